From an optimization exercise on the open Yosys and OpenROAD flow, aimed at small area, a short achievable clock period and few clock cycles per item; shortcuts taken in it are not production practice. At most, simulation tests tie the RTL to the original design; equivalence was not proved. Order is by start time. A run may have started before the one above it ended, and the first run may already hold edits. The series may have gaps, and a smaller design here may also do less where the tests do not look. Only the layout flow was run in runs 4 and 21; the RTL was not checked for function there. No activity file was given, so power comes from the tool's default toggle rates.

==> design/flow/run.sh <==
#!/bin/bash
# synth_recipe.tcl (not shown) runs the flow's synth.tcl, then flattens the netlist and writes it again
# the make line also repeats each setting of config.mk as NAME=value (left out here)
make -C /OpenROAD-flow-scripts/flow DESIGN_CONFIG=/design/flow/config.mk WORK_HOME=/design/flow/orfs CLKGATE_MAP_FILE= SYNTH_SCRIPT=/design/flow/synth_recipe.tcl finish
==> design/flow/constraint.sdc <==
create_clock -name core_clock -period 70.0 [get_ports {clk}]
set_input_delay 14.0000 -clock core_clock [delete_from_list [all_inputs] [get_ports {clk}]]
set_output_delay 14.0000 -clock core_clock [all_outputs]
set_load 0.01 [all_outputs]
==> design/flow/design.v <==
module si4464_rf_encoder #(
    parameter [31:0] FREQ_MIN_HZ    = 32'd400000000,
    parameter [31:0] FREQ_MAX_HZ    = 32'd406000000,
    parameter [31:0] BAND_MID_HZ    = 32'd403000000,
    parameter [7:0]  INT_LOW        = 8'd61,
    parameter [7:0]  INT_HIGH       = 8'd62,
    parameter [31:0] REF_DIVISOR_HZ = 32'd6500000,
    parameter [31:0] XTAL_FREQ_HZ   = 32'd26000000
) (
    input  wire        clk,
    input  wire        rst,         
    input  wire        in_valid,
    output wire        in_ready,
    input  wire [63:0] in_word,     
    input  wire [31:0] in_rb,       
    output reg         out_valid,
    input  wire        out_ready,
    output reg  [3:0]  out_status,  
    output reg  [2:0]  out_len,     
    output reg  [39:0] out_data     
);
    localparam [7:0] OPC_APPLY_FREQUENCY = 8'h11;
    localparam [7:0] OPC_SET_DATA_RATE   = 8'h12;
    localparam [3:0] ST_OK        = 4'd0;
    localparam [3:0] ST_FREQ_OOR  = 4'd3;
    localparam [3:0] ST_DR_OOR    = 4'd9;
    localparam [3:0] ST_ILLEGAL   = 4'd13;
    assign in_ready = !out_valid || out_ready;
    wire [7:0]  opc     = in_word[63:56];
    wire        is_freq = (opc == OPC_APPLY_FREQUENCY);
    wire        is_dr   = (opc == OPC_SET_DATA_RATE) && (in_word[55:16] == 40'd0);
    wire [31:0] freq_hz = in_word[31:0];
    wire [23:0] adj     = in_word[55:32];
    wire        freq_in_band = (freq_hz >= FREQ_MIN_HZ) && (freq_hz <= FREQ_MAX_HZ);
    wire [7:0]  band_n       = (freq_hz < BAND_MID_HZ) ? INT_LOW : INT_HIGH;
    wire [31:0] band_base = band_n * REF_DIVISOR_HZ;
    wire [31:0] freq_diff = freq_hz - band_base;
    wire [52:0] w0_num    = {freq_diff, 20'd0} + {21'd0, REF_DIVISOR_HZ};
    wire [52:0] w0_den    = {20'd0, REF_DIVISOR_HZ, 1'b0};
    wire [52:0] w0        = w0_num / w0_den;
    wire signed [54:0] w_adj  = $signed({2'b00, w0}) + $signed(adj);
    wire               w_ok   = (w_adj >= 0) && (w_adj < 55'sd268435456);
    wire [27:0]        w_word = w_adj[27:0];
    wire [39:0] freq_payload = {band_n - 8'd1, 4'd0, w_word[27:24],
                                w_word[23:16], w_word[15:8], w_word[7:0]};
    wire [15:0] bps      = in_word[15:0];
    wire [1:0]  osr_sel  = in_rb[27:26];
    wire [25:0] nco_mode = in_rb[25:0];
    reg  [5:0]  txosr;
    always @(*) begin
        case (osr_sel)
            2'd1:    txosr = 6'd40;
            2'd2:    txosr = 6'd20;
            default: txosr = 6'd10;
        endcase
    end
    wire [25:0] dr_q    = nco_mode / XTAL_FREQ_HZ;
    wire [21:0] dr_rate = bps * txosr;
    wire [47:0] dr      = dr_q * dr_rate;
    wire        dr_ok   = (dr < 48'd16777216);
    reg [3:0]  res_status;
    reg [2:0]  res_len;
    reg [39:0] res_data;
    always @(*) begin
        res_status = ST_ILLEGAL;
        res_len    = 3'd0;
        res_data   = 40'd0;
        if (is_freq) begin
            if (freq_in_band && w_ok) begin
                res_status = ST_OK;
                res_len    = 3'd5;
                res_data   = freq_payload;
            end else begin
                res_status = ST_FREQ_OOR;
            end
        end else if (is_dr) begin
            if (dr_ok) begin
                res_status = ST_OK;
                res_len    = 3'd3;
                res_data   = {dr[23:0], 16'd0};
            end else begin
                res_status = ST_DR_OOR;
            end
        end
    end
    always @(posedge clk) begin
        if (rst) begin
            out_valid  <= 1'b0;
            out_status <= 4'd0;
            out_len    <= 3'd0;
            out_data   <= 40'd0;
        end else if (in_ready) begin
            out_valid <= in_valid;
            if (in_valid) begin
                out_status <= res_status;
                out_len    <= res_len;
                out_data   <= res_data;
            end
        end
    end
endmodule
==> design/flow/config.mk <==
export PLATFORM = sky130hd
export DESIGN_NAME = si4464_rf_encoder
export DESIGN_NICKNAME = si4464_rf_encoder
export VERILOG_FILES = /design/flow/design.v
export SDC_FILE = /design/flow/constraint.sdc
export NUM_CORES = 4
export LEC_CHECK = 0
export CAP_MARGIN = 20
export CORE_MARGIN = 2
export CORE_UTILIZATION = 40
export PLACE_DENSITY = 0.6
export SLEW_MARGIN = 20
==> qor.yml, run 1 <==
run_status:
  outcome: "timing/DRC/antenna clean"
yosys:
  synthTopCellsByArea: "xnor2_1 9.2%, ha_1 6.8%, nor2_1 5.4%, nand2_1 5.0%, a21oi_1 4.5%"
  ys_seq_elements: 48
  synth_top_area_cell: "xnor2_1"
  yosysWarnings: 1
  synth_area_um2: 38270
  synth_top_area_share_pct: 9.155
  yosysUniqueCellTypes: 206
  yosysSeqAreaShare_pct: 2.511
  netlist_instances: 5378
  synth_edf_count: 0
  synth-main-ff-cell: "dfxtp_1"
  synthArstFlopShare_pct: 0
  avgSynthCellArea_um2: 7.115
  synth_nets: 5738
sta:
  finalCritPeriodShare_pct: 95.39
  slew_headroom_pct: 30.63
  clock.fmax_ghz: 0.01498
  setup_viol: 0
  slew_viol_final: 0
  fin_setup_tns_ns: 0
  worst_pin_slew_ns: 1.033
  fin_crit_ns: 66.77
  skew_ns: 0.01243
  hold_violations: 0
setup_path:
  slowest_delay_ns: 0.75
  rr_startpoint: "out_valid"
  critPathKind: "input pin to flop"
  worst_setup_path_end_kind: "flop"
  r2r_end: "out_data[34]"
  rr_worst_depth: 6
  slowest_stage: "nor4_2"
  worstPathArrival_ns: 67.00
  worstPathRequired_ns: 70.22
  startpoint_type: "input pin"
  ff2ff_setup_slack_ns: 67.70
  critPathMostFrequentCell: "a21oi_1"
  cp_max_fo: 17
clock_tree:
  cts_root_buffer: "clkbuf_16"
  cts.clk_slew.worst_paths_ns: 0.06
  cts_max_level: 2
  clockBufferDepth: 2
  clk_latency_ns: 0.31
  cts_buffers: 5
  cts.sink_count: 48
  cts_tree: "done"
drt:
  vias: 44140
  ant_nets: 0
  drt_first_pass_iters: 5
  vias_per_cell: 5.877
  drt_wl_total_um: 134300
  wl_per_cell_um: 17.88
  drt_iter0_markers: 3570
  drc: 0
finish:
  drive_gt1_share_pct: 23.72
  num-fill-cells: 9559
  register_area_um2: 960.9
  nNetsFinal: 6602
  finalNonFillerCells: 7510
  utilization_pct: 49.68
  multiInputGateArea_um2: 35010
  mostFrequentLayoutCell: "buf_4"
  fin_area_um2: 47130
  final_cell_mix: "933 x buf_4, 549 x nor2_1, 510 x nand2_1"
  syn_to_final_growth_pct: 23.18
grt:
  grt_pass1_wl_um: 215900
  grt_usage_pct: 26.14
  overflow: 0
  grt_max_degree: 49
  grt_pass1_vias: 41580
  grt_antenna_before_repair: 3
hold_path:
  hold_path.class: "flop to flop"
  hold_end: "out_data[13]"
  hp-start: "out_data[13]"
  whs_path_depth: 2
die:
  io_pins: 149
  die_width_um: 313.3
  dieArea_um2: 98150
  start_util_pct: 40.33
  die_y_um: 313.3
  core_region_area_um2: 94870
  rows: 113
placed_design:
  hpwl_um: 112900
  placed_cell_area_um2: 46520
  place_inst: 7477
  numPortBuffers: 137
  gp_congestion: 0.9728
run:
  maxCapViolations: 0
per-stage QoR:
| step | worst slack, ns | hold slack (ns) |
|---|---|---|
| 2_1_floorplan | 5.359 | 0.4761 |
| 3_3_place_gp | 1.986 | 0.4384 |
| 3_5_place_dp | 1.717 | 0.4438 |
| 4_1_cts | 1.794 | 0.4509 |
| 5_1_grt | -0.03683 | 0.4726 |
| 6_report | 3.228 | 0.4542 |
cell families (layout without fill, tap and decap cells):
kind of cell | count (synthesis) | count (layout) | synth area share (%)
AOI/OAI and AO/OA | 1715 | 1715 | 34.28
xor gates and xnor gates | 546 | 546 | 13.00
adders and majority gates | 264 | 264 | 9.630
buffers and inverters | 467 | 1332 | 6.801
DFF | 48 | 48 | 2.511
muxes | 146 | 146 | 4.202
other | 0 | 2 | 0
and+or+nand+nor | 2192 | 2192 | 29.58
metal layers:
metal	GRT usage, %	vias up	part of all wire (%)
met3	1.933	199	5.2
met2	44.69	1250	46
met4	8.786	0	3.6
met1	34.68	20800	45
li1	-	21900	-
met5	0	-	0
worst max-delay path, delay by kind of cell:
kind / cells / cell delay [ns]
AND/OR/NAND/NOR: 56 / 16.17
multiplexers: 9 / 2.55
AO/OA/AOI/OAI: 113 / 25.54
XOR/XNOR: 6 / 1.22
buffers and inverters: 30 / 4.94
adder cells (fa/ha/maj): 9 / 2.36
what timing repair did:
action,in CTS,in global routing
hold buffers,0,0
endpoints found under the setup margin,0,37
resized for setup,0,46
setup buffers,0,23
flip-flops by register name, indices dropped and copies added, names as in the netlist:
register and flops:
out_len 3, out_valid 1, out_data 40, out_status 4
worst max-delay path by stage:
stage           startpoint          to  slack [ns]  cells after the start
2_1_floorplan   in_word[8]  out_len[0]        5.36                    237
3_3_place_gp   in_word[22]  out_len[2]        1.99                    218
3_5_place_dp   in_word[22]  out_len[0]        1.72                    222
4_1_cts        in_word[22]  out_len[0]        1.79                    221
5_1_grt         in_word[7]  out_len[2]       -0.04                    225
6_report        in_word[6]  out_len[0]        3.23                    223
layout make-up:
type | instances | share of cell area (%)
diodes | 2 | 0.01062
multi-input cells | 4863 | 74.28
repair buffers | 1071 | 17.80
clock inverters | 2 | 0.03185
inverters | 253 | 2.182
clock buffers | 6 | 0.2947
well taps | 1265 | 3.358
flip-flops and latches | 48 | 2.039
cell usage after synthesis, types with 76 or more instances:
library cell and n:
mux2i_1 92, nor2_1 550, nand3_1 192, and2_1 95, o21ai_0 207, nor3_1 184, a211oi_1 76, a21oi_1 342
inv_1 219, ha_1 208, xnor2_1 400, xor2_1 125, clkbuf_1 79, nand2_1 511
Testbench counts, summed over its fixed seeds: cycles 16,008, items 16,000.
Power of run 1 is left out: the tool's default activity adds up to more than one toggle a clock period on the data nets, which glitch-free logic cannot reach.
==> run 2: changes to the inputs <==
==> design/flow/design.v (replaced) <==
module si4464_rf_encoder #(
    parameter [31:0] FREQ_MIN_HZ    = 32'd400000000,
    parameter [31:0] FREQ_MAX_HZ    = 32'd406000000,
    parameter [31:0] BAND_MID_HZ    = 32'd403000000,
    parameter [7:0]  INT_LOW        = 8'd61,
    parameter [7:0]  INT_HIGH       = 8'd62,
    parameter [31:0] REF_DIVISOR_HZ = 32'd6500000,
    parameter [31:0] XTAL_FREQ_HZ   = 32'd26000000
) (
    input  wire        clk,
    input  wire        rst,         
    input  wire        in_valid,
    output wire        in_ready,
    input  wire [63:0] in_word,     
    input  wire [31:0] in_rb,       
    output reg         out_valid,
    input  wire        out_ready,
    output wire [3:0]  out_status,  
    output wire [2:0]  out_len,     
    output wire [39:0] out_data     
);
    assign in_ready = !out_valid || out_ready;
    wire [7:0]  opc     = in_word[63:56];
    wire        is_freq = (opc == 8'h11);
    wire        is_dr   = (opc == 8'h12) && (in_word[55:16] == 40'd0);
    wire [31:0] freq_hz = in_word[31:0];
    wire [23:0] adj     = in_word[55:32];
    wire        freq_in_band = (freq_hz >= FREQ_MIN_HZ) && (freq_hz <= FREQ_MAX_HZ);
    wire        band_low     = (freq_hz < BAND_MID_HZ);    
    wire [22:0] x  = freq_hz[22:0];
    wire [22:0] xn = ~x;
    reg  [44:0] w_base;
    always @(*) begin
        if (!band_low)
            w_base = 45'h1ff91b86d9db;
        else if (freq_hz[27])
            w_base = 45'h791b86d9d7;
        else
            w_base = 45'h1fd3ea9e3558;
    end
    wire [44:0] w_sum =
        45'd0 + (x >> 16) +
        (x >> 13) +
        (x >> 10) +
        (x >> 8) +
        (x >> 4) +
        (xn >> 2) +
        {x, 1'd0} +
        {xn, 5'd0} +
        {x, 7'd0} +
        {x, 9'd0} +
        {x, 11'd0} +
        {x, 14'd0} +
        {x, 16'd0} +
        w_base + {{1{adj[23]}}, adj, 20'd0};
    wire [24:0] w_adj  = w_sum[44:20];    
    wire        freq_ok = freq_in_band && !w_adj[24];
    wire [15:0] bps      = in_word[15:0];
    wire [1:0]  osr_sel  = in_rb[27:26];
    wire [25:0] nco_mode = in_rb[25:0];
    wire        q2 = (nco_mode >= 26'd52000000);
    wire        q1 = (nco_mode >= 26'd26000000) && !q2;
    wire [18:0] bps5 = {bps, 2'b00} + {3'b000, bps};
    reg  [22:0] dr;
    always @(*) begin
        case ({q2, osr_sel})
            3'b000, 3'b011: dr = {3'd0, bps5, 1'b0};
            3'b010, 3'b100, 3'b111: dr = {2'd0, bps5, 2'b0};
            3'b001, 3'b110: dr = {1'd0, bps5, 3'b0};
            default: dr = {bps5, 4'b0};          
        endcase
        if (!q1 && !q2) dr = 23'd0;
    end
    reg        r_fok, r_dok, r_fbad, r_nhi;
    reg [23:0] r_val;
    always @(posedge clk) begin
        if (rst)
            out_valid <= 1'b0;
        else if (in_ready)
            out_valid <= in_valid;
    end
    always @(posedge clk) begin
        if (in_ready) begin
            r_fok  <= is_freq && freq_ok;
            r_fbad <= is_freq && !freq_ok;
            r_dok  <= is_dr;
            r_nhi  <= !band_low;
            r_val  <= is_freq ? w_adj[23:0] : {1'b0, dr};
        end
    end
    wire r_ill = !(r_fok || r_fbad || r_dok);
    assign out_status = {r_ill, r_ill, r_fbad, r_fbad || r_ill};
    assign out_len    = {r_fok, r_dok, r_fok || r_dok};
    assign out_data[39:32] = r_fok ? {7'b0011110, r_nhi} :
                             r_dok ? r_val[23:16] : 8'd0;
    assign out_data[31:24] = r_dok ? r_val[15:8] : 8'd0;
    assign out_data[23:16] = r_fok ? r_val[23:16] :
                             r_dok ? r_val[7:0] : 8'd0;
    assign out_data[15:0]  = r_fok ? r_val[15:0] : 16'd0;
endmodule
==> qor.yml, run 2 <==
drt:
  wl_per_cell_um: 18.91  # +5.8%
  vias_per_cell: 5.361  # -8.8%
  drt_iter0_markers: 603  # -83%
  drc: 0  # unchanged
  ant_nets: 0  # unchanged
  wl_met3_um: 2612  # -63%
  wl_met1_um: 14140  # -77%
  met2WireLength_um: 14560  # -77%
  vias: 9093  # -79%
  drt_wl_total_um: 32080  # -76%
  highest_layer: "met4"
  drt_first_pass_iters: 7  # +2
finish:
  largest_reg_flops: 24  # -40%
  syn_to_final_growth_pct: 18.44
  mostFrequentLayoutCell: "inv_1"
  regMostFlops: "r_val"
  nNetsFinal: 1770  # -73%
  fin_area_um2: 13160  # -72%
  num-fill-cells: 2666  # -72%
  diodes: 0  # -2
  utilization_pct: 47.78  # -1.9 points
  final_cell_mix: "231 x inv_1, 204 x fa_1, 149 x ha_1"
  drive_gt1_share_pct: 2.883  # -21 points
die:
  die_width_um: 170.7  # -46%
  start_util_pct: 40.34  # about the same
  dieArea_um2: 29140  # -70%
  core_region_area_um2: 27550  # -71%
  io_pins: 149  # unchanged
  rows: 61  # -46%
  die_y_um: 170.7  # -46%
run:
  maxCapViolations: 0  # unchanged
sta:
  setup_viol: 0  # unchanged
  hold_violations: 0  # unchanged
  skew_ns: 0.004661  # -0.007769 ns
  slew_headroom_pct: 25.42  # -5.2 points
  slew_viol_final: 0  # unchanged
  worst_pin_slew_ns: 1.119  # +0.08565 ns
  finalCritPeriodShare_pct: 42.10  # -53 points
  fin_setup_tns_ns: 0  # unchanged
  fin_crit_ns: 29.47  # -37.30 ns
  clock.fmax_ghz: 0.03393  # +130%
  rsz0062_at_grt: "no"
yosys:
  synth-main-ff-cell: "edfxtp_1"
  netlist_instances: 1181  # -78%
  avgSynthCellArea_um2: 9.411  # +32%
  yosysUniqueCellTypes: 66  # -68%
  synth_top_area_share_pct: 36.74  # +28 points
  synth_edf_count: 28  # +28
  yosysMostFrequentCell: "inv_1"
  synthArstFlopShare_pct: 0  # unchanged
  netlist_top_cells_count: "231 x inv_1, 204 x fa_1, 149 x ha_1"
  yosysWarnings: 1  # unchanged
  synth_area_um2: 11110  # -71%
  yosysSeqAreaShare_pct: 7.745  # +5.2 points
  synth_nets: 1634  # -72%
  ys_seq_elements: 29  # -40%
  synth_top_area_cell: "fa_1"
  synthTopCellsByArea: "fa_1 37%, ha_1 17%, inv_1 7.8%, edfxtp_1 7.6%, a21oi_1 2.8%"
power:
  power.switching_uw: 295.9
  pwr-share-seq_pct: 4.3
  p_comb_share_pct: 90.6
  swShare_pct: 54.61
  cell_internal_pwr_uw: 245.9
  powerDensity_nw_per_um2: 41.16
  ir_drop_uv: 23.37
  p_leak_nw: 6.130
  clkPwrFrac_pct: 5.1
setup_path:
  critPathMostFrequentCell: "clkdlybuf4s50_1"
  slowest_delay_ns: 0.61  # -0.14 ns
  crit_chain: "clkdlybuf4s50_1 -> nand2b_1 -> buf_4 -> clkdlybuf4s50_1"
  ff2ff_setup_slack_ns: 68.94  # +1.24 ns
  worst_setup_path_end_kind: "primary output"
  critPathKind: "input pin to primary output"
  slowest_stage: "clkdlybuf4s50_1"
  worstPathArrival_ns: 15.47  # -51.53 ns
  startpoint_type: "input pin"
  cp_max_fo: 30  # +13
  worstPathRequired_ns: 56.00  # -14.22 ns
clock_tree:
  clockBufferDepth: 2  # unchanged
  cts_setup_buffers: 0  # unchanged
  clk_latency_ns: 0.27  # -0.04 ns
  cts.clk_slew.worst_paths_ns: 0.05  # about the same
  cts_buffers: 5  # unchanged
  cts_tree: "done"
  cts.sink_count: 29  # -40%
  cts_max_level: 2  # unchanged
  cts_root_buffer: "clkbuf_16"
  cts_hold_buffers: 0  # unchanged
  post_cts_resized: 0  # unchanged
grt:
  grt_usage_pct: 22.80  # -3.3 points
  grt_max_degree: 41  # -16%
  grt_pass1_wl_um: 50650  # -77%
  grt_antenna_before_repair: 0  # -3
  grt_pass1_vias: 9186  # -78%
  overflow: 0  # unchanged
run_status:
  outcome: "timing/DRC/antenna clean"
placed_design:
  placed_cell_area_um2: 12970  # -72%
  hpwl_um: 26980  # -76%
  numPortBuffers: 137  # unchanged
  gp_congestion: 0.9099  # -6.5%
hold_path:
  hold_path.class: "flop to flop"
[run 2: kinds of logic after synthesis]
family,share of synthesized area [%]
and+or+nand+nor,11.36
muxes,1.283
AOI/OAI and AO/OA,13.97
buffers and inverters,8.882
DFF,7.745
adders and majority gates,53.61
xor gates and xnor gates,3.152
[run 2: critical path: cells and delay by family]
kind / cells / cell delay, ns
buffers and inverters: 3 / 1.38
AND/OR/NAND/NOR: 1 / 0.09
[run 2: layer usage]
metal | GRT usage [%] | vias to the layer above
li1 | - | 4249
met1 | 31.46 | 4433
met2 | 36.38 | 366
met3 | 4.811 | 45
met4 | 6.243 | 0
met5 | 0 | -
[run 2: final timing paths]
kind / start / end / cells after the start
worst max-delay path: out_ready / in_ready / 4
worst min-delay path: out_valid / out_valid / 3
worst max register to register: out_valid / r_val[0] / 2
worst min register to register: out_valid / out_valid / 3
[run 2: final cells by class]
cell class,instances,area (µm²),share of cell area (%)
Sequential cell,29,860.8,6.539
Clock inverter,3,65.06,0.4942
Multi-Input combinational cell,894,9266,70.39
Clock buffer,5,125.1,0.9505
Tap cell,378,473.0,3.593
Timing Repair Buffer,154,1499,11.39
Inverter,233,874.6,6.644
[run 2: per-stage QoR]
stage	worst slack, ns	std cells	power [mW]	hold slack, ns
finish	40.53	1696	0.5418	0.8213
detailed placement	40.50	1688	0.5066	0.8362
CTS	40.50	1696	0.5392	0.8446
floorplan	41.19	1181	0.3743	1.274
global placement	40.51	1688	0.5022	0.8121
global route	40.43	1696	0.6050	0.8757
[run 2: power groups by stage]
stage	clock network, mW	logic [mW]	registers (mW)
global placement	0	0.478	0.0238
CTS	0.0279	0.488	0.0235
detailed placement	0	0.483	0.0238
floorplan	0	0.351	0.0230
finish	0.0275	0.491	0.0234
global route	0.0288	0.552	0.0238
Testbench counts for the RTL of run 2, summed over its fixed seeds: cycles 16,008, items 16,000.
==> run 3: changes to the inputs <==
==> design/flow/design.v (replaced) <==
module si4464_rf_encoder #(
    parameter [31:0] FREQ_MIN_HZ    = 32'd400000000,
    parameter [31:0] FREQ_MAX_HZ    = 32'd406000000,
    parameter [31:0] BAND_MID_HZ    = 32'd403000000,
    parameter [7:0]  INT_LOW        = 8'd61,
    parameter [7:0]  INT_HIGH       = 8'd62,
    parameter [31:0] REF_DIVISOR_HZ = 32'd6500000,
    parameter [31:0] XTAL_FREQ_HZ   = 32'd26000000
) (
    input  wire        clk,
    input  wire        rst,         
    input  wire        in_valid,
    output wire        in_ready,
    input  wire [63:0] in_word,     
    input  wire [31:0] in_rb,       
    output reg         out_valid,
    input  wire        out_ready,
    output wire [3:0]  out_status,  
    output wire [2:0]  out_len,     
    output wire [39:0] out_data     
);
    wire [7:0]  opc     = in_word[63:56];
    wire        is_freq = (opc == 8'h11);
    wire        is_dr   = (opc == 8'h12) && (in_word[55:16] == 40'd0);
    wire [31:0] freq_hz = in_word[31:0];
    wire [23:0] adj     = in_word[55:32];
    wire        freq_in_band = (freq_hz >= FREQ_MIN_HZ) && (freq_hz <= FREQ_MAX_HZ);
    wire        low          = (freq_hz < BAND_MID_HZ);    
    wire [21:0] x   = freq_hz[21:0];
    wire [21:0] xn  = ~x;
    wire        f27 = freq_hz[27];
    wire [15:0] bps      = in_word[15:0];
    wire [1:0]  osr_sel  = in_rb[27:26];
    wire [25:0] nco_mode = in_rb[25:0];
    wire        q_nz = (nco_mode >= 26'd26000000);     
    wire        q2   = (nco_mode >= 26'd52000000);     
    reg  [1:0]  t;
    always @(*) begin
        case (osr_sel)
            2'd1:    t = q2 ? 2'd3 : 2'd2;
            2'd2:    t = q2 ? 2'd2 : 2'd1;
            default: t = q2 ? 2'd1 : 2'd0;
        endcase
    end
    wire [18:0] bps_t = {3'd0, bps} << t;
    wire [20:0] dr_a  = {bps_t, 2'b00};
    wire [18:0] dr_b  = bps_t;
    wire        sel_d = opc[1] && q_nz;
    wire        sel_f = !opc[1];
    wire ha0_s, ha0_c;
    assign ha0_s = !f27;
    assign ha0_c = f27;
    wire ha1_s, ha1_c;
    assign ha1_s = !x[20];
    assign ha1_c = x[20];
    wire ha2_s, ha2_c;
    si4464_ha u_ha2 (.a(x[21]), .b(x[19]), .s(ha2_s), .co(ha2_c));
    wire ha3_s, ha3_c;
    si4464_ha u_ha3 (.a(f27), .b(x[20]), .s(ha3_s), .co(ha3_c));
    wire ha4_s, ha4_c;
    assign ha4_s = !x[21];
    assign ha4_c = x[21];
    wire ha5_s, ha5_c;
    si4464_ha u_ha5 (.a(f27), .b(x[17]), .s(ha5_s), .co(ha5_c));
    wire ha6_s, ha6_c;
    assign ha6_s = !!f27;
    assign ha6_c = !f27;
    wire fa0_s, fa0_c;
    assign fa0_s = !(!f27 ^ x[16]);
    assign fa0_c = !f27 | x[16];
    wire fa1_s, fa1_c;
    assign fa1_s = !(x[17] ^ x[14]);
    assign fa1_c = x[17] | x[14];
    wire ha7_s, ha7_c;
    si4464_ha u_ha7 (.a(x[11]), .b(x[9]), .s(ha7_s), .co(ha7_c));
    wire fa2_s, fa2_c;
    assign fa2_s = !(x[18] ^ x[15]);
    assign fa2_c = x[18] | x[15];
    wire fa3_s, fa3_c;
    si4464_fa u_fa3 (.a(x[12]), .b(x[10]), .c(x[6]), .s(fa3_s), .co(fa3_c));
    wire ha8_s, ha8_c;
    si4464_ha u_ha8 (.a(x[1]), .b(xn[4]), .s(ha8_s), .co(ha8_c));
    wire fa4_s, fa4_c;
    si4464_fa u_fa4 (.a(x[19]), .b(x[16]), .c(x[13]), .s(fa4_s), .co(fa4_c));
    wire fa5_s, fa5_c;
    si4464_fa u_fa5 (.a(x[11]), .b(x[7]), .c(x[2]), .s(fa5_s), .co(fa5_c));
    wire fa6_s, fa6_c;
    assign fa6_s = !(x[20] ^ x[17]);
    assign fa6_c = x[20] | x[17];
    wire fa7_s, fa7_c;
    si4464_fa u_fa7 (.a(x[14]), .b(x[12]), .c(x[8]), .s(fa7_s), .co(fa7_c));
    wire fa8_s, fa8_c;
    si4464_fa u_fa8 (.a(x[21]), .b(x[18]), .c(x[15]), .s(fa8_s), .co(fa8_c));
    wire fa9_s, fa9_c;
    si4464_fa u_fa9 (.a(x[13]), .b(x[9]), .c(x[4]), .s(fa9_s), .co(fa9_c));
    wire fa10_s, fa10_c;
    si4464_fa u_fa10 (.a(f27), .b(x[19]), .c(x[16]), .s(fa10_s), .co(fa10_c));
    wire fa11_s, fa11_c;
    si4464_fa u_fa11 (.a(x[14]), .b(x[10]), .c(x[5]), .s(fa11_s), .co(fa11_c));
    wire fa12_s, fa12_c;
    assign fa12_s = !(x[20] ^ x[17]);
    assign fa12_c = x[20] | x[17];
    wire fa13_s, fa13_c;
    si4464_fa u_fa13 (.a(x[15]), .b(x[11]), .c(x[6]), .s(fa13_s), .co(fa13_c));
    wire ha9_s, ha9_c;
    si4464_ha u_ha9 (.a(x[0]), .b(xn[9]), .s(ha9_s), .co(ha9_c));
    wire fa14_s, fa14_c;
    assign fa14_s = !(x[21] ^ x[18]);
    assign fa14_c = x[21] | x[18];
    wire fa15_s, fa15_c;
    si4464_fa u_fa15 (.a(x[16]), .b(x[12]), .c(x[7]), .s(fa15_s), .co(fa15_c));
    wire fa16_s, fa16_c;
    si4464_fa u_fa16 (.a(x[1]), .b(xn[10]), .c(xn[3]), .s(fa16_s), .co(fa16_c));
    wire fa17_s, fa17_c;
    si4464_fa u_fa17 (.a(ha0_s), .b(x[19]), .c(x[17]), .s(fa17_s), .co(fa17_c));
    wire fa18_s, fa18_c;
    si4464_fa u_fa18 (.a(x[13]), .b(x[8]), .c(x[2]), .s(fa18_s), .co(fa18_c));
    wire fa19_s, fa19_c;
    si4464_fa u_fa19 (.a(x[0]), .b(xn[11]), .c(xn[4]), .s(fa19_s), .co(fa19_c));
    wire fa20_s, fa20_c;
    si4464_fa u_fa20 (.a(ha0_c), .b(x[18]), .c(x[14]), .s(fa20_s), .co(fa20_c));
    wire fa21_s, fa21_c;
    si4464_fa u_fa21 (.a(x[9]), .b(x[3]), .c(x[1]), .s(fa21_s), .co(fa21_c));
    wire fa22_s, fa22_c;
    si4464_fa u_fa22 (.a(ha1_s), .b(xn[12]), .c(xn[5]), .s(fa22_s), .co(fa22_c));
    wire fa23_s, fa23_c;
    si4464_fa u_fa23 (.a(x[15]), .b(x[10]), .c(x[4]), .s(fa23_s), .co(fa23_c));
    wire fa24_s, fa24_c;
    si4464_fa u_fa24 (.a(x[2]), .b(x[0]), .c(ha1_c), .s(fa24_s), .co(fa24_c));
    wire fa25_s, fa25_c;
    si4464_fa u_fa25 (.a(xn[13]), .b(xn[6]), .c(ha2_s), .s(fa25_s), .co(fa25_c));
    wire fa26_s, fa26_c;
    si4464_fa u_fa26 (.a(x[16]), .b(x[11]), .c(x[5]), .s(fa26_s), .co(fa26_c));
    wire fa27_s, fa27_c;
    si4464_fa u_fa27 (.a(x[3]), .b(x[1]), .c(xn[14]), .s(fa27_s), .co(fa27_c));
    wire fa28_s, fa28_c;
    si4464_fa u_fa28 (.a(xn[7]), .b(ha3_s), .c(ha2_c), .s(fa28_s), .co(fa28_c));
    wire fa29_s, fa29_c;
    si4464_fa u_fa29 (.a(x[21]), .b(x[17]), .c(x[12]), .s(fa29_s), .co(fa29_c));
    wire fa30_s, fa30_c;
    si4464_fa u_fa30 (.a(x[6]), .b(x[4]), .c(x[2]), .s(fa30_s), .co(fa30_c));
    wire fa31_s, fa31_c;
    si4464_fa u_fa31 (.a(xn[15]), .b(xn[8]), .c(ha3_c), .s(fa31_s), .co(fa31_c));
    wire fa32_s, fa32_c;
    si4464_fa u_fa32 (.a(f27), .b(x[18]), .c(x[13]), .s(fa32_s), .co(fa32_c));
    wire fa33_s, fa33_c;
    si4464_fa u_fa33 (.a(x[7]), .b(x[5]), .c(x[3]), .s(fa33_s), .co(fa33_c));
    wire fa34_s, fa34_c;
    si4464_fa u_fa34 (.a(x[0]), .b(xn[16]), .c(xn[9]), .s(fa34_s), .co(fa34_c));
    wire fa35_s, fa35_c;
    assign fa35_s = !(x[19] ^ x[14]);
    assign fa35_c = x[19] | x[14];
    wire fa36_s, fa36_c;
    si4464_fa u_fa36 (.a(x[8]), .b(x[6]), .c(x[4]), .s(fa36_s), .co(fa36_c));
    wire fa37_s, fa37_c;
    si4464_fa u_fa37 (.a(x[1]), .b(xn[17]), .c(xn[10]), .s(fa37_s), .co(fa37_c));
    wire fa38_s, fa38_c;
    si4464_fa u_fa38 (.a(x[20]), .b(x[15]), .c(x[9]), .s(fa38_s), .co(fa38_c));
    wire fa39_s, fa39_c;
    si4464_fa u_fa39 (.a(x[7]), .b(x[5]), .c(x[2]), .s(fa39_s), .co(fa39_c));
    wire fa40_s, fa40_c;
    si4464_fa u_fa40 (.a(x[0]), .b(xn[18]), .c(xn[11]), .s(fa40_s), .co(fa40_c));
    wire fa41_s, fa41_c;
    si4464_fa u_fa41 (.a(x[16]), .b(x[10]), .c(x[8]), .s(fa41_s), .co(fa41_c));
    wire fa42_s, fa42_c;
    si4464_fa u_fa42 (.a(x[6]), .b(x[3]), .c(x[1]), .s(fa42_s), .co(fa42_c));
    wire fa43_s, fa43_c;
    si4464_fa u_fa43 (.a(ha4_s), .b(xn[19]), .c(xn[12]), .s(fa43_s), .co(fa43_c));
    wire fa44_s, fa44_c;
    si4464_fa u_fa44 (.a(x[11]), .b(x[9]), .c(x[7]), .s(fa44_s), .co(fa44_c));
    wire fa45_s, fa45_c;
    si4464_fa u_fa45 (.a(x[4]), .b(x[2]), .c(ha4_c), .s(fa45_s), .co(fa45_c));
    wire fa46_s, fa46_c;
    si4464_fa u_fa46 (.a(xn[20]), .b(xn[13]), .c(ha5_s), .s(fa46_s), .co(fa46_c));
    wire fa47_s, fa47_c;
    si4464_fa u_fa47 (.a(x[18]), .b(x[12]), .c(x[10]), .s(fa47_s), .co(fa47_c));
    wire fa48_s, fa48_c;
    si4464_fa u_fa48 (.a(x[8]), .b(x[5]), .c(x[3]), .s(fa48_s), .co(fa48_c));
    wire fa49_s, fa49_c;
    si4464_fa u_fa49 (.a(xn[21]), .b(xn[14]), .c(ha5_c), .s(fa49_s), .co(fa49_c));
    wire fa50_s, fa50_c;
    si4464_fa u_fa50 (.a(ha6_s), .b(adj[0]), .c(x[19]), .s(fa50_s), .co(fa50_c));
    wire fa51_s, fa51_c;
    si4464_fa u_fa51 (.a(x[13]), .b(x[11]), .c(x[9]), .s(fa51_s), .co(fa51_c));
    wire fa52_s, fa52_c;
    si4464_fa u_fa52 (.a(x[6]), .b(x[4]), .c(xn[15]), .s(fa52_s), .co(fa52_c));
    wire fa53_s, fa53_c;
    si4464_fa u_fa53 (.a(ha6_c), .b(adj[1]), .c(x[20]), .s(fa53_s), .co(fa53_c));
    wire fa54_s, fa54_c;
    si4464_fa u_fa54 (.a(x[14]), .b(x[12]), .c(x[10]), .s(fa54_s), .co(fa54_c));
    wire fa55_s, fa55_c;
    si4464_fa u_fa55 (.a(x[7]), .b(x[5]), .c(xn[16]), .s(fa55_s), .co(fa55_c));
    wire fa56_s, fa56_c;
    si4464_fa u_fa56 (.a(adj[2]), .b(x[21]), .c(x[15]), .s(fa56_s), .co(fa56_c));
    wire fa57_s, fa57_c;
    si4464_fa u_fa57 (.a(x[13]), .b(x[11]), .c(x[8]), .s(fa57_s), .co(fa57_c));
    wire ha10_s, ha10_c;
    si4464_ha u_ha10 (.a(x[6]), .b(xn[17]), .s(ha10_s), .co(ha10_c));
    wire fa58_s, fa58_c;
    si4464_fa u_fa58 (.a(f27), .b(adj[3]), .c(x[16]), .s(fa58_s), .co(fa58_c));
    wire fa59_s, fa59_c;
    si4464_fa u_fa59 (.a(x[14]), .b(x[12]), .c(x[9]), .s(fa59_s), .co(fa59_c));
    wire ha11_s, ha11_c;
    si4464_ha u_ha11 (.a(x[7]), .b(xn[18]), .s(ha11_s), .co(ha11_c));
    wire fa60_s, fa60_c;
    assign fa60_s = !(adj[4] ^ x[17]);
    assign fa60_c = adj[4] | x[17];
    wire fa61_s, fa61_c;
    si4464_fa u_fa61 (.a(x[15]), .b(x[13]), .c(x[10]), .s(fa61_s), .co(fa61_c));
    wire ha12_s, ha12_c;
    si4464_ha u_ha12 (.a(x[8]), .b(xn[19]), .s(ha12_s), .co(ha12_c));
    wire fa62_s, fa62_c;
    assign fa62_s = !(adj[5] ^ x[18]);
    assign fa62_c = adj[5] | x[18];
    wire fa63_s, fa63_c;
    si4464_fa u_fa63 (.a(x[16]), .b(x[14]), .c(x[11]), .s(fa63_s), .co(fa63_c));
    wire ha13_s, ha13_c;
    si4464_ha u_ha13 (.a(x[9]), .b(xn[20]), .s(ha13_s), .co(ha13_c));
    wire fa64_s, fa64_c;
    si4464_fa u_fa64 (.a(adj[6]), .b(x[19]), .c(x[17]), .s(fa64_s), .co(fa64_c));
    wire fa65_s, fa65_c;
    si4464_fa u_fa65 (.a(x[15]), .b(x[12]), .c(x[10]), .s(fa65_s), .co(fa65_c));
    wire fa66_s, fa66_c;
    si4464_fa u_fa66 (.a(!f27), .b(adj[7]), .c(x[20]), .s(fa66_s), .co(fa66_c));
    wire ha14_s, ha14_c;
    si4464_ha u_ha14 (.a(x[18]), .b(x[16]), .s(ha14_s), .co(ha14_c));
    wire fa67_s, fa67_c;
    si4464_fa u_fa67 (.a(adj[8]), .b(x[21]), .c(x[19]), .s(fa67_s), .co(fa67_c));
    wire ha15_s, ha15_c;
    si4464_ha u_ha15 (.a(f27), .b(adj[9]), .s(ha15_s), .co(ha15_c));
    wire fa68_s, fa68_c;
    si4464_fa u_fa68 (.a(x[13]), .b(x[10]), .c(x[8]), .s(fa68_s), .co(fa68_c));
    wire fa69_s, fa69_c;
    si4464_fa u_fa69 (.a(x[5]), .b(x[0]), .c(xn[3]), .s(fa69_s), .co(fa69_c));
    wire ha16_s, ha16_c;
    si4464_ha u_ha16 (.a(fa0_c), .b(fa1_s), .s(ha16_s), .co(ha16_c));
    wire fa70_s, fa70_c;
    si4464_fa u_fa70 (.a(fa1_c), .b(fa2_s), .c(ha7_c), .s(fa70_s), .co(fa70_c));
    wire fa71_s, fa71_c;
    si4464_fa u_fa71 (.a(ha8_s), .b(fa3_s), .c(!low), .s(fa71_s), .co(fa71_c));
    wire fa72_s, fa72_c;
    si4464_fa u_fa72 (.a(xn[5]), .b(fa2_c), .c(ha8_c), .s(fa72_s), .co(fa72_c));
    wire fa73_s, fa73_c;
    si4464_fa u_fa73 (.a(fa3_c), .b(fa4_s), .c(fa5_s), .s(fa73_s), .co(fa73_c));
    wire fa74_s, fa74_c;
    si4464_fa u_fa74 (.a(x[3]), .b(xn[6]), .c(fa6_s), .s(fa74_s), .co(fa74_c));
    wire fa75_s, fa75_c;
    si4464_fa u_fa75 (.a(fa4_c), .b(fa5_c), .c(fa7_s), .s(fa75_s), .co(fa75_c));
    wire fa76_s, fa76_c;
    si4464_fa u_fa76 (.a(xn[7]), .b(xn[0]), .c(fa6_c), .s(fa76_s), .co(fa76_c));
    wire fa77_s, fa77_c;
    si4464_fa u_fa77 (.a(fa7_c), .b(fa8_s), .c(fa9_s), .s(fa77_s), .co(fa77_c));
    wire fa78_s, fa78_c;
    si4464_fa u_fa78 (.a(xn[8]), .b(xn[1]), .c(fa8_c), .s(fa78_s), .co(fa78_c));
    wire fa79_s, fa79_c;
    si4464_fa u_fa79 (.a(fa9_c), .b(fa10_s), .c(fa11_s), .s(fa79_s), .co(fa79_c));
    wire fa80_s, fa80_c;
    si4464_fa u_fa80 (.a(xn[2]), .b(fa12_s), .c(ha9_s), .s(fa80_s), .co(fa80_c));
    wire fa81_s, fa81_c;
    si4464_fa u_fa81 (.a(fa10_c), .b(fa11_c), .c(fa13_s), .s(fa81_s), .co(fa81_c));
    wire fa82_s, fa82_c;
    si4464_fa u_fa82 (.a(fa12_c), .b(fa14_s), .c(ha9_c), .s(fa82_s), .co(fa82_c));
    wire fa83_s, fa83_c;
    si4464_fa u_fa83 (.a(fa13_c), .b(fa15_s), .c(fa16_s), .s(fa83_s), .co(fa83_c));
    wire fa84_s, fa84_c;
    si4464_fa u_fa84 (.a(fa14_c), .b(fa15_c), .c(fa17_s), .s(fa84_s), .co(fa84_c));
    wire fa85_s, fa85_c;
    si4464_fa u_fa85 (.a(fa18_s), .b(fa16_c), .c(fa19_s), .s(fa85_s), .co(fa85_c));
    wire fa86_s, fa86_c;
    si4464_fa u_fa86 (.a(fa17_c), .b(fa18_c), .c(fa20_s), .s(fa86_s), .co(fa86_c));
    wire fa87_s, fa87_c;
    si4464_fa u_fa87 (.a(fa21_s), .b(fa19_c), .c(fa22_s), .s(fa87_s), .co(fa87_c));
    wire fa88_s, fa88_c;
    si4464_fa u_fa88 (.a(fa20_c), .b(fa21_c), .c(fa23_s), .s(fa88_s), .co(fa88_c));
    wire fa89_s, fa89_c;
    si4464_fa u_fa89 (.a(fa24_s), .b(fa22_c), .c(fa25_s), .s(fa89_s), .co(fa89_c));
    wire fa90_s, fa90_c;
    si4464_fa u_fa90 (.a(fa23_c), .b(fa24_c), .c(fa26_s), .s(fa90_s), .co(fa90_c));
    wire fa91_s, fa91_c;
    si4464_fa u_fa91 (.a(fa27_s), .b(fa25_c), .c(fa28_s), .s(fa91_s), .co(fa91_c));
    wire fa92_s, fa92_c;
    si4464_fa u_fa92 (.a(fa26_c), .b(fa29_s), .c(fa30_s), .s(fa92_s), .co(fa92_c));
    wire fa93_s, fa93_c;
    si4464_fa u_fa93 (.a(fa27_c), .b(fa28_c), .c(fa31_s), .s(fa93_s), .co(fa93_c));
    wire fa94_s, fa94_c;
    si4464_fa u_fa94 (.a(fa29_c), .b(fa30_c), .c(fa32_s), .s(fa94_s), .co(fa94_c));
    wire fa95_s, fa95_c;
    si4464_fa u_fa95 (.a(fa33_s), .b(fa34_s), .c(fa31_c), .s(fa95_s), .co(fa95_c));
    wire fa96_s, fa96_c;
    si4464_fa u_fa96 (.a(fa35_s), .b(fa32_c), .c(fa33_c), .s(fa96_s), .co(fa96_c));
    wire fa97_s, fa97_c;
    si4464_fa u_fa97 (.a(fa36_s), .b(fa34_c), .c(fa37_s), .s(fa97_s), .co(fa97_c));
    wire fa98_s, fa98_c;
    si4464_fa u_fa98 (.a(fa35_c), .b(fa36_c), .c(fa38_s), .s(fa98_s), .co(fa98_c));
    wire fa99_s, fa99_c;
    si4464_fa u_fa99 (.a(fa39_s), .b(fa37_c), .c(fa40_s), .s(fa99_s), .co(fa99_c));
    wire fa100_s, fa100_c;
    si4464_fa u_fa100 (.a(fa38_c), .b(fa39_c), .c(fa41_s), .s(fa100_s), .co(fa100_c));
    wire fa101_s, fa101_c;
    si4464_fa u_fa101 (.a(fa42_s), .b(fa40_c), .c(fa43_s), .s(fa101_s), .co(fa101_c));
    wire fa102_s, fa102_c;
    si4464_fa u_fa102 (.a(fa41_c), .b(fa42_c), .c(fa44_s), .s(fa102_s), .co(fa102_c));
    wire fa103_s, fa103_c;
    si4464_fa u_fa103 (.a(fa45_s), .b(fa43_c), .c(fa46_s), .s(fa103_s), .co(fa103_c));
    wire fa104_s, fa104_c;
    si4464_fa u_fa104 (.a(fa44_c), .b(fa45_c), .c(fa47_s), .s(fa104_s), .co(fa104_c));
    wire fa105_s, fa105_c;
    si4464_fa u_fa105 (.a(fa48_s), .b(fa46_c), .c(fa49_s), .s(fa105_s), .co(fa105_c));
    wire fa106_s, fa106_c;
    si4464_fa u_fa106 (.a(fa47_c), .b(fa48_c), .c(fa50_s), .s(fa106_s), .co(fa106_c));
    wire fa107_s, fa107_c;
    si4464_fa u_fa107 (.a(fa51_s), .b(fa52_s), .c(fa49_c), .s(fa107_s), .co(fa107_c));
    wire fa108_s, fa108_c;
    si4464_fa u_fa108 (.a(fa50_c), .b(fa51_c), .c(fa53_s), .s(fa108_s), .co(fa108_c));
    wire fa109_s, fa109_c;
    si4464_fa u_fa109 (.a(fa54_s), .b(fa52_c), .c(fa55_s), .s(fa109_s), .co(fa109_c));
    wire fa110_s, fa110_c;
    si4464_fa u_fa110 (.a(ha10_s), .b(fa53_c), .c(fa54_c), .s(fa110_s), .co(fa110_c));
    wire fa111_s, fa111_c;
    si4464_fa u_fa111 (.a(fa56_s), .b(fa57_s), .c(fa55_c), .s(fa111_s), .co(fa111_c));
    wire fa112_s, fa112_c;
    si4464_fa u_fa112 (.a(ha11_s), .b(ha10_c), .c(fa56_c), .s(fa112_s), .co(fa112_c));
    wire fa113_s, fa113_c;
    si4464_fa u_fa113 (.a(fa57_c), .b(fa58_s), .c(fa59_s), .s(fa113_s), .co(fa113_c));
    wire fa114_s, fa114_c;
    si4464_fa u_fa114 (.a(fa60_s), .b(ha12_s), .c(ha11_c), .s(fa114_s), .co(fa114_c));
    wire fa115_s, fa115_c;
    si4464_fa u_fa115 (.a(fa58_c), .b(fa59_c), .c(fa61_s), .s(fa115_s), .co(fa115_c));
    wire fa116_s, fa116_c;
    si4464_fa u_fa116 (.a(fa60_c), .b(fa62_s), .c(ha13_s), .s(fa116_s), .co(fa116_c));
    wire fa117_s, fa117_c;
    si4464_fa u_fa117 (.a(ha12_c), .b(fa61_c), .c(fa63_s), .s(fa117_s), .co(fa117_c));
    wire fa118_s, fa118_c;
    si4464_fa u_fa118 (.a(xn[21]), .b(fa62_c), .c(ha13_c), .s(fa118_s), .co(fa118_c));
    wire fa119_s, fa119_c;
    si4464_fa u_fa119 (.a(fa63_c), .b(fa64_s), .c(fa65_s), .s(fa119_s), .co(fa119_c));
    wire fa120_s, fa120_c;
    si4464_fa u_fa120 (.a(x[13]), .b(x[11]), .c(ha14_s), .s(fa120_s), .co(fa120_c));
    wire fa121_s, fa121_c;
    si4464_fa u_fa121 (.a(fa64_c), .b(fa65_c), .c(fa66_s), .s(fa121_s), .co(fa121_c));
    wire fa122_s, fa122_c;
    si4464_fa u_fa122 (.a(x[17]), .b(x[14]), .c(x[12]), .s(fa122_s), .co(fa122_c));
    wire fa123_s, fa123_c;
    si4464_fa u_fa123 (.a(ha14_c), .b(fa66_c), .c(fa67_s), .s(fa123_s), .co(fa123_c));
    wire fa124_s, fa124_c;
    si4464_fa u_fa124 (.a(x[20]), .b(x[18]), .c(x[15]), .s(fa124_s), .co(fa124_c));
    wire fa125_s, fa125_c;
    si4464_fa u_fa125 (.a(x[13]), .b(ha15_s), .c(fa67_c), .s(fa125_s), .co(fa125_c));
    wire fa126_s, fa126_c;
    si4464_fa u_fa126 (.a(adj[10]), .b(x[21]), .c(x[19]), .s(fa126_s), .co(fa126_c));
    wire fa127_s, fa127_c;
    si4464_fa u_fa127 (.a(x[16]), .b(x[14]), .c(ha15_c), .s(fa127_s), .co(fa127_c));
    wire fa128_s, fa128_c;
    assign fa128_s = !(f27 ^ adj[11]);
    assign fa128_c = f27 | adj[11];
    wire fa129_s, fa129_c;
    si4464_fa u_fa129 (.a(x[20]), .b(x[17]), .c(x[15]), .s(fa129_s), .co(fa129_c));
    wire fa130_s, fa130_c;
    si4464_fa u_fa130 (.a(adj[12]), .b(x[21]), .c(x[18]), .s(fa130_s), .co(fa130_c));
    wire fa131_s, fa131_c;
    assign fa131_s = !(f27 ^ adj[13]);
    assign fa131_c = f27 | adj[13];
    wire ha17_s, ha17_c;
    assign ha17_s = !adj[14];
    assign ha17_c = adj[14];
    wire ha18_s, ha18_c;
    si4464_ha u_ha18 (.a(x[4]), .b(xn[2]), .s(ha18_s), .co(ha18_c));
    wire fa132_s, fa132_c;
    si4464_fa u_fa132 (.a(ha7_s), .b(fa68_c), .c(ha16_s), .s(fa132_s), .co(fa132_c));
    wire fa133_s, fa133_c;
    si4464_fa u_fa133 (.a(fa69_c), .b(ha16_c), .c(fa70_s), .s(fa133_s), .co(fa133_c));
    wire fa134_s, fa134_c;
    si4464_fa u_fa134 (.a(fa70_c), .b(fa72_s), .c(fa73_s), .s(fa134_s), .co(fa134_c));
    wire fa135_s, fa135_c;
    si4464_fa u_fa135 (.a(fa74_s), .b(fa72_c), .c(fa73_c), .s(fa135_s), .co(fa135_c));
    wire fa136_s, fa136_c;
    si4464_fa u_fa136 (.a(fa76_s), .b(fa74_c), .c(fa75_c), .s(fa136_s), .co(fa136_c));
    wire fa137_s, fa137_c;
    si4464_fa u_fa137 (.a(fa76_c), .b(fa78_s), .c(fa77_c), .s(fa137_s), .co(fa137_c));
    wire fa138_s, fa138_c;
    si4464_fa u_fa138 (.a(fa80_s), .b(fa78_c), .c(fa79_c), .s(fa138_s), .co(fa138_c));
    wire fa139_s, fa139_c;
    si4464_fa u_fa139 (.a(fa80_c), .b(fa82_s), .c(fa81_c), .s(fa139_s), .co(fa139_c));
    wire fa140_s, fa140_c;
    si4464_fa u_fa140 (.a(fa82_c), .b(fa84_s), .c(fa83_c), .s(fa140_s), .co(fa140_c));
    wire fa141_s, fa141_c;
    si4464_fa u_fa141 (.a(fa84_c), .b(fa86_s), .c(fa85_c), .s(fa141_s), .co(fa141_c));
    wire fa142_s, fa142_c;
    si4464_fa u_fa142 (.a(fa86_c), .b(fa88_s), .c(fa87_c), .s(fa142_s), .co(fa142_c));
    wire fa143_s, fa143_c;
    si4464_fa u_fa143 (.a(fa88_c), .b(fa90_s), .c(fa89_c), .s(fa143_s), .co(fa143_c));
    wire fa144_s, fa144_c;
    si4464_fa u_fa144 (.a(fa90_c), .b(fa92_s), .c(fa91_c), .s(fa144_s), .co(fa144_c));
    wire fa145_s, fa145_c;
    si4464_fa u_fa145 (.a(fa92_c), .b(fa94_s), .c(fa95_s), .s(fa145_s), .co(fa145_c));
    wire fa146_s, fa146_c;
    si4464_fa u_fa146 (.a(fa96_s), .b(fa94_c), .c(fa97_s), .s(fa146_s), .co(fa146_c));
    wire fa147_s, fa147_c;
    si4464_fa u_fa147 (.a(fa96_c), .b(fa98_s), .c(fa97_c), .s(fa147_s), .co(fa147_c));
    wire fa148_s, fa148_c;
    si4464_fa u_fa148 (.a(fa98_c), .b(fa100_s), .c(fa99_c), .s(fa148_s), .co(fa148_c));
    wire fa149_s, fa149_c;
    si4464_fa u_fa149 (.a(fa100_c), .b(fa102_s), .c(fa101_c), .s(fa149_s), .co(fa149_c));
    wire fa150_s, fa150_c;
    si4464_fa u_fa150 (.a(fa102_c), .b(fa104_s), .c(fa103_c), .s(fa150_s), .co(fa150_c));
    wire fa151_s, fa151_c;
    si4464_fa u_fa151 (.a(fa104_c), .b(fa106_s), .c(fa107_s), .s(fa151_s), .co(fa151_c));
    wire fa152_s, fa152_c;
    si4464_fa u_fa152 (.a(fa106_c), .b(fa108_s), .c(fa109_s), .s(fa152_s), .co(fa152_c));
    wire fa153_s, fa153_c;
    si4464_fa u_fa153 (.a(fa110_s), .b(fa108_c), .c(fa111_s), .s(fa153_s), .co(fa153_c));
    wire fa154_s, fa154_c;
    si4464_fa u_fa154 (.a(fa110_c), .b(fa112_s), .c(fa113_s), .s(fa154_s), .co(fa154_c));
    wire fa155_s, fa155_c;
    si4464_fa u_fa155 (.a(fa114_s), .b(fa112_c), .c(fa113_c), .s(fa155_s), .co(fa155_c));
    wire fa156_s, fa156_c;
    si4464_fa u_fa156 (.a(fa114_c), .b(fa116_s), .c(fa115_c), .s(fa156_s), .co(fa156_c));
    wire fa157_s, fa157_c;
    si4464_fa u_fa157 (.a(fa116_c), .b(fa118_s), .c(fa117_c), .s(fa157_s), .co(fa157_c));
    wire fa158_s, fa158_c;
    si4464_fa u_fa158 (.a(fa120_s), .b(fa118_c), .c(fa119_c), .s(fa158_s), .co(fa158_c));
    wire fa159_s, fa159_c;
    si4464_fa u_fa159 (.a(fa122_s), .b(fa120_c), .c(fa121_c), .s(fa159_s), .co(fa159_c));
    wire fa160_s, fa160_c;
    si4464_fa u_fa160 (.a(fa122_c), .b(fa124_s), .c(fa125_s), .s(fa160_s), .co(fa160_c));
    wire fa161_s, fa161_c;
    si4464_fa u_fa161 (.a(fa124_c), .b(fa126_s), .c(fa127_s), .s(fa161_s), .co(fa161_c));
    wire fa162_s, fa162_c;
    si4464_fa u_fa162 (.a(fa128_s), .b(fa126_c), .c(fa129_s), .s(fa162_s), .co(fa162_c));
    wire fa163_s, fa163_c;
    si4464_fa u_fa163 (.a(x[16]), .b(fa128_c), .c(fa129_c), .s(fa163_s), .co(fa163_c));
    wire fa164_s, fa164_c;
    si4464_fa u_fa164 (.a(x[19]), .b(x[17]), .c(fa131_s), .s(fa164_s), .co(fa164_c));
    wire fa165_s, fa165_c;
    si4464_fa u_fa165 (.a(ha17_s), .b(x[20]), .c(x[18]), .s(fa165_s), .co(fa165_c));
    wire fa166_s, fa166_c;
    si4464_fa u_fa166 (.a(adj[15]), .b(ha17_c), .c(x[21]), .s(fa166_s), .co(fa166_c));
    wire ha19_s, ha19_c;
    si4464_ha u_ha19 (.a(f27), .b(adj[16]), .s(ha19_s), .co(ha19_c));
    wire ha20_s, ha20_c;
    assign ha20_s = !adj[17];
    assign ha20_c = adj[17];
    wire ha21_s, ha21_c;
    si4464_ha u_ha21 (.a(fa0_s), .b(ha18_s), .s(ha21_s), .co(ha21_c));
    wire fa167_s, fa167_c;
    si4464_fa u_fa167 (.a(ha18_c), .b(fa69_s), .c(fa132_s), .s(fa167_s), .co(fa167_c));
    wire fa168_s, fa168_c;
    si4464_fa u_fa168 (.a(fa132_c), .b(fa71_s), .c(fa133_s), .s(fa168_s), .co(fa168_c));
    wire fa169_s, fa169_c;
    si4464_fa u_fa169 (.a(fa71_c), .b(fa133_c), .c(fa134_s), .s(fa169_s), .co(fa169_c));
    wire fa170_s, fa170_c;
    si4464_fa u_fa170 (.a(fa75_s), .b(fa135_s), .c(fa134_c), .s(fa170_s), .co(fa170_c));
    wire fa171_s, fa171_c;
    si4464_fa u_fa171 (.a(fa77_s), .b(fa135_c), .c(fa136_s), .s(fa171_s), .co(fa171_c));
    wire fa172_s, fa172_c;
    si4464_fa u_fa172 (.a(fa79_s), .b(fa136_c), .c(fa137_s), .s(fa172_s), .co(fa172_c));
    wire fa173_s, fa173_c;
    si4464_fa u_fa173 (.a(fa81_s), .b(fa137_c), .c(fa138_s), .s(fa173_s), .co(fa173_c));
    wire fa174_s, fa174_c;
    si4464_fa u_fa174 (.a(fa83_s), .b(fa138_c), .c(fa139_s), .s(fa174_s), .co(fa174_c));
    wire fa175_s, fa175_c;
    si4464_fa u_fa175 (.a(fa85_s), .b(fa139_c), .c(fa140_s), .s(fa175_s), .co(fa175_c));
    wire fa176_s, fa176_c;
    si4464_fa u_fa176 (.a(fa87_s), .b(fa140_c), .c(fa141_s), .s(fa176_s), .co(fa176_c));
    wire fa177_s, fa177_c;
    si4464_fa u_fa177 (.a(fa89_s), .b(fa141_c), .c(fa142_s), .s(fa177_s), .co(fa177_c));
    wire fa178_s, fa178_c;
    si4464_fa u_fa178 (.a(fa91_s), .b(fa142_c), .c(fa143_s), .s(fa178_s), .co(fa178_c));
    wire fa179_s, fa179_c;
    si4464_fa u_fa179 (.a(fa93_s), .b(fa143_c), .c(fa144_s), .s(fa179_s), .co(fa179_c));
    wire fa180_s, fa180_c;
    si4464_fa u_fa180 (.a(fa93_c), .b(fa144_c), .c(fa145_s), .s(fa180_s), .co(fa180_c));
    wire fa181_s, fa181_c;
    si4464_fa u_fa181 (.a(fa95_c), .b(fa146_s), .c(fa145_c), .s(fa181_s), .co(fa181_c));
    wire fa182_s, fa182_c;
    si4464_fa u_fa182 (.a(fa99_s), .b(fa147_s), .c(fa146_c), .s(fa182_s), .co(fa182_c));
    wire fa183_s, fa183_c;
    si4464_fa u_fa183 (.a(fa101_s), .b(fa147_c), .c(fa148_s), .s(fa183_s), .co(fa183_c));
    wire fa184_s, fa184_c;
    si4464_fa u_fa184 (.a(fa103_s), .b(fa148_c), .c(fa149_s), .s(fa184_s), .co(fa184_c));
    wire fa185_s, fa185_c;
    si4464_fa u_fa185 (.a(fa105_s), .b(fa149_c), .c(fa150_s), .s(fa185_s), .co(fa185_c));
    wire fa186_s, fa186_c;
    si4464_fa u_fa186 (.a(fa105_c), .b(fa150_c), .c(fa151_s), .s(fa186_s), .co(fa186_c));
    wire fa187_s, fa187_c;
    si4464_fa u_fa187 (.a(fa107_c), .b(fa152_s), .c(fa151_c), .s(fa187_s), .co(fa187_c));
    wire fa188_s, fa188_c;
    si4464_fa u_fa188 (.a(fa109_c), .b(fa153_s), .c(fa152_c), .s(fa188_s), .co(fa188_c));
    wire fa189_s, fa189_c;
    si4464_fa u_fa189 (.a(fa111_c), .b(fa154_s), .c(fa153_c), .s(fa189_s), .co(fa189_c));
    wire fa190_s, fa190_c;
    si4464_fa u_fa190 (.a(fa115_s), .b(fa155_s), .c(fa154_c), .s(fa190_s), .co(fa190_c));
    wire fa191_s, fa191_c;
    si4464_fa u_fa191 (.a(fa117_s), .b(fa155_c), .c(fa156_s), .s(fa191_s), .co(fa191_c));
    wire fa192_s, fa192_c;
    si4464_fa u_fa192 (.a(fa119_s), .b(fa156_c), .c(fa157_s), .s(fa192_s), .co(fa192_c));
    wire fa193_s, fa193_c;
    si4464_fa u_fa193 (.a(fa121_s), .b(fa157_c), .c(fa158_s), .s(fa193_s), .co(fa193_c));
    wire fa194_s, fa194_c;
    si4464_fa u_fa194 (.a(fa123_s), .b(fa158_c), .c(fa159_s), .s(fa194_s), .co(fa194_c));
    wire fa195_s, fa195_c;
    si4464_fa u_fa195 (.a(fa123_c), .b(fa159_c), .c(fa160_s), .s(fa195_s), .co(fa195_c));
    wire fa196_s, fa196_c;
    si4464_fa u_fa196 (.a(fa125_c), .b(fa161_s), .c(fa160_c), .s(fa196_s), .co(fa196_c));
    wire fa197_s, fa197_c;
    si4464_fa u_fa197 (.a(fa127_c), .b(fa162_s), .c(fa161_c), .s(fa197_s), .co(fa197_c));
    wire fa198_s, fa198_c;
    si4464_fa u_fa198 (.a(fa130_s), .b(fa163_s), .c(fa162_c), .s(fa198_s), .co(fa198_c));
    wire fa199_s, fa199_c;
    si4464_fa u_fa199 (.a(fa130_c), .b(fa164_s), .c(fa163_c), .s(fa199_s), .co(fa199_c));
    wire fa200_s, fa200_c;
    si4464_fa u_fa200 (.a(fa131_c), .b(fa165_s), .c(fa164_c), .s(fa200_s), .co(fa200_c));
    wire fa201_s, fa201_c;
    si4464_fa u_fa201 (.a(x[19]), .b(fa165_c), .c(fa166_s), .s(fa201_s), .co(fa201_c));
    wire fa202_s, fa202_c;
    si4464_fa u_fa202 (.a(x[20]), .b(ha19_s), .c(fa166_c), .s(fa202_s), .co(fa202_c));
    wire fa203_s, fa203_c;
    si4464_fa u_fa203 (.a(ha20_s), .b(x[21]), .c(ha19_c), .s(fa203_s), .co(fa203_c));
    wire fa204_s, fa204_c;
    si4464_fa u_fa204 (.a(f27), .b(adj[18]), .c(ha20_c), .s(fa204_s), .co(fa204_c));
    wire fa205_s, fa205_c;
    assign fa205_s = !(adj[19] ^ low);
    assign fa205_c = adj[19] | low;
    wire ha22_s, ha22_c;
    assign ha22_s = !adj[20];
    assign ha22_c = adj[20];
    wire ha23_s, ha23_c;
    assign ha23_s = !adj[21];
    assign ha23_c = adj[21];
    wire ha24_s, ha24_c;
    assign ha24_s = !adj[22];
    assign ha24_c = adj[22];
    wire g0 = ha21_s & fa68_s;
    wire p0 = ha21_s | fa68_s;
    wire g1 = fa167_s & ha21_c;
    wire p1 = fa167_s | ha21_c;
    wire g2 = fa168_s & fa167_c;
    wire p2 = fa168_s | fa167_c;
    wire g3 = fa169_s & fa168_c;
    wire p3 = fa169_s | fa168_c;
    wire g4 = fa170_s & fa169_c;
    wire p4 = fa170_s | fa169_c;
    wire g5 = fa171_s & fa170_c;
    wire p5 = fa171_s | fa170_c;
    wire g6 = fa172_s & fa171_c;
    wire p6 = fa172_s | fa171_c;
    wire g7 = fa173_s & fa172_c;
    wire p7 = fa173_s | fa172_c;
    wire g8 = fa174_s & fa173_c;
    wire p8 = fa174_s | fa173_c;
    wire g9 = fa175_s & fa174_c;
    wire p9 = fa175_s | fa174_c;
    wire g10 = fa176_s & fa175_c;
    wire p10 = fa176_s | fa175_c;
    wire g11 = fa177_s & fa176_c;
    wire p11 = fa177_s | fa176_c;
    wire g12 = fa178_s & fa177_c;
    wire p12 = fa178_s | fa177_c;
    wire g13 = fa179_s & fa178_c;
    wire p13 = fa179_s | fa178_c;
    wire g14 = fa180_s & fa179_c;
    wire p14 = fa180_s | fa179_c;
    wire g15 = fa181_s & fa180_c;
    wire p15 = fa181_s | fa180_c;
    wire g16 = fa182_s & fa181_c;
    wire p16 = fa182_s | fa181_c;
    wire g17 = fa183_s & fa182_c;
    wire p17 = fa183_s | fa182_c;
    wire g18 = fa184_s & fa183_c;
    wire p18 = fa184_s | fa183_c;
    wire g19 = fa185_s & fa184_c;
    wire p19 = fa185_s | fa184_c;
    wire a20 = (sel_f & fa186_s) | (sel_d & dr_a[0]);
    wire b20 = (sel_f & fa185_c) | (sel_d & dr_b[0]);
    wire g20 = a20 & b20;
    wire p20 = a20 ^ b20;
    wire a21 = (sel_f & fa187_s) | (sel_d & dr_a[1]);
    wire b21 = (sel_f & fa186_c) | (sel_d & dr_b[1]);
    wire g21 = a21 & b21;
    wire p21 = a21 ^ b21;
    wire a22 = (sel_f & fa188_s) | (sel_d & dr_a[2]);
    wire b22 = (sel_f & fa187_c) | (sel_d & dr_b[2]);
    wire g22 = a22 & b22;
    wire p22 = a22 ^ b22;
    wire a23 = (sel_f & fa189_s) | (sel_d & dr_a[3]);
    wire b23 = (sel_f & fa188_c) | (sel_d & dr_b[3]);
    wire g23 = a23 & b23;
    wire p23 = a23 ^ b23;
    wire a24 = (sel_f & fa190_s) | (sel_d & dr_a[4]);
    wire b24 = (sel_f & fa189_c) | (sel_d & dr_b[4]);
    wire g24 = a24 & b24;
    wire p24 = a24 ^ b24;
    wire a25 = (sel_f & fa191_s) | (sel_d & dr_a[5]);
    wire b25 = (sel_f & fa190_c) | (sel_d & dr_b[5]);
    wire g25 = a25 & b25;
    wire p25 = a25 ^ b25;
    wire a26 = (sel_f & fa192_s) | (sel_d & dr_a[6]);
    wire b26 = (sel_f & fa191_c) | (sel_d & dr_b[6]);
    wire g26 = a26 & b26;
    wire p26 = a26 ^ b26;
    wire a27 = (sel_f & fa193_s) | (sel_d & dr_a[7]);
    wire b27 = (sel_f & fa192_c) | (sel_d & dr_b[7]);
    wire g27 = a27 & b27;
    wire p27 = a27 ^ b27;
    wire a28 = (sel_f & fa194_s) | (sel_d & dr_a[8]);
    wire b28 = (sel_f & fa193_c) | (sel_d & dr_b[8]);
    wire g28 = a28 & b28;
    wire p28 = a28 ^ b28;
    wire a29 = (sel_f & fa195_s) | (sel_d & dr_a[9]);
    wire b29 = (sel_f & fa194_c) | (sel_d & dr_b[9]);
    wire g29 = a29 & b29;
    wire p29 = a29 ^ b29;
    wire a30 = (sel_f & fa196_s) | (sel_d & dr_a[10]);
    wire b30 = (sel_f & fa195_c) | (sel_d & dr_b[10]);
    wire g30 = a30 & b30;
    wire p30 = a30 ^ b30;
    wire a31 = (sel_f & fa197_s) | (sel_d & dr_a[11]);
    wire b31 = (sel_f & fa196_c) | (sel_d & dr_b[11]);
    wire g31 = a31 & b31;
    wire p31 = a31 ^ b31;
    wire a32 = (sel_f & fa198_s) | (sel_d & dr_a[12]);
    wire b32 = (sel_f & fa197_c) | (sel_d & dr_b[12]);
    wire g32 = a32 & b32;
    wire p32 = a32 ^ b32;
    wire a33 = (sel_f & fa199_s) | (sel_d & dr_a[13]);
    wire b33 = (sel_f & fa198_c) | (sel_d & dr_b[13]);
    wire g33 = a33 & b33;
    wire p33 = a33 ^ b33;
    wire a34 = (sel_f & fa200_s) | (sel_d & dr_a[14]);
    wire b34 = (sel_f & fa199_c) | (sel_d & dr_b[14]);
    wire g34 = a34 & b34;
    wire p34 = a34 ^ b34;
    wire a35 = (sel_f & fa201_s) | (sel_d & dr_a[15]);
    wire b35 = (sel_f & fa200_c) | (sel_d & dr_b[15]);
    wire g35 = a35 & b35;
    wire p35 = a35 ^ b35;
    wire a36 = (sel_f & fa202_s) | (sel_d & dr_a[16]);
    wire b36 = (sel_f & fa201_c) | (sel_d & dr_b[16]);
    wire g36 = a36 & b36;
    wire p36 = a36 ^ b36;
    wire a37 = (sel_f & fa203_s) | (sel_d & dr_a[17]);
    wire b37 = (sel_f & fa202_c) | (sel_d & dr_b[17]);
    wire g37 = a37 & b37;
    wire p37 = a37 ^ b37;
    wire a38 = (sel_f & fa204_s) | (sel_d & dr_a[18]);
    wire b38 = (sel_f & fa203_c) | (sel_d & dr_b[18]);
    wire g38 = a38 & b38;
    wire p38 = a38 ^ b38;
    wire a39 = (sel_f & fa205_s) | (sel_d & dr_a[19]);
    wire b39 = (sel_f & fa204_c) | (sel_d & 1'b0);
    wire g39 = a39 & b39;
    wire p39 = a39 ^ b39;
    wire a40 = (sel_f & ha22_s) | (sel_d & dr_a[20]);
    wire b40 = (sel_f & fa205_c) | (sel_d & 1'b0);
    wire g40 = a40 & b40;
    wire p40 = a40 ^ b40;
    wire a41 = (sel_f & ha23_s) | (sel_d & 1'b0);
    wire b41 = (sel_f & ha22_c) | (sel_d & 1'b0);
    wire g41 = a41 & b41;
    wire p41 = a41 ^ b41;
    wire a42 = ha24_s;
    wire b42 = ha23_c;
    wire g42 = a42 & b42;
    wire p42 = a42 ^ b42;
    wire a43 = !adj[23];
    wire b43 = ha24_c;
    wire g43 = a43 & b43;
    wire p43 = a43 ^ b43;
    wire a44 = 1'b1;
    wire b44 = 1'b0;
    wire g44 = a44 & b44;
    wire p44 = a44 ^ b44;
    wire m0_g = g1 | (p1 & g0);
    wire m1_g = g2 | (p2 & m0_g);
    wire m2_g = g4 | (p4 & g3);
    wire m2_p = p4 & p3;
    wire m3_g = m2_g | (m2_p & m1_g);
    wire m4_g = g6 | (p6 & g5);
    wire m4_p = p6 & p5;
    wire m5_g = g7 | (p7 & m4_g);
    wire m5_p = p7 & m4_p;
    wire m6_g = g9 | (p9 & g8);
    wire m6_p = p9 & p8;
    wire m7_g = m6_g | (m6_p & m5_g);
    wire m7_p = m6_p & m5_p;
    wire m8_g = m7_g | (m7_p & m3_g);
    wire m9_g = g11 | (p11 & g10);
    wire m9_p = p11 & p10;
    wire m10_g = g12 | (p12 & m9_g);
    wire m10_p = p12 & m9_p;
    wire m11_g = g14 | (p14 & g13);
    wire m11_p = p14 & p13;
    wire m12_g = m11_g | (m11_p & m10_g);
    wire m12_p = m11_p & m10_p;
    wire m13_g = g16 | (p16 & g15);
    wire m13_p = p16 & p15;
    wire m14_g = g17 | (p17 & m13_g);
    wire m14_p = p17 & m13_p;
    wire m15_g = g19 | (p19 & g18);
    wire m15_p = p19 & p18;
    wire m16_g = m15_g | (m15_p & m14_g);
    wire m16_p = m15_p & m14_p;
    wire m17_g = m16_g | (m16_p & m12_g);
    wire m17_p = m16_p & m12_p;
    wire m18_g = m17_g | (m17_p & m8_g);
    wire cin = sel_f & m18_g;
    wire m19_g = g21 | (p21 & g20);
    wire m19_p = p21 & p20;
    wire m20_g = g23 | (p23 & g22);
    wire m20_p = p23 & p22;
    wire m21_g = g25 | (p25 & g24);
    wire m21_p = p25 & p24;
    wire m22_g = g27 | (p27 & g26);
    wire m22_p = p27 & p26;
    wire m23_g = g29 | (p29 & g28);
    wire m23_p = p29 & p28;
    wire m24_g = g31 | (p31 & g30);
    wire m24_p = p31 & p30;
    wire m25_g = g33 | (p33 & g32);
    wire m25_p = p33 & p32;
    wire m26_g = g35 | (p35 & g34);
    wire m26_p = p35 & p34;
    wire m27_g = g37 | (p37 & g36);
    wire m27_p = p37 & p36;
    wire m28_g = g39 | (p39 & g38);
    wire m28_p = p39 & p38;
    wire m29_g = g41 | (p41 & g40);
    wire m29_p = p41 & p40;
    wire m30_g = g43 | (p43 & g42);
    wire m30_p = p43 & p42;
    wire m31_g = g22 | (p22 & m19_g);
    wire m31_p = p22 & m19_p;
    wire m32_g = m20_g | (m20_p & m19_g);
    wire m32_p = m20_p & m19_p;
    wire m33_g = g26 | (p26 & m21_g);
    wire m33_p = p26 & m21_p;
    wire m34_g = m22_g | (m22_p & m21_g);
    wire m34_p = m22_p & m21_p;
    wire m35_g = g30 | (p30 & m23_g);
    wire m35_p = p30 & m23_p;
    wire m36_g = m24_g | (m24_p & m23_g);
    wire m36_p = m24_p & m23_p;
    wire m37_g = g34 | (p34 & m25_g);
    wire m37_p = p34 & m25_p;
    wire m38_g = m26_g | (m26_p & m25_g);
    wire m38_p = m26_p & m25_p;
    wire m39_g = g38 | (p38 & m27_g);
    wire m39_p = p38 & m27_p;
    wire m40_g = m28_g | (m28_p & m27_g);
    wire m40_p = m28_p & m27_p;
    wire m41_g = g42 | (p42 & m29_g);
    wire m41_p = p42 & m29_p;
    wire m42_g = m30_g | (m30_p & m29_g);
    wire m42_p = m30_p & m29_p;
    wire m43_g = g24 | (p24 & m32_g);
    wire m43_p = p24 & m32_p;
    wire m44_g = m21_g | (m21_p & m32_g);
    wire m44_p = m21_p & m32_p;
    wire m45_g = m33_g | (m33_p & m32_g);
    wire m45_p = m33_p & m32_p;
    wire m46_g = m34_g | (m34_p & m32_g);
    wire m46_p = m34_p & m32_p;
    wire m47_g = g32 | (p32 & m36_g);
    wire m47_p = p32 & m36_p;
    wire m48_g = m25_g | (m25_p & m36_g);
    wire m48_p = m25_p & m36_p;
    wire m49_g = m37_g | (m37_p & m36_g);
    wire m49_p = m37_p & m36_p;
    wire m50_g = m38_g | (m38_p & m36_g);
    wire m50_p = m38_p & m36_p;
    wire m51_g = g40 | (p40 & m40_g);
    wire m51_p = p40 & m40_p;
    wire m52_g = m29_g | (m29_p & m40_g);
    wire m52_p = m29_p & m40_p;
    wire m53_g = m41_g | (m41_p & m40_g);
    wire m53_p = m41_p & m40_p;
    wire m54_g = m42_g | (m42_p & m40_g);
    wire m54_p = m42_p & m40_p;
    wire m55_g = g28 | (p28 & m46_g);
    wire m55_p = p28 & m46_p;
    wire m56_g = m23_g | (m23_p & m46_g);
    wire m56_p = m23_p & m46_p;
    wire m57_g = m35_g | (m35_p & m46_g);
    wire m57_p = m35_p & m46_p;
    wire m58_g = m36_g | (m36_p & m46_g);
    wire m58_p = m36_p & m46_p;
    wire m59_g = m47_g | (m47_p & m46_g);
    wire m59_p = m47_p & m46_p;
    wire m60_g = m48_g | (m48_p & m46_g);
    wire m60_p = m48_p & m46_p;
    wire m61_g = m49_g | (m49_p & m46_g);
    wire m61_p = m49_p & m46_p;
    wire m62_g = m50_g | (m50_p & m46_g);
    wire m62_p = m50_p & m46_p;
    wire m63_g = g36 | (p36 & m62_g);
    wire m63_p = p36 & m62_p;
    wire m64_g = m27_g | (m27_p & m62_g);
    wire m64_p = m27_p & m62_p;
    wire m65_g = m39_g | (m39_p & m62_g);
    wire m65_p = m39_p & m62_p;
    wire m66_g = m40_g | (m40_p & m62_g);
    wire m66_p = m40_p & m62_p;
    wire m67_g = m51_g | (m51_p & m62_g);
    wire m67_p = m51_p & m62_p;
    wire m68_g = m52_g | (m52_p & m62_g);
    wire m68_p = m52_p & m62_p;
    wire m69_g = m53_g | (m53_p & m62_g);
    wire m69_p = m53_p & m62_p;
    wire m70_g = m54_g | (m54_p & m62_g);
    wire m70_p = m54_p & m62_p;
    wire c20 = cin;
    wire c21 = g20 | (p20 & cin);
    wire c22 = m19_g | (m19_p & cin);
    wire c23 = m31_g | (m31_p & cin);
    wire c24 = m32_g | (m32_p & cin);
    wire c25 = m43_g | (m43_p & cin);
    wire c26 = m44_g | (m44_p & cin);
    wire c27 = m45_g | (m45_p & cin);
    wire c28 = m46_g | (m46_p & cin);
    wire c29 = m55_g | (m55_p & cin);
    wire c30 = m56_g | (m56_p & cin);
    wire c31 = m57_g | (m57_p & cin);
    wire c32 = m58_g | (m58_p & cin);
    wire c33 = m59_g | (m59_p & cin);
    wire c34 = m60_g | (m60_p & cin);
    wire c35 = m61_g | (m61_p & cin);
    wire c36 = m62_g | (m62_p & cin);
    wire c37 = m63_g | (m63_p & cin);
    wire c38 = m64_g | (m64_p & cin);
    wire c39 = m65_g | (m65_p & cin);
    wire c40 = m66_g | (m66_p & cin);
    wire c41 = m67_g | (m67_p & cin);
    wire c42 = m68_g | (m68_p & cin);
    wire c43 = m69_g | (m69_p & cin);
    wire c44 = m70_g | (m70_p & cin);
    wire [24:0] sum = {p44 ^ c44, p43 ^ c43, p42 ^ c42, p41 ^ c41, p40 ^ c40, p39 ^ c39, p38 ^ c38, p37 ^ c37, p36 ^ c36, p35 ^ c35, p34 ^ c34, p33 ^ c33, p32 ^ c32, p31 ^ c31, p30 ^ c30, p29 ^ c29, p28 ^ c28, p27 ^ c27, p26 ^ c26, p25 ^ c25, p24 ^ c24, p23 ^ c23, p22 ^ c22, p21 ^ c21, p20 ^ c20};
    wire        freq_ok = freq_in_band && !sum[24];
    wire [1:0]  res_kind = !is_freq ? (is_dr ? 2'd1 : 2'd3) : (freq_ok ? 2'd0 : 2'd2);
    wire [26:0] res      = {res_kind, !low, sum[23:0]};
    reg        full, wp, rp;
    reg [26:0] e0, e1;
    assign in_ready = !full;
    wire accept = in_valid && !full;
    wire take   = out_valid && out_ready;
    always @(posedge clk) begin
        if (rst) begin
            out_valid <= 1'b0;
            full      <= 1'b0;
            wp        <= 1'b0;
            rp        <= 1'b0;
        end else begin
            if (accept) wp <= !wp;
            if (take)   rp <= !rp;
            if (accept && !take) begin
                out_valid <= 1'b1;
                full      <= out_valid;
            end else if (take && !accept) begin
                out_valid <= full;
                full      <= 1'b0;
            end
        end
    end
    always @(posedge clk) begin
        if (!full && !wp) e0 <= res;
        if (!full && wp)  e1 <= res;
    end
    wire [26:0] cur   = rp ? e1 : e0;
    wire        r_fok  = (cur[26:25] == 2'd0);
    wire        r_dok  = (cur[26:25] == 2'd1);
    wire        r_fbad = (cur[26:25] == 2'd2);
    wire        r_ill  = (cur[26:25] == 2'd3);
    wire        r_nhi  = cur[24];
    wire [23:0] v      = cur[23:0];
    wire [23:0] dr     = {1'b0, v[21:0], 1'b0};
    assign out_status = {r_ill, r_ill, r_fbad, cur[26]};
    assign out_len    = {r_fok, r_dok, !cur[26]};
    assign out_data[39:32] = r_fok ? {7'b0011110, r_nhi} :
                             r_dok ? dr[23:16] : 8'd0;
    assign out_data[31:24] = r_dok ? dr[15:8] : 8'd0;
    assign out_data[23:16] = r_fok ? v[23:16] :
                             r_dok ? dr[7:0] : 8'd0;
    assign out_data[15:0]  = r_fok ? v[15:0] : 16'd0;
endmodule
module si4464_fa (input wire a, input wire b, input wire c,
                  output wire s, output wire co);
    assign s  = a ^ b ^ c;
    assign co = (a & b) | (a & c) | (b & c);
endmodule
module si4464_ha (input wire a, input wire b, output wire s, output wire co);
    assign s  = a ^ b;
    assign co = a & b;
endmodule
--- a/design/flow/config.mk
+++ b/design/flow/config.mk
@@ -11,2 +11,3 @@
 export PLACE_DENSITY = 0.6
 export SLEW_MARGIN = 20
+export SYNTH_HIERARCHICAL = 1
==> qor.yml, run 3 <==
finish:
  utilization_pct: 48.86  # +1.1 points
  finalNonFillerCells: 1336  # -21%
  mostFrequentLayoutCell: "fa_1"
  num-fill-cells: 2309  # -13%
  top_regs: "e0 (27), e1 (27)"
  nNetsFinal: 1357  # -23%
  syn_to_final_growth_pct: 21.14
  drive_gt1_share_pct: 6.225  # +3.3 points
  diodes: 0  # unchanged
  final_cell_mix: "195 x fa_1, 135 x clkdlybuf4s50_1, 109 x inv_1"
sta:
  fin_setup_tns_ns: 0  # unchanged
  hold_slack_ns: 0.5470  # -0.2742 ns
  finalCritPeriodShare_pct: 28.22  # -14 points
  slew_headroom_pct: 29.88  # +4.5 points
  worst_pin_slew_ns: 1.048  # -0.07024 ns
  setup_viol: 0  # unchanged
  hold_violations: 0  # unchanged
  fin_crit_ns: 19.76  # -9.716 ns
  slew_viol_final: 0  # unchanged
  skew_ns: 0.009316  # +0.004654 ns
  clock.fmax_ghz: 0.05062  # +49%
  rsz0062_at_grt: "no"
placed_design:
  hpwl_um: 20840  # -23%
  gp_congestion: 0.8575  # -5.8%
  numPortBuffers: 136  # -0.73%
  place_inst: 1320  # -22%
grt:
  grt_max_degree: 53  # +29%
  grt_pass1_wl_um: 42060  # -17%
  overflow: 0  # unchanged
  grt_usage_pct: 21.06  # -1.7 points
  grt_pass1_vias: 7683  # -16%
  grt_antenna_before_repair: 0  # unchanged
clock_tree:
  cts_max_level: 3  # +1
  post_cts_resized: 0  # unchanged
  clockBufferDepth: 2  # unchanged
  cts_buffers: 9  # +4
  cts_hold_buffers: 0  # unchanged
  cts.clk_slew.worst_paths_ns: 0.05  # about the same
  cts_tree: "done"
  cts_setup_buffers: 0  # unchanged
  clk_latency_ns: 0.32  # +0.05 ns
  cts.sink_count: 58  # +100%
  cts_root_buffer: "clkbuf_16"
drt:
  ant_nets: 0  # unchanged
  vias_per_cell: 5.335  # -0.50%
  drc: 0  # unchanged
  met2WireLength_um: 12060  # -17%
  wl_met1_um: 11420  # -19%
  drt_wl_total_um: 25710  # -20%
  wl_per_cell_um: 19.25  # +1.8%
  wl_met3_um: 1824  # -30%
  highest_layer: "met4"
  drt_first_pass_iters: 4  # -3
  vias: 7127  # -22%
  drt_iter0_markers: 478  # -21%
yosys:
  yosysWarnings: 7  # +6
  netlist_top_cells_count: "195 x fa_1, 109 x inv_1, 68 x nor2_1"
  synth_edf_count: 54  # +93%
  yosysMostFrequentCell: "fa_1"
  yosysSeqAreaShare_pct: 17.50  # +9.8 points
  synth-main-ff-cell: "edfxtp_1"
  synth_top_area_share_pct: 40.15  # +3.4 points
  yosysUniqueCellTypes: 66  # unchanged
  netlist_instances: 875  # -26%
  synth_area_um2: 9722  # -13%
  synth_top_area_cell: "fa_1"
  ys_seq_elements: 58  # +100%
  synthTopCellsByArea: "fa_1 40%, edfxtp_1 17%, ha_1 7.1%, inv_1 4.2%, mux2i_1 3.7%"
  synthArstFlopShare_pct: 0  # unchanged
  synth_nets: 1225  # -25%
  avgSynthCellArea_um2: 11.11  # +18%
setup_path:
  startpoint_type: "input pin"
  critPathKind: "input pin to flop"
  rr_worst_depth: 2  # unchanged
  worstPathRequired_ns: 70.05  # +14.05 ns
  slowest_delay_ns: 1.16  # +0.55 ns
  critPathMostFrequentCell: "fa_1"
  slowest_stage: "clkdlybuf4s50_1"
  worst_setup_path_end_kind: "flop"
  worstPathArrival_ns: 19.81  # +4.34 ns
  cp_max_fo: 13  # -57%
  crit_chain: "clkdlybuf4s50_1 -> inv_1 -> fa_1 -> fa_1 -> fa_1 -> fa_1 -> o22ai_1 -> nor2_1 -> o221ai_1 -> a2111oi_2 -> a21oi_4 -> o31ai_4 -> a21oi_2 -> a311o_1"
  ff2ff_setup_slack_ns: 68.63  # -0.31 ns
power:
  powerDensity_nw_per_um2: 27.81  # -32%
  p_leak_nw: 4.670  # -24%
  ir_drop_uv: 16.70  # -29%
die:
  die_y_um: 159.9  # -6.3%
  core_region_area_um2: 24110  # -13%
  dieArea_um2: 25570  # -12%
  io_pins: 149  # unchanged
  rows: 57  # -6.6%
  start_util_pct: 40.33  # about the same
  die_width_um: 159.9  # -6.3%
hold_path:
  hold_path.class: "flop to flop"
  whs_path_depth: 2  # -1
run:
  maxCapViolations: 0  # unchanged
run_status:
  outcome: "timing/DRC/antenna clean"
-- run 3: cell types whose count changed after synthesis, moves of 15 or more --
cell      previous run  this run
nor2_1              50        68
nand2_1             70        44
a21oi_1             62        27
o21ai_0             43        15
and2_1              32         2
ha_1               149        55
edfxtp_1            28        54
mux2i_1             12        36
xnor2_1             28        13
inv_1              231       109
o21ai_1              0        37
a21o_1              30        10
-- run 3: worst paths after layout --
kind	end	from
worst max register to register	rp	rp
worst min-delay path	out_valid	out_valid
worst min register to register	out_valid	out_valid
worst max-delay path	e0[11]	in_word[21]
-- run 3: area by class of cell --
| class | instances | area, µm² | area share, % |
|---|---|---|---|
| clock buffer | 11 | 242.7 | 2.061 |
| clock inverter | 5 | 77.57 | 0.6587 |
| inverter | 109 | 409.1 | 3.474 |
| multi-input combinational | 678 | 7471 | 63.43 |
| sequential | 58 | 1703 | 14.46 |
| tap | 324 | 405.4 | 3.442 |
| timing repair buffer | 151 | 1469 | 12.47 |
-- run 3: cells by family (layout without fill, tap and decap cells) --
kind of cell,count (synthesis),count (layout),share of synthesized area [%]
AOI/OAI and AO/OA,173,173,12.45
xor gates and xnor gates,22,22,1.982
adders and majority gates,250,250,47.23
buffers and inverters,139,276,5.701
DFF,58,58,17.50
muxes,48,48,6.255
other,1,1,0.03857
and+or+nand+nor,184,184,8.842
-- run 3: power breakdown --
part / leakage (nW) / internal (mW) / total (mW) / switching [mW]
sequential: 0.550 / 0.0596 / 0.0642 / 0.00469
combinational: 3.96 / 0.0931 / 0.218 / 0.124
clock: 0.156 / 0.0319 / 0.0457 / 0.0138
total: 4.67 / 0.185 / 0.328 / 0.143
-- run 3: layer usage --
| layer | global-route usage (%) | up-vias |
|---|---|---|
| met5 | 0 | - |
| met4 | 4.218 | 0 |
| met2 | 34.55 | 259 |
| met1 | 28.83 | 3552 |
| li1 | - | 3281 |
| met3 | 5.013 | 35 |
-- run 3: metrics by stage --
step / cell area [µm²] / setup WS (ns) / power, mW
after detailed placement: 11460 / 49.89 / 0.2822
after floorplan: 9722 / 51.66 / 0.2214
final: 11780 / 50.24 / 0.3275
after global routing: 11780 / 49.89 / 0.3615
after CTS: 11780 / 50.18 / 0.3295
after global placement: 11460 / 49.87 / 0.2787
-- run 3: Yosys stat by module (local to each module, per instance) --
module             cells  area [µm²]
si4464_rf_encoder    665        5638
si4464_fa              1       20.02
si4464_ha              1       12.51
-- run 3: worst max-delay path: cells and delay by family --
kind | cells | cell delay [ns]
AOI/OAI and AO/OA | 7 | 2.03
adders and majority gates | 4 | 2.01
buffers and inverters | 2 | 1.59
and+or+nand+nor | 1 | 0.15
Testbench counts for the RTL of run 3, summed over its fixed seeds: cycles 16,008, items 16,000.
==> run 4: changes to the inputs <==
==> design/flow/design.v (replaced) <==
module si4464_rf_encoder #(
    parameter [31:0] FREQ_MIN_HZ    = 32'd400000000,
    parameter [31:0] FREQ_MAX_HZ    = 32'd406000000,
    parameter [31:0] BAND_MID_HZ    = 32'd403000000,
    parameter [7:0]  INT_LOW        = 8'd61,
    parameter [7:0]  INT_HIGH       = 8'd62,
    parameter [31:0] REF_DIVISOR_HZ = 32'd6500000,
    parameter [31:0] XTAL_FREQ_HZ   = 32'd26000000
) (
    input  wire        clk,
    input  wire        rst,         
    input  wire        in_valid,
    output wire        in_ready,
    input  wire [63:0] in_word,     
    input  wire [31:0] in_rb,       
    output reg         out_valid,
    input  wire        out_ready,
    output wire [3:0]  out_status,  
    output wire [2:0]  out_len,     
    output wire [39:0] out_data     
);
    wire [7:0]  opc     = in_word[63:56];
    wire        is_freq = (opc == 8'h11);
    wire        is_dr   = (opc == 8'h12) && (in_word[55:16] == 40'd0);
    wire [31:0] freq_hz = in_word[31:0];
    wire        in_band = (freq_hz >= FREQ_MIN_HZ) && (freq_hz <= FREQ_MAX_HZ);
    wire [1:0]  kind_in = is_freq ? (in_band ? 2'd0 : 2'd2) : (is_dr ? 2'd1 : 2'd3);
    wire [1:0]  osr_sel  = in_rb[27:26];
    wire [25:0] nco_mode = in_rb[25:0];
    wire        q_nz = (nco_mode >= 26'd26000000);     
    wire        q2   = (nco_mode >= 26'd52000000);     
    reg  [1:0]  t_in;
    always @(*) begin
        case (osr_sel)
            2'd1:    t_in = q2 ? 2'd3 : 2'd2;
            2'd2:    t_in = q2 ? 2'd2 : 2'd1;
            default: t_in = q2 ? 2'd1 : 2'd0;
        endcase
    end
    wire [23:0] adj_in = opc[1] ? {21'd0, q_nz, t_in} : in_word[55:32];
    reg         s1_valid;
    reg  [1:0]  s1_kind;
    reg         s1_low;
    reg  [21:0] s1_x;
    reg         s1_f27;
    reg  [23:0] s1_adj;
    wire [21:0] x   = s1_x;
    wire [21:0] xn  = ~x;
    wire        f27 = s1_f27;
    wire        low = s1_low;
    wire [23:0] adj = s1_adj;
    wire [15:0] bps   = s1_x[15:0];
    wire [1:0]  t     = s1_adj[1:0];
    wire [18:0] bps_t = {3'd0, bps} << t;
    wire [20:0] dr_a  = {bps_t, 2'b00};
    wire [18:0] dr_b  = bps_t;
    wire        sel_d = (s1_kind == 2'd1) && s1_adj[2];
    wire        sel_f = (s1_kind != 2'd1);
    wire ha0_s, ha0_c;
    si4464_ha u_ha0 (.a(x[19]), .b(x[17]), .s(ha0_s), .co(ha0_c));
    wire ha1_s, ha1_c;
    si4464_ha u_ha1 (.a(x[20]), .b(x[18]), .s(ha1_s), .co(ha1_c));
    wire ha2_s, ha2_c;
    si4464_ha u_ha2 (.a(x[21]), .b(x[19]), .s(ha2_s), .co(ha2_c));
    wire ha3_s, ha3_c;
    si4464_ha u_ha3 (.a(x[20]), .b(x[16]), .s(ha3_s), .co(ha3_c));
    wire ha4_s, ha4_c;
    si4464_ha u_ha4 (.a(x[21]), .b(x[16]), .s(ha4_s), .co(ha4_c));
    wire ha5_s, ha5_c;
    si4464_ha u_ha5 (.a(x[17]), .b(x[11]), .s(ha5_s), .co(ha5_c));
    wire ha6_s, ha6_c;
    si4464_ha u_ha6 (.a(x[19]), .b(x[13]), .s(ha6_s), .co(ha6_c));
    wire fa0_s, fa0_c;
    si4464_fa u_fa0 (.a(x[16]), .b(x[13]), .c(x[10]), .s(fa0_s), .co(fa0_c));
    wire fa1_s, fa1_c;
    si4464_fa u_fa1 (.a(x[17]), .b(x[14]), .c(x[11]), .s(fa1_s), .co(fa1_c));
    wire ha7_s, ha7_c;
    si4464_ha u_ha7 (.a(x[9]), .b(x[5]), .s(ha7_s), .co(ha7_c));
    wire fa2_s, fa2_c;
    si4464_fa u_fa2 (.a(x[18]), .b(x[15]), .c(x[12]), .s(fa2_s), .co(fa2_c));
    wire fa3_s, fa3_c;
    si4464_fa u_fa3 (.a(x[10]), .b(x[6]), .c(x[1]), .s(fa3_s), .co(fa3_c));
    wire ha8_s, ha8_c;
    assign ha8_s = !!low;
    assign ha8_c = !low;
    wire fa4_s, fa4_c;
    si4464_fa u_fa4 (.a(x[19]), .b(x[16]), .c(x[13]), .s(fa4_s), .co(fa4_c));
    wire fa5_s, fa5_c;
    si4464_fa u_fa5 (.a(x[11]), .b(x[7]), .c(x[2]), .s(fa5_s), .co(fa5_c));
    wire fa6_s, fa6_c;
    si4464_fa u_fa6 (.a(x[20]), .b(x[17]), .c(x[14]), .s(fa6_s), .co(fa6_c));
    wire fa7_s, fa7_c;
    si4464_fa u_fa7 (.a(x[12]), .b(x[8]), .c(x[3]), .s(fa7_s), .co(fa7_c));
    wire fa8_s, fa8_c;
    si4464_fa u_fa8 (.a(x[21]), .b(x[18]), .c(x[15]), .s(fa8_s), .co(fa8_c));
    wire fa9_s, fa9_c;
    si4464_fa u_fa9 (.a(x[13]), .b(x[9]), .c(x[4]), .s(fa9_s), .co(fa9_c));
    wire fa10_s, fa10_c;
    si4464_fa u_fa10 (.a(x[19]), .b(x[16]), .c(x[14]), .s(fa10_s), .co(fa10_c));
    wire fa11_s, fa11_c;
    si4464_fa u_fa11 (.a(x[10]), .b(x[5]), .c(f27), .s(fa11_s), .co(fa11_c));
    wire fa12_s, fa12_c;
    si4464_fa u_fa12 (.a(x[20]), .b(x[17]), .c(x[15]), .s(fa12_s), .co(fa12_c));
    wire fa13_s, fa13_c;
    si4464_fa u_fa13 (.a(x[11]), .b(x[6]), .c(x[0]), .s(fa13_s), .co(fa13_c));
    wire ha9_s, ha9_c;
    assign ha9_s = !xn[9];
    assign ha9_c = xn[9];
    wire fa14_s, fa14_c;
    si4464_fa u_fa14 (.a(x[21]), .b(x[18]), .c(x[16]), .s(fa14_s), .co(fa14_c));
    wire fa15_s, fa15_c;
    si4464_fa u_fa15 (.a(x[12]), .b(x[7]), .c(x[1]), .s(fa15_s), .co(fa15_c));
    wire fa16_s, fa16_c;
    assign fa16_s = !(xn[10] ^ xn[3]);
    assign fa16_c = xn[10] | xn[3];
    wire fa17_s, fa17_c;
    si4464_fa u_fa17 (.a(x[13]), .b(x[8]), .c(x[2]), .s(fa17_s), .co(fa17_c));
    wire fa18_s, fa18_c;
    assign fa18_s = !(x[0] ^ f27);
    assign fa18_c = x[0] | f27;
    wire fa19_s, fa19_c;
    si4464_fa u_fa19 (.a(xn[11]), .b(xn[4]), .c(ha0_s), .s(fa19_s), .co(fa19_c));
    wire fa20_s, fa20_c;
    si4464_fa u_fa20 (.a(x[14]), .b(x[9]), .c(x[3]), .s(fa20_s), .co(fa20_c));
    wire fa21_s, fa21_c;
    assign fa21_s = !(x[1] ^ xn[12]);
    assign fa21_c = x[1] | xn[12];
    wire fa22_s, fa22_c;
    si4464_fa u_fa22 (.a(xn[5]), .b(ha1_s), .c(ha0_c), .s(fa22_s), .co(fa22_c));
    wire fa23_s, fa23_c;
    si4464_fa u_fa23 (.a(x[15]), .b(x[10]), .c(x[4]), .s(fa23_s), .co(fa23_c));
    wire fa24_s, fa24_c;
    si4464_fa u_fa24 (.a(x[2]), .b(x[0]), .c(xn[13]), .s(fa24_s), .co(fa24_c));
    wire fa25_s, fa25_c;
    si4464_fa u_fa25 (.a(xn[6]), .b(ha2_s), .c(ha1_c), .s(fa25_s), .co(fa25_c));
    wire fa26_s, fa26_c;
    si4464_fa u_fa26 (.a(x[11]), .b(x[5]), .c(x[3]), .s(fa26_s), .co(fa26_c));
    wire fa27_s, fa27_c;
    si4464_fa u_fa27 (.a(x[1]), .b(f27), .c(xn[14]), .s(fa27_s), .co(fa27_c));
    wire fa28_s, fa28_c;
    si4464_fa u_fa28 (.a(xn[7]), .b(ha3_s), .c(ha2_c), .s(fa28_s), .co(fa28_c));
    wire fa29_s, fa29_c;
    si4464_fa u_fa29 (.a(x[21]), .b(x[17]), .c(x[12]), .s(fa29_s), .co(fa29_c));
    wire fa30_s, fa30_c;
    si4464_fa u_fa30 (.a(x[6]), .b(x[4]), .c(x[2]), .s(fa30_s), .co(fa30_c));
    wire fa31_s, fa31_c;
    si4464_fa u_fa31 (.a(xn[15]), .b(xn[8]), .c(ha3_c), .s(fa31_s), .co(fa31_c));
    wire fa32_s, fa32_c;
    si4464_fa u_fa32 (.a(x[18]), .b(x[13]), .c(x[7]), .s(fa32_s), .co(fa32_c));
    wire fa33_s, fa33_c;
    si4464_fa u_fa33 (.a(x[5]), .b(x[3]), .c(x[0]), .s(fa33_s), .co(fa33_c));
    wire fa34_s, fa34_c;
    si4464_fa u_fa34 (.a(f27), .b(xn[16]), .c(xn[9]), .s(fa34_s), .co(fa34_c));
    wire fa35_s, fa35_c;
    si4464_fa u_fa35 (.a(x[19]), .b(x[14]), .c(x[8]), .s(fa35_s), .co(fa35_c));
    wire fa36_s, fa36_c;
    si4464_fa u_fa36 (.a(x[6]), .b(x[4]), .c(x[1]), .s(fa36_s), .co(fa36_c));
    wire fa37_s, fa37_c;
    assign fa37_s = !(xn[17] ^ xn[10]);
    assign fa37_c = xn[17] | xn[10];
    wire fa38_s, fa38_c;
    si4464_fa u_fa38 (.a(x[20]), .b(x[15]), .c(x[9]), .s(fa38_s), .co(fa38_c));
    wire fa39_s, fa39_c;
    si4464_fa u_fa39 (.a(x[7]), .b(x[5]), .c(x[2]), .s(fa39_s), .co(fa39_c));
    wire fa40_s, fa40_c;
    si4464_fa u_fa40 (.a(x[0]), .b(xn[18]), .c(xn[11]), .s(fa40_s), .co(fa40_c));
    wire fa41_s, fa41_c;
    si4464_fa u_fa41 (.a(x[10]), .b(x[8]), .c(x[6]), .s(fa41_s), .co(fa41_c));
    wire fa42_s, fa42_c;
    assign fa42_s = !(x[3] ^ x[1]);
    assign fa42_c = x[3] | x[1];
    wire fa43_s, fa43_c;
    si4464_fa u_fa43 (.a(xn[19]), .b(xn[12]), .c(ha4_s), .s(fa43_s), .co(fa43_c));
    wire fa44_s, fa44_c;
    si4464_fa u_fa44 (.a(x[9]), .b(x[7]), .c(x[4]), .s(fa44_s), .co(fa44_c));
    wire fa45_s, fa45_c;
    si4464_fa u_fa45 (.a(x[2]), .b(f27), .c(xn[20]), .s(fa45_s), .co(fa45_c));
    wire fa46_s, fa46_c;
    si4464_fa u_fa46 (.a(xn[13]), .b(ha5_s), .c(ha4_c), .s(fa46_s), .co(fa46_c));
    wire fa47_s, fa47_c;
    si4464_fa u_fa47 (.a(x[18]), .b(x[12]), .c(x[10]), .s(fa47_s), .co(fa47_c));
    wire fa48_s, fa48_c;
    si4464_fa u_fa48 (.a(x[8]), .b(x[5]), .c(x[3]), .s(fa48_s), .co(fa48_c));
    wire fa49_s, fa49_c;
    si4464_fa u_fa49 (.a(xn[21]), .b(xn[14]), .c(ha5_c), .s(fa49_s), .co(fa49_c));
    wire fa50_s, fa50_c;
    si4464_fa u_fa50 (.a(x[11]), .b(x[9]), .c(x[6]), .s(fa50_s), .co(fa50_c));
    wire fa51_s, fa51_c;
    si4464_fa u_fa51 (.a(x[4]), .b(!f27), .c(adj[0]), .s(fa51_s), .co(fa51_c));
    wire fa52_s, fa52_c;
    assign fa52_s = !(xn[15] ^ ha6_s);
    assign fa52_c = xn[15] | ha6_s;
    wire fa53_s, fa53_c;
    si4464_fa u_fa53 (.a(x[20]), .b(x[14]), .c(x[12]), .s(fa53_s), .co(fa53_c));
    wire fa54_s, fa54_c;
    si4464_fa u_fa54 (.a(x[10]), .b(x[7]), .c(x[5]), .s(fa54_s), .co(fa54_c));
    wire fa55_s, fa55_c;
    si4464_fa u_fa55 (.a(adj[1]), .b(xn[16]), .c(ha6_c), .s(fa55_s), .co(fa55_c));
    wire fa56_s, fa56_c;
    si4464_fa u_fa56 (.a(x[21]), .b(x[15]), .c(x[13]), .s(fa56_s), .co(fa56_c));
    wire fa57_s, fa57_c;
    si4464_fa u_fa57 (.a(x[11]), .b(x[8]), .c(x[6]), .s(fa57_s), .co(fa57_c));
    wire ha10_s, ha10_c;
    si4464_ha u_ha10 (.a(adj[2]), .b(xn[17]), .s(ha10_s), .co(ha10_c));
    wire fa58_s, fa58_c;
    si4464_fa u_fa58 (.a(x[16]), .b(x[14]), .c(x[12]), .s(fa58_s), .co(fa58_c));
    wire fa59_s, fa59_c;
    si4464_fa u_fa59 (.a(x[9]), .b(x[7]), .c(f27), .s(fa59_s), .co(fa59_c));
    wire ha11_s, ha11_c;
    si4464_ha u_ha11 (.a(adj[3]), .b(xn[18]), .s(ha11_s), .co(ha11_c));
    wire fa60_s, fa60_c;
    si4464_fa u_fa60 (.a(x[17]), .b(x[15]), .c(x[13]), .s(fa60_s), .co(fa60_c));
    wire fa61_s, fa61_c;
    si4464_fa u_fa61 (.a(x[10]), .b(x[8]), .c(adj[4]), .s(fa61_s), .co(fa61_c));
    wire ha12_s, ha12_c;
    assign ha12_s = !xn[19];
    assign ha12_c = xn[19];
    wire fa62_s, fa62_c;
    si4464_fa u_fa62 (.a(x[18]), .b(x[16]), .c(x[14]), .s(fa62_s), .co(fa62_c));
    wire fa63_s, fa63_c;
    si4464_fa u_fa63 (.a(x[11]), .b(x[9]), .c(adj[5]), .s(fa63_s), .co(fa63_c));
    wire ha13_s, ha13_c;
    assign ha13_s = !xn[20];
    assign ha13_c = xn[20];
    wire fa64_s, fa64_c;
    si4464_fa u_fa64 (.a(x[19]), .b(x[17]), .c(x[15]), .s(fa64_s), .co(fa64_c));
    wire fa65_s, fa65_c;
    si4464_fa u_fa65 (.a(x[12]), .b(x[10]), .c(adj[6]), .s(fa65_s), .co(fa65_c));
    wire fa66_s, fa66_c;
    si4464_fa u_fa66 (.a(x[20]), .b(x[18]), .c(x[16]), .s(fa66_s), .co(fa66_c));
    wire ha14_s, ha14_c;
    si4464_ha u_ha14 (.a(x[13]), .b(x[11]), .s(ha14_s), .co(ha14_c));
    wire fa67_s, fa67_c;
    si4464_fa u_fa67 (.a(x[21]), .b(x[19]), .c(x[17]), .s(fa67_s), .co(fa67_c));
    wire ha15_s, ha15_c;
    si4464_ha u_ha15 (.a(x[20]), .b(x[18]), .s(ha15_s), .co(ha15_c));
    wire fa68_s, fa68_c;
    si4464_fa u_fa68 (.a(x[8]), .b(x[4]), .c(!f27), .s(fa68_s), .co(fa68_c));
    wire fa69_s, fa69_c;
    assign fa69_s = !(x[0] ^ xn[3]);
    assign fa69_c = x[0] | xn[3];
    wire ha16_s, ha16_c;
    si4464_ha u_ha16 (.a(ha7_s), .b(fa0_c), .s(ha16_s), .co(ha16_c));
    wire fa70_s, fa70_c;
    si4464_fa u_fa70 (.a(ha8_s), .b(xn[4]), .c(ha7_c), .s(fa70_s), .co(fa70_c));
    wire fa71_s, fa71_c;
    si4464_fa u_fa71 (.a(fa1_c), .b(fa2_s), .c(fa3_s), .s(fa71_s), .co(fa71_c));
    wire fa72_s, fa72_c;
    si4464_fa u_fa72 (.a(ha8_c), .b(xn[5]), .c(fa2_c), .s(fa72_s), .co(fa72_c));
    wire fa73_s, fa73_c;
    si4464_fa u_fa73 (.a(fa3_c), .b(fa4_s), .c(fa5_s), .s(fa73_s), .co(fa73_c));
    wire fa74_s, fa74_c;
    assign fa74_s = !(xn[6] ^ fa4_c);
    assign fa74_c = xn[6] | fa4_c;
    wire fa75_s, fa75_c;
    si4464_fa u_fa75 (.a(fa5_c), .b(fa6_s), .c(fa7_s), .s(fa75_s), .co(fa75_c));
    wire fa76_s, fa76_c;
    si4464_fa u_fa76 (.a(xn[7]), .b(xn[0]), .c(fa6_c), .s(fa76_s), .co(fa76_c));
    wire fa77_s, fa77_c;
    si4464_fa u_fa77 (.a(fa7_c), .b(fa8_s), .c(fa9_s), .s(fa77_s), .co(fa77_c));
    wire fa78_s, fa78_c;
    si4464_fa u_fa78 (.a(xn[8]), .b(xn[1]), .c(fa8_c), .s(fa78_s), .co(fa78_c));
    wire fa79_s, fa79_c;
    si4464_fa u_fa79 (.a(fa9_c), .b(fa10_s), .c(fa11_s), .s(fa79_s), .co(fa79_c));
    wire fa80_s, fa80_c;
    si4464_fa u_fa80 (.a(xn[2]), .b(ha9_s), .c(fa10_c), .s(fa80_s), .co(fa80_c));
    wire fa81_s, fa81_c;
    si4464_fa u_fa81 (.a(fa11_c), .b(fa12_s), .c(fa13_s), .s(fa81_s), .co(fa81_c));
    wire fa82_s, fa82_c;
    si4464_fa u_fa82 (.a(ha9_c), .b(fa16_s), .c(fa12_c), .s(fa82_s), .co(fa82_c));
    wire fa83_s, fa83_c;
    si4464_fa u_fa83 (.a(fa13_c), .b(fa14_s), .c(fa15_s), .s(fa83_s), .co(fa83_c));
    wire fa84_s, fa84_c;
    si4464_fa u_fa84 (.a(fa18_s), .b(fa16_c), .c(fa14_c), .s(fa84_s), .co(fa84_c));
    wire fa85_s, fa85_c;
    si4464_fa u_fa85 (.a(fa15_c), .b(fa17_s), .c(fa19_s), .s(fa85_s), .co(fa85_c));
    wire fa86_s, fa86_c;
    si4464_fa u_fa86 (.a(fa18_c), .b(fa21_s), .c(fa17_c), .s(fa86_s), .co(fa86_c));
    wire fa87_s, fa87_c;
    si4464_fa u_fa87 (.a(fa20_s), .b(fa19_c), .c(fa22_s), .s(fa87_s), .co(fa87_c));
    wire fa88_s, fa88_c;
    si4464_fa u_fa88 (.a(fa21_c), .b(fa20_c), .c(fa23_s), .s(fa88_s), .co(fa88_c));
    wire fa89_s, fa89_c;
    si4464_fa u_fa89 (.a(fa24_s), .b(fa22_c), .c(fa25_s), .s(fa89_s), .co(fa89_c));
    wire fa90_s, fa90_c;
    si4464_fa u_fa90 (.a(fa23_c), .b(fa26_s), .c(fa24_c), .s(fa90_s), .co(fa90_c));
    wire fa91_s, fa91_c;
    si4464_fa u_fa91 (.a(fa27_s), .b(fa25_c), .c(fa28_s), .s(fa91_s), .co(fa91_c));
    wire fa92_s, fa92_c;
    si4464_fa u_fa92 (.a(fa26_c), .b(fa29_s), .c(fa30_s), .s(fa92_s), .co(fa92_c));
    wire fa93_s, fa93_c;
    si4464_fa u_fa93 (.a(fa27_c), .b(fa28_c), .c(fa31_s), .s(fa93_s), .co(fa93_c));
    wire fa94_s, fa94_c;
    si4464_fa u_fa94 (.a(fa29_c), .b(fa30_c), .c(fa32_s), .s(fa94_s), .co(fa94_c));
    wire fa95_s, fa95_c;
    si4464_fa u_fa95 (.a(fa33_s), .b(fa34_s), .c(fa31_c), .s(fa95_s), .co(fa95_c));
    wire fa96_s, fa96_c;
    si4464_fa u_fa96 (.a(fa37_s), .b(fa32_c), .c(fa33_c), .s(fa96_s), .co(fa96_c));
    wire fa97_s, fa97_c;
    si4464_fa u_fa97 (.a(fa35_s), .b(fa36_s), .c(fa34_c), .s(fa97_s), .co(fa97_c));
    wire fa98_s, fa98_c;
    si4464_fa u_fa98 (.a(fa37_c), .b(fa35_c), .c(fa36_c), .s(fa98_s), .co(fa98_c));
    wire fa99_s, fa99_c;
    si4464_fa u_fa99 (.a(fa38_s), .b(fa39_s), .c(fa40_s), .s(fa99_s), .co(fa99_c));
    wire fa100_s, fa100_c;
    si4464_fa u_fa100 (.a(fa42_s), .b(fa38_c), .c(fa39_c), .s(fa100_s), .co(fa100_c));
    wire fa101_s, fa101_c;
    si4464_fa u_fa101 (.a(fa41_s), .b(fa40_c), .c(fa43_s), .s(fa101_s), .co(fa101_c));
    wire fa102_s, fa102_c;
    si4464_fa u_fa102 (.a(fa42_c), .b(fa41_c), .c(fa44_s), .s(fa102_s), .co(fa102_c));
    wire fa103_s, fa103_c;
    si4464_fa u_fa103 (.a(fa45_s), .b(fa43_c), .c(fa46_s), .s(fa103_s), .co(fa103_c));
    wire fa104_s, fa104_c;
    si4464_fa u_fa104 (.a(fa44_c), .b(fa47_s), .c(fa48_s), .s(fa104_s), .co(fa104_c));
    wire fa105_s, fa105_c;
    si4464_fa u_fa105 (.a(fa45_c), .b(fa46_c), .c(fa49_s), .s(fa105_s), .co(fa105_c));
    wire fa106_s, fa106_c;
    si4464_fa u_fa106 (.a(fa47_c), .b(fa48_c), .c(fa50_s), .s(fa106_s), .co(fa106_c));
    wire fa107_s, fa107_c;
    si4464_fa u_fa107 (.a(fa51_s), .b(fa52_s), .c(fa49_c), .s(fa107_s), .co(fa107_c));
    wire fa108_s, fa108_c;
    si4464_fa u_fa108 (.a(fa50_c), .b(fa51_c), .c(fa53_s), .s(fa108_s), .co(fa108_c));
    wire fa109_s, fa109_c;
    si4464_fa u_fa109 (.a(fa54_s), .b(fa52_c), .c(fa55_s), .s(fa109_s), .co(fa109_c));
    wire fa110_s, fa110_c;
    si4464_fa u_fa110 (.a(ha10_s), .b(fa53_c), .c(fa54_c), .s(fa110_s), .co(fa110_c));
    wire fa111_s, fa111_c;
    si4464_fa u_fa111 (.a(fa56_s), .b(fa57_s), .c(fa55_c), .s(fa111_s), .co(fa111_c));
    wire fa112_s, fa112_c;
    si4464_fa u_fa112 (.a(ha11_s), .b(ha10_c), .c(fa56_c), .s(fa112_s), .co(fa112_c));
    wire fa113_s, fa113_c;
    si4464_fa u_fa113 (.a(fa57_c), .b(fa58_s), .c(fa59_s), .s(fa113_s), .co(fa113_c));
    wire fa114_s, fa114_c;
    si4464_fa u_fa114 (.a(ha12_s), .b(ha11_c), .c(fa58_c), .s(fa114_s), .co(fa114_c));
    wire fa115_s, fa115_c;
    si4464_fa u_fa115 (.a(fa59_c), .b(fa60_s), .c(fa61_s), .s(fa115_s), .co(fa115_c));
    wire fa116_s, fa116_c;
    si4464_fa u_fa116 (.a(ha12_c), .b(ha13_s), .c(fa60_c), .s(fa116_s), .co(fa116_c));
    wire fa117_s, fa117_c;
    si4464_fa u_fa117 (.a(fa61_c), .b(fa62_s), .c(fa63_s), .s(fa117_s), .co(fa117_c));
    wire fa118_s, fa118_c;
    si4464_fa u_fa118 (.a(xn[21]), .b(ha13_c), .c(fa62_c), .s(fa118_s), .co(fa118_c));
    wire fa119_s, fa119_c;
    si4464_fa u_fa119 (.a(fa63_c), .b(fa64_s), .c(fa65_s), .s(fa119_s), .co(fa119_c));
    wire fa120_s, fa120_c;
    si4464_fa u_fa120 (.a(!f27), .b(adj[7]), .c(ha14_s), .s(fa120_s), .co(fa120_c));
    wire fa121_s, fa121_c;
    si4464_fa u_fa121 (.a(fa64_c), .b(fa65_c), .c(fa66_s), .s(fa121_s), .co(fa121_c));
    wire fa122_s, fa122_c;
    si4464_fa u_fa122 (.a(x[14]), .b(x[12]), .c(adj[8]), .s(fa122_s), .co(fa122_c));
    wire fa123_s, fa123_c;
    si4464_fa u_fa123 (.a(ha14_c), .b(fa66_c), .c(fa67_s), .s(fa123_s), .co(fa123_c));
    wire fa124_s, fa124_c;
    si4464_fa u_fa124 (.a(x[15]), .b(x[13]), .c(f27), .s(fa124_s), .co(fa124_c));
    wire fa125_s, fa125_c;
    si4464_fa u_fa125 (.a(adj[9]), .b(ha15_s), .c(fa67_c), .s(fa125_s), .co(fa125_c));
    wire fa126_s, fa126_c;
    si4464_fa u_fa126 (.a(x[21]), .b(x[19]), .c(x[16]), .s(fa126_s), .co(fa126_c));
    wire fa127_s, fa127_c;
    si4464_fa u_fa127 (.a(x[14]), .b(adj[10]), .c(ha15_c), .s(fa127_s), .co(fa127_c));
    wire fa128_s, fa128_c;
    si4464_fa u_fa128 (.a(x[20]), .b(x[17]), .c(x[15]), .s(fa128_s), .co(fa128_c));
    wire fa129_s, fa129_c;
    assign fa129_s = !(f27 ^ adj[11]);
    assign fa129_c = f27 | adj[11];
    wire fa130_s, fa130_c;
    si4464_fa u_fa130 (.a(x[21]), .b(x[18]), .c(x[16]), .s(fa130_s), .co(fa130_c));
    wire fa131_s, fa131_c;
    si4464_fa u_fa131 (.a(x[19]), .b(x[17]), .c(f27), .s(fa131_s), .co(fa131_c));
    wire ha17_s, ha17_c;
    si4464_ha u_ha17 (.a(x[20]), .b(x[18]), .s(ha17_s), .co(ha17_c));
    wire ha18_s, ha18_c;
    assign ha18_s = !xn[2];
    assign ha18_c = xn[2];
    wire fa132_s, fa132_c;
    si4464_fa u_fa132 (.a(fa69_s), .b(fa68_c), .c(fa1_s), .s(fa132_s), .co(fa132_c));
    wire fa133_s, fa133_c;
    si4464_fa u_fa133 (.a(fa69_c), .b(ha16_c), .c(fa70_s), .s(fa133_s), .co(fa133_c));
    wire fa134_s, fa134_c;
    si4464_fa u_fa134 (.a(fa70_c), .b(fa72_s), .c(fa71_c), .s(fa134_s), .co(fa134_c));
    wire fa135_s, fa135_c;
    si4464_fa u_fa135 (.a(fa74_s), .b(fa72_c), .c(fa73_c), .s(fa135_s), .co(fa135_c));
    wire fa136_s, fa136_c;
    si4464_fa u_fa136 (.a(fa74_c), .b(fa76_s), .c(fa75_c), .s(fa136_s), .co(fa136_c));
    wire fa137_s, fa137_c;
    si4464_fa u_fa137 (.a(fa76_c), .b(fa78_s), .c(fa77_c), .s(fa137_s), .co(fa137_c));
    wire fa138_s, fa138_c;
    si4464_fa u_fa138 (.a(fa78_c), .b(fa80_s), .c(fa79_c), .s(fa138_s), .co(fa138_c));
    wire fa139_s, fa139_c;
    si4464_fa u_fa139 (.a(fa80_c), .b(fa82_s), .c(fa81_c), .s(fa139_s), .co(fa139_c));
    wire fa140_s, fa140_c;
    si4464_fa u_fa140 (.a(fa82_c), .b(fa84_s), .c(fa83_c), .s(fa140_s), .co(fa140_c));
    wire fa141_s, fa141_c;
    si4464_fa u_fa141 (.a(fa84_c), .b(fa86_s), .c(fa85_c), .s(fa141_s), .co(fa141_c));
    wire fa142_s, fa142_c;
    si4464_fa u_fa142 (.a(fa86_c), .b(fa88_s), .c(fa87_c), .s(fa142_s), .co(fa142_c));
    wire fa143_s, fa143_c;
    si4464_fa u_fa143 (.a(fa88_c), .b(fa90_s), .c(fa89_c), .s(fa143_s), .co(fa143_c));
    wire fa144_s, fa144_c;
    si4464_fa u_fa144 (.a(fa92_s), .b(fa90_c), .c(fa91_c), .s(fa144_s), .co(fa144_c));
    wire fa145_s, fa145_c;
    si4464_fa u_fa145 (.a(fa92_c), .b(fa94_s), .c(fa95_s), .s(fa145_s), .co(fa145_c));
    wire fa146_s, fa146_c;
    si4464_fa u_fa146 (.a(fa96_s), .b(fa94_c), .c(fa97_s), .s(fa146_s), .co(fa146_c));
    wire fa147_s, fa147_c;
    si4464_fa u_fa147 (.a(fa96_c), .b(fa98_s), .c(fa97_c), .s(fa147_s), .co(fa147_c));
    wire fa148_s, fa148_c;
    si4464_fa u_fa148 (.a(fa98_c), .b(fa100_s), .c(fa99_c), .s(fa148_s), .co(fa148_c));
    wire fa149_s, fa149_c;
    si4464_fa u_fa149 (.a(fa100_c), .b(fa102_s), .c(fa101_c), .s(fa149_s), .co(fa149_c));
    wire fa150_s, fa150_c;
    si4464_fa u_fa150 (.a(fa102_c), .b(fa104_s), .c(fa103_c), .s(fa150_s), .co(fa150_c));
    wire fa151_s, fa151_c;
    si4464_fa u_fa151 (.a(fa104_c), .b(fa106_s), .c(fa107_s), .s(fa151_s), .co(fa151_c));
    wire fa152_s, fa152_c;
    si4464_fa u_fa152 (.a(fa106_c), .b(fa108_s), .c(fa107_c), .s(fa152_s), .co(fa152_c));
    wire fa153_s, fa153_c;
    si4464_fa u_fa153 (.a(fa110_s), .b(fa108_c), .c(fa111_s), .s(fa153_s), .co(fa153_c));
    wire fa154_s, fa154_c;
    si4464_fa u_fa154 (.a(fa110_c), .b(fa112_s), .c(fa113_s), .s(fa154_s), .co(fa154_c));
    wire fa155_s, fa155_c;
    si4464_fa u_fa155 (.a(fa112_c), .b(fa114_s), .c(fa113_c), .s(fa155_s), .co(fa155_c));
    wire fa156_s, fa156_c;
    si4464_fa u_fa156 (.a(fa114_c), .b(fa116_s), .c(fa115_c), .s(fa156_s), .co(fa156_c));
    wire fa157_s, fa157_c;
    si4464_fa u_fa157 (.a(fa116_c), .b(fa118_s), .c(fa117_c), .s(fa157_s), .co(fa157_c));
    wire fa158_s, fa158_c;
    si4464_fa u_fa158 (.a(fa120_s), .b(fa118_c), .c(fa119_c), .s(fa158_s), .co(fa158_c));
    wire fa159_s, fa159_c;
    si4464_fa u_fa159 (.a(fa122_s), .b(fa120_c), .c(fa121_c), .s(fa159_s), .co(fa159_c));
    wire fa160_s, fa160_c;
    si4464_fa u_fa160 (.a(fa122_c), .b(fa124_s), .c(fa125_s), .s(fa160_s), .co(fa160_c));
    wire fa161_s, fa161_c;
    si4464_fa u_fa161 (.a(fa124_c), .b(fa126_s), .c(fa127_s), .s(fa161_s), .co(fa161_c));
    wire fa162_s, fa162_c;
    si4464_fa u_fa162 (.a(fa129_s), .b(fa126_c), .c(fa128_s), .s(fa162_s), .co(fa162_c));
    wire fa163_s, fa163_c;
    si4464_fa u_fa163 (.a(adj[12]), .b(fa129_c), .c(fa128_c), .s(fa163_s), .co(fa163_c));
    wire fa164_s, fa164_c;
    assign fa164_s = !(adj[13] ^ fa130_c);
    assign fa164_c = adj[13] | fa130_c;
    wire fa165_s, fa165_c;
    assign fa165_s = !(adj[14] ^ ha17_s);
    assign fa165_c = adj[14] | ha17_s;
    wire fa166_s, fa166_c;
    si4464_fa u_fa166 (.a(x[21]), .b(x[19]), .c(adj[15]), .s(fa166_s), .co(fa166_c));
    wire ha19_s, ha19_c;
    si4464_ha u_ha19 (.a(x[20]), .b(f27), .s(ha19_s), .co(ha19_c));
    wire ha20_s, ha20_c;
    si4464_ha u_ha20 (.a(x[21]), .b(adj[17]), .s(ha20_s), .co(ha20_c));
    wire ha21_s, ha21_c;
    si4464_ha u_ha21 (.a(ha18_s), .b(fa68_s), .s(ha21_s), .co(ha21_c));
    wire fa167_s, fa167_c;
    si4464_fa u_fa167 (.a(ha18_c), .b(ha16_s), .c(fa132_s), .s(fa167_s), .co(fa167_c));
    wire fa168_s, fa168_c;
    si4464_fa u_fa168 (.a(fa132_c), .b(fa71_s), .c(fa133_s), .s(fa168_s), .co(fa168_c));
    wire fa169_s, fa169_c;
    si4464_fa u_fa169 (.a(fa73_s), .b(fa133_c), .c(fa134_s), .s(fa169_s), .co(fa169_c));
    wire fa170_s, fa170_c;
    si4464_fa u_fa170 (.a(fa75_s), .b(fa134_c), .c(fa135_s), .s(fa170_s), .co(fa170_c));
    wire fa171_s, fa171_c;
    si4464_fa u_fa171 (.a(fa77_s), .b(fa135_c), .c(fa136_s), .s(fa171_s), .co(fa171_c));
    wire fa172_s, fa172_c;
    si4464_fa u_fa172 (.a(fa79_s), .b(fa136_c), .c(fa137_s), .s(fa172_s), .co(fa172_c));
    wire fa173_s, fa173_c;
    si4464_fa u_fa173 (.a(fa81_s), .b(fa137_c), .c(fa138_s), .s(fa173_s), .co(fa173_c));
    wire fa174_s, fa174_c;
    si4464_fa u_fa174 (.a(fa83_s), .b(fa138_c), .c(fa139_s), .s(fa174_s), .co(fa174_c));
    wire fa175_s, fa175_c;
    si4464_fa u_fa175 (.a(fa85_s), .b(fa139_c), .c(fa140_s), .s(fa175_s), .co(fa175_c));
    wire fa176_s, fa176_c;
    si4464_fa u_fa176 (.a(fa87_s), .b(fa140_c), .c(fa141_s), .s(fa176_s), .co(fa176_c));
    wire fa177_s, fa177_c;
    si4464_fa u_fa177 (.a(fa89_s), .b(fa141_c), .c(fa142_s), .s(fa177_s), .co(fa177_c));
    wire fa178_s, fa178_c;
    si4464_fa u_fa178 (.a(fa91_s), .b(fa142_c), .c(fa143_s), .s(fa178_s), .co(fa178_c));
    wire fa179_s, fa179_c;
    si4464_fa u_fa179 (.a(fa93_s), .b(fa143_c), .c(fa144_s), .s(fa179_s), .co(fa179_c));
    wire fa180_s, fa180_c;
    si4464_fa u_fa180 (.a(fa93_c), .b(fa144_c), .c(fa145_s), .s(fa180_s), .co(fa180_c));
    wire fa181_s, fa181_c;
    si4464_fa u_fa181 (.a(fa95_c), .b(fa146_s), .c(fa145_c), .s(fa181_s), .co(fa181_c));
    wire fa182_s, fa182_c;
    si4464_fa u_fa182 (.a(fa99_s), .b(fa147_s), .c(fa146_c), .s(fa182_s), .co(fa182_c));
    wire fa183_s, fa183_c;
    si4464_fa u_fa183 (.a(fa101_s), .b(fa147_c), .c(fa148_s), .s(fa183_s), .co(fa183_c));
    wire fa184_s, fa184_c;
    si4464_fa u_fa184 (.a(fa103_s), .b(fa148_c), .c(fa149_s), .s(fa184_s), .co(fa184_c));
    wire fa185_s, fa185_c;
    si4464_fa u_fa185 (.a(fa105_s), .b(fa149_c), .c(fa150_s), .s(fa185_s), .co(fa185_c));
    wire fa186_s, fa186_c;
    si4464_fa u_fa186 (.a(fa105_c), .b(fa150_c), .c(fa151_s), .s(fa186_s), .co(fa186_c));
    wire fa187_s, fa187_c;
    si4464_fa u_fa187 (.a(fa109_s), .b(fa152_s), .c(fa151_c), .s(fa187_s), .co(fa187_c));
    wire fa188_s, fa188_c;
    si4464_fa u_fa188 (.a(fa109_c), .b(fa152_c), .c(fa153_s), .s(fa188_s), .co(fa188_c));
    wire fa189_s, fa189_c;
    si4464_fa u_fa189 (.a(fa111_c), .b(fa154_s), .c(fa153_c), .s(fa189_s), .co(fa189_c));
    wire fa190_s, fa190_c;
    si4464_fa u_fa190 (.a(fa115_s), .b(fa155_s), .c(fa154_c), .s(fa190_s), .co(fa190_c));
    wire fa191_s, fa191_c;
    si4464_fa u_fa191 (.a(fa117_s), .b(fa155_c), .c(fa156_s), .s(fa191_s), .co(fa191_c));
    wire fa192_s, fa192_c;
    si4464_fa u_fa192 (.a(fa119_s), .b(fa156_c), .c(fa157_s), .s(fa192_s), .co(fa192_c));
    wire fa193_s, fa193_c;
    si4464_fa u_fa193 (.a(fa121_s), .b(fa157_c), .c(fa158_s), .s(fa193_s), .co(fa193_c));
    wire fa194_s, fa194_c;
    si4464_fa u_fa194 (.a(fa123_s), .b(fa158_c), .c(fa159_s), .s(fa194_s), .co(fa194_c));
    wire fa195_s, fa195_c;
    si4464_fa u_fa195 (.a(fa123_c), .b(fa159_c), .c(fa160_s), .s(fa195_s), .co(fa195_c));
    wire fa196_s, fa196_c;
    si4464_fa u_fa196 (.a(fa125_c), .b(fa161_s), .c(fa160_c), .s(fa196_s), .co(fa196_c));
    wire fa197_s, fa197_c;
    si4464_fa u_fa197 (.a(fa127_c), .b(fa162_s), .c(fa161_c), .s(fa197_s), .co(fa197_c));
    wire fa198_s, fa198_c;
    si4464_fa u_fa198 (.a(fa130_s), .b(fa163_s), .c(fa162_c), .s(fa198_s), .co(fa198_c));
    wire fa199_s, fa199_c;
    si4464_fa u_fa199 (.a(fa131_s), .b(fa164_s), .c(fa163_c), .s(fa199_s), .co(fa199_c));
    wire fa200_s, fa200_c;
    si4464_fa u_fa200 (.a(fa131_c), .b(fa165_s), .c(fa164_c), .s(fa200_s), .co(fa200_c));
    wire fa201_s, fa201_c;
    si4464_fa u_fa201 (.a(ha17_c), .b(fa166_s), .c(fa165_c), .s(fa201_s), .co(fa201_c));
    wire fa202_s, fa202_c;
    si4464_fa u_fa202 (.a(adj[16]), .b(ha19_s), .c(fa166_c), .s(fa202_s), .co(fa202_c));
    wire fa203_s, fa203_c;
    assign fa203_s = !(ha20_s ^ ha19_c);
    assign fa203_c = ha20_s | ha19_c;
    wire fa204_s, fa204_c;
    si4464_fa u_fa204 (.a(f27), .b(adj[18]), .c(ha20_c), .s(fa204_s), .co(fa204_c));
    wire fa205_s, fa205_c;
    assign fa205_s = !(low ^ adj[19]);
    assign fa205_c = low | adj[19];
    wire ha22_s, ha22_c;
    assign ha22_s = !adj[20];
    assign ha22_c = adj[20];
    wire ha23_s, ha23_c;
    assign ha23_s = !adj[21];
    assign ha23_c = adj[21];
    wire ha24_s, ha24_c;
    assign ha24_s = !adj[22];
    assign ha24_c = adj[22];
    wire g0 = ha21_s & fa0_s;
    wire p0 = ha21_s | fa0_s;
    wire g1 = fa167_s & ha21_c;
    wire p1 = fa167_s | ha21_c;
    wire g2 = fa168_s & fa167_c;
    wire p2 = fa168_s | fa167_c;
    wire g3 = fa169_s & fa168_c;
    wire p3 = fa169_s | fa168_c;
    wire g4 = fa170_s & fa169_c;
    wire p4 = fa170_s | fa169_c;
    wire g5 = fa171_s & fa170_c;
    wire p5 = fa171_s | fa170_c;
    wire g6 = fa172_s & fa171_c;
    wire p6 = fa172_s | fa171_c;
    wire g7 = fa173_s & fa172_c;
    wire p7 = fa173_s | fa172_c;
    wire g8 = fa174_s & fa173_c;
    wire p8 = fa174_s | fa173_c;
    wire g9 = fa175_s & fa174_c;
    wire p9 = fa175_s | fa174_c;
    wire g10 = fa176_s & fa175_c;
    wire p10 = fa176_s | fa175_c;
    wire g11 = fa177_s & fa176_c;
    wire p11 = fa177_s | fa176_c;
    wire g12 = fa178_s & fa177_c;
    wire p12 = fa178_s | fa177_c;
    wire g13 = fa179_s & fa178_c;
    wire p13 = fa179_s | fa178_c;
    wire g14 = fa180_s & fa179_c;
    wire p14 = fa180_s | fa179_c;
    wire g15 = fa181_s & fa180_c;
    wire p15 = fa181_s | fa180_c;
    wire g16 = fa182_s & fa181_c;
    wire p16 = fa182_s | fa181_c;
    wire g17 = fa183_s & fa182_c;
    wire p17 = fa183_s | fa182_c;
    wire g18 = fa184_s & fa183_c;
    wire p18 = fa184_s | fa183_c;
    wire g19 = fa185_s & fa184_c;
    wire p19 = fa185_s | fa184_c;
    wire a20 = (sel_f & fa186_s) | (sel_d & dr_a[0]);
    wire b20 = (sel_f & fa185_c) | (sel_d & dr_b[0]);
    wire a21 = (sel_f & fa187_s) | (sel_d & dr_a[1]);
    wire b21 = (sel_f & fa186_c) | (sel_d & dr_b[1]);
    wire a22 = (sel_f & fa188_s) | (sel_d & dr_a[2]);
    wire b22 = (sel_f & fa187_c) | (sel_d & dr_b[2]);
    wire a23 = (sel_f & fa189_s) | (sel_d & dr_a[3]);
    wire b23 = (sel_f & fa188_c) | (sel_d & dr_b[3]);
    wire a24 = (sel_f & fa190_s) | (sel_d & dr_a[4]);
    wire b24 = (sel_f & fa189_c) | (sel_d & dr_b[4]);
    wire a25 = (sel_f & fa191_s) | (sel_d & dr_a[5]);
    wire b25 = (sel_f & fa190_c) | (sel_d & dr_b[5]);
    wire a26 = (sel_f & fa192_s) | (sel_d & dr_a[6]);
    wire b26 = (sel_f & fa191_c) | (sel_d & dr_b[6]);
    wire a27 = (sel_f & fa193_s) | (sel_d & dr_a[7]);
    wire b27 = (sel_f & fa192_c) | (sel_d & dr_b[7]);
    wire a28 = (sel_f & fa194_s) | (sel_d & dr_a[8]);
    wire b28 = (sel_f & fa193_c) | (sel_d & dr_b[8]);
    wire a29 = (sel_f & fa195_s) | (sel_d & dr_a[9]);
    wire b29 = (sel_f & fa194_c) | (sel_d & dr_b[9]);
    wire a30 = (sel_f & fa196_s) | (sel_d & dr_a[10]);
    wire b30 = (sel_f & fa195_c) | (sel_d & dr_b[10]);
    wire a31 = (sel_f & fa197_s) | (sel_d & dr_a[11]);
    wire b31 = (sel_f & fa196_c) | (sel_d & dr_b[11]);
    wire a32 = (sel_f & fa198_s) | (sel_d & dr_a[12]);
    wire b32 = (sel_f & fa197_c) | (sel_d & dr_b[12]);
    wire a33 = (sel_f & fa199_s) | (sel_d & dr_a[13]);
    wire b33 = (sel_f & fa198_c) | (sel_d & dr_b[13]);
    wire a34 = (sel_f & fa200_s) | (sel_d & dr_a[14]);
    wire b34 = (sel_f & fa199_c) | (sel_d & dr_b[14]);
    wire a35 = (sel_f & fa201_s) | (sel_d & dr_a[15]);
    wire b35 = (sel_f & fa200_c) | (sel_d & dr_b[15]);
    wire a36 = (sel_f & fa202_s) | (sel_d & dr_a[16]);
    wire b36 = (sel_f & fa201_c) | (sel_d & dr_b[16]);
    wire a37 = (sel_f & fa203_s) | (sel_d & dr_a[17]);
    wire b37 = (sel_f & fa202_c) | (sel_d & dr_b[17]);
    wire a38 = (sel_f & fa204_s) | (sel_d & dr_a[18]);
    wire b38 = (sel_f & fa203_c) | (sel_d & dr_b[18]);
    wire a39 = (sel_f & fa205_s) | (sel_d & dr_a[19]);
    wire b39 = (sel_f & fa204_c) | (sel_d & 1'b0);
    wire a40 = (sel_f & ha22_s) | (sel_d & dr_a[20]);
    wire b40 = (sel_f & fa205_c) | (sel_d & 1'b0);
    wire a41 = (sel_f & ha23_s) | (sel_d & 1'b0);
    wire b41 = (sel_f & ha22_c) | (sel_d & 1'b0);
    wire a42 = ha24_s;
    wire b42 = ha23_c;
    wire a43 = !adj[23];
    wire b43 = ha24_c;
    wire a44 = 1'b1;
    wire b44 = 1'b0;
    wire m0_g = g1 | (p1 & g0);
    wire m1_g = g2 | (p2 & m0_g);
    wire m2_g = g4 | (p4 & g3);
    wire m2_p = p4 & p3;
    wire m3_g = m2_g | (m2_p & m1_g);
    wire m4_g = g6 | (p6 & g5);
    wire m4_p = p6 & p5;
    wire m5_g = g7 | (p7 & m4_g);
    wire m5_p = p7 & m4_p;
    wire m6_g = g9 | (p9 & g8);
    wire m6_p = p9 & p8;
    wire m7_g = m6_g | (m6_p & m5_g);
    wire m7_p = m6_p & m5_p;
    wire m8_g = m7_g | (m7_p & m3_g);
    wire m9_g = g11 | (p11 & g10);
    wire m9_p = p11 & p10;
    wire m10_g = g12 | (p12 & m9_g);
    wire m10_p = p12 & m9_p;
    wire m11_g = g14 | (p14 & g13);
    wire m11_p = p14 & p13;
    wire m12_g = m11_g | (m11_p & m10_g);
    wire m12_p = m11_p & m10_p;
    wire m13_g = g16 | (p16 & g15);
    wire m13_p = p16 & p15;
    wire m14_g = g17 | (p17 & m13_g);
    wire m14_p = p17 & m13_p;
    wire m15_g = g19 | (p19 & g18);
    wire m15_p = p19 & p18;
    wire m16_g = m15_g | (m15_p & m14_g);
    wire m16_p = m15_p & m14_p;
    wire m17_g = m16_g | (m16_p & m12_g);
    wire m17_p = m16_p & m12_p;
    wire m18_g = m17_g | (m17_p & m8_g);
    wire c20 = sel_f & m18_g;
    wire s20, c21;
    si4464_fa u_r20 (.a(a20), .b(b20), .c(c20), .s(s20), .co(c21));
    wire s21, c22;
    si4464_fa u_r21 (.a(a21), .b(b21), .c(c21), .s(s21), .co(c22));
    wire s22, c23;
    si4464_fa u_r22 (.a(a22), .b(b22), .c(c22), .s(s22), .co(c23));
    wire s23, c24;
    si4464_fa u_r23 (.a(a23), .b(b23), .c(c23), .s(s23), .co(c24));
    wire s24, c25;
    si4464_fa u_r24 (.a(a24), .b(b24), .c(c24), .s(s24), .co(c25));
    wire s25, c26;
    si4464_fa u_r25 (.a(a25), .b(b25), .c(c25), .s(s25), .co(c26));
    wire s26, c27;
    si4464_fa u_r26 (.a(a26), .b(b26), .c(c26), .s(s26), .co(c27));
    wire s27, c28;
    si4464_fa u_r27 (.a(a27), .b(b27), .c(c27), .s(s27), .co(c28));
    wire s28, c29;
    si4464_fa u_r28 (.a(a28), .b(b28), .c(c28), .s(s28), .co(c29));
    wire s29, c30;
    si4464_fa u_r29 (.a(a29), .b(b29), .c(c29), .s(s29), .co(c30));
    wire s30, c31;
    si4464_fa u_r30 (.a(a30), .b(b30), .c(c30), .s(s30), .co(c31));
    wire s31, c32;
    si4464_fa u_r31 (.a(a31), .b(b31), .c(c31), .s(s31), .co(c32));
    wire s32, c33;
    si4464_fa u_r32 (.a(a32), .b(b32), .c(c32), .s(s32), .co(c33));
    wire s33, c34;
    si4464_fa u_r33 (.a(a33), .b(b33), .c(c33), .s(s33), .co(c34));
    wire s34, c35;
    si4464_fa u_r34 (.a(a34), .b(b34), .c(c34), .s(s34), .co(c35));
    wire s35, c36;
    si4464_fa u_r35 (.a(a35), .b(b35), .c(c35), .s(s35), .co(c36));
    wire s36, c37;
    si4464_fa u_r36 (.a(a36), .b(b36), .c(c36), .s(s36), .co(c37));
    wire s37, c38;
    si4464_fa u_r37 (.a(a37), .b(b37), .c(c37), .s(s37), .co(c38));
    wire s38, c39;
    si4464_fa u_r38 (.a(a38), .b(b38), .c(c38), .s(s38), .co(c39));
    wire s39, c40;
    si4464_fa u_r39 (.a(a39), .b(b39), .c(c39), .s(s39), .co(c40));
    wire s40, c41;
    si4464_fa u_r40 (.a(a40), .b(b40), .c(c40), .s(s40), .co(c41));
    wire s41, c42;
    si4464_fa u_r41 (.a(a41), .b(b41), .c(c41), .s(s41), .co(c42));
    wire s42, c43;
    si4464_fa u_r42 (.a(a42), .b(b42), .c(c42), .s(s42), .co(c43));
    wire s43, c44;
    si4464_fa u_r43 (.a(a43), .b(b43), .c(c43), .s(s43), .co(c44));
    wire s44 = a44 ^ b44 ^ c44;
    wire [24:0] sum = {s44, s43, s42, s41, s40, s39, s38, s37, s36, s35, s34, s33, s32, s31, s30, s29, s28, s27, s26, s25, s24, s23, s22, s21, s20};
    wire        r_fbad_f = (s1_kind == 2'd0) && sum[24];
    wire [28:0] res = {(s1_kind == 2'd0) && !sum[24], s1_kind == 2'd1,
                       (s1_kind == 2'd2) || r_fbad_f, s1_kind == 2'd3,
                       !low, sum[23:0]};
    reg [28:0] h, k;
    reg        k_valid, in_rdy;
    assign in_ready = in_rdy;
    wire take   = out_valid && out_ready;
    wire accept = in_valid && in_rdy;
    wire full   = out_valid && k_valid;
    wire move   = s1_valid && !full;        
    wire s1_en  = !(s1_valid && full);      
    wire h_en   = !out_valid || take;
    wire s1_valid_nx = s1_en ? accept : 1'b1;
    wire out_valid_nx = h_en ? (k_valid || move) : 1'b1;
    wire k_valid_nx = k_valid ? !take : (move && out_valid && !take);
    always @(posedge clk) begin
        if (rst) begin
            s1_valid  <= 1'b0;
            out_valid <= 1'b0;
            k_valid   <= 1'b0;
            in_rdy    <= 1'b1;
        end else begin
            s1_valid  <= s1_valid_nx;
            out_valid <= out_valid_nx;
            k_valid   <= k_valid_nx;
            in_rdy    <= !(s1_valid_nx && out_valid_nx && k_valid_nx);
        end
    end
    always @(posedge clk) begin
        if (s1_en) begin
            s1_kind <= kind_in;
            s1_low  <= (freq_hz < BAND_MID_HZ);
            s1_x    <= freq_hz[21:0];
            s1_f27  <= freq_hz[27];
            s1_adj  <= adj_in;
        end
    end
    always @(posedge clk) begin
        if (!k_valid) k <= res;
        if (h_en)     h <= k_valid ? k : res;
    end
    wire        r_fok  = h[28];
    wire        r_dok  = h[27];
    wire        r_fbad = h[26];
    wire        r_ill  = h[25];
    wire        r_nhi  = h[24];
    wire [23:0] v      = h[23:0];
    wire [23:0] dr     = {1'b0, v[21:0], 1'b0};
    assign out_status = {r_ill, r_ill, r_fbad, r_fbad || r_ill};
    assign out_len    = {r_fok, r_dok, r_fok || r_dok};
    assign out_data[39:32] = r_fok ? {7'b0011110, r_nhi} :
                             r_dok ? dr[23:16] : 8'd0;
    assign out_data[31:24] = r_dok ? dr[15:8] : 8'd0;
    assign out_data[23:16] = r_fok ? v[23:16] :
                             r_dok ? dr[7:0] : 8'd0;
    assign out_data[15:0]  = r_fok ? v[15:0] : 16'd0;
endmodule
module si4464_fa (input wire a, input wire b, input wire c,
                  output wire s, output wire co);
    assign s  = a ^ b ^ c;
    assign co = (a & b) | (a & c) | (b & c);
endmodule
module si4464_ha (input wire a, input wire b, output wire s, output wire co);
    assign s  = a ^ b;
    assign co = a & b;
endmodule
==> design/flow/flow/run.sh (new file) <==
#!/bin/bash
# The standard layout (standard.sh, all ORFS steps from synthesis to
# finish) with one change: the buffers that ORFS puts on every input and
# output port are the smallest buffer cell instead of clkdlybuf4s50_1.
set -euo pipefail
export BUFFER_PORTS_ARGS="-buffer_cell sky130_fd_sc_hd__buf_1"
bash standard.sh > standard.log 2>&1
==> design/flow/standard.sh (new file) <==
#!/bin/bash
# synth_recipe.tcl (not shown) runs the flow's synth.tcl, then flattens the netlist and writes it again
# the make line also repeats each setting of config.mk as NAME=value (left out here)
make -C /OpenROAD-flow-scripts/flow DESIGN_CONFIG=/design/flow/config.mk WORK_HOME=/design/flow/orfs CLKGATE_MAP_FILE= SYNTH_SCRIPT=/design/flow/synth_recipe.tcl "${@:-finish}"
removed: design/flow/run.sh
==> qor.yml, run 4 <==
sta:
  fin_setup_tns_ns: 0  # unchanged
  finalCritPeriodShare_pct: 22.63  # -5.6 points
  worst_pin_slew_ns: 1.063  # +0.01490 ns
  hold_slack_ns: 0.4661  # -0.08094 ns
  hold_violations: 0  # unchanged
  slew_viol_final: 0  # unchanged
  clock.fmax_ghz: 0.06314  # +25%
  slew_headroom_pct: 29.11  # -0.77 points
  fin_ws_ns: 54.16  # +3.917 ns
  fin_crit_ns: 15.84  # -3.917 ns
  rsz0062_at_grt: "no"
  skew_ns: 0.01083  # +0.001512 ns
  setup_viol: 0  # unchanged
die:
  core_region_area_um2: 25330  # +5.1%
  dieArea_um2: 27270  # +6.7%
  io_pins: 149  # unchanged
  start_util_pct: 41.01  # +0.68 points
  die_y_um: 165.1  # +3.3%
  die_width_um: 165.1  # +3.3%
  rows: 58  # +1.8%
setup_path:
  crit_chain: "nor2b_1 -> a22o_1 -> buf_1"
  worstPathArrival_ns: 1.84  # -17.97 ns
  worstPathBufferInverterCount: 1  # -1
  crit_family: "flip-flops"
  worstPathRequired_ns: 56.00  # -14.05 ns
  worst_setup_path_end_kind: "primary output"
  slowest_delay_ns: 0.95  # -0.21 ns
  slowest_stage: "edfxtp_1"
  startpoint_type: "flop"
  cp_max_fo: 39  # +26
  critPathKind: "flop to primary output"
placed_design:
  gp_congestion: 0.8816  # +2.8%
  place_inst: 1239  # -6.1%
  place_ws_ns: 54.39  # +4.498 ns
  hpwl_um: 19190  # -7.9%
  numPortBuffers: 136  # unchanged
yosys:
  yosysUniqueCellTypes: 56  # -15%
  synth_top_area_cell: "fa_1"
  synthTopCellsByArea: "fa_1 42%, edfxtp_1 23%, dfxtp_1 6.4%, ha_1 3.9%, mux2_2 2.7%"
  synth_top_area_share_pct: 41.83  # +1.7 points
  synthArstFlopShare_pct: 0  # unchanged
  avgSynthCellArea_um2: 13.11  # +18%
  synth_area_um2: 10390  # +6.8%
  netlist_top_cells_count: "217 x fa_1, 79 x edfxtp_1, 62 x inv_1"
  synth-main-ff-cell: "edfxtp_1"
  netlist_instances: 792  # -9.5%
  yosysMostFrequentCell: "fa_1"
  ys_seq_elements: 112  # +93%
  synth_nets: 1141  # -6.9%
  yosysWarnings: 7  # unchanged
  synth_edf_count: 79  # +46%
  yosysSeqAreaShare_pct: 29.20  # +12 points
clock_tree:
  cts.sink_count: 112  # +93%
  cts.clk_slew.worst_paths_ns: 0.08  # +0.03 ns
  cts_setup_buffers: 0  # unchanged
  cts_max_level: 3  # unchanged
  cts_root_buffer: "clkbuf_16"
  cts_hold_buffers: 0  # unchanged
  clk_latency_ns: 0.36  # +0.04 ns
  cts_tree: "done"
  post_cts_resized: 0  # unchanged
  clockBufferDepth: 2  # unchanged
  cts_buffers: 9  # unchanged
power:
  clkPwrFrac_pct: 13.6  # -0.3 points
  swShare_pct: 38.14  # -5.5 points
  pwr-share-seq_pct: 28.4  # +8.8 points
  powerDensity_nw_per_um2: 33.92  # +22%
  ir_drop_uv: 18.02  # +7.9%
  power.switching_uw: 149.3  # +4.5%
  cell_internal_pwr_uw: 242.2  # +31%
  p_comb_share_pct: 58.0  # -8.4 points
  p_leak_nw: 4.510  # -3.4%
finish:
  diodes: 0  # unchanged
  mostFrequentLayoutCell: "fa_1"
  nNetsFinal: 1269  # -6.5%
  drive_gt1_share_pct: 6.054  # -0.17 points
  syn_to_final_growth_pct: 11.10
  finalNonFillerCells: 1255  # -6.1%
  final_cell_mix: "217 x fa_1, 136 x buf_1, 79 x edfxtp_1"
  top_regs: "h (29), k (29), s1_adj (24)"
grt:
  overflow: 0  # unchanged
  grt_max_degree: 53  # unchanged
  grt_usage_pct: 19.48  # -1.6 points
  grt_pass1_wl_um: 39140  # -7.0%
  grt_pass1_vias: 7103  # -7.5%
  grt_antenna_before_repair: 0  # unchanged
drt:
  ant_nets: 0  # unchanged
  drt_wl_total_um: 24580  # -4.4%
  vias: 6555  # -8.0%
  drc: 0  # unchanged
  drt_iter0_markers: 405  # -15%
  vias_per_cell: 5.223  # -2.1%
  drt_first_pass_iters: 5  # +1
  wl_per_cell_um: 19.59  # +1.8%
run:
  maxCapViolations: 0  # unchanged
run_status:
  outcome: "timing/DRC/antenna clean"
hold_path:
  hold_path.class: "flop to flop"
[run 4: logic make-up after synthesis]
logic type	count (synthesis)	synth area share, %
AO/OA/AOI/OAI	129	8.264
buffers and inverters	90	3.698
adder cells (fa/ha/maj)	250	45.78
multiplexers	40	4.156
flip-flops	112	29.20
other	1	0.03611
AND/OR/NAND/NOR	170	8.867
[run 4: final timing paths]
path / cells past startpoint / slack, ns / from / endpoint
worst max-delay path: 3 / 54.16 / h[28] / out_data[32]
worst min register to register: 2 / 0.47 / k[25] / k[25]
worst max register to register: 36 / 55.47 / s1_x[19] / h[23]
worst min-delay path: 2 / 0.47 / k[25] / k[25]
[run 4: worst register-to-register path: cells and delay by family, from the launching register on]
kind | cells | cell delay [ns]
adders and majority gates | 30 | 12.09
DFF | 1 | 1.05
AOI/OAI and AO/OA | 5 | 0.89
muxes | 1 | 0.28
[run 4: stage by stage]
| step | util (%) | power, mW | instance area [µm²] |
|---|---|---|---|
| floorplan | - | 0.2764 | 10390 |
| global placement | 44.34 | 0.3393 | 11230 |
| detailed placement | 44.34 | 0.3441 | 11230 |
| CTS | 45.56 | 0.3989 | 11540 |
| global route | 45.56 | 0.4328 | 11540 |
| finish | 45.56 | 0.3914 | 11540 |
[run 4: area by class of cell]
| cell class | count | area (µm²) |
|---|---|---|
| Fill cell | 2289 | 13790 |
| Clock buffer | 10 | 229.0 |
| Sequential cell | 112 | 3033 |
| Tap cell | 330 | 412.9 |
| Inverter | 62 | 232.7 |
| Timing Repair Buffer | 145 | 578.1 |
| Multi-Input combinational cell | 590 | 6974 |
| Clock inverter | 6 | 78.83 |
[run 4: power by group through the flow]
stage	combinational [mW]	clock [mW]	sequential (mW)
after floorplan	0.169	0	0.108
after global placement	0.226	0	0.113
after detailed placement	0.231	0	0.113
after CTS	0.233	0.0545	0.112
after global routing	0.263	0.0566	0.113
final	0.227	0.0532	0.111
[run 4: metal layers]
layer / track usage (%) / vias up / share of wire [%]
met5: 0 / - / 0
met4: 5.731 / 0 / 2.0
met3: 3.871 / 33 / 5.8
met2: 32.92 / 208 / 50
met1: 25.57 / 3355 / 42
li1: - / 2959 / -
[run 4: per-module statistics from Yosys (local to each module, per instance)]
module	flip-flops and latches	times used	area [µm²]
si4464_ha	0	17	12.51
si4464_fa	0	217	20.02
si4464_rf_encoder	112	1	5829
==> run 5: changes to the inputs <==
--- a/design/flow/design.v
+++ b/design/flow/design.v
@@ -25,5 +25,4 @@
     wire [31:0] freq_hz = in_word[31:0];
     wire        in_band = (freq_hz >= FREQ_MIN_HZ) && (freq_hz <= FREQ_MAX_HZ);
-    wire [1:0]  kind_in = is_freq ? (in_band ? 2'd0 : 2'd2) : (is_dr ? 2'd1 : 2'd3);
     wire [1:0]  osr_sel  = in_rb[27:26];
     wire [25:0] nco_mode = in_rb[25:0];
@@ -40,6 +39,5 @@
     wire [23:0] adj_in = opc[1] ? {21'd0, q_nz, t_in} : in_word[55:32];
     reg         s1_valid;
-    reg  [1:0]  s1_kind;
-    reg         s1_low;
+    reg         s1_freq, s1_dr, s1_band;
     reg  [21:0] s1_x;
     reg         s1_f27;
@@ -48,5 +46,5 @@
     wire [21:0] xn  = ~x;
     wire        f27 = s1_f27;
-    wire        low = s1_low;
+    wire        low = !s1_f27 || (s1_x < 22'd346816);
     wire [23:0] adj = s1_adj;
     wire [15:0] bps   = s1_x[15:0];
@@ -55,6 +53,6 @@
     wire [20:0] dr_a  = {bps_t, 2'b00};
     wire [18:0] dr_b  = bps_t;
-    wire        sel_d = (s1_kind == 2'd1) && s1_adj[2];
-    wire        sel_f = (s1_kind != 2'd1);
+    wire        sel_d = s1_dr && s1_adj[2];
+    wire        sel_f = !s1_dr;
     wire ha0_s, ha0_c;
     si4464_ha u_ha0 (.a(x[19]), .b(x[17]), .s(ha0_s), .co(ha0_c));
@@ -82,6 +80,6 @@
     si4464_fa u_fa3 (.a(x[10]), .b(x[6]), .c(x[1]), .s(fa3_s), .co(fa3_c));
     wire ha8_s, ha8_c;
-    assign ha8_s = !!low;
-    assign ha8_c = !low;
+    assign ha8_s = !xn[4];
+    assign ha8_c = xn[4];
     wire fa4_s, fa4_c;
     si4464_fa u_fa4 (.a(x[19]), .b(x[16]), .c(x[13]), .s(fa4_s), .co(fa4_c));
@@ -243,9 +241,9 @@
     si4464_ha u_ha16 (.a(ha7_s), .b(fa0_c), .s(ha16_s), .co(ha16_c));
     wire fa70_s, fa70_c;
-    si4464_fa u_fa70 (.a(ha8_s), .b(xn[4]), .c(ha7_c), .s(fa70_s), .co(fa70_c));
+    si4464_fa u_fa70 (.a(ha8_s), .b(ha7_c), .c(fa1_c), .s(fa70_s), .co(fa70_c));
     wire fa71_s, fa71_c;
-    si4464_fa u_fa71 (.a(fa1_c), .b(fa2_s), .c(fa3_s), .s(fa71_s), .co(fa71_c));
+    si4464_fa u_fa71 (.a(fa2_s), .b(fa3_s), .c(!low), .s(fa71_s), .co(fa71_c));
     wire fa72_s, fa72_c;
-    si4464_fa u_fa72 (.a(ha8_c), .b(xn[5]), .c(fa2_c), .s(fa72_s), .co(fa72_c));
+    si4464_fa u_fa72 (.a(xn[5]), .b(ha8_c), .c(fa2_c), .s(fa72_s), .co(fa72_c));
     wire fa73_s, fa73_c;
     si4464_fa u_fa73 (.a(fa3_c), .b(fa4_s), .c(fa5_s), .s(fa73_s), .co(fa73_c));
@@ -378,5 +376,5 @@
     si4464_fa u_fa133 (.a(fa69_c), .b(ha16_c), .c(fa70_s), .s(fa133_s), .co(fa133_c));
     wire fa134_s, fa134_c;
-    si4464_fa u_fa134 (.a(fa70_c), .b(fa72_s), .c(fa71_c), .s(fa134_s), .co(fa134_c));
+    si4464_fa u_fa134 (.a(fa70_c), .b(fa72_s), .c(fa73_s), .s(fa134_s), .co(fa134_c));
     wire fa135_s, fa135_c;
     si4464_fa u_fa135 (.a(fa74_s), .b(fa72_c), .c(fa73_c), .s(fa135_s), .co(fa135_c));
@@ -456,7 +454,7 @@
     si4464_fa u_fa168 (.a(fa132_c), .b(fa71_s), .c(fa133_s), .s(fa168_s), .co(fa168_c));
     wire fa169_s, fa169_c;
-    si4464_fa u_fa169 (.a(fa73_s), .b(fa133_c), .c(fa134_s), .s(fa169_s), .co(fa169_c));
+    si4464_fa u_fa169 (.a(fa71_c), .b(fa133_c), .c(fa134_s), .s(fa169_s), .co(fa169_c));
     wire fa170_s, fa170_c;
-    si4464_fa u_fa170 (.a(fa75_s), .b(fa134_c), .c(fa135_s), .s(fa170_s), .co(fa170_c));
+    si4464_fa u_fa170 (.a(fa75_s), .b(fa135_s), .c(fa134_c), .s(fa170_s), .co(fa170_c));
     wire fa171_s, fa171_c;
     si4464_fa u_fa171 (.a(fa77_s), .b(fa135_c), .c(fa136_s), .s(fa171_s), .co(fa171_c));
@@ -529,6 +527,6 @@
     si4464_fa u_fa204 (.a(f27), .b(adj[18]), .c(ha20_c), .s(fa204_s), .co(fa204_c));
     wire fa205_s, fa205_c;
-    assign fa205_s = !(low ^ adj[19]);
-    assign fa205_c = low | adj[19];
+    assign fa205_s = !(adj[19] ^ low);
+    assign fa205_c = adj[19] | low;
     wire ha22_s, ha22_c;
     assign ha22_s = !adj[20];
@@ -714,9 +712,11 @@
     wire s44 = a44 ^ b44 ^ c44;
     wire [24:0] sum = {s44, s43, s42, s41, s40, s39, s38, s37, s36, s35, s34, s33, s32, s31, s30, s29, s28, s27, s26, s25, s24, s23, s22, s21, s20};
-    wire        r_fbad_f = (s1_kind == 2'd0) && sum[24];
-    wire [28:0] res = {(s1_kind == 2'd0) && !sum[24], s1_kind == 2'd1,
-                       (s1_kind == 2'd2) || r_fbad_f, s1_kind == 2'd3,
-                       !low, sum[23:0]};
+    wire        f_ok   = s1_freq && s1_band && !sum[24];
+    wire        f_bad  = s1_freq && !(s1_band && !sum[24]);
+    wire        ill    = !s1_freq && !s1_dr;
+    wire [23:0] val    = (f_ok || s1_dr) ? sum[23:0] : 24'd0;
+    wire [28:0] res    = {f_ok, s1_dr, f_bad, ill, !low, val};
     reg [28:0] h, k;
+    reg        h_isf, h_isd;
     reg        k_valid, in_rdy;
     assign in_ready = in_rdy;
@@ -745,6 +745,7 @@
     always @(posedge clk) begin
         if (s1_en) begin
-            s1_kind <= kind_in;
-            s1_low  <= (freq_hz < BAND_MID_HZ);
+            s1_freq <= is_freq;
+            s1_dr   <= is_dr;
+            s1_band <= in_band;
             s1_x    <= freq_hz[21:0];
             s1_f27  <= freq_hz[27];
@@ -752,7 +753,12 @@
         end
     end
+    wire [28:0] h_src = k_valid ? k : res;
     always @(posedge clk) begin
         if (!k_valid) k <= res;
-        if (h_en)     h <= k_valid ? k : res;
+        if (h_en) begin
+            h     <= h_src;
+            h_isf <= h_src[28] || h_src[26];    
+            h_isd <= h_src[27] || h_src[25];    
+        end
     end
     wire        r_fok  = h[28];
@@ -761,14 +767,14 @@
     wire        r_ill  = h[25];
     wire        r_nhi  = h[24];
-    wire [23:0] v      = h[23:0];
-    wire [23:0] dr     = {1'b0, v[21:0], 1'b0};
+    wire [23:0] v      = h[23:0];       
     assign out_status = {r_ill, r_ill, r_fbad, r_fbad || r_ill};
     assign out_len    = {r_fok, r_dok, r_fok || r_dok};
-    assign out_data[39:32] = r_fok ? {7'b0011110, r_nhi} :
-                             r_dok ? dr[23:16] : 8'd0;
-    assign out_data[31:24] = r_dok ? dr[15:8] : 8'd0;
-    assign out_data[23:16] = r_fok ? v[23:16] :
-                             r_dok ? dr[7:0] : 8'd0;
-    assign out_data[15:0]  = r_fok ? v[15:0] : 16'd0;
+    assign out_data[39:32] = {1'b0, r_dok && v[21], r_fok || (r_dok && v[20]),
+                              r_fok || (r_dok && v[19]), r_fok || (r_dok && v[18]),
+                              r_fok || (r_dok && v[17]), r_dok && v[16],
+                              (r_fok && r_nhi) || (r_dok && v[15])};
+    assign out_data[31:24] = r_dok ? v[14:7] : 8'd0;
+    assign out_data[23:16] = (r_fok ? v[23:16] : 8'd0) | (h_isd ? {v[6:0], 1'b0} : 8'd0);
+    assign out_data[15:0]  = h_isf ? v[15:0] : 16'd0;
 endmodule
 module si4464_fa (input wire a, input wire b, input wire c,
==> qor.yml, run 5 <==
sta:
  slew_viol_final: 0  # unchanged
  setup_viol: 0  # unchanged
  fin_setup_tns_ns: 0  # unchanged
  clock.fmax_ghz: 0.06463  # +2.4%
  hold_slack_ns: 0.4840  # +0.01791 ns
  rsz0062_at_grt: "no"
  fin_crit_ns: 15.47  # -0.3645 ns
  skew_ns: 0.009615  # -0.001212 ns
  finalCritPeriodShare_pct: 22.11  # -0.52 points
  slew_headroom_pct: 32.78  # +3.7 points
  worst_pin_slew_ns: 1.008  # -0.05515 ns
  hold_violations: 0  # unchanged
die:
  dieArea_um2: 27420  # +0.55%
  rows: 59  # +1.7%
  start_util_pct: 40.43  # -0.58 points
  die_y_um: 165.6  # +0.28%
  die_width_um: 165.6  # +0.28%
  core_region_area_um2: 25840  # +2.0%
  io_pins: 149  # unchanged
drt:
  vias_per_cell: 5.191  # -0.62%
  wl_per_cell_um: 19.02  # -2.9%
  drt_wl_total_um: 24720  # +0.59%
  ant_nets: 0  # unchanged
  drc: 0  # unchanged
  vias: 6748  # +2.9%
  drt_iter0_markers: 432  # +6.7%
  drt_first_pass_iters: 5  # unchanged
clock_tree:
  clockBufferDepth: 2  # unchanged
  clk_latency_ns: 0.41  # +0.05 ns
  cts_max_level: 4  # +1
  cts_buffers: 17  # +8
  cts.clk_slew.worst_paths_ns: 0.06  # -0.02 ns
  cts_setup_buffers: 0  # unchanged
  post_cts_resized: 0  # unchanged
  cts_hold_buffers: 0  # unchanged
  cts_root_buffer: "clkbuf_16"
  cts_tree: "done"
  cts.sink_count: 114  # +1.8%
yosys:
  synth_nets: 1158  # +1.5%
  synth_edf_count: 81  # +2.5%
  synth_top_area_cell: "fa_1"
  netlist_instances: 809  # +2.1%
  synth-main-ff-cell: "edfxtp_1"
  avgSynthCellArea_um2: 12.91  # -1.5%
  synth_top_area_share_pct: 41.59  # -0.24 points
  netlist_top_cells_count: "217 x fa_1, 97 x inv_1, 81 x edfxtp_1"
  synthTopCellsByArea: "fa_1 42%, edfxtp_1 23%, dfxtp_1 6.3%, ha_1 3.8%, inv_1 3.5%"
  synthArstFlopShare_pct: 0  # unchanged
  yosysWarnings: 7  # unchanged
  ys_seq_elements: 114  # +1.8%
  yosysUniqueCellTypes: 58  # +3.6%
  yosysSeqAreaShare_pct: 29.61  # +0.41 points
  synth_area_um2: 10450  # +0.57%
  yosysMostFrequentCell: "fa_1"
finish:
  syn_to_final_growth_pct: 14.52
  num-fill-cells: 2334  # +2.0%
  multiInputGateArea_um2: 6848  # -1.8%
  top_regs: "h (29), k (29), s1_adj (24)"
  diodes: 0  # unchanged
  register_area_um2: 3093  # +2.0%
  drive_gt1_share_pct: 5.803  # -0.25 points
  fin_area_um2: 11960  # +3.7%
  mostFrequentLayoutCell: "fa_1"
  utilization_pct: 46.30  # +0.74 points
  nNetsFinal: 1301  # +2.5%
  final_cell_mix: "217 x fa_1, 136 x buf_1, 97 x inv_1"
power:
  power.switching_uw: 142.2  # -4.7%
  powerDensity_nw_per_um2: 30.12  # -11%
  ir_drop_uv: 16.99  # -5.7%
  clkPwrFrac_pct: 24.1  # +11 points
  pwr-share-seq_pct: 22.0  # -6.4 points
  cell_internal_pwr_uw: 218.1  # -9.9%
  finalPower_uw: 360.3  # -8.0%
  p_leak_nw: 4.714  # +4.5%
  p_comb_share_pct: 53.9  # -4.1 points
  swShare_pct: 39.47  # +1.3 points
setup_path:
  crit_chain: "or2_2 -> buf_1"
  worstPathRequired_ns: 56.00  # about the same
  ff2ff_setup_slack_ns: 55.00  # -0.47 ns
  slowest_stage: "edfxtp_1"
  slowest_delay_ns: 0.58  # -0.37 ns
  worstPathArrival_ns: 1.47  # -0.37 ns
  worst_setup_path_end_kind: "primary output"
  cp_max_fo: 15  # -62%
  startpoint_type: "flop"
  critPathKind: "flop to primary output"
placed_design:
  gp_congestion: 0.8851  # +0.40%
  hpwl_um: 18990  # -1.0%
  placed_cell_area_um2: 11350  # +1.1%
  numPortBuffers: 136  # unchanged
grt:
  overflow: 0  # unchanged
  grt_antenna_before_repair: 0  # unchanged
  grt_usage_pct: 19.17  # -0.31 points
  grt_pass1_vias: 6968  # -1.9%
  grt_max_degree: 52  # -1.9%
  grt_pass1_wl_um: 38780  # -0.91%
hold_path:
  hold_path.class: "flop to flop"
run_status:
  outcome: "timing/DRC/antenna clean"
run:
  maxCapViolations: 0  # unchanged
run 5: cells by family (layout without fill, tap and decap cells):
| kind of cell | Yosys count | count (layout) | share of synthesized area [%] |
|---|---|---|---|
| other cells | 1 | 1 | 0.03590 |
| simple gates | 144 | 144 | 7.990 |
| fa+ha+maj | 251 | 251 | 45.63 |
| compound gates | 162 | 162 | 10.71 |
| flops | 114 | 114 | 29.61 |
| buf+inv | 125 | 281 | 4.875 |
| mux | 12 | 12 | 1.150 |
run 5: through the flow:
step,worst slack (ns),cells
finish,54.53,1300
floorplan,54.80,809
detailed placement,54.51,1268
global placement,54.47,1268
global route,54.40,1300
CTS,54.50,1300
run 5: per-module statistics from Yosys, one instance, submodules excluded:
module / cells inside / area (µm²) / times used / flops+latches
si4464_rf_encoder: 575 / 5888 / 1 / 114
si4464_fa: 1 / 20.02 / 217 / 0
si4464_ha: 1 / 12.51 / 17 / 0
run 5: worst paths after layout:
path,startpoint,end,depth (start not counted)
worst max-delay path,h[28],out_len[0],2
worst min-delay path,k[4],k[4],1
worst max register to register,s1_f27,h[10],39
worst min register to register,k[4],k[4],1
run 5: cell type report:
class | count | area share [%]
Timing Repair Buffer | 152 | 5.272
Inverter | 97 | 3.044
Clock buffer | 24 | 4.571
Multi-Input combinational cell | 570 | 57.25
Clock inverter | 8 | 0.5021
Sequential cell | 114 | 25.86
Tap cell | 335 | 3.504
run 5: power groups by stage:
stage	sequential [mW]	clock, mW	combinational (mW)
after floorplan	0.0802	0	0.137
after global placement	0.0808	0	0.190
after detailed placement	0.0809	0	0.194
after CTS	0.0795	0.0879	0.194
after global routing	0.0799	0.0917	0.219
final	0.0793	0.0866	0.194
run 5: critical path, delay by kind of cell (launching register included):
family	cells	cell delay, ns
buffers and inverters	1	0.13
DFF	1	0.58
and+or+nand+nor	1	0.36
run 5: layer usage:
| layer | track usage (%) | part of all wire, % | up-vias |
|---|---|---|---|
| li1 | - | - | 3087 |
| met1 | 28.73 | 47 | 3397 |
| met2 | 28.76 | 46 | 242 |
| met3 | 3.946 | 6.4 | 22 |
| met4 | 4.467 | 1.3 | 0 |
| met5 | 0 | 0 | - |
Testbench counts for the RTL of run 5, summed over its fixed seeds: cycles 16,016, items 16,000.
==> run 6: changes to the inputs <==
--- a/design/flow/config.mk
+++ b/design/flow/config.mk
@@ -9,4 +9,5 @@
 export CORE_MARGIN = 2
 export CORE_UTILIZATION = 40
+export CTS_BUF_LIST = sky130_fd_sc_hd__clkbuf_8
 export PLACE_DENSITY = 0.6
 export SLEW_MARGIN = 20
==> qor.yml, run 6 <==
drt:
  drt_iter0_markers: 408  # -5.6%
  drt_wl_total_um: 24730  # about the same
  ant_nets: 0  # unchanged
  vias: 6709  # -0.58%
  vias_per_cell: 5.161  # -0.58%
  drc: 0  # unchanged
  drt_first_pass_iters: 4  # -1
  wl_per_cell_um: 19.02  # about the same
power:
  p_leak_nw: 4.642  # -1.5%
  finalPower_uw: 341.3  # -5.3%
  ir_drop_uv: 16.67  # -1.9%
  powerDensity_nw_per_um2: 28.95  # -3.9%
yosys:
  yosysSeqAreaShare_pct: 29.61  # unchanged
  synthArstFlopShare_pct: 0  # unchanged
  yosysUniqueCellTypes: 58  # unchanged
  synthTopCellsByArea: "fa_1 42%, edfxtp_1 23%, dfxtp_1 6.3%, ha_1 3.8%, inv_1 3.5%"
  synth_edf_count: 81  # unchanged
  ys_seq_elements: 114  # unchanged
  yosysWarnings: 7  # unchanged
  synth_top_area_cell: "fa_1"
  netlist_top_cells_count: "217 x fa_1, 97 x inv_1, 81 x edfxtp_1"
  netlist_instances: 809  # unchanged
  avgSynthCellArea_um2: 12.91  # unchanged
  yosysMostFrequentCell: "fa_1"
  synth_nets: 1158  # unchanged
  synth-main-ff-cell: "edfxtp_1"
  synth_top_area_share_pct: 41.59  # unchanged
  synth_area_um2: 10450  # unchanged
setup_path:
  startpoint_type: "flop"
  worstPathRequired_ns: 56.00  # about the same
  crit_chain: "or2_2 -> buf_1"
  rr_startpoint: "s1_f27"
  r2r_end: "h[10]"
  rr_worst_depth: 39  # unchanged
  worst_setup_path_end_kind: "primary output"
  slowest_stage: "edfxtp_1"
  worstPathArrival_ns: 1.51  # +0.04 ns
  slowest_delay_ns: 0.59  # about the same
  cp_max_fo: 15  # unchanged
  ff2ff_setup_slack_ns: 55.03  # +0.03 ns
  critPathKind: "flop to primary output"
sta:
  fin_crit_ns: 15.51  # +0.03950 ns
  slew_viol_final: 0  # unchanged
  skew_ns: 0.01236  # +0.002748 ns
  hold_slack_ns: 0.4866  # +0.002591 ns
  rsz0062_at_grt: "no"
  clock.fmax_ghz: 0.06446  # -0.25%
  fin_setup_tns_ns: 0  # unchanged
  slew_headroom_pct: 35.03  # +2.2 points
  worst_pin_slew_ns: 0.9746  # -0.03367 ns
  fin_ws_ns: 54.49  # -0.03950 ns
  setup_viol: 0  # unchanged
  finalCritPeriodShare_pct: 22.16  # +0.056 points
  hold_violations: 0  # unchanged
clock_tree:
  cts_hold_buffers: 0  # unchanged
  cts_tree: "done"
  clockBufferDepth: 2  # unchanged
  cts_buffers: 17  # unchanged
  cts_root_buffer: "clkbuf_8"
  post_cts_resized: 0  # unchanged
  cts.clk_slew.worst_paths_ns: 0.08  # +0.02 ns
  clk_latency_ns: 0.44  # +0.03 ns
  cts_max_level: 4  # unchanged
  cts_setup_buffers: 0  # unchanged
  cts.sink_count: 114  # unchanged
hold_path:
  hold_end: "k[4]"
  hp-start: "k[4]"
  hold_path.class: "flop to flop"
  whs_path_depth: 1  # unchanged
grt:
  grt_pass1_wl_um: 38610  # -0.45%
  grt_antenna_before_repair: 0  # unchanged
  grt_usage_pct: 19.19  # +0.020 points
  grt_max_degree: 52  # unchanged
  overflow: 0  # unchanged
  grt_pass1_vias: 6972  # +0.057%
placed_design:
  numPortBuffers: 136  # unchanged
  place_ws_ns: 54.51  # unchanged
  gp_congestion: 0.8851  # unchanged
  place_inst: 1268  # unchanged
  hpwl_um: 18990  # unchanged
  placed_cell_area_um2: 11350  # unchanged
run_status:
  outcome: "timing/DRC/antenna clean"
finish:
  diodes: 0  # unchanged
  drive_gt1_share_pct: 5.803  # unchanged
  utilization_pct: 45.63  # -0.66 points
  nNetsFinal: 1301  # unchanged
  syn_to_final_growth_pct: 12.88
  finalNonFillerCells: 1300  # unchanged
  mostFrequentLayoutCell: "fa_1"
  top_regs: "h (29), k (29), s1_adj (24)"
  final_cell_mix: "217 x fa_1, 136 x buf_1, 99 x inv_1"
  num-fill-cells: 2358  # +1.0%
  fin_area_um2: 11790  # -1.4%
die:
  core_region_area_um2: 25840  # unchanged
  rows: 59  # unchanged
  die_width_um: 165.6  # unchanged
  start_util_pct: 40.43  # unchanged
  die_y_um: 165.6  # unchanged
  dieArea_um2: 27420  # unchanged
  io_pins: 149  # unchanged
run:
  maxCapViolations: 0  # unchanged
==> run 6: cell counts after synthesis <==
Identical to the previous run, type by type.
==> run 6: power by group <==
group | internal, mW | switching (mW) | leakage, nW
clock | 0.0397 | 0.0289 | 0.226
combinational | 0.0880 | 0.105 | 3.23
sequential | 0.0748 | 0.00444 | 1.18
total | 0.203 | 0.139 | 4.64
==> run 6: critical path, delay by kind of cell (launching register included) <==
kind	cells	cell delay, ns
simple gates	1	0.36
buf+inv	1	0.13
flops	1	0.59
==> run 6: Yosys stat by module (local to each module, per instance) <==
| module | cells inside | cell area (µm²) | flops+latches | copies in the design |
|---|---|---|---|---|
| si4464_rf_encoder | 575 | 5888 | 114 | 1 |
| si4464_fa | 1 | 20.02 | 0 | 217 |
| si4464_ha | 1 | 12.51 | 0 | 17 |
==> run 6: worst max-delay path by stage <==
stage / start / endpoint / slack [ns] / depth (start not counted)
after detailed placement: in_word[28] / s1_band / 54.51 / 6
after global placement: in_word[28] / s1_band / 54.47 / 6
after global routing: h[28] / out_len[0] / 54.34 / 2
after CTS: h[28] / out_len[0] / 54.45 / 2
final: h[28] / out_len[0] / 54.49 / 2
after floorplan: out_ready / h[0] / 54.80 / 1
==> run 6: final cells by class <==
class	count	area (µm²)	share of cell area, %
multi-input combinational	570	6848	58.08
sequential	114	3093	26.23
timing repair buffer	152	630.6	5.349
tap	335	419.2	3.555
inverter	97	364.1	3.088
clock buffer	18	247.7	2.101
clock inverter	14	187.7	1.592
==> run 6: cells by family after synthesis <==
group / Yosys count / synth area share, %
AND/OR/NAND/NOR: 144 / 7.990
other: 1 / 0.03590
multiplexers: 12 / 1.150
buffers and inverters: 125 / 4.875
AO/OA/AOI/OAI: 162 / 10.71
adder cells (fa/ha/maj): 251 / 45.63
flip-flops: 114 / 29.61
==> run 6: routing by layer <==
metal,global-route usage (%),up-vias,routed length [µm]
met5,0,-,0
met2,28.65,214,11230
met3,4.346,23,1527
met4,4.741,0,362
met1,28.50,3394,11600
li1,-,3078,-
==> run 7: changes to the inputs <==
--- a/design/flow/config.mk
+++ b/design/flow/config.mk
@@ -9,5 +9,6 @@
 export CORE_MARGIN = 2
 export CORE_UTILIZATION = 40
-export CTS_BUF_LIST = sky130_fd_sc_hd__clkbuf_8
+export CTS_CLUSTER_DIAMETER = 150
+export CTS_CLUSTER_SIZE = 30
 export PLACE_DENSITY = 0.6
 export SLEW_MARGIN = 20
==> qor.yml, run 7 <==
placed_design:
  hpwl_um: 18990  # unchanged
  place_inst: 1268  # unchanged
  numPortBuffers: 136  # unchanged
  gp_congestion: 0.8851  # unchanged
setup_path:
  cp_max_fo: 15  # unchanged
  worst_setup_path_end_kind: "primary output"
  slowest_stage: "edfxtp_1"
  worstPathArrival_ns: 1.47  # -0.04 ns
  startpoint_type: "flop"
  critPathKind: "flop to primary output"
  worstPathRequired_ns: 56.00  # about the same
  slowest_delay_ns: 0.58  # about the same
  crit_chain: "or2_2 -> buf_1"
yosys:
  synthTopCellsByArea: "fa_1 42%, edfxtp_1 23%, dfxtp_1 6.3%, ha_1 3.8%, inv_1 3.5%"
  netlist_top_cells_count: "217 x fa_1, 97 x inv_1, 81 x edfxtp_1"
  synth_edf_count: 81  # unchanged
  yosysWarnings: 7  # unchanged
  yosysMostFrequentCell: "fa_1"
  avgSynthCellArea_um2: 12.91  # unchanged
  synth-main-ff-cell: "edfxtp_1"
  synth_top_area_cell: "fa_1"
  ys_seq_elements: 114  # unchanged
  synth_area_um2: 10450  # unchanged
  synth_compound_area_share_pct: 10.71  # unchanged
  synth_nets: 1158  # unchanged
  yosys.area_share.xor_xnor_pct: 0  # unchanged
  yosys.area_share.simple_pct: 7.990  # unchanged
  synthMuxAreaShare_pct: 1.150  # unchanged
  synth-adder-area-share_pct: 45.63  # unchanged
  synth_comb_area_leader: "adder cells"
  yosysUniqueCellTypes: 58  # unchanged
  synthArstFlopShare_pct: 0  # unchanged
  yosysSeqAreaShare_pct: 29.61  # unchanged
  synth_top_area_share_pct: 41.59  # unchanged
  netlist_instances: 809  # unchanged
sta:
  hold_violations: 0  # unchanged
  worst_pin_slew_ns: 1.008  # +0.03367 ns
  skew_ns: 0.009615  # -0.002748 ns
  hold_slack_ns: 0.4840  # -0.002591 ns
  clock.fmax_ghz: 0.06463  # +0.26%
  slew_viol_final: 0  # unchanged
  setup_viol: 0  # unchanged
  finalCritPeriodShare_pct: 22.11  # -0.056 points
  fin_crit_ns: 15.47  # -0.03950 ns
  rsz0062_at_grt: "no"
  fin_setup_tns_ns: 0  # unchanged
  slew_headroom_pct: 32.78  # -2.2 points
finish:
  diodes: 0  # unchanged
  syn_to_final_growth_pct: 14.52
  drive_gt1_share_pct: 5.803  # unchanged
  mostFrequentLayoutCell: "fa_1"
  num-fill-cells: 2334  # -1.0%
  top_regs: "h (29), k (29), s1_adj (24)"
  final_cell_mix: "217 x fa_1, 136 x buf_1, 97 x inv_1"
  finalNonFillerCells: 1300  # unchanged
  nNetsFinal: 1301  # unchanged
  utilization_pct: 46.30  # +0.66 points
power:
  finalPower_uw: 360.3  # +5.6%
  cell_internal_pwr_uw: 218.1  # +7.7%
  pwr-share-seq_pct: 22.0  # -1.2 points
  p_leak_nw: 4.714  # +1.5%
  clkPwrFrac_pct: 24.1  # +4.0 points
  ir_drop_uv: 16.99  # +1.9%
  powerDensity_nw_per_um2: 30.12  # +4.0%
  swShare_pct: 39.47  # -1.2 points
  p_comb_share_pct: 53.9  # -2.8 points
  power.switching_uw: 142.2  # +2.4%
drt:
  wl_per_cell_um: 19.02  # about the same
  vias: 6748  # +0.58%
  drt_first_pass_iters: 5  # +1
  drt_wl_total_um: 24720  # about the same
  vias_per_cell: 5.191  # +0.58%
  drt_iter0_markers: 432  # +5.9%
  drc: 0  # unchanged
  ant_nets: 0  # unchanged
run_status:
  outcome: "timing/DRC/antenna clean"
clock_tree:
  cts_root_buffer: "clkbuf_16"
  post_cts_resized: 0  # unchanged
  clk_latency_ns: 0.41  # -0.03 ns
  cts_tree: "done"
  cts_buffers: 17  # unchanged
  cts_max_level: 4  # unchanged
  cts.clk_slew.worst_paths_ns: 0.06  # -0.02 ns
  cts_setup_buffers: 0  # unchanged
  cts.sink_count: 114  # unchanged
  clockBufferDepth: 2  # unchanged
  cts_hold_buffers: 0  # unchanged
die:
  core_region_area_um2: 25840  # unchanged
  dieArea_um2: 27420  # unchanged
  die_y_um: 165.6  # unchanged
  rows: 59  # unchanged
  io_pins: 149  # unchanged
  start_util_pct: 40.43  # unchanged
  die_width_um: 165.6  # unchanged
grt:
  overflow: 0  # unchanged
  grt_antenna_before_repair: 0  # unchanged
  grt_pass1_vias: 6968  # -0.057%
  grt_max_degree: 52  # unchanged
  grt_pass1_wl_um: 38780  # +0.45%
  grt_usage_pct: 19.17  # -0.020 points
hold_path:
  hold_path.class: "flop to flop"
run:
  maxCapViolations: 0  # unchanged
## run 7: final cells by class
type | instances | area, µm² | area share (%)
tap | 335 | 419.2 | 3.504
clock inverter | 8 | 60.06 | 0.5021
inverter | 97 | 364.1 | 3.044
sequential | 114 | 3093 | 25.86
multi-input combinational | 570 | 6848 | 57.25
clock buffer | 24 | 546.8 | 4.571
timing repair buffer | 152 | 630.6 | 5.272
## run 7: worst paths after layout
check,from,to,slack [ns],cells after the start
setup / recovery,h[28],out_len[0],54.53,2
hold / removal,k[4],k[4],0.48,1
setup reg to reg,s1_f27,h[10],55.00,39
hold reg to reg,k[4],k[4],0.48,1
## run 7: stage by stage
stage	setup slack [ns]	instance area, µm²
final	54.53	11960
after CTS	54.50	11960
after global routing	54.40	11960
after detailed placement	54.51	11350
after global placement	54.47	11350
after floorplan	54.80	10450
## run 7: Yosys stat by module (local to each module, per instance)
module,cells inside,flops+latches,times used
si4464_fa,1,0,217
si4464_rf_encoder,575,114,1
si4464_ha,1,0,17
## run 7: critical path, delay by kind of cell (launching register included)
kind,cells,cell delay [ns]
buf+inv,1,0.13
flops,1,0.58
simple gates,1,0.36
## run 7: metal layers
metal	global-route usage (%)	vias to the layer above	part of all wire, %
met2	28.76	242	46
met4	4.467	0	1.3
met1	28.73	3397	47
met5	0	-	0
li1	-	3087	-
met3	3.946	22	6.4
## run 7: kinds of logic after synthesis
| logic type | Yosys count |
|---|---|
| adder cells (fa/ha/maj) | 251 |
| multiplexers | 12 |
| AND/OR/NAND/NOR | 144 |
| flip-flops | 114 |
| buffers and inverters | 125 |
| AO/OA/AOI/OAI | 162 |
| other | 1 |
## run 7: power groups by stage
stage	Sequential, mW	Combinational (mW)	Clock [mW]
floorplan	0.0802	0.137	0
detailed placement	0.0809	0.194	0
global route	0.0799	0.219	0.0917
global placement	0.0808	0.190	0
finish	0.0793	0.194	0.0866
CTS	0.0795	0.194	0.0879
==> run 8: changes to the inputs <==
--- a/design/flow/config.mk
+++ b/design/flow/config.mk
@@ -9,4 +9,5 @@
 export CORE_MARGIN = 2
 export CORE_UTILIZATION = 40
+export CTS_BUF_LIST = sky130_fd_sc_hd__clkbuf_8
 export CTS_CLUSTER_DIAMETER = 150
 export CTS_CLUSTER_SIZE = 30
==> qor.yml, run 8 <==
run_status:
  outcome: "timing/DRC/antenna clean"
run:
  maxCapViolations: 0  # unchanged
setup_path:
  rr_worst_depth: 39  # unchanged
  critPathKind: "flop to primary output"
  slowest_stage: "edfxtp_1"
  startpoint_type: "flop"
  crit_chain: "or2_2 -> buf_1"
  worstPathRequired_ns: 56.00  # about the same
  worstPathArrival_ns: 1.51  # +0.04 ns
  worst_setup_path_end_kind: "primary output"
  cp_max_fo: 15  # unchanged
  slowest_delay_ns: 0.59  # about the same
power:
  ir_drop_uv: 16.67  # -1.9%
  power.switching_uw: 138.8  # -2.4%
  finalPower_uw: 341.3  # -5.3%
  clkPwrFrac_pct: 20.1  # -4.0 points
  cell_internal_pwr_uw: 202.5  # -7.1%
  powerDensity_nw_per_um2: 28.95  # -3.9%
  swShare_pct: 40.67  # +1.2 points
  p_leak_nw: 4.642  # -1.5%
  p_comb_share_pct: 56.7  # +2.8 points
  pwr-share-seq_pct: 23.2  # +1.2 points
yosys:
  synthArstFlopShare_pct: 0  # unchanged
  synth-main-ff-cell: "edfxtp_1"
  avgSynthCellArea_um2: 12.91  # unchanged
  netlist_instances: 809  # unchanged
  synthTopCellsByArea: "fa_1 42%, edfxtp_1 23%, dfxtp_1 6.3%, ha_1 3.8%, inv_1 3.5%"
  synth_edf_count: 81  # unchanged
  synth_area_um2: 10450  # unchanged
  synth_top_area_share_pct: 41.59  # unchanged
  yosysWarnings: 7  # unchanged
  yosysUniqueCellTypes: 58  # unchanged
  netlist_top_cells_count: "217 x fa_1, 97 x inv_1, 81 x edfxtp_1"
  ys_seq_elements: 114  # unchanged
  yosysSeqAreaShare_pct: 29.61  # unchanged
  synth_nets: 1158  # unchanged
  yosysMostFrequentCell: "fa_1"
  synth_top_area_cell: "fa_1"
sta:
  hold_violations: 0  # unchanged
  skew_ns: 0.01236  # +0.002748 ns
  slew_headroom_pct: 35.03  # +2.2 points
  clock.fmax_ghz: 0.06446  # -0.25%
  finalCritPeriodShare_pct: 22.16  # +0.056 points
  hold_slack_ns: 0.4866  # +0.002591 ns
  setup_viol: 0  # unchanged
  slew_viol_final: 0  # unchanged
  rsz0062_at_grt: "no"
  fin_crit_ns: 15.51  # +0.03950 ns
  worst_pin_slew_ns: 0.9746  # -0.03367 ns
  fin_setup_tns_ns: 0  # unchanged
drt:
  ant_nets: 0  # unchanged
  vias_per_cell: 5.161  # -0.58%
  drt_iter0_markers: 408  # -5.6%
  drt_first_pass_iters: 4  # -1
  vias: 6709  # -0.58%
  drt_wl_total_um: 24730  # about the same
  wl_per_cell_um: 19.02  # about the same
  drc: 0  # unchanged
hold_path:
  whs_path_depth: 1  # unchanged
  hold_path.class: "flop to flop"
placed_design:
  gp_congestion: 0.8851  # unchanged
  hpwl_um: 18990  # unchanged
  numPortBuffers: 136  # unchanged
  placed_cell_area_um2: 11350  # unchanged
finish:
  final_cell_mix: "217 x fa_1, 136 x buf_1, 99 x inv_1"
  fin_area_um2: 11790  # -1.4%
  drive_gt1_share_pct: 5.803  # unchanged
  top_regs: "h (29), k (29), s1_adj (24)"
  diodes: 0  # unchanged
  mostFrequentLayoutCell: "fa_1"
  nNetsFinal: 1301  # unchanged
  syn_to_final_growth_pct: 12.88
clock_tree:
  cts_setup_buffers: 0  # unchanged
  cts_root_buffer: "clkbuf_8"
  clockBufferDepth: 2  # unchanged
  post_cts_resized: 0  # unchanged
  cts_hold_buffers: 0  # unchanged
  clk_latency_ns: 0.44  # +0.03 ns
  cts_max_level: 4  # unchanged
  cts.sink_count: 114  # unchanged
  cts_buffers: 17  # unchanged
  cts.clk_slew.worst_paths_ns: 0.08  # +0.02 ns
  cts_tree: "done"
die:
  dieArea_um2: 27420  # unchanged
  io_pins: 149  # unchanged
  start_util_pct: 40.43  # unchanged
  die_y_um: 165.6  # unchanged
  die_width_um: 165.6  # unchanged
  core_region_area_um2: 25840  # unchanged
  rows: 59  # unchanged
grt:
  grt_usage_pct: 19.19  # +0.020 points
  grt_max_degree: 52  # unchanged
  grt_pass1_vias: 6972  # +0.057%
  grt_antenna_before_repair: 0  # unchanged
  grt_pass1_wl_um: 38610  # -0.45%
  overflow: 0  # unchanged
-- run 8: cell counts after synthesis --
No cell type changed its count.
-- run 8: cell type report --
| type | instances | area [µm²] |
|---|---|---|
| fill | 2358 | 14050 |
| multi-input combinational | 570 | 6848 |
| tap | 335 | 419.2 |
| sequential | 114 | 3093 |
| clock inverter | 14 | 187.7 |
| inverter | 97 | 364.1 |
| timing repair buffer | 152 | 630.6 |
| clock buffer | 18 | 247.7 |
-- run 8: cells by family after synthesis --
| kind of cell | share of synthesized area (%) |
|---|---|
| buffers and inverters | 4.875 |
| and+or+nand+nor | 7.990 |
| DFF | 29.61 |
| muxes | 1.150 |
| adders and majority gates | 45.63 |
| other | 0.03590 |
| AOI/OAI and AO/OA | 10.71 |
-- run 8: per-module statistics from Yosys, one instance, submodules excluded --
module	cells inside	times used
si4464_fa	1	217
si4464_ha	1	17
si4464_rf_encoder	575	1
-- run 8: metrics by stage --
| step | setup slack, ns | util [%] | cells |
|---|---|---|---|
| after detailed placement | 54.51 | 43.95 | 1268 |
| after CTS | 54.45 | 45.63 | 1300 |
| final | 54.49 | 45.63 | 1300 |
| after floorplan | 54.80 | - | 809 |
| after global routing | 54.34 | 45.63 | 1300 |
| after global placement | 54.47 | 43.95 | 1268 |
-- run 8: path summary, 6_finish.rpt --
kind                end    from  slack (ns)
max          out_len[0]   h[28]       54.49
min                k[4]    k[4]        0.49
min reg2reg        k[4]    k[4]        0.49
max reg2reg       h[10]  s1_f27       55.03
-- run 8: power by group through the flow --
stage / sequential [mW] / combinational [mW] / clock (mW)
after CTS: 0.0794 / 0.194 / 0.0701
after global routing: 0.0798 / 0.219 / 0.0735
after global placement: 0.0808 / 0.190 / 0
after floorplan: 0.0802 / 0.137 / 0
after detailed placement: 0.0809 / 0.194 / 0
final: 0.0792 / 0.193 / 0.0687
-- run 8: routing by layer --
| layer | vias to the layer above | routed length [µm] | global-route usage (%) |
|---|---|---|---|
| met5 | - | 0 | 0 |
| met4 | 0 | 362 | 4.741 |
| met3 | 23 | 1527 | 4.346 |
| met2 | 214 | 11230 | 28.65 |
| met1 | 3394 | 11600 | 28.50 |
| li1 | 3078 | - | - |
-- run 8: critical path: cells and delay by family (launching register included) --
| kind | cells | cell delay (ns) |
|---|---|---|
| and+or+nand+nor | 1 | 0.36 |
| DFF | 1 | 0.59 |
| buffers and inverters | 1 | 0.13 |
==> run 9: changes to the inputs <==
--- a/design/flow/design.v
+++ b/design/flow/design.v
@@ -712,11 +712,9 @@
     wire s44 = a44 ^ b44 ^ c44;
     wire [24:0] sum = {s44, s43, s42, s41, s40, s39, s38, s37, s36, s35, s34, s33, s32, s31, s30, s29, s28, s27, s26, s25, s24, s23, s22, s21, s20};
-    wire        f_ok   = s1_freq && s1_band && !sum[24];
-    wire        f_bad  = s1_freq && !(s1_band && !sum[24]);
-    wire        ill    = !s1_freq && !s1_dr;
-    wire [23:0] val    = (f_ok || s1_dr) ? sum[23:0] : 24'd0;
-    wire [28:0] res    = {f_ok, s1_dr, f_bad, ill, !low, val};
-    reg [28:0] h, k;
-    reg        h_isf, h_isd;
+    wire        f_ok = s1_freq && s1_band && !sum[24];
+    wire [1:0]  res_kind = f_ok ? 2'd0 : s1_dr ? 2'd1 : s1_freq ? 2'd2 : 2'd3;
+    wire [26:0] res = {res_kind, !low, sum[23:0]};
+    reg [26:0] h, k;
+    reg        h_fok, h_nfok, h_dok, h_ndok, h_ok, h_fbad, h_ill;
     reg        k_valid, in_rdy;
     assign in_ready = in_rdy;
@@ -753,28 +751,30 @@
         end
     end
-    wire [28:0] h_src = k_valid ? k : res;
+    wire [26:0] h_src  = k_valid ? k : res;
+    wire [1:0]  h_kind = h_src[26:25];
     always @(posedge clk) begin
         if (!k_valid) k <= res;
         if (h_en) begin
-            h     <= h_src;
-            h_isf <= h_src[28] || h_src[26];    
-            h_isd <= h_src[27] || h_src[25];    
+            h      <= h_src;
+            h_fok  <= (h_kind == 2'd0);
+            h_nfok <= (h_kind != 2'd0);
+            h_dok  <= (h_kind == 2'd1);
+            h_ndok <= (h_kind != 2'd1);
+            h_ok   <= !h_kind[1];
+            h_fbad <= (h_kind == 2'd2);
+            h_ill  <= (h_kind == 2'd3);
         end
     end
-    wire        r_fok  = h[28];
-    wire        r_dok  = h[27];
-    wire        r_fbad = h[26];
-    wire        r_ill  = h[25];
     wire        r_nhi  = h[24];
-    wire [23:0] v      = h[23:0];       
-    assign out_status = {r_ill, r_ill, r_fbad, r_fbad || r_ill};
-    assign out_len    = {r_fok, r_dok, r_fok || r_dok};
-    assign out_data[39:32] = {1'b0, r_dok && v[21], r_fok || (r_dok && v[20]),
-                              r_fok || (r_dok && v[19]), r_fok || (r_dok && v[18]),
-                              r_fok || (r_dok && v[17]), r_dok && v[16],
-                              (r_fok && r_nhi) || (r_dok && v[15])};
-    assign out_data[31:24] = r_dok ? v[14:7] : 8'd0;
-    assign out_data[23:16] = (r_fok ? v[23:16] : 8'd0) | (h_isd ? {v[6:0], 1'b0} : 8'd0);
-    assign out_data[15:0]  = h_isf ? v[15:0] : 16'd0;
+    wire [23:0] v      = h[23:0];
+    assign out_status = {h_ill, h_ill, h_fbad, !h_ok};
+    assign out_len    = {h_fok, h_dok, h_ok};
+    assign out_data[39:32] = {1'b0, h_dok && v[21], h_fok || (h_dok && v[20]),
+                              h_fok || (h_dok && v[19]), h_fok || (h_dok && v[18]),
+                              h_fok || (h_dok && v[17]), h_dok && v[16],
+                              (h_fok && r_nhi) || (h_dok && v[15])};
+    assign out_data[31:24] = h_dok ? v[14:7] : 8'd0;
+    assign out_data[23:16] = (h_fok ? v[23:16] : 8'd0) | (!h_ndok ? {v[6:0], 1'b0} : 8'd0);
+    assign out_data[15:0]  = !h_nfok ? v[15:0] : 16'd0;
 endmodule
 module si4464_fa (input wire a, input wire b, input wire c,
--- a/design/flow/config.mk
+++ b/design/flow/config.mk
@@ -9,7 +9,4 @@
 export CORE_MARGIN = 2
 export CORE_UTILIZATION = 40
-export CTS_BUF_LIST = sky130_fd_sc_hd__clkbuf_8
-export CTS_CLUSTER_DIAMETER = 150
-export CTS_CLUSTER_SIZE = 30
 export PLACE_DENSITY = 0.6
 export SLEW_MARGIN = 20
==> qor.yml, run 9 <==
run_status:
  outcome: "timing/DRC/antenna clean"
yosys:
  ys_seq_elements: 113  # -0.88%
  yosysSeqAreaShare_pct: 29.61  # about the same
  netlist_instances: 809  # unchanged
  synth_top_area_cell: "fa_1"
  synth_edf_count: 82  # +1.2%
  synth-main-ff-cell: "edfxtp_1"
  synth_area_um2: 10410  # -0.31%
  avgSynthCellArea_um2: 12.87  # -0.31%
  synth_nets: 1158  # unchanged
  yosysWarnings: 7  # unchanged
  synthArstFlopShare_pct: 0  # unchanged
  synthTopCellsByArea: "fa_1 42%, edfxtp_1 24%, dfxtp_1 6.0%, inv_1 3.9%, ha_1 3.8%"
  synth_top_area_share_pct: 41.72  # +0.13 points
  netlist_top_cells_count: "217 x fa_1, 109 x inv_1, 82 x edfxtp_1"
  yosysMostFrequentCell: "fa_1"
  yosysUniqueCellTypes: 56  # -3.4%
setup_path:
  startpoint_type: "input pin"
  rr_startpoint: "s1_f27"
  ff2ff_setup_slack_ns: 54.81  # -0.22 ns
  worst_setup_path_end_kind: "flop"
  worstPathRequired_ns: 70.27  # +14.27 ns
  critPathMostFrequentCell: "o41ai_1"
  cp_max_fo: 5  # -10
  crit_chain: "buf_1 -> nor4b_1 -> a41oi_1 -> o41ai_1 -> a21oi_1 -> o41ai_1 -> and3_1"
  r2r_end: "h_fok"
  critPathKind: "input pin to flop"
  slowest_stage: "o41ai_1"
  slowest_delay_ns: 0.34  # -0.25 ns
  worstPathArrival_ns: 15.76  # +14.25 ns
  rr_worst_depth: 42  # +7.7%
drt:
  drt_iter0_markers: 413  # +1.2%
  drc: 0  # unchanged
  drt_first_pass_iters: 5  # +1
  wl_per_cell_um: 18.30  # -3.8%
  ant_nets: 0  # unchanged
  vias_per_cell: 5.051  # -2.1%
  drt_wl_total_um: 23920  # -3.2%
  vias: 6602  # -1.6%
clock_tree:
  cts.sink_count: 113  # -0.88%
  clk_latency_ns: 0.41  # -0.03 ns
  cts_tree: "done"
  cts_max_level: 4  # unchanged
  cts.clk_slew.worst_paths_ns: 0.05  # -0.03 ns
  cts_hold_buffers: 0  # unchanged
  cts_root_buffer: "clkbuf_16"
  post_cts_resized: 0  # unchanged
  clockBufferDepth: 2  # unchanged
  cts_buffers: 17  # unchanged
  cts_setup_buffers: 0  # unchanged
power:
  finalPower_uw: 412.9  # +21%
  powerDensity_nw_per_um2: 34.62  # +20%
  ir_drop_uv: 18.55  # +11%
  p_leak_nw: 4.706  # +1.4%
die:
  rows: 59  # unchanged
  io_pins: 149  # unchanged
  start_util_pct: 40.30  # -0.13 points
  dieArea_um2: 27340  # -0.31%
  die_y_um: 165.3  # -0.15%
  core_region_area_um2: 25840  # unchanged
  die_width_um: 165.3  # -0.15%
finish:
  num-fill-cells: 2367  # +0.38%
  syn_to_final_growth_pct: 14.54
  top_regs: "k (27), h (25), s1_adj (24)"
  regMostFlops: "k"
  drive_gt1_share_pct: 8.436  # +2.6 points
  utilization_pct: 46.16  # +0.53 points
  finalNonFillerCells: 1307  # +0.54%
  diodes: 0  # unchanged
  final_cell_mix: "217 x fa_1, 136 x buf_1, 109 x inv_1"
  mostFrequentLayoutCell: "fa_1"
  fin_area_um2: 11930  # +1.2%
  largest_reg_flops: 27
  nNetsFinal: 1308  # +0.54%
placed_design:
  gp_congestion: 0.8583  # -3.0%
  numPortBuffers: 136  # unchanged
  place_inst: 1275  # +0.55%
  hpwl_um: 18820  # -0.91%
  placed_cell_area_um2: 11380  # +0.19%
grt:
  grt_max_degree: 52  # unchanged
  grt_pass1_vias: 6829  # -2.1%
  overflow: 0  # unchanged
  grt_usage_pct: 18.53  # -0.66 points
  grt_antenna_before_repair: 0  # unchanged
  grt_pass1_wl_um: 37500  # -2.9%
sta:
  slew_viol_final: 0  # unchanged
  hold_violations: 0  # unchanged
  setup_viol: 0  # unchanged
  slew_headroom_pct: 36.96  # +1.9 points
  worst_pin_slew_ns: 0.9456  # -0.02901 ns
  fin_setup_tns_ns: 0  # unchanged
  finalCritPeriodShare_pct: 22.13  # -0.028 points
  rsz0062_at_grt: "no"
  skew_ns: 0.01118  # -0.001181 ns
  fin_crit_ns: 15.49  # -0.01950 ns
  clock.fmax_ghz: 0.06454  # +0.13%
hold_path:
  whs_path_depth: 1  # unchanged
  hold_end: "k[2]"
  hp-start: "k[2]"
  hold_path.class: "flop to flop"
run:
  maxCapViolations: 0  # unchanged
-- run 9: cell count changes after synthesis, moves of 8 or more --
cell | before | now
a22o_1 | 32 | 1
and2_1 | 29 | 12
inv_1 | 97 | 109
mux2_2 | 0 | 25
nor2_1 | 14 | 24
nor2b_1 | 26 | 34
-- run 9: power by group --
group	switching [mW]	leakage (nW)	total (mW)	internal (mW)
combinational	0.117	3.30	0.225	0.108
sequential	0.00790	1.15	0.109	0.101
clock	0.0301	0.257	0.0789	0.0488
total	0.155	4.71	0.413	0.258
-- run 9: modules after synthesis (local to each module, per instance) --
module,copies in the design,cells
si4464_ha,17,1
si4464_rf_encoder,1,575
si4464_fa,217,1
-- run 9: final cells by class --
| class | instances | area, µm² | share of cell area, % |
|---|---|---|---|
| clock buffer | 20 | 436.7 | 3.661 |
| clock inverter | 12 | 113.9 | 0.9547 |
| inverter | 109 | 409.1 | 3.431 |
| multi-input combinational | 562 | 6804 | 57.05 |
| sequential | 113 | 3083 | 25.85 |
| tap | 335 | 419.2 | 3.514 |
| timing repair buffer | 156 | 660.6 | 5.539 |
-- run 9: cells by family (layout without fill, tap and decap cells) --
| group | Yosys count | in the layout | synth area share [%] |
|---|---|---|---|
| buffers and inverters | 134 | 297 | 5.095 |
| adder cells (fa/ha/maj) | 253 | 253 | 45.99 |
| flip-flops | 113 | 113 | 29.61 |
| other | 1 | 1 | 0.03601 |
| AND/OR/NAND/NOR | 139 | 139 | 7.306 |
| multiplexers | 38 | 38 | 3.953 |
| AO/OA/AOI/OAI | 131 | 131 | 8.015 |
-- run 9: worst max-delay path: cells and delay by family --
kind | cells | cell delay (ns)
AOI/OAI and AO/OA | 4 | 0.96
buffers and inverters | 1 | 0.27
and+or+nand+nor | 2 | 0.53
-- run 9: layer usage --
layer	up-vias	GRT usage, %	share of wire [%]
li1	3028	-	-
met1	3275	27.14	46
met2	273	28.28	45
met3	26	4.021	7.3
met4	0	4.624	1.4
met5	-	0	0
-- run 9: metrics by stage --
step	setup WS (ns)	hold WS, ns
detailed placement	54.10	0.4619
global route	54.07	0.4839
finish	54.51	0.4744
CTS	54.50	0.4757
floorplan	54.74	0.4461
global placement	54.10	0.4558
-- run 9: worst max-delay path by stage --
stage                     cells after the start         from      end  slack, ns
after floorplan                               5  in_word[22]  s1_band      54.74
after global placement                        7  in_word[27]  s1_band      54.10
after detailed placement                      7  in_word[27]  s1_band      54.10
after CTS                                     7  in_word[27]  s1_band      54.50
after global routing                         40       s1_f27    h_dok      54.07
final                                         7  in_word[27]  s1_band      54.51
Testbench counts for the RTL of run 9, summed over its fixed seeds: cycles 16,016, items 16,000.
==> run 10: changes to the inputs <==
==> design/flow/flow/run.sh (replaced) <==
#!/bin/bash
set -euo pipefail
export BUFFER_PORTS_ARGS="-buffer_cell sky130_fd_sc_hd__buf_1"
export CTS_ARGS="-sink_clustering_enable -repair_clock_nets -dont_use_dummy_load"
bash standard.sh > standard.log 2>&1
==> qor.yml, run 10 <==
clock_tree:
  cts_root_buffer: "clkbuf_16"
  clockBufferDepth: 2  # unchanged
  cts.sink_count: 113  # unchanged
  post_cts_resized: 0  # unchanged
  cts_max_level: 4  # unchanged
  clk_latency_ns: 0.41  # about the same
  cts_setup_buffers: 0  # unchanged
  cts_buffers: 17  # unchanged
  cts_tree: "done"
  cts_hold_buffers: 0  # unchanged
  cts.clk_slew.worst_paths_ns: 0.04  # about the same
sta:
  fin_ws_ns: 54.48  # -0.02580 ns
  setup_viol: 0  # unchanged
  skew_ns: 0.02223  # +0.01105 ns
  slew_viol_final: 0  # unchanged
  worst_pin_slew_ns: 0.9440  # -0.001556 ns
  finalCritPeriodShare_pct: 22.17  # +0.037 points
  rsz0062_at_grt: "no"
  fin_crit_ns: 15.52  # +0.02580 ns
  slew_headroom_pct: 37.07  # +0.10 points
  fin_setup_tns_ns: 0  # unchanged
  clock.fmax_ghz: 0.06444  # -0.17%
  hold_violations: 0  # unchanged
grt:
  grt_antenna_before_repair: 0  # unchanged
  grt_usage_pct: 18.40  # -0.13 points
  grt_pass1_vias: 6779  # -0.73%
  overflow: 0  # unchanged
  grt_max_degree: 52  # unchanged
  grt_pass1_wl_um: 37210  # -0.77%
drt:
  drt_first_pass_iters: 6  # +1
  drc: 0  # unchanged
  drt_iter0_markers: 355  # -14%
  wl_per_cell_um: 18.41  # +0.60%
  drt_wl_total_um: 23790  # -0.55%
  vias: 6597  # -0.076%
  vias_per_cell: 5.106  # +1.1%
  ant_nets: 0  # unchanged
power:
  swShare_pct: 37.11  # -0.36 points
  ir_drop_uv: 18.10  # -2.4%
  cell_internal_pwr_uw: 250.9  # -2.8%
  p_comb_share_pct: 56.2  # +1.7 points
  clkPwrFrac_pct: 16.5  # -2.6 points
  p_leak_nw: 4.659  # -1.0%
  power.switching_uw: 148.0  # -4.3%
  powerDensity_nw_per_um2: 33.80  # -2.4%
  pwr-share-seq_pct: 27.3  # +0.9 points
finish:
  diodes: 0  # unchanged
  nNetsFinal: 1308  # unchanged
  regMostFlops: "k"
  top_regs: "k (27), h (25), s1_adj (24)"
  finalNonFillerCells: 1292  # -1.1%
  syn_to_final_growth_pct: 13.34
  largest_reg_flops: 27  # unchanged
  mostFrequentLayoutCell: "fa_1"
  final_cell_mix: "217 x fa_1, 136 x buf_1, 109 x inv_1"
  drive_gt1_share_pct: 7.315  # -1.1 points
die:
  die_y_um: 165.3  # unchanged
  io_pins: 149  # unchanged
  start_util_pct: 40.30  # unchanged
  die_width_um: 165.3  # unchanged
  rows: 59  # unchanged
  dieArea_um2: 27340  # unchanged
  core_region_area_um2: 25840  # unchanged
yosys:
  synthArstFlopShare_pct: 0  # unchanged
  yosys.area_share.xor_xnor_pct: 0  # unchanged
  yosysWarnings: 7  # unchanged
  synth-main-ff-cell: "edfxtp_1"
  avgSynthCellArea_um2: 12.87  # unchanged
  ys_seq_elements: 113  # unchanged
  synth-adder-area-share_pct: 45.99  # unchanged
  synth_top_area_cell: "fa_1"
  yosysSeqAreaShare_pct: 29.61  # unchanged
  synth_comb_area_leader: "adder cells"
  synth_compound_area_share_pct: 8.015  # unchanged
  yosysMostFrequentCell: "fa_1"
  synth_area_um2: 10410  # unchanged
  synth_top_area_share_pct: 41.72  # unchanged
  synth_nets: 1158  # unchanged
  synth_edf_count: 82  # unchanged
  synthMuxAreaShare_pct: 3.953  # unchanged
  yosysUniqueCellTypes: 56  # unchanged
  yosys.area_share.simple_pct: 7.306  # unchanged
  netlist_instances: 809  # unchanged
  netlist_top_cells_count: "217 x fa_1, 109 x inv_1, 82 x edfxtp_1"
  synthTopCellsByArea: "fa_1 42%, edfxtp_1 24%, dfxtp_1 6.0%, inv_1 3.9%, ha_1 3.8%"
setup_path:
  r2r_end: "h_dok"
  rr_worst_depth: 40  # -4.8%
  critPathKind: "input pin to flop"
  worst_setup_path_end_kind: "flop"
  crit_chain: "buf_1 -> nor4b_1 -> a41oi_1 -> o41ai_1 -> a21oi_1 -> o41ai_1 -> and3_1"
  slowest_delay_ns: 0.34  # about the same
  critPathMostFrequentCell: "o41ai_1"
  ff2ff_setup_slack_ns: 54.84  # +0.03 ns
  crit_family: "compound AO/OA/AOI/OAI gates"
  worstPathBufferInverterCount: 1  # unchanged
  cp_max_fo: 5  # unchanged
  rr_startpoint: "s1_f27"
  startpoint_type: "input pin"
  slowest_stage: "o41ai_1"
  worstPathArrival_ns: 15.77  # about the same
  startpoint: "in_word[27]"
  worstPathRequired_ns: 70.25  # -0.02 ns
placed_design:
  numPortBuffers: 136  # unchanged
  place_ws_ns: 54.10  # unchanged
  place_inst: 1275  # unchanged
  gp_congestion: 0.8583  # unchanged
  hpwl_um: 18820  # unchanged
run:
  maxCapViolations: 0  # unchanged
hold_path:
  hold_end: "k[22]"
  whs_path_depth: 1  # unchanged
  hold_path.class: "flop to flop"
  hp-start: "k[22]"
run_status:
  outcome: "timing/DRC/antenna clean"
==> run 10: cell counts after synthesis <==
No cell type changed its count.
==> run 10: layout make-up <==
| type | count | area (µm²) |
|---|---|---|
| well taps | 335 | 419.2 |
| flip-flops and latches | 113 | 3083 |
| multi-input cells | 562 | 6804 |
| repair buffers | 156 | 660.6 |
| clock buffers | 17 | 425.4 |
| inverters | 109 | 409.1 |
| fillers | 2377 | 14040 |
==> run 10: worst max path at each step <==
stage,slack [ns],cells after the start,end
floorplan,54.74,5,s1_band
global placement,54.10,7,s1_band
detailed placement,54.10,7,s1_band
CTS,54.49,7,s1_band
global route,54.09,40,h_dok
finish,54.48,7,s1_band
==> run 10: cells by family after synthesis <==
logic type      after synthesis
simple gates                139
flops                       113
buf+inv                     134
other cells                   1
fa+ha+maj                   253
compound gates              131
mux                          38
==> run 10: worst reg2reg max path: cells and delay by family (launching register included) <==
family / cells / cell delay [ns]
compound gates: 4 / 1.00
fa+ha+maj: 31 / 12.23
buf+inv: 3 / 0.55
flops: 1 / 0.84
simple gates: 2 / 0.31
==> run 10: metrics by stage <==
| stage | power, mW | area, µm² | utilization [%] | hold WS (ns) |
|---|---|---|---|---|
| 5_1_grt | 0.4404 | 11800 | 45.68 | 0.4824 |
| 6_report | 0.3989 | 11800 | 45.68 | 0.4707 |
| 2_1_floorplan | 0.2724 | 10410 | - | 0.4461 |
| 3_3_place_gp | 0.3321 | 11380 | 44.03 | 0.4558 |
| 3_5_place_dp | 0.3358 | 11380 | 44.03 | 0.4619 |
| 4_1_cts | 0.4032 | 11800 | 45.68 | 0.4747 |
==> run 10: modules after synthesis (local to each module, per instance) <==
| module | cells inside | flops+latches |
|---|---|---|
| si4464_fa | 1 | 0 |
| si4464_ha | 1 | 0 |
| si4464_rf_encoder | 575 | 113 |
==> run 10: layer usage <==
layer / GRT usage, % / vias up / wire, µm
li1: - / 3009 / -
met1: 27.08 / 3317 / 11300
met2: 28.24 / 250 / 10750
met3: 3.796 / 21 / 1492
met4: 4.310 / 0 / 250
met5: 0 / - / 0
==> run 10: power groups by stage <==
stage	combinational, mW	clock (mW)	sequential (mW)
after CTS	0.227	0.0672	0.109
final	0.224	0.0658	0.109
after floorplan	0.164	0	0.108
after global routing	0.260	0.0696	0.111
after detailed placement	0.226	0	0.110
after global placement	0.223	0	0.110
==> run 11: changes to the inputs <==
==> design/flow/flow/run.sh (replaced) <==
#!/bin/bash
set -euo pipefail
export BUFFER_PORTS_ARGS="-buffer_cell sky130_fd_sc_hd__buf_1"
export CTS_ARGS="-sink_clustering_enable -repair_clock_nets -dont_use_dummy_load -buf_list sky130_fd_sc_hd__clkbuf_8 -root_buf sky130_fd_sc_hd__clkbuf_16"
bash standard.sh > standard.log 2>&1
==> qor.yml, run 11 <==
clock_tree:
  cts_max_level: 4  # unchanged
  cts_hold_buffers: 0  # unchanged
  cts_tree: "done"
  cts.clk_slew.worst_paths_ns: 0.05  # about the same
  post_cts_resized: 0  # unchanged
  cts_setup_buffers: 0  # unchanged
  cts.sink_count: 113  # unchanged
  cts_buffers: 17  # unchanged
  clockBufferDepth: 2  # unchanged
  clk_latency_ns: 0.37  # -0.04 ns
  cts_root_buffer: "clkbuf_16"
drt:
  drt_iter0_markers: 373  # +5.1%
  wl_per_cell_um: 18.44  # +0.14%
  vias: 6572  # -0.38%
  ant_nets: 0  # unchanged
  vias_per_cell: 5.087  # -0.38%
  drt_wl_total_um: 23820  # +0.14%
  drt_first_pass_iters: 4  # -2
  drc: 0  # unchanged
power:
  pwr-share-seq_pct: 28.9  # +1.6 points
  p_comb_share_pct: 59.5  # +3.3 points
  ir_drop_uv: 17.04  # -5.9%
  powerDensity_nw_per_um2: 32.41  # -4.1%
  clkPwrFrac_pct: 11.6  # -4.9 points
  power.switching_uw: 144.9  # -2.1%
  swShare_pct: 38.47  # +1.4 points
  cell_internal_pwr_uw: 231.7  # -7.6%
  p_leak_nw: 4.577  # -1.8%
grt:
  grt_antenna_before_repair: 0  # unchanged
  grt_pass1_vias: 6768  # -0.16%
  grt_pass1_wl_um: 37180  # about the same
  overflow: 0  # unchanged
  grt_max_degree: 52  # unchanged
  grt_usage_pct: 18.43  # +0.028 points
sta:
  finalCritPeriodShare_pct: 22.23  # +0.058 points
  slew_viol_final: 0  # unchanged
  skew_ns: 0.03389  # +0.01166 ns
  worst_pin_slew_ns: 0.9370  # -0.007024 ns
  fin_setup_tns_ns: 0  # unchanged
  setup_viol: 0  # unchanged
  rsz0062_at_grt: "no"
  clock.fmax_ghz: 0.06427  # -0.26%
  fin_crit_ns: 15.56  # +0.04060 ns
  slew_headroom_pct: 37.54  # +0.47 points
  fin_ws_ns: 54.44  # -0.04060 ns
  hold_violations: 0  # unchanged
yosys:
  synth_edf_count: 82  # unchanged
  avgSynthCellArea_um2: 12.87  # unchanged
  synth_area_um2: 10410  # unchanged
  synth_top_area_share_pct: 41.72  # unchanged
  netlist_top_cells_count: "217 x fa_1, 109 x inv_1, 82 x edfxtp_1"
  netlist_instances: 809  # unchanged
  synth_top_area_cell: "fa_1"
  yosysUniqueCellTypes: 56  # unchanged
  yosysMostFrequentCell: "fa_1"
  synth-main-ff-cell: "edfxtp_1"
  ys_seq_elements: 113  # unchanged
  synth_nets: 1158  # unchanged
  yosysWarnings: 7  # unchanged
  synthArstFlopShare_pct: 0  # unchanged
  yosysSeqAreaShare_pct: 29.61  # unchanged
  synthTopCellsByArea: "fa_1 42%, edfxtp_1 24%, dfxtp_1 6.0%, inv_1 3.9%, ha_1 3.8%"
placed_design:
  placed_cell_area_um2: 11380  # unchanged
  place_ws_ns: 54.10  # unchanged
  hpwl_um: 18820  # unchanged
  numPortBuffers: 136  # unchanged
  gp_congestion: 0.8583  # unchanged
  place_inst: 1275  # unchanged
finish:
  mostFrequentLayoutCell: "fa_1"
  num-fill-cells: 2397  # +0.84%
  finalNonFillerCells: 1292  # unchanged
  final_cell_mix: "217 x fa_1, 136 x buf_1, 109 x inv_1"
  fin_area_um2: 11620  # -1.5%
  largest_reg_flops: 27  # unchanged
  utilization_pct: 44.98  # -0.70 points
  syn_to_final_growth_pct: 11.61
  drive_gt1_share_pct: 7.315  # unchanged
  diodes: 0  # unchanged
  top_regs: "k (27), h (25), s1_adj (24)"
  regMostFlops: "k"
  nNetsFinal: 1308  # unchanged
die:
  core_region_area_um2: 25840  # unchanged
  die_width_um: 165.3  # unchanged
  die_y_um: 165.3  # unchanged
  rows: 59  # unchanged
  dieArea_um2: 27340  # unchanged
  io_pins: 149  # unchanged
  start_util_pct: 40.30  # unchanged
hold_path:
  hold_path.class: "flop to flop"
setup_path:
  critPathMostFrequentCell: "o41ai_1"
  slowest_stage: "o41ai_1"
  worst_setup_path_end_kind: "flop"
  worstPathRequired_ns: 70.20  # -0.05 ns
  critPathKind: "input pin to flop"
  cp_max_fo: 5  # unchanged
  ff2ff_setup_slack_ns: 54.84  # about the same
  slowest_delay_ns: 0.33  # about the same
  crit_chain: "buf_1 -> nor4b_1 -> a41oi_1 -> o41ai_1 -> a21oi_1 -> o41ai_1 -> and3_1"
  worstPathArrival_ns: 15.76  # about the same
  startpoint_type: "input pin"
run_status:
  outcome: "timing/DRC/antenna clean"
run:
  maxCapViolations: 0  # unchanged
run 11: cell types whose count changed in the layout (fill, tap and decap cells not counted):
cell	previous run	this run
clkbuf_16	17	1
clkbuf_8	0	16
run 11: modules after synthesis, one instance, submodules excluded:
module / flops+latches / times used / area, µm² / cells
si4464_fa: 0 / 217 / 20.02 / 1
si4464_ha: 0 / 17 / 12.51 / 1
si4464_rf_encoder: 113 / 1 / 5856 / 575
run 11: worst max-delay path: cells and delay by family:
kind	cells	cell delay (ns)
AOI/OAI and AO/OA	4	0.95
buffers and inverters	1	0.28
and+or+nand+nor	2	0.52
run 11: final timing paths:
path                                  start  endpoint  depth (start not counted)
worst max-delay path            in_word[27]   s1_band                          7
worst min-delay path                  k[22]     k[22]                          1
worst max register to register       s1_f27     h_fok                         42
worst min register to register        k[22]     k[22]                          1
run 11: final cells by class:
type	count	area (µm²)	share of cell area (%)
Multi-Input combinational cell	562	6804	58.55
Timing Repair Buffer	156	660.6	5.685
Clock buffer	17	245.2	2.110
Sequential cell	113	3083	26.53
Tap cell	335	419.2	3.607
Inverter	109	409.1	3.521
run 11: kinds of logic after synthesis:
kind of cell	count (synthesis)	synth area share [%]
AND/OR/NAND/NOR	139	7.306
AO/OA/AOI/OAI	131	8.015
multiplexers	38	3.953
adder cells (fa/ha/maj)	253	45.99
other	1	0.03601
flip-flops	113	29.61
buffers and inverters	134	5.095
run 11: stage by stage:
step / total power [mW] / hold slack [ns]
final: 0.3766 / 0.4717
after global routing: 0.4182 / 0.4835
after CTS: 0.3807 / 0.4750
after detailed placement: 0.3358 / 0.4619
after global placement: 0.3321 / 0.4558
after floorplan: 0.2724 / 0.4461
run 11: power by group through the flow:
stage | Sequential [mW] | Clock (mW) | Combinational (mW)
after floorplan | 0.108 | 0 | 0.164
after global placement | 0.110 | 0 | 0.223
after detailed placement | 0.110 | 0 | 0.226
final | 0.109 | 0.0437 | 0.224
after CTS | 0.109 | 0.0451 | 0.227
after global routing | 0.111 | 0.0479 | 0.260
run 11: routing by layer:
layer  share of wire, %  routed length, µm  global-route usage, %  up-vias
met2                 45              10760                  28.24      244
met3                6.5               1539                  4.471       20
met4                1.0                242                  3.840        0
li1                   -                  -                      -     3014
met1                 47              11280                  26.91     3294
met5                  0                  0                      0        -
==> run 12: changes to the inputs <==
--- a/design/flow/design.v
+++ b/design/flow/design.v
@@ -24,5 +24,6 @@
     wire        is_dr   = (opc == 8'h12) && (in_word[55:16] == 40'd0);
     wire [31:0] freq_hz = in_word[31:0];
-    wire        in_band = (freq_hz >= FREQ_MIN_HZ) && (freq_hz <= FREQ_MAX_HZ);
+    wire        hi_ok   = (freq_hz[31:28] == 4'd1) &&
+                          (freq_hz[27] ? (freq_hz[26:22] == 5'd0) : (freq_hz[26:22] == 5'd31));
     wire [1:0]  osr_sel  = in_rb[27:26];
     wire [25:0] nco_mode = in_rb[25:0];
@@ -39,5 +40,5 @@
     wire [23:0] adj_in = opc[1] ? {21'd0, q_nz, t_in} : in_word[55:32];
     reg         s1_valid;
-    reg         s1_freq, s1_dr, s1_band;
+    reg         s1_freq, s1_dr, s1_hi;
     reg  [21:0] s1_x;
     reg         s1_f27;
@@ -46,4 +47,5 @@
     wire [21:0] xn  = ~x;
     wire        f27 = s1_f27;
+    wire        s1_band = s1_hi && (s1_f27 ? (s1_x <= 22'd3346816) : (s1_x >= 22'd1541120));
     wire        low = !s1_f27 || (s1_x < 22'd346816);
     wire [23:0] adj = s1_adj;
@@ -745,5 +747,5 @@
             s1_freq <= is_freq;
             s1_dr   <= is_dr;
-            s1_band <= in_band;
+            s1_hi   <= hi_ok;
             s1_x    <= freq_hz[21:0];
             s1_f27  <= freq_hz[27];
--- a/design/flow/flow/run.sh
+++ b/design/flow/flow/run.sh
@@ -1,3 +1,10 @@
 #!/bin/bash
+# The standard layout: standard.sh runs every ORFS step from
+# synthesis to finish (its output is in standard.log, each tool's own log in
+# orfs/logs/). Two settings differ from the defaults:
+#  - the buffer ORFS puts on every input and output port is buf_1, the
+#    smallest buffer, instead of clkdlybuf4s50_1;
+#  - clock tree synthesis uses clkbuf_8 below a clkbuf_16 root and inserts
+#    no dummy loads.
 set -euo pipefail
 export BUFFER_PORTS_ARGS="-buffer_cell sky130_fd_sc_hd__buf_1"
==> qor.yml, run 12 <==
power:
  powerDensity_nw_per_um2: 33.55  # +3.5%
  clkPwrFrac_pct: 11.8  # +0.2 points
  ir_drop_uv: 21.34  # +25%
  p_comb_share_pct: 60.4  # +0.9 points
  pwr-share-seq_pct: 27.8  # -1.1 points
  swShare_pct: 39.76  # +1.3 points
  power.switching_uw: 155.4  # +7.3%
  cell_internal_pwr_uw: 235.5  # +1.6%
  p_leak_nw: 4.538  # -0.86%
setup_path:
  startpoint_type: "flop"
  startpoint: "h_fok"
  cp_max_fo: 14  # +9
  rr_startpoint: "s1_f27"
  worst_setup_path_end_kind: "primary output"
  crit_chain: "a22o_1 -> buf_1"
  worstPathRequired_ns: 56.00  # -14.20 ns
  slowest_delay_ns: 0.64  # +0.31 ns
  slowest_stage: "edfxtp_1"
  critPathKind: "flop to primary output"
  worstPathArrival_ns: 1.41  # -14.35 ns
sta:
  hold_violations: 0  # unchanged
  slew_headroom_pct: 33.67  # -3.9 points
  fin_setup_tns_ns: 0  # unchanged
  skew_ns: 0.03513  # +0.001240 ns
  worst_pin_slew_ns: 0.9949  # +0.05797 ns
  finalCritPeriodShare_pct: 22.01  # -0.22 points
  rsz0062_at_grt: "no"
  slew_viol_final: 0  # unchanged
  fin_ws_ns: 54.59  # +0.1546 ns
  clock.fmax_ghz: 0.06491  # +1.0%
  fin_crit_ns: 15.41  # -0.1546 ns
  setup_viol: 0  # unchanged
yosys:
  yosysWarnings: 7  # unchanged
  netlist_instances: 819  # +1.2%
  yosysUniqueCellTypes: 56  # unchanged
  synthTopCellsByArea: "fa_1 41%, edfxtp_1 24%, dfxtp_1 5.9%, ha_1 3.8%, inv_1 3.8%"
  synth-main-ff-cell: "edfxtp_1"
  synth_top_area_share_pct: 41.49  # -0.23 points
  yosysMostFrequentCell: "fa_1"
  synthArstFlopShare_pct: 0  # unchanged
  synth_edf_count: 82  # unchanged
  ys_seq_elements: 113  # unchanged
  netlist_top_cells_count: "217 x fa_1, 106 x inv_1, 82 x edfxtp_1"
  avgSynthCellArea_um2: 12.79  # -0.66%
  synth_top_area_cell: "fa_1"
  synth_area_um2: 10470  # +0.56%
  yosysSeqAreaShare_pct: 29.44  # -0.17 points
  synth_nets: 1168  # +0.86%
finish:
  finalNonFillerCells: 1297  # +0.39%
  multiInputGateArea_um2: 6857  # +0.77%
  top_regs: "k (27), h (25), s1_adj (24)"
  diodes: 0  # unchanged
  final_cell_mix: "217 x fa_1, 136 x buf_1, 106 x inv_1"
  num-fill-cells: 2364  # -1.4%
  mostFrequentLayoutCell: "fa_1"
  syn_to_final_growth_pct: 11.30
  largest_reg_flops: 27  # unchanged
  drive_gt1_share_pct: 7.380  # +0.066 points
  regMostFlops: "k"
  register_area_um2: 3083  # unchanged
  nNetsFinal: 1313  # +0.38%
drt:
  wl_per_cell_um: 19.32  # +4.8%
  vias: 6708  # +2.1%
  ant_nets: 0  # unchanged
  drt_wl_total_um: 25060  # +5.2%
  drt_iter0_markers: 413  # +11%
  vias_per_cell: 5.172  # +1.7%
  drt_first_pass_iters: 5  # +1
  drc: 0  # unchanged
grt:
  grt_pass1_wl_um: 39950  # +7.4%
  grt_max_degree: 55  # +5.8%
  grt_pass1_vias: 7142  # +5.5%
  grt_usage_pct: 19.05  # +0.61 points
  grt_antenna_before_repair: 0  # unchanged
  overflow: 0  # unchanged
die:
  die_y_um: 165.8  # +0.28%
  io_pins: 149  # unchanged
  rows: 59  # unchanged
  start_util_pct: 40.41  # +0.11 points
  die_width_um: 165.8  # +0.28%
  core_region_area_um2: 25910  # +0.29%
  dieArea_um2: 27490  # +0.55%
clock_tree:
  cts_hold_buffers: 0  # unchanged
  clk_latency_ns: 0.37  # about the same
  clockBufferDepth: 2  # unchanged
  post_cts_resized: 0  # unchanged
  cts_setup_buffers: 0  # unchanged
  cts.sink_count: 113  # unchanged
  cts_tree: "done"
  cts_buffers: 17  # unchanged
  cts_root_buffer: "clkbuf_16"
  cts_max_level: 4  # unchanged
  cts.clk_slew.worst_paths_ns: 0.07  # +0.02 ns
placed_design:
  gp_congestion: 0.8578  # about the same
  hpwl_um: 19080  # +1.4%
  place_inst: 1280  # +0.39%
  numPortBuffers: 136  # unchanged
  place_ws_ns: 54.32  # +0.2262 ns
hold_path:
  hp-start: "k[24]"
  hold_path.class: "flop to flop"
run_status:
  outcome: "timing/DRC/antenna clean"
run:
  maxCapViolations: 0  # unchanged
run 12: per-layer routing:
| metal | GRT usage [%] | up-vias | share of wire (%) |
|---|---|---|---|
| li1 | - | 3051 | - |
| met1 | 27.19 | 3372 | 45 |
| met2 | 29.95 | 258 | 47 |
| met3 | 3.599 | 27 | 6.4 |
| met4 | 5.558 | 0 | 1.5 |
| met5 | 0 | - | 0 |
run 12: power groups by stage:
stage	clock network [mW]	logic, mW	registers, mW
final	0.0460	0.236	0.109
after global routing	0.0507	0.272	0.110
after CTS	0.0483	0.237	0.109
after detailed placement	0	0.236	0.110
after global placement	0	0.231	0.110
after floorplan	0	0.167	0.109
run 12: worst paths after layout:
kind                  end  slack [ns]  cells past startpoint
max          out_data[32]       54.59                      2
min                 k[24]        0.46                      2
max reg2reg        h_ndok       54.87                     39
min reg2reg         k[24]        0.46                      2
run 12: layout make-up:
class	instances	area share, %
flip-flops and latches	113	26.45
inverters	106	3.414
clock buffers	17	2.104
well taps	335	3.596
repair buffers	155	5.604
multi-input cells	571	58.83
run 12: cells by family (layout without fill, tap and decap cells):
group | Yosys count | count (layout) | share of synthesized area, %
other cells | 1 | 1 | 0.03581
compound gates | 143 | 143 | 8.878
flops | 113 | 113 | 29.44
simple gates | 140 | 140 | 7.289
buf+inv | 135 | 278 | 5.126
fa+ha+maj | 250 | 250 | 45.41
mux | 37 | 37 | 3.824
run 12: per-stage QoR:
stage	utilization, %	hold WS (ns)	total power, mW	cell area [µm²]
2_1_floorplan	-	0.4225	0.2758	10470
3_3_place_gp	44.03	0.4458	0.3404	11410
3_5_place_dp	44.03	0.4422	0.3462	11410
4_1_cts	44.98	0.4607	0.3943	11650
5_1_grt	44.98	0.4872	0.4328	11650
6_report	44.98	0.4604	0.3910	11650
run 12: critical path, delay by kind of cell, from the launching register on:
kind | cells | cell delay (ns)
buf+inv | 1 | 0.16
flops | 1 | 0.64
compound gates | 1 | 0.25
run 12: modules after synthesis (local to each module, per instance):
module / cells / area (µm²) / copies in the design
si4464_rf_encoder: 585 / 5914 / 1
si4464_fa: 1 / 20.02 / 217
si4464_ha: 1 / 12.51 / 17
Testbench counts for the RTL of run 12, summed over its fixed seeds: cycles 16,016, items 16,000.
==> run 13: changes to the inputs <==
--- a/design/flow/flow/run.sh
+++ b/design/flow/flow/run.sh
@@ -9,4 +9,4 @@
 set -euo pipefail
 export BUFFER_PORTS_ARGS="-buffer_cell sky130_fd_sc_hd__buf_1"
-export CTS_ARGS="-sink_clustering_enable -repair_clock_nets -dont_use_dummy_load -buf_list sky130_fd_sc_hd__clkbuf_8 -root_buf sky130_fd_sc_hd__clkbuf_16"
+export CTS_ARGS="-sink_clustering_enable -repair_clock_nets -dont_use_dummy_load -buf_list sky130_fd_sc_hd__clkbuf_8 -root_buf sky130_fd_sc_hd__clkbuf_16 -sink_clustering_size 30 -sink_clustering_max_diameter 250"
 bash standard.sh > standard.log 2>&1
==> qor.yml, run 13 <==
run_status:
  outcome: "timing/DRC/antenna clean"
yosys:
  synth-main-ff-cell: "edfxtp_1"
  yosysSeqAreaShare_pct: 29.44  # unchanged
  synth_comb_area_leader: "adder cells"
  yosys.area_share.xor_xnor_pct: 0  # unchanged
  yosysWarnings: 7  # unchanged
  synthMuxAreaShare_pct: 3.824  # unchanged
  synth-adder-area-share_pct: 45.41  # unchanged
  netlist_top_cells_count: "217 x fa_1, 106 x inv_1, 82 x edfxtp_1"
  synth_edf_count: 82  # unchanged
  synth_top_area_share_pct: 41.49  # unchanged
  synth_compound_area_share_pct: 8.878  # unchanged
  synth_top_area_cell: "fa_1"
  synth_nets: 1168  # unchanged
  yosysUniqueCellTypes: 56  # unchanged
  avgSynthCellArea_um2: 12.79  # unchanged
  yosysMostFrequentCell: "fa_1"
  ys_seq_elements: 113  # unchanged
  synthTopCellsByArea: "fa_1 41%, edfxtp_1 24%, dfxtp_1 5.9%, ha_1 3.8%, inv_1 3.8%"
  synth_area_um2: 10470  # unchanged
  synthArstFlopShare_pct: 0  # unchanged
  yosys.area_share.simple_pct: 7.289  # unchanged
  netlist_instances: 819  # unchanged
clock_tree:
  cts.sink_count: 113  # unchanged
  clockBufferDepth: 2  # unchanged
  clk_latency_ns: 0.37  # about the same
  cts.clk_slew.worst_paths_ns: 0.07  # about the same
  cts_max_level: 4  # unchanged
  cts_root_buffer: "clkbuf_16"
  cts_tree: "done"
  cts_setup_buffers: 0  # unchanged
  cts_hold_buffers: 0  # unchanged
  post_cts_resized: 0  # unchanged
  cts_buffers: 17  # unchanged
finish:
  largest_reg_flops: 27  # unchanged
  mostFrequentLayoutCell: "fa_1"
  drive_gt1_share_pct: 7.380  # unchanged
  syn_to_final_growth_pct: 11.30  # unchanged
  regMostFlops: "k"
  final_cell_mix: "217 x fa_1, 136 x buf_1, 106 x inv_1"
  top_regs: "k (27), h (25), s1_adj (24)"
  nNetsFinal: 1313  # unchanged
  diodes: 0  # unchanged
setup_path:
  startpoint: "h_fok"
  cp_max_fo: 14  # unchanged
  worst_setup_path_end_kind: "primary output"
  worstPathRequired_ns: 56.00  # about the same
  ff2ff_setup_slack_ns: 54.87  # about the same
  worstPathArrival_ns: 1.41  # about the same
  critPathKind: "flop to primary output"
  r2r_end: "h_ndok"
  startpoint_type: "flop"
  rr_startpoint: "s1_f27"
  rr_worst_depth: 39  # unchanged
sta:
  slew_headroom_pct: 33.67  # unchanged
  fin_crit_ns: 15.41  # unchanged
  hold_violations: 0  # unchanged
  hold_slack_ns: 0.4604  # unchanged
  slew_viol_final: 0  # unchanged
  skew_ns: 0.03513  # unchanged
  setup_viol: 0  # unchanged
  clock.fmax_ghz: 0.06491  # unchanged
  worst_pin_slew_ns: 0.9949  # unchanged
  fin_setup_tns_ns: 0  # unchanged
  rsz0062_at_grt: "no"
  finalCritPeriodShare_pct: 22.01  # unchanged
drt:
  vias_per_cell: 5.172  # unchanged
  wl_per_cell_um: 19.32  # unchanged
  drt_wl_total_um: 25060  # unchanged
  vias: 6708  # unchanged
  drt_iter0_markers: 413  # unchanged
  ant_nets: 0  # unchanged
  drt_first_pass_iters: 5  # unchanged
  drc: 0  # unchanged
die:
  core_region_area_um2: 25910  # unchanged
  dieArea_um2: 27490  # unchanged
  io_pins: 149  # unchanged
  rows: 59  # unchanged
  die_width_um: 165.8  # unchanged
  start_util_pct: 40.41  # unchanged
  die_y_um: 165.8  # unchanged
hold_path:
  hp-start: "k[24]"
  hold_path.class: "flop to flop"
  hold_end: "k[24]"
  whs_path_depth: 2  # unchanged
grt:
  grt_pass1_wl_um: 39950  # unchanged
  grt_max_degree: 55  # unchanged
  overflow: 0  # unchanged
  grt_pass1_vias: 7142  # unchanged
  grt_antenna_before_repair: 0  # unchanged
  grt_usage_pct: 19.05  # unchanged
power:
  p_leak_nw: 4.538  # unchanged
  ir_drop_uv: 21.34  # unchanged
  powerDensity_nw_per_um2: 33.55  # unchanged
placed_design:
  numPortBuffers: 136  # unchanged
  gp_congestion: 0.8578  # unchanged
  hpwl_um: 19080  # unchanged
run:
  maxCapViolations: 0  # unchanged
[run 13: cell families (layout without fill, tap and decap cells)]
| logic type | after synthesis | after routing |
|---|---|---|
| fa+ha+maj | 250 | 250 |
| compound gates | 143 | 143 |
| simple gates | 140 | 140 |
| buf+inv | 135 | 278 |
| flops | 113 | 113 |
| mux | 37 | 37 |
| other cells | 1 | 1 |
[run 13: metrics by stage]
step	setup WS (ns)	std cells	cell area (µm²)	power, mW	util (%)
CTS	54.56	1297	11650	0.3943	44.98
floorplan	54.68	819	10470	0.2758	-
detailed placement	54.32	1280	11410	0.3462	44.03
finish	54.59	1297	11650	0.3910	44.98
global route	54.30	1297	11650	0.4328	44.98
global placement	54.40	1280	11410	0.3404	44.03
[run 13: routing by layer]
metal | track usage [%] | share of wire (%) | vias to the layer above
li1 | - | - | 3051
met1 | 27.19 | 45 | 3372
met2 | 29.95 | 47 | 258
met3 | 3.599 | 6.4 | 27
met4 | 5.558 | 1.5 | 0
met5 | 0 | 0 | -
[run 13: worst max path at each step]
stage                    to  slack [ns]  cells past startpoint
2_1_floorplan     s1_adj[1]       54.68                      6
3_3_place_gp      s1_adj[1]       54.40                      7
3_5_place_dp      s1_adj[1]       54.32                      7
4_1_cts        out_data[32]       54.56                      2
5_1_grt              h_ndok       54.30                     39
6_report       out_data[32]       54.59                      2
[run 13: per-module statistics from Yosys (local to each module, per instance)]
module | cell area, µm² | times used | flip-flops and latches
si4464_ha | 12.51 | 17 | 0
si4464_rf_encoder | 5914 | 1 | 113
si4464_fa | 20.02 | 217 | 0
[run 13: worst max-delay path, cell delays in order, from the launching register on]
cell      delay [ns]
edfxtp_1        0.64
a22o_1          0.25
buf_1           0.16
[run 13: final cells by class]
class / count / area (µm²)
Timing Repair Buffer: 155 / 653.1
Multi-Input combinational cell: 571 / 6857
Sequential cell: 113 / 3083
Clock buffer: 17 / 245.2
Inverter: 106 / 397.9
Fill cell: 2364 / 14260
Tap cell: 335 / 419.2
[run 13: where the power goes]
group | switching, mW | internal, mW | total [mW]
sequential | 0.00767 | 0.101 | 0.109
combinational | 0.124 | 0.112 | 0.236
clock | 0.0233 | 0.0227 | 0.0460
total | 0.155 | 0.236 | 0.391
==> run 14: changes to the inputs <==
--- a/design/flow/flow/run.sh
+++ b/design/flow/flow/run.sh
@@ -9,4 +9,4 @@
 set -euo pipefail
 export BUFFER_PORTS_ARGS="-buffer_cell sky130_fd_sc_hd__buf_1"
-export CTS_ARGS="-sink_clustering_enable -repair_clock_nets -dont_use_dummy_load -buf_list sky130_fd_sc_hd__clkbuf_8 -root_buf sky130_fd_sc_hd__clkbuf_16 -sink_clustering_size 30 -sink_clustering_max_diameter 250"
+export CTS_ARGS="-sink_clustering_enable -repair_clock_nets -dont_use_dummy_load -buf_list sky130_fd_sc_hd__clkbuf_8 -root_buf sky130_fd_sc_hd__clkbuf_16"
 bash standard.sh > standard.log 2>&1
--- a/design/flow/config.mk
+++ b/design/flow/config.mk
@@ -9,4 +9,6 @@
 export CORE_MARGIN = 2
 export CORE_UTILIZATION = 40
+export GPL_ROUTABILITY_DRIVEN = 0
+export GPL_TIMING_DRIVEN = 0
 export PLACE_DENSITY = 0.6
 export SLEW_MARGIN = 20
==> qor.yml, run 14 <==
yosys:
  synthTopCellsByArea: "fa_1 41%, edfxtp_1 24%, dfxtp_1 5.9%, ha_1 3.8%, inv_1 3.8%"
  synth-main-ff-cell: "edfxtp_1"
  synth_edf_count: 82  # unchanged
  synth_top_area_share_pct: 41.49  # unchanged
  ys_seq_elements: 113  # unchanged
  synth_area_um2: 10470  # unchanged
  netlist_instances: 819  # unchanged
  yosysMostFrequentCell: "fa_1"
  synth_nets: 1168  # unchanged
  yosysUniqueCellTypes: 56  # unchanged
  yosysSeqAreaShare_pct: 29.44  # unchanged
  yosysWarnings: 7  # unchanged
  avgSynthCellArea_um2: 12.79  # unchanged
  synth_top_area_cell: "fa_1"
  netlist_top_cells_count: "217 x fa_1, 106 x inv_1, 82 x edfxtp_1"
  synthArstFlopShare_pct: 0  # unchanged
finish:
  final_cell_mix: "217 x fa_1, 139 x buf_1, 106 x inv_1"
  largest_reg_flops: 27  # unchanged
  diodes: 0  # unchanged
  nNetsFinal: 1329  # +1.2%
  mostFrequentLayoutCell: "fa_1"
  top_regs: "k (27), h (25), s1_adj (24)"
  syn_to_final_growth_pct: 12.28
  regMostFlops: "k"
  drive_gt1_share_pct: 7.055  # -0.33 points
clock_tree:
  cts_buffers: 17  # unchanged
  cts.sink_count: 113  # unchanged
  cts.clk_slew.worst_paths_ns: 0.06  # about the same
  clockBufferDepth: 2  # unchanged
  cts_max_level: 4  # unchanged
  cts_hold_buffers: 0  # unchanged
  cts_setup_buffers: 0  # unchanged
  cts_tree: "done"
  post_cts_resized: 0  # unchanged
  clk_latency_ns: 0.37  # about the same
  cts_root_buffer: "clkbuf_16"
drt:
  drt_iter0_markers: 421  # +1.9%
  drt_wl_total_um: 25820  # +3.0%
  ant_nets: 0  # unchanged
  drc: 0  # unchanged
  vias: 6837  # +1.9%
  drt_first_pass_iters: 5  # unchanged
  vias_per_cell: 5.207  # +0.68%
  wl_per_cell_um: 19.67  # +1.8%
grt:
  grt_pass1_vias: 7317  # +2.5%
  grt_usage_pct: 19.59  # +0.54 points
  overflow: 0  # unchanged
  grt_max_degree: 47  # -15%
  grt_antenna_before_repair: 0  # unchanged
  grt_pass1_wl_um: 41140  # +3.0%
setup_path:
  startpoint_type: "flop"
  worstPathRequired_ns: 56.00  # about the same
  critPathKind: "flop to primary output"
  worst_setup_path_end_kind: "primary output"
  rr_worst_depth: 39  # unchanged
  cp_max_fo: 10  # -4
  rr_startpoint: "s1_f27"
  ff2ff_setup_slack_ns: 54.85  # -0.02 ns
  r2r_end: "h_ndok"
  worstPathArrival_ns: 1.55  # +0.14 ns
power:
  pwr-share-seq_pct: 28.3  # +0.5 points
  clkPwrFrac_pct: 11.6  # -0.2 points
  p_leak_nw: 4.567  # +0.65%
  swShare_pct: 40.19  # +0.43 points
  p_comb_share_pct: 60.1  # -0.3 points
  finalPower_uw: 394.8  # +0.99%
  power.switching_uw: 158.7  # +2.1%
  cell_internal_pwr_uw: 236.2  # +0.27%
  ir_drop_uv: 20.03  # -6.1%
  powerDensity_nw_per_um2: 33.58  # +0.11%
die:
  core_region_area_um2: 25910  # unchanged
  die_y_um: 165.8  # unchanged
  die_width_um: 165.8  # unchanged
  start_util_pct: 40.41  # unchanged
  dieArea_um2: 27490  # unchanged
  io_pins: 149  # unchanged
  rows: 59  # unchanged
placed_design:
  numPortBuffers: 136  # unchanged
  hpwl_um: 20310  # +6.5%
sta:
  hold_violations: 0  # unchanged
  slew_headroom_pct: 25.67  # -8.0 points
  skew_ns: 0.02650  # -0.008627 ns
  finalCritPeriodShare_pct: 22.21  # +0.20 points
  rsz0062_at_grt: "no"
  fin_crit_ns: 15.55  # +0.1405 ns
  slew_viol_final: 0  # unchanged
  fin_setup_tns_ns: 0  # unchanged
  worst_pin_slew_ns: 1.115  # +0.1201 ns
  clock.fmax_ghz: 0.06433  # -0.90%
  setup_viol: 0  # unchanged
hold_path:
  hp-start: "k[16]"
  whs_path_depth: 1  # -1
  hold_path.class: "flop to flop"
  hold_end: "k[16]"
run:
  maxCapViolations: 0  # unchanged
run_status:
  outcome: "timing/DRC/antenna clean"
[run 14: modules after synthesis (local to each module, per instance)]
module	times used	cells	flops+latches	cell area, µm²
si4464_rf_encoder	1	585	113	5914
si4464_ha	17	1	0	12.51
si4464_fa	217	1	0	20.02
[run 14: how the worst max path moves through the flow]
stage,start,end,slack [ns],depth (start not counted)
2_1_floorplan,in_rb[8],s1_adj[1],54.68,6
3_3_place_gp,out_ready,h[0],54.35,2
3_5_place_dp,in_rb[8],s1_adj[1],54.33,7
4_1_cts,h_dok,out_data[28],54.43,3
5_1_grt,s1_f27,h_ndok,54.15,39
6_report,h_dok,out_data[28],54.45,3
[run 14: cell families (layout without fill, tap and decap cells)]
group | Yosys count | count (layout) | synth area share (%)
AOI/OAI and AO/OA | 143 | 143 | 8.878
adders and majority gates | 250 | 250 | 45.41
buffers and inverters | 135 | 294 | 5.126
DFF | 113 | 113 | 29.44
muxes | 37 | 37 | 3.824
other | 1 | 1 | 0.03581
and+or+nand+nor | 140 | 140 | 7.289
[run 14: stage by stage]
| stage | util, % | area, µm² | setup slack (ns) | hold slack [ns] | instances |
|---|---|---|---|---|---|
| floorplan | - | 10470 | 54.68 | 0.4225 | 819 |
| global placement | 44.00 | 11400 | 54.35 | 0.4430 | 1290 |
| detailed placement | 44.26 | 11470 | 54.33 | 0.4452 | 1293 |
| CTS | 45.20 | 11710 | 54.43 | 0.4673 | 1310 |
| global route | 45.38 | 11760 | 54.15 | 0.4877 | 1313 |
| finish | 45.38 | 11760 | 54.45 | 0.4694 | 1313 |
[run 14: metal layers]
metal / vias up / GRT usage [%] / part of all wire [%]
met2: 263 / 30.83 / 46
met3: 34 / 3.980 / 5.9
li1: 3086 / - / -
met5: - / 0 / 0
met4: 0 / 5.784 / 1.8
met1: 3454 / 27.71 / 46
[run 14: cell type report]
| type | count | area (µm²) |
|---|---|---|
| fill | 2371 | 14150 |
| multi-input combinational | 571 | 6868 |
| sequential | 113 | 3083 |
| timing repair buffer | 142 | 605.6 |
| tap | 335 | 419.2 |
| inverter | 106 | 397.9 |
| clock buffer | 17 | 245.2 |
| buffer | 29 | 138.9 |
[run 14: critical path, cell delays in order, from the launching register on]
cell      delay (ns)
edfxtp_1        0.52
clkbuf_1        0.33
and2_1          0.19
buf_1           0.15
[run 14: power by group through the flow]
stage	sequential [mW]	combinational (mW)	clock (mW)
3_3_place_gp	0.113	0.230	0
4_1_cts	0.113	0.237	0.0478
2_1_floorplan	0.109	0.167	0
5_1_grt	0.114	0.269	0.0502
6_report	0.112	0.237	0.0458
3_5_place_dp	0.114	0.235	0
==> run 15: changes to the inputs <==
--- a/design/flow/config.mk
+++ b/design/flow/config.mk
@@ -9,5 +9,4 @@
 export CORE_MARGIN = 2
 export CORE_UTILIZATION = 40
-export GPL_ROUTABILITY_DRIVEN = 0
 export GPL_TIMING_DRIVEN = 0
 export PLACE_DENSITY = 0.6
==> qor.yml, run 15 <==
power:
  p_comb_share_pct: 60.1  # about the same
  cell_internal_pwr_uw: 236.2  # unchanged
  clkPwrFrac_pct: 11.6  # about the same
  finalPower_uw: 394.8  # unchanged
  ir_drop_uv: 20.03  # unchanged
  power.switching_uw: 158.7  # unchanged
  swShare_pct: 40.19  # unchanged
  powerDensity_nw_per_um2: 33.58  # unchanged
  pwr-share-seq_pct: 28.3  # about the same
  p_leak_nw: 4.567  # unchanged
yosys:
  synth-main-ff-cell: "edfxtp_1"
  avgSynthCellArea_um2: 12.79  # unchanged
  netlist_instances: 819  # unchanged
  synthArstFlopShare_pct: 0  # unchanged
  synth_nets: 1168  # unchanged
  yosysMostFrequentCell: "fa_1"
  synth_area_um2: 10470  # unchanged
  yosysWarnings: 7  # unchanged
  netlist_top_cells_count: "217 x fa_1, 106 x inv_1, 82 x edfxtp_1"
  synth_edf_count: 82  # unchanged
  yosysSeqAreaShare_pct: 29.44  # unchanged
  ys_seq_elements: 113  # unchanged
  synthTopCellsByArea: "fa_1 41%, edfxtp_1 24%, dfxtp_1 5.9%, ha_1 3.8%, inv_1 3.8%"
  synth_top_area_cell: "fa_1"
  synth_top_area_share_pct: 41.49  # unchanged
  yosysUniqueCellTypes: 56  # unchanged
sta:
  fin_ws_ns: 54.45  # unchanged
  fin_setup_tns_ns: 0  # unchanged
  slew_headroom_pct: 25.67  # unchanged
  finalCritPeriodShare_pct: 22.21  # unchanged
  hold_slack_ns: 0.4694  # unchanged
  skew_ns: 0.02650  # unchanged
  clock.fmax_ghz: 0.06433  # unchanged
  setup_viol: 0  # unchanged
  slew_viol_final: 0  # unchanged
  rsz0062_at_grt: "no"
  hold_violations: 0  # unchanged
  worst_pin_slew_ns: 1.115  # unchanged
  fin_crit_ns: 15.55  # unchanged
clock_tree:
  cts_max_level: 4  # unchanged
  cts.sink_count: 113  # unchanged
  cts_buffers: 17  # unchanged
  cts_hold_buffers: 0  # unchanged
  clockBufferDepth: 2  # unchanged
  cts_setup_buffers: 0  # unchanged
  cts.clk_slew.worst_paths_ns: 0.06  # about the same
  clk_latency_ns: 0.37  # about the same
  cts_tree: "done"
  cts_root_buffer: "clkbuf_16"
  post_cts_resized: 0  # unchanged
setup_path:
  worst_setup_path_end_kind: "primary output"
  critPathKind: "flop to primary output"
  cp_max_fo: 10  # unchanged
  worstPathRequired_ns: 56.00  # about the same
  startpoint_type: "flop"
  worstPathArrival_ns: 1.55  # about the same
placed_design:
  hpwl_um: 20310  # unchanged
  place_inst: 1293  # unchanged
  gp_congestion: 0.8815
  numPortBuffers: 136  # unchanged
  place_ws_ns: 54.33  # unchanged
  placed_cell_area_um2: 11470  # unchanged
drt:
  drc: 0  # unchanged
  drt_wl_total_um: 25820  # unchanged
  drt_iter0_markers: 421  # unchanged
  ant_nets: 0  # unchanged
  drt_first_pass_iters: 5  # unchanged
  wl_per_cell_um: 19.67  # unchanged
  vias_per_cell: 5.207  # unchanged
  vias: 6837  # unchanged
grt:
  grt_max_degree: 47  # unchanged
  grt_busiest_layer: "met2"
  grt_usage_pct: 19.59  # unchanged
  overflow: 0  # unchanged
  grt_pass1_vias: 7317  # unchanged
  grt_antenna_before_repair: 0  # unchanged
  grt_pass1_wl_um: 41140  # unchanged
  gr-usage-met1_pct: 27.71  # unchanged
  met2_usage_pct: 30.83  # unchanged
  grtUsageMet3_pct: 3.980  # unchanged
finish:
  diodes: 0  # unchanged
  utilization_pct: 45.38  # unchanged
  syn_to_final_growth_pct: 12.28  # unchanged
  fin_area_um2: 11760  # unchanged
  nNetsFinal: 1329  # unchanged
  final_cell_mix: "217 x fa_1, 139 x buf_1, 106 x inv_1"
  largest_reg_flops: 27  # unchanged
  num-fill-cells: 2371  # unchanged
  drive_gt1_share_pct: 7.055  # unchanged
  regMostFlops: "k"
  mostFrequentLayoutCell: "fa_1"
  finalNonFillerCells: 1313  # unchanged
  top_regs: "k (27), h (25), s1_adj (24)"
die:
  dieArea_um2: 27490  # unchanged
  die_y_um: 165.8  # unchanged
  start_util_pct: 40.41  # unchanged
  rows: 59  # unchanged
  io_pins: 149  # unchanged
  core_region_area_um2: 25910  # unchanged
  die_width_um: 165.8  # unchanged
run_status:
  outcome: "timing/DRC/antenna clean"
run:
  maxCapViolations: 0  # unchanged
hold_path:
  hold_path.class: "flop to flop"
## run 15: worst paths after layout
check / from / end / slack [ns] / cells after the start
setup / recovery: h_dok / out_data[28] / 54.45 / 3
hold / removal: k[16] / k[16] / 0.47 / 1
setup reg to reg: s1_f27 / h_ndok / 54.85 / 39
hold reg to reg: k[16] / k[16] / 0.47 / 1
## run 15: worst max-delay path, stage by stage, from the launching register on
cell and delay [ns]:
edfxtp_1 0.52, clkbuf_1 0.33, and2_1 0.19, buf_1 0.15
## run 15: kinds of logic after synthesis
logic type,share of synthesized area (%)
other,0.03581
and+or+nand+nor,7.289
muxes,3.824
adders and majority gates,45.41
buffers and inverters,5.126
AOI/OAI and AO/OA,8.878
DFF,29.44
## run 15: layout make-up
cell class              count  area, µm²  area share (%)
repair buffers            142      605.6           5.151
well taps                 335      419.2           3.565
clock buffers              17      245.2           2.086
multi-input cells         571       6868           58.41
inverters                 106      397.9           3.384
flip-flops and latches    113       3083           26.22
plain buffers              29      138.9           1.181
## run 15: power by group through the flow
stage | logic, mW | registers [mW] | clock network, mW
floorplan | 0.167 | 0.109 | 0
global placement | 0.230 | 0.113 | 0
detailed placement | 0.235 | 0.114 | 0
CTS | 0.237 | 0.113 | 0.0478
global route | 0.269 | 0.114 | 0.0502
finish | 0.237 | 0.112 | 0.0458
## run 15: routing by layer
metal	vias up	wire length (µm)
met4	0	460
li1	3086	-
met1	3454	11850
met3	34	1511
met5	-	0
met2	263	12010
## run 15: modules after synthesis, one instance, submodules excluded
| module | copies in the design | cell area, µm² |
|---|---|---|
| si4464_rf_encoder | 1 | 5914 |
| si4464_ha | 17 | 12.51 |
| si4464_fa | 217 | 20.02 |
==> run 16: changes to the inputs <==
--- a/design/flow/flow/run.sh
+++ b/design/flow/flow/run.sh
@@ -9,4 +9,4 @@
 set -euo pipefail
 export BUFFER_PORTS_ARGS="-buffer_cell sky130_fd_sc_hd__buf_1"
-export CTS_ARGS="-sink_clustering_enable -repair_clock_nets -dont_use_dummy_load -buf_list sky130_fd_sc_hd__clkbuf_8 -root_buf sky130_fd_sc_hd__clkbuf_16"
+export CTS_ARGS="-repair_clock_nets -dont_use_dummy_load -buf_list sky130_fd_sc_hd__clkbuf_8 -root_buf sky130_fd_sc_hd__clkbuf_16"
 bash standard.sh > standard.log 2>&1
--- a/design/flow/config.mk
+++ b/design/flow/config.mk
@@ -9,5 +9,4 @@
 export CORE_MARGIN = 2
 export CORE_UTILIZATION = 40
-export GPL_TIMING_DRIVEN = 0
 export PLACE_DENSITY = 0.6
 export SLEW_MARGIN = 20
==> qor.yml, run 16 <==
clock_tree:
  cts_hold_buffers: 0  # unchanged
  cts_setup_buffers: 0  # unchanged
  clk_latency_ns: 0.37  # about the same
  cts.clk_slew.worst_paths_ns: 0.07  # about the same
  clockBufferDepth: 2  # unchanged
  cts_tree: "done"
  post_cts_resized: 0  # unchanged
  cts_buffers: 17  # unchanged
  cts_root_buffer: "clkbuf_16"
  cts_max_level: 4  # unchanged
  cts.sink_count: 113  # unchanged
sta:
  hold_slack_ns: 0.4604  # -0.008966 ns
  slew_headroom_pct: 33.67  # +8.0 points
  fin_crit_ns: 15.41  # -0.1405 ns
  fin_setup_tns_ns: 0  # unchanged
  skew_ns: 0.03513  # +0.008627 ns
  rsz0062_at_grt: "no"
  hold_violations: 0  # unchanged
  worst_pin_slew_ns: 0.9949  # -0.1201 ns
  slew_viol_final: 0  # unchanged
  finalCritPeriodShare_pct: 22.01  # -0.20 points
  setup_viol: 0  # unchanged
  clock.fmax_ghz: 0.06491  # +0.91%
grt:
  met2_usage_pct: 29.95  # -0.88 points
  grt_max_degree: 55  # +17%
  grt_usage_pct: 19.05  # -0.54 points
  grt_busiest_layer: "met2"
  grtUsageMet3_pct: 3.599  # -0.38 points
  gr-usage-met1_pct: 27.19  # -0.53 points
  overflow: 0  # unchanged
  grt_pass1_vias: 7142  # -2.4%
  grt_antenna_before_repair: 0  # unchanged
  grt_pass1_wl_um: 39950  # -2.9%
yosys:
  ys_seq_elements: 113  # unchanged
  netlist_top_cells_count: "217 x fa_1, 106 x inv_1, 82 x edfxtp_1"
  synth_nets: 1168  # unchanged
  synth_edf_count: 82  # unchanged
  synthTopCellsByArea: "fa_1 41%, edfxtp_1 24%, dfxtp_1 5.9%, ha_1 3.8%, inv_1 3.8%"
  yosysWarnings: 7  # unchanged
  avgSynthCellArea_um2: 12.79  # unchanged
  synth_top_area_cell: "fa_1"
  netlist_instances: 819  # unchanged
  yosysMostFrequentCell: "fa_1"
  synthArstFlopShare_pct: 0  # unchanged
  synth_top_area_share_pct: 41.49  # unchanged
  yosysUniqueCellTypes: 56  # unchanged
  synth-main-ff-cell: "edfxtp_1"
  synth_area_um2: 10470  # unchanged
  yosysSeqAreaShare_pct: 29.44  # unchanged
die:
  die_y_um: 165.8  # unchanged
  die_width_um: 165.8  # unchanged
  start_util_pct: 40.41  # unchanged
  io_pins: 149  # unchanged
  dieArea_um2: 27490  # unchanged
  core_region_area_um2: 25910  # unchanged
  rows: 59  # unchanged
placed_design:
  numPortBuffers: 136  # unchanged
  placed_cell_area_um2: 11410  # -0.50%
  hpwl_um: 19080  # -6.1%
  gp_congestion: 0.8578  # -2.7%
finish:
  fin_area_um2: 11650  # -0.87%
  diodes: 0  # unchanged
  drive_gt1_share_pct: 7.380  # +0.33 points
  syn_to_final_growth_pct: 11.30
  nNetsFinal: 1313  # -1.2%
  num-fill-cells: 2364  # -0.30%
  multiInputGateArea_um2: 6857  # -0.16%
  mostFrequentLayoutCell: "fa_1"
  regMostFlops: "k"
  utilization_pct: 44.98  # -0.40 points
  largest_reg_flops: 27  # unchanged
  final_cell_mix: "217 x fa_1, 136 x buf_1, 106 x inv_1"
  top_regs: "k (27), h (25), s1_adj (24)"
  register_area_um2: 3083  # unchanged
setup_path:
  slowest_stage: "edfxtp_1"
  cp_max_fo: 14  # +4
  worstPathBufferInverterCount: 1  # -1
  worstPathArrival_ns: 1.41  # -0.14 ns
  worst_setup_path_end_kind: "primary output"
  critPathKind: "flop to primary output"
  slowest_delay_ns: 0.64  # +0.12 ns
  crit_chain: "a22o_1 -> buf_1"
  startpoint_type: "flop"
  crit_family: "flip-flops"
  worstPathRequired_ns: 56.00  # about the same
drt:
  wl_per_cell_um: 19.32  # -1.8%
  drt_first_pass_iters: 5  # unchanged
  vias_per_cell: 5.172  # -0.68%
  drc: 0  # unchanged
  drt_iter0_markers: 413  # -1.9%
  ant_nets: 0  # unchanged
  vias: 6708  # -1.9%
  drt_wl_total_um: 25060  # -3.0%
power:
  ir_drop_uv: 21.34  # +6.5%
  finalPower_uw: 391.0  # -0.98%
  powerDensity_nw_per_um2: 33.55  # -0.11%
  p_leak_nw: 4.538  # -0.65%
run_status:
  outcome: "timing/DRC/antenna clean"
hold_path:
  hold_path.class: "flop to flop"
run:
  maxCapViolations: 0  # unchanged
## run 16: cell types whose count changed in the layout (fill, tap and decap cells not counted), sizes merged
cell / delta
clkbuf: -16
buf: +1
clkdlybuf4s18: -1
## run 16: per-stage QoR
stage,setup WS (ns),instances
after detailed placement,54.32,1280
after floorplan,54.68,819
after global routing,54.30,1297
after global placement,54.40,1280
final,54.59,1297
after CTS,54.56,1297
## run 16: cell type report
cell class / instances / share of cell area [%]
multi-input combinational: 571 / 58.83
sequential: 113 / 26.45
timing repair buffer: 155 / 5.604
tap: 335 / 3.596
inverter: 106 / 3.414
clock buffer: 17 / 2.104
## run 16: cells by family after synthesis
logic type | share of synthesized area [%]
other | 0.03581
AOI/OAI and AO/OA | 8.878
buffers and inverters | 5.126
and+or+nand+nor | 7.289
muxes | 3.824
DFF | 29.44
adders and majority gates | 45.41
## run 16: modules after synthesis (local to each module, per instance)
module,cells,area [µm²],flops+latches
si4464_fa,1,20.02,0
si4464_ha,1,12.51,0
si4464_rf_encoder,585,5914,113
## run 16: worst paths after layout
path	from	endpoint	slack, ns	depth (start not counted)
max	h_fok	out_data[32]	54.59	2
min	k[24]	k[24]	0.46	2
max reg2reg	s1_f27	h_ndok	54.87	39
min reg2reg	k[24]	k[24]	0.46	2
## run 16: power by group
group          internal [mW]  total, mW  switching (mW)
Combinational          0.112      0.236           0.124
Clock                 0.0227     0.0460          0.0233
Sequential             0.101      0.109         0.00767
Total                  0.236      0.391           0.155
## run 16: per-layer routing
layer | wire length, µm | part of all wire, %
met5 | 0 | 0
met4 | 388 | 1.5
met3 | 1613 | 6.4
met2 | 11670 | 47
met1 | 11390 | 45
## run 16: worst register-to-register path, delay by kind of cell (launching register included)
kind	cells	cell delay [ns]
AO/OA/AOI/OAI	7	1.80
flip-flops	1	0.91
AND/OR/NAND/NOR	2	0.18
adder cells (fa/ha/maj)	28	11.38
buffers and inverters	2	0.59
==> run 17: changes to the inputs <==
--- a/design/flow/flow/run.sh
+++ b/design/flow/flow/run.sh
@@ -9,4 +9,4 @@
 set -euo pipefail
 export BUFFER_PORTS_ARGS="-buffer_cell sky130_fd_sc_hd__buf_1"
-export CTS_ARGS="-repair_clock_nets -dont_use_dummy_load -buf_list sky130_fd_sc_hd__clkbuf_8 -root_buf sky130_fd_sc_hd__clkbuf_16"
+export CTS_ARGS="-sink_clustering_enable -repair_clock_nets -dont_use_dummy_load -buf_list sky130_fd_sc_hd__clkbuf_4 -root_buf sky130_fd_sc_hd__clkbuf_16"
 bash standard.sh > standard.log 2>&1
==> qor.yml, run 17 <==
grt:
  grt_pass1_wl_um: 39860  # -0.23%
  grt_max_degree: 55  # unchanged
  grt_antenna_before_repair: 0  # unchanged
  overflow: 0  # unchanged
  grt_usage_pct: 18.98  # -0.062 points
  grt_pass1_vias: 7131  # -0.15%
die:
  core_region_area_um2: 25910  # unchanged
  start_util_pct: 40.41  # unchanged
  io_pins: 149  # unchanged
  die_y_um: 165.8  # unchanged
  rows: 59  # unchanged
  die_width_um: 165.8  # unchanged
  dieArea_um2: 27490  # unchanged
yosys:
  yosysUniqueCellTypes: 56  # unchanged
  netlist_instances: 819  # unchanged
  synthTopCellsByArea: "fa_1 41%, edfxtp_1 24%, dfxtp_1 5.9%, ha_1 3.8%, inv_1 3.8%"
  yosysMostFrequentCell: "fa_1"
  synthArstFlopShare_pct: 0  # unchanged
  netlist_top_cells_count: "217 x fa_1, 106 x inv_1, 82 x edfxtp_1"
  synth_nets: 1168  # unchanged
  yosysSeqAreaShare_pct: 29.44  # unchanged
  synth_area_um2: 10470  # unchanged
  synth-main-ff-cell: "edfxtp_1"
  synth_top_area_share_pct: 41.49  # unchanged
  synth_edf_count: 82  # unchanged
  avgSynthCellArea_um2: 12.79  # unchanged
  yosysWarnings: 7  # unchanged
  synth_top_area_cell: "fa_1"
  ys_seq_elements: 113  # unchanged
hold_path:
  hold_path.class: "flop to flop"
power:
  p_leak_nw: 4.496  # -0.91%
  cell_internal_pwr_uw: 225.8  # -4.1%
  swShare_pct: 40.54  # +0.78 points
  p_comb_share_pct: 62.4  # +2.0 points
  pwr-share-seq_pct: 28.5  # +0.7 points
  power.switching_uw: 154.0  # -0.94%
  powerDensity_nw_per_um2: 32.87  # -2.0%
  clkPwrFrac_pct: 9.1  # -2.7 points
  ir_drop_uv: 17.98  # -16%
finish:
  top_regs: "k (27), h (25), s1_adj (24)"
  nNetsFinal: 1313  # unchanged
  diodes: 0  # unchanged
  final_cell_mix: "217 x fa_1, 136 x buf_1, 106 x inv_1"
  regMostFlops: "k"
  drive_gt1_share_pct: 7.380  # unchanged
  syn_to_final_growth_pct: 10.35
  largest_reg_flops: 27  # unchanged
  fin_area_um2: 11550  # -0.86%
  mostFrequentLayoutCell: "fa_1"
sta:
  slew_viol_final: 0  # unchanged
  finalCritPeriodShare_pct: 21.99  # about the same
  rsz0062_at_grt: "no"
  skew_ns: 0.05654  # +0.02141 ns
  setup_viol: 0  # unchanged
  slew_headroom_pct: 35.22  # +1.5 points
  fin_crit_ns: 15.40  # -0.009200 ns
  clock.fmax_ghz: 0.06495  # about the same
  worst_pin_slew_ns: 0.9718  # -0.02319 ns
  fin_setup_tns_ns: 0  # unchanged
  hold_violations: 0  # unchanged
setup_path:
  worstPathRequired_ns: 56.00  # about the same
  worst_setup_path_end_kind: "primary output"
  slowest_delay_ns: 0.65  # about the same
  worstPathArrival_ns: 1.40  # about the same
  crit_chain: "a22o_1 -> buf_1"
  worstPathBufferInverterCount: 1  # unchanged
  slowest_stage: "edfxtp_1"
  crit_family: "flip-flops"
  startpoint_type: "flop"
  cp_max_fo: 14  # unchanged
  critPathKind: "flop to primary output"
drt:
  drt_iter0_markers: 382  # -7.5%
  vias_per_cell: 5.193  # +0.40%
  drt_first_pass_iters: 5  # unchanged
  ant_nets: 0  # unchanged
  drc: 0  # unchanged
  wl_per_cell_um: 19.17  # -0.81%
  drt_wl_total_um: 24860  # -0.81%
  vias: 6735  # +0.40%
run_status:
  outcome: "timing/DRC/antenna clean"
clock_tree:
  post_cts_resized: 0  # unchanged
  cts_root_buffer: "clkbuf_16"
  clk_latency_ns: 0.37  # about the same
  cts_buffers: 17  # unchanged
  cts_max_level: 4  # unchanged
  cts.sink_count: 113  # unchanged
  cts_setup_buffers: 0  # unchanged
  clockBufferDepth: 2  # unchanged
  cts_hold_buffers: 0  # unchanged
  cts.clk_slew.worst_paths_ns: 0.11  # +0.04 ns
  cts_tree: "done"
placed_design:
  numPortBuffers: 136  # unchanged
  hpwl_um: 19080  # unchanged
  gp_congestion: 0.8578  # unchanged
  placed_cell_area_um2: 11410  # unchanged
run:
  maxCapViolations: 0  # unchanged
-- run 17: cell counts after synthesis --
Identical to the previous run, type by type.
-- run 17: per-layer routing --
| layer | vias up | part of all wire [%] | track usage [%] |
|---|---|---|---|
| met1 | 3389 | 45 | 27.06 |
| met3 | 23 | 6.8 | 3.599 |
| li1 | 3049 | - | - |
| met5 | - | 0 | 0 |
| met2 | 274 | 47 | 29.98 |
| met4 | 0 | 1.4 | 5.331 |
-- run 17: final timing paths --
path	cells past startpoint	end	start	slack, ns
setup / recovery	2	out_data[32]	h_fok	54.60
hold / removal	2	k[24]	k[24]	0.47
setup reg to reg	39	h_ndok	s1_f27	54.86
hold reg to reg	2	k[24]	k[24]	0.47
-- run 17: area by class of cell --
type	instances	area (µm²)
fill	2377	14360
multi-input combinational	571	6857
sequential	113	3083
timing repair buffer	155	653.1
tap	335	419.2
inverter	106	397.9
clock buffer	17	145.1
-- run 17: kinds of logic (layout without fill, tap and decap cells) --
group,after synthesis,in the layout,synth area share [%]
compound gates,143,143,8.878
fa+ha+maj,250,250,45.41
buf+inv,135,278,5.126
flops,113,113,29.44
mux,37,37,3.824
other cells,1,1,0.03581
simple gates,140,140,7.289
-- run 17: power groups by stage --
stage	registers, mW	clock network (mW)	logic [mW]
6_report	0.108	0.0346	0.237
3_3_place_gp	0.110	0	0.231
3_5_place_dp	0.110	0	0.236
5_1_grt	0.110	0.0396	0.272
2_1_floorplan	0.109	0	0.167
4_1_cts	0.109	0.0368	0.237
-- run 17: worst register-to-register path: cells and delay by family (launching register included) --
| family | cells | cell delay, ns |
|---|---|---|
| simple gates | 2 | 0.18 |
| fa+ha+maj | 28 | 11.41 |
| compound gates | 7 | 1.88 |
| flops | 1 | 0.87 |
| buf+inv | 2 | 0.57 |
-- run 17: modules after synthesis (local to each module, per instance) --
module             area [µm²]  cells inside  flops+latches
si4464_rf_encoder        5914           585            113
si4464_fa               20.02             1              0
si4464_ha               12.51             1              0
-- run 17: metrics by stage --
| step | power [mW] | hold slack (ns) | std cells | util (%) | setup WS, ns |
|---|---|---|---|---|---|
| after floorplan | 0.2758 | 0.4225 | 819 | - | 54.68 |
| after global placement | 0.3404 | 0.4458 | 1280 | 44.03 | 54.40 |
| after detailed placement | 0.3462 | 0.4422 | 1280 | 44.03 | 54.32 |
| after CTS | 0.3825 | 0.4699 | 1297 | 44.59 | 54.55 |
| after global routing | 0.4214 | 0.4948 | 1297 | 44.59 | 54.30 |
| final | 0.3798 | 0.4683 | 1297 | 44.59 | 54.60 |
==> run 18: changes to the inputs <==
--- a/design/flow/flow/run.sh
+++ b/design/flow/flow/run.sh
@@ -9,4 +9,4 @@
 set -euo pipefail
 export BUFFER_PORTS_ARGS="-buffer_cell sky130_fd_sc_hd__buf_1"
-export CTS_ARGS="-sink_clustering_enable -repair_clock_nets -dont_use_dummy_load -buf_list sky130_fd_sc_hd__clkbuf_4 -root_buf sky130_fd_sc_hd__clkbuf_16"
+export CTS_ARGS="-sink_clustering_enable -repair_clock_nets -dont_use_dummy_load -buf_list \"sky130_fd_sc_hd__clkbuf_4 sky130_fd_sc_hd__clkbuf_8\" -root_buf sky130_fd_sc_hd__clkbuf_16"
 bash standard.sh > standard.log 2>&1
==> qor.yml, run 18 <==
run_status:
  outcome: "timing/DRC/antenna clean"
finish:
  utilization_pct: 44.98  # +0.39 points
  drive_gt1_share_pct: 7.380  # unchanged
  diodes: 0  # unchanged
  mostFrequentLayoutCell: "fa_1"
  largest_reg_flops: 27  # unchanged
  regMostFlops: "k"
  nNetsFinal: 1313  # unchanged
  multiInputGateArea_um2: 6857  # unchanged
  syn_to_final_growth_pct: 11.30
  finalNonFillerCells: 1297  # unchanged
  final_cell_mix: "217 x fa_1, 136 x buf_1, 106 x inv_1"
  num-fill-cells: 2364  # -0.55%
  register_area_um2: 3083  # unchanged
  top_regs: "k (27), h (25), s1_adj (24)"
grt:
  grt_pass1_vias: 7142  # +0.15%
  grt_max_degree: 55  # unchanged
  grt_usage_pct: 19.05  # +0.062 points
  overflow: 0  # unchanged
  grt_pass1_wl_um: 39950  # +0.23%
  grt_antenna_before_repair: 0  # unchanged
yosys:
  ys_seq_elements: 113  # unchanged
  synth_nets: 1168  # unchanged
  netlist_instances: 819  # unchanged
  synth-main-ff-cell: "edfxtp_1"
  yosysWarnings: 7  # unchanged
  synth_area_um2: 10470  # unchanged
  avgSynthCellArea_um2: 12.79  # unchanged
  synthArstFlopShare_pct: 0  # unchanged
  netlist_top_cells_count: "217 x fa_1, 106 x inv_1, 82 x edfxtp_1"
  synth_edf_count: 82  # unchanged
  yosysSeqAreaShare_pct: 29.44  # unchanged
  synth_top_area_share_pct: 41.49  # unchanged
  synthTopCellsByArea: "fa_1 41%, edfxtp_1 24%, dfxtp_1 5.9%, ha_1 3.8%, inv_1 3.8%"
  yosysUniqueCellTypes: 56  # unchanged
  synth_top_area_cell: "fa_1"
  yosysMostFrequentCell: "fa_1"
sta:
  worst_pin_slew_ns: 0.9949  # +0.02319 ns
  fin_crit_ns: 15.41  # +0.009200 ns
  slew_headroom_pct: 33.67  # -1.5 points
  slew_viol_final: 0  # unchanged
  rsz0062_at_grt: "no"
  hold_violations: 0  # unchanged
  clock.fmax_ghz: 0.06491  # about the same
  finalCritPeriodShare_pct: 22.01  # about the same
  fin_setup_tns_ns: 0  # unchanged
  skew_ns: 0.03513  # -0.02141 ns
  setup_viol: 0  # unchanged
drt:
  drt_iter0_markers: 413  # +8.1%
  vias_per_cell: 5.172  # -0.40%
  ant_nets: 0  # unchanged
  drt_wl_total_um: 25060  # +0.81%
  drc: 0  # unchanged
  drt_first_pass_iters: 5  # unchanged
  vias: 6708  # -0.40%
  wl_per_cell_um: 19.32  # +0.81%
placed_design:
  numPortBuffers: 136  # unchanged
  place_inst: 1280  # unchanged
  hpwl_um: 19080  # unchanged
  gp_congestion: 0.8578  # unchanged
power:
  p_leak_nw: 4.538  # +0.92%
  powerDensity_nw_per_um2: 33.55  # +2.1%
  ir_drop_uv: 21.34  # +19%
die:
  start_util_pct: 40.41  # unchanged
  core_region_area_um2: 25910  # unchanged
  die_y_um: 165.8  # unchanged
  dieArea_um2: 27490  # unchanged
  die_width_um: 165.8  # unchanged
  rows: 59  # unchanged
  io_pins: 149  # unchanged
setup_path:
  cp_max_fo: 14  # unchanged
  worstPathArrival_ns: 1.41  # about the same
  r2r_end: "h_ndok"
  rr_startpoint: "s1_f27"
  critPathKind: "flop to primary output"
  ff2ff_setup_slack_ns: 54.87  # about the same
  startpoint_type: "flop"
  worstPathRequired_ns: 56.00  # about the same
  worst_setup_path_end_kind: "primary output"
  rr_worst_depth: 39  # unchanged
clock_tree:
  clockBufferDepth: 2  # unchanged
  cts_setup_buffers: 0  # unchanged
  cts_max_level: 4  # unchanged
  post_cts_resized: 0  # unchanged
  cts_tree: "done"
  clk_latency_ns: 0.37  # about the same
  cts.sink_count: 113  # unchanged
  cts.clk_slew.worst_paths_ns: 0.07  # -0.04 ns
  cts_root_buffer: "clkbuf_16"
  cts_buffers: 17  # unchanged
  cts_hold_buffers: 0  # unchanged
hold_path:
  whs_path_depth: 2  # unchanged
  hp-start: "k[24]"
  hold_path.class: "flop to flop"
  hold_end: "k[24]"
run:
  maxCapViolations: 0  # unchanged
[run 18: power breakdown]
part / leakage (nW) / total, mW / switching [mW] / internal, mW
combinational: 3.26 / 0.236 / 0.124 / 0.112
clock: 0.127 / 0.0460 / 0.0233 / 0.0227
sequential: 1.15 / 0.109 / 0.00767 / 0.101
total: 4.54 / 0.391 / 0.155 / 0.236
[run 18: cell families (layout without fill, tap and decap cells)]
logic type      count (synthesis)  in the layout  synth area share, %
flops                         113            113                29.44
buf+inv                       135            278                5.126
simple gates                  140            140                7.289
mux                            37             37                3.824
fa+ha+maj                     250            250                45.41
other cells                     1              1              0.03581
compound gates                143            143                8.878
[run 18: critical path, cell delays in order, from the launching register on]
cell      delay, ns
edfxtp_1       0.64
a22o_1         0.25
buf_1          0.16
[run 18: worst max-delay path by stage]
stage	start	endpoint	slack [ns]	depth (start not counted)
floorplan	in_rb[8]	s1_adj[1]	54.68	6
global placement	in_rb[8]	s1_adj[1]	54.40	7
detailed placement	in_rb[8]	s1_adj[1]	54.32	7
CTS	h_fok	out_data[32]	54.56	2
global route	s1_f27	h_ndok	54.30	39
finish	h_fok	out_data[32]	54.59	2
[run 18: cell type report]
type                    instances  share of cell area [%]
multi-input cells             571                   58.83
clock buffers                  17                   2.104
flip-flops and latches        113                   26.45
repair buffers                155                   5.604
well taps                     335                   3.596
inverters                     106                   3.414
[run 18: Yosys stat by module, one instance, submodules excluded]
module,area [µm²],copies in the design
si4464_fa,20.02,217
si4464_ha,12.51,17
si4464_rf_encoder,5914,1
[run 18: metrics by stage]
| stage | worst slack [ns] | hold slack [ns] | total power [mW] | cell area [µm²] |
|---|---|---|---|---|
| after CTS | 54.56 | 0.4607 | 0.3943 | 11650 |
| after global routing | 54.30 | 0.4872 | 0.4328 | 11650 |
| after detailed placement | 54.32 | 0.4422 | 0.3462 | 11410 |
| final | 54.59 | 0.4604 | 0.3910 | 11650 |
| after global placement | 54.40 | 0.4458 | 0.3404 | 11410 |
| after floorplan | 54.68 | 0.4225 | 0.2758 | 10470 |
[run 18: per-layer routing]
| metal | wire length [µm] | vias up | GRT usage, % | share of wire [%] |
|---|---|---|---|---|
| met5 | 0 | - | 0 | 0 |
| met4 | 388 | 0 | 5.558 | 1.5 |
| met3 | 1613 | 27 | 3.599 | 6.4 |
| met2 | 11670 | 258 | 29.95 | 47 |
| met1 | 11390 | 3372 | 27.19 | 45 |
| li1 | - | 3051 | - | - |
==> run 19: changes to the inputs <==
--- a/design/flow/flow/run.sh
+++ b/design/flow/flow/run.sh
@@ -9,4 +9,4 @@
 set -euo pipefail
 export BUFFER_PORTS_ARGS="-buffer_cell sky130_fd_sc_hd__buf_1"
-export CTS_ARGS="-sink_clustering_enable -repair_clock_nets -dont_use_dummy_load -buf_list \"sky130_fd_sc_hd__clkbuf_4 sky130_fd_sc_hd__clkbuf_8\" -root_buf sky130_fd_sc_hd__clkbuf_16"
+export CTS_ARGS="-sink_clustering_enable -repair_clock_nets -dont_use_dummy_load -buf_list sky130_fd_sc_hd__clkbuf_4 -sink_clustering_size 8 -sink_clustering_max_diameter 50 -root_buf sky130_fd_sc_hd__clkbuf_16"
 bash standard.sh > standard.log 2>&1
==> qor.yml, run 19 <==
yosys:
  synth_top_area_share_pct: 41.49  # unchanged
  yosysMostFrequentCell: "fa_1"
  synth_area_um2: 10470  # unchanged
  avgSynthCellArea_um2: 12.79  # unchanged
  yosysWarnings: 7  # unchanged
  synth-main-ff-cell: "edfxtp_1"
  synthTopCellsByArea: "fa_1 41%, edfxtp_1 24%, dfxtp_1 5.9%, ha_1 3.8%, inv_1 3.8%"
  synth_edf_count: 82  # unchanged
  synth_nets: 1168  # unchanged
  ys_seq_elements: 113  # unchanged
  yosysSeqAreaShare_pct: 29.44  # unchanged
  synthArstFlopShare_pct: 0  # unchanged
  netlist_top_cells_count: "217 x fa_1, 106 x inv_1, 82 x edfxtp_1"
  netlist_instances: 819  # unchanged
  synth_top_area_cell: "fa_1"
  yosysUniqueCellTypes: 56  # unchanged
sta:
  hold_violations: 0  # unchanged
  worst_pin_slew_ns: 0.9718  # -0.02319 ns
  slew_headroom_pct: 35.22  # +1.5 points
  finalCritPeriodShare_pct: 21.99  # about the same
  setup_viol: 0  # unchanged
  clock.fmax_ghz: 0.06495  # about the same
  fin_crit_ns: 15.40  # -0.009200 ns
  slew_viol_final: 0  # unchanged
  fin_setup_tns_ns: 0  # unchanged
  rsz0062_at_grt: "no"
  skew_ns: 0.05654  # +0.02141 ns
drt:
  drt_iter0_markers: 382  # -7.5%
  vias_per_cell: 5.193  # +0.40%
  drt_first_pass_iters: 5  # unchanged
  ant_nets: 0  # unchanged
  vias: 6735  # +0.40%
  wl_per_cell_um: 19.17  # -0.81%
  drt_wl_total_um: 24860  # -0.81%
  drc: 0  # unchanged
setup_path:
  startpoint_type: "flop"
  cp_max_fo: 14  # unchanged
  slowest_stage: "edfxtp_1"
  worstPathArrival_ns: 1.40  # about the same
  worstPathBufferInverterCount: 1  # unchanged
  rr_worst_depth: 39  # unchanged
  cp.depth: 2  # unchanged
  crit_chain: "a22o_1 -> buf_1"
  slowest_delay_ns: 0.65  # about the same
  worst_setup_path_end_kind: "primary output"
  crit_family: "flip-flops"
  worstPathRequired_ns: 56.00  # about the same
  critPathKind: "flop to primary output"
hold_path:
  hold_path.class: "flop to flop"
  whs_path_depth: 2  # unchanged
die:
  die_width_um: 165.8  # unchanged
  io_pins: 149  # unchanged
  die_y_um: 165.8  # unchanged
  core_region_area_um2: 25910  # unchanged
  rows: 59  # unchanged
  dieArea_um2: 27490  # unchanged
  start_util_pct: 40.41  # unchanged
grt:
  grt_max_degree: 55  # unchanged
  overflow: 0  # unchanged
  grt_pass1_wl_um: 39860  # -0.23%
  grt_pass1_vias: 7131  # -0.15%
  grt_usage_pct: 18.98  # -0.062 points
  grt_antenna_before_repair: 0  # unchanged
run_status:
  outcome: "timing/DRC/antenna clean"
finish:
  nNetsFinal: 1313  # unchanged
  regMostFlops: "k"
  diodes: 0  # unchanged
  utilization_pct: 44.59  # -0.39 points
  top_regs: "k (27), h (25), s1_adj (24)"
  mostFrequentLayoutCell: "fa_1"
  final_cell_mix: "217 x fa_1, 136 x buf_1, 106 x inv_1"
  drive_gt1_share_pct: 7.380  # unchanged
  syn_to_final_growth_pct: 10.35
  largest_reg_flops: 27  # unchanged
  fin_area_um2: 11550  # -0.86%
  num-fill-cells: 2377  # +0.55%
placed_design:
  gp_congestion: 0.8578  # unchanged
  placed_cell_area_um2: 11410  # unchanged
  hpwl_um: 19080  # unchanged
  numPortBuffers: 136  # unchanged
run:
  maxCapViolations: 0  # unchanged
clock_tree:
  post_cts_resized: 0  # unchanged
  cts.sink_count: 113  # unchanged
  cts_max_level: 4  # unchanged
  cts.clk_slew.worst_paths_ns: 0.11  # +0.04 ns
  clk_latency_ns: 0.37  # about the same
  clockBufferDepth: 2  # unchanged
  cts_buffers: 17  # unchanged
  cts_setup_buffers: 0  # unchanged
  cts_hold_buffers: 0  # unchanged
  cts_root_buffer: "clkbuf_16"
  cts_tree: "done"
power:
  powerDensity_nw_per_um2: 32.87  # -2.0%
  p_leak_nw: 4.496  # -0.91%
  ir_drop_uv: 17.98  # -16%
==> run 19: worst paths after layout <==
check | slack, ns | start | to
worst max-delay path | 54.60 | h_fok | out_data[32]
worst min-delay path | 0.47 | k[24] | k[24]
worst max register to register | 54.86 | s1_f27 | h_ndok
worst min register to register | 0.47 | k[24] | k[24]
==> run 19: logic make-up after synthesis <==
logic type      count (synthesis)  synth area share, %
other cells                     1              0.03581
compound gates                143                8.878
flops                         113                29.44
fa+ha+maj                     250                45.41
simple gates                  140                7.289
mux                            37                3.824
buf+inv                       135                5.126
==> run 19: worst register-to-register path: cells and delay by family, from the launching register on <==
kind            cells  cell delay, ns
flops               1            0.87
compound gates      7            1.88
fa+ha+maj          28           11.41
simple gates        2            0.18
buf+inv             2            0.57
==> run 19: layout make-up <==
| cell class | instances | area, µm² | share of cell area (%) |
|---|---|---|---|
| Multi-Input combinational cell | 571 | 6857 | 59.34 |
| Inverter | 106 | 397.9 | 3.443 |
| Sequential cell | 113 | 3083 | 26.68 |
| Timing Repair Buffer | 155 | 653.1 | 5.652 |
| Tap cell | 335 | 419.2 | 3.628 |
| Clock buffer | 17 | 145.1 | 1.256 |
==> run 19: metal layers <==
metal  share of wire [%]  track usage, %  vias to the layer above
met3                 6.8           3.599                       23
li1                    -               -                     3049
met1                  45           27.06                     3389
met5                   0               0                        -
met2                  47           29.98                      274
met4                 1.4           5.331                        0
==> run 19: where the power goes <==
part | switching, mW | leakage [nW] | internal (mW)
Clock | 0.0213 | 0.0859 | 0.0132
Combinational | 0.125 | 3.26 | 0.112
Sequential | 0.00766 | 1.15 | 0.101
==> run 19: modules after synthesis (local to each module, per instance) <==
module | copies in the design | flip-flops and latches
si4464_ha | 17 | 0
si4464_rf_encoder | 1 | 113
si4464_fa | 217 | 0
==> run 19: per-stage QoR <==
| stage | total power, mW | setup WS (ns) | std cells | hold slack [ns] |
|---|---|---|---|---|
| 4_1_cts | 0.3825 | 54.55 | 1297 | 0.4699 |
| 5_1_grt | 0.4214 | 54.30 | 1297 | 0.4948 |
| 6_report | 0.3798 | 54.60 | 1297 | 0.4683 |
| 2_1_floorplan | 0.2758 | 54.68 | 819 | 0.4225 |
| 3_3_place_gp | 0.3404 | 54.40 | 1280 | 0.4458 |
| 3_5_place_dp | 0.3462 | 54.32 | 1280 | 0.4422 |
==> run 20: changes to the inputs <==
--- a/design/flow/flow/run.sh
+++ b/design/flow/flow/run.sh
@@ -9,4 +9,4 @@
 set -euo pipefail
 export BUFFER_PORTS_ARGS="-buffer_cell sky130_fd_sc_hd__buf_1"
-export CTS_ARGS="-sink_clustering_enable -repair_clock_nets -dont_use_dummy_load -buf_list sky130_fd_sc_hd__clkbuf_4 -sink_clustering_size 8 -sink_clustering_max_diameter 50 -root_buf sky130_fd_sc_hd__clkbuf_16"
+export CTS_ARGS="-sink_clustering_enable -repair_clock_nets -dont_use_dummy_load -buf_list sky130_fd_sc_hd__clkbuf_8 -root_buf sky130_fd_sc_hd__clkbuf_16"
 bash standard.sh > standard.log 2>&1
--- a/design/flow/config.mk
+++ b/design/flow/config.mk
@@ -8,6 +8,6 @@
 export CAP_MARGIN = 20
 export CORE_MARGIN = 2
-export CORE_UTILIZATION = 40
-export PLACE_DENSITY = 0.6
+export CORE_UTILIZATION = 60
+export PLACE_DENSITY = 0.75
 export SLEW_MARGIN = 20
 export SYNTH_HIERARCHICAL = 1
==> qor.yml, run 20 <==
clock_tree:
  cts_tree: "done"
  cts.clk_slew.worst_paths_ns: 0.06  # -0.05 ns
  cts_max_level: 4  # unchanged
  cts.sink_count: 113  # unchanged
  cts_hold_buffers: 0  # unchanged
  cts_setup_buffers: 0  # unchanged
  cts_buffers: 17  # unchanged
  clk_latency_ns: 0.36  # about the same
  post_cts_resized: 0  # unchanged
  cts_root_buffer: "clkbuf_16"
  clockBufferDepth: 2  # unchanged
finish:
  drive_gt1_share_pct: 7.477  # +0.096 points
  largest_reg_flops: 27  # unchanged
  mostFrequentLayoutCell: "fa_1"
  top_regs: "k (27), h (25), s1_adj (24)"
  syn_to_final_growth_pct: 10.06
  nNetsFinal: 1314  # +0.076%
  multiInputGateArea_um2: 6857  # unchanged
  fin_area_um2: 11520  # -0.26%
  register_area_um2: 3083  # unchanged
  diodes: 0  # unchanged
  num-fill-cells: 1332  # -44%
  utilization_pct: 67.10  # +23 points
  regMostFlops: "k"
  final_cell_mix: "217 x fa_1, 136 x buf_1, 106 x inv_1"
setup_path:
  crit_family: "flip-flops"
  startpoint_type: "flop"
  worst_setup_path_end_kind: "primary output"
  rr_startpoint: "s1_x[6]"
  r2r_end: "h_ndok"
  cp_max_fo: 16  # +2
  critPathKind: "flop to primary output"
  worstPathBufferInverterCount: 1  # unchanged
  slowest_delay_ns: 0.58  # -0.07 ns
  worstPathRequired_ns: 56.00  # about the same
  startpoint: "h_dok"
  ff2ff_setup_slack_ns: 54.76  # -0.10 ns
  rr_worst_depth: 41  # +5.1%
  slowest_stage: "edfxtp_1"
  crit_chain: "a22o_1 -> buf_1"
  worstPathArrival_ns: 1.35  # -0.05 ns
yosys:
  yosys.area_share.xor_xnor_pct: 0  # unchanged
  ys_seq_elements: 113  # unchanged
  netlist_instances: 819  # unchanged
  netlist_top_cells_count: "217 x fa_1, 106 x inv_1, 82 x edfxtp_1"
  yosysMostFrequentCell: "fa_1"
  synth_area_um2: 10470  # unchanged
  synthTopCellsByArea: "fa_1 41%, edfxtp_1 24%, dfxtp_1 5.9%, ha_1 3.8%, inv_1 3.8%"
  synthArstFlopShare_pct: 0  # unchanged
  synthMuxAreaShare_pct: 3.824  # unchanged
  synth_nets: 1168  # unchanged
  yosysWarnings: 7  # unchanged
  yosysSeqAreaShare_pct: 29.44  # unchanged
  synth_top_area_cell: "fa_1"
  synth_compound_area_share_pct: 8.878  # unchanged
  synth_comb_area_leader: "adder cells"
  yosysUniqueCellTypes: 56  # unchanged
  avgSynthCellArea_um2: 12.79  # unchanged
  synth_edf_count: 82  # unchanged
  synth-main-ff-cell: "edfxtp_1"
  synth_top_area_share_pct: 41.49  # unchanged
  yosys.area_share.simple_pct: 7.289  # unchanged
  synth-adder-area-share_pct: 45.41  # unchanged
power:
  ir_drop_uv: 17.98  # about the same
  p_leak_nw: 4.542  # +1.0%
  powerDensity_nw_per_um2: 33.28  # +1.2%
placed_design:
  gp_congestion: 0.9463  # +10%
  hpwl_um: 18130  # -5.0%
  numPortBuffers: 136  # unchanged
  placed_cell_area_um2: 11280  # -1.1%
grt:
  grt_antenna_before_repair: 0  # unchanged
  overflow: 0  # unchanged
  grt_usage_pct: 27.91  # +8.9 points
  grt_pass1_vias: 7353  # +3.1%
  grt_pass1_wl_um: 37650  # -5.6%
  grt_max_degree: 55  # unchanged
sta:
  fin_crit_ns: 15.35  # -0.04810 ns
  fin_setup_tns_ns: 0  # unchanged
  hold_slack_ns: 0.4718  # +0.003492 ns
  slew_headroom_pct: 29.50  # -5.7 points
  hold_violations: 0  # unchanged
  skew_ns: 0.02839  # -0.02815 ns
  slew_viol_final: 0  # unchanged
  rsz0062_at_grt: "no"
  setup_viol: 0  # unchanged
  worst_pin_slew_ns: 1.031  # +0.05906 ns
  finalCritPeriodShare_pct: 21.93  # -0.069 points
  clock.fmax_ghz: 0.06515  # +0.31%
hold_path:
  hp-start: "k[11]"
  hold_end: "k[11]"
  whs_path_depth: 1  # -1
  hold_path.class: "flop to flop"
drt:
  vias: 6882  # +2.2%
  ant_nets: 0  # unchanged
  drc: 0  # unchanged
  drt_wl_total_um: 23650  # -4.9%
  drt_iter0_markers: 552  # +45%
  drt_first_pass_iters: 5  # unchanged
  wl_per_cell_um: 19.91  # +3.9%
  vias_per_cell: 5.793  # +12%
die:
  rows: 48  # -19%
  dieArea_um2: 18520  # -33%
  io_pins: 149  # unchanged
  die_y_um: 136.1  # -18%
  core_region_area_um2: 17180  # -34%
  die_width_um: 136.1  # -18%
  start_util_pct: 60.96  # +21 points
run:
  maxCapViolations: 0  # unchanged
run_status:
  outcome: "timing/DRC/antenna clean"
[run 20: layout make-up]
cell class | instances | area share (%)
clock buffers | 17 | 2.128
inverters | 106 | 3.452
multi-input cells | 571 | 59.49
flip-flops and latches | 113 | 26.75
well taps | 225 | 2.443
repair buffers | 156 | 5.732
[run 20: metal layers]
layer / part of all wire [%] / vias up / track usage, %
met5: 0 / - / 0
met4: 3.5 / 0 / 10.76
met3: 8.2 / 64 / 7.345
met2: 51 / 288 / 47.32
met1: 38 / 3474 / 34.51
li1: - / 3056 / -
[run 20: cells by family after synthesis]
logic type,after synthesis
flip-flops,113
buffers and inverters,135
other,1
AO/OA/AOI/OAI,143
multiplexers,37
adder cells (fa/ha/maj),250
AND/OR/NAND/NOR,140
[run 20: Yosys stat by module (local to each module, per instance)]
| module | cells inside | flip-flops and latches | area, µm² | times used |
|---|---|---|---|---|
| si4464_ha | 1 | 0 | 12.51 | 17 |
| si4464_rf_encoder | 585 | 113 | 5914 | 1 |
| si4464_fa | 1 | 0 | 20.02 | 217 |
[run 20: worst max-delay path by stage]
stage | to | cells past startpoint
2_1_floorplan | s1_adj[1] | 6
3_3_place_gp | s1_adj[1] | 7
3_5_place_dp | s1_adj[1] | 7
4_1_cts | out_data[1] | 2
5_1_grt | h_ndok | 39
6_report | out_data[32] | 2
[run 20: through the flow]
stage | std cells | total power, mW | worst slack, ns
2_1_floorplan | 819 | 0.2758 | 54.68
3_3_place_gp | 1171 | 0.3305 | 54.36
3_5_place_dp | 1171 | 0.3421 | 54.35
4_1_cts | 1188 | 0.3869 | 54.62
5_1_grt | 1188 | 0.4207 | 54.33
6_report | 1188 | 0.3835 | 54.65
[run 20: where the power goes]
| part | total, mW | internal, mW | switching [mW] | leakage [nW] |
|---|---|---|---|---|
| sequential | 0.109 | 0.101 | 0.00802 | 1.15 |
| clock | 0.0443 | 0.0227 | 0.0217 | 0.127 |
| combinational | 0.230 | 0.111 | 0.120 | 3.27 |
==> run 21: changes to the inputs <==
--- a/design/flow/design.v
+++ b/design/flow/design.v
@@ -718,5 +718,5 @@
     wire [26:0] res = {res_kind, !low, sum[23:0]};
     reg [26:0] h, k;
-    reg        h_fok, h_nfok, h_dok, h_ndok, h_ok, h_fbad, h_ill;
+    reg        h_fok, h_nfok, h_dok, h_ndok, h_fbad;
     reg        k_valid, in_rdy;
     assign in_ready = in_rdy;
@@ -763,13 +763,13 @@
             h_dok  <= (h_kind == 2'd1);
             h_ndok <= (h_kind != 2'd1);
-            h_ok   <= !h_kind[1];
             h_fbad <= (h_kind == 2'd2);
-            h_ill  <= (h_kind == 2'd3);
         end
     end
     wire        r_nhi  = h[24];
     wire [23:0] v      = h[23:0];
-    assign out_status = {h_ill, h_ill, h_fbad, !h_ok};
-    assign out_len    = {h_fok, h_dok, h_ok};
+    wire        r_nok = h_nfok && h_ndok;           
+    wire        r_ill = r_nok && !h_fbad;
+    assign out_status = {r_ill, r_ill, h_fbad, r_nok};
+    assign out_len    = {h_fok, h_dok, !r_nok};
     assign out_data[39:32] = {1'b0, h_dok && v[21], h_fok || (h_dok && v[20]),
                               h_fok || (h_dok && v[19]), h_fok || (h_dok && v[18]),
--- a/design/flow/config.mk
+++ b/design/flow/config.mk
@@ -8,6 +8,6 @@
 export CAP_MARGIN = 20
 export CORE_MARGIN = 2
-export CORE_UTILIZATION = 60
-export PLACE_DENSITY = 0.75
+export CORE_UTILIZATION = 40
+export PLACE_DENSITY = 0.6
 export SLEW_MARGIN = 20
 export SYNTH_HIERARCHICAL = 1
==> qor.yml, run 21 <==
placed_design:
  gp_congestion: 0.8574  # -9.4%
  hpwl_um: 19070  # +5.2%
  numPortBuffers: 143  # +5.1%
drt:
  drt_iter0_markers: 380  # -31%
  vias_per_cell: 5.234  # -9.6%
  wl_per_cell_um: 19.22  # -3.5%
  vias: 6831  # -0.74%
  ant_nets: 0  # unchanged
  drt_first_pass_iters: 5  # unchanged
  drt_wl_total_um: 25080  # +6.0%
  drc: 0  # unchanged
clock_tree:
  cts_hold_buffers: 0  # unchanged
  cts_buffers: 9  # -8
  cts.sink_count: 111  # -1.8%
  cts_max_level: 3  # -1
  post_cts_resized: 0  # unchanged
  cts_setup_buffers: 0  # unchanged
  clockBufferDepth: 2  # unchanged
  cts_root_buffer: "clkbuf_16"
  clk_latency_ns: 0.37  # about the same
  cts_tree: "done"
  cts.clk_slew.worst_paths_ns: 0.08  # +0.02 ns
setup_path:
  worstPathArrival_ns: 1.55  # +0.20 ns
  worst_setup_path_end_kind: "primary output"
  crit_chain: "nand2_1 -> nor2_1 -> buf_1"
  r2r_end: "h_ndok"
  slowest_delay_ns: 0.68  # +0.10 ns
  cp_max_fo: 17  # +1
  worstPathRequired_ns: 56.00  # about the same
  rr_startpoint: "s1_f27"
  critPathKind: "flop to primary output"
  slowest_stage: "edfxtp_1"
  ff2ff_setup_slack_ns: 55.33  # +0.57 ns
  startpoint_type: "flop"
  rr_worst_depth: 39  # -4.9%
grt:
  grt_usage_pct: 19.06  # -8.9 points
  grt_antenna_before_repair: 0  # unchanged
  overflow: 0  # unchanged
  grt_pass1_wl_um: 40390  # +7.3%
  grt_pass1_vias: 7377  # +0.33%
  grt_max_degree: 53  # -3.6%
yosys:
  synthTopCellsByArea: "fa_1 41%, edfxtp_1 23%, dfxtp_1 5.9%, ha_1 3.8%, inv_1 3.7%"
  yosysSeqAreaShare_pct: 28.83  # -0.61 points
  synthMuxAreaShare_pct: 4.128  # +0.30 points
  yosys.area_share.simple_pct: 7.911  # +0.62 points
  synth_area_um2: 10490  # +0.14%
  synth_top_area_share_pct: 41.43  # -0.059 points
  synth_comb_area_leader: "adder cells"
  synth_compound_area_share_pct: 8.829  # -0.049 points
  yosysWarnings: 7  # unchanged
  synth-main-ff-cell: "edfxtp_1"
  synth_top_area_cell: "fa_1"
  synth_nets: 1173  # +0.43%
  ys_seq_elements: 111  # -1.8%
  avgSynthCellArea_um2: 12.73  # -0.46%
  synthArstFlopShare_pct: 0  # unchanged
  netlist_instances: 824  # +0.61%
  netlist_top_cells_count: "217 x fa_1, 103 x inv_1, 80 x edfxtp_1"
  synth-adder-area-share_pct: 45.34  # -0.065 points
  yosys.area_share.xor_xnor_pct: 0  # unchanged
  yosysUniqueCellTypes: 59  # +5.4%
  synth_edf_count: 80  # -2.4%
  yosysMostFrequentCell: "fa_1"
power:
  power.switching_uw: 145.1  # -2.7%
  cell_internal_pwr_uw: 230.3  # -1.7%
  p_leak_nw: 4.539  # about the same
  pwr-share-seq_pct: 28.7  # +0.2 points
  p_comb_share_pct: 59.4  # -0.6 points
  powerDensity_nw_per_um2: 32.09  # -3.6%
  finalPower_uw: 375.5  # -2.1%
  swShare_pct: 38.66  # -0.25 points
  clkPwrFrac_pct: 11.9  # +0.3 points
  ir_drop_uv: 15.96  # -11%
die:
  die_width_um: 165.9  # +22%
  dieArea_um2: 27530  # +49%
  rows: 59  # +23%
  start_util_pct: 40.47  # -20 points
  core_region_area_um2: 25910  # +51%
  die_y_um: 165.9  # +22%
  io_pins: 149  # unchanged
sta:
  fin_setup_tns_ns: 0  # unchanged
  hold_violations: 0  # unchanged
  rsz0062_at_grt: "no"
  slew_headroom_pct: 33.99  # +4.5 points
  fin_crit_ns: 15.55  # +0.2051 ns
  worst_pin_slew_ns: 0.9902  # -0.04058 ns
  clock.fmax_ghz: 0.06430  # -1.3%
  setup_viol: 0  # unchanged
  skew_ns: 0.02260  # -0.005794 ns
  finalCritPeriodShare_pct: 22.22  # +0.29 points
  slew_viol_final: 0  # unchanged
finish:
  top_regs: "k (27), h (25), s1_adj (24)"
  mostFrequentLayoutCell: "fa_1"
  largest_reg_flops: 27  # unchanged
  syn_to_final_growth_pct: 11.57
  drive_gt1_share_pct: 6.186  # -1.3 points
  final_cell_mix: "217 x fa_1, 143 x buf_1, 103 x inv_1"
  nNetsFinal: 1321  # +0.53%
  regMostFlops: "k"
  diodes: 0  # unchanged
  num-fill-cells: 2383  # +79%
hold_path:
  whs_path_depth: 1  # unchanged
  hp-start: "k[2]"
  hold_end: "k[2]"
  hold_path.class: "flop to flop"
run:
  maxCapViolations: 0  # unchanged
run_status:
  outcome: "timing/DRC/antenna clean"
[run 21: cell types whose count changed in the layout (fill, tap and decap cells not counted), moves of 4 or more]
cell and change:
o22ai_1 +4, or2_2 -4, nor2_1 +4, a31oi_1 +7
buf_1 +7, clkbuf_8 -16, clkbuf_16 +8
[run 21: how the worst max path moves through the flow]
stage / from / to / slack, ns
after detailed placement: in_word[16] / s1_dr / 54.50
after floorplan: in_rb[22] / s1_adj[0] / 54.80
after CTS: h_nfok / out_status[2] / 54.42
after global placement: in_word[16] / s1_dr / 54.57
final: h_nfok / out_status[2] / 54.45
after global routing: h_nfok / out_status[3] / 54.25
[run 21: final cells by class]
cell class              count  area [µm²]  share of cell area, %
well taps                 335       419.2                  3.582
inverters                 103       386.6                  3.304
repair buffers            164       694.4                  5.935
flip-flops and latches    111        3023                  25.84
multi-input cells         583        6952                  59.42
clock buffers               9       225.2                  1.925
[run 21: per-module statistics from Yosys (local to each module, per instance)]
module / flip-flops and latches / copies in the design
si4464_fa: 0 / 217
si4464_ha: 0 / 17
si4464_rf_encoder: 111 / 1
[run 21: per-stage QoR]
stage	hold WS (ns)	instances	cell area, µm²	utilization, %	setup slack [ns]
floorplan	0.4461	824	10490	-	54.80
global placement	0.4560	1296	11470	44.29	54.57
detailed placement	0.4585	1296	11470	44.29	54.50
CTS	0.4744	1305	11700	45.15	54.42
global route	0.4922	1305	11700	45.15	54.25
finish	0.4709	1305	11700	45.15	54.45
[run 21: cells by family after synthesis]
logic type	Yosys count
buffers and inverters	130
DFF	111
adders and majority gates	250
and+or+nand+nor	148
AOI/OAI and AO/OA	144
other	1
muxes	40
[run 21: power by group through the flow]
stage,sequential (mW),clock [mW],combinational (mW)
2_1_floorplan,0.108,0,0.166
3_3_place_gp,0.109,0,0.223
3_5_place_dp,0.109,0,0.227
4_1_cts,0.108,0.0460,0.228
5_1_grt,0.109,0.0485,0.257
6_report,0.108,0.0447,0.223
[run 21: worst max-delay path: cells and delay by family (launching register included)]
| family | cells | cell delay (ns) |
|---|---|---|
| buf+inv | 1 | 0.17 |
| flops | 1 | 0.68 |
| simple gates | 2 | 0.34 |
[run 21: per-layer routing]
layer,vias up,GRT usage [%],part of all wire (%)
li1,3097,-,-
met1,3485,24.73,42
met2,229,33.32,51
met3,20,3.908,6.2
met4,0,3.856,1.1
met5,-,0,0
==> run 22: changes to the inputs <==
--- a/design/flow/design.v
+++ b/design/flow/design.v
@@ -718,5 +718,5 @@
     wire [26:0] res = {res_kind, !low, sum[23:0]};
     reg [26:0] h, k;
-    reg        h_fok, h_nfok, h_dok, h_ndok, h_fbad;
+    reg        h_fok, h_nfok, h_dok, h_ndok, h_ok, h_fbad, h_ill;
     reg        k_valid, in_rdy;
     assign in_ready = in_rdy;
@@ -763,13 +763,13 @@
             h_dok  <= (h_kind == 2'd1);
             h_ndok <= (h_kind != 2'd1);
+            h_ok   <= !h_kind[1];
             h_fbad <= (h_kind == 2'd2);
+            h_ill  <= (h_kind == 2'd3);
         end
     end
     wire        r_nhi  = h[24];
     wire [23:0] v      = h[23:0];
-    wire        r_nok = h_nfok && h_ndok;           
-    wire        r_ill = r_nok && !h_fbad;
-    assign out_status = {r_ill, r_ill, h_fbad, r_nok};
-    assign out_len    = {h_fok, h_dok, !r_nok};
+    assign out_status = {h_ill, h_ill, h_fbad, !h_ok};
+    assign out_len    = {h_fok, h_dok, h_ok};
     assign out_data[39:32] = {1'b0, h_dok && v[21], h_fok || (h_dok && v[20]),
                               h_fok || (h_dok && v[19]), h_fok || (h_dok && v[18]),
--- a/design/flow/flow/run.sh
+++ b/design/flow/flow/run.sh
@@ -9,4 +9,4 @@
 set -euo pipefail
 export BUFFER_PORTS_ARGS="-buffer_cell sky130_fd_sc_hd__buf_1"
-export CTS_ARGS="-sink_clustering_enable -repair_clock_nets -dont_use_dummy_load -buf_list sky130_fd_sc_hd__clkbuf_8 -root_buf sky130_fd_sc_hd__clkbuf_16"
+export CTS_ARGS="-sink_clustering_enable -repair_clock_nets -dont_use_dummy_load -buf_list sky130_fd_sc_hd__clkbuf_4 -sink_buffer_max_cap_derate 0.5 -root_buf sky130_fd_sc_hd__clkbuf_16"
 bash standard.sh > standard.log 2>&1
==> qor.yml, run 22 <==
placed_design:
  numPortBuffers: 136  # -4.9%
  hpwl_um: 19080  # about the same
  place_inst: 1280  # -1.2%
  gp_congestion: 0.8578  # about the same
yosys:
  synth_edf_count: 82  # +2.5%
  ys_seq_elements: 113  # +1.8%
  synth_compound_area_share_pct: 8.878  # +0.049 points
  synthMuxAreaShare_pct: 3.824  # -0.30 points
  synth-main-ff-cell: "edfxtp_1"
  yosys.area_share.simple_pct: 7.289  # -0.62 points
  yosys.area_share.xor_xnor_pct: 0  # unchanged
  yosysMostFrequentCell: "fa_1"
  yosysUniqueCellTypes: 56  # -5.1%
  synth_comb_area_leader: "adder cells"
  synth-adder-area-share_pct: 45.41  # +0.065 points
  synth_area_um2: 10470  # -0.14%
  synth_top_area_share_pct: 41.49  # +0.059 points
  yosysWarnings: 7  # unchanged
  avgSynthCellArea_um2: 12.79  # +0.47%
  netlist_instances: 819  # -0.61%
  synth_top_area_cell: "fa_1"
  netlist_top_cells_count: "217 x fa_1, 106 x inv_1, 82 x edfxtp_1"
  synth_nets: 1168  # -0.43%
  yosysSeqAreaShare_pct: 29.44  # +0.61 points
  synthTopCellsByArea: "fa_1 41%, edfxtp_1 24%, dfxtp_1 5.9%, ha_1 3.8%, inv_1 3.8%"
  synthArstFlopShare_pct: 0  # unchanged
finish:
  nNetsFinal: 1313  # -0.61%
  final_cell_mix: "217 x fa_1, 136 x buf_1, 106 x inv_1"
  finalNonFillerCells: 1297  # -0.61%
  mostFrequentLayoutCell: "fa_1"
  num-fill-cells: 2377  # -0.25%
  largest_reg_flops: 27  # unchanged
  regMostFlops: "k"
  syn_to_final_growth_pct: 10.35
  drive_gt1_share_pct: 7.380  # +1.2 points
  top_regs: "k (27), h (25), s1_adj (24)"
  diodes: 0  # unchanged
run:
  maxCapViolations: 0  # unchanged
sta:
  finalCritPeriodShare_pct: 21.99  # -0.22 points
  hold_violations: 0  # unchanged
  fin_crit_ns: 15.40  # -0.1570 ns
  worst_pin_slew_ns: 0.9718  # -0.01847 ns
  skew_ns: 0.05654  # +0.03394 ns
  clock.fmax_ghz: 0.06495  # +1.0%
  slew_headroom_pct: 35.22  # +1.2 points
  setup_viol: 0  # unchanged
  slew_viol_final: 0  # unchanged
  rsz0062_at_grt: "no"
  fin_setup_tns_ns: 0  # unchanged
grt:
  grt_pass1_vias: 7131  # -3.3%
  grt_pass1_wl_um: 39860  # -1.3%
  grt_max_degree: 55  # +3.8%
  overflow: 0  # unchanged
  grt_usage_pct: 18.98  # -0.075 points
  grt_antenna_before_repair: 0  # unchanged
die:
  dieArea_um2: 27490  # -0.14%
  start_util_pct: 40.41  # -0.058 points
  die_width_um: 165.8  # about the same
  rows: 59  # unchanged
  core_region_area_um2: 25910  # unchanged
  die_y_um: 165.8  # about the same
  io_pins: 149  # unchanged
clock_tree:
  cts_hold_buffers: 0  # unchanged
  cts_setup_buffers: 0  # unchanged
  cts_root_buffer: "clkbuf_16"
  clockBufferDepth: 2  # unchanged
  cts_max_level: 4  # +1
  cts_tree: "done"
  clk_latency_ns: 0.37  # about the same
  cts.clk_slew.worst_paths_ns: 0.11  # +0.03 ns
  cts_buffers: 17  # +8
  post_cts_resized: 0  # unchanged
  cts.sink_count: 113  # +1.8%
power:
  powerDensity_nw_per_um2: 32.87  # +2.4%
  swShare_pct: 40.54  # +1.9 points
  clkPwrFrac_pct: 9.1  # -2.8 points
  cell_internal_pwr_uw: 225.8  # -1.9%
  power.switching_uw: 154.0  # +6.1%
  p_leak_nw: 4.496  # -0.93%
  pwr-share-seq_pct: 28.5  # -0.2 points
  ir_drop_uv: 17.98  # +13%
  p_comb_share_pct: 62.4  # +3.0 points
  finalPower_uw: 379.8  # +1.2%
setup_path:
  worst_setup_path_end_kind: "primary output"
  worstPathArrival_ns: 1.40  # -0.15 ns
  ff2ff_setup_slack_ns: 54.86  # -0.47 ns
  critPathKind: "flop to primary output"
  worstPathRequired_ns: 56.00  # about the same
  r2r_end: "h_ndok"
  startpoint_type: "flop"
  rr_startpoint: "s1_f27"
  cp_max_fo: 14  # -3
  rr_worst_depth: 39  # unchanged
drt:
  vias_per_cell: 5.193  # -0.80%
  vias: 6735  # -1.4%
  wl_per_cell_um: 19.17  # -0.27%
  drt_first_pass_iters: 5  # unchanged
  drt_iter0_markers: 382  # +0.53%
  ant_nets: 0  # unchanged
  drt_wl_total_um: 24860  # -0.89%
  drc: 0  # unchanged
run_status:
  outcome: "timing/DRC/antenna clean"
hold_path:
  hold_path.class: "flop to flop"
  whs_path_depth: 2  # +1
  hp-start: "k[24]"
  hold_end: "k[24]"
==> run 22: cell count changes in the layout (fill, tap and decap cells not counted), moves of 3 or more <==
cell and change:
clkbuf_4 +16, nor2_1 -4, or2_2 +4, inv_1 +3, buf_1 -7, clkbuf_16 -8
o21ai_0 +3, a211oi_1 +3, o32ai_1 -3, o22ai_1 -4, a31oi_1 -7, nor4b_1 -3
o221ai_1 +3
==> run 22: modules after synthesis, one instance, submodules excluded <==
module | cell area [µm²] | cells | copies in the design
si4464_rf_encoder | 5914 | 585 | 1
si4464_fa | 20.02 | 1 | 217
si4464_ha | 12.51 | 1 | 17
==> run 22: stage by stage <==
| stage | instance area [µm²] | setup slack (ns) | util [%] | hold WS (ns) |
|---|---|---|---|---|
| final | 11550 | 54.60 | 44.59 | 0.4683 |
| after global routing | 11550 | 54.30 | 44.59 | 0.4948 |
| after CTS | 11550 | 54.55 | 44.59 | 0.4699 |
| after detailed placement | 11410 | 54.32 | 44.03 | 0.4422 |
| after global placement | 11410 | 54.40 | 44.03 | 0.4458 |
| after floorplan | 10470 | 54.68 | - | 0.4225 |
==> run 22: worst max-delay path, cell delays in order, from the launching register on <==
cell and delay [ns]:
edfxtp_1 0.65, a22o_1 0.24, buf_1 0.16
==> run 22: metal layers <==
layer	up-vias	share of wire, %	track usage (%)
met4	0	1.4	5.331
met3	23	6.8	3.599
li1	3049	-	-
met5	-	0	0
met1	3389	45	27.06
met2	274	47	29.98
==> run 22: power groups by stage <==
stage	Sequential, mW	Clock (mW)	Combinational, mW
4_1_cts	0.109	0.0368	0.237
5_1_grt	0.110	0.0396	0.272
3_5_place_dp	0.110	0	0.236
6_report	0.108	0.0346	0.237
3_3_place_gp	0.110	0	0.231
2_1_floorplan	0.109	0	0.167
==> run 22: layout make-up <==
type	instances	area (µm²)	area share, %
clock buffers	17	145.1	1.256
inverters	106	397.9	3.443
multi-input cells	571	6857	59.34
flip-flops and latches	113	3083	26.68
well taps	335	419.2	3.628
repair buffers	155	653.1	5.652
==> run 22: worst max path at each step <==
stage	start	to	slack (ns)	cells past startpoint
after global routing	s1_f27	h_ndok	54.30	39
after CTS	h_fok	out_data[32]	54.55	2
final	h_fok	out_data[32]	54.60	2
after global placement	in_rb[8]	s1_adj[1]	54.40	7
after detailed placement	in_rb[8]	s1_adj[1]	54.32	7
after floorplan	in_rb[8]	s1_adj[1]	54.68	6
==> run 22: kinds of logic (layout without fill, tap and decap cells) <==
group / Yosys count / count (layout)
AO/OA/AOI/OAI: 143 / 143
adder cells (fa/ha/maj): 250 / 250
buffers and inverters: 135 / 278
flip-flops: 113 / 113
multiplexers: 37 / 37
other: 1 / 1
AND/OR/NAND/NOR: 140 / 140
Testbench counts for the RTL of run 22, summed over its fixed seeds: cycles 16,016, items 16,000.
==> run 23: changes to the inputs <==
--- a/design/flow/flow/run.sh
+++ b/design/flow/flow/run.sh
@@ -9,4 +9,4 @@
 set -euo pipefail
 export BUFFER_PORTS_ARGS="-buffer_cell sky130_fd_sc_hd__buf_1"
-export CTS_ARGS="-sink_clustering_enable -repair_clock_nets -dont_use_dummy_load -buf_list sky130_fd_sc_hd__clkbuf_4 -sink_buffer_max_cap_derate 0.5 -root_buf sky130_fd_sc_hd__clkbuf_16"
+export CTS_ARGS="-sink_clustering_enable -repair_clock_nets -dont_use_dummy_load -buf_list sky130_fd_sc_hd__clkbuf_8 -root_buf sky130_fd_sc_hd__clkbuf_8"
 bash standard.sh > standard.log 2>&1
==> qor.yml, run 23 <==
run_status:
  outcome: "timing/DRC/antenna clean"
sta:
  fin_setup_tns_ns: 0  # unchanged
  hold_slack_ns: 0.4631  # -0.005128 ns
  slew_viol_final: 0  # unchanged
  finalCritPeriodShare_pct: 22.09  # +0.091 points
  setup_viol: 0  # unchanged
  slew_headroom_pct: 34.29  # -0.92 points
  clock.fmax_ghz: 0.06468  # -0.41%
  hold_violations: 0  # unchanged
  rsz0062_at_grt: "no"
  skew_ns: 0.03610  # -0.02044 ns
  fin_crit_ns: 15.46  # +0.06380 ns
  worst_pin_slew_ns: 0.9856  # +0.01385 ns
finish:
  diodes: 0  # unchanged
  mostFrequentLayoutCell: "fa_1"
  regMostFlops: "k"
  fin_area_um2: 11640  # +0.77%
  syn_to_final_growth_pct: 11.20
  top_regs: "k (27), h (25), s1_adj (24)"
  final_cell_mix: "217 x fa_1, 136 x buf_1, 106 x inv_1"
  nNetsFinal: 1313  # unchanged
  largest_reg_flops: 27  # unchanged
  drive_gt1_share_pct: 7.380  # unchanged
die:
  die_y_um: 165.8  # unchanged
  rows: 59  # unchanged
  io_pins: 149  # unchanged
  start_util_pct: 40.41  # unchanged
  die_width_um: 165.8  # unchanged
  core_region_area_um2: 25910  # unchanged
  dieArea_um2: 27490  # unchanged
yosys:
  yosysMostFrequentCell: "fa_1"
  yosysUniqueCellTypes: 56  # unchanged
  netlist_top_cells_count: "217 x fa_1, 106 x inv_1, 82 x edfxtp_1"
  avgSynthCellArea_um2: 12.79  # unchanged
  synthTopCellsByArea: "fa_1 41%, edfxtp_1 24%, dfxtp_1 5.9%, ha_1 3.8%, inv_1 3.8%"
  yosysSeqAreaShare_pct: 29.44  # unchanged
  synth-main-ff-cell: "edfxtp_1"
  synth_area_um2: 10470  # unchanged
  synthArstFlopShare_pct: 0  # unchanged
  synth_top_area_share_pct: 41.49  # unchanged
  synth_nets: 1168  # unchanged
  synth_top_area_cell: "fa_1"
  yosysWarnings: 7  # unchanged
  synth_edf_count: 82  # unchanged
  ys_seq_elements: 113  # unchanged
  netlist_instances: 819  # unchanged
grt:
  grtUsageMet3_pct: 3.599  # unchanged
  grt_antenna_before_repair: 0  # unchanged
  grt_pass1_vias: 7140  # +0.13%
  grt_max_degree: 55  # unchanged
  grt_busiest_layer: "met2"
  gr-usage-met1_pct: 27.14  # +0.080 points
  grt_usage_pct: 19.03  # +0.042 points
  met2_usage_pct: 29.93  # -0.054 points
  overflow: 0  # unchanged
  grt_pass1_wl_um: 39920  # +0.14%
placed_design:
  placed_cell_area_um2: 11410  # unchanged
  hpwl_um: 19080  # unchanged
  gp_congestion: 0.8578  # unchanged
  numPortBuffers: 136  # unchanged
clock_tree:
  clk_latency_ns: 0.44  # +0.07 ns
  post_cts_resized: 0  # unchanged
  cts_tree: "done"
  cts.sink_count: 113  # unchanged
  cts_max_level: 4  # unchanged
  cts_hold_buffers: 0  # unchanged
  clockBufferDepth: 2  # unchanged
  cts_setup_buffers: 0  # unchanged
  cts_buffers: 17  # unchanged
  cts_root_buffer: "clkbuf_8"
  cts.clk_slew.worst_paths_ns: 0.07  # -0.04 ns
setup_path:
  startpoint_type: "flop"
  rr_worst_depth: 39  # unchanged
  worstPathRequired_ns: 56.00  # about the same
  critPathKind: "flop to primary output"
  worst_setup_path_end_kind: "primary output"
  worstPathArrival_ns: 1.46  # +0.06 ns
  cp_max_fo: 14  # unchanged
drt:
  vias_per_cell: 5.186  # -0.13%
  drt_iter0_markers: 460  # +20%
  drt_first_pass_iters: 5  # unchanged
  vias: 6726  # -0.13%
  drt_wl_total_um: 24970  # +0.45%
  drc: 0  # unchanged
  wl_per_cell_um: 19.25  # +0.45%
  ant_nets: 0  # unchanged
power:
  ir_drop_uv: 21.31  # +19%
  p_leak_nw: 4.533  # +0.81%
  powerDensity_nw_per_um2: 33.46  # +1.8%
  finalPower_uw: 389.6  # +2.6%
hold_path:
  hold_path.class: "flop to flop"
  whs_path_depth: 2  # unchanged
run:
  maxCapViolations: 0  # unchanged
-- run 23: changes by cell type in the layout (fill, tap and decap cells not counted) --
cell       delta
clkbuf_16     -1
clkbuf_4     -16
clkbuf_8     +17
-- run 23: logic make-up (layout without fill, tap and decap cells) --
family          after synthesis  count (layout)  share of synthesized area [%]
buf+inv                     135             278                          5.126
flops                       113             113                          29.44
fa+ha+maj                   250             250                          45.41
simple gates                140             140                          7.289
other cells                   1               1                        0.03581
mux                          37              37                          3.824
compound gates              143             143                          8.878
-- run 23: worst paths after layout --
| check | from | end | slack (ns) |
|---|---|---|---|
| worst max register to register | s1_f27 | h_ndok | 54.88 |
| worst min register to register | k[24] | k[24] | 0.46 |
| worst max-delay path | h_fok | out_data[32] | 54.54 |
| worst min-delay path | k[24] | k[24] | 0.46 |
-- run 23: layer usage --
layer / up-vias / wire length (µm) / part of all wire (%)
li1: 3052 / - / -
met1: 3371 / 11170 / 45
met2: 276 / 11670 / 47
met3: 27 / 1770 / 7.1
met4: 0 / 359 / 1.4
met5: - / 0 / 0
-- run 23: report_power, final --
part / total [mW] / switching, mW / internal (mW)
Clock: 0.0445 / 0.0232 / 0.0212
Sequential: 0.109 / 0.00767 / 0.101
Combinational: 0.237 / 0.125 / 0.112
Total: 0.390 / 0.156 / 0.234
-- run 23: layout make-up --
cell class | count | area [µm²]
clock buffers | 17 | 234.0
multi-input cells | 571 | 6857
repair buffers | 155 | 653.1
fillers | 2364 | 14270
well taps | 335 | 419.2
inverters | 106 | 397.9
flip-flops and latches | 113 | 3083
-- run 23: per-stage QoR --
step | worst slack, ns | cells | util, %
global placement | 54.40 | 1280 | 44.03
floorplan | 54.68 | 819 | -
finish | 54.54 | 1297 | 44.94
CTS | 54.47 | 1297 | 44.94
global route | 54.30 | 1297 | 44.94
detailed placement | 54.32 | 1280 | 44.03
-- run 23: worst max-delay path: stages, from the launching register on --
cell	delay [ns]
edfxtp_1	0.63
a22o_1	0.24
buf_1	0.16
-- run 23: modules after synthesis, one instance, submodules excluded --
module             flops+latches  cells inside  area (µm²)
si4464_rf_encoder            113           585        5914
si4464_fa                      0             1       20.02
si4464_ha                      0             1       12.51
==> run 24: changes to the inputs <==
--- a/design/flow/design.v
+++ b/design/flow/design.v
@@ -38,5 +38,5 @@
         endcase
     end
-    wire [23:0] adj_in = opc[1] ? {21'd0, q_nz, t_in} : in_word[55:32];
+    wire [23:0] adj_in = in_word[55:32] | {21'd0, {3{opc[1]}} & {q_nz, t_in}};
     reg         s1_valid;
     reg         s1_freq, s1_dr, s1_hi;
--- a/design/flow/flow/run.sh
+++ b/design/flow/flow/run.sh
@@ -9,4 +9,4 @@
 set -euo pipefail
 export BUFFER_PORTS_ARGS="-buffer_cell sky130_fd_sc_hd__buf_1"
-export CTS_ARGS="-sink_clustering_enable -repair_clock_nets -dont_use_dummy_load -buf_list sky130_fd_sc_hd__clkbuf_8 -root_buf sky130_fd_sc_hd__clkbuf_8"
+export CTS_ARGS="-sink_clustering_enable -repair_clock_nets -dont_use_dummy_load -buf_list sky130_fd_sc_hd__clkbuf_8 -root_buf sky130_fd_sc_hd__clkbuf_16"
 bash standard.sh > standard.log 2>&1
==> qor.yml, run 24 <==
run_status:
  outcome: "timing/DRC/antenna clean"
sta:
  finalCritPeriodShare_pct: 22.02  # -0.067 points
  hold_slack_ns: 0.4751  # +0.01197 ns
  skew_ns: 0.04354  # +0.007445 ns
  hold_violations: 0  # unchanged
  slew_viol_final: 0  # unchanged
  slew_headroom_pct: 37.63  # +3.3 points
  fin_crit_ns: 15.41  # -0.04670 ns
  clock.fmax_ghz: 0.06488  # +0.30%
  fin_setup_tns_ns: 0  # unchanged
  fin_ws_ns: 54.59  # +0.04670 ns
  rsz0062_at_grt: "no"
  setup_viol: 0  # unchanged
  worst_pin_slew_ns: 0.9355  # -0.05007 ns
yosys:
  synth_top_area_share_pct: 41.93  # +0.45 points
  synth_nets: 1147  # -1.8%
  yosysMostFrequentCell: "fa_1"
  yosysWarnings: 7  # unchanged
  synthArstFlopShare_pct: 0  # unchanged
  synth-main-ff-cell: "edfxtp_1"
  netlist_top_cells_count: "217 x fa_1, 101 x inv_1, 82 x edfxtp_1"
  synth_top_area_cell: "fa_1"
  synth_area_um2: 10360  # -1.1%
  synth_edf_count: 82  # unchanged
  synthTopCellsByArea: "fa_1 42%, edfxtp_1 24%, dfxtp_1 6.0%, ha_1 3.9%, inv_1 3.7%"
  yosysSeqAreaShare_pct: 29.76  # +0.32 points
  yosysUniqueCellTypes: 60  # +7.1%
  netlist_instances: 798  # -2.6%
  avgSynthCellArea_um2: 12.98  # +1.5%
  ys_seq_elements: 113  # unchanged
clock_tree:
  clockBufferDepth: 2  # unchanged
  cts.sink_count: 113  # unchanged
  cts_buffers: 17  # unchanged
  cts.clk_slew.worst_paths_ns: 0.05  # -0.02 ns
  cts_root_buffer: "clkbuf_16"
  clk_latency_ns: 0.37  # -0.07 ns
  cts_tree: "done"
  cts_max_level: 4  # unchanged
  cts_setup_buffers: 0  # unchanged
  post_cts_resized: 0  # unchanged
  cts_hold_buffers: 0  # unchanged
finish:
  fin_area_um2: 11570  # -0.61%
  regMostFlops: "k"
  top_regs: "k (27), h (25), s1_adj (24)"
  multiInputGateArea_um2: 6784  # -1.1%
  drive_gt1_share_pct: 6.435  # -0.95 points
  nNetsFinal: 1299  # -1.1%
  num-fill-cells: 2294  # -3.0%
  largest_reg_flops: 27  # unchanged
  final_cell_mix: "217 x fa_1, 136 x buf_1, 101 x inv_1"
  utilization_pct: 45.69  # +0.76 points
  syn_to_final_growth_pct: 11.70
  register_area_um2: 3083  # unchanged
  mostFrequentLayoutCell: "fa_1"
  diodes: 0  # unchanged
drt:
  vias: 6690  # -0.54%
  drt_first_pass_iters: 5  # unchanged
  ant_nets: 0  # unchanged
  wl_per_cell_um: 18.85  # -2.1%
  drt_iter0_markers: 434  # -5.7%
  vias_per_cell: 5.235  # +0.94%
  drc: 0  # unchanged
  drt_wl_total_um: 24100  # -3.5%
hold_path:
  hp-start: "k[9]"
  hold_path.class: "flop to flop"
grt:
  grt_pass1_wl_um: 38150  # -4.4%
  grt_antenna_before_repair: 0  # unchanged
  grt_max_degree: 54  # -1.8%
  grt_pass1_vias: 6932  # -2.9%
  grt_usage_pct: 18.89  # -0.14 points
  overflow: 0  # unchanged
setup_path:
  worst_setup_path_end_kind: "primary output"
  slowest_delay_ns: 0.65  # +0.02 ns
  rr_startpoint: "s1_x[16]"
  ff2ff_setup_slack_ns: 55.11  # +0.23 ns
  worstPathArrival_ns: 1.41  # -0.05 ns
  critPathKind: "flop to primary output"
  startpoint_type: "flop"
  slowest_stage: "edfxtp_1"
  crit_chain: "nand2_1 -> o21ai_0 -> buf_1"
  cp_max_fo: 14  # unchanged
  startpoint: "h_fok"
  worstPathRequired_ns: 56.00  # about the same
die:
  io_pins: 149  # unchanged
  rows: 58  # -1.7%
  die_y_um: 164.9  # -0.52%
  die_width_um: 164.9  # -0.52%
  core_region_area_um2: 25330  # -2.3%
  dieArea_um2: 27200  # -1.0%
  start_util_pct: 40.91  # +0.49 points
placed_design:
  placed_cell_area_um2: 11320  # -0.82%
  place_ws_ns: 54.37  # +0.04430 ns
  numPortBuffers: 136  # unchanged
  gp_congestion: 0.8797  # +2.6%
  hpwl_um: 18910  # -0.87%
power:
  ir_drop_uv: 16.53  # -22%
  powerDensity_nw_per_um2: 33.62  # +0.49%
  p_leak_nw: 4.544  # +0.25%
run:
  maxCapViolations: 0  # unchanged
==> run 24: cell count changes after synthesis, moves of 4 or more <==
cell      before  now
and3_1         1    5
clkbuf_1      16   12
inv_1        106  101
mux2_1         0    6
mux2_2        24   19
nand2_1       21   26
nor2_1        24   28
nor2b_1       36   14
o21ai_0       55   23
o21ai_1        1   33
or2_2          5    0
==> run 24: cell type report <==
class / instances / area share (%)
inverter: 102 / 3.308
sequential: 113 / 26.64
clock buffer: 17 / 2.119
tap: 330 / 3.568
multi-input combinational: 560 / 58.62
timing repair buffer: 156 / 5.741
==> run 24: cell families (layout without fill, tap and decap cells) <==
group / count (synthesis) / count (layout) / synth area share, %
AOI/OAI and AO/OA: 138 / 138 / 8.708
adders and majority gates: 249 / 249 / 45.80
buffers and inverters: 125 / 275 / 4.807
DFF: 113 / 113 / 29.76
muxes: 38 / 38 / 3.973
other: 1 / 1 / 0.03620
and+or+nand+nor: 134 / 134 / 6.920
==> run 24: metal layers <==
metal	global-route usage, %	share of wire (%)	vias to the layer above
met5	0	0	-
met3	3.893	6.8	22
li1	-	-	3018
met2	29.14	46	294
met1	27.69	46	3356
met4	4.269	1.2	0
==> run 24: worst paths after layout <==
path,endpoint,cells after the start
setup / recovery,out_data[22],3
hold / removal,k[9],1
setup reg to reg,h_fok,38
hold reg to reg,k[9],1
==> run 24: critical path, delay by kind of cell, from the launching register on <==
kind,cells,cell delay [ns]
simple gates,1,0.11
buf+inv,1,0.18
flops,1,0.65
compound gates,1,0.13
==> run 24: per-module statistics from Yosys (local to each module, per instance) <==
| module | cells inside | copies in the design |
|---|---|---|
| si4464_ha | 1 | 17 |
| si4464_rf_encoder | 564 | 1 |
| si4464_fa | 1 | 217 |
==> run 24: report_power, final <==
part           total [mW]  switching (mW)  internal [mW]
sequential          0.108         0.00704          0.101
combinational       0.237           0.128          0.108
clock              0.0445          0.0218         0.0227
==> run 24: stage by stage <==
step	std cells	total power, mW
global placement	1260	0.3390
global route	1278	0.4276
finish	1278	0.3891
floorplan	798	0.2711
detailed placement	1260	0.3444
CTS	1277	0.3909
Testbench counts for the RTL of run 24, summed over its fixed seeds: cycles 16,016, items 16,000.
==> run 25: changes to the inputs <==
--- a/design/flow/flow/run.sh
+++ b/design/flow/flow/run.sh
@@ -10,3 +10,4 @@
 export BUFFER_PORTS_ARGS="-buffer_cell sky130_fd_sc_hd__buf_1"
 export CTS_ARGS="-sink_clustering_enable -repair_clock_nets -dont_use_dummy_load -buf_list sky130_fd_sc_hd__clkbuf_8 -root_buf sky130_fd_sc_hd__clkbuf_16"
+export PRE_GLOBAL_PLACE_TCL="$PWD/flow/pre_gpl.tcl"
 bash standard.sh > standard.log 2>&1
==> design/flow/flow/pre_gpl.tcl (new file) <==
remove_buffers
--- a/design/flow/config.mk
+++ b/design/flow/config.mk
@@ -9,4 +9,5 @@
 export CORE_MARGIN = 2
 export CORE_UTILIZATION = 40
+export GPL_TIMING_DRIVEN = 0
 export PLACE_DENSITY = 0.6
 export SLEW_MARGIN = 20
==> qor.yml, run 25 <==
drt:
  drt_wl_total_um: 24700  # +2.5%
  drt_first_pass_iters: 4  # -1
  ant_nets: 0  # unchanged
  vias: 6683  # -0.10%
  wl_per_cell_um: 19.53  # +3.6%
  vias_per_cell: 5.283  # +0.92%
  drc: 0  # unchanged
  drt_iter0_markers: 420  # -3.2%
run:
  maxCapViolations: 0  # unchanged
die:
  core_region_area_um2: 25330  # unchanged
  die_width_um: 164.9  # unchanged
  io_pins: 149  # unchanged
  die_y_um: 164.9  # unchanged
  rows: 58  # unchanged
  dieArea_um2: 27200  # unchanged
  start_util_pct: 40.91  # unchanged
yosys:
  yosysWarnings: 7  # unchanged
  synth_top_area_share_pct: 41.93  # unchanged
  synth_nets: 1147  # unchanged
  netlist_instances: 798  # unchanged
  ys_seq_elements: 113  # unchanged
  avgSynthCellArea_um2: 12.98  # unchanged
  synth-main-ff-cell: "edfxtp_1"
  yosysSeqAreaShare_pct: 29.76  # unchanged
  synth_area_um2: 10360  # unchanged
  netlist_top_cells_count: "217 x fa_1, 101 x inv_1, 82 x edfxtp_1"
  synth_edf_count: 82  # unchanged
  yosysMostFrequentCell: "fa_1"
  yosysUniqueCellTypes: 60  # unchanged
  synthArstFlopShare_pct: 0  # unchanged
  synth_top_area_cell: "fa_1"
  synthTopCellsByArea: "fa_1 42%, edfxtp_1 24%, dfxtp_1 6.0%, ha_1 3.9%, inv_1 3.7%"
finish:
  largest_reg_flops: 27  # unchanged
  nNetsFinal: 1286  # -1.0%
  drive_gt1_share_pct: 5.348  # -1.1 points
  final_cell_mix: "217 x fa_1, 136 x buf_1, 101 x inv_1"
  num-fill-cells: 2364  # +3.1%
  diodes: 0  # unchanged
  syn_to_final_growth_pct: 11.39
  regMostFlops: "k"
  mostFrequentLayoutCell: "fa_1"
  top_regs: "k (27), h (25), s1_adj (24)"
setup_path:
  rr_worst_depth: 38  # unchanged
  crit_family: "flip-flops"
  cp.depth: 2  # -1
  ff2ff_setup_slack_ns: 55.00  # -0.11 ns
  worstPathArrival_ns: 1.39  # -0.02 ns
  startpoint: "h_nfok"
  r2r_end: "h_fok"
  rr_startpoint: "s1_x[9]"
  worstPathRequired_ns: 56.00  # about the same
  crit_end: "out_data[5]"
  worstPathBufferInverterCount: 1  # unchanged
  crit_chain: "nor2_1 -> buf_1"
  slowest_delay_ns: 0.62  # -0.03 ns
  startpoint_type: "flop"
  cp_max_fo: 16  # +2
  critPathKind: "flop to primary output"
  slowest_stage: "edfxtp_1"
  worst_setup_path_end_kind: "primary output"
clock_tree:
  cts_tree: "done"
  post_cts_resized: 0  # unchanged
  cts_hold_buffers: 0  # unchanged
  cts.sink_count: 113  # unchanged
  cts_max_level: 4  # unchanged
  cts_root_buffer: "clkbuf_16"
  cts_setup_buffers: 0  # unchanged
  cts_buffers: 17  # unchanged
  clockBufferDepth: 2  # unchanged
  cts.clk_slew.worst_paths_ns: 0.07  # +0.02 ns
  clk_latency_ns: 0.37  # about the same
sta:
  worst_pin_slew_ns: 1.109  # +0.1736 ns
  setup_viol: 0  # unchanged
  fin_crit_ns: 15.39  # -0.01960 ns
  slew_headroom_pct: 26.06  # -12 points
  slew_viol_final: 0  # unchanged
  rsz0062_at_grt: "no"
  fin_setup_tns_ns: 0  # unchanged
  finalCritPeriodShare_pct: 21.99  # -0.028 points
  fin_ws_ns: 54.61  # +0.01960 ns
  skew_ns: 0.03900  # -0.004541 ns
  hold_violations: 0  # unchanged
  clock.fmax_ghz: 0.06496  # +0.13%
grt:
  grt_pass1_vias: 6985  # +0.76%
  grt_max_degree: 53  # -1.9%
  overflow: 0  # unchanged
  grt_usage_pct: 19.32  # +0.44 points
  grt_antenna_before_repair: 2  # +2
  grt_pass1_wl_um: 38710  # +1.5%
placed_design:
  place_ws_ns: 54.36  # -0.008900 ns
  hpwl_um: 19360  # +2.3%
  gp_congestion: 0.8515  # -3.2%
  numPortBuffers: 136  # unchanged
run_status:
  outcome: "timing/DRC/antenna clean"
power:
  powerDensity_nw_per_um2: 33.55  # -0.22%
  ir_drop_uv: 18.18  # +10%
  p_leak_nw: 4.502  # -0.92%
hold_path:
  hold_path.class: "flop to flop"
run 25: worst min-delay path by stage:
stage | to | cells past startpoint | slack, ns | start
after floorplan | k[0] | 1 | 0.43 | k[0]
after global routing | k[4] | 1 | 0.49 | k[4]
after global placement | k[4] | 1 | 0.45 | k[4]
after detailed placement | k[3] | 1 | 0.46 | k[3]
final | k[4] | 1 | 0.46 | k[4]
after CTS | k[3] | 1 | 0.47 | k[3]
run 25: layout make-up:
type | count | area, µm² | share of cell area [%]
Multi-Input combinational cell | 560 | 6794 | 58.87
Sequential cell | 113 | 3084 | 26.73
Timing Repair Buffer | 143 | 620.6 | 5.378
Tap cell | 330 | 412.9 | 3.578
Inverter | 102 | 382.9 | 3.318
Clock buffer | 17 | 245.2 | 2.125
run 25: modules after synthesis (local to each module, per instance):
| module | flip-flops and latches | cell area (µm²) | times used | cells |
|---|---|---|---|---|
| si4464_rf_encoder | 113 | 5803 | 1 | 564 |
| si4464_ha | 0 | 12.51 | 17 | 1 |
| si4464_fa | 0 | 20.02 | 217 | 1 |
run 25: cells by family (layout without fill, tap and decap cells):
| family | after synthesis | count (layout) | share of synthesized area [%] |
|---|---|---|---|
| and+or+nand+nor | 134 | 134 | 6.920 |
| adders and majority gates | 249 | 249 | 45.80 |
| other | 1 | 1 | 0.03620 |
| DFF | 113 | 113 | 29.76 |
| buffers and inverters | 125 | 262 | 4.807 |
| muxes | 38 | 38 | 3.973 |
| AOI/OAI and AO/OA | 138 | 138 | 8.708 |
run 25: metrics by stage:
stage                     std cells  power (mW)  area, µm²  hold slack, ns  utilization [%]
final                          1265      0.3872      11540          0.4642            45.56
after global routing           1265      0.4271      11540          0.4863            45.56
after floorplan                 798      0.2711      10360          0.4349                -
after CTS                      1263      0.3912      11510          0.4703            45.45
after detailed placement       1246      0.3451      11260          0.4556            44.48
after global placement         1241      0.3374      11170          0.4475            44.10
run 25: where the power goes:
part           leakage, nW  switching, mW  internal [mW]
combinational         3.25          0.123          0.108
sequential            1.13         0.0111          0.101
clock                0.127         0.0219         0.0227
total                 4.50          0.156          0.231
run 25: metal layers:
metal | up-vias | GRT usage (%) | routed length, µm | part of all wire [%]
li1 | 2996 | - | - | -
met1 | 3416 | 27.79 | 11310 | 46
met2 | 250 | 29.92 | 11460 | 46
met3 | 19 | 4.847 | 1734 | 7.0
met4 | 2 | 4.032 | 191 | 0.77
met5 | - | 0 | 10 | 0.040
run 25: worst reg2reg max path, delay by kind of cell, from the launching register on:
family	cells	cell delay (ns)
adder cells (fa/ha/maj)	26	10.59
AO/OA/AOI/OAI	9	2.48
flip-flops	1	0.98
AND/OR/NAND/NOR	2	0.33
buffers and inverters	1	0.31
==> run 26: changes to the inputs <==
--- a/design/flow/flow/run.sh
+++ b/design/flow/flow/run.sh
@@ -2,9 +2,9 @@
 # The standard layout: standard.sh runs every ORFS step from
 # synthesis to finish (its output is in standard.log, each tool's own log in
-# orfs/logs/). Two settings differ from the defaults:
+# orfs/logs/). Settings that differ from the defaults:
 #  - the buffer ORFS puts on every input and output port is buf_1, the
 #    smallest buffer, instead of clkdlybuf4s50_1;
 #  - clock tree synthesis uses clkbuf_8 below a clkbuf_16 root and inserts
-#    no dummy loads.
+#    no dummy loads;
 set -euo pipefail
 export BUFFER_PORTS_ARGS="-buffer_cell sky130_fd_sc_hd__buf_1"
==> design/flow/flow/pre_gpl.tcl (replaced) <==
# run before global placement: remove the buffers synthesis inserted
remove_buffers
==> qor.yml, run 26 <==
die:
  die_y_um: 164.9  # unchanged
  rows: 58  # unchanged
  core_region_area_um2: 25330  # unchanged
  start_util_pct: 40.91  # unchanged
  die_width_um: 164.9  # unchanged
  dieArea_um2: 27200  # unchanged
  io_pins: 149  # unchanged
yosys:
  avgSynthCellArea_um2: 12.98  # unchanged
  synth_top_area_cell: "fa_1"
  synth-main-ff-cell: "edfxtp_1"
  yosys.area_share.xor_xnor_pct: 0  # unchanged
  yosysSeqAreaShare_pct: 29.76  # unchanged
  yosys.area_share.simple_pct: 6.920  # unchanged
  synth_area_um2: 10360  # unchanged
  synthArstFlopShare_pct: 0  # unchanged
  synth-adder-area-share_pct: 45.80  # unchanged
  synth_compound_area_share_pct: 8.708  # unchanged
  synth_top_area_share_pct: 41.93  # unchanged
  yosysMostFrequentCell: "fa_1"
  synth_nets: 1147  # unchanged
  synthTopCellsByArea: "fa_1 42%, edfxtp_1 24%, dfxtp_1 6.0%, ha_1 3.9%, inv_1 3.7%"
  synthMuxAreaShare_pct: 3.973  # unchanged
  ys_seq_elements: 113  # unchanged
  synth_comb_area_leader: "adder cells"
  yosysWarnings: 7  # unchanged
  synth_edf_count: 82  # unchanged
  netlist_top_cells_count: "217 x fa_1, 101 x inv_1, 82 x edfxtp_1"
  netlist_instances: 798  # unchanged
  yosysUniqueCellTypes: 60  # unchanged
finish:
  nNetsFinal: 1286  # unchanged
  num-fill-cells: 2364  # unchanged
  final_cell_mix: "217 x fa_1, 136 x buf_1, 101 x inv_1"
  syn_to_final_growth_pct: 11.39  # unchanged
  diodes: 0  # unchanged
  mostFrequentLayoutCell: "fa_1"
  fin_area_um2: 11540  # unchanged
  drive_gt1_share_pct: 5.348  # unchanged
  regMostFlops: "k"
  utilization_pct: 45.56  # unchanged
  top_regs: "k (27), h (25), s1_adj (24)"
  largest_reg_flops: 27  # unchanged
  multiInputGateArea_um2: 6794  # unchanged
  finalNonFillerCells: 1265  # unchanged
  register_area_um2: 3084  # unchanged
setup_path:
  critPathKind: "flop to primary output"
  rr_worst_depth: 38  # unchanged
  worstPathRequired_ns: 56.00  # about the same
  cp_max_fo: 16  # unchanged
  worst_setup_path_end_kind: "primary output"
  worstPathArrival_ns: 1.39  # about the same
  startpoint_type: "flop"
sta:
  rsz0062_at_grt: "no"
  fin_crit_ns: 15.39  # unchanged
  slew_viol_final: 0  # unchanged
  fin_ws_ns: 54.61  # unchanged
  setup_viol: 0  # unchanged
  hold_slack_ns: 0.4642  # unchanged
  worst_pin_slew_ns: 1.109  # unchanged
  fin_setup_tns_ns: 0  # unchanged
  hold_violations: 0  # unchanged
  slew_headroom_pct: 26.06  # unchanged
  skew_ns: 0.03900  # unchanged
  clock.fmax_ghz: 0.06496  # unchanged
  finalCritPeriodShare_pct: 21.99  # unchanged
placed_design:
  hpwl_um: 19360  # unchanged
  placed_cell_area_um2: 11260  # unchanged
  numPortBuffers: 136  # unchanged
  gp_congestion: 0.8515  # unchanged
  place_ws_ns: 54.36  # unchanged
  place_inst: 1246  # unchanged
clock_tree:
  cts_buffers: 17  # unchanged
  clk_latency_ns: 0.37  # about the same
  clockBufferDepth: 2  # unchanged
  cts.sink_count: 113  # unchanged
  cts.clk_slew.worst_paths_ns: 0.07  # about the same
  cts_hold_buffers: 0  # unchanged
  post_cts_resized: 0  # unchanged
  cts_max_level: 4  # unchanged
  cts_root_buffer: "clkbuf_16"
  cts_setup_buffers: 0  # unchanged
  cts_tree: "done"
drt:
  drt_iter0_markers: 420  # unchanged
  drc: 0  # unchanged
  vias: 6683  # unchanged
  wl_per_cell_um: 19.53  # unchanged
  ant_nets: 0  # unchanged
  vias_per_cell: 5.283  # unchanged
  drt_first_pass_iters: 4  # unchanged
  drt_wl_total_um: 24700  # unchanged
power:
  finalPower_uw: 387.2  # unchanged
  p_leak_nw: 4.502  # unchanged
  ir_drop_uv: 18.18  # unchanged
  powerDensity_nw_per_um2: 33.55  # unchanged
run:
  maxCapViolations: 0  # unchanged
grt:
  grt_pass1_vias: 6985  # unchanged
  grt_usage_pct: 19.32  # unchanged
  overflow: 0  # unchanged
  grt_antenna_before_repair: 2  # unchanged
  grt_max_degree: 53  # unchanged
  grt_pass1_wl_um: 38710  # unchanged
hold_path:
  whs_path_depth: 1  # unchanged
  hold_path.class: "flop to flop"
run_status:
  outcome: "timing/DRC/antenna clean"
## run 26: final cells by class
type,count,share of cell area (%)
clock buffers,17,2.125
inverters,102,3.318
multi-input cells,560,58.87
flip-flops and latches,113,26.73
well taps,330,3.578
repair buffers,143,5.378
## run 26: logic make-up (layout without fill, tap and decap cells)
| family | Yosys count | in the layout |
|---|---|---|
| AO/OA/AOI/OAI | 138 | 138 |
| adder cells (fa/ha/maj) | 249 | 249 |
| buffers and inverters | 125 | 262 |
| flip-flops | 113 | 113 |
| multiplexers | 38 | 38 |
| other | 1 | 1 |
| AND/OR/NAND/NOR | 134 | 134 |
## run 26: power by group
group	internal (mW)	total, mW	switching (mW)	leakage, nW
combinational	0.108	0.231	0.123	3.25
sequential	0.101	0.112	0.0111	1.13
clock	0.0227	0.0446	0.0219	0.127
## run 26: path summary, 6_finish.rpt
check | startpoint | endpoint | slack [ns]
worst max-delay path | h_nfok | out_data[5] | 54.61
worst min-delay path | k[4] | k[4] | 0.46
worst max register to register | s1_x[9] | h_fok | 55.00
worst min register to register | k[4] | k[4] | 0.46
## run 26: worst max-delay path: stages, from the launching register on
cell      delay [ns]
edfxtp_1        0.62
nor2_1          0.24
buf_1           0.17
## run 26: modules after synthesis, one instance, submodules excluded
module / copies in the design / flip-flops and latches
si4464_rf_encoder: 1 / 113
si4464_fa: 217 / 0
si4464_ha: 17 / 0
## run 26: layer usage
layer	up-vias	GRT usage, %	wire [µm]	share of wire, %
met5	-	0	10	0.040
met4	2	4.032	191	0.77
met3	19	4.847	1734	7.0
met2	250	29.92	11460	46
met1	3416	27.79	11310	46
li1	2996	-	-	-

## re-timing with driven ports
No port has a modelled driver above. Below, the same layouts with a new extraction and two added sets of constraints.
Step 1 sets driving cells, clkbuf_16 on the clock port and buf_2 on the other inputs (assumed; they add their load-dependent delay and slew).
Step 2 times the ports against the registers' clock, not the clock port: input delays grow and output delays shrink by t, the midpoint of the rising clock arrivals with the driver on.
Slacks: no drivers / after step 1 / after step 2; pairs: no drivers / after step 1.
run | shift t [ns] | slack for setup (ns) | hold slack, ns | worst register clock-pin slew, ns
run 1 | 0.348 | 3.228 / 3.253 / 2.905 | 0.454 / 0.454 / 0.454 | 0.08 / 0.08
run 2 | 0.305 | 40.529 / 40.504 / 40.504 | 0.821 / 0.821 / 0.821 | 0.05 / 0.05
run 3 | 0.347 | 50.245 / 50.251 / 49.904 | 0.547 / 0.547 / 0.547 | 0.05 / 0.05
run 4 | 0.401 | 54.162 / 54.116 / 54.309 | 0.466 / 0.466 / 0.466 | 0.08 / 0.08
run 5 | 0.442 | 54.526 / 54.490 / 54.516 | 0.484 / 0.484 / 0.484 | 0.06 / 0.06
run 6 | 0.466 | 54.487 / 54.451 / 54.502 | 0.487 / 0.487 / 0.487 | 0.08 / 0.08
run 7 | 0.442 | 54.526 / 54.490 / 54.516 | 0.484 / 0.484 / 0.484 | 0.06 / 0.06
run 8 | 0.466 | 54.487 / 54.451 / 54.502 | 0.487 / 0.487 / 0.487 | 0.08 / 0.08
run 9 | 0.448 | 54.506 / 54.525 / 54.078 | 0.474 / 0.474 / 0.474 | 0.06 / 0.06
run 10 | 0.441 | 54.481 / 54.503 / 54.062 | 0.471 / 0.471 / 0.471 | 0.05 / 0.05
run 11 | 0.393 | 54.440 / 54.463 / 54.070 | 0.472 / 0.472 / 0.472 | 0.07 / 0.07
run 12 | 0.402 | 54.595 / 54.548 / 54.331 | 0.460 / 0.460 / 0.460 | 0.08 / 0.08
run 13 | 0.402 | 54.595 / 54.548 / 54.331 | 0.460 / 0.460 / 0.460 | 0.08 / 0.08
run 14 | 0.400 | 54.454 / 54.408 / 54.326 | 0.469 / 0.469 / 0.469 | 0.08 / 0.08
run 15 | 0.400 | 54.454 / 54.408 / 54.326 | 0.469 / 0.469 / 0.469 | 0.08 / 0.08
run 16 | 0.402 | 54.595 / 54.548 / 54.331 | 0.460 / 0.460 / 0.460 | 0.08 / 0.08
run 17 | 0.395 | 54.604 / 54.555 / 54.330 | 0.468 / 0.468 / 0.468 | 0.12 / 0.12
run 18 | 0.402 | 54.595 / 54.548 / 54.331 | 0.460 / 0.460 / 0.460 | 0.08 / 0.08
run 19 | 0.395 | 54.604 / 54.555 / 54.330 | 0.468 / 0.468 / 0.468 | 0.12 / 0.12
run 20 | 0.393 | 54.652 / 54.606 / 54.372 | 0.472 / 0.472 / 0.472 | 0.07 / 0.07
run 21 | 0.399 | 54.447 / 54.402 / 54.459 | 0.471 / 0.471 / 0.471 | 0.08 / 0.08
run 22 | 0.395 | 54.604 / 54.555 / 54.330 | 0.468 / 0.468 / 0.468 | 0.12 / 0.12
run 23 | 0.466 | 54.540 / 54.499 / 54.331 | 0.463 / 0.463 / 0.463 | 0.08 / 0.08
run 24 | 0.395 | 54.587 / 54.543 / 54.388 | 0.475 / 0.475 / 0.475 | 0.09 / 0.09
run 25 | 0.391 | 54.606 / 54.562 / 54.339 | 0.464 / 0.464 / 0.464 | 0.08 / 0.08
run 26 | 0.391 | 54.606 / 54.562 / 54.339 | 0.464 / 0.464 / 0.464 | 0.08 / 0.08
After both steps every run listed still meets setup and hold. The setup slack of run 9, which loses most, moves by +0.019 ns with the drivers and by -0.428 ns with both steps.
